Source: an optimization exercise on an open RTL-to-GDS flow (aim: small area, a short achievable clock period and few clock cycles per item). Production flows keep margins and buffers that such runs may drop. Where RTL was checked, it was by simulation tests only, not by an equivalence proof against the original. Runs are listed by start time; runs that overlapped did not see each other's results, and the first one shown may already differ from the original design. Not every run is shown, and edits may drop behaviour that the tests do not exercise. No functional check of the RTL was part of runs 5 and 6. Power figures rest on the tool's default switching activity, not on a simulated workload.

**design/flow/design.v**
```verilog
module fir_mac_rhe (
    input  wire        clk,
    input  wire        rst,         
    input  wire        in_valid,
    output wire        in_ready,
    input  wire [31:0] in_coef,
    input  wire [31:0] in_sample,
    input  wire        in_last,
    input  wire [5:0]  in_shift,
    output reg         out_valid,
    output reg  [31:0] out_data
);
    localparam AW = 76;
    assign in_ready = 1'b1;
    wire beat = in_valid & in_ready;
    wire signed [63:0] prod    = $signed(in_coef) * $signed(in_sample);
    wire signed [AW-1:0] prod_x = {{(AW-64){prod[63]}}, prod};
    reg  signed [AW-1:0] acc;        
    wire signed [AW-1:0] acc_next = acc + prod_x;
    reg                  sum_valid;
    reg  signed [AW-1:0] sum_q;
    reg         [5:0]    shift_q;
    always @(posedge clk) begin
        if (rst) begin
            acc       <= {AW{1'b0}};
            sum_valid <= 1'b0;
            sum_q     <= {AW{1'b0}};
            shift_q   <= 6'd0;
        end else begin
            sum_valid <= 1'b0;
            if (beat) begin
                if (in_last) begin
                    sum_q     <= acc_next;
                    shift_q   <= in_shift;
                    sum_valid <= 1'b1;
                    acc       <= {AW{1'b0}};
                end else begin
                    acc <= acc_next;
                end
            end
        end
    end
    wire signed [AW-1:0] q     = sum_q >>> shift_q;
    wire        [AW-1:0] r     = sum_q & ~({AW{1'b1}} << shift_q);
    wire        [AW-1:0] h     = (shift_q == 6'd0) ? {AW{1'b0}}
                                                   : ({{(AW-1){1'b0}}, 1'b1} << (shift_q - 6'd1));
    wire                 up    = (shift_q != 6'd0) &&
                                 ((r > h) || ((r == h) && q[0]));
    wire        [31:0]   z     = q[31:0] + {31'd0, up};
    always @(posedge clk) begin
        if (rst) begin
            out_valid <= 1'b0;
            out_data  <= 32'd0;
        end else begin
            out_valid <= sum_valid;
            if (sum_valid)
                out_data <= z;
        end
    end
endmodule
```
**design/flow/run.sh**
```bash
#!/bin/bash
# synth_recipe.tcl (not shown) runs the flow's synth.tcl, then flattens the netlist and writes it again
# the make line also repeats each setting of config.mk as NAME=value (left out here)
make -C /OpenROAD-flow-scripts/flow DESIGN_CONFIG=/design/flow/config.mk WORK_HOME=/design/flow/orfs CLKGATE_MAP_FILE= SYNTH_SCRIPT=/design/flow/synth_recipe.tcl finish
```
**design/flow/config.mk**
```make
export PLATFORM = sky130hd
export DESIGN_NAME = fir_mac_rhe
export DESIGN_NICKNAME = fir_mac_rhe
export VERILOG_FILES = /design/flow/design.v
export SDC_FILE = /design/flow/constraint.sdc
export NUM_CORES = 4
export LEC_CHECK = 0
export CAP_MARGIN = 20
export CORE_MARGIN = 2
export CORE_UTILIZATION = 40
export PLACE_DENSITY = 0.6
export SLEW_MARGIN = 20
```
**design/flow/constraint.sdc**
```tcl
create_clock -name core_clock -period 10.0 [get_ports {clk}]
set_input_delay 2.0000 -clock core_clock [delete_from_list [all_inputs] [get_ports {clk}]]
set_output_delay 2.0000 -clock core_clock [all_outputs]
set_load 0.01 [all_outputs]
```
==> impl_metrics.toml, run 1 <==
[flow_run]
max-cap-violations = 0

[routing]
drc_errors = 0
drtIter0Drc = 3089
routed-via-count = 44300
drt_pass1_iterations = 5
avgViaCountPerCell = 5.18
wl_per_cell_um = 19.2
ant_nets = 0
wl_um = 164000

[global_routing]
grt_pass1_vias = 47400
grt.busiest_layer = "met2"
antenna_found_initial = 2
grt.total_usage = 0.229
grt_use_met1 = 0.332
grtUsageMet3 = 0.0262
use_met2 = 0.374
grt_pass1_wl_um = 269000
grt.overflow.total = 0
grt_max_degree = 83

[floorplan]
io_pins = 108
initial_core_util = 0.402
row_count = 140
die_w_um = 386
core_mm2 = 0.145
die_y_um = 386
dieArea_mm2 = 0.149

[clock_network]
hold_buffers = 0
htreeDepth = 4
cts_buffer_depth = 2
clkTransAtPathRegs_ns = 0.07
cts_tree = "built"
numCtsBuffers = 17
clk_latency_ns = 0.47
cts-root-buf = "clkbuf_16"
cts_sinks = 192

[synth]
dominantRegCellSynth = "dfxtp_1"
yosysTopAreaCell = "fa_1"
synthArstFlopShare = 0
syn_area_mm2 = 0.0584
synth_area_leaders = "fa_1 45%, inv_1 8.8%, ha_1 6.6%, dfxtp_1 6.6%, nand2_1 6.4%"
synth_top_area_share = 0.451
synth_common_cells = "1371 x inv_1, 1316 x fa_1, 1001 x nand2_1"
ys_ff_latch = 192
synth-edff-count = 0
synth_nets = 8042
ys_seq_area_frac = 0.0658
yosys_warnings = 1
synth.most_common_cell = "inv_1"
synthDistinctLibCells = 87
synth_cells = 6342
avgSynthCellArea_um2 = 9.22

[min_path]
holdPathEnd = "out_data[31]$_SDFFE_PP0P_"
hold_depth = 2
hold_start = "out_data[31]$_SDFFE_PP0P_"
hold_path_class = "reg -> reg"

[final_layout]
final_layout_size_suffix_gt1_frac = 0.122
fin_util = 0.456
antennaDiodeCount = 0
nets = 8327
area_growth_pct = 13.3
stdcell_area_mm2 = 0.0662

[sta]
rsz0062_at_grt = "true"
finClkSkew_ns = 0.0154
finalCritPeriodShare = 0.975
fin_tns_setup_ns = 0
hold_viol = 0
drv_slew = 0
worst_slew_pin_slew_ns = 1.15
layout_min_cycle_time_ns = 9.75
maxSlewHeadroom = 0.227
fmax_mhz = 103
report.final.setup_viol = 0
holdWs_ns = 0.455

[worst_setup_path]
cp_slowest_stage_delay_ns = 0.62
critPathArrivalTime_ns = 10.16
worstRegToRegCells = 27
worst_path_max_delay_cell = "fa_2"
r2r-end = "sum_q[74]$_SDFFE_PP0P_"
r2r-start = "acc[19]$_SDFFE_PP0P_"
cp_data_required_time_ns = 10.41
cpMostUsedCell = "fa_1"
cp_max_fo = 19
crit_start = "in_sample[2]"
cp-end-kind = "register"
crit_type = "in -> reg"
critPathLaunchType = "primary input"
rrSetupSlack_ns = 2.20

[outcome]
status = "no timing/DRC/antenna violations"

[placed_design]
numPortBuffers = 106
postPlaceCellArea_mm2 = 0.0652
routabilityCongestion = 0.953
dp_hpwl_um = 142000
## how the worst max path moves through the flow
stage,to,depth (start not counted)
floorplan,sum_q[74]$_SDFFE_PP0P_,27
global placement,sum_q[56]$_SDFFE_PP0P_,30
detailed placement,sum_q[56]$_SDFFE_PP0P_,29
CTS,sum_q[67]$_SDFFE_PP0P_,29
global route,sum_q[60]$_SDFFE_PP0P_,32
finish,sum_q[67]$_SDFFE_PP0P_,33
## flip-flops by register name (all words and copies together) (netlist names)
| name | cells |
|---|---|
| sum_valid | 1 |
| out_valid | 1 |
| sum_q | 76 |
| out_data | 32 |
| shift_q | 6 |
| acc | 76 |
## logic make-up after synthesis
family	share of synthesized area
other cells	0.0000642
fa+ha+maj	0.517
buf+inv	0.116
mux	0.0698
simple gates	0.147
flops	0.0658
compound gates	0.0680
xor+xnor	0.0162
## layout by cell type (no fill, tap or decap), types with 39 or more instances in the layout
cell type	synthesis	routed
clkdlybuf4s50_1	0	101
ha_1	310	307
nor2b_1	53	52
inv_1	1371	1367
nor2_1	188	185
a2bb2oi_1	47	47
and2_1	351	348
nand2_1	1001	998
xnor2_1	74	74
o21ai_0	95	90
buf_4	6	444
dfxtp_1	192	186
fa_1	1316	1310
a21o_1	59	58
buf_12	8	72
mux2i_1	46	46
mux4_2	108	108
nand3_1	42	39
nand4_1	40	40
a21oi_1	210	190
## timing repair
item                                    CTS  global route
resized for setup                         5            85
pin swaps                                 0            36
endpoints found under the setup margin    6            44
setup buffers                             0             5
## per-stage QoR
stage | worst slack, ns | std cells
4_1_cts | 0.0270 | 8550
6_report | 0.247 | 8555
5_1_grt | -0.0329 | 8555
2_1_floorplan | 0.0140 | 6342
3_3_place_gp | -0.643 | 8520
3_5_place_dp | -0.641 | 8520
## worst max-delay path: cells and delay by family
kind / cells / cell delay, ns
fa+ha+maj: 9 / 4.44
simple gates: 6 / 1.25
buf+inv: 14 / 1.99
compound gates: 4 / 0.45
## routing by layer
layer,vias up,part of all wire
li1,19900,-
met1,22900,0.45
met2,1295,0.48
met3,179,0.055
met4,0,0.016
met5,-,0
## final cells by class
type | count | area, um2
clock buffers | 19 | 443
repair buffers | 636 | 6010
fillers | 14000 | 79200
well taps | 1917 | 2400
inverters | 1375 | 5170
flip-flops and latches | 192 | 3860
multi-input cells | 4405 | 48200
clock inverters | 11 | 153
Testbench counts, summed over its fixed seeds: cycles 26,346, items 26,330.
Power of run 1 is not shown: default switching activity piles up to over one toggle a cycle in this logic, so the estimate is an artifact.
==> run 2, diff against run 1 <==
==> design/flow/design.v (replaced) <==
module fir_mac_rhe (
    input  wire        clk,
    input  wire        rst,         
    input  wire        in_valid,
    output wire        in_ready,
    input  wire [31:0] in_coef,
    input  wire [31:0] in_sample,
    input  wire        in_last,
    input  wire [5:0]  in_shift,
    output reg         out_valid,
    output reg  [31:0] out_data
);
    assign in_ready = 1'b1;
    wire beat = in_valid & ~rst;
    reg  [31:0] x_r;     
    reg  [31:0] y_r;     
    reg         l0;
    reg  [5:0]  sh0;
    always @(posedge clk) begin
        x_r <= in_coef & {32{beat}};
        y_r <= in_sample;
        l0  <= beat & in_last;
        sh0 <= in_shift;
    end
    wire [32:0] xs  = {x_r[31], x_r};
    wire [33:0] xs2 = {xs, 1'b0};
    wire [32:0] yb  = {y_r, 1'b0};
    wire [15:0] ng;
    wire [32:0] e0;
    wire [32:0] e1;
    wire [32:0] e2;
    wire [32:0] e3;
    wire [32:0] e4;
    wire [32:0] e5;
    wire [32:0] e6;
    wire [32:0] e7;
    wire [32:0] e8;
    wire [32:0] e9;
    wire [32:0] e10;
    wire [32:0] e11;
    wire [32:0] e12;
    wire [32:0] e13;
    wire [32:0] e14;
    wire [32:0] e15;
    genvar gi;
    generate
        for (gi = 0; gi < 16; gi = gi + 1) begin : g_booth
            wire b0 = yb[2*gi];
            wire b1 = yb[2*gi+1];
            wire b2 = yb[2*gi+2];
            wire one = b1 ^ b0;
            wire two = (b2 & ~b1 & ~b0) | (~b2 & b1 & b0);
            assign ng[gi] = b2;
        end
    endgenerate
    assign e0 = ((xs & {33{g_booth[0].one}}) | (xs2[32:0] & {33{g_booth[0].two}})) ^ {33{ng[0]}};
    assign e1 = ((xs & {33{g_booth[1].one}}) | (xs2[32:0] & {33{g_booth[1].two}})) ^ {33{ng[1]}};
    assign e2 = ((xs & {33{g_booth[2].one}}) | (xs2[32:0] & {33{g_booth[2].two}})) ^ {33{ng[2]}};
    assign e3 = ((xs & {33{g_booth[3].one}}) | (xs2[32:0] & {33{g_booth[3].two}})) ^ {33{ng[3]}};
    assign e4 = ((xs & {33{g_booth[4].one}}) | (xs2[32:0] & {33{g_booth[4].two}})) ^ {33{ng[4]}};
    assign e5 = ((xs & {33{g_booth[5].one}}) | (xs2[32:0] & {33{g_booth[5].two}})) ^ {33{ng[5]}};
    assign e6 = ((xs & {33{g_booth[6].one}}) | (xs2[32:0] & {33{g_booth[6].two}})) ^ {33{ng[6]}};
    assign e7 = ((xs & {33{g_booth[7].one}}) | (xs2[32:0] & {33{g_booth[7].two}})) ^ {33{ng[7]}};
    assign e8 = ((xs & {33{g_booth[8].one}}) | (xs2[32:0] & {33{g_booth[8].two}})) ^ {33{ng[8]}};
    assign e9 = ((xs & {33{g_booth[9].one}}) | (xs2[32:0] & {33{g_booth[9].two}})) ^ {33{ng[9]}};
    assign e10 = ((xs & {33{g_booth[10].one}}) | (xs2[32:0] & {33{g_booth[10].two}})) ^ {33{ng[10]}};
    assign e11 = ((xs & {33{g_booth[11].one}}) | (xs2[32:0] & {33{g_booth[11].two}})) ^ {33{ng[11]}};
    assign e12 = ((xs & {33{g_booth[12].one}}) | (xs2[32:0] & {33{g_booth[12].two}})) ^ {33{ng[12]}};
    assign e13 = ((xs & {33{g_booth[13].one}}) | (xs2[32:0] & {33{g_booth[13].two}})) ^ {33{ng[13]}};
    assign e14 = ((xs & {33{g_booth[14].one}}) | (xs2[32:0] & {33{g_booth[14].two}})) ^ {33{ng[14]}};
    assign e15 = ((xs & {33{g_booth[15].one}}) | (xs2[32:0] & {33{g_booth[15].two}})) ^ {33{ng[15]}};
    wire hs0, hc0;
    assign hs0 = ng[12] ^ e0[24];
    assign hc0 = ng[12] & e0[24];
    wire hs1, hc1;
    assign hs1 = e0[25] ^ e1[23];
    assign hc1 = e0[25] & e1[23];
    wire fs0, fc0;
    assign fs0 = ng[13] ^ e0[26] ^ e1[24];
    assign fc0 = (ng[13] & e0[26]) | (ng[13] & e1[24]) | (e0[26] & e1[24]);
    wire hs2, hc2;
    assign hs2 = e2[22] ^ e3[20];
    assign hc2 = e2[22] & e3[20];
    wire fs1, fc1;
    assign fs1 = e0[27] ^ e1[25] ^ e2[23];
    assign fc1 = (e0[27] & e1[25]) | (e0[27] & e2[23]) | (e1[25] & e2[23]);
    wire hs3, hc3;
    assign hs3 = e3[21] ^ e4[19];
    assign hc3 = e3[21] & e4[19];
    wire fs2, fc2;
    assign fs2 = ng[14] ^ e0[28] ^ e1[26];
    assign fc2 = (ng[14] & e0[28]) | (ng[14] & e1[26]) | (e0[28] & e1[26]);
    wire fs3, fc3;
    assign fs3 = e2[24] ^ e3[22] ^ e4[20];
    assign fc3 = (e2[24] & e3[22]) | (e2[24] & e4[20]) | (e3[22] & e4[20]);
    wire hs4, hc4;
    assign hs4 = e5[18] ^ e6[16];
    assign hc4 = e5[18] & e6[16];
    wire fs4, fc4;
    assign fs4 = e0[29] ^ e1[27] ^ e2[25];
    assign fc4 = (e0[29] & e1[27]) | (e0[29] & e2[25]) | (e1[27] & e2[25]);
    wire fs5, fc5;
    assign fs5 = e3[23] ^ e4[21] ^ e5[19];
    assign fc5 = (e3[23] & e4[21]) | (e3[23] & e5[19]) | (e4[21] & e5[19]);
    wire hs5, hc5;
    assign hs5 = e6[17] ^ e7[15];
    assign hc5 = e6[17] & e7[15];
    wire fs6, fc6;
    assign fs6 = ng[15] ^ e0[30] ^ e1[28];
    assign fc6 = (ng[15] & e0[30]) | (ng[15] & e1[28]) | (e0[30] & e1[28]);
    wire fs7, fc7;
    assign fs7 = e2[26] ^ e3[24] ^ e4[22];
    assign fc7 = (e2[26] & e3[24]) | (e2[26] & e4[22]) | (e3[24] & e4[22]);
    wire fs8, fc8;
    assign fs8 = e5[20] ^ e6[18] ^ e7[16];
    assign fc8 = (e5[20] & e6[18]) | (e5[20] & e7[16]) | (e6[18] & e7[16]);
    wire hs6, hc6;
    assign hs6 = e8[14] ^ e9[12];
    assign hc6 = e8[14] & e9[12];
    wire fs9, fc9;
    assign fs9 = e0[31] ^ e1[29] ^ e2[27];
    assign fc9 = (e0[31] & e1[29]) | (e0[31] & e2[27]) | (e1[29] & e2[27]);
    wire fs10, fc10;
    assign fs10 = e3[25] ^ e4[23] ^ e5[21];
    assign fc10 = (e3[25] & e4[23]) | (e3[25] & e5[21]) | (e4[23] & e5[21]);
    wire fs11, fc11;
    assign fs11 = e6[19] ^ e7[17] ^ e8[15];
    assign fc11 = (e6[19] & e7[17]) | (e6[19] & e8[15]) | (e7[17] & e8[15]);
    wire hs7, hc7;
    assign hs7 = e9[13] ^ e10[11];
    assign hc7 = e9[13] & e10[11];
    wire fs12, fc12;
    assign fs12 = ~e0[32] ^ e1[30] ^ 1'b1;
    assign fc12 = (~e0[32] & e1[30]) | (~e0[32] & 1'b1) | (e1[30] & 1'b1);
    wire fs13, fc13;
    assign fs13 = e2[28] ^ e3[26] ^ e4[24];
    assign fc13 = (e2[28] & e3[26]) | (e2[28] & e4[24]) | (e3[26] & e4[24]);
    wire fs14, fc14;
    assign fs14 = e5[22] ^ e6[20] ^ e7[18];
    assign fc14 = (e5[22] & e6[20]) | (e5[22] & e7[18]) | (e6[20] & e7[18]);
    wire fs15, fc15;
    assign fs15 = e8[16] ^ e9[14] ^ e10[12];
    assign fc15 = (e8[16] & e9[14]) | (e8[16] & e10[12]) | (e9[14] & e10[12]);
    wire fs16, fc16;
    assign fs16 = e1[31] ^ e2[29] ^ 1'b1;
    assign fc16 = (e1[31] & e2[29]) | (e1[31] & 1'b1) | (e2[29] & 1'b1);
    wire fs17, fc17;
    assign fs17 = e3[27] ^ e4[25] ^ e5[23];
    assign fc17 = (e3[27] & e4[25]) | (e3[27] & e5[23]) | (e4[25] & e5[23]);
    wire fs18, fc18;
    assign fs18 = e6[21] ^ e7[19] ^ e8[17];
    assign fc18 = (e6[21] & e7[19]) | (e6[21] & e8[17]) | (e7[19] & e8[17]);
    wire hs8, hc8;
    assign hs8 = e9[15] ^ e10[13];
    assign hc8 = e9[15] & e10[13];
    wire fs19, fc19;
    assign fs19 = ~e1[32] ^ e2[30] ^ e3[28];
    assign fc19 = (~e1[32] & e2[30]) | (~e1[32] & e3[28]) | (e2[30] & e3[28]);
    wire fs20, fc20;
    assign fs20 = e4[26] ^ e5[24] ^ e6[22];
    assign fc20 = (e4[26] & e5[24]) | (e4[26] & e6[22]) | (e5[24] & e6[22]);
    wire fs21, fc21;
    assign fs21 = e7[20] ^ e8[18] ^ e9[16];
    assign fc21 = (e7[20] & e8[18]) | (e7[20] & e9[16]) | (e8[18] & e9[16]);
    wire fs22, fc22;
    assign fs22 = e2[31] ^ e3[29] ^ 1'b1;
    assign fc22 = (e2[31] & e3[29]) | (e2[31] & 1'b1) | (e3[29] & 1'b1);
    wire fs23, fc23;
    assign fs23 = e4[27] ^ e5[25] ^ e6[23];
    assign fc23 = (e4[27] & e5[25]) | (e4[27] & e6[23]) | (e5[25] & e6[23]);
    wire hs9, hc9;
    assign hs9 = e7[21] ^ e8[19];
    assign hc9 = e7[21] & e8[19];
    wire fs24, fc24;
    assign fs24 = ~e2[32] ^ e3[30] ^ e4[28];
    assign fc24 = (~e2[32] & e3[30]) | (~e2[32] & e4[28]) | (e3[30] & e4[28]);
    wire fs25, fc25;
    assign fs25 = e5[26] ^ e6[24] ^ e7[22];
    assign fc25 = (e5[26] & e6[24]) | (e5[26] & e7[22]) | (e6[24] & e7[22]);
    wire fs26, fc26;
    assign fs26 = e3[31] ^ e4[29] ^ 1'b1;
    assign fc26 = (e3[31] & e4[29]) | (e3[31] & 1'b1) | (e4[29] & 1'b1);
    wire hs10, hc10;
    assign hs10 = e5[27] ^ e6[25];
    assign hc10 = e5[27] & e6[25];
    wire fs27, fc27;
    assign fs27 = ~e3[32] ^ e4[30] ^ e5[28];
    assign fc27 = (~e3[32] & e4[30]) | (~e3[32] & e5[28]) | (e4[30] & e5[28]);
    wire hs11, hc11;
    assign hs11 = ng[8] ^ e0[16];
    assign hc11 = ng[8] & e0[16];
    wire hs12, hc12;
    assign hs12 = e0[17] ^ e1[15];
    assign hc12 = e0[17] & e1[15];
    wire fs28, fc28;
    assign fs28 = ng[9] ^ e0[18] ^ e1[16];
    assign fc28 = (ng[9] & e0[18]) | (ng[9] & e1[16]) | (e0[18] & e1[16]);
    wire hs13, hc13;
    assign hs13 = e2[14] ^ e3[12];
    assign hc13 = e2[14] & e3[12];
    wire fs29, fc29;
    assign fs29 = e0[19] ^ e1[17] ^ e2[15];
    assign fc29 = (e0[19] & e1[17]) | (e0[19] & e2[15]) | (e1[17] & e2[15]);
    wire hs14, hc14;
    assign hs14 = e3[13] ^ e4[11];
    assign hc14 = e3[13] & e4[11];
    wire fs30, fc30;
    assign fs30 = ng[10] ^ e0[20] ^ e1[18];
    assign fc30 = (ng[10] & e0[20]) | (ng[10] & e1[18]) | (e0[20] & e1[18]);
    wire fs31, fc31;
    assign fs31 = e2[16] ^ e3[14] ^ e4[12];
    assign fc31 = (e2[16] & e3[14]) | (e2[16] & e4[12]) | (e3[14] & e4[12]);
    wire hs15, hc15;
    assign hs15 = e5[10] ^ e6[8];
    assign hc15 = e5[10] & e6[8];
    wire fs32, fc32;
    assign fs32 = e0[21] ^ e1[19] ^ e2[17];
    assign fc32 = (e0[21] & e1[19]) | (e0[21] & e2[17]) | (e1[19] & e2[17]);
    wire fs33, fc33;
    assign fs33 = e3[15] ^ e4[13] ^ e5[11];
    assign fc33 = (e3[15] & e4[13]) | (e3[15] & e5[11]) | (e4[13] & e5[11]);
    wire hs16, hc16;
    assign hs16 = e6[9] ^ e7[7];
    assign hc16 = e6[9] & e7[7];
    wire fs34, fc34;
    assign fs34 = ng[11] ^ e0[22] ^ e1[20];
    assign fc34 = (ng[11] & e0[22]) | (ng[11] & e1[20]) | (e0[22] & e1[20]);
    wire fs35, fc35;
    assign fs35 = e2[18] ^ e3[16] ^ e4[14];
    assign fc35 = (e2[18] & e3[16]) | (e2[18] & e4[14]) | (e3[16] & e4[14]);
    wire fs36, fc36;
    assign fs36 = e5[12] ^ e6[10] ^ e7[8];
    assign fc36 = (e5[12] & e6[10]) | (e5[12] & e7[8]) | (e6[10] & e7[8]);
    wire hs17, hc17;
    assign hs17 = e8[6] ^ e9[4];
    assign hc17 = e8[6] & e9[4];
    wire fs37, fc37;
    assign fs37 = e0[23] ^ e1[21] ^ e2[19];
    assign fc37 = (e0[23] & e1[21]) | (e0[23] & e2[19]) | (e1[21] & e2[19]);
    wire fs38, fc38;
    assign fs38 = e3[17] ^ e4[15] ^ e5[13];
    assign fc38 = (e3[17] & e4[15]) | (e3[17] & e5[13]) | (e4[15] & e5[13]);
    wire fs39, fc39;
    assign fs39 = e6[11] ^ e7[9] ^ e8[7];
    assign fc39 = (e6[11] & e7[9]) | (e6[11] & e8[7]) | (e7[9] & e8[7]);
    wire hs18, hc18;
    assign hs18 = e9[5] ^ e10[3];
    assign hc18 = e9[5] & e10[3];
    wire fs40, fc40;
    assign fs40 = e1[22] ^ e2[20] ^ e3[18];
    assign fc40 = (e1[22] & e2[20]) | (e1[22] & e3[18]) | (e2[20] & e3[18]);
    wire fs41, fc41;
    assign fs41 = e4[16] ^ e5[14] ^ e6[12];
    assign fc41 = (e4[16] & e5[14]) | (e4[16] & e6[12]) | (e5[14] & e6[12]);
    wire fs42, fc42;
    assign fs42 = e7[10] ^ e8[8] ^ e9[6];
    assign fc42 = (e7[10] & e8[8]) | (e7[10] & e9[6]) | (e8[8] & e9[6]);
    wire fs43, fc43;
    assign fs43 = e10[4] ^ e11[2] ^ e12[0];
    assign fc43 = (e10[4] & e11[2]) | (e10[4] & e12[0]) | (e11[2] & e12[0]);
    wire fs44, fc44;
    assign fs44 = e2[21] ^ e3[19] ^ e4[17];
    assign fc44 = (e2[21] & e3[19]) | (e2[21] & e4[17]) | (e3[19] & e4[17]);
    wire fs45, fc45;
    assign fs45 = e5[15] ^ e6[13] ^ e7[11];
    assign fc45 = (e5[15] & e6[13]) | (e5[15] & e7[11]) | (e6[13] & e7[11]);
    wire fs46, fc46;
    assign fs46 = e8[9] ^ e9[7] ^ e10[5];
    assign fc46 = (e8[9] & e9[7]) | (e8[9] & e10[5]) | (e9[7] & e10[5]);
    wire fs47, fc47;
    assign fs47 = e11[3] ^ e12[1] ^ hc0;
    assign fc47 = (e11[3] & e12[1]) | (e11[3] & hc0) | (e12[1] & hc0);
    wire fs48, fc48;
    assign fs48 = e4[18] ^ e5[16] ^ e6[14];
    assign fc48 = (e4[18] & e5[16]) | (e4[18] & e6[14]) | (e5[16] & e6[14]);
    wire fs49, fc49;
    assign fs49 = e7[12] ^ e8[10] ^ e9[8];
    assign fc49 = (e7[12] & e8[10]) | (e7[12] & e9[8]) | (e8[10] & e9[8]);
    wire fs50, fc50;
    assign fs50 = e10[6] ^ e11[4] ^ e12[2];
    assign fc50 = (e10[6] & e11[4]) | (e10[6] & e12[2]) | (e11[4] & e12[2]);
    wire fs51, fc51;
    assign fs51 = e13[0] ^ hc1 ^ fs0;
    assign fc51 = (e13[0] & hc1) | (e13[0] & fs0) | (hc1 & fs0);
    wire fs52, fc52;
    assign fs52 = e5[17] ^ e6[15] ^ e7[13];
    assign fc52 = (e5[17] & e6[15]) | (e5[17] & e7[13]) | (e6[15] & e7[13]);
    wire fs53, fc53;
    assign fs53 = e8[11] ^ e9[9] ^ e10[7];
    assign fc53 = (e8[11] & e9[9]) | (e8[11] & e10[7]) | (e9[9] & e10[7]);
    wire fs54, fc54;
    assign fs54 = e11[5] ^ e12[3] ^ e13[1];
    assign fc54 = (e11[5] & e12[3]) | (e11[5] & e13[1]) | (e12[3] & e13[1]);
    wire fs55, fc55;
    assign fs55 = fc0 ^ hc2 ^ fs1;
    assign fc55 = (fc0 & hc2) | (fc0 & fs1) | (hc2 & fs1);
    wire fs56, fc56;
    assign fs56 = e7[14] ^ e8[12] ^ e9[10];
    assign fc56 = (e7[14] & e8[12]) | (e7[14] & e9[10]) | (e8[12] & e9[10]);
    wire fs57, fc57;
    assign fs57 = e10[8] ^ e11[6] ^ e12[4];
    assign fc57 = (e10[8] & e11[6]) | (e10[8] & e12[4]) | (e11[6] & e12[4]);
    wire fs58, fc58;
    assign fs58 = e13[2] ^ e14[0] ^ fc1;
    assign fc58 = (e13[2] & e14[0]) | (e13[2] & fc1) | (e14[0] & fc1);
    wire fs59, fc59;
    assign fs59 = hc3 ^ fs2 ^ fs3;
    assign fc59 = (hc3 & fs2) | (hc3 & fs3) | (fs2 & fs3);
    wire fs60, fc60;
    assign fs60 = e8[13] ^ e9[11] ^ e10[9];
    assign fc60 = (e8[13] & e9[11]) | (e8[13] & e10[9]) | (e9[11] & e10[9]);
    wire fs61, fc61;
    assign fs61 = e11[7] ^ e12[5] ^ e13[3];
    assign fc61 = (e11[7] & e12[5]) | (e11[7] & e13[3]) | (e12[5] & e13[3]);
    wire fs62, fc62;
    assign fs62 = e14[1] ^ fc2 ^ fc3;
    assign fc62 = (e14[1] & fc2) | (e14[1] & fc3) | (fc2 & fc3);
    wire fs63, fc63;
    assign fs63 = hc4 ^ fs4 ^ fs5;
    assign fc63 = (hc4 & fs4) | (hc4 & fs5) | (fs4 & fs5);
    wire fs64, fc64;
    assign fs64 = e10[10] ^ e11[8] ^ e12[6];
    assign fc64 = (e10[10] & e11[8]) | (e10[10] & e12[6]) | (e11[8] & e12[6]);
    wire fs65, fc65;
    assign fs65 = e13[4] ^ e14[2] ^ e15[0];
    assign fc65 = (e13[4] & e14[2]) | (e13[4] & e15[0]) | (e14[2] & e15[0]);
    wire fs66, fc66;
    assign fs66 = fc4 ^ fc5 ^ hc5;
    assign fc66 = (fc4 & fc5) | (fc4 & hc5) | (fc5 & hc5);
    wire fs67, fc67;
    assign fs67 = fs6 ^ fs7 ^ fs8;
    assign fc67 = (fs6 & fs7) | (fs6 & fs8) | (fs7 & fs8);
    wire fs68, fc68;
    assign fs68 = e11[9] ^ e12[7] ^ e13[5];
    assign fc68 = (e11[9] & e12[7]) | (e11[9] & e13[5]) | (e12[7] & e13[5]);
    wire fs69, fc69;
    assign fs69 = e14[3] ^ e15[1] ^ fc6;
    assign fc69 = (e14[3] & e15[1]) | (e14[3] & fc6) | (e15[1] & fc6);
    wire fs70, fc70;
    assign fs70 = fc7 ^ fc8 ^ hc6;
    assign fc70 = (fc7 & fc8) | (fc7 & hc6) | (fc8 & hc6);
    wire fs71, fc71;
    assign fs71 = fs9 ^ fs10 ^ fs11;
    assign fc71 = (fs9 & fs10) | (fs9 & fs11) | (fs10 & fs11);
    wire fs72, fc72;
    assign fs72 = e11[10] ^ e12[8] ^ e13[6];
    assign fc72 = (e11[10] & e12[8]) | (e11[10] & e13[6]) | (e12[8] & e13[6]);
    wire fs73, fc73;
    assign fs73 = e14[4] ^ e15[2] ^ fc9;
    assign fc73 = (e14[4] & e15[2]) | (e14[4] & fc9) | (e15[2] & fc9);
    wire fs74, fc74;
    assign fs74 = fc10 ^ fc11 ^ hc7;
    assign fc74 = (fc10 & fc11) | (fc10 & hc7) | (fc11 & hc7);
    wire fs75, fc75;
    assign fs75 = fs12 ^ fs13 ^ fs14;
    assign fc75 = (fs12 & fs13) | (fs12 & fs14) | (fs13 & fs14);
    wire fs76, fc76;
    assign fs76 = e11[11] ^ e12[9] ^ e13[7];
    assign fc76 = (e11[11] & e12[9]) | (e11[11] & e13[7]) | (e12[9] & e13[7]);
    wire fs77, fc77;
    assign fs77 = e14[5] ^ e15[3] ^ fc12;
    assign fc77 = (e14[5] & e15[3]) | (e14[5] & fc12) | (e15[3] & fc12);
    wire fs78, fc78;
    assign fs78 = fc13 ^ fc14 ^ fc15;
    assign fc78 = (fc13 & fc14) | (fc13 & fc15) | (fc14 & fc15);
    wire fs79, fc79;
    assign fs79 = fs16 ^ fs17 ^ fs18;
    assign fc79 = (fs16 & fs17) | (fs16 & fs18) | (fs17 & fs18);
    wire fs80, fc80;
    assign fs80 = e10[14] ^ e11[12] ^ e12[10];
    assign fc80 = (e10[14] & e11[12]) | (e10[14] & e12[10]) | (e11[12] & e12[10]);
    wire fs81, fc81;
    assign fs81 = e13[8] ^ e14[6] ^ e15[4];
    assign fc81 = (e13[8] & e14[6]) | (e13[8] & e15[4]) | (e14[6] & e15[4]);
    wire fs82, fc82;
    assign fs82 = fc16 ^ fc17 ^ fc18;
    assign fc82 = (fc16 & fc17) | (fc16 & fc18) | (fc17 & fc18);
    wire fs83, fc83;
    assign fs83 = hc8 ^ fs19 ^ fs20;
    assign fc83 = (hc8 & fs19) | (hc8 & fs20) | (fs19 & fs20);
    wire fs84, fc84;
    assign fs84 = e9[17] ^ e10[15] ^ e11[13];
    assign fc84 = (e9[17] & e10[15]) | (e9[17] & e11[13]) | (e10[15] & e11[13]);
    wire fs85, fc85;
    assign fs85 = e12[11] ^ e13[9] ^ e14[7];
    assign fc85 = (e12[11] & e13[9]) | (e12[11] & e14[7]) | (e13[9] & e14[7]);
    wire fs86, fc86;
    assign fs86 = e15[5] ^ fc19 ^ fc20;
    assign fc86 = (e15[5] & fc19) | (e15[5] & fc20) | (fc19 & fc20);
    wire fs87, fc87;
    assign fs87 = fc21 ^ fs22 ^ fs23;
    assign fc87 = (fc21 & fs22) | (fc21 & fs23) | (fs22 & fs23);
    wire fs88, fc88;
    assign fs88 = e8[20] ^ e9[18] ^ e10[16];
    assign fc88 = (e8[20] & e9[18]) | (e8[20] & e10[16]) | (e9[18] & e10[16]);
    wire fs89, fc89;
    assign fs89 = e11[14] ^ e12[12] ^ e13[10];
    assign fc89 = (e11[14] & e12[12]) | (e11[14] & e13[10]) | (e12[12] & e13[10]);
    wire fs90, fc90;
    assign fs90 = e14[8] ^ e15[6] ^ fc22;
    assign fc90 = (e14[8] & e15[6]) | (e14[8] & fc22) | (e15[6] & fc22);
    wire fs91, fc91;
    assign fs91 = fc23 ^ hc9 ^ fs24;
    assign fc91 = (fc23 & hc9) | (fc23 & fs24) | (hc9 & fs24);
    wire fs92, fc92;
    assign fs92 = e7[23] ^ e8[21] ^ e9[19];
    assign fc92 = (e7[23] & e8[21]) | (e7[23] & e9[19]) | (e8[21] & e9[19]);
    wire fs93, fc93;
    assign fs93 = e10[17] ^ e11[15] ^ e12[13];
    assign fc93 = (e10[17] & e11[15]) | (e10[17] & e12[13]) | (e11[15] & e12[13]);
    wire fs94, fc94;
    assign fs94 = e13[11] ^ e14[9] ^ e15[7];
    assign fc94 = (e13[11] & e14[9]) | (e13[11] & e15[7]) | (e14[9] & e15[7]);
    wire fs95, fc95;
    assign fs95 = fc24 ^ fc25 ^ fs26;
    assign fc95 = (fc24 & fc25) | (fc24 & fs26) | (fc25 & fs26);
    wire fs96, fc96;
    assign fs96 = e6[26] ^ e7[24] ^ e8[22];
    assign fc96 = (e6[26] & e7[24]) | (e6[26] & e8[22]) | (e7[24] & e8[22]);
    wire fs97, fc97;
    assign fs97 = e9[20] ^ e10[18] ^ e11[16];
    assign fc97 = (e9[20] & e10[18]) | (e9[20] & e11[16]) | (e10[18] & e11[16]);
    wire fs98, fc98;
    assign fs98 = e12[14] ^ e13[12] ^ e14[10];
    assign fc98 = (e12[14] & e13[12]) | (e12[14] & e14[10]) | (e13[12] & e14[10]);
    wire fs99, fc99;
    assign fs99 = e15[8] ^ fc26 ^ hc10;
    assign fc99 = (e15[8] & fc26) | (e15[8] & hc10) | (fc26 & hc10);
    wire fs100, fc100;
    assign fs100 = e5[29] ^ e6[27] ^ e7[25];
    assign fc100 = (e5[29] & e6[27]) | (e5[29] & e7[25]) | (e6[27] & e7[25]);
    wire fs101, fc101;
    assign fs101 = e8[23] ^ e9[21] ^ e10[19];
    assign fc101 = (e8[23] & e9[21]) | (e8[23] & e10[19]) | (e9[21] & e10[19]);
    wire fs102, fc102;
    assign fs102 = e11[17] ^ e12[15] ^ e13[13];
    assign fc102 = (e11[17] & e12[15]) | (e11[17] & e13[13]) | (e12[15] & e13[13]);
    wire fs103, fc103;
    assign fs103 = e14[11] ^ e15[9] ^ ~e4[31];
    assign fc103 = (e14[11] & e15[9]) | (e14[11] & ~e4[31]) | (e15[9] & ~e4[31]);
    wire fs104, fc104;
    assign fs104 = e4[31] ^ ~e4[32] ^ e5[30];
    assign fc104 = (e4[31] & ~e4[32]) | (e4[31] & e5[30]) | (~e4[32] & e5[30]);
    wire fs105, fc105;
    assign fs105 = e6[28] ^ e7[26] ^ e8[24];
    assign fc105 = (e6[28] & e7[26]) | (e6[28] & e8[24]) | (e7[26] & e8[24]);
    wire fs106, fc106;
    assign fs106 = e9[22] ^ e10[20] ^ e11[18];
    assign fc106 = (e9[22] & e10[20]) | (e9[22] & e11[18]) | (e10[20] & e11[18]);
    wire fs107, fc107;
    assign fs107 = e12[16] ^ e13[14] ^ e14[12];
    assign fc107 = (e12[16] & e13[14]) | (e12[16] & e14[12]) | (e13[14] & e14[12]);
    wire fs108, fc108;
    assign fs108 = e5[31] ^ e6[29] ^ 1'b1;
    assign fc108 = (e5[31] & e6[29]) | (e5[31] & 1'b1) | (e6[29] & 1'b1);
    wire fs109, fc109;
    assign fs109 = e7[27] ^ e8[25] ^ e9[23];
    assign fc109 = (e7[27] & e8[25]) | (e7[27] & e9[23]) | (e8[25] & e9[23]);
    wire fs110, fc110;
    assign fs110 = e10[21] ^ e11[19] ^ e12[17];
    assign fc110 = (e10[21] & e11[19]) | (e10[21] & e12[17]) | (e11[19] & e12[17]);
    wire hs19, hc19;
    assign hs19 = e13[15] ^ e14[13];
    assign hc19 = e13[15] & e14[13];
    wire fs111, fc111;
    assign fs111 = ~e5[32] ^ e6[30] ^ e7[28];
    assign fc111 = (~e5[32] & e6[30]) | (~e5[32] & e7[28]) | (e6[30] & e7[28]);
    wire fs112, fc112;
    assign fs112 = e8[26] ^ e9[24] ^ e10[22];
    assign fc112 = (e8[26] & e9[24]) | (e8[26] & e10[22]) | (e9[24] & e10[22]);
    wire fs113, fc113;
    assign fs113 = e11[20] ^ e12[18] ^ e13[16];
    assign fc113 = (e11[20] & e12[18]) | (e11[20] & e13[16]) | (e12[18] & e13[16]);
    wire fs114, fc114;
    assign fs114 = e6[31] ^ e7[29] ^ 1'b1;
    assign fc114 = (e6[31] & e7[29]) | (e6[31] & 1'b1) | (e7[29] & 1'b1);
    wire fs115, fc115;
    assign fs115 = e8[27] ^ e9[25] ^ e10[23];
    assign fc115 = (e8[27] & e9[25]) | (e8[27] & e10[23]) | (e9[25] & e10[23]);
    wire hs20, hc20;
    assign hs20 = e11[21] ^ e12[19];
    assign hc20 = e11[21] & e12[19];
    wire fs116, fc116;
    assign fs116 = ~e6[32] ^ e7[30] ^ e8[28];
    assign fc116 = (~e6[32] & e7[30]) | (~e6[32] & e8[28]) | (e7[30] & e8[28]);
    wire fs117, fc117;
    assign fs117 = e9[26] ^ e10[24] ^ e11[22];
    assign fc117 = (e9[26] & e10[24]) | (e9[26] & e11[22]) | (e10[24] & e11[22]);
    wire fs118, fc118;
    assign fs118 = e7[31] ^ e8[29] ^ 1'b1;
    assign fc118 = (e7[31] & e8[29]) | (e7[31] & 1'b1) | (e8[29] & 1'b1);
    wire hs21, hc21;
    assign hs21 = e9[27] ^ e10[25];
    assign hc21 = e9[27] & e10[25];
    wire fs119, fc119;
    assign fs119 = ~e7[32] ^ e8[30] ^ e9[28];
    assign fc119 = (~e7[32] & e8[30]) | (~e7[32] & e9[28]) | (e8[30] & e9[28]);
    wire hs22, hc22;
    assign hs22 = ng[5] ^ e0[10];
    assign hc22 = ng[5] & e0[10];
    wire hs23, hc23;
    assign hs23 = e0[11] ^ e1[9];
    assign hc23 = e0[11] & e1[9];
    wire fs120, fc120;
    assign fs120 = ng[6] ^ e0[12] ^ e1[10];
    assign fc120 = (ng[6] & e0[12]) | (ng[6] & e1[10]) | (e0[12] & e1[10]);
    wire hs24, hc24;
    assign hs24 = e2[8] ^ e3[6];
    assign hc24 = e2[8] & e3[6];
    wire fs121, fc121;
    assign fs121 = e0[13] ^ e1[11] ^ e2[9];
    assign fc121 = (e0[13] & e1[11]) | (e0[13] & e2[9]) | (e1[11] & e2[9]);
    wire hs25, hc25;
    assign hs25 = e3[7] ^ e4[5];
    assign hc25 = e3[7] & e4[5];
    wire fs122, fc122;
    assign fs122 = ng[7] ^ e0[14] ^ e1[12];
    assign fc122 = (ng[7] & e0[14]) | (ng[7] & e1[12]) | (e0[14] & e1[12]);
    wire fs123, fc123;
    assign fs123 = e2[10] ^ e3[8] ^ e4[6];
    assign fc123 = (e2[10] & e3[8]) | (e2[10] & e4[6]) | (e3[8] & e4[6]);
    wire hs26, hc26;
    assign hs26 = e5[4] ^ e6[2];
    assign hc26 = e5[4] & e6[2];
    wire fs124, fc124;
    assign fs124 = e0[15] ^ e1[13] ^ e2[11];
    assign fc124 = (e0[15] & e1[13]) | (e0[15] & e2[11]) | (e1[13] & e2[11]);
    wire fs125, fc125;
    assign fs125 = e3[9] ^ e4[7] ^ e5[5];
    assign fc125 = (e3[9] & e4[7]) | (e3[9] & e5[5]) | (e4[7] & e5[5]);
    wire hs27, hc27;
    assign hs27 = e6[3] ^ e7[1];
    assign hc27 = e6[3] & e7[1];
    wire fs126, fc126;
    assign fs126 = e1[14] ^ e2[12] ^ e3[10];
    assign fc126 = (e1[14] & e2[12]) | (e1[14] & e3[10]) | (e2[12] & e3[10]);
    wire fs127, fc127;
    assign fs127 = e4[8] ^ e5[6] ^ e6[4];
    assign fc127 = (e4[8] & e5[6]) | (e4[8] & e6[4]) | (e5[6] & e6[4]);
    wire fs128, fc128;
    assign fs128 = e7[2] ^ e8[0] ^ hs11;
    assign fc128 = (e7[2] & e8[0]) | (e7[2] & hs11) | (e8[0] & hs11);
    wire fs129, fc129;
    assign fs129 = e2[13] ^ e3[11] ^ e4[9];
    assign fc129 = (e2[13] & e3[11]) | (e2[13] & e4[9]) | (e3[11] & e4[9]);
    wire fs130, fc130;
    assign fs130 = e5[7] ^ e6[5] ^ e7[3];
    assign fc130 = (e5[7] & e6[5]) | (e5[7] & e7[3]) | (e6[5] & e7[3]);
    wire fs131, fc131;
    assign fs131 = e8[1] ^ hc11 ^ hs12;
    assign fc131 = (e8[1] & hc11) | (e8[1] & hs12) | (hc11 & hs12);
    wire fs132, fc132;
    assign fs132 = e4[10] ^ e5[8] ^ e6[6];
    assign fc132 = (e4[10] & e5[8]) | (e4[10] & e6[6]) | (e5[8] & e6[6]);
    wire fs133, fc133;
    assign fs133 = e7[4] ^ e8[2] ^ e9[0];
    assign fc133 = (e7[4] & e8[2]) | (e7[4] & e9[0]) | (e8[2] & e9[0]);
    wire fs134, fc134;
    assign fs134 = hc12 ^ fs28 ^ hs13;
    assign fc134 = (hc12 & fs28) | (hc12 & hs13) | (fs28 & hs13);
    wire fs135, fc135;
    assign fs135 = e5[9] ^ e6[7] ^ e7[5];
    assign fc135 = (e5[9] & e6[7]) | (e5[9] & e7[5]) | (e6[7] & e7[5]);
    wire fs136, fc136;
    assign fs136 = e8[3] ^ e9[1] ^ fc28;
    assign fc136 = (e8[3] & e9[1]) | (e8[3] & fc28) | (e9[1] & fc28);
    wire fs137, fc137;
    assign fs137 = hc13 ^ fs29 ^ hs14;
    assign fc137 = (hc13 & fs29) | (hc13 & hs14) | (fs29 & hs14);
    wire fs138, fc138;
    assign fs138 = e7[6] ^ e8[4] ^ e9[2];
    assign fc138 = (e7[6] & e8[4]) | (e7[6] & e9[2]) | (e8[4] & e9[2]);
    wire fs139, fc139;
    assign fs139 = e10[0] ^ fc29 ^ hc14;
    assign fc139 = (e10[0] & fc29) | (e10[0] & hc14) | (fc29 & hc14);
    wire fs140, fc140;
    assign fs140 = fs30 ^ fs31 ^ hs15;
    assign fc140 = (fs30 & fs31) | (fs30 & hs15) | (fs31 & hs15);
    wire fs141, fc141;
    assign fs141 = e8[5] ^ e9[3] ^ e10[1];
    assign fc141 = (e8[5] & e9[3]) | (e8[5] & e10[1]) | (e9[3] & e10[1]);
    wire fs142, fc142;
    assign fs142 = fc30 ^ fc31 ^ hc15;
    assign fc142 = (fc30 & fc31) | (fc30 & hc15) | (fc31 & hc15);
    wire fs143, fc143;
    assign fs143 = fs32 ^ fs33 ^ hs16;
    assign fc143 = (fs32 & fs33) | (fs32 & hs16) | (fs33 & hs16);
    wire fs144, fc144;
    assign fs144 = e10[2] ^ e11[0] ^ fc32;
    assign fc144 = (e10[2] & e11[0]) | (e10[2] & fc32) | (e11[0] & fc32);
    wire fs145, fc145;
    assign fs145 = fc33 ^ hc16 ^ fs34;
    assign fc145 = (fc33 & hc16) | (fc33 & fs34) | (hc16 & fs34);
    wire fs146, fc146;
    assign fs146 = fs35 ^ fs36 ^ hs17;
    assign fc146 = (fs35 & fs36) | (fs35 & hs17) | (fs36 & hs17);
    wire fs147, fc147;
    assign fs147 = e11[1] ^ fc34 ^ fc35;
    assign fc147 = (e11[1] & fc34) | (e11[1] & fc35) | (fc34 & fc35);
    wire fs148, fc148;
    assign fs148 = fc36 ^ hc17 ^ fs37;
    assign fc148 = (fc36 & hc17) | (fc36 & fs37) | (hc17 & fs37);
    wire fs149, fc149;
    assign fs149 = fs38 ^ fs39 ^ hs18;
    assign fc149 = (fs38 & fs39) | (fs38 & hs18) | (fs39 & hs18);
    wire fs150, fc150;
    assign fs150 = fc37 ^ fc38 ^ fc39;
    assign fc150 = (fc37 & fc38) | (fc37 & fc39) | (fc38 & fc39);
    wire fs151, fc151;
    assign fs151 = hc18 ^ fs40 ^ fs41;
    assign fc151 = (hc18 & fs40) | (hc18 & fs41) | (fs40 & fs41);
    wire fs152, fc152;
    assign fs152 = fs42 ^ fs43 ^ hs0;
    assign fc152 = (fs42 & fs43) | (fs42 & hs0) | (fs43 & hs0);
    wire fs153, fc153;
    assign fs153 = fc40 ^ fc41 ^ fc42;
    assign fc153 = (fc40 & fc41) | (fc40 & fc42) | (fc41 & fc42);
    wire fs154, fc154;
    assign fs154 = fc43 ^ fs44 ^ fs45;
    assign fc154 = (fc43 & fs44) | (fc43 & fs45) | (fs44 & fs45);
    wire fs155, fc155;
    assign fs155 = fs46 ^ hs1 ^ fs47;
    assign fc155 = (fs46 & hs1) | (fs46 & fs47) | (hs1 & fs47);
    wire fs156, fc156;
    assign fs156 = fc44 ^ fc45 ^ fc46;
    assign fc156 = (fc44 & fc45) | (fc44 & fc46) | (fc45 & fc46);
    wire fs157, fc157;
    assign fs157 = fs48 ^ fs49 ^ fs50;
    assign fc157 = (fs48 & fs49) | (fs48 & fs50) | (fs49 & fs50);
    wire fs158, fc158;
    assign fs158 = hs2 ^ fc47 ^ fs51;
    assign fc158 = (hs2 & fc47) | (hs2 & fs51) | (fc47 & fs51);
    wire fs159, fc159;
    assign fs159 = fc48 ^ fc49 ^ fc50;
    assign fc159 = (fc48 & fc49) | (fc48 & fc50) | (fc49 & fc50);
    wire fs160, fc160;
    assign fs160 = fs52 ^ fs53 ^ fs54;
    assign fc160 = (fs52 & fs53) | (fs52 & fs54) | (fs53 & fs54);
    wire fs161, fc161;
    assign fs161 = hs3 ^ fc51 ^ fs55;
    assign fc161 = (hs3 & fc51) | (hs3 & fs55) | (fc51 & fs55);
    wire fs162, fc162;
    assign fs162 = fc52 ^ fc53 ^ fc54;
    assign fc162 = (fc52 & fc53) | (fc52 & fc54) | (fc53 & fc54);
    wire fs163, fc163;
    assign fs163 = fs56 ^ fs57 ^ hs4;
    assign fc163 = (fs56 & fs57) | (fs56 & hs4) | (fs57 & hs4);
    wire fs164, fc164;
    assign fs164 = fc55 ^ fs58 ^ fs59;
    assign fc164 = (fc55 & fs58) | (fc55 & fs59) | (fs58 & fs59);
    wire fs165, fc165;
    assign fs165 = fc56 ^ fc57 ^ fs60;
    assign fc165 = (fc56 & fc57) | (fc56 & fs60) | (fc57 & fs60);
    wire fs166, fc166;
    assign fs166 = fs61 ^ hs5 ^ fc58;
    assign fc166 = (fs61 & hs5) | (fs61 & fc58) | (hs5 & fc58);
    wire fs167, fc167;
    assign fs167 = fc59 ^ fs62 ^ fs63;
    assign fc167 = (fc59 & fs62) | (fc59 & fs63) | (fs62 & fs63);
    wire fs168, fc168;
    assign fs168 = fc60 ^ fc61 ^ fs64;
    assign fc168 = (fc60 & fc61) | (fc60 & fs64) | (fc61 & fs64);
    wire fs169, fc169;
    assign fs169 = fs65 ^ hs6 ^ fc62;
    assign fc169 = (fs65 & hs6) | (fs65 & fc62) | (hs6 & fc62);
    wire fs170, fc170;
    assign fs170 = fc63 ^ fs66 ^ fs67;
    assign fc170 = (fc63 & fs66) | (fc63 & fs67) | (fs66 & fs67);
    wire fs171, fc171;
    assign fs171 = fc64 ^ fc65 ^ fs68;
    assign fc171 = (fc64 & fc65) | (fc64 & fs68) | (fc65 & fs68);
    wire fs172, fc172;
    assign fs172 = hs7 ^ fc66 ^ fc67;
    assign fc172 = (hs7 & fc66) | (hs7 & fc67) | (fc66 & fc67);
    wire fs173, fc173;
    assign fs173 = fs69 ^ fs70 ^ fs71;
    assign fc173 = (fs69 & fs70) | (fs69 & fs71) | (fs70 & fs71);
    wire fs174, fc174;
    assign fs174 = fc68 ^ fs72 ^ fs15;
    assign fc174 = (fc68 & fs72) | (fc68 & fs15) | (fs72 & fs15);
    wire fs175, fc175;
    assign fs175 = fc69 ^ fc70 ^ fc71;
    assign fc175 = (fc69 & fc70) | (fc69 & fc71) | (fc70 & fc71);
    wire fs176, fc176;
    assign fs176 = fs73 ^ fs74 ^ fs75;
    assign fc176 = (fs73 & fs74) | (fs73 & fs75) | (fs74 & fs75);
    wire fs177, fc177;
    assign fs177 = fc72 ^ fs76 ^ hs8;
    assign fc177 = (fc72 & fs76) | (fc72 & hs8) | (fs76 & hs8);
    wire fs178, fc178;
    assign fs178 = fc73 ^ fc74 ^ fc75;
    assign fc178 = (fc73 & fc74) | (fc73 & fc75) | (fc74 & fc75);
    wire fs179, fc179;
    assign fs179 = fs77 ^ fs78 ^ fs79;
    assign fc179 = (fs77 & fs78) | (fs77 & fs79) | (fs78 & fs79);
    wire fs180, fc180;
    assign fs180 = fc76 ^ fs80 ^ fs81;
    assign fc180 = (fc76 & fs80) | (fc76 & fs81) | (fs80 & fs81);
    wire fs181, fc181;
    assign fs181 = fs21 ^ fc77 ^ fc78;
    assign fc181 = (fs21 & fc77) | (fs21 & fc78) | (fc77 & fc78);
    wire fs182, fc182;
    assign fs182 = fc79 ^ fs82 ^ fs83;
    assign fc182 = (fc79 & fs82) | (fc79 & fs83) | (fs82 & fs83);
    wire fs183, fc183;
    assign fs183 = fc80 ^ fc81 ^ fs84;
    assign fc183 = (fc80 & fc81) | (fc80 & fs84) | (fc81 & fs84);
    wire fs184, fc184;
    assign fs184 = fs85 ^ hs9 ^ fc82;
    assign fc184 = (fs85 & hs9) | (fs85 & fc82) | (hs9 & fc82);
    wire fs185, fc185;
    assign fs185 = fc83 ^ fs86 ^ fs87;
    assign fc185 = (fc83 & fs86) | (fc83 & fs87) | (fs86 & fs87);
    wire fs186, fc186;
    assign fs186 = fc84 ^ fc85 ^ fs88;
    assign fc186 = (fc84 & fc85) | (fc84 & fs88) | (fc85 & fs88);
    wire fs187, fc187;
    assign fs187 = fs89 ^ fs25 ^ fc86;
    assign fc187 = (fs89 & fs25) | (fs89 & fc86) | (fs25 & fc86);
    wire fs188, fc188;
    assign fs188 = fc87 ^ fs90 ^ fs91;
    assign fc188 = (fc87 & fs90) | (fc87 & fs91) | (fs90 & fs91);
    wire fs189, fc189;
    assign fs189 = fc88 ^ fc89 ^ fs92;
    assign fc189 = (fc88 & fc89) | (fc88 & fs92) | (fc89 & fs92);
    wire fs190, fc190;
    assign fs190 = fs93 ^ fs94 ^ hs10;
    assign fc190 = (fs93 & fs94) | (fs93 & hs10) | (fs94 & hs10);
    wire fs191, fc191;
    assign fs191 = fc90 ^ fc91 ^ fs95;
    assign fc191 = (fc90 & fc91) | (fc90 & fs95) | (fc91 & fs95);
    wire fs192, fc192;
    assign fs192 = fc92 ^ fc93 ^ fc94;
    assign fc192 = (fc92 & fc93) | (fc92 & fc94) | (fc93 & fc94);
    wire fs193, fc193;
    assign fs193 = fs96 ^ fs97 ^ fs98;
    assign fc193 = (fs96 & fs97) | (fs96 & fs98) | (fs97 & fs98);
    wire fs194, fc194;
    assign fs194 = fs27 ^ fc95 ^ fs99;
    assign fc194 = (fs27 & fc95) | (fs27 & fs99) | (fc95 & fs99);
    wire fs195, fc195;
    assign fs195 = fc96 ^ fc97 ^ fc98;
    assign fc195 = (fc96 & fc97) | (fc96 & fc98) | (fc97 & fc98);
    wire fs196, fc196;
    assign fs196 = fc27 ^ fs100 ^ fs101;
    assign fc196 = (fc27 & fs100) | (fc27 & fs101) | (fs100 & fs101);
    wire fs197, fc197;
    assign fs197 = fs102 ^ fs103 ^ fc99;
    assign fc197 = (fs102 & fs103) | (fs102 & fc99) | (fs103 & fc99);
    wire fs198, fc198;
    assign fs198 = e15[10] ^ fc100 ^ fc101;
    assign fc198 = (e15[10] & fc100) | (e15[10] & fc101) | (fc100 & fc101);
    wire fs199, fc199;
    assign fs199 = fc102 ^ fs104 ^ fs105;
    assign fc199 = (fc102 & fs104) | (fc102 & fs105) | (fs104 & fs105);
    wire fs200, fc200;
    assign fs200 = fs106 ^ fs107 ^ fc103;
    assign fc200 = (fs106 & fs107) | (fs106 & fc103) | (fs107 & fc103);
    wire fs201, fc201;
    assign fs201 = e15[11] ^ fc104 ^ fc105;
    assign fc201 = (e15[11] & fc104) | (e15[11] & fc105) | (fc104 & fc105);
    wire fs202, fc202;
    assign fs202 = fc106 ^ fc107 ^ fs108;
    assign fc202 = (fc106 & fc107) | (fc106 & fs108) | (fc107 & fs108);
    wire fs203, fc203;
    assign fs203 = fs109 ^ fs110 ^ hs19;
    assign fc203 = (fs109 & fs110) | (fs109 & hs19) | (fs110 & hs19);
    wire fs204, fc204;
    assign fs204 = e14[14] ^ e15[12] ^ fc108;
    assign fc204 = (e14[14] & e15[12]) | (e14[14] & fc108) | (e15[12] & fc108);
    wire fs205, fc205;
    assign fs205 = fc109 ^ fc110 ^ hc19;
    assign fc205 = (fc109 & fc110) | (fc109 & hc19) | (fc110 & hc19);
    wire fs206, fc206;
    assign fs206 = fs111 ^ fs112 ^ fs113;
    assign fc206 = (fs111 & fs112) | (fs111 & fs113) | (fs112 & fs113);
    wire fs207, fc207;
    assign fs207 = e13[17] ^ e14[15] ^ e15[13];
    assign fc207 = (e13[17] & e14[15]) | (e13[17] & e15[13]) | (e14[15] & e15[13]);
    wire fs208, fc208;
    assign fs208 = fc111 ^ fc112 ^ fc113;
    assign fc208 = (fc111 & fc112) | (fc111 & fc113) | (fc112 & fc113);
    wire fs209, fc209;
    assign fs209 = fs114 ^ fs115 ^ hs20;
    assign fc209 = (fs114 & fs115) | (fs114 & hs20) | (fs115 & hs20);
    wire fs210, fc210;
    assign fs210 = e12[20] ^ e13[18] ^ e14[16];
    assign fc210 = (e12[20] & e13[18]) | (e12[20] & e14[16]) | (e13[18] & e14[16]);
    wire fs211, fc211;
    assign fs211 = e15[14] ^ fc114 ^ fc115;
    assign fc211 = (e15[14] & fc114) | (e15[14] & fc115) | (fc114 & fc115);
    wire fs212, fc212;
    assign fs212 = hc20 ^ fs116 ^ fs117;
    assign fc212 = (hc20 & fs116) | (hc20 & fs117) | (fs116 & fs117);
    wire fs213, fc213;
    assign fs213 = e11[23] ^ e12[21] ^ e13[19];
    assign fc213 = (e11[23] & e12[21]) | (e11[23] & e13[19]) | (e12[21] & e13[19]);
    wire fs214, fc214;
    assign fs214 = e14[17] ^ e15[15] ^ fc116;
    assign fc214 = (e14[17] & e15[15]) | (e14[17] & fc116) | (e15[15] & fc116);
    wire fs215, fc215;
    assign fs215 = fc117 ^ fs118 ^ hs21;
    assign fc215 = (fc117 & fs118) | (fc117 & hs21) | (fs118 & hs21);
    wire fs216, fc216;
    assign fs216 = e10[26] ^ e11[24] ^ e12[22];
    assign fc216 = (e10[26] & e11[24]) | (e10[26] & e12[22]) | (e11[24] & e12[22]);
    wire fs217, fc217;
    assign fs217 = e13[20] ^ e14[18] ^ e15[16];
    assign fc217 = (e13[20] & e14[18]) | (e13[20] & e15[16]) | (e14[18] & e15[16]);
    wire fs218, fc218;
    assign fs218 = fc118 ^ hc21 ^ fs119;
    assign fc218 = (fc118 & hc21) | (fc118 & fs119) | (hc21 & fs119);
    wire fs219, fc219;
    assign fs219 = e9[29] ^ e10[27] ^ e11[25];
    assign fc219 = (e9[29] & e10[27]) | (e9[29] & e11[25]) | (e10[27] & e11[25]);
    wire fs220, fc220;
    assign fs220 = e12[23] ^ e13[21] ^ e14[19];
    assign fc220 = (e12[23] & e13[21]) | (e12[23] & e14[19]) | (e13[21] & e14[19]);
    wire fs221, fc221;
    assign fs221 = e15[17] ^ ~e8[31] ^ fc119;
    assign fc221 = (e15[17] & ~e8[31]) | (e15[17] & fc119) | (~e8[31] & fc119);
    wire fs222, fc222;
    assign fs222 = e8[31] ^ ~e8[32] ^ e9[30];
    assign fc222 = (e8[31] & ~e8[32]) | (e8[31] & e9[30]) | (~e8[32] & e9[30]);
    wire fs223, fc223;
    assign fs223 = e10[28] ^ e11[26] ^ e12[24];
    assign fc223 = (e10[28] & e11[26]) | (e10[28] & e12[24]) | (e11[26] & e12[24]);
    wire fs224, fc224;
    assign fs224 = e13[22] ^ e14[20] ^ e15[18];
    assign fc224 = (e13[22] & e14[20]) | (e13[22] & e15[18]) | (e14[20] & e15[18]);
    wire fs225, fc225;
    assign fs225 = e9[31] ^ e10[29] ^ 1'b1;
    assign fc225 = (e9[31] & e10[29]) | (e9[31] & 1'b1) | (e10[29] & 1'b1);
    wire fs226, fc226;
    assign fs226 = e11[27] ^ e12[25] ^ e13[23];
    assign fc226 = (e11[27] & e12[25]) | (e11[27] & e13[23]) | (e12[25] & e13[23]);
    wire hs28, hc28;
    assign hs28 = e14[21] ^ e15[19];
    assign hc28 = e14[21] & e15[19];
    wire fs227, fc227;
    assign fs227 = ~e9[32] ^ e10[30] ^ e11[28];
    assign fc227 = (~e9[32] & e10[30]) | (~e9[32] & e11[28]) | (e10[30] & e11[28]);
    wire fs228, fc228;
    assign fs228 = e12[26] ^ e13[24] ^ e14[22];
    assign fc228 = (e12[26] & e13[24]) | (e12[26] & e14[22]) | (e13[24] & e14[22]);
    wire fs229, fc229;
    assign fs229 = e10[31] ^ e11[29] ^ 1'b1;
    assign fc229 = (e10[31] & e11[29]) | (e10[31] & 1'b1) | (e11[29] & 1'b1);
    wire hs29, hc29;
    assign hs29 = e12[27] ^ e13[25];
    assign hc29 = e12[27] & e13[25];
    wire fs230, fc230;
    assign fs230 = ~e10[32] ^ e11[30] ^ e12[28];
    assign fc230 = (~e10[32] & e11[30]) | (~e10[32] & e12[28]) | (e11[30] & e12[28]);
    wire hs30, hc30;
    assign hs30 = ng[3] ^ e0[6];
    assign hc30 = ng[3] & e0[6];
    wire hs31, hc31;
    assign hs31 = e0[7] ^ e1[5];
    assign hc31 = e0[7] & e1[5];
    wire fs231, fc231;
    assign fs231 = ng[4] ^ e0[8] ^ e1[6];
    assign fc231 = (ng[4] & e0[8]) | (ng[4] & e1[6]) | (e0[8] & e1[6]);
    wire hs32, hc32;
    assign hs32 = e2[4] ^ e3[2];
    assign hc32 = e2[4] & e3[2];
    wire fs232, fc232;
    assign fs232 = e0[9] ^ e1[7] ^ e2[5];
    assign fc232 = (e0[9] & e1[7]) | (e0[9] & e2[5]) | (e1[7] & e2[5]);
    wire hs33, hc33;
    assign hs33 = e3[3] ^ e4[1];
    assign hc33 = e3[3] & e4[1];
    wire fs233, fc233;
    assign fs233 = e1[8] ^ e2[6] ^ e3[4];
    assign fc233 = (e1[8] & e2[6]) | (e1[8] & e3[4]) | (e2[6] & e3[4]);
    wire fs234, fc234;
    assign fs234 = e4[2] ^ e5[0] ^ hs22;
    assign fc234 = (e4[2] & e5[0]) | (e4[2] & hs22) | (e5[0] & hs22);
    wire fs235, fc235;
    assign fs235 = e2[7] ^ e3[5] ^ e4[3];
    assign fc235 = (e2[7] & e3[5]) | (e2[7] & e4[3]) | (e3[5] & e4[3]);
    wire fs236, fc236;
    assign fs236 = e5[1] ^ hc22 ^ hs23;
    assign fc236 = (e5[1] & hc22) | (e5[1] & hs23) | (hc22 & hs23);
    wire fs237, fc237;
    assign fs237 = e4[4] ^ e5[2] ^ e6[0];
    assign fc237 = (e4[4] & e5[2]) | (e4[4] & e6[0]) | (e5[2] & e6[0]);
    wire fs238, fc238;
    assign fs238 = hc23 ^ fs120 ^ hs24;
    assign fc238 = (hc23 & fs120) | (hc23 & hs24) | (fs120 & hs24);
    wire fs239, fc239;
    assign fs239 = e5[3] ^ e6[1] ^ fc120;
    assign fc239 = (e5[3] & e6[1]) | (e5[3] & fc120) | (e6[1] & fc120);
    wire fs240, fc240;
    assign fs240 = hc24 ^ fs121 ^ hs25;
    assign fc240 = (hc24 & fs121) | (hc24 & hs25) | (fs121 & hs25);
    wire fs241, fc241;
    assign fs241 = e7[0] ^ fc121 ^ hc25;
    assign fc241 = (e7[0] & fc121) | (e7[0] & hc25) | (fc121 & hc25);
    wire fs242, fc242;
    assign fs242 = fs122 ^ fs123 ^ hs26;
    assign fc242 = (fs122 & fs123) | (fs122 & hs26) | (fs123 & hs26);
    wire fs243, fc243;
    assign fs243 = fc122 ^ fc123 ^ hc26;
    assign fc243 = (fc122 & fc123) | (fc122 & hc26) | (fc123 & hc26);
    wire fs244, fc244;
    assign fs244 = fs124 ^ fs125 ^ hs27;
    assign fc244 = (fs124 & fs125) | (fs124 & hs27) | (fs125 & hs27);
    wire fs245, fc245;
    assign fs245 = fc124 ^ fc125 ^ hc27;
    assign fc245 = (fc124 & fc125) | (fc124 & hc27) | (fc125 & hc27);
    wire fs246, fc246;
    assign fs246 = fs126 ^ fs127 ^ fs128;
    assign fc246 = (fs126 & fs127) | (fs126 & fs128) | (fs127 & fs128);
    wire fs247, fc247;
    assign fs247 = fc126 ^ fc127 ^ fs129;
    assign fc247 = (fc126 & fc127) | (fc126 & fs129) | (fc127 & fs129);
    wire fs248, fc248;
    assign fs248 = fs130 ^ fc128 ^ fs131;
    assign fc248 = (fs130 & fc128) | (fs130 & fs131) | (fc128 & fs131);
    wire fs249, fc249;
    assign fs249 = fc129 ^ fc130 ^ fs132;
    assign fc249 = (fc129 & fc130) | (fc129 & fs132) | (fc130 & fs132);
    wire fs250, fc250;
    assign fs250 = fs133 ^ fc131 ^ fs134;
    assign fc250 = (fs133 & fc131) | (fs133 & fs134) | (fc131 & fs134);
    wire fs251, fc251;
    assign fs251 = fc132 ^ fc133 ^ fs135;
    assign fc251 = (fc132 & fc133) | (fc132 & fs135) | (fc133 & fs135);
    wire fs252, fc252;
    assign fs252 = fc134 ^ fs136 ^ fs137;
    assign fc252 = (fc134 & fs136) | (fc134 & fs137) | (fs136 & fs137);
    wire fs253, fc253;
    assign fs253 = fc135 ^ fs138 ^ fc136;
    assign fc253 = (fc135 & fs138) | (fc135 & fc136) | (fs138 & fc136);
    wire fs254, fc254;
    assign fs254 = fc137 ^ fs139 ^ fs140;
    assign fc254 = (fc137 & fs139) | (fc137 & fs140) | (fs139 & fs140);
    wire fs255, fc255;
    assign fs255 = fc138 ^ fs141 ^ fc139;
    assign fc255 = (fc138 & fs141) | (fc138 & fc139) | (fs141 & fc139);
    wire fs256, fc256;
    assign fs256 = fc140 ^ fs142 ^ fs143;
    assign fc256 = (fc140 & fs142) | (fc140 & fs143) | (fs142 & fs143);
    wire fs257, fc257;
    assign fs257 = fc141 ^ fc142 ^ fc143;
    assign fc257 = (fc141 & fc142) | (fc141 & fc143) | (fc142 & fc143);
    wire fs258, fc258;
    assign fs258 = fs144 ^ fs145 ^ fs146;
    assign fc258 = (fs144 & fs145) | (fs144 & fs146) | (fs145 & fs146);
    wire fs259, fc259;
    assign fs259 = fc144 ^ fc145 ^ fc146;
    assign fc259 = (fc144 & fc145) | (fc144 & fc146) | (fc145 & fc146);
    wire fs260, fc260;
    assign fs260 = fs147 ^ fs148 ^ fs149;
    assign fc260 = (fs147 & fs148) | (fs147 & fs149) | (fs148 & fs149);
    wire fs261, fc261;
    assign fs261 = fc147 ^ fc148 ^ fc149;
    assign fc261 = (fc147 & fc148) | (fc147 & fc149) | (fc148 & fc149);
    wire fs262, fc262;
    assign fs262 = fs150 ^ fs151 ^ fs152;
    assign fc262 = (fs150 & fs151) | (fs150 & fs152) | (fs151 & fs152);
    wire fs263, fc263;
    assign fs263 = fc150 ^ fc151 ^ fc152;
    assign fc263 = (fc150 & fc151) | (fc150 & fc152) | (fc151 & fc152);
    wire fs264, fc264;
    assign fs264 = fs153 ^ fs154 ^ fs155;
    assign fc264 = (fs153 & fs154) | (fs153 & fs155) | (fs154 & fs155);
    wire fs265, fc265;
    assign fs265 = fc153 ^ fc154 ^ fs156;
    assign fc265 = (fc153 & fc154) | (fc153 & fs156) | (fc154 & fs156);
    wire fs266, fc266;
    assign fs266 = fs157 ^ fc155 ^ fs158;
    assign fc266 = (fs157 & fc155) | (fs157 & fs158) | (fc155 & fs158);
    wire fs267, fc267;
    assign fs267 = fc156 ^ fc157 ^ fs159;
    assign fc267 = (fc156 & fc157) | (fc156 & fs159) | (fc157 & fs159);
    wire fs268, fc268;
    assign fs268 = fs160 ^ fc158 ^ fs161;
    assign fc268 = (fs160 & fc158) | (fs160 & fs161) | (fc158 & fs161);
    wire fs269, fc269;
    assign fs269 = fc159 ^ fc160 ^ fs162;
    assign fc269 = (fc159 & fc160) | (fc159 & fs162) | (fc160 & fs162);
    wire fs270, fc270;
    assign fs270 = fs163 ^ fc161 ^ fs164;
    assign fc270 = (fs163 & fc161) | (fs163 & fs164) | (fc161 & fs164);
    wire fs271, fc271;
    assign fs271 = fc162 ^ fc163 ^ fs165;
    assign fc271 = (fc162 & fc163) | (fc162 & fs165) | (fc163 & fs165);
    wire fs272, fc272;
    assign fs272 = fs166 ^ fc164 ^ fs167;
    assign fc272 = (fs166 & fc164) | (fs166 & fs167) | (fc164 & fs167);
    wire fs273, fc273;
    assign fs273 = fc165 ^ fs168 ^ fc166;
    assign fc273 = (fc165 & fs168) | (fc165 & fc166) | (fs168 & fc166);
    wire fs274, fc274;
    assign fs274 = fs169 ^ fc167 ^ fs170;
    assign fc274 = (fs169 & fc167) | (fs169 & fs170) | (fc167 & fs170);
    wire fs275, fc275;
    assign fs275 = fc168 ^ fs171 ^ fc169;
    assign fc275 = (fc168 & fs171) | (fc168 & fc169) | (fs171 & fc169);
    wire fs276, fc276;
    assign fs276 = fc170 ^ fs172 ^ fs173;
    assign fc276 = (fc170 & fs172) | (fc170 & fs173) | (fs172 & fs173);
    wire fs277, fc277;
    assign fs277 = fc171 ^ fs174 ^ fc172;
    assign fc277 = (fc171 & fs174) | (fc171 & fc172) | (fs174 & fc172);
    wire fs278, fc278;
    assign fs278 = fc173 ^ fs175 ^ fs176;
    assign fc278 = (fc173 & fs175) | (fc173 & fs176) | (fs175 & fs176);
    wire fs279, fc279;
    assign fs279 = fc174 ^ fs177 ^ fc175;
    assign fc279 = (fc174 & fs177) | (fc174 & fc175) | (fs177 & fc175);
    wire fs280, fc280;
    assign fs280 = fc176 ^ fs178 ^ fs179;
    assign fc280 = (fc176 & fs178) | (fc176 & fs179) | (fs178 & fs179);
    wire fs281, fc281;
    assign fs281 = fc177 ^ fs180 ^ fc178;
    assign fc281 = (fc177 & fs180) | (fc177 & fc178) | (fs180 & fc178);
    wire fs282, fc282;
    assign fs282 = fs181 ^ fc179 ^ fs182;
    assign fc282 = (fs181 & fc179) | (fs181 & fs182) | (fc179 & fs182);
    wire fs283, fc283;
    assign fs283 = fc180 ^ fs183 ^ fc181;
    assign fc283 = (fc180 & fs183) | (fc180 & fc181) | (fs183 & fc181);
    wire fs284, fc284;
    assign fs284 = fs184 ^ fc182 ^ fs185;
    assign fc284 = (fs184 & fc182) | (fs184 & fs185) | (fc182 & fs185);
    wire fs285, fc285;
    assign fs285 = fc183 ^ fs186 ^ fc184;
    assign fc285 = (fc183 & fs186) | (fc183 & fc184) | (fs186 & fc184);
    wire fs286, fc286;
    assign fs286 = fs187 ^ fc185 ^ fs188;
    assign fc286 = (fs187 & fc185) | (fs187 & fs188) | (fc185 & fs188);
    wire fs287, fc287;
    assign fs287 = fc186 ^ fs189 ^ fs190;
    assign fc287 = (fc186 & fs189) | (fc186 & fs190) | (fs189 & fs190);
    wire fs288, fc288;
    assign fs288 = fc187 ^ fc188 ^ fs191;
    assign fc288 = (fc187 & fc188) | (fc187 & fs191) | (fc188 & fs191);
    wire fs289, fc289;
    assign fs289 = fc189 ^ fc190 ^ fs192;
    assign fc289 = (fc189 & fc190) | (fc189 & fs192) | (fc190 & fs192);
    wire fs290, fc290;
    assign fs290 = fs193 ^ fc191 ^ fs194;
    assign fc290 = (fs193 & fc191) | (fs193 & fs194) | (fc191 & fs194);
    wire fs291, fc291;
    assign fs291 = fc192 ^ fc193 ^ fs195;
    assign fc291 = (fc192 & fc193) | (fc192 & fs195) | (fc193 & fs195);
    wire fs292, fc292;
    assign fs292 = fs196 ^ fc194 ^ fs197;
    assign fc292 = (fs196 & fc194) | (fs196 & fs197) | (fc194 & fs197);
    wire fs293, fc293;
    assign fs293 = fc195 ^ fc196 ^ fs198;
    assign fc293 = (fc195 & fc196) | (fc195 & fs198) | (fc196 & fs198);
    wire fs294, fc294;
    assign fs294 = fs199 ^ fs200 ^ fc197;
    assign fc294 = (fs199 & fs200) | (fs199 & fc197) | (fs200 & fc197);
    wire fs295, fc295;
    assign fs295 = fc198 ^ fc199 ^ fs201;
    assign fc295 = (fc198 & fc199) | (fc198 & fs201) | (fc199 & fs201);
    wire fs296, fc296;
    assign fs296 = fc200 ^ fs202 ^ fs203;
    assign fc296 = (fc200 & fs202) | (fc200 & fs203) | (fs202 & fs203);
    wire fs297, fc297;
    assign fs297 = fc201 ^ fc202 ^ fc203;
    assign fc297 = (fc201 & fc202) | (fc201 & fc203) | (fc202 & fc203);
    wire fs298, fc298;
    assign fs298 = fs204 ^ fs205 ^ fs206;
    assign fc298 = (fs204 & fs205) | (fs204 & fs206) | (fs205 & fs206);
    wire fs299, fc299;
    assign fs299 = fs207 ^ fc204 ^ fc205;
    assign fc299 = (fs207 & fc204) | (fs207 & fc205) | (fc204 & fc205);
    wire fs300, fc300;
    assign fs300 = fc206 ^ fs208 ^ fs209;
    assign fc300 = (fc206 & fs208) | (fc206 & fs209) | (fs208 & fs209);
    wire fs301, fc301;
    assign fs301 = fc207 ^ fs210 ^ fc208;
    assign fc301 = (fc207 & fs210) | (fc207 & fc208) | (fs210 & fc208);
    wire fs302, fc302;
    assign fs302 = fc209 ^ fs211 ^ fs212;
    assign fc302 = (fc209 & fs211) | (fc209 & fs212) | (fs211 & fs212);
    wire fs303, fc303;
    assign fs303 = fc210 ^ fs213 ^ fc211;
    assign fc303 = (fc210 & fs213) | (fc210 & fc211) | (fs213 & fc211);
    wire fs304, fc304;
    assign fs304 = fc212 ^ fs214 ^ fs215;
    assign fc304 = (fc212 & fs214) | (fc212 & fs215) | (fs214 & fs215);
    wire fs305, fc305;
    assign fs305 = fc213 ^ fs216 ^ fs217;
    assign fc305 = (fc213 & fs216) | (fc213 & fs217) | (fs216 & fs217);
    wire fs306, fc306;
    assign fs306 = fc214 ^ fc215 ^ fs218;
    assign fc306 = (fc214 & fc215) | (fc214 & fs218) | (fc215 & fs218);
    wire fs307, fc307;
    assign fs307 = fc216 ^ fc217 ^ fs219;
    assign fc307 = (fc216 & fc217) | (fc216 & fs219) | (fc217 & fs219);
    wire fs308, fc308;
    assign fs308 = fs220 ^ fc218 ^ fs221;
    assign fc308 = (fs220 & fc218) | (fs220 & fs221) | (fc218 & fs221);
    wire fs309, fc309;
    assign fs309 = fc219 ^ fc220 ^ fs222;
    assign fc309 = (fc219 & fc220) | (fc219 & fs222) | (fc220 & fs222);
    wire fs310, fc310;
    assign fs310 = fs223 ^ fs224 ^ fc221;
    assign fc310 = (fs223 & fs224) | (fs223 & fc221) | (fs224 & fc221);
    wire fs311, fc311;
    assign fs311 = fc222 ^ fc223 ^ fc224;
    assign fc311 = (fc222 & fc223) | (fc222 & fc224) | (fc223 & fc224);
    wire fs312, fc312;
    assign fs312 = fs225 ^ fs226 ^ hs28;
    assign fc312 = (fs225 & fs226) | (fs225 & hs28) | (fs226 & hs28);
    wire fs313, fc313;
    assign fs313 = e15[20] ^ fc225 ^ fc226;
    assign fc313 = (e15[20] & fc225) | (e15[20] & fc226) | (fc225 & fc226);
    wire fs314, fc314;
    assign fs314 = hc28 ^ fs227 ^ fs228;
    assign fc314 = (hc28 & fs227) | (hc28 & fs228) | (fs227 & fs228);
    wire fs315, fc315;
    assign fs315 = e14[23] ^ e15[21] ^ fc227;
    assign fc315 = (e14[23] & e15[21]) | (e14[23] & fc227) | (e15[21] & fc227);
    wire fs316, fc316;
    assign fs316 = fc228 ^ fs229 ^ hs29;
    assign fc316 = (fc228 & fs229) | (fc228 & hs29) | (fs229 & hs29);
    wire fs317, fc317;
    assign fs317 = e13[26] ^ e14[24] ^ e15[22];
    assign fc317 = (e13[26] & e14[24]) | (e13[26] & e15[22]) | (e14[24] & e15[22]);
    wire fs318, fc318;
    assign fs318 = fc229 ^ hc29 ^ fs230;
    assign fc318 = (fc229 & hc29) | (fc229 & fs230) | (hc29 & fs230);
    wire fs319, fc319;
    assign fs319 = e12[29] ^ e13[27] ^ e14[25];
    assign fc319 = (e12[29] & e13[27]) | (e12[29] & e14[25]) | (e13[27] & e14[25]);
    wire fs320, fc320;
    assign fs320 = e15[23] ^ ~e11[31] ^ fc230;
    assign fc320 = (e15[23] & ~e11[31]) | (e15[23] & fc230) | (~e11[31] & fc230);
    wire fs321, fc321;
    assign fs321 = e11[31] ^ ~e11[32] ^ e12[30];
    assign fc321 = (e11[31] & ~e11[32]) | (e11[31] & e12[30]) | (~e11[32] & e12[30]);
    wire fs322, fc322;
    assign fs322 = e13[28] ^ e14[26] ^ e15[24];
    assign fc322 = (e13[28] & e14[26]) | (e13[28] & e15[24]) | (e14[26] & e15[24]);
    wire fs323, fc323;
    assign fs323 = e12[31] ^ e13[29] ^ 1'b1;
    assign fc323 = (e12[31] & e13[29]) | (e12[31] & 1'b1) | (e13[29] & 1'b1);
    wire hs34, hc34;
    assign hs34 = e14[27] ^ e15[25];
    assign hc34 = e14[27] & e15[25];
    wire fs324, fc324;
    assign fs324 = ~e12[32] ^ e13[30] ^ e14[28];
    assign fc324 = (~e12[32] & e13[30]) | (~e12[32] & e14[28]) | (e13[30] & e14[28]);
    wire hs35, hc35;
    assign hs35 = ng[2] ^ e0[4];
    assign hc35 = ng[2] & e0[4];
    wire hs36, hc36;
    assign hs36 = e0[5] ^ e1[3];
    assign hc36 = e0[5] & e1[3];
    wire fs325, fc325;
    assign fs325 = e1[4] ^ e2[2] ^ e3[0];
    assign fc325 = (e1[4] & e2[2]) | (e1[4] & e3[0]) | (e2[2] & e3[0]);
    wire fs326, fc326;
    assign fs326 = e2[3] ^ e3[1] ^ hc30;
    assign fc326 = (e2[3] & e3[1]) | (e2[3] & hc30) | (e3[1] & hc30);
    wire fs327, fc327;
    assign fs327 = e4[0] ^ hc31 ^ fs231;
    assign fc327 = (e4[0] & hc31) | (e4[0] & fs231) | (hc31 & fs231);
    wire fs328, fc328;
    assign fs328 = fc231 ^ hc32 ^ fs232;
    assign fc328 = (fc231 & hc32) | (fc231 & fs232) | (hc32 & fs232);
    wire fs329, fc329;
    assign fs329 = fc232 ^ hc33 ^ fs233;
    assign fc329 = (fc232 & hc33) | (fc232 & fs233) | (hc33 & fs233);
    wire fs330, fc330;
    assign fs330 = fc233 ^ fs235 ^ fc234;
    assign fc330 = (fc233 & fs235) | (fc233 & fc234) | (fs235 & fc234);
    wire fs331, fc331;
    assign fs331 = fc235 ^ fs237 ^ fc236;
    assign fc331 = (fc235 & fs237) | (fc235 & fc236) | (fs237 & fc236);
    wire fs332, fc332;
    assign fs332 = fc237 ^ fc238 ^ fs239;
    assign fc332 = (fc237 & fc238) | (fc237 & fs239) | (fc238 & fs239);
    wire fs333, fc333;
    assign fs333 = fc239 ^ fc240 ^ fs241;
    assign fc333 = (fc239 & fc240) | (fc239 & fs241) | (fc240 & fs241);
    wire fs334, fc334;
    assign fs334 = fc241 ^ fc242 ^ fs243;
    assign fc334 = (fc241 & fc242) | (fc241 & fs243) | (fc242 & fs243);
    wire fs335, fc335;
    assign fs335 = fc243 ^ fc244 ^ fs245;
    assign fc335 = (fc243 & fc244) | (fc243 & fs245) | (fc244 & fs245);
    wire fs336, fc336;
    assign fs336 = fc245 ^ fs247 ^ fc246;
    assign fc336 = (fc245 & fs247) | (fc245 & fc246) | (fs247 & fc246);
    wire fs337, fc337;
    assign fs337 = fc247 ^ fs249 ^ fc248;
    assign fc337 = (fc247 & fs249) | (fc247 & fc248) | (fs249 & fc248);
    wire fs338, fc338;
    assign fs338 = fc249 ^ fs251 ^ fc250;
    assign fc338 = (fc249 & fs251) | (fc249 & fc250) | (fs251 & fc250);
    wire fs339, fc339;
    assign fs339 = fc251 ^ fs253 ^ fc252;
    assign fc339 = (fc251 & fs253) | (fc251 & fc252) | (fs253 & fc252);
    wire fs340, fc340;
    assign fs340 = fc253 ^ fs255 ^ fc254;
    assign fc340 = (fc253 & fs255) | (fc253 & fc254) | (fs255 & fc254);
    wire fs341, fc341;
    assign fs341 = fc255 ^ fc256 ^ fs257;
    assign fc341 = (fc255 & fc256) | (fc255 & fs257) | (fc256 & fs257);
    wire fs342, fc342;
    assign fs342 = fc257 ^ fc258 ^ fs259;
    assign fc342 = (fc257 & fc258) | (fc257 & fs259) | (fc258 & fs259);
    wire fs343, fc343;
    assign fs343 = fc259 ^ fc260 ^ fs261;
    assign fc343 = (fc259 & fc260) | (fc259 & fs261) | (fc260 & fs261);
    wire fs344, fc344;
    assign fs344 = fc261 ^ fc262 ^ fs263;
    assign fc344 = (fc261 & fc262) | (fc261 & fs263) | (fc262 & fs263);
    wire fs345, fc345;
    assign fs345 = fc263 ^ fs265 ^ fc264;
    assign fc345 = (fc263 & fs265) | (fc263 & fc264) | (fs265 & fc264);
    wire fs346, fc346;
    assign fs346 = fc265 ^ fs267 ^ fc266;
    assign fc346 = (fc265 & fs267) | (fc265 & fc266) | (fs267 & fc266);
    wire fs347, fc347;
    assign fs347 = fc267 ^ fs269 ^ fc268;
    assign fc347 = (fc267 & fs269) | (fc267 & fc268) | (fs269 & fc268);
    wire fs348, fc348;
    assign fs348 = fc269 ^ fs271 ^ fc270;
    assign fc348 = (fc269 & fs271) | (fc269 & fc270) | (fs271 & fc270);
    wire fs349, fc349;
    assign fs349 = fc271 ^ fs273 ^ fc272;
    assign fc349 = (fc271 & fs273) | (fc271 & fc272) | (fs273 & fc272);
    wire fs350, fc350;
    assign fs350 = fc273 ^ fs275 ^ fc274;
    assign fc350 = (fc273 & fs275) | (fc273 & fc274) | (fs275 & fc274);
    wire fs351, fc351;
    assign fs351 = fc275 ^ fs277 ^ fc276;
    assign fc351 = (fc275 & fs277) | (fc275 & fc276) | (fs277 & fc276);
    wire fs352, fc352;
    assign fs352 = fc277 ^ fs279 ^ fc278;
    assign fc352 = (fc277 & fs279) | (fc277 & fc278) | (fs279 & fc278);
    wire fs353, fc353;
    assign fs353 = fc279 ^ fs281 ^ fc280;
    assign fc353 = (fc279 & fs281) | (fc279 & fc280) | (fs281 & fc280);
    wire fs354, fc354;
    assign fs354 = fc281 ^ fs283 ^ fc282;
    assign fc354 = (fc281 & fs283) | (fc281 & fc282) | (fs283 & fc282);
    wire fs355, fc355;
    assign fs355 = fc283 ^ fs285 ^ fc284;
    assign fc355 = (fc283 & fs285) | (fc283 & fc284) | (fs285 & fc284);
    wire fs356, fc356;
    assign fs356 = fs287 ^ fc285 ^ fc286;
    assign fc356 = (fs287 & fc285) | (fs287 & fc286) | (fc285 & fc286);
    wire fs357, fc357;
    assign fs357 = fc287 ^ fs289 ^ fc288;
    assign fc357 = (fc287 & fs289) | (fc287 & fc288) | (fs289 & fc288);
    wire fs358, fc358;
    assign fs358 = fc289 ^ fs291 ^ fc290;
    assign fc358 = (fc289 & fs291) | (fc289 & fc290) | (fs291 & fc290);
    wire fs359, fc359;
    assign fs359 = fc291 ^ fs293 ^ fc292;
    assign fc359 = (fc291 & fs293) | (fc291 & fc292) | (fs293 & fc292);
    wire fs360, fc360;
    assign fs360 = fc293 ^ fs295 ^ fs296;
    assign fc360 = (fc293 & fs295) | (fc293 & fs296) | (fs295 & fs296);
    wire fs361, fc361;
    assign fs361 = fc295 ^ fc296 ^ fs297;
    assign fc361 = (fc295 & fc296) | (fc295 & fs297) | (fc296 & fs297);
    wire fs362, fc362;
    assign fs362 = fc297 ^ fs299 ^ fc298;
    assign fc362 = (fc297 & fs299) | (fc297 & fc298) | (fs299 & fc298);
    wire fs363, fc363;
    assign fs363 = fc299 ^ fs301 ^ fc300;
    assign fc363 = (fc299 & fs301) | (fc299 & fc300) | (fs301 & fc300);
    wire fs364, fc364;
    assign fs364 = fc301 ^ fs303 ^ fc302;
    assign fc364 = (fc301 & fs303) | (fc301 & fc302) | (fs303 & fc302);
    wire fs365, fc365;
    assign fs365 = fs305 ^ fc303 ^ fc304;
    assign fc365 = (fs305 & fc303) | (fs305 & fc304) | (fc303 & fc304);
    wire fs366, fc366;
    assign fs366 = fc305 ^ fs307 ^ fc306;
    assign fc366 = (fc305 & fs307) | (fc305 & fc306) | (fs307 & fc306);
    wire fs367, fc367;
    assign fs367 = fc307 ^ fs309 ^ fc308;
    assign fc367 = (fc307 & fs309) | (fc307 & fc308) | (fs309 & fc308);
    wire fs368, fc368;
    assign fs368 = fc309 ^ fs311 ^ fs312;
    assign fc368 = (fc309 & fs311) | (fc309 & fs312) | (fs311 & fs312);
    wire fs369, fc369;
    assign fs369 = fc311 ^ fc312 ^ fs313;
    assign fc369 = (fc311 & fc312) | (fc311 & fs313) | (fc312 & fs313);
    wire fs370, fc370;
    assign fs370 = fc313 ^ fc314 ^ fs315;
    assign fc370 = (fc313 & fc314) | (fc313 & fs315) | (fc314 & fs315);
    wire fs371, fc371;
    assign fs371 = fs317 ^ fc315 ^ fc316;
    assign fc371 = (fs317 & fc315) | (fs317 & fc316) | (fc315 & fc316);
    wire fs372, fc372;
    assign fs372 = fc317 ^ fs319 ^ fc318;
    assign fc372 = (fc317 & fs319) | (fc317 & fc318) | (fs319 & fc318);
    wire fs373, fc373;
    assign fs373 = fc319 ^ fs321 ^ fs322;
    assign fc373 = (fc319 & fs321) | (fc319 & fs322) | (fs321 & fs322);
    wire fs374, fc374;
    assign fs374 = fc321 ^ fc322 ^ fs323;
    assign fc374 = (fc321 & fc322) | (fc321 & fs323) | (fc322 & fs323);
    wire fs375, fc375;
    assign fs375 = e15[26] ^ fc323 ^ hc34;
    assign fc375 = (e15[26] & fc323) | (e15[26] & hc34) | (fc323 & hc34);
    wire fs376, fc376;
    assign fs376 = e14[29] ^ e15[27] ^ ~e13[31];
    assign fc376 = (e14[29] & e15[27]) | (e14[29] & ~e13[31]) | (e15[27] & ~e13[31]);
    wire fs377, fc377;
    assign fs377 = e13[31] ^ ~e13[32] ^ e14[30];
    assign fc377 = (e13[31] & ~e13[32]) | (e13[31] & e14[30]) | (~e13[32] & e14[30]);
    wire hs37, hc37;
    assign hs37 = ng[1] ^ e0[2];
    assign hc37 = ng[1] & e0[2];
    wire hs38, hc38;
    assign hs38 = e0[3] ^ e1[1];
    assign hc38 = e0[3] & e1[1];
    wire fs378, fc378;
    assign fs378 = e1[2] ^ e2[0] ^ hs35;
    assign fc378 = (e1[2] & e2[0]) | (e1[2] & hs35) | (e2[0] & hs35);
    wire fs379, fc379;
    assign fs379 = e2[1] ^ hc35 ^ hs36;
    assign fc379 = (e2[1] & hc35) | (e2[1] & hs36) | (hc35 & hs36);
    wire fs380, fc380;
    assign fs380 = hc36 ^ fs325 ^ hs30;
    assign fc380 = (hc36 & fs325) | (hc36 & hs30) | (fs325 & hs30);
    wire fs381, fc381;
    assign fs381 = fc325 ^ hs31 ^ fs326;
    assign fc381 = (fc325 & hs31) | (fc325 & fs326) | (hs31 & fs326);
    wire fs382, fc382;
    assign fs382 = hs32 ^ fc326 ^ fs327;
    assign fc382 = (hs32 & fc326) | (hs32 & fs327) | (fc326 & fs327);
    wire fs383, fc383;
    assign fs383 = hs33 ^ fc327 ^ fs328;
    assign fc383 = (hs33 & fc327) | (hs33 & fs328) | (fc327 & fs328);
    wire fs384, fc384;
    assign fs384 = fc328 ^ fs329 ^ fs234;
    assign fc384 = (fc328 & fs329) | (fc328 & fs234) | (fs329 & fs234);
    wire fs385, fc385;
    assign fs385 = fc329 ^ fs236 ^ fs330;
    assign fc385 = (fc329 & fs236) | (fc329 & fs330) | (fs236 & fs330);
    wire fs386, fc386;
    assign fs386 = fs238 ^ fc330 ^ fs331;
    assign fc386 = (fs238 & fc330) | (fs238 & fs331) | (fc330 & fs331);
    wire fs387, fc387;
    assign fs387 = fs240 ^ fc331 ^ fs332;
    assign fc387 = (fs240 & fc331) | (fs240 & fs332) | (fc331 & fs332);
    wire fs388, fc388;
    assign fs388 = fs242 ^ fc332 ^ fs333;
    assign fc388 = (fs242 & fc332) | (fs242 & fs333) | (fc332 & fs333);
    wire fs389, fc389;
    assign fs389 = fs244 ^ fc333 ^ fs334;
    assign fc389 = (fs244 & fc333) | (fs244 & fs334) | (fc333 & fs334);
    wire fs390, fc390;
    assign fs390 = fc334 ^ fs335 ^ fs246;
    assign fc390 = (fc334 & fs335) | (fc334 & fs246) | (fs335 & fs246);
    wire fs391, fc391;
    assign fs391 = fc335 ^ fs248 ^ fs336;
    assign fc391 = (fc335 & fs248) | (fc335 & fs336) | (fs248 & fs336);
    wire fs392, fc392;
    assign fs392 = fs250 ^ fc336 ^ fs337;
    assign fc392 = (fs250 & fc336) | (fs250 & fs337) | (fc336 & fs337);
    wire fs393, fc393;
    assign fs393 = fs252 ^ fc337 ^ fs338;
    assign fc393 = (fs252 & fc337) | (fs252 & fs338) | (fc337 & fs338);
    wire fs394, fc394;
    assign fs394 = fs254 ^ fc338 ^ fs339;
    assign fc394 = (fs254 & fc338) | (fs254 & fs339) | (fc338 & fs339);
    wire fs395, fc395;
    assign fs395 = fs256 ^ fc339 ^ fs340;
    assign fc395 = (fs256 & fc339) | (fs256 & fs340) | (fc339 & fs340);
    wire fs396, fc396;
    assign fs396 = fs258 ^ fc340 ^ fs341;
    assign fc396 = (fs258 & fc340) | (fs258 & fs341) | (fc340 & fs341);
    wire fs397, fc397;
    assign fs397 = fs260 ^ fc341 ^ fs342;
    assign fc397 = (fs260 & fc341) | (fs260 & fs342) | (fc341 & fs342);
    wire fs398, fc398;
    assign fs398 = fs262 ^ fc342 ^ fs343;
    assign fc398 = (fs262 & fc342) | (fs262 & fs343) | (fc342 & fs343);
    wire fs399, fc399;
    assign fs399 = fc343 ^ fs344 ^ fs264;
    assign fc399 = (fc343 & fs344) | (fc343 & fs264) | (fs344 & fs264);
    wire fs400, fc400;
    assign fs400 = fc344 ^ fs266 ^ fs345;
    assign fc400 = (fc344 & fs266) | (fc344 & fs345) | (fs266 & fs345);
    wire fs401, fc401;
    assign fs401 = fs268 ^ fc345 ^ fs346;
    assign fc401 = (fs268 & fc345) | (fs268 & fs346) | (fc345 & fs346);
    wire fs402, fc402;
    assign fs402 = fs270 ^ fc346 ^ fs347;
    assign fc402 = (fs270 & fc346) | (fs270 & fs347) | (fc346 & fs347);
    wire fs403, fc403;
    assign fs403 = fs272 ^ fc347 ^ fs348;
    assign fc403 = (fs272 & fc347) | (fs272 & fs348) | (fc347 & fs348);
    wire fs404, fc404;
    assign fs404 = fs274 ^ fc348 ^ fs349;
    assign fc404 = (fs274 & fc348) | (fs274 & fs349) | (fc348 & fs349);
    wire fs405, fc405;
    assign fs405 = fs276 ^ fc349 ^ fs350;
    assign fc405 = (fs276 & fc349) | (fs276 & fs350) | (fc349 & fs350);
    wire fs406, fc406;
    assign fs406 = fs278 ^ fc350 ^ fs351;
    assign fc406 = (fs278 & fc350) | (fs278 & fs351) | (fc350 & fs351);
    wire fs407, fc407;
    assign fs407 = fs280 ^ fc351 ^ fs352;
    assign fc407 = (fs280 & fc351) | (fs280 & fs352) | (fc351 & fs352);
    wire fs408, fc408;
    assign fs408 = fs282 ^ fc352 ^ fs353;
    assign fc408 = (fs282 & fc352) | (fs282 & fs353) | (fc352 & fs353);
    wire fs409, fc409;
    assign fs409 = fs284 ^ fc353 ^ fs354;
    assign fc409 = (fs284 & fc353) | (fs284 & fs354) | (fc353 & fs354);
    wire fs410, fc410;
    assign fs410 = fs286 ^ fc354 ^ fs355;
    assign fc410 = (fs286 & fc354) | (fs286 & fs355) | (fc354 & fs355);
    wire fs411, fc411;
    assign fs411 = fs288 ^ fc355 ^ fs356;
    assign fc411 = (fs288 & fc355) | (fs288 & fs356) | (fc355 & fs356);
    wire fs412, fc412;
    assign fs412 = fs290 ^ fc356 ^ fs357;
    assign fc412 = (fs290 & fc356) | (fs290 & fs357) | (fc356 & fs357);
    wire fs413, fc413;
    assign fs413 = fs292 ^ fc357 ^ fs358;
    assign fc413 = (fs292 & fc357) | (fs292 & fs358) | (fc357 & fs358);
    wire fs414, fc414;
    assign fs414 = fs294 ^ fc358 ^ fs359;
    assign fc414 = (fs294 & fc358) | (fs294 & fs359) | (fc358 & fs359);
    wire fs415, fc415;
    assign fs415 = fc294 ^ fs360 ^ fc359;
    assign fc415 = (fc294 & fs360) | (fc294 & fc359) | (fs360 & fc359);
    wire fs416, fc416;
    assign fs416 = fs298 ^ fc360 ^ fs361;
    assign fc416 = (fs298 & fc360) | (fs298 & fs361) | (fc360 & fs361);
    wire fs417, fc417;
    assign fs417 = fs300 ^ fc361 ^ fs362;
    assign fc417 = (fs300 & fc361) | (fs300 & fs362) | (fc361 & fs362);
    wire fs418, fc418;
    assign fs418 = fs302 ^ fc362 ^ fs363;
    assign fc418 = (fs302 & fc362) | (fs302 & fs363) | (fc362 & fs363);
    wire fs419, fc419;
    assign fs419 = fs304 ^ fc363 ^ fs364;
    assign fc419 = (fs304 & fc363) | (fs304 & fs364) | (fc363 & fs364);
    wire fs420, fc420;
    assign fs420 = fs306 ^ fc364 ^ fs365;
    assign fc420 = (fs306 & fc364) | (fs306 & fs365) | (fc364 & fs365);
    wire fs421, fc421;
    assign fs421 = fs308 ^ fc365 ^ fs366;
    assign fc421 = (fs308 & fc365) | (fs308 & fs366) | (fc365 & fs366);
    wire fs422, fc422;
    assign fs422 = fs310 ^ fc366 ^ fs367;
    assign fc422 = (fs310 & fc366) | (fs310 & fs367) | (fc366 & fs367);
    wire fs423, fc423;
    assign fs423 = fc310 ^ fs368 ^ fc367;
    assign fc423 = (fc310 & fs368) | (fc310 & fc367) | (fs368 & fc367);
    wire fs424, fc424;
    assign fs424 = fs314 ^ fc368 ^ fs369;
    assign fc424 = (fs314 & fc368) | (fs314 & fs369) | (fc368 & fs369);
    wire fs425, fc425;
    assign fs425 = fs316 ^ fc369 ^ fs370;
    assign fc425 = (fs316 & fc369) | (fs316 & fs370) | (fc369 & fs370);
    wire fs426, fc426;
    assign fs426 = fs318 ^ fc370 ^ fs371;
    assign fc426 = (fs318 & fc370) | (fs318 & fs371) | (fc370 & fs371);
    wire fs427, fc427;
    assign fs427 = fs320 ^ fc371 ^ fs372;
    assign fc427 = (fs320 & fc371) | (fs320 & fs372) | (fc371 & fs372);
    wire fs428, fc428;
    assign fs428 = fc320 ^ fs373 ^ fc372;
    assign fc428 = (fc320 & fs373) | (fc320 & fc372) | (fs373 & fc372);
    wire fs429, fc429;
    assign fs429 = hs34 ^ fc373 ^ fs374;
    assign fc429 = (hs34 & fc373) | (hs34 & fs374) | (fc373 & fs374);
    wire fs430, fc430;
    assign fs430 = fs324 ^ fc374 ^ fs375;
    assign fc430 = (fs324 & fc374) | (fs324 & fs375) | (fc374 & fs375);
    wire fs431, fc431;
    assign fs431 = fc324 ^ fs376 ^ fc375;
    assign fc431 = (fc324 & fs376) | (fc324 & fc375) | (fs376 & fc375);
    wire fs432, fc432;
    assign fs432 = e15[28] ^ fs377 ^ fc376;
    assign fc432 = (e15[28] & fs377) | (e15[28] & fc376) | (fs377 & fc376);
    wire fs433, fc433;
    assign fs433 = e15[29] ^ ~e14[31] ^ fc377;
    assign fc433 = (e15[29] & ~e14[31]) | (e15[29] & fc377) | (~e14[31] & fc377);
    wire fs434, fc434;
    assign fs434 = e14[31] ^ ~e14[32] ^ e15[30];
    assign fc434 = (e14[31] & ~e14[32]) | (e14[31] & e15[30]) | (~e14[32] & e15[30]);
    reg  [75:0] ps, pc;     
    reg         l1;
    reg  [5:0]  sh1;
    always @(posedge clk) begin
        ps[0] <= ng[0];
        ps[1] <= e0[1];
        ps[2] <= hs37;
        ps[3] <= hc37;
        ps[4] <= hc38;
        ps[5] <= fc378;
        ps[6] <= fc379;
        ps[7] <= fc380;
        ps[8] <= fc381;
        ps[9] <= fc382;
        ps[10] <= fc383;
        ps[11] <= fc384;
        ps[12] <= fc385;
        ps[13] <= fc386;
        ps[14] <= fc387;
        ps[15] <= fc388;
        ps[16] <= fc389;
        ps[17] <= fc390;
        ps[18] <= fc391;
        ps[19] <= fc392;
        ps[20] <= fc393;
        ps[21] <= fc394;
        ps[22] <= fc395;
        ps[23] <= fc396;
        ps[24] <= fc397;
        ps[25] <= fc398;
        ps[26] <= fc399;
        ps[27] <= fc400;
        ps[28] <= fc401;
        ps[29] <= fc402;
        ps[30] <= fc403;
        ps[31] <= fc404;
        ps[32] <= fc405;
        ps[33] <= fc406;
        ps[34] <= fc407;
        ps[35] <= fc408;
        ps[36] <= fc409;
        ps[37] <= fc410;
        ps[38] <= fc411;
        ps[39] <= fc412;
        ps[40] <= fc413;
        ps[41] <= fc414;
        ps[42] <= fc415;
        ps[43] <= fc416;
        ps[44] <= fc417;
        ps[45] <= fc418;
        ps[46] <= fc419;
        ps[47] <= fc420;
        ps[48] <= fc421;
        ps[49] <= fc422;
        ps[50] <= fc423;
        ps[51] <= fc424;
        ps[52] <= fc425;
        ps[53] <= fc426;
        ps[54] <= fc427;
        ps[55] <= fc428;
        ps[56] <= fc429;
        ps[57] <= fc430;
        ps[58] <= fc431;
        ps[59] <= fc432;
        ps[60] <= fc433;
        ps[61] <= fc434;
        ps[62] <= e15[31];
        pc[0] <= e0[0];
        pc[2] <= e1[0];
        pc[3] <= hs38;
        pc[4] <= fs378;
        pc[5] <= fs379;
        pc[6] <= fs380;
        pc[7] <= fs381;
        pc[8] <= fs382;
        pc[9] <= fs383;
        pc[10] <= fs384;
        pc[11] <= fs385;
        pc[12] <= fs386;
        pc[13] <= fs387;
        pc[14] <= fs388;
        pc[15] <= fs389;
        pc[16] <= fs390;
        pc[17] <= fs391;
        pc[18] <= fs392;
        pc[19] <= fs393;
        pc[20] <= fs394;
        pc[21] <= fs395;
        pc[22] <= fs396;
        pc[23] <= fs397;
        pc[24] <= fs398;
        pc[25] <= fs399;
        pc[26] <= fs400;
        pc[27] <= fs401;
        pc[28] <= fs402;
        pc[29] <= fs403;
        pc[30] <= fs404;
        pc[31] <= fs405;
        pc[32] <= fs406;
        pc[33] <= fs407;
        pc[34] <= fs408;
        pc[35] <= fs409;
        pc[36] <= fs410;
        pc[37] <= fs411;
        pc[38] <= fs412;
        pc[39] <= fs413;
        pc[40] <= fs414;
        pc[41] <= fs415;
        pc[42] <= fs416;
        pc[43] <= fs417;
        pc[44] <= fs418;
        pc[45] <= fs419;
        pc[46] <= fs420;
        pc[47] <= fs421;
        pc[48] <= fs422;
        pc[49] <= fs423;
        pc[50] <= fs424;
        pc[51] <= fs425;
        pc[52] <= fs426;
        pc[53] <= fs427;
        pc[54] <= fs428;
        pc[55] <= fs429;
        pc[56] <= fs430;
        pc[57] <= fs431;
        pc[58] <= fs432;
        pc[59] <= fs433;
        pc[60] <= fs434;
        pc[61] <= ~e15[31];
        pc[62] <= ~e15[32];
        l1  <= l0 & ~rst;
        sh1 <= sh0;
    end
    wire [75:0] psv = {1'b1, 1'b1, 1'b1, 1'b1, 1'b1, 1'b1, 1'b1, 1'b1, 1'b1, 1'b1, 1'b1, 1'b1, 1'b1, ps[62], ps[61], ps[60], ps[59], ps[58], ps[57], ps[56], ps[55], ps[54], ps[53], ps[52], ps[51], ps[50], ps[49], ps[48], ps[47], ps[46], ps[45], ps[44], ps[43], ps[42], ps[41], ps[40], ps[39], ps[38], ps[37], ps[36], ps[35], ps[34], ps[33], ps[32], ps[31], ps[30], ps[29], ps[28], ps[27], ps[26], ps[25], ps[24], ps[23], ps[22], ps[21], ps[20], ps[19], ps[18], ps[17], ps[16], ps[15], ps[14], ps[13], ps[12], ps[11], ps[10], ps[9], ps[8], ps[7], ps[6], ps[5], ps[4], ps[3], ps[2], ps[1], ps[0]};
    wire [75:0] pcv = {1'b0, 1'b0, 1'b0, 1'b0, 1'b0, 1'b0, 1'b0, 1'b0, 1'b0, 1'b0, 1'b0, 1'b0, 1'b0, pc[62], pc[61], pc[60], pc[59], pc[58], pc[57], pc[56], pc[55], pc[54], pc[53], pc[52], pc[51], pc[50], pc[49], pc[48], pc[47], pc[46], pc[45], pc[44], pc[43], pc[42], pc[41], pc[40], pc[39], pc[38], pc[37], pc[36], pc[35], pc[34], pc[33], pc[32], pc[31], pc[30], pc[29], pc[28], pc[27], pc[26], pc[25], pc[24], pc[23], pc[22], pc[21], pc[20], pc[19], pc[18], pc[17], pc[16], pc[15], pc[14], pc[13], pc[12], pc[11], pc[10], pc[9], pc[8], pc[7], pc[6], pc[5], pc[4], pc[3], pc[2], 1'b0, pc[0]};
    reg r1, r2;
    reg l2;
    reg [5:0] sh2;
    reg [75:0] acc;
    wire clr = l2 | r2;
    wire [75:0] acc_g = acc & {76{~clr}};
    wire [75:0] cs_s = acc_g ^ psv ^ pcv;
    wire [75:0] cs_c = (acc_g & psv) | (acc_g & pcv) | (psv & pcv);
    wire [75:0] acc_n = cs_s + {cs_c[74:0], 1'b0};
    always @(posedge clk) begin
        r1  <= rst;
        r2  <= r1;
        l2  <= l1 & ~rst;
        sh2 <= sh1;
        acc <= acc_n;
    end
    wire [75:0] sum = acc;
    wire [76:0] t0 = {sum, 1'b0};
    wire [63:0] t1;
    wire k1 = sh2[5] & (|t0[31:0]);
    assign t1 = sh2[5] ? {{19{t0[76]}}, t0[76:32]} : t0[63:0];
    wire [47:0] t2;
    wire k2 = sh2[4] & (|t1[15:0]);
    assign t2 = sh2[4] ? t1[63:16] : t1[47:0];
    wire [39:0] t3;
    wire k3 = sh2[3] & (|t2[7:0]);
    assign t3 = sh2[3] ? t2[47:8] : t2[39:0];
    wire [35:0] t4;
    wire k4 = sh2[2] & (|t3[3:0]);
    assign t4 = sh2[2] ? t3[39:4] : t3[35:0];
    wire [33:0] t5;
    wire k5 = sh2[1] & (|t4[1:0]);
    assign t5 = sh2[1] ? t4[35:2] : t4[33:0];
    wire [32:0] t6;
    wire k6 = sh2[0] & (|t5[0:0]);
    assign t6 = sh2[0] ? t5[33:1] : t5[32:0];
    wire sticky = k1 | k2 | k3 | k4 | k5 | k6;
    wire up = t6[0] & (sticky | t6[1]);
    wire [31:0] z = t6[32:1] + {31'd0, up};
    always @(posedge clk) begin
        out_valid <= l2 & ~rst;
        out_data  <= z;
    end
endmodule
--- a/design/flow/config.mk
+++ b/design/flow/config.mk
@@ -5,6 +5,7 @@
 export SDC_FILE = /design/flow/constraint.sdc
 export NUM_CORES = 4
 export LEC_CHECK = 0
+export ABC_AREA = 1
 export CAP_MARGIN = 20
 export CORE_MARGIN = 2
 export CORE_UTILIZATION = 40
==> run 2 against run 1 <==
Clock skew increased by 0.0050 ns. Critical path depth shrank 18. Synthesized cell count is 20% lower. Flip-flop and latch count rose by 129. Area after synthesis fell by 33%. Still clean. Core utilization down 1.5 points. Setup slack better by 4.0 ns. Via count is 21% lower. Wire length is 12% lower. Highest routed layer unchanged. Non-clock buffer count fell by 432. Global-route usage is 5.9 points higher. First-iteration DRC count rose by 5.0%.
==> impl_metrics.toml, run 2 <==
[global_routing]
grt.total_usage = 0.288
grt.overflow.total = 0
grtUsageMet3 = 0.0573
grt.busiest_layer = "met2"
grt_use_met1 = 0.379
grt_pass1_vias = 35200
grt_pass1_wl_um = 218000
use_met2 = 0.463
antenna_found_initial = 1
grt_max_degree = 59

[min_path]
hold_path_class = "reg -> reg"
hold_start = "sh1[5]$_DFF_P_"

[worst_setup_path]
worst_path_max_delay_cell = "clkinv_1"
crit_chain = "buf_4, clkinv_1, o21ai_2, buf_4, o22ai_1, xor2_1, fa_1, inv_1, fa_1, inv_1, fa_1, fa_1, fa_1, inv_1, fa_1"
setup.worst_path.end = "pc[27]$_DFF_P_"
cp_max_fo = 25
r2r-start = "y_r[3]$_DFF_P_"
worstRegToRegCells = 15
cp-end-kind = "register"
crit_start = "y_r[3]$_DFF_P_"
rrSetupSlack_ns = 4.24
cp_slowest_stage_delay_ns = 0.64
critPathLaunchType = "register"
cp_data_required_time_ns = 10.49
critPathArrivalTime_ns = 6.25
crit_type = "reg -> reg"
cpMostUsedCell = "fa_1"
r2r-end = "pc[27]$_DFF_P_"

[routing]
drc_errors = 0
drtIter0Drc = 3244
ant_nets = 0
wl_um = 144000
avgViaCountPerCell = 5.56
wl_per_cell_um = 22.8
drt_pass1_iterations = 9
routed-via-count = 35100

[floorplan]
dieArea_mm2 = 0.100
die_y_um = 316
row_count = 114
initial_core_util = 0.403
die_w_um = 316
core_mm2 = 0.0967
io_pins = 108

[outcome]
status = "no timing/DRC/antenna violations"

[final_layout]
nets = 5696
fin_util = 0.440
final_cells = 6315
largest_register = "acc"
fill_cells = 9932
final_common_cell = "inv_1"
final_layout_size_suffix_gt1_frac = 0.0459
largestRegisters = "acc: 76 flops, ps: 63 flops, pc: 62 flops"
final_cell_mix = "913 x inv_1, 657 x nand2_1, 570 x xor2_1"
area_growth_pct = 9.11
largest_reg_flops = 76

[synth]
syn_area_mm2 = 0.0390
yosysTopAreaCell = "fa_1"
synth_cells = 5082
synth.most_common_cell = "inv_1"
synth-edff-count = 0
avgSynthCellArea_um2 = 7.68
synth_top_area_share = 0.250
synth_area_leaders = "fa_1 25%, dfxtp_1 16%, xor2_1 13%, inv_1 8.8%, o22ai_1 8.0%"
yosys_warnings = 1
synthArstFlopShare = 0
synth_common_cells = "913 x inv_1, 658 x nand2_1, 570 x xor2_1"
synthDistinctLibCells = 42
ys_ff_latch = 321
dominantRegCellSynth = "dfxtp_1"
ys_seq_area_frac = 0.165
synth_nets = 5769

[power_and_ir_drop]
peakVddDrop_mv = 0.170
p_leak_uw = 0.0204
power_density_mw_per_mm2 = 348

[placed_design]
place_inst = 6240
dp_hpwl_um = 110000
place_ws_ns = 4.29
numPortBuffers = 106
routabilityCongestion = 0.968

[sta]
finalCritPeriodShare = 0.576
maxSlewHeadroom = 0.268
hold_viol = 0
setup_ws_ns = 4.24
fin_tns_setup_ns = 0
fmax_mhz = 173
worst_slew_pin_slew_ns = 1.09
drv_slew = 0
report.final.setup_viol = 0
layout_min_cycle_time_ns = 5.76
rsz0062_at_grt = "false"
finClkSkew_ns = 0.0204

[clock_network]
cts_sinks = 321
postCtsSetupBuffers = 0
numCtsBuffers = 43
cts_buffer_depth = 3
hold_buffers = 0
htreeDepth = 2
cts-root-buf = "clkbuf_16"
cts_resized = 0
clkTransAtPathRegs_ns = 0.06
clk_latency_ns = 0.61
cts_tree = "built"

[flow_run]
max-cap-violations = 0
[run 2: cell count changes in the layout (fill, tap and decap cells not counted), sizes merged, moves of 434 or more]
cell / before / now
xor2: 34 / 570
o22ai: 11 / 496
buf: 532 / 98
fa: 1316 / 488
inv: 1377 / 924
[run 2: routing by layer]
metal | share of wire | wire [um]
met1 | 0.41 | 58500
met2 | 0.45 | 65300
met3 | 0.094 | 13500
met4 | 0.045 | 6470
met5 | 0 | 0
[run 2: power breakdown]
| group | leakage [uW] | total, uW | internal, uW | switching [uW] |
|---|---|---|---|---|
| clock network | 0.000677 | 1550 | 898 | 648 |
| registers | 0.00270 | 2380 | 1950 | 434 |
| logic | 0.0170 | 10900 | 3840 | 7020 |
| total | 0.0204 | 14800 | 6690 | 8100 |
[run 2: logic make-up (layout without fill, tap and decap cells)]
kind of cell               after synthesis  count (layout)  share of synthesized area
adders and majority gates              613             613                      0.291
AOI/OAI and AO/OA                      815             815                      0.125
xor gates and xnor gates               598             598                      0.134
buffers and inverters                 1251            1207                      0.123
DFF                                    321             321                      0.165
and+or+nand+nor                       1483            1483                      0.162
other                                    1               2                  0.0000961
[run 2: worst min-delay path by stage]
stage | end | cells past startpoint | slack [ns]
floorplan | r2$_DFF_P_ | 0 | 0.31
global placement | r2$_DFF_P_ | 0 | 0.31
detailed placement | r2$_DFF_P_ | 0 | 0.31
CTS | sh2[5]$_DFF_P_ | 0 | 0.33
global route | sh2[5]$_DFF_P_ | 0 | 0.33
finish | sh2[5]$_DFF_P_ | 0 | 0.32
[run 2: stage by stage]
step                power (uW)  hold WS, ns  area [um2]
floorplan                 9530        0.310       39000
global placement         13000        0.312       41200
detailed placement       13100        0.312       41200
CTS                      14700        0.327       42600
global route             16300        0.329       42600
finish                   14800        0.324       42600
[run 2: worst max-delay path: cells and delay by family, from the launching register on]
family	cells	cell delay [ns]
xor+xnor	1	0.20
compound gates	2	0.61
flops	1	0.30
buf+inv	6	1.52
fa+ha+maj	6	2.99
[run 2: layout make-up]
class / instances / area (um2) / share of cell area
Sequential cell: 321 / 6430 / 0.151
Multi-Input combinational cell: 3510 / 27900 / 0.655
Antenna cell: 1 / 2.50 / 0.0000588
Clock inverter: 14 / 133 / 0.00312
Clock buffer: 60 / 1250 / 0.0294
Timing Repair Buffer: 204 / 1800 / 0.0422
Inverter: 929 / 3490 / 0.0821
Tap cell: 1276 / 1600 / 0.0375
Testbench counts for the RTL of run 2, summed over its fixed seeds: cycles 26,362, items 26,330.
## Run 3: large edit since run 2, in outline
design/flow/design.v: 1671 -> 1969 lines; modules unchanged: 0
  fir_mac_rhe: edited, 1671 -> 1969 lines, shown in part
==> module fir_mac_rhe, changes in run 3, first 61 of 3549 lines <==
@@ -12,1634 +12,1851 @@
 );
     assign in_ready = 1'b1;
     wire beat = in_valid & ~rst;
-    reg  [31:0] x_r;     
-    reg  [31:0] y_r;     
+    wire [32:0] ys = {in_sample, 1'b0};
+    wire [15:0] one_d, two_d, neg_d;
+    genvar gi;
+    generate
+        for (gi = 0; gi < 16; gi = gi + 1) begin : g_enc
+            assign one_d[gi] = ys[2*gi+1] ^ ys[2*gi];
+            assign two_d[gi] = (ys[2*gi+2] & ~ys[2*gi+1] & ~ys[2*gi]) |
+                               (~ys[2*gi+2] & ys[2*gi+1] & ys[2*gi]);
+            assign neg_d[gi] = ys[2*gi+2];
+        end
+    endgenerate
+    reg  [31:0] x_r;
+    reg  [15:0] one_r, two_r, neg_r;
     reg         l0;
     reg  [5:0]  sh0;
     always @(posedge clk) begin
-        x_r <= in_coef & {32{beat}};
-        y_r <= in_sample;
-        l0  <= beat & in_last;
-        sh0 <= in_shift;
+        x_r   <= in_coef & {32{beat}};
+        one_r <= one_d;
+        two_r <= two_d;
+        neg_r <= neg_d;
+        l0    <= beat & in_last;
+        sh0   <= in_shift;
     end
     wire [32:0] xs  = {x_r[31], x_r};
-    wire [33:0] xs2 = {xs, 1'b0};
-    wire [32:0] yb  = {y_r, 1'b0};
-    wire [15:0] ng;
-    wire [32:0] e0;
-    wire [32:0] e1;
-    wire [32:0] e2;
-    wire [32:0] e3;
-    wire [32:0] e4;
-    wire [32:0] e5;
-    wire [32:0] e6;
-    wire [32:0] e7;
-    wire [32:0] e8;
-    wire [32:0] e9;
-    wire [32:0] e10;
-    wire [32:0] e11;
-    wire [32:0] e12;
-    wire [32:0] e13;
-    wire [32:0] e14;
-    wire [32:0] e15;
-    genvar gi;
-    generate
-        for (gi = 0; gi < 16; gi = gi + 1) begin : g_booth
-            wire b0 = yb[2*gi];
-            wire b1 = yb[2*gi+1];
-            wire b2 = yb[2*gi+2];
-            wire one = b1 ^ b0;
-            wire two = (b2 & ~b1 & ~b0) | (~b2 & b1 & b0);
==> run 3 against run 2 <==
Clock skew increased by 0.015 ns. Power decreased by 14%. Wire length fell by 14%. Still clean on timing, DRC and antenna. First-iteration DRC count grew 10%. Area after synthesis decreased by 3.3%. Non-clock buffer count decreased by 5. Synthesized cell count decreased by 7.1%. Highest routed layer is now met5. Maximum frequency increased by 10%. Setup slack better by 0.54 ns. Core utilization is 0.19 points higher.
==> impl_metrics.toml, run 3 <==
[worst_setup_path]
crit_start = "l2$_DFF_P_"
critPathLaunchType = "register"
cp_max_fo = 53
critPathArrivalTime_ns = 5.72
r2r-start = "l2$_DFF_P_"
cp-end-kind = "register"
cp_data_required_time_ns = 10.50
crit_type = "reg -> reg"

[clock_network]
cts_tree = "built"
clk_latency_ns = 0.64
numCtsBuffers = 43
cts_resized = 0
postCtsSetupBuffers = 0
hold_buffers = 0
clkTransAtPathRegs_ns = 0.06
htreeDepth = 2
cts_sinks = 337
cts-root-buf = "clkbuf_16"
cts_buffer_depth = 3

[power_and_ir_drop]
p_sw_frac = 0.500
clkPwrFrac = 0.137
switching_power_uw = 6370
power_density_mw_per_mm2 = 309
intPower_uw = 6380
combPwrFrac = 0.678
p_leak_uw = 0.0207
seqPwrFrac = 0.185
peakVddDrop_mv = 0.173

[global_routing]
grt.total_usage = 0.253
grt.overflow.total = 0
grt_pass1_wl_um = 189000
grt_max_degree = 60
antenna_found_initial = 8
grt_pass1_vias = 31600

[sta]
report.final.setup_viol = 0
worst_slew_pin_slew_ns = 1.07
finClkSkew_ns = 0.0350
fmax_mhz = 192
setup_ws_ns = 4.78
maxSlewHeadroom = 0.289
layout_min_cycle_time_ns = 5.22
hold_viol = 0
holdWs_ns = 0.325
finalCritPeriodShare = 0.522
rsz0062_at_grt = "false"
drv_slew = 0
fin_tns_setup_ns = 0

[synth]
synth-edff-count = 0
synth_nets = 5416
yosysTopAreaCell = "fa_1"
ys_seq_area_frac = 0.179
synth.most_common_cell = "inv_1"
avgSynthCellArea_um2 = 7.98
syn_area_mm2 = 0.0377
synth_common_cells = "932 x inv_1, 628 x nand2_1, 572 x xor2_1"
yosys_warnings = 1
synthDistinctLibCells = 43
ys_ff_latch = 337
synthArstFlopShare = 0
synth_area_leaders = "fa_1 26%, dfxtp_1 18%, xor2_1 13%, inv_1 9.3%, o22ai_1 8.2%"
dominantRegCellSynth = "dfxtp_1"
synth_cells = 4723
synth_top_area_share = 0.262

[floorplan]
dieArea_mm2 = 0.0967
die_y_um = 311
core_mm2 = 0.0933
io_pins = 108
die_w_um = 311
row_count = 112
initial_core_util = 0.404

[final_layout]
largestRegisters = "acc: 76 flops, out_data: 32 flops, x_r: 32 flops"
final_layout_size_suffix_gt1_frac = 0.0489
nets = 5339
final_cell_mix = "931 x inv_1, 628 x nand2_1, 572 x xor2_1"
largest_register = "acc"
antennaDiodeCount = 0
final_common_cell = "inv_1"
largest_reg_flops = 76
area_growth_pct = 9.41
fin_util = 0.442

[routing]
routed-via-count = 31800
drc_errors = 0
drt_pass1_iterations = 6
wl_um = 124000
ant_nets = 0
drtIter0Drc = 3581
avgViaCountPerCell = 5.36
wl_per_cell_um = 20.9

[placed_design]
routabilityCongestion = 0.953
numPortBuffers = 106
place_ws_ns = 4.75
dp_hpwl_um = 88300

[min_path]
hold_start = "sh0[1]$_DFF_P_"
hold_path_class = "reg -> reg"

[flow_run]
max-cap-violations = 0

[outcome]
status = "no timing/DRC/antenna violations"
## run 3: cell types whose count changed after synthesis, sizes merged, moves of 16 or more
cell | before | now
xnor2 | 28 | 8
nand2 | 671 | 639
dfxtp | 321 | 337
inv | 921 | 944
nor4 | 17 | 0
o21ai | 115 | 30
a21oi | 129 | 65
nor2 | 362 | 210
## run 3: power by group through the flow
stage               Clock [uW]  Combinational, uW  Sequential [uW]
floorplan                    0               6070             2200
global placement             0               8350             2390
detailed placement           0               8560             2390
CTS                       1790               8580             2370
global route              1850               9940             2400
finish                    1750               8640             2360
## run 3: critical path: stages (launching register included)
cell	delay, ns
dfxtp_1	0.33
nor2_4	0.09
buf_4	0.49
inv_1	0.65
nor2_1	0.32
fa_1	0.46
ha_1	0.35
and3_1	0.21
nand2_1	0.09
nor2_1	0.06
inv_1	0.07
nor2_1	0.05
nand2_1	0.06
nand3_1	0.48
a21oi_1	0.31
nand2_1	0.30
fa_1	0.52
xor2_1	0.16
## run 3: layer usage
metal  wire length [um]  GRT usage
met1              50800      0.332
met2              53200      0.386
met3              13900     0.0760
met4               5890      0.107
met5                 58          0
## run 3: cells by family (layout without fill, tap and decap cells)
logic type / after synthesis / after routing / share of synthesized area
AND/OR/NAND/NOR: 1283 / 1283 / 0.146
buffers and inverters: 1270 / 1228 / 0.132
adder cells (fa/ha/maj): 619 / 619 / 0.304
AO/OA/AOI/OAI: 618 / 618 / 0.100
XOR/XNOR: 580 / 580 / 0.135
flip-flops: 337 / 337 / 0.179
multiplexers: 15 / 15 / 0.00448
other: 1 / 1 / 0.0000995
## run 3: worst paths after layout
kind,cells after the start,slack [ns],end
max,17,4.78,acc[65]$_DFF_P_
min,0,0.32,sh1[1]$_DFF_P_
max reg2reg,17,4.78,acc[65]$_DFF_P_
min reg2reg,0,0.32,sh1[1]$_DFF_P_
## run 3: area by class of cell
class                      count  area, um2
inverter                     949       3570
clock buffer                  53       1190
sequential                   337       6750
tap                         1254       1570
multi-input combinational   3116      26000
timing repair buffer         199       1760
fill                        9445      52100
clock inverter                27        414
## run 3: through the flow
stage | instance area (um2) | power [uW] | instances
finish | 41300 | 12700 | 5935
detailed placement | 39600 | 11000 | 5855
global placement | 39600 | 10700 | 5855
global route | 41300 | 14200 | 5935
floorplan | 37700 | 8270 | 4723
CTS | 41300 | 12700 | 5935
Testbench counts for the RTL of run 3, summed over its fixed seeds: cycles 26,362, items 26,330.
==> run 4, diff against run 3 <==
==> design/flow/flow/run.sh (new file) <==
#!/bin/bash
# Own layout flow: the standard flow (standard synthesis, floorplan,
# placement, CTS, routing) with a tighter setup repair target, so the
# resizer works toward a shorter clock period than the constraint's.
# Each tool's output goes to a log file of its own in this folder.
set -euo pipefail
MARGIN=$(cat flow/margin.txt 2>/dev/null || echo 6)
bash standard.sh synth > synth.log 2>&1
bash standard.sh SETUP_SLACK_MARGIN=$MARGIN floorplan > floorplan.log 2>&1
bash standard.sh SETUP_SLACK_MARGIN=$MARGIN place > place.log 2>&1
bash standard.sh SETUP_SLACK_MARGIN=$MARGIN cts > cts.log 2>&1
bash standard.sh SETUP_SLACK_MARGIN=$MARGIN route > route.log 2>&1
bash standard.sh SETUP_SLACK_MARGIN=$MARGIN finish > finish.log 2>&1
==> design/flow/flow/margin.txt (new file) <==
6
==> design/flow/standard.sh (new file) <==
#!/bin/bash
# synth_recipe.tcl (not shown) runs the flow's synth.tcl, then flattens the netlist and writes it again
# the make line also repeats each setting of config.mk as NAME=value (left out here)
make -C /OpenROAD-flow-scripts/flow DESIGN_CONFIG=/design/flow/config.mk WORK_HOME=/design/flow/orfs CLKGATE_MAP_FILE= SYNTH_SCRIPT=/design/flow/synth_recipe.tcl "${@:-finish}"
removed: design/flow/run.sh
==> run 4 against run 3 <==
Critical path depth decreased by 3. Largest cell class unchanged. Clock skew about the same. Largest power group unchanged. Hold slack about the same. Maximum frequency increased by 28%. Design area increased by 11%.
==> impl_metrics.toml, run 4 <==
[synth]
synth_xor_area_frac = 0.135
ys_seq_area_frac = 0.179
synth_top_area_share = 0.262
synthAdderAreaFrac = 0.304
synthDistinctLibCells = 43
avgSynthCellArea_um2 = 7.98
syn_area_mm2 = 0.0377
synth_area_leaders = "fa_1 26%, dfxtp_1 18%, xor2_1 13%, inv_1 9.3%, o22ai_1 8.2%"
synth_cells = 4723
synth_common_cells = "932 x inv_1, 628 x nand2_1, 572 x xor2_1"
dominantRegCellSynth = "dfxtp_1"
ys_ff_latch = 337
yosys_warnings = 1
synth_comb_area_leader = "adder cells"
synth-compound-area-share = 0.100
synth-edff-count = 0
synth.most_common_cell = "inv_1"
yosysTopAreaCell = "fa_1"
synth_nets = 5416
synthSimpleGateAreaFrac = 0.146
synthMuxAreaShare = 0.00448
synthArstFlopShare = 0

[clock_network]
hold_buffers = 0
clkTransAtPathRegs_ns = 0.06
numCtsBuffers = 42
cts_buffer_depth = 3
cts-root-buf = "clkbuf_16"
htreeDepth = 2
cts_tree = "built"
cts_sinks = 337
clk_latency_ns = 0.62

[routing]
wl_met3_um = 18500
drtIter0Drc = 4373
drt_pass1_iterations = 7
wl_met1_um = 53600
wl_um = 143000
top_layer = "met5"
dr_wl_met2_um = 59900
routed-via-count = 34300
avgViaCountPerCell = 5.58
ant_nets = 0
wl_per_cell_um = 23.3
drc_errors = 0

[sta]
hold_viol = 0
finClkSkew_ns = 0.0349
layout_min_cycle_time_ns = 4.09
finalCritPeriodShare = 0.409
worst_slew_pin_slew_ns = 1.00
fmax_mhz = 244
maxSlewHeadroom = 0.330
rsz0062_at_grt = "true"
report.final.setup_viol = 0
fin_tns_setup_ns = 0
drv_slew = 0
holdWs_ns = 0.324

[flow_run]
max-cap-violations = 0

[worst_setup_path]
critPathLaunchType = "register"
cp-end-kind = "register"
crit_type = "reg -> reg"
critPathArrivalTime_ns = 4.64
cp_data_required_time_ns = 10.55
cp_max_fo = 7

[global_routing]
grt_pass1_wl_um = 206000
grt_pass1_vias = 33300
grt.total_usage = 0.277
grt.overflow.total = 0
antenna_found_initial = 3
grt_max_degree = 60

[final_layout]
nets = 5541
final_layout_size_suffix_gt1_frac = 0.142
final_common_cell = "inv_1"
final_cell_mix = "858 x inv_1, 623 x nand2_1, 548 x xor2_1"
largest_reg_flops = 76
final_cells = 6139
largest_register = "acc"
largestRegisters = "acc: 76 flops, out_data: 32 flops, x_r: 32 flops"
area_growth_pct = 21.9

[power_and_ir_drop]
p_leak_uw = 0.0227
peakVddDrop_mv = 0.177
power_density_mw_per_mm2 = 292
p_total_uw = 13400

[placed_design]
dp_hpwl_um = 88800
numPortBuffers = 106
place_inst = 5854
routabilityCongestion = 0.924

[floorplan]
row_count = 112
die_y_um = 311
initial_core_util = 0.404
core_mm2 = 0.0933
io_pins = 108
dieArea_mm2 = 0.0967
die_w_um = 311

[outcome]
status = "no timing/DRC/antenna violations"

[min_path]
hold_path_class = "reg -> reg"
## run 4: repair_timing
action	CTS	global route
gates resized for setup	313	238
setup endpoints to repair	132	97
setup buffers	81	69
cloned	32	22
pin swaps	33	92
## run 4: routing by layer
metal | GRT usage | up-vias
met5 | 0 | -
met4 | 0.140 | 2
met3 | 0.0802 | 710
met2 | 0.427 | 2469
met1 | 0.354 | 16100
li1 | - | 15000
## run 4: kinds of logic (layout without fill, tap and decap cells)
logic type,Yosys count,count (layout)
buffers and inverters,1270,1429
AOI/OAI and AO/OA,618,618
xor gates and xnor gates,580,580
other,1,4
adders and majority gates,619,619
muxes,15,15
DFF,337,337
and+or+nand+nor,1283,1283
## run 4: path summary, 6_finish.rpt
path | cells past startpoint | slack [ns] | end | start
setup reg to reg | 14 | 5.91 | pp_c32[1]$_DFF_P_ | x_r[31]$_DFF_P_
hold reg to reg | 0 | 0.32 | sh1[5]$_DFF_P_ | sh0[5]$_DFF_P_
hold / removal | 0 | 0.32 | sh1[5]$_DFF_P_ | sh0[5]$_DFF_P_
setup / recovery | 14 | 5.91 | pp_c32[1]$_DFF_P_ | x_r[31]$_DFF_P_
## run 4: through the flow
stage | worst slack (ns) | utilization | area (um2)
2_1_floorplan | 6.00 | - | 37900
3_3_place_gp | 4.86 | 0.425 | 39600
3_5_place_dp | 4.77 | 0.425 | 39700
4_1_cts | 5.93 | 0.472 | 44000
5_1_grt | 5.83 | 0.492 | 45900
6_report | 5.91 | 0.492 | 45900
## run 4: final cells by class
type / count / area (um2)
clock inverters: 28 / 378
diodes: 3 / 7.51
clock buffers: 50 / 1140
well taps: 1254 / 1570
repair inverters: 1 / 7.51
inverters: 949 / 3710
repair buffers: 401 / 5420
fillers: 8860 / 47400
flip-flops and latches: 337 / 6820
multi-input cells: 3116 / 26900
## run 4: worst max-delay path: stages, from the launching register on
cell and delay, ns:
dfxtp_4 0.36, buf_12 0.17, inv_4 0.05, buf_12 0.14
o22ai_4 0.15, xor2_2 0.20, fa_2 0.49, fa_1 0.56
inv_2 0.05, fa_1 0.53, fa_2 0.21, inv_2 0.04
fa_1 0.54, inv_2 0.04, fa_2 0.52
## run 4: where the power goes
group,internal (uW),switching [uW],leakage [uW],total [uW]
Combinational,3720,5640,0.0192,9360
Clock,986,682,0.000735,1670
Sequential,2000,371,0.00284,2370
--- run 5: outline of the changes from run 4 ---
design/flow/design.v: 1969 -> 1836 lines; modules unchanged: 0
  fir_mac_rhe: edited, 1969 -> 1836 lines, shown in part
==> module fir_mac_rhe, changes in run 5, first 29 of 2364 lines <==
@@ -12,998 +12,861 @@
 );
     assign in_ready = 1'b1;
     wire beat = in_valid & ~rst;
-    wire [32:0] ys = {in_sample, 1'b0};
-    wire [15:0] one_d, two_d, neg_d;
+    wire [34:0] ys = {{2{in_sample[31]}}, in_sample, 1'b0};
+    wire [10:0] m1_d, m2_d, m3_d, m4_d, neg_d;
     genvar gi;
     generate
-        for (gi = 0; gi < 16; gi = gi + 1) begin : g_enc
-            assign one_d[gi] = ys[2*gi+1] ^ ys[2*gi];
-            assign two_d[gi] = (ys[2*gi+2] & ~ys[2*gi+1] & ~ys[2*gi]) |
-                               (~ys[2*gi+2] & ys[2*gi+1] & ys[2*gi]);
-            assign neg_d[gi] = ys[2*gi+2];
+        for (gi = 0; gi < 11; gi = gi + 1) begin : g_enc
+            wire b3 = ys[3*gi+3];
+            wire c2 = ys[3*gi+2] ^ b3;
+            wire c1 = ys[3*gi+1] ^ b3;
+            wire c0 = ys[3*gi] ^ b3;
+            assign m1_d[gi] = beat & ~c2 & (c1 ^ c0);
+            assign m2_d[gi] = beat & ((~c2 & c1 & c0) | (c2 & ~c1 & ~c0));
+            assign m3_d[gi] = beat & c2 & (c1 ^ c0);
+            assign m4_d[gi] = beat & c2 & c1 & c0;
+            assign neg_d[gi] = beat & b3;
         end
     endgenerate
+    wire [31:0] xg = in_coef;
+    wire [32:0] x3a_p = {xg[31], xg[31], xg[31], xg[30], xg[29], xg[28], xg[27], xg[26], xg[25], xg[24], xg[23], xg[22], xg[21], xg[20], xg[19], xg[18], xg[17], xg[16], xg[15], xg[14], xg[13], xg[12], xg[11], xg[10], xg[9], xg[8], xg[7], xg[6], xg[5], xg[4], xg[3], xg[2], xg[1]} ^ {xg[31], xg[31], xg[30], xg[29], xg[28], xg[27], xg[26], xg[25], xg[24], xg[23], xg[22], xg[21], xg[20], xg[19], xg[18], xg[17], xg[16], xg[15], xg[14], xg[13], xg[12], xg[11], xg[10], xg[9], xg[8], xg[7], xg[6], xg[5], xg[4], xg[3], xg[2], xg[1], xg[0]};
==> design/flow/flow/margin.txt (replaced) <==
7
==> run 5 against run 4 <==
Sequential power rose by 11%. Register-to-register slack gained 0.27 ns. Clock skew fell by 0.023 ns. Wire length up 16%. Via count grew 11%. Design area grew 9.2%. Critical path type unchanged. Core utilization rose by 5.6 points. Final cell count rose by 0.72%. Critical endpoint is now pp_c37[1]$_DFF_P_. Setup slack better by 0.27 ns. Sequential share of layout area is 0.61 points higher.
==> impl_metrics.toml, run 5 <==
[placed_design]
routabilityCongestion = 0.989
place_ws_ns = 4.85
dp_hpwl_um = 99100
numPortBuffers = 106

[routing]
drtIter0Drc = 5724
wl_um = 167000
drt_pass1_iterations = 10
avgViaCountPerCell = 6.17
ant_nets = 0
wl_per_cell_um = 27.0
drc_errors = 0
routed-via-count = 38100

[power_and_ir_drop]
intPower_uw = 7110
switching_power_uw = 6610
peakVddDrop_mv = 0.176
p_leak_uw = 0.0219
power_density_mw_per_mm2 = 274
seqPwrFrac = 0.193
p_total_uw = 13700
p_sw_frac = 0.482
combPwrFrac = 0.686
clkPwrFrac = 0.122

[synth]
synthDistinctLibCells = 50
dominantRegCellSynth = "dfxtp_1"
synthSimpleGateAreaFrac = 0.162
synth_top_area_share = 0.203
syn_area_mm2 = 0.0369
synth-edff-count = 0
synth_area_leaders = "dfxtp_1 20%, fa_1 19%, xor2_1 10%, inv_1 7.7%, a221oi_1 7.4%"
synth.most_common_cell = "inv_1"
yosysTopAreaCell = "dfxtp_1"
avgSynthCellArea_um2 = 7.83
ys_seq_area_frac = 0.203
synth_common_cells = "756 x inv_1, 685 x nand2_1, 430 x xor2_1"
synth_xor_area_frac = 0.112
synth_comb_area_leader = "adder cells"
ys_ff_latch = 374
synthAdderAreaFrac = 0.240
synthMuxAreaShare = 0
yosys_warnings = 1
synth_nets = 5291
synth-compound-area-share = 0.161
synthArstFlopShare = 0
synth_cells = 4715

[floorplan]
core_mm2 = 0.0915
io_pins = 108
die_y_um = 308
dieArea_mm2 = 0.0947
initial_core_util = 0.403
die_w_um = 308
row_count = 111

[sta]
hold_viol = 0
worst_slew_pin_slew_ns = 0.857
finClkSkew_ns = 0.0115
holdWs_ns = 0.323
setup_ws_ns = 6.17
fmax_mhz = 261
layout_min_cycle_time_ns = 3.83
fin_tns_setup_ns = 0
drv_slew = 0
rsz0062_at_grt = "true"
maxSlewHeadroom = 0.428
report.final.setup_viol = 0
finalCritPeriodShare = 0.383

[global_routing]
grt.total_usage = 0.336
grt.overflow.total = 0
antenna_found_initial = 3
grt_max_degree = 60
grt_pass1_wl_um = 238000
grt_pass1_vias = 36700

[worst_setup_path]
crit_family = "adder cells"
worst_path_max_delay_cell = "fa_2"
cpMostUsedCell = "fa_2"
cp-end-kind = "register"
critPathLaunchType = "register"
cp_data_required_time_ns = 10.59
cp_slowest_stage_delay_ns = 0.53
crit_chain = "buf_12, o41ai_4, xor2_2, fa_2, fa_2, fa_2, fa_1, inv_2, fa_2"
crit_type = "reg -> reg"
cp_max_fo = 32
critPathArrivalTime_ns = 4.42
critPathBufInv = 2

[outcome]
status = "no timing/DRC/antenna violations"

[flow_run]
max-cap-violations = 0

[final_layout]
largest_reg_flops = 76
area_growth_pct = 35.9
fin_util = 0.548
final_layout_size_suffix_gt1_frac = 0.321
largest_register = "acc"
final_common_cell = "nand2_1"
nets = 5536
largestRegisters = "acc: 76 flops, x3_r: 33 flops, out_data: 32 flops"
final_cell_mix = "597 x nand2_1, 588 x inv_1, 395 x xor2_1"

[clock_network]
clkTransAtPathRegs_ns = 0.06
cts_tree = "built"
cts_sinks = 374
cts-root-buf = "clkbuf_16"
clk_latency_ns = 0.65
cts_buffer_depth = 3
htreeDepth = 2
numCtsBuffers = 45

[min_path]
hold_path_class = "reg -> reg"
run 5: changes by cell type in the layout (fill, tap and decap cells not counted), sizes merged, moves of 37 or more:
| cell | previous run | this run |
|---|---|---|
| inv | 934 | 765 |
| dfxtp | 337 | 374 |
| nand2 | 639 | 694 |
| fa | 493 | 342 |
| buf | 243 | 456 |
| clkdlybuf4s50 | 106 | 45 |
| a221oi | 1 | 310 |
| o22ai | 496 | 331 |
| xor2 | 572 | 430 |
run 5: layout make-up:
| cell class | instances | area, um2 |
|---|---|---|
| flip-flops and latches | 374 | 7760 |
| inverters | 771 | 3630 |
| well taps | 1186 | 1480 |
| multi-input cells | 3188 | 29300 |
| clock buffers | 65 | 1310 |
| repair inverters | 41 | 445 |
| repair buffers | 539 | 6050 |
| clock inverters | 17 | 184 |
| diodes | 2 | 5.00 |
| fillers | 7994 | 41400 |
run 5: kinds of logic (layout without fill, tap and decap cells):
family	after synthesis	in the layout
buffers and inverters	1156	1433
AND/OR/NAND/NOR	1376	1379
AO/OA/AOI/OAI	834	834
adder cells (fa/ha/maj)	502	502
other	1	3
flip-flops	374	374
XOR/XNOR	472	472
run 5: power groups by stage:
stage,Sequential [uW],Combinational [uW],Clock [uW]
after floorplan,2280,5200,0
after global placement,2610,6670,0
after detailed placement,2610,6790,0
after CTS,2590,8210,1690
after global routing,2650,10300,1760
final,2640,9410,1670
run 5: stage by stage:
stage	std cells	instance area (um2)
2_1_floorplan	4715	39800
3_3_place_gp	5679	39600
3_5_place_dp	5680	39600
4_1_cts	6045	46900
5_1_grt	6181	50200
6_report	6183	50200
run 5: layer usage:
layer	track usage	part of all wire	vias up	routed length, um
li1	-	-	16100	-
met1	0.401	0.36	17800	60100
met2	0.497	0.41	3035	67700
met3	0.150	0.14	1110	23400
met4	0.196	0.093	6	15500
met5	0.00310	0.00053	-	89
run 5: repair_timing:
item	in CTS	in global routing
endpoints found under the hold margin	0	0
resized for setup	1060	467
hold buffers	0	0
endpoints found under the setup margin	291	259
gates cloned	59	16
pin swaps	210	241
setup buffers	224	120
run 5: worst paths after layout:
| kind | from | cells past startpoint | slack [ns] | endpoint |
|---|---|---|---|---|
| max | m4_r[1]$_DFF_P_ | 9 | 6.17 | pp_c37[1]$_DFF_P_ |
| min | sh1[5]$_DFF_P_ | 0 | 0.32 | sh2[5]$_DFF_P_ |
| max reg2reg | m4_r[1]$_DFF_P_ | 9 | 6.17 | pp_c37[1]$_DFF_P_ |
| min reg2reg | sh1[5]$_DFF_P_ | 0 | 0.32 | sh2[5]$_DFF_P_ |
run 5: worst reg2reg max path, cell delays in order (launching register included):
cell and delay [ns]:
dfxtp_1 0.33, buf_12 0.20, o41ai_4 0.54, xor2_2 0.31, fa_2 0.53, fa_2 0.47
fa_2 0.35, fa_1 0.50, inv_2 0.04, fa_2 0.51
==> run 6, diff against run 5 <==
==> design/flow/flow/margin.txt (replaced) <==
6
==> run 6 against run 5 <==
Wire length decreased by 12%. Still clean. Synthesized cell count unchanged. Global-route usage decreased by 3.6 points. Highest routed layer unchanged.
==> impl_metrics.toml, run 6 <==
[sta]
drv_slew = 0
layout_min_cycle_time_ns = 4.03
finalCritPeriodShare = 0.403
fmax_mhz = 248
fin_tns_setup_ns = 0
rsz0062_at_grt = "true"
hold_viol = 0
finClkSkew_ns = 0.0357
worst_slew_pin_slew_ns = 1.06
maxSlewHeadroom = 0.284
report.final.setup_viol = 0

[routing]
wl_per_cell_um = 24.7
drt_pass1_iterations = 14
avgViaCountPerCell = 6.02
ant_nets = 0
drtIter0Drc = 5671
wl_met3_um = 22100
routed-via-count = 35800
wl_met1_um = 54900
dr_wl_met2_um = 57900
drc_errors = 0
wl_um = 147000
top_layer = "met5"

[worst_setup_path]
cp_max_fo = 19
critPathLaunchType = "register"
cpMostUsedCell = "fa_1"
crit_type = "reg -> reg"
cp-end-kind = "register"
critPathBufInv = 4
cp_data_required_time_ns = 10.50
worst_path_max_delay_cell = "fa_1"
cp_slowest_stage_delay_ns = 0.63
crit_chain = "buf_4, inv_2, xor2_1, ha_1, fa_1, fa_1, inv_1, fa_1, inv_1, fa_1"
crit_family = "adder cells"
critPathArrivalTime_ns = 4.54

[clock_network]
cts_sinks = 374
numCtsBuffers = 43
clk_latency_ns = 0.63
cts-root-buf = "clkbuf_16"
htreeDepth = 2
cts_buffer_depth = 3
clkTransAtPathRegs_ns = 0.07
cts_tree = "built"

[final_layout]
nets = 5307
fin_util = 0.469
area_growth_pct = 16.4
largest_reg_flops = 76
final_common_cell = "inv_1"
largestRegisters = "acc: 76 flops, x3_r: 33 flops, out_data: 32 flops"
final_layout_size_suffix_gt1_frac = 0.122
largest_register = "acc"
final_cell_mix = "708 x inv_1, 680 x nand2_1, 426 x xor2_1"

[synth]
synth_common_cells = "756 x inv_1, 685 x nand2_1, 430 x xor2_1"
dominantRegCellSynth = "dfxtp_1"
synth_top_area_share = 0.203
synth.most_common_cell = "inv_1"
ys_seq_area_frac = 0.203
synthArstFlopShare = 0
synth_area_leaders = "dfxtp_1 20%, fa_1 19%, xor2_1 10%, inv_1 7.7%, a221oi_1 7.4%"
avgSynthCellArea_um2 = 7.83
yosys_warnings = 1
synth_nets = 5291
synth_cells = 4715
synthDistinctLibCells = 50
synth-edff-count = 0
ys_ff_latch = 374
yosysTopAreaCell = "dfxtp_1"
syn_area_mm2 = 0.0369

[global_routing]
antenna_found_initial = 2
grt.overflow.total = 0
grt.total_usage = 0.300
grt_pass1_wl_um = 215000
grt_pass1_vias = 34300
grt_max_degree = 60

[power_and_ir_drop]
intPower_uw = 5730
power_density_mw_per_mm2 = 257
switching_power_uw = 5300
p_sw_frac = 0.481
peakVddDrop_mv = 0.187
p_leak_uw = 0.0196
clkPwrFrac = 0.153
combPwrFrac = 0.613
seqPwrFrac = 0.234

[flow_run]
max-cap-violations = 0

[floorplan]
io_pins = 108
core_mm2 = 0.0915
dieArea_mm2 = 0.0947
die_w_um = 308
initial_core_util = 0.403
die_y_um = 308
row_count = 111

[placed_design]
dp_hpwl_um = 97500
numPortBuffers = 106
routabilityCongestion = 0.991

[outcome]
status = "no timing/DRC/antenna violations"

[min_path]
hold_path_class = "reg -> reg"
==> run 6: cell counts after synthesis <==
No cell type changed its count.
==> run 6: layout make-up <==
type	count	area, um2
fillers	8841	48600
multi-input cells	3185	25400
flip-flops and latches	374	7610
repair buffers	339	3770
inverters	771	3050
well taps	1186	1480
clock buffers	54	1200
clock inverters	22	313
repair inverters	17	110
diodes	1	2.50
==> run 6: final timing paths <==
check                                 startpoint                 to  slack (ns)  cells past startpoint
worst max-delay path            neg_r[7]$_DFF_P_  pp_c36[1]$_DFF_P_        5.97                     10
worst min-delay path              sh0[4]$_DFF_P_     sh1[4]$_DFF_P_        0.32                      0
worst max register to register  neg_r[7]$_DFF_P_  pp_c36[1]$_DFF_P_        5.97                     10
worst min register to register    sh0[4]$_DFF_P_     sh1[4]$_DFF_P_        0.32                      0
==> run 6: repair_timing <==
| action | 4_1_cts | 5_1_grt |
|---|---|---|
| setup buffers | 44 | 80 |
| gates resized for setup | 208 | 150 |
| hold buffers | 0 | 0 |
| pin swaps | 19 | 33 |
| setup endpoints to repair | 109 | 78 |
| cloned | 22 | 16 |
==> run 6: layer usage <==
metal / up-vias / GRT usage
li1: 15700 / -
met1: 16400 / 0.371
met2: 2842 / 0.430
met3: 938 / 0.138
met4: 5 / 0.166
met5: - / 0.00620
==> run 6: through the flow <==
stage	hold slack, ns	std cells	total power, uW	worst slack [ns]	instance area, um2
floorplan	0.310	4715	7040	6.01	36900
global placement	0.311	5710	8860	4.86	38500
detailed placement	0.312	5710	9000	4.86	38500
CTS	0.324	5852	10800	6.00	41400
global route	0.327	5948	12100	5.87	43000
finish	0.320	5949	11000	5.97	43000
==> run 6: power by group through the flow <==
stage	sequential [uW]	combinational [uW]	clock, uW
global placement	2580	6270	0
floorplan	2270	4760	0
global route	2600	7710	1770
CTS	2560	6530	1730
detailed placement	2580	6410	0
finish	2590	6760	1680
==> run 6: cells by family after synthesis <==
kind of cell | synth area share
xor gates and xnor gates | 0.112
AOI/OAI and AO/OA | 0.161
DFF | 0.203
adders and majority gates | 0.240
buffers and inverters | 0.123
other | 0.000102
and+or+nand+nor | 0.162
==> run 7, diff against run 6 <==
--- a/design/flow/design.v
+++ b/design/flow/design.v
@@ -748,186 +748,70 @@
     wire fc223 = (e8[31] & e9[29]) | (e8[31] & e10[26]) | (e9[29] & e10[26]);
     wire fs224 = e8[32] ^ ~e8[33] ^ e9[30];
     wire fc224 = (e8[32] & ~e8[33]) | (e8[32] & e9[30]) | (~e8[33] & e9[30]);
-    wire hs37 = neg_r[1] ^ e0[3];
-    wire hc37 = neg_r[1] & e0[3];
-    wire hs38 = e0[4] ^ e1[1];
-    wire hc38 = e0[4] & e1[1];
-    wire hs39 = e0[5] ^ e1[2];
-    wire hc39 = e0[5] & e1[2];
-    wire fs225 = e1[3] ^ e2[0] ^ hs34;
-    wire fc225 = (e1[3] & e2[0]) | (e1[3] & hs34) | (e2[0] & hs34);
-    wire fs226 = e2[1] ^ hc34 ^ hs35;
-    wire fc226 = (e2[1] & hc34) | (e2[1] & hs35) | (hc34 & hs35);
-    wire fs227 = e2[2] ^ hc35 ^ hs36;
-    wire fc227 = (e2[2] & hc35) | (e2[2] & hs36) | (hc35 & hs36);
-    wire fs228 = hc36 ^ fs176 ^ hs26;
-    wire fc228 = (hc36 & fs176) | (hc36 & hs26) | (fs176 & hs26);
-    wire fs229 = fc176 ^ hs27 ^ fs177;
-    wire fc229 = (fc176 & hs27) | (fc176 & fs177) | (hs27 & fs177);
-    wire fs230 = hs28 ^ fc177 ^ fs178;
-    wire fc230 = (hs28 & fc177) | (hs28 & fs178) | (fc177 & fs178);
-    wire fs231 = hs29 ^ fc178 ^ fs179;
-    wire fc231 = (hs29 & fc178) | (hs29 & fs179) | (fc178 & fs179);
-    wire fs232 = hs30 ^ fc179 ^ fs180;
-    wire fc232 = (hs30 & fc179) | (hs30 & fs180) | (fc179 & fs180);
-    wire fs233 = hs31 ^ fc180 ^ fs181;
-    wire fc233 = (hs31 & fc180) | (hs31 & fs181) | (fc180 & fs181);
-    wire fs234 = fc181 ^ fs182 ^ fs100;
-    wire fc234 = (fc181 & fs182) | (fc181 & fs100) | (fs182 & fs100);
-    wire fs235 = fc182 ^ fs102 ^ fs183;
-    wire fc235 = (fc182 & fs102) | (fc182 & fs183) | (fs102 & fs183);
-    wire fs236 = fs104 ^ fc183 ^ fs184;
-    wire fc236 = (fs104 & fc183) | (fs104 & fs184) | (fc183 & fs184);
-    wire fs237 = fs106 ^ fc184 ^ fs185;
-    wire fc237 = (fs106 & fc184) | (fs106 & fs185) | (fc184 & fs185);
-    wire fs238 = fs108 ^ fc185 ^ fs186;
-    wire fc238 = (fs108 & fc185) | (fs108 & fs186) | (fc185 & fs186);
-    wire fs239 = fs110 ^ fc186 ^ fs187;
-    wire fc239 = (fs110 & fc186) | (fs110 & fs187) | (fc186 & fs187);
-    wire fs240 = fs112 ^ fc187 ^ fs188;
-    wire fc240 = (fs112 & fc187) | (fs112 & fs188) | (fc187 & fs188);
-    wire fs241 = fs114 ^ fc188 ^ fs189;
-    wire fc241 = (fs114 & fc188) | (fs114 & fs189) | (fc188 & fs189);
-    wire fs242 = fs116 ^ fc189 ^ fs190;
-    wire fc242 = (fs116 & fc189) | (fs116 & fs190) | (fc189 & fs190);
-    wire fs243 = fc190 ^ fs191 ^ fs118;
-    wire fc243 = (fc190 & fs191) | (fc190 & fs118) | (fs191 & fs118);
-    wire fs244 = fc191 ^ fs120 ^ fs192;
-    wire fc244 = (fc191 & fs120) | (fc191 & fs192) | (fs120 & fs192);
-    wire fs245 = fs122 ^ fc192 ^ fs193;
-    wire fc245 = (fs122 & fc192) | (fs122 & fs193) | (fc192 & fs193);
-    wire fs246 = fs124 ^ fc193 ^ fs194;
-    wire fc246 = (fs124 & fc193) | (fs124 & fs194) | (fc193 & fs194);
-    wire fs247 = fs126 ^ fc194 ^ fs195;
-    wire fc247 = (fs126 & fc194) | (fs126 & fs195) | (fc194 & fs195);
-    wire fs248 = fs128 ^ fc195 ^ fs196;
-    wire fc248 = (fs128 & fc195) | (fs128 & fs196) | (fc195 & fs196);
-    wire fs249 = fs130 ^ fc196 ^ fs197;
-    wire fc249 = (fs130 & fc196) | (fs130 & fs197) | (fc196 & fs197);
-    wire fs250 = fs132 ^ fc197 ^ fs198;
-    wire fc250 = (fs132 & fc197) | (fs132 & fs198) | (fc197 & fs198);
-    wire fs251 = fs134 ^ fc198 ^ fs199;
-    wire fc251 = (fs134 & fc198) | (fs134 & fs199) | (fc198 & fs199);
-    wire fs252 = fs136 ^ fc199 ^ fs200;
-    wire fc252 = (fs136 & fc199) | (fs136 & fs200) | (fc199 & fs200);
-    wire fs253 = fs138 ^ fc200 ^ fs201;
-    wire fc253 = (fs138 & fc200) | (fs138 & fs201) | (fc200 & fs201);
-    wire fs254 = fs140 ^ fc201 ^ fs202;
-    wire fc254 = (fs140 & fc201) | (fs140 & fs202) | (fc201 & fs202);
-    wire fs255 = fs142 ^ fc202 ^ fs203;
-    wire fc255 = (fs142 & fc202) | (fs142 & fs203) | (fc202 & fs203);
-    wire fs256 = fs144 ^ fc203 ^ fs204;
-    wire fc256 = (fs144 & fc203) | (fs144 & fs204) | (fc203 & fs204);
-    wire fs257 = fs146 ^ fc204 ^ fs205;
-    wire fc257 = (fs146 & fc204) | (fs146 & fs205) | (fc204 & fs205);
-    wire fs258 = fs148 ^ fc205 ^ fs206;
-    wire fc258 = (fs148 & fc205) | (fs148 & fs206) | (fc205 & fs206);
-    wire fs259 = fs150 ^ fc206 ^ fs207;
-    wire fc259 = (fs150 & fc206) | (fs150 & fs207) | (fc206 & fs207);
-    wire fs260 = fs152 ^ fc207 ^ fs208;
-    wire fc260 = (fs152 & fc207) | (fs152 & fs208) | (fc207 & fs208);
-    wire fs261 = fc152 ^ fs209 ^ fc208;
-    wire fc261 = (fc152 & fs209) | (fc152 & fc208) | (fs209 & fc208);
-    wire fs262 = fs156 ^ fc209 ^ fs210;
-    wire fc262 = (fs156 & fc209) | (fs156 & fs210) | (fc209 & fs210);
-    wire fs263 = fs158 ^ fc210 ^ fs211;
-    wire fc263 = (fs158 & fc210) | (fs158 & fs211) | (fc210 & fs211);
-    wire fs264 = fs160 ^ fc211 ^ fs212;
-    wire fc264 = (fs160 & fc211) | (fs160 & fs212) | (fc211 & fs212);
-    wire fs265 = fs162 ^ fc212 ^ fs213;
-    wire fc265 = (fs162 & fc212) | (fs162 & fs213) | (fc212 & fs213);
-    wire fs266 = fs164 ^ fc213 ^ fs214;
-    wire fc266 = (fs164 & fc213) | (fs164 & fs214) | (fc213 & fs214);
-    wire fs267 = fs166 ^ fc214 ^ fs215;
-    wire fc267 = (fs166 & fc214) | (fs166 & fs215) | (fc214 & fs215);
-    wire fs268 = fs168 ^ fc215 ^ fs216;
-    wire fc268 = (fs168 & fc215) | (fs168 & fs216) | (fc215 & fs216);
-    wire fs269 = fc168 ^ fs217 ^ fc216;
-    wire fc269 = (fc168 & fs217) | (fc168 & fc216) | (fs217 & fc216);
-    wire fs270 = fs172 ^ fc217 ^ fs218;
-    wire fc270 = (fs172 & fc217) | (fs172 & fs218) | (fc217 & fs218);
-    wire fs271 = hs32 ^ fc218 ^ fs219;
-    wire fc271 = (hs32 & fc218) | (hs32 & fs219) | (fc218 & fs219);
-    wire fs272 = hs33 ^ fc219 ^ fs220;
-    wire fc272 = (hs33 & fc219) | (hs33 & fs220) | (fc219 & fs220);
-    wire fs273 = fs175 ^ fc220 ^ fs221;
-    wire fc273 = (fs175 & fc220) | (fs175 & fs221) | (fc220 & fs221);
-    wire fs274 = fc175 ^ fs222 ^ fc221;
-    wire fc274 = (fc175 & fs222) | (fc175 & fc221) | (fs222 & fc221);
-    wire fs275 = ~e8[32] ^ fc222 ^ fs223;
-    wire fc275 = (~e8[32] & fc222) | (~e8[32] & fs223) | (fc222 & fs223);
-    wire fs276 = e10[27] ^ fc223 ^ fs224;
-    wire fc276 = (e10[27] & fc223) | (e10[27] & fs224) | (fc223 & fs224);
-    wire fs277 = e10[28] ^ ~e9[31] ^ fc224;
-    wire fc277 = (e10[28] & ~e9[31]) | (e10[28] & fc224) | (~e9[31] & fc224);
-    wire fs278 = e9[31] ^ e10[29] ^ ~e9[32];
-    wire fc278 = (e9[31] & e10[29]) | (e9[31] & ~e9[32]) | (e10[29] & ~e9[32]);
-    wire fs279 = e9[32] ^ ~e9[33] ^ e10[30];
-    wire fc279 = (e9[32] & ~e9[33]) | (e9[32] & e10[30]) | (~e9[33] & e10[30]);
     reg [1:0] pp_c0;
     reg [0:0] pp_c1;
     reg [0:0] pp_c2;
-    reg [1:0] pp_c3;
+    reg [2:0] pp_c3;
     reg [1:0] pp_c4;
     reg [1:0] pp_c5;
-    reg [1:0] pp_c6;
-    reg [1:0] pp_c7;
-    reg [1:0] pp_c8;
-    reg [1:0] pp_c9;
-    reg [1:0] pp_c10;
-    reg [1:0] pp_c11;
-    reg [1:0] pp_c12;
-    reg [1:0] pp_c13;
-    reg [1:0] pp_c14;
-    reg [1:0] pp_c15;
-    reg [1:0] pp_c16;
-    reg [1:0] pp_c17;
-    reg [1:0] pp_c18;
-    reg [1:0] pp_c19;
-    reg [1:0] pp_c20;
-    reg [1:0] pp_c21;
-    reg [1:0] pp_c22;
-    reg [1:0] pp_c23;
-    reg [1:0] pp_c24;
-    reg [1:0] pp_c25;
-    reg [1:0] pp_c26;
-    reg [1:0] pp_c27;
-    reg [1:0] pp_c28;
-    reg [1:0] pp_c29;
-    reg [1:0] pp_c30;
-    reg [1:0] pp_c31;
-    reg [1:0] pp_c32;
-    reg [1:0] pp_c33;
-    reg [1:0] pp_c34;
-    reg [1:0] pp_c35;
-    reg [1:0] pp_c36;
-    reg [1:0] pp_c37;
-    reg [1:0] pp_c38;
-    reg [1:0] pp_c39;
-    reg [1:0] pp_c40;
-    reg [1:0] pp_c41;
-    reg [1:0] pp_c42;
-    reg [1:0] pp_c43;
-    reg [1:0] pp_c44;
-    reg [1:0] pp_c45;
-    reg [1:0] pp_c46;
-    reg [1:0] pp_c47;
-    reg [1:0] pp_c48;
-    reg [1:0] pp_c49;
-    reg [1:0] pp_c50;
-    reg [1:0] pp_c51;
-    reg [1:0] pp_c52;
-    reg [1:0] pp_c53;
-    reg [1:0] pp_c54;
-    reg [1:0] pp_c55;
-    reg [1:0] pp_c56;
-    reg [1:0] pp_c57;
-    reg [1:0] pp_c58;
-    reg [1:0] pp_c59;
-    reg [1:0] pp_c60;
+    reg [2:0] pp_c6;
+    reg [2:0] pp_c7;
+    reg [2:0] pp_c8;
+    reg [2:0] pp_c9;
+    reg [2:0] pp_c10;
+    reg [2:0] pp_c11;
+    reg [2:0] pp_c12;
+    reg [2:0] pp_c13;
+    reg [2:0] pp_c14;
+    reg [2:0] pp_c15;
+    reg [2:0] pp_c16;
+    reg [2:0] pp_c17;
+    reg [2:0] pp_c18;
+    reg [2:0] pp_c19;
+    reg [2:0] pp_c20;
+    reg [2:0] pp_c21;
+    reg [2:0] pp_c22;
+    reg [2:0] pp_c23;
+    reg [2:0] pp_c24;
+    reg [2:0] pp_c25;
+    reg [2:0] pp_c26;
+    reg [2:0] pp_c27;
+    reg [2:0] pp_c28;
+    reg [2:0] pp_c29;
+    reg [2:0] pp_c30;
+    reg [2:0] pp_c31;
+    reg [2:0] pp_c32;
+    reg [2:0] pp_c33;
+    reg [2:0] pp_c34;
+    reg [2:0] pp_c35;
+    reg [2:0] pp_c36;
+    reg [2:0] pp_c37;
+    reg [2:0] pp_c38;
+    reg [2:0] pp_c39;
+    reg [2:0] pp_c40;
+    reg [2:0] pp_c41;
+    reg [2:0] pp_c42;
+    reg [2:0] pp_c43;
+    reg [2:0] pp_c44;
+    reg [2:0] pp_c45;
+    reg [2:0] pp_c46;
+    reg [2:0] pp_c47;
+    reg [2:0] pp_c48;
+    reg [2:0] pp_c49;
+    reg [2:0] pp_c50;
+    reg [2:0] pp_c51;
+    reg [2:0] pp_c52;
+    reg [2:0] pp_c53;
+    reg [2:0] pp_c54;
+    reg [2:0] pp_c55;
+    reg [2:0] pp_c56;
+    reg [2:0] pp_c57;
+    reg [2:0] pp_c58;
+    reg [2:0] pp_c59;
+    reg [2:0] pp_c60;
     reg [1:0] pp_c61;
     reg [1:0] pp_c62;
-    reg [1:0] pp_c63;
+    reg [0:0] pp_c63;
     reg         l1;
     reg  [5:0]  sh1;
     always @(posedge clk) begin
@@ -935,128 +819,181 @@
         pp_c0[1] <= e0[0];
         pp_c1[0] <= e0[1];
         pp_c2[0] <= e0[2];
-        pp_c3[0] <= hs37;
-        pp_c3[1] <= e1[0];
-        pp_c4[0] <= hc37;
-        pp_c4[1] <= hs38;
-        pp_c5[0] <= hc38;
-        pp_c5[1] <= hs39;
-        pp_c6[0] <= hc39;
-        pp_c6[1] <= fs225;
-        pp_c7[0] <= fc225;
-        pp_c7[1] <= fs226;
-        pp_c8[0] <= fc226;
-        pp_c8[1] <= fs227;
-        pp_c9[0] <= fc227;
-        pp_c9[1] <= fs228;
-        pp_c10[0] <= fc228;
-        pp_c10[1] <= fs229;
-        pp_c11[0] <= fc229;
-        pp_c11[1] <= fs230;
-        pp_c12[0] <= fc230;
-        pp_c12[1] <= fs231;
-        pp_c13[0] <= fc231;
-        pp_c13[1] <= fs232;
-        pp_c14[0] <= fc232;
-        pp_c14[1] <= fs233;
-        pp_c15[0] <= fc233;
-        pp_c15[1] <= fs234;
-        pp_c16[0] <= fc234;
-        pp_c16[1] <= fs235;
-        pp_c17[0] <= fc235;
-        pp_c17[1] <= fs236;
-        pp_c18[0] <= fc236;
-        pp_c18[1] <= fs237;
-        pp_c19[0] <= fc237;
-        pp_c19[1] <= fs238;
-        pp_c20[0] <= fc238;
-        pp_c20[1] <= fs239;
-        pp_c21[0] <= fc239;
-        pp_c21[1] <= fs240;
-        pp_c22[0] <= fc240;
-        pp_c22[1] <= fs241;
-        pp_c23[0] <= fc241;
-        pp_c23[1] <= fs242;
-        pp_c24[0] <= fc242;
-        pp_c24[1] <= fs243;
-        pp_c25[0] <= fc243;
-        pp_c25[1] <= fs244;
-        pp_c26[0] <= fc244;
-        pp_c26[1] <= fs245;
-        pp_c27[0] <= fc245;
-        pp_c27[1] <= fs246;
-        pp_c28[0] <= fc246;
-        pp_c28[1] <= fs247;
-        pp_c29[0] <= fc247;
-        pp_c29[1] <= fs248;
-        pp_c30[0] <= fc248;
-        pp_c30[1] <= fs249;
-        pp_c31[0] <= fc249;
-        pp_c31[1] <= fs250;
-        pp_c32[0] <= fc250;
-        pp_c32[1] <= fs251;
-        pp_c33[0] <= fc251;
-        pp_c33[1] <= fs252;
-        pp_c34[0] <= fc252;
-        pp_c34[1] <= fs253;
-        pp_c35[0] <= fc253;
-        pp_c35[1] <= fs254;
-        pp_c36[0] <= fc254;
-        pp_c36[1] <= fs255;
-        pp_c37[0] <= fc255;
-        pp_c37[1] <= fs256;
-        pp_c38[0] <= fc256;
-        pp_c38[1] <= fs257;
-        pp_c39[0] <= fc257;
-        pp_c39[1] <= fs258;
-        pp_c40[0] <= fc258;
-        pp_c40[1] <= fs259;
-        pp_c41[0] <= fc259;
-        pp_c41[1] <= fs260;
-        pp_c42[0] <= fc260;
-        pp_c42[1] <= fs261;
-        pp_c43[0] <= fc261;
-        pp_c43[1] <= fs262;
-        pp_c44[0] <= fc262;
-        pp_c44[1] <= fs263;
-        pp_c45[0] <= fc263;
-        pp_c45[1] <= fs264;
-        pp_c46[0] <= fc264;
-        pp_c46[1] <= fs265;
-        pp_c47[0] <= fc265;
-        pp_c47[1] <= fs266;
-        pp_c48[0] <= fc266;
-        pp_c48[1] <= fs267;
-        pp_c49[0] <= fc267;
-        pp_c49[1] <= fs268;
-        pp_c50[0] <= fc268;
-        pp_c50[1] <= fs269;
-        pp_c51[0] <= fc269;
-        pp_c51[1] <= fs270;
-        pp_c52[0] <= fc270;
-        pp_c52[1] <= fs271;
-        pp_c53[0] <= fc271;
-        pp_c53[1] <= fs272;
-        pp_c54[0] <= fc272;
-        pp_c54[1] <= fs273;
-        pp_c55[0] <= fc273;
-        pp_c55[1] <= fs274;
-        pp_c56[0] <= fc274;
-        pp_c56[1] <= fs275;
-        pp_c57[0] <= fc275;
-        pp_c57[1] <= fs276;
-        pp_c58[0] <= fc276;
-        pp_c58[1] <= fs277;
-        pp_c59[0] <= fc277;
-        pp_c59[1] <= fs278;
-        pp_c60[0] <= fc278;
-        pp_c60[1] <= fs279;
-        pp_c61[0] <= fc279;
-        pp_c61[1] <= ~e10[31];
-        pp_c62[0] <= e10[31];
-        pp_c62[1] <= ~e10[32];
-        pp_c63[0] <= e10[32];
-        pp_c63[1] <= ~e10[33];
+        pp_c3[0] <= neg_r[1];
+        pp_c3[1] <= e0[3];
+        pp_c3[2] <= e1[0];
+        pp_c4[0] <= e0[4];
+        pp_c4[1] <= e1[1];
+        pp_c5[0] <= e0[5];
+        pp_c5[1] <= e1[2];
+        pp_c6[0] <= hs34;
+        pp_c6[1] <= e1[3];
+        pp_c6[2] <= e2[0];
+        pp_c7[0] <= hc34;
+        pp_c7[1] <= hs35;
+        pp_c7[2] <= e2[1];
+        pp_c8[0] <= hc35;
+        pp_c8[1] <= hs36;
+        pp_c8[2] <= e2[2];
+        pp_c9[0] <= hc36;
+        pp_c9[1] <= fs176;
+        pp_c9[2] <= hs26;
+        pp_c10[0] <= fc176;
+        pp_c10[1] <= fs177;
+        pp_c10[2] <= hs27;
+        pp_c11[0] <= fc177;
+        pp_c11[1] <= fs178;
+        pp_c11[2] <= hs28;
+        pp_c12[0] <= fc178;
+        pp_c12[1] <= fs179;
+        pp_c12[2] <= hs29;
+        pp_c13[0] <= fc179;
+        pp_c13[1] <= fs180;
+        pp_c13[2] <= hs30;
+        pp_c14[0] <= fc180;
+        pp_c14[1] <= fs181;
+        pp_c14[2] <= hs31;
+        pp_c15[0] <= fc181;
+        pp_c15[1] <= fs182;
+        pp_c15[2] <= fs100;
+        pp_c16[0] <= fc182;
+        pp_c16[1] <= fs183;
+        pp_c16[2] <= fs102;
+        pp_c17[0] <= fc183;
+        pp_c17[1] <= fs184;
+        pp_c17[2] <= fs104;
+        pp_c18[0] <= fc184;
+        pp_c18[1] <= fs185;
+        pp_c18[2] <= fs106;
+        pp_c19[0] <= fc185;
+        pp_c19[1] <= fs186;
+        pp_c19[2] <= fs108;
+        pp_c20[0] <= fc186;
+        pp_c20[1] <= fs187;
+        pp_c20[2] <= fs110;
+        pp_c21[0] <= fc187;
+        pp_c21[1] <= fs188;
+        pp_c21[2] <= fs112;
+        pp_c22[0] <= fc188;
+        pp_c22[1] <= fs189;
+        pp_c22[2] <= fs114;
+        pp_c23[0] <= fc189;
+        pp_c23[1] <= fs190;
+        pp_c23[2] <= fs116;
+        pp_c24[0] <= fc190;
+        pp_c24[1] <= fs191;
+        pp_c24[2] <= fs118;
+        pp_c25[0] <= fc191;
+        pp_c25[1] <= fs192;
+        pp_c25[2] <= fs120;
+        pp_c26[0] <= fc192;
+        pp_c26[1] <= fs193;
+        pp_c26[2] <= fs122;
+        pp_c27[0] <= fc193;
+        pp_c27[1] <= fs194;
+        pp_c27[2] <= fs124;
+        pp_c28[0] <= fc194;
+        pp_c28[1] <= fs195;
+        pp_c28[2] <= fs126;
+        pp_c29[0] <= fc195;
+        pp_c29[1] <= fs196;
+        pp_c29[2] <= fs128;
+        pp_c30[0] <= fc196;
+        pp_c30[1] <= fs197;
+        pp_c30[2] <= fs130;
+        pp_c31[0] <= fc197;
+        pp_c31[1] <= fs198;
+        pp_c31[2] <= fs132;
+        pp_c32[0] <= fc198;
+        pp_c32[1] <= fs199;
+        pp_c32[2] <= fs134;
+        pp_c33[0] <= fc199;
+        pp_c33[1] <= fs200;
+        pp_c33[2] <= fs136;
+        pp_c34[0] <= fc200;
+        pp_c34[1] <= fs201;
+        pp_c34[2] <= fs138;
+        pp_c35[0] <= fc201;
+        pp_c35[1] <= fs202;
+        pp_c35[2] <= fs140;
+        pp_c36[0] <= fc202;
+        pp_c36[1] <= fs203;
+        pp_c36[2] <= fs142;
+        pp_c37[0] <= fc203;
+        pp_c37[1] <= fs204;
+        pp_c37[2] <= fs144;
+        pp_c38[0] <= fc204;
+        pp_c38[1] <= fs205;
+        pp_c38[2] <= fs146;
+        pp_c39[0] <= fc205;
+        pp_c39[1] <= fs206;
+        pp_c39[2] <= fs148;
+        pp_c40[0] <= fc206;
+        pp_c40[1] <= fs207;
+        pp_c40[2] <= fs150;
+        pp_c41[0] <= fc207;
+        pp_c41[1] <= fs208;
+        pp_c41[2] <= fs152;
+        pp_c42[0] <= fc208;
+        pp_c42[1] <= fs209;
+        pp_c42[2] <= fc152;
+        pp_c43[0] <= fc209;
+        pp_c43[1] <= fs210;
+        pp_c43[2] <= fs156;
+        pp_c44[0] <= fc210;
+        pp_c44[1] <= fs211;
+        pp_c44[2] <= fs158;
+        pp_c45[0] <= fc211;
+        pp_c45[1] <= fs212;
+        pp_c45[2] <= fs160;
+        pp_c46[0] <= fc212;
+        pp_c46[1] <= fs213;
+        pp_c46[2] <= fs162;
+        pp_c47[0] <= fc213;
+        pp_c47[1] <= fs214;
+        pp_c47[2] <= fs164;
+        pp_c48[0] <= fc214;
+        pp_c48[1] <= fs215;
+        pp_c48[2] <= fs166;
+        pp_c49[0] <= fc215;
+        pp_c49[1] <= fs216;
+        pp_c49[2] <= fs168;
+        pp_c50[0] <= fc216;
+        pp_c50[1] <= fs217;
+        pp_c50[2] <= fc168;
+        pp_c51[0] <= fc217;
+        pp_c51[1] <= fs218;
+        pp_c51[2] <= fs172;
+        pp_c52[0] <= fc218;
+        pp_c52[1] <= fs219;
+        pp_c52[2] <= hs32;
+        pp_c53[0] <= fc219;
+        pp_c53[1] <= fs220;
+        pp_c53[2] <= hs33;
+        pp_c54[0] <= fc220;
+        pp_c54[1] <= fs221;
+        pp_c54[2] <= fs175;
+        pp_c55[0] <= fc221;
+        pp_c55[1] <= fs222;
+        pp_c55[2] <= fc175;
+        pp_c56[0] <= fc222;
+        pp_c56[1] <= fs223;
+        pp_c56[2] <= ~e8[32];
+        pp_c57[0] <= fc223;
+        pp_c57[1] <= fs224;
+        pp_c57[2] <= e10[27];
+        pp_c58[0] <= fc224;
+        pp_c58[1] <= ~e9[31];
+        pp_c58[2] <= e10[28];
+        pp_c59[0] <= e9[31];
+        pp_c59[1] <= ~e9[32];
+        pp_c59[2] <= e10[29];
+        pp_c60[0] <= e9[32];
+        pp_c60[1] <= ~e9[33];
+        pp_c60[2] <= e10[30];
+        pp_c61[1] <= e10[31];
+        pp_c62[1] <= e10[32];
+        pp_c63[0] <= ~e10[33];
         l1  <= l0 & ~rst;
         sh1 <= sh0;
     end
@@ -1065,134 +1002,250 @@
     reg [5:0] sh2;
     reg [75:0] acc;
     wire clr = l2 | r2;
+    wire hs37 = pp_c3[0] ^ pp_c3[1];
+    wire hc37 = pp_c3[0] & pp_c3[1];
+    wire hs38 = pp_c4[0] ^ pp_c4[1];
+    wire hc38 = pp_c4[0] & pp_c4[1];
+    wire hs39 = pp_c5[0] ^ pp_c5[1];
+    wire hc39 = pp_c5[0] & pp_c5[1];
+    wire fs225 = pp_c6[0] ^ pp_c6[1] ^ pp_c6[2];
+    wire fc225 = (pp_c6[0] & pp_c6[1]) | (pp_c6[0] & pp_c6[2]) | (pp_c6[1] & pp_c6[2]);
+    wire fs226 = pp_c7[0] ^ pp_c7[1] ^ pp_c7[2];
+    wire fc226 = (pp_c7[0] & pp_c7[1]) | (pp_c7[0] & pp_c7[2]) | (pp_c7[1] & pp_c7[2]);
+    wire fs227 = pp_c8[0] ^ pp_c8[1] ^ pp_c8[2];
+    wire fc227 = (pp_c8[0] & pp_c8[1]) | (pp_c8[0] & pp_c8[2]) | (pp_c8[1] & pp_c8[2]);
+    wire fs228 = pp_c9[0] ^ pp_c9[1] ^ pp_c9[2];
+    wire fc228 = (pp_c9[0] & pp_c9[1]) | (pp_c9[0] & pp_c9[2]) | (pp_c9[1] & pp_c9[2]);
+    wire fs229 = pp_c10[0] ^ pp_c10[1] ^ pp_c10[2];
+    wire fc229 = (pp_c10[0] & pp_c10[1]) | (pp_c10[0] & pp_c10[2]) | (pp_c10[1] & pp_c10[2]);
+    wire fs230 = pp_c11[0] ^ pp_c11[1] ^ pp_c11[2];
+    wire fc230 = (pp_c11[0] & pp_c11[1]) | (pp_c11[0] & pp_c11[2]) | (pp_c11[1] & pp_c11[2]);
+    wire fs231 = pp_c12[0] ^ pp_c12[1] ^ pp_c12[2];
+    wire fc231 = (pp_c12[0] & pp_c12[1]) | (pp_c12[0] & pp_c12[2]) | (pp_c12[1] & pp_c12[2]);
+    wire fs232 = pp_c13[0] ^ pp_c13[1] ^ pp_c13[2];
+    wire fc232 = (pp_c13[0] & pp_c13[1]) | (pp_c13[0] & pp_c13[2]) | (pp_c13[1] & pp_c13[2]);
+    wire fs233 = pp_c14[0] ^ pp_c14[1] ^ pp_c14[2];
+    wire fc233 = (pp_c14[0] & pp_c14[1]) | (pp_c14[0] & pp_c14[2]) | (pp_c14[1] & pp_c14[2]);
+    wire fs234 = pp_c15[0] ^ pp_c15[1] ^ pp_c15[2];
+    wire fc234 = (pp_c15[0] & pp_c15[1]) | (pp_c15[0] & pp_c15[2]) | (pp_c15[1] & pp_c15[2]);
+    wire fs235 = pp_c16[0] ^ pp_c16[1] ^ pp_c16[2];
+    wire fc235 = (pp_c16[0] & pp_c16[1]) | (pp_c16[0] & pp_c16[2]) | (pp_c16[1] & pp_c16[2]);
+    wire fs236 = pp_c17[0] ^ pp_c17[1] ^ pp_c17[2];
+    wire fc236 = (pp_c17[0] & pp_c17[1]) | (pp_c17[0] & pp_c17[2]) | (pp_c17[1] & pp_c17[2]);
+    wire fs237 = pp_c18[0] ^ pp_c18[1] ^ pp_c18[2];
+    wire fc237 = (pp_c18[0] & pp_c18[1]) | (pp_c18[0] & pp_c18[2]) | (pp_c18[1] & pp_c18[2]);
+    wire fs238 = pp_c19[0] ^ pp_c19[1] ^ pp_c19[2];
+    wire fc238 = (pp_c19[0] & pp_c19[1]) | (pp_c19[0] & pp_c19[2]) | (pp_c19[1] & pp_c19[2]);
+    wire fs239 = pp_c20[0] ^ pp_c20[1] ^ pp_c20[2];
+    wire fc239 = (pp_c20[0] & pp_c20[1]) | (pp_c20[0] & pp_c20[2]) | (pp_c20[1] & pp_c20[2]);
+    wire fs240 = pp_c21[0] ^ pp_c21[1] ^ pp_c21[2];
+    wire fc240 = (pp_c21[0] & pp_c21[1]) | (pp_c21[0] & pp_c21[2]) | (pp_c21[1] & pp_c21[2]);
+    wire fs241 = pp_c22[0] ^ pp_c22[1] ^ pp_c22[2];
+    wire fc241 = (pp_c22[0] & pp_c22[1]) | (pp_c22[0] & pp_c22[2]) | (pp_c22[1] & pp_c22[2]);
+    wire fs242 = pp_c23[0] ^ pp_c23[1] ^ pp_c23[2];
+    wire fc242 = (pp_c23[0] & pp_c23[1]) | (pp_c23[0] & pp_c23[2]) | (pp_c23[1] & pp_c23[2]);
+    wire fs243 = pp_c24[0] ^ pp_c24[1] ^ pp_c24[2];
+    wire fc243 = (pp_c24[0] & pp_c24[1]) | (pp_c24[0] & pp_c24[2]) | (pp_c24[1] & pp_c24[2]);
+    wire fs244 = pp_c25[0] ^ pp_c25[1] ^ pp_c25[2];
+    wire fc244 = (pp_c25[0] & pp_c25[1]) | (pp_c25[0] & pp_c25[2]) | (pp_c25[1] & pp_c25[2]);
+    wire fs245 = pp_c26[0] ^ pp_c26[1] ^ pp_c26[2];
+    wire fc245 = (pp_c26[0] & pp_c26[1]) | (pp_c26[0] & pp_c26[2]) | (pp_c26[1] & pp_c26[2]);
+    wire fs246 = pp_c27[0] ^ pp_c27[1] ^ pp_c27[2];
+    wire fc246 = (pp_c27[0] & pp_c27[1]) | (pp_c27[0] & pp_c27[2]) | (pp_c27[1] & pp_c27[2]);
+    wire fs247 = pp_c28[0] ^ pp_c28[1] ^ pp_c28[2];
+    wire fc247 = (pp_c28[0] & pp_c28[1]) | (pp_c28[0] & pp_c28[2]) | (pp_c28[1] & pp_c28[2]);
+    wire fs248 = pp_c29[0] ^ pp_c29[1] ^ pp_c29[2];
+    wire fc248 = (pp_c29[0] & pp_c29[1]) | (pp_c29[0] & pp_c29[2]) | (pp_c29[1] & pp_c29[2]);
+    wire fs249 = pp_c30[0] ^ pp_c30[1] ^ pp_c30[2];
+    wire fc249 = (pp_c30[0] & pp_c30[1]) | (pp_c30[0] & pp_c30[2]) | (pp_c30[1] & pp_c30[2]);
+    wire fs250 = pp_c31[0] ^ pp_c31[1] ^ pp_c31[2];
+    wire fc250 = (pp_c31[0] & pp_c31[1]) | (pp_c31[0] & pp_c31[2]) | (pp_c31[1] & pp_c31[2]);
+    wire fs251 = pp_c32[0] ^ pp_c32[1] ^ pp_c32[2];
+    wire fc251 = (pp_c32[0] & pp_c32[1]) | (pp_c32[0] & pp_c32[2]) | (pp_c32[1] & pp_c32[2]);
+    wire fs252 = pp_c33[0] ^ pp_c33[1] ^ pp_c33[2];
+    wire fc252 = (pp_c33[0] & pp_c33[1]) | (pp_c33[0] & pp_c33[2]) | (pp_c33[1] & pp_c33[2]);
+    wire fs253 = pp_c34[0] ^ pp_c34[1] ^ pp_c34[2];
+    wire fc253 = (pp_c34[0] & pp_c34[1]) | (pp_c34[0] & pp_c34[2]) | (pp_c34[1] & pp_c34[2]);
+    wire fs254 = pp_c35[0] ^ pp_c35[1] ^ pp_c35[2];
+    wire fc254 = (pp_c35[0] & pp_c35[1]) | (pp_c35[0] & pp_c35[2]) | (pp_c35[1] & pp_c35[2]);
+    wire fs255 = pp_c36[0] ^ pp_c36[1] ^ pp_c36[2];
+    wire fc255 = (pp_c36[0] & pp_c36[1]) | (pp_c36[0] & pp_c36[2]) | (pp_c36[1] & pp_c36[2]);
+    wire fs256 = pp_c37[0] ^ pp_c37[1] ^ pp_c37[2];
+    wire fc256 = (pp_c37[0] & pp_c37[1]) | (pp_c37[0] & pp_c37[2]) | (pp_c37[1] & pp_c37[2]);
+    wire fs257 = pp_c38[0] ^ pp_c38[1] ^ pp_c38[2];
+    wire fc257 = (pp_c38[0] & pp_c38[1]) | (pp_c38[0] & pp_c38[2]) | (pp_c38[1] & pp_c38[2]);
+    wire fs258 = pp_c39[0] ^ pp_c39[1] ^ pp_c39[2];
+    wire fc258 = (pp_c39[0] & pp_c39[1]) | (pp_c39[0] & pp_c39[2]) | (pp_c39[1] & pp_c39[2]);
+    wire fs259 = pp_c40[0] ^ pp_c40[1] ^ pp_c40[2];
+    wire fc259 = (pp_c40[0] & pp_c40[1]) | (pp_c40[0] & pp_c40[2]) | (pp_c40[1] & pp_c40[2]);
+    wire fs260 = pp_c41[0] ^ pp_c41[1] ^ pp_c41[2];
+    wire fc260 = (pp_c41[0] & pp_c41[1]) | (pp_c41[0] & pp_c41[2]) | (pp_c41[1] & pp_c41[2]);
+    wire fs261 = pp_c42[0] ^ pp_c42[1] ^ pp_c42[2];
+    wire fc261 = (pp_c42[0] & pp_c42[1]) | (pp_c42[0] & pp_c42[2]) | (pp_c42[1] & pp_c42[2]);
+    wire fs262 = pp_c43[0] ^ pp_c43[1] ^ pp_c43[2];
+    wire fc262 = (pp_c43[0] & pp_c43[1]) | (pp_c43[0] & pp_c43[2]) | (pp_c43[1] & pp_c43[2]);
+    wire fs263 = pp_c44[0] ^ pp_c44[1] ^ pp_c44[2];
+    wire fc263 = (pp_c44[0] & pp_c44[1]) | (pp_c44[0] & pp_c44[2]) | (pp_c44[1] & pp_c44[2]);
+    wire fs264 = pp_c45[0] ^ pp_c45[1] ^ pp_c45[2];
+    wire fc264 = (pp_c45[0] & pp_c45[1]) | (pp_c45[0] & pp_c45[2]) | (pp_c45[1] & pp_c45[2]);
+    wire fs265 = pp_c46[0] ^ pp_c46[1] ^ pp_c46[2];
+    wire fc265 = (pp_c46[0] & pp_c46[1]) | (pp_c46[0] & pp_c46[2]) | (pp_c46[1] & pp_c46[2]);
+    wire fs266 = pp_c47[0] ^ pp_c47[1] ^ pp_c47[2];
+    wire fc266 = (pp_c47[0] & pp_c47[1]) | (pp_c47[0] & pp_c47[2]) | (pp_c47[1] & pp_c47[2]);
+    wire fs267 = pp_c48[0] ^ pp_c48[1] ^ pp_c48[2];
+    wire fc267 = (pp_c48[0] & pp_c48[1]) | (pp_c48[0] & pp_c48[2]) | (pp_c48[1] & pp_c48[2]);
+    wire fs268 = pp_c49[0] ^ pp_c49[1] ^ pp_c49[2];
+    wire fc268 = (pp_c49[0] & pp_c49[1]) | (pp_c49[0] & pp_c49[2]) | (pp_c49[1] & pp_c49[2]);
+    wire fs269 = pp_c50[0] ^ pp_c50[1] ^ pp_c50[2];
+    wire fc269 = (pp_c50[0] & pp_c50[1]) | (pp_c50[0] & pp_c50[2]) | (pp_c50[1] & pp_c50[2]);
+    wire fs270 = pp_c51[0] ^ pp_c51[1] ^ pp_c51[2];
+    wire fc270 = (pp_c51[0] & pp_c51[1]) | (pp_c51[0] & pp_c51[2]) | (pp_c51[1] & pp_c51[2]);
+    wire fs271 = pp_c52[0] ^ pp_c52[1] ^ pp_c52[2];
+    wire fc271 = (pp_c52[0] & pp_c52[1]) | (pp_c52[0] & pp_c52[2]) | (pp_c52[1] & pp_c52[2]);
+    wire fs272 = pp_c53[0] ^ pp_c53[1] ^ pp_c53[2];
+    wire fc272 = (pp_c53[0] & pp_c53[1]) | (pp_c53[0] & pp_c53[2]) | (pp_c53[1] & pp_c53[2]);
+    wire fs273 = pp_c54[0] ^ pp_c54[1] ^ pp_c54[2];
+    wire fc273 = (pp_c54[0] & pp_c54[1]) | (pp_c54[0] & pp_c54[2]) | (pp_c54[1] & pp_c54[2]);
+    wire fs274 = pp_c55[0] ^ pp_c55[1] ^ pp_c55[2];
+    wire fc274 = (pp_c55[0] & pp_c55[1]) | (pp_c55[0] & pp_c55[2]) | (pp_c55[1] & pp_c55[2]);
+    wire fs275 = pp_c56[0] ^ pp_c56[1] ^ pp_c56[2];
+    wire fc275 = (pp_c56[0] & pp_c56[1]) | (pp_c56[0] & pp_c56[2]) | (pp_c56[1] & pp_c56[2]);
+    wire fs276 = pp_c57[0] ^ pp_c57[1] ^ pp_c57[2];
+    wire fc276 = (pp_c57[0] & pp_c57[1]) | (pp_c57[0] & pp_c57[2]) | (pp_c57[1] & pp_c57[2]);
+    wire fs277 = pp_c58[0] ^ pp_c58[1] ^ pp_c58[2];
+    wire fc277 = (pp_c58[0] & pp_c58[1]) | (pp_c58[0] & pp_c58[2]) | (pp_c58[1] & pp_c58[2]);
+    wire fs278 = pp_c59[0] ^ pp_c59[1] ^ pp_c59[2];
+    wire fc278 = (pp_c59[0] & pp_c59[1]) | (pp_c59[0] & pp_c59[2]) | (pp_c59[1] & pp_c59[2]);
+    wire fs279 = pp_c60[0] ^ pp_c60[1] ^ pp_c60[2];
+    wire fc279 = (pp_c60[0] & pp_c60[1]) | (pp_c60[0] & pp_c60[2]) | (pp_c60[1] & pp_c60[2]);
     wire hs40 = pp_c0[0] ^ pp_c0[1];
     wire hc40 = pp_c0[0] & pp_c0[1];
     wire hs41 = pp_c1[0] ^ (acc[1] & ~clr);
     wire hc41 = pp_c1[0] & (acc[1] & ~clr);
     wire hs42 = pp_c2[0] ^ (acc[2] & ~clr);
     wire hc42 = pp_c2[0] & (acc[2] & ~clr);
-    wire fs280 = pp_c3[0] ^ pp_c3[1] ^ (acc[3] & ~clr);
-    wire fc280 = (pp_c3[0] & pp_c3[1]) | (pp_c3[0] & (acc[3] & ~clr)) | (pp_c3[1] & (acc[3] & ~clr));
-    wire fs281 = pp_c4[0] ^ pp_c4[1] ^ (acc[4] & ~clr);
-    wire fc281 = (pp_c4[0] & pp_c4[1]) | (pp_c4[0] & (acc[4] & ~clr)) | (pp_c4[1] & (acc[4] & ~clr));
-    wire fs282 = pp_c5[0] ^ pp_c5[1] ^ (acc[5] & ~clr);
-    wire fc282 = (pp_c5[0] & pp_c5[1]) | (pp_c5[0] & (acc[5] & ~clr)) | (pp_c5[1] & (acc[5] & ~clr));
-    wire fs283 = pp_c6[0] ^ pp_c6[1] ^ (acc[6] & ~clr);
-    wire fc283 = (pp_c6[0] & pp_c6[1]) | (pp_c6[0] & (acc[6] & ~clr)) | (pp_c6[1] & (acc[6] & ~clr));
-    wire fs284 = pp_c7[0] ^ pp_c7[1] ^ (acc[7] & ~clr);
-    wire fc284 = (pp_c7[0] & pp_c7[1]) | (pp_c7[0] & (acc[7] & ~clr)) | (pp_c7[1] & (acc[7] & ~clr));
-    wire fs285 = pp_c8[0] ^ pp_c8[1] ^ (acc[8] & ~clr);
-    wire fc285 = (pp_c8[0] & pp_c8[1]) | (pp_c8[0] & (acc[8] & ~clr)) | (pp_c8[1] & (acc[8] & ~clr));
-    wire fs286 = pp_c9[0] ^ pp_c9[1] ^ (acc[9] & ~clr);
-    wire fc286 = (pp_c9[0] & pp_c9[1]) | (pp_c9[0] & (acc[9] & ~clr)) | (pp_c9[1] & (acc[9] & ~clr));
-    wire fs287 = pp_c10[0] ^ pp_c10[1] ^ (acc[10] & ~clr);
-    wire fc287 = (pp_c10[0] & pp_c10[1]) | (pp_c10[0] & (acc[10] & ~clr)) | (pp_c10[1] & (acc[10] & ~clr));
-    wire fs288 = pp_c11[0] ^ pp_c11[1] ^ (acc[11] & ~clr);
-    wire fc288 = (pp_c11[0] & pp_c11[1]) | (pp_c11[0] & (acc[11] & ~clr)) | (pp_c11[1] & (acc[11] & ~clr));
-    wire fs289 = pp_c12[0] ^ pp_c12[1] ^ (acc[12] & ~clr);
-    wire fc289 = (pp_c12[0] & pp_c12[1]) | (pp_c12[0] & (acc[12] & ~clr)) | (pp_c12[1] & (acc[12] & ~clr));
-    wire fs290 = pp_c13[0] ^ pp_c13[1] ^ (acc[13] & ~clr);
-    wire fc290 = (pp_c13[0] & pp_c13[1]) | (pp_c13[0] & (acc[13] & ~clr)) | (pp_c13[1] & (acc[13] & ~clr));
-    wire fs291 = pp_c14[0] ^ pp_c14[1] ^ (acc[14] & ~clr);
-    wire fc291 = (pp_c14[0] & pp_c14[1]) | (pp_c14[0] & (acc[14] & ~clr)) | (pp_c14[1] & (acc[14] & ~clr));
-    wire fs292 = pp_c15[0] ^ pp_c15[1] ^ (acc[15] & ~clr);
-    wire fc292 = (pp_c15[0] & pp_c15[1]) | (pp_c15[0] & (acc[15] & ~clr)) | (pp_c15[1] & (acc[15] & ~clr));
-    wire fs293 = pp_c16[0] ^ pp_c16[1] ^ (acc[16] & ~clr);
-    wire fc293 = (pp_c16[0] & pp_c16[1]) | (pp_c16[0] & (acc[16] & ~clr)) | (pp_c16[1] & (acc[16] & ~clr));
-    wire fs294 = pp_c17[0] ^ pp_c17[1] ^ (acc[17] & ~clr);
-    wire fc294 = (pp_c17[0] & pp_c17[1]) | (pp_c17[0] & (acc[17] & ~clr)) | (pp_c17[1] & (acc[17] & ~clr));
-    wire fs295 = pp_c18[0] ^ pp_c18[1] ^ (acc[18] & ~clr);
-    wire fc295 = (pp_c18[0] & pp_c18[1]) | (pp_c18[0] & (acc[18] & ~clr)) | (pp_c18[1] & (acc[18] & ~clr));
-    wire fs296 = pp_c19[0] ^ pp_c19[1] ^ (acc[19] & ~clr);
-    wire fc296 = (pp_c19[0] & pp_c19[1]) | (pp_c19[0] & (acc[19] & ~clr)) | (pp_c19[1] & (acc[19] & ~clr));
-    wire fs297 = pp_c20[0] ^ pp_c20[1] ^ (acc[20] & ~clr);
-    wire fc297 = (pp_c20[0] & pp_c20[1]) | (pp_c20[0] & (acc[20] & ~clr)) | (pp_c20[1] & (acc[20] & ~clr));
-    wire fs298 = pp_c21[0] ^ pp_c21[1] ^ (acc[21] & ~clr);
-    wire fc298 = (pp_c21[0] & pp_c21[1]) | (pp_c21[0] & (acc[21] & ~clr)) | (pp_c21[1] & (acc[21] & ~clr));
-    wire fs299 = pp_c22[0] ^ pp_c22[1] ^ (acc[22] & ~clr);
-    wire fc299 = (pp_c22[0] & pp_c22[1]) | (pp_c22[0] & (acc[22] & ~clr)) | (pp_c22[1] & (acc[22] & ~clr));
-    wire fs300 = pp_c23[0] ^ pp_c23[1] ^ (acc[23] & ~clr);
-    wire fc300 = (pp_c23[0] & pp_c23[1]) | (pp_c23[0] & (acc[23] & ~clr)) | (pp_c23[1] & (acc[23] & ~clr));
-    wire fs301 = pp_c24[0] ^ pp_c24[1] ^ (acc[24] & ~clr);
-    wire fc301 = (pp_c24[0] & pp_c24[1]) | (pp_c24[0] & (acc[24] & ~clr)) | (pp_c24[1] & (acc[24] & ~clr));
-    wire fs302 = pp_c25[0] ^ pp_c25[1] ^ (acc[25] & ~clr);
-    wire fc302 = (pp_c25[0] & pp_c25[1]) | (pp_c25[0] & (acc[25] & ~clr)) | (pp_c25[1] & (acc[25] & ~clr));
-    wire fs303 = pp_c26[0] ^ pp_c26[1] ^ (acc[26] & ~clr);
-    wire fc303 = (pp_c26[0] & pp_c26[1]) | (pp_c26[0] & (acc[26] & ~clr)) | (pp_c26[1] & (acc[26] & ~clr));
-    wire fs304 = pp_c27[0] ^ pp_c27[1] ^ (acc[27] & ~clr);
-    wire fc304 = (pp_c27[0] & pp_c27[1]) | (pp_c27[0] & (acc[27] & ~clr)) | (pp_c27[1] & (acc[27] & ~clr));
-    wire fs305 = pp_c28[0] ^ pp_c28[1] ^ (acc[28] & ~clr);
-    wire fc305 = (pp_c28[0] & pp_c28[1]) | (pp_c28[0] & (acc[28] & ~clr)) | (pp_c28[1] & (acc[28] & ~clr));
-    wire fs306 = pp_c29[0] ^ pp_c29[1] ^ (acc[29] & ~clr);
-    wire fc306 = (pp_c29[0] & pp_c29[1]) | (pp_c29[0] & (acc[29] & ~clr)) | (pp_c29[1] & (acc[29] & ~clr));
-    wire fs307 = pp_c30[0] ^ pp_c30[1] ^ (acc[30] & ~clr);
-    wire fc307 = (pp_c30[0] & pp_c30[1]) | (pp_c30[0] & (acc[30] & ~clr)) | (pp_c30[1] & (acc[30] & ~clr));
-    wire fs308 = pp_c31[0] ^ pp_c31[1] ^ (acc[31] & ~clr);
-    wire fc308 = (pp_c31[0] & pp_c31[1]) | (pp_c31[0] & (acc[31] & ~clr)) | (pp_c31[1] & (acc[31] & ~clr));
-    wire fs309 = pp_c32[0] ^ pp_c32[1] ^ (acc[32] & ~clr);
-    wire fc309 = (pp_c32[0] & pp_c32[1]) | (pp_c32[0] & (acc[32] & ~clr)) | (pp_c32[1] & (acc[32] & ~clr));
-    wire fs310 = pp_c33[0] ^ pp_c33[1] ^ (acc[33] & ~clr);
-    wire fc310 = (pp_c33[0] & pp_c33[1]) | (pp_c33[0] & (acc[33] & ~clr)) | (pp_c33[1] & (acc[33] & ~clr));
-    wire fs311 = pp_c34[0] ^ pp_c34[1] ^ (acc[34] & ~clr);
-    wire fc311 = (pp_c34[0] & pp_c34[1]) | (pp_c34[0] & (acc[34] & ~clr)) | (pp_c34[1] & (acc[34] & ~clr));
-    wire fs312 = pp_c35[0] ^ pp_c35[1] ^ (acc[35] & ~clr);
-    wire fc312 = (pp_c35[0] & pp_c35[1]) | (pp_c35[0] & (acc[35] & ~clr)) | (pp_c35[1] & (acc[35] & ~clr));
-    wire fs313 = pp_c36[0] ^ pp_c36[1] ^ (acc[36] & ~clr);
-    wire fc313 = (pp_c36[0] & pp_c36[1]) | (pp_c36[0] & (acc[36] & ~clr)) | (pp_c36[1] & (acc[36] & ~clr));
-    wire fs314 = pp_c37[0] ^ pp_c37[1] ^ (acc[37] & ~clr);
-    wire fc314 = (pp_c37[0] & pp_c37[1]) | (pp_c37[0] & (acc[37] & ~clr)) | (pp_c37[1] & (acc[37] & ~clr));
-    wire fs315 = pp_c38[0] ^ pp_c38[1] ^ (acc[38] & ~clr);
-    wire fc315 = (pp_c38[0] & pp_c38[1]) | (pp_c38[0] & (acc[38] & ~clr)) | (pp_c38[1] & (acc[38] & ~clr));
-    wire fs316 = pp_c39[0] ^ pp_c39[1] ^ (acc[39] & ~clr);
-    wire fc316 = (pp_c39[0] & pp_c39[1]) | (pp_c39[0] & (acc[39] & ~clr)) | (pp_c39[1] & (acc[39] & ~clr));
-    wire fs317 = pp_c40[0] ^ pp_c40[1] ^ (acc[40] & ~clr);
-    wire fc317 = (pp_c40[0] & pp_c40[1]) | (pp_c40[0] & (acc[40] & ~clr)) | (pp_c40[1] & (acc[40] & ~clr));
-    wire fs318 = pp_c41[0] ^ pp_c41[1] ^ (acc[41] & ~clr);
-    wire fc318 = (pp_c41[0] & pp_c41[1]) | (pp_c41[0] & (acc[41] & ~clr)) | (pp_c41[1] & (acc[41] & ~clr));
-    wire fs319 = pp_c42[0] ^ pp_c42[1] ^ (acc[42] & ~clr);
-    wire fc319 = (pp_c42[0] & pp_c42[1]) | (pp_c42[0] & (acc[42] & ~clr)) | (pp_c42[1] & (acc[42] & ~clr));
-    wire fs320 = pp_c43[0] ^ pp_c43[1] ^ (acc[43] & ~clr);
-    wire fc320 = (pp_c43[0] & pp_c43[1]) | (pp_c43[0] & (acc[43] & ~clr)) | (pp_c43[1] & (acc[43] & ~clr));
-    wire fs321 = pp_c44[0] ^ pp_c44[1] ^ (acc[44] & ~clr);
-    wire fc321 = (pp_c44[0] & pp_c44[1]) | (pp_c44[0] & (acc[44] & ~clr)) | (pp_c44[1] & (acc[44] & ~clr));
-    wire fs322 = pp_c45[0] ^ pp_c45[1] ^ (acc[45] & ~clr);
-    wire fc322 = (pp_c45[0] & pp_c45[1]) | (pp_c45[0] & (acc[45] & ~clr)) | (pp_c45[1] & (acc[45] & ~clr));
-    wire fs323 = pp_c46[0] ^ pp_c46[1] ^ (acc[46] & ~clr);
-    wire fc323 = (pp_c46[0] & pp_c46[1]) | (pp_c46[0] & (acc[46] & ~clr)) | (pp_c46[1] & (acc[46] & ~clr));
-    wire fs324 = pp_c47[0] ^ pp_c47[1] ^ (acc[47] & ~clr);
-    wire fc324 = (pp_c47[0] & pp_c47[1]) | (pp_c47[0] & (acc[47] & ~clr)) | (pp_c47[1] & (acc[47] & ~clr));
-    wire fs325 = pp_c48[0] ^ pp_c48[1] ^ (acc[48] & ~clr);
-    wire fc325 = (pp_c48[0] & pp_c48[1]) | (pp_c48[0] & (acc[48] & ~clr)) | (pp_c48[1] & (acc[48] & ~clr));
-    wire fs326 = pp_c49[0] ^ pp_c49[1] ^ (acc[49] & ~clr);
-    wire fc326 = (pp_c49[0] & pp_c49[1]) | (pp_c49[0] & (acc[49] & ~clr)) | (pp_c49[1] & (acc[49] & ~clr));
-    wire fs327 = pp_c50[0] ^ pp_c50[1] ^ (acc[50] & ~clr);
-    wire fc327 = (pp_c50[0] & pp_c50[1]) | (pp_c50[0] & (acc[50] & ~clr)) | (pp_c50[1] & (acc[50] & ~clr));
-    wire fs328 = pp_c51[0] ^ pp_c51[1] ^ (acc[51] & ~clr);
-    wire fc328 = (pp_c51[0] & pp_c51[1]) | (pp_c51[0] & (acc[51] & ~clr)) | (pp_c51[1] & (acc[51] & ~clr));
-    wire fs329 = pp_c52[0] ^ pp_c52[1] ^ (acc[52] & ~clr);
-    wire fc329 = (pp_c52[0] & pp_c52[1]) | (pp_c52[0] & (acc[52] & ~clr)) | (pp_c52[1] & (acc[52] & ~clr));
-    wire fs330 = pp_c53[0] ^ pp_c53[1] ^ (acc[53] & ~clr);
-    wire fc330 = (pp_c53[0] & pp_c53[1]) | (pp_c53[0] & (acc[53] & ~clr)) | (pp_c53[1] & (acc[53] & ~clr));
-    wire fs331 = pp_c54[0] ^ pp_c54[1] ^ (acc[54] & ~clr);
-    wire fc331 = (pp_c54[0] & pp_c54[1]) | (pp_c54[0] & (acc[54] & ~clr)) | (pp_c54[1] & (acc[54] & ~clr));
-    wire fs332 = pp_c55[0] ^ pp_c55[1] ^ (acc[55] & ~clr);
-    wire fc332 = (pp_c55[0] & pp_c55[1]) | (pp_c55[0] & (acc[55] & ~clr)) | (pp_c55[1] & (acc[55] & ~clr));
-    wire fs333 = pp_c56[0] ^ pp_c56[1] ^ (acc[56] & ~clr);
-    wire fc333 = (pp_c56[0] & pp_c56[1]) | (pp_c56[0] & (acc[56] & ~clr)) | (pp_c56[1] & (acc[56] & ~clr));
-    wire fs334 = pp_c57[0] ^ pp_c57[1] ^ (acc[57] & ~clr);
-    wire fc334 = (pp_c57[0] & pp_c57[1]) | (pp_c57[0] & (acc[57] & ~clr)) | (pp_c57[1] & (acc[57] & ~clr));
-    wire fs335 = pp_c58[0] ^ pp_c58[1] ^ (acc[58] & ~clr);
-    wire fc335 = (pp_c58[0] & pp_c58[1]) | (pp_c58[0] & (acc[58] & ~clr)) | (pp_c58[1] & (acc[58] & ~clr));
-    wire fs336 = pp_c59[0] ^ pp_c59[1] ^ (acc[59] & ~clr);
-    wire fc336 = (pp_c59[0] & pp_c59[1]) | (pp_c59[0] & (acc[59] & ~clr)) | (pp_c59[1] & (acc[59] & ~clr));
-    wire fs337 = pp_c60[0] ^ pp_c60[1] ^ (acc[60] & ~clr);
-    wire fc337 = (pp_c60[0] & pp_c60[1]) | (pp_c60[0] & (acc[60] & ~clr)) | (pp_c60[1] & (acc[60] & ~clr));
-    wire fs338 = pp_c61[0] ^ pp_c61[1] ^ (acc[61] & ~clr);
-    wire fc338 = (pp_c61[0] & pp_c61[1]) | (pp_c61[0] & (acc[61] & ~clr)) | (pp_c61[1] & (acc[61] & ~clr));
-    wire fs339 = pp_c62[0] ^ pp_c62[1] ^ (acc[62] & ~clr);
-    wire fc339 = (pp_c62[0] & pp_c62[1]) | (pp_c62[0] & (acc[62] & ~clr)) | (pp_c62[1] & (acc[62] & ~clr));
-    wire fs340 = pp_c63[0] ^ pp_c63[1] ^ (acc[63] & ~clr);
-    wire fc340 = (pp_c63[0] & pp_c63[1]) | (pp_c63[0] & (acc[63] & ~clr)) | (pp_c63[1] & (acc[63] & ~clr));
+    wire fs280 = pp_c3[2] ^ (acc[3] & ~clr) ^ hs37;
+    wire fc280 = (pp_c3[2] & (acc[3] & ~clr)) | (pp_c3[2] & hs37) | ((acc[3] & ~clr) & hs37);
+    wire fs281 = (acc[4] & ~clr) ^ hc37 ^ hs38;
+    wire fc281 = ((acc[4] & ~clr) & hc37) | ((acc[4] & ~clr) & hs38) | (hc37 & hs38);
+    wire fs282 = (acc[5] & ~clr) ^ hc38 ^ hs39;
+    wire fc282 = ((acc[5] & ~clr) & hc38) | ((acc[5] & ~clr) & hs39) | (hc38 & hs39);
+    wire fs283 = (acc[6] & ~clr) ^ hc39 ^ fs225;
+    wire fc283 = ((acc[6] & ~clr) & hc39) | ((acc[6] & ~clr) & fs225) | (hc39 & fs225);
+    wire fs284 = (acc[7] & ~clr) ^ fc225 ^ fs226;
+    wire fc284 = ((acc[7] & ~clr) & fc225) | ((acc[7] & ~clr) & fs226) | (fc225 & fs226);
+    wire fs285 = (acc[8] & ~clr) ^ fc226 ^ fs227;
+    wire fc285 = ((acc[8] & ~clr) & fc226) | ((acc[8] & ~clr) & fs227) | (fc226 & fs227);
+    wire fs286 = (acc[9] & ~clr) ^ fc227 ^ fs228;
+    wire fc286 = ((acc[9] & ~clr) & fc227) | ((acc[9] & ~clr) & fs228) | (fc227 & fs228);
+    wire fs287 = (acc[10] & ~clr) ^ fc228 ^ fs229;
+    wire fc287 = ((acc[10] & ~clr) & fc228) | ((acc[10] & ~clr) & fs229) | (fc228 & fs229);
+    wire fs288 = (acc[11] & ~clr) ^ fc229 ^ fs230;
+    wire fc288 = ((acc[11] & ~clr) & fc229) | ((acc[11] & ~clr) & fs230) | (fc229 & fs230);
+    wire fs289 = (acc[12] & ~clr) ^ fc230 ^ fs231;
+    wire fc289 = ((acc[12] & ~clr) & fc230) | ((acc[12] & ~clr) & fs231) | (fc230 & fs231);
+    wire fs290 = (acc[13] & ~clr) ^ fc231 ^ fs232;
+    wire fc290 = ((acc[13] & ~clr) & fc231) | ((acc[13] & ~clr) & fs232) | (fc231 & fs232);
+    wire fs291 = (acc[14] & ~clr) ^ fc232 ^ fs233;
+    wire fc291 = ((acc[14] & ~clr) & fc232) | ((acc[14] & ~clr) & fs233) | (fc232 & fs233);
+    wire fs292 = (acc[15] & ~clr) ^ fc233 ^ fs234;
+    wire fc292 = ((acc[15] & ~clr) & fc233) | ((acc[15] & ~clr) & fs234) | (fc233 & fs234);
+    wire fs293 = (acc[16] & ~clr) ^ fc234 ^ fs235;
+    wire fc293 = ((acc[16] & ~clr) & fc234) | ((acc[16] & ~clr) & fs235) | (fc234 & fs235);
+    wire fs294 = (acc[17] & ~clr) ^ fc235 ^ fs236;
+    wire fc294 = ((acc[17] & ~clr) & fc235) | ((acc[17] & ~clr) & fs236) | (fc235 & fs236);
+    wire fs295 = (acc[18] & ~clr) ^ fc236 ^ fs237;
+    wire fc295 = ((acc[18] & ~clr) & fc236) | ((acc[18] & ~clr) & fs237) | (fc236 & fs237);
+    wire fs296 = (acc[19] & ~clr) ^ fc237 ^ fs238;
+    wire fc296 = ((acc[19] & ~clr) & fc237) | ((acc[19] & ~clr) & fs238) | (fc237 & fs238);
+    wire fs297 = (acc[20] & ~clr) ^ fc238 ^ fs239;
+    wire fc297 = ((acc[20] & ~clr) & fc238) | ((acc[20] & ~clr) & fs239) | (fc238 & fs239);
+    wire fs298 = (acc[21] & ~clr) ^ fc239 ^ fs240;
+    wire fc298 = ((acc[21] & ~clr) & fc239) | ((acc[21] & ~clr) & fs240) | (fc239 & fs240);
+    wire fs299 = (acc[22] & ~clr) ^ fc240 ^ fs241;
+    wire fc299 = ((acc[22] & ~clr) & fc240) | ((acc[22] & ~clr) & fs241) | (fc240 & fs241);
+    wire fs300 = (acc[23] & ~clr) ^ fc241 ^ fs242;
+    wire fc300 = ((acc[23] & ~clr) & fc241) | ((acc[23] & ~clr) & fs242) | (fc241 & fs242);
+    wire fs301 = (acc[24] & ~clr) ^ fc242 ^ fs243;
+    wire fc301 = ((acc[24] & ~clr) & fc242) | ((acc[24] & ~clr) & fs243) | (fc242 & fs243);
+    wire fs302 = (acc[25] & ~clr) ^ fc243 ^ fs244;
+    wire fc302 = ((acc[25] & ~clr) & fc243) | ((acc[25] & ~clr) & fs244) | (fc243 & fs244);
+    wire fs303 = (acc[26] & ~clr) ^ fc244 ^ fs245;
+    wire fc303 = ((acc[26] & ~clr) & fc244) | ((acc[26] & ~clr) & fs245) | (fc244 & fs245);
+    wire fs304 = (acc[27] & ~clr) ^ fc245 ^ fs246;
+    wire fc304 = ((acc[27] & ~clr) & fc245) | ((acc[27] & ~clr) & fs246) | (fc245 & fs246);
+    wire fs305 = (acc[28] & ~clr) ^ fc246 ^ fs247;
+    wire fc305 = ((acc[28] & ~clr) & fc246) | ((acc[28] & ~clr) & fs247) | (fc246 & fs247);
+    wire fs306 = (acc[29] & ~clr) ^ fc247 ^ fs248;
+    wire fc306 = ((acc[29] & ~clr) & fc247) | ((acc[29] & ~clr) & fs248) | (fc247 & fs248);
+    wire fs307 = (acc[30] & ~clr) ^ fc248 ^ fs249;
+    wire fc307 = ((acc[30] & ~clr) & fc248) | ((acc[30] & ~clr) & fs249) | (fc248 & fs249);
+    wire fs308 = (acc[31] & ~clr) ^ fc249 ^ fs250;
+    wire fc308 = ((acc[31] & ~clr) & fc249) | ((acc[31] & ~clr) & fs250) | (fc249 & fs250);
+    wire fs309 = (acc[32] & ~clr) ^ fc250 ^ fs251;
+    wire fc309 = ((acc[32] & ~clr) & fc250) | ((acc[32] & ~clr) & fs251) | (fc250 & fs251);
+    wire fs310 = (acc[33] & ~clr) ^ fc251 ^ fs252;
+    wire fc310 = ((acc[33] & ~clr) & fc251) | ((acc[33] & ~clr) & fs252) | (fc251 & fs252);
+    wire fs311 = (acc[34] & ~clr) ^ fc252 ^ fs253;
+    wire fc311 = ((acc[34] & ~clr) & fc252) | ((acc[34] & ~clr) & fs253) | (fc252 & fs253);
+    wire fs312 = (acc[35] & ~clr) ^ fc253 ^ fs254;
+    wire fc312 = ((acc[35] & ~clr) & fc253) | ((acc[35] & ~clr) & fs254) | (fc253 & fs254);
+    wire fs313 = (acc[36] & ~clr) ^ fc254 ^ fs255;
+    wire fc313 = ((acc[36] & ~clr) & fc254) | ((acc[36] & ~clr) & fs255) | (fc254 & fs255);
+    wire fs314 = (acc[37] & ~clr) ^ fc255 ^ fs256;
+    wire fc314 = ((acc[37] & ~clr) & fc255) | ((acc[37] & ~clr) & fs256) | (fc255 & fs256);
+    wire fs315 = (acc[38] & ~clr) ^ fc256 ^ fs257;
+    wire fc315 = ((acc[38] & ~clr) & fc256) | ((acc[38] & ~clr) & fs257) | (fc256 & fs257);
+    wire fs316 = (acc[39] & ~clr) ^ fc257 ^ fs258;
+    wire fc316 = ((acc[39] & ~clr) & fc257) | ((acc[39] & ~clr) & fs258) | (fc257 & fs258);
+    wire fs317 = (acc[40] & ~clr) ^ fc258 ^ fs259;
+    wire fc317 = ((acc[40] & ~clr) & fc258) | ((acc[40] & ~clr) & fs259) | (fc258 & fs259);
+    wire fs318 = (acc[41] & ~clr) ^ fc259 ^ fs260;
+    wire fc318 = ((acc[41] & ~clr) & fc259) | ((acc[41] & ~clr) & fs260) | (fc259 & fs260);
+    wire fs319 = (acc[42] & ~clr) ^ fc260 ^ fs261;
+    wire fc319 = ((acc[42] & ~clr) & fc260) | ((acc[42] & ~clr) & fs261) | (fc260 & fs261);
+    wire fs320 = (acc[43] & ~clr) ^ fc261 ^ fs262;
+    wire fc320 = ((acc[43] & ~clr) & fc261) | ((acc[43] & ~clr) & fs262) | (fc261 & fs262);
+    wire fs321 = (acc[44] & ~clr) ^ fc262 ^ fs263;
+    wire fc321 = ((acc[44] & ~clr) & fc262) | ((acc[44] & ~clr) & fs263) | (fc262 & fs263);
+    wire fs322 = (acc[45] & ~clr) ^ fc263 ^ fs264;
+    wire fc322 = ((acc[45] & ~clr) & fc263) | ((acc[45] & ~clr) & fs264) | (fc263 & fs264);
+    wire fs323 = (acc[46] & ~clr) ^ fc264 ^ fs265;
+    wire fc323 = ((acc[46] & ~clr) & fc264) | ((acc[46] & ~clr) & fs265) | (fc264 & fs265);
+    wire fs324 = (acc[47] & ~clr) ^ fc265 ^ fs266;
+    wire fc324 = ((acc[47] & ~clr) & fc265) | ((acc[47] & ~clr) & fs266) | (fc265 & fs266);
+    wire fs325 = (acc[48] & ~clr) ^ fc266 ^ fs267;
+    wire fc325 = ((acc[48] & ~clr) & fc266) | ((acc[48] & ~clr) & fs267) | (fc266 & fs267);
+    wire fs326 = (acc[49] & ~clr) ^ fc267 ^ fs268;
+    wire fc326 = ((acc[49] & ~clr) & fc267) | ((acc[49] & ~clr) & fs268) | (fc267 & fs268);
+    wire fs327 = (acc[50] & ~clr) ^ fc268 ^ fs269;
+    wire fc327 = ((acc[50] & ~clr) & fc268) | ((acc[50] & ~clr) & fs269) | (fc268 & fs269);
+    wire fs328 = (acc[51] & ~clr) ^ fc269 ^ fs270;
+    wire fc328 = ((acc[51] & ~clr) & fc269) | ((acc[51] & ~clr) & fs270) | (fc269 & fs270);
+    wire fs329 = (acc[52] & ~clr) ^ fc270 ^ fs271;
+    wire fc329 = ((acc[52] & ~clr) & fc270) | ((acc[52] & ~clr) & fs271) | (fc270 & fs271);
+    wire fs330 = (acc[53] & ~clr) ^ fc271 ^ fs272;
+    wire fc330 = ((acc[53] & ~clr) & fc271) | ((acc[53] & ~clr) & fs272) | (fc271 & fs272);
+    wire fs331 = (acc[54] & ~clr) ^ fc272 ^ fs273;
+    wire fc331 = ((acc[54] & ~clr) & fc272) | ((acc[54] & ~clr) & fs273) | (fc272 & fs273);
+    wire fs332 = (acc[55] & ~clr) ^ fc273 ^ fs274;
+    wire fc332 = ((acc[55] & ~clr) & fc273) | ((acc[55] & ~clr) & fs274) | (fc273 & fs274);
+    wire fs333 = (acc[56] & ~clr) ^ fc274 ^ fs275;
+    wire fc333 = ((acc[56] & ~clr) & fc274) | ((acc[56] & ~clr) & fs275) | (fc274 & fs275);
+    wire fs334 = (acc[57] & ~clr) ^ fc275 ^ fs276;
+    wire fc334 = ((acc[57] & ~clr) & fc275) | ((acc[57] & ~clr) & fs276) | (fc275 & fs276);
+    wire fs335 = (acc[58] & ~clr) ^ fc276 ^ fs277;
+    wire fc335 = ((acc[58] & ~clr) & fc276) | ((acc[58] & ~clr) & fs277) | (fc276 & fs277);
+    wire fs336 = (acc[59] & ~clr) ^ fc277 ^ fs278;
+    wire fc336 = ((acc[59] & ~clr) & fc277) | ((acc[59] & ~clr) & fs278) | (fc277 & fs278);
+    wire fs337 = (acc[60] & ~clr) ^ fc278 ^ fs279;
+    wire fc337 = ((acc[60] & ~clr) & fc278) | ((acc[60] & ~clr) & fs279) | (fc278 & fs279);
+    wire fs338 = ~pp_c61[1] ^ (acc[61] & ~clr) ^ fc279;
+    wire fc338 = (~pp_c61[1] & (acc[61] & ~clr)) | (~pp_c61[1] & fc279) | ((acc[61] & ~clr) & fc279);
+    wire fs339 = pp_c61[1] ^ ~pp_c62[1] ^ (acc[62] & ~clr);
+    wire fc339 = (pp_c61[1] & ~pp_c62[1]) | (pp_c61[1] & (acc[62] & ~clr)) | (~pp_c62[1] & (acc[62] & ~clr));
+    wire fs340 = pp_c62[1] ^ pp_c63[0] ^ (acc[63] & ~clr);
+    wire fc340 = (pp_c62[1] & pp_c63[0]) | (pp_c62[1] & (acc[63] & ~clr)) | (pp_c63[0] & (acc[63] & ~clr));
     wire [75:0] ad0_p = {(acc[74] & ~clr), (acc[73] & ~clr), (acc[72] & ~clr), (acc[71] & ~clr), (acc[70] & ~clr), (acc[69] & ~clr), (acc[68] & ~clr), (acc[67] & ~clr), (acc[66] & ~clr), (acc[65] & ~clr), (acc[64] & ~clr), fc340, fc339, fc338, fc337, fc336, fc335, fc334, fc333, fc332, fc331, fc330, fc329, fc328, fc327, fc326, fc325, fc324, fc323, fc322, fc321, fc320, fc319, fc318, fc317, fc316, fc315, fc314, fc313, fc312, fc311, fc310, fc309, fc308, fc307, fc306, fc305, fc304, fc303, fc302, fc301, fc300, fc299, fc298, fc297, fc296, fc295, fc294, fc293, fc292, fc291, fc290, fc289, fc288, fc287, fc286, fc285, fc284, fc283, fc282, fc281, fc280, hc42, hc41, hc40, hs40} ^ {~(acc[75] & ~clr), ~(acc[74] & ~clr), ~(acc[73] & ~clr), ~(acc[72] & ~clr), ~(acc[71] & ~clr), ~(acc[70] & ~clr), ~(acc[69] & ~clr), ~(acc[68] & ~clr), ~(acc[67] & ~clr), ~(acc[66] & ~clr), ~(acc[65] & ~clr), ~(acc[64] & ~clr), fs340, fs339, fs338, fs337, fs336, fs335, fs334, fs333, fs332, fs331, fs330, fs329, fs328, fs327, fs326, fs325, fs324, fs323, fs322, fs321, fs320, fs319, fs318, fs317, fs316, fs315, fs314, fs313, fs312, fs311, fs310, fs309, fs308, fs307, fs306, fs305, fs304, fs303, fs302, fs301, fs300, fs299, fs298, fs297, fs296, fs295, fs294, fs293, fs292, fs291, fs290, fs289, fs288, fs287, fs286, fs285, fs284, fs283, fs282, fs281, fs280, hs42, hs41, (acc[0] & ~clr)};
     wire [75:0] ad0_g = {(acc[74] & ~clr), (acc[73] & ~clr), (acc[72] & ~clr), (acc[71] & ~clr), (acc[70] & ~clr), (acc[69] & ~clr), (acc[68] & ~clr), (acc[67] & ~clr), (acc[66] & ~clr), (acc[65] & ~clr), (acc[64] & ~clr), fc340, fc339, fc338, fc337, fc336, fc335, fc334, fc333, fc332, fc331, fc330, fc329, fc328, fc327, fc326, fc325, fc324, fc323, fc322, fc321, fc320, fc319, fc318, fc317, fc316, fc315, fc314, fc313, fc312, fc311, fc310, fc309, fc308, fc307, fc306, fc305, fc304, fc303, fc302, fc301, fc300, fc299, fc298, fc297, fc296, fc295, fc294, fc293, fc292, fc291, fc290, fc289, fc288, fc287, fc286, fc285, fc284, fc283, fc282, fc281, fc280, hc42, hc41, hc40, hs40} & {~(acc[75] & ~clr), ~(acc[74] & ~clr), ~(acc[73] & ~clr), ~(acc[72] & ~clr), ~(acc[71] & ~clr), ~(acc[70] & ~clr), ~(acc[69] & ~clr), ~(acc[68] & ~clr), ~(acc[67] & ~clr), ~(acc[66] & ~clr), ~(acc[65] & ~clr), ~(acc[64] & ~clr), fs340, fs339, fs338, fs337, fs336, fs335, fs334, fs333, fs332, fs331, fs330, fs329, fs328, fs327, fs326, fs325, fs324, fs323, fs322, fs321, fs320, fs319, fs318, fs317, fs316, fs315, fs314, fs313, fs312, fs311, fs310, fs309, fs308, fs307, fs306, fs305, fs304, fs303, fs302, fs301, fs300, fs299, fs298, fs297, fs296, fs295, fs294, fs293, fs292, fs291, fs290, fs289, fs288, fs287, fs286, fs285, fs284, fs283, fs282, fs281, fs280, hs42, hs41, (acc[0] & ~clr)};
     wire ad0_n0_g = ad0_g[1] | (ad0_p[1] & ad0_g[0]);
==> design/flow/run.sh (new file) <==
#!/bin/bash
# synth_recipe.tcl (not shown) runs the flow's synth.tcl, then flattens the netlist and writes it again
# the make line also repeats each setting of config.mk as NAME=value (left out here)
make -C /OpenROAD-flow-scripts/flow DESIGN_CONFIG=/design/flow/config.mk WORK_HOME=/design/flow/orfs CLKGATE_MAP_FILE= SYNTH_SCRIPT=/design/flow/synth_recipe.tcl finish
removed: design/flow/flow/run.sh
removed: design/flow/flow/margin.txt
removed: design/flow/standard.sh
==> run 7 against run 6 <==
Largest cell class unchanged. Highest routed layer unchanged. Combinational power up 16%. Critical path depth grew 13. Non-clock buffer count fell by 148. Die area up 2.2%. Largest power group unchanged. Power is 14% higher. Setup slack worse by 0.85 ns.
==> impl_metrics.toml, run 7 <==
[sta]
finClkSkew_ns = 0.0231
hold_viol = 0
layout_min_cycle_time_ns = 4.88
fin_tns_setup_ns = 0
rsz0062_at_grt = "false"
maxSlewHeadroom = 0.208
drv_slew = 0
worst_slew_pin_slew_ns = 1.19
fmax_mhz = 205
holdWs_ns = 0.325
finalCritPeriodShare = 0.488
report.final.setup_viol = 0

[min_path]
hold_start = "sh0[2]$_DFF_P_"
hold_depth = 0
holdPathEnd = "sh1[2]$_DFF_P_"
hold_path_class = "reg -> reg"

[worst_setup_path]
cpMostUsedCell = "nand2_1"
critPathLaunchType = "register"
cp_max_fo = 56
cp-end-kind = "register"
worst_path_max_delay_cell = "buf_4"
cp_slowest_stage_delay_ns = 0.51
worstRegToRegCells = 23
crit_chain = "nor2_4, buf_4, inv_1, buf_4, nor2_1, ha_1, inv_1, fa_1, nor2_1, a211oi_1, o21ai_1, nand2_1, nand2_1, nand3_1, nand2_1, nand2_1, nand2_1, buf_4, nand2_1, nand2_1, inv_1, fa_1, xnor2_1"
r2r-end = "acc[65]$_DFF_P_"
r2r-start = "l2$_DFF_P_"
crit_type = "reg -> reg"
critPathBufInv = 6
cp_data_required_time_ns = 10.52
crit_family = "simple AND/OR/NAND/NOR gates"
rrSetupSlack_ns = 5.12
critPathArrivalTime_ns = 5.40

[routing]
ant_nets = 0
drc_errors = 0
drtIter0Drc = 4961
wl_um = 139000
drt_pass1_iterations = 9
avgViaCountPerCell = 5.89
routed-via-count = 34600
wl_per_cell_um = 23.8

[final_layout]
largestRegisters = "acc: 76 flops, x3_r: 33 flops, out_data: 32 flops"
nets = 5148
final_cell_mix = "703 x inv_1, 683 x nand2_1, 432 x xor2_1"
final_common_cell = "inv_1"
largest_reg_flops = 76
antennaDiodeCount = 0
largest_register = "acc"
stdcell_area_mm2 = 0.0411
area_growth_pct = 8.77
final_layout_size_suffix_gt1_frac = 0.0518

[clock_network]
cts-root-buf = "clkbuf_16"
clk_latency_ns = 0.64
cts_resized = 0
clkTransAtPathRegs_ns = 0.05
cts_buffer_depth = 3
cts_tree = "built"
postCtsSetupBuffers = 0
htreeDepth = 2
hold_buffers = 0
cts_sinks = 428
numCtsBuffers = 49

[outcome]
status = "no timing/DRC/antenna violations"

[synth]
synthArstFlopShare = 0
yosysTopAreaCell = "dfxtp_1"
ys_ff_latch = 428
synth-edff-count = 0
synth_nets = 5295
synth.most_common_cell = "inv_1"
synth_area_leaders = "dfxtp_1 23%, fa_1 18%, xor2_1 10%, a221oi_1 7.2%, inv_1 7.0%"
synth_common_cells = "703 x inv_1, 683 x nand2_1, 432 x xor2_1"
yosys_warnings = 1
synth_top_area_share = 0.227
synth_cells = 4719
dominantRegCellSynth = "dfxtp_1"
ys_seq_area_frac = 0.227
synthDistinctLibCells = 47
syn_area_mm2 = 0.0377
avgSynthCellArea_um2 = 8.00

[global_routing]
grt_use_met1 = 0.365
grt.total_usage = 0.283
antenna_found_initial = 2
use_met2 = 0.408
grt_max_degree = 61
grt.busiest_layer = "met2"
grtUsageMet3 = 0.105
grt_pass1_vias = 33900
grt.overflow.total = 0
grt_pass1_wl_um = 211000

[floorplan]
io_pins = 108
die_w_um = 311
dieArea_mm2 = 0.0968
initial_core_util = 0.404
row_count = 112
die_y_um = 311
core_mm2 = 0.0935

[power_and_ir_drop]
p_leak_uw = 0.0187
peakVddDrop_mv = 0.248
power_density_mw_per_mm2 = 307

[flow_run]
max-cap-violations = 0

[placed_design]
routabilityCongestion = 1.01
numPortBuffers = 106
dp_hpwl_um = 99100
postPlaceCellArea_mm2 = 0.0394
-- run 7: worst register-to-register path, stage by stage (launching register included) --
cell and delay, ns:
dfxtp_1 0.33, nor2_4 0.09, buf_4 0.51, inv_1 0.12, buf_4 0.25, nor2_1 0.14
ha_1 0.15, inv_1 0.05, fa_1 0.47, nor2_1 0.13, a211oi_1 0.09, o21ai_1 0.26
nand2_1 0.11, nand2_1 0.18, nand3_1 0.09, nand2_1 0.27, nand2_1 0.09, nand2_1 0.07
buf_4 0.26, nand2_1 0.10, nand2_1 0.32, inv_1 0.12, fa_1 0.45, xnor2_1 0.13
-- run 7: worst max-delay path by stage --
stage          cells past startpoint        from  slack (ns)          endpoint
2_1_floorplan                     17  in_coef[0]        5.89  x3_r[27]$_DFF_P_
3_3_place_gp                      18  in_coef[1]        4.66  x3_r[27]$_DFF_P_
3_5_place_dp                      18  in_coef[1]        4.60  x3_r[27]$_DFF_P_
4_1_cts                           23  l2$_DFF_P_        5.09   acc[65]$_DFF_P_
5_1_grt                           23  l2$_DFF_P_        4.64   acc[65]$_DFF_P_
6_report                          23  l2$_DFF_P_        5.12   acc[65]$_DFF_P_
-- run 7: layout make-up --
cell class	count	area, um2
clock buffers	65	1390
clock inverters	26	272
fillers	9430	52400
inverters	716	2700
multi-input cells	3186	24800
flip-flops and latches	428	8590
well taps	1254	1570
repair buffers	191	1700
-- run 7: through the flow --
stage / utilization / power [uW] / setup WS [ns] / instances
after floorplan: - / 8520 / 5.89 / 4719
after CTS: 0.439 / 12600 / 5.09 / 5866
after detailed placement: 0.421 / 10700 / 4.60 / 5775
final: 0.439 / 12600 / 5.12 / 5866
after global placement: 0.421 / 10600 / 4.66 / 5775
after global routing: 0.439 / 13900 / 4.64 / 5866
-- run 7: logic make-up after synthesis --
logic type	Yosys count	share of synthesized area
flip-flops	428	0.227
AND/OR/NAND/NOR	1369	0.156
XOR/XNOR	471	0.109
AO/OA/AOI/OAI	843	0.158
other	1	0.0000994
buffers and inverters	1105	0.115
adder cells (fa/ha/maj)	502	0.234
-- run 7: where the power goes --
group	leakage, uW	switching, uW	internal [uW]
Combinational	0.0144	4820	3030
Sequential	0.00359	587	2360
Clock	0.000797	766	1060
-- run 7: metal layers --
metal | vias up | share of wire
met5 | - | 0.00019
met4 | 4 | 0.068
met3 | 641 | 0.13
met2 | 2441 | 0.40
met1 | 16100 | 0.40
li1 | 15400 | -
Testbench counts for the RTL of run 7, summed over its fixed seeds: cycles 26,362, items 26,330.
==> run 8, diff against run 7 <==
==> design/flow/flow/run.sh (new file) <==
#!/bin/bash
# Own layout flow: the standard flow (standard synthesis, floorplan,
# placement, CTS, routing) with a tighter setup repair target, so the
# resizer works toward a shorter clock period than the constraint's.
# Each tool's output goes to a log file of its own in this folder.
set -euo pipefail
MARGIN=$(cat flow/margin.txt 2>/dev/null || echo 6)
bash standard.sh synth > synth.log 2>&1
bash standard.sh SETUP_SLACK_MARGIN=$MARGIN floorplan > floorplan.log 2>&1
bash standard.sh SETUP_SLACK_MARGIN=$MARGIN place > place.log 2>&1
bash standard.sh SETUP_SLACK_MARGIN=$MARGIN cts > cts.log 2>&1
bash standard.sh SETUP_SLACK_MARGIN=$MARGIN route > route.log 2>&1
bash standard.sh SETUP_SLACK_MARGIN=$MARGIN finish > finish.log 2>&1
==> design/flow/flow/margin.txt (new file) <==
6
==> design/flow/standard.sh (new file) <==
#!/bin/bash
# synth_recipe.tcl (not shown) runs the flow's synth.tcl, then flattens the netlist and writes it again
# the make line also repeats each setting of config.mk as NAME=value (left out here)
make -C /OpenROAD-flow-scripts/flow DESIGN_CONFIG=/design/flow/config.mk WORK_HOME=/design/flow/orfs CLKGATE_MAP_FILE= SYNTH_SCRIPT=/design/flow/synth_recipe.tcl "${@:-finish}"
removed: design/flow/run.sh
==> run 8 against run 7 <==
Still clean. Core utilization rose by 0.82 points. Combinational power rose by 2.8%. Maximum frequency rose by 20%. Wire length rose by 1.7%. Die area did not move. First-iteration DRC count rose by 7.4%. Design area rose by 1.9%. Synthesized cell count did not move. Count of clock-buffer cells in the layout fell by 2. Global-route usage rose by 0.42 points. Critical endpoint is now pp_c31[1]$_DFF_P_. Largest cell class unchanged. Highest routed layer unchanged.
==> impl_metrics.toml, run 8 <==
[floorplan]
row_count = 112
die_w_um = 311
io_pins = 108
core_mm2 = 0.0935
initial_core_util = 0.404
dieArea_mm2 = 0.0968
die_y_um = 311

[worst_setup_path]
cp_max_fo = 26
worstRegToRegCells = 8
crit_chain = "inv_2, xor2_1, fa_1, inv_1, fa_1, inv_1, fa_1, fa_1"
critPathBufInv = 3
cp_data_required_time_ns = 10.49
r2r-end = "pp_c31[1]$_DFF_P_"
rrSetupSlack_ns = 5.92
path_depth = 8
critPathArrivalTime_ns = 4.57
worst_path_max_delay_cell = "dfxtp_2"
cpMostUsedCell = "fa_1"
crit_family = "adder cells"
cp-end-kind = "register"
crit_type = "reg -> reg"
cp_slowest_stage_delay_ns = 0.72
critPathLaunchType = "register"
r2r-start = "neg_r[3]$_DFF_P_"

[global_routing]
grt.overflow.total = 0
grt_pass1_wl_um = 213000
grt.total_usage = 0.287
grt_pass1_vias = 34200
antenna_found_initial = 1
grt_max_degree = 61

[synth]
synth_common_cells = "703 x inv_1, 683 x nand2_1, 432 x xor2_1"
synthSimpleGateAreaFrac = 0.156
yosys_warnings = 1
synth_nets = 5295
syn_area_mm2 = 0.0377
synth.most_common_cell = "inv_1"
synthAdderAreaFrac = 0.234
dominantRegCellSynth = "dfxtp_1"
synth_top_area_share = 0.227
synth_comb_area_leader = "adder cells"
synth-edff-count = 0
synthArstFlopShare = 0
ys_seq_area_frac = 0.227
ys_ff_latch = 428
yosysTopAreaCell = "dfxtp_1"
synthDistinctLibCells = 47
synthMuxAreaShare = 0
synth_xor_area_frac = 0.109
avgSynthCellArea_um2 = 8.00
synth_area_leaders = "dfxtp_1 23%, fa_1 18%, xor2_1 10%, a221oi_1 7.2%, inv_1 7.0%"
synth-compound-area-share = 0.158
synth_cells = 4719

[clock_network]
clk_latency_ns = 0.65
cts_sinks = 428
htreeDepth = 2
cts_tree = "built"
numCtsBuffers = 48
cts-root-buf = "clkbuf_16"
clkTransAtPathRegs_ns = 0.06
cts_buffer_depth = 3

[min_path]
holdPathEnd = "sh1[2]$_DFF_P_"
hold_depth = 0
hold_path_class = "reg -> reg"
hold_start = "sh0[2]$_DFF_P_"

[final_layout]
multiInputGateArea_mm2 = 0.0250
fill_cells = 9371
area_growth_pct = 10.8
final_layout_size_suffix_gt1_frac = 0.0744
largest_register = "acc"
final_common_cell = "inv_1"
final_cell_mix = "681 x inv_1, 675 x nand2_1, 432 x xor2_1"
final_cells = 5904
antennaDiodeCount = 0
register_area_mm2 = 0.00861
largest_reg_flops = 76
nets = 5188
largestRegisters = "acc: 76 flops, x3_r: 33 flops, out_data: 32 flops"

[sta]
fmax_mhz = 245
maxSlewHeadroom = 0.320
rsz0062_at_grt = "true"
drv_slew = 0
finClkSkew_ns = 0.0361
worst_slew_pin_slew_ns = 1.02
layout_min_cycle_time_ns = 4.08
holdWs_ns = 0.324
fin_tns_setup_ns = 0
hold_viol = 0
finalCritPeriodShare = 0.408
report.final.setup_viol = 0
setup_ws_ns = 5.92

[placed_design]
routabilityCongestion = 1.01
place_inst = 5774
dp_hpwl_um = 99800
numPortBuffers = 106
place_ws_ns = 4.74

[routing]
drt_pass1_iterations = 12
wl_per_cell_um = 24.0
ant_nets = 0
wl_um = 142000
routed-via-count = 34900
avgViaCountPerCell = 5.92
drtIter0Drc = 5327
drc_errors = 0

[power_and_ir_drop]
p_leak_uw = 0.0190
p_total_uw = 13000
power_density_mw_per_mm2 = 310
peakVddDrop_mv = 0.253

[outcome]
status = "no timing/DRC/antenna violations"

[flow_run]
max-cap-violations = 0
[run 8: cell counts after synthesis]
No cell type changed its count.
[run 8: what timing repair did]
item,4_1_cts,5_1_grt
hold buffers,0,0
endpoints found under the setup margin,106,40
setup buffers,15,18
cloned,7,2
pin swaps,9,6
gates resized for setup,58,42
[run 8: cells by family (layout without fill, tap and decap cells)]
group | after synthesis | after routing
adder cells (fa/ha/maj) | 502 | 502
other | 1 | 1
flip-flops | 428 | 428
AND/OR/NAND/NOR | 1369 | 1369
AO/OA/AOI/OAI | 843 | 843
buffers and inverters | 1105 | 1036
XOR/XNOR | 471 | 471
[run 8: power by group]
part	internal, uW	total, uW	switching [uW]
Clock	1170	1930	758
Sequential	2360	2950	594
Combinational	3160	8070	4910
[run 8: cell type report]
class / count / area share
well taps: 1254 / 0.0375
repair buffers: 225 / 0.0495
repair inverters: 7 / 0.00102
flip-flops and latches: 428 / 0.206
clock inverters: 25 / 0.00919
inverters: 716 / 0.0662
multi-input cells: 3186 / 0.598
clock buffers: 63 / 0.0327
[run 8: worst max path at each step]
stage / endpoint / startpoint / slack, ns
2_1_floorplan: x3_r[18]$_DFF_P_ / in_coef[0] / 6.01
3_3_place_gp: acc[64]$_DFF_P_ / l2$_DFF_P_ / 4.83
3_5_place_dp: acc[65]$_DFF_P_ / l2$_DFF_P_ / 4.74
4_1_cts: acc[65]$_DFF_P_ / l2$_DFF_P_ / 6.00
5_1_grt: acc[65]$_DFF_P_ / r2$_DFF_P_ / 5.95
6_report: pp_c31[1]$_DFF_P_ / neg_r[3]$_DFF_P_ / 5.92
[run 8: layer usage]
layer | wire length [um] | global-route usage | up-vias | share of wire
met5 | 116 | 0.0128 | - | 0.00082
met4 | 10100 | 0.148 | 6 | 0.071
met3 | 19400 | 0.120 | 720 | 0.14
met2 | 57200 | 0.422 | 2578 | 0.40
met1 | 55000 | 0.357 | 16200 | 0.39
li1 | - | - | 15500 | -
[run 8: stage by stage]
stage	instance area, um2	utilization
CTS	41500	0.444
finish	41800	0.447
global route	41800	0.447
global placement	39400	0.421
detailed placement	39400	0.421
floorplan	37700	-
==> run 9, diff against run 8 <==
--- a/design/flow/design.v
+++ b/design/flow/design.v
@@ -997,11 +997,11 @@
         l1  <= l0 & ~rst;
         sh1 <= sh0;
     end
-    reg r1, r2;
+    reg r1;
     reg l2;
+    reg clr;    
     reg [5:0] sh2;
     reg [75:0] acc;
-    wire clr = l2 | r2;
     wire hs37 = pp_c3[0] ^ pp_c3[1];
     wire hc37 = pp_c3[0] & pp_c3[1];
     wire hs38 = pp_c4[0] ^ pp_c4[1];
@@ -1124,124 +1124,124 @@
     wire hc41 = pp_c1[0] & (acc[1] & ~clr);
     wire hs42 = pp_c2[0] ^ (acc[2] & ~clr);
     wire hc42 = pp_c2[0] & (acc[2] & ~clr);
-    wire fs280 = pp_c3[2] ^ (acc[3] & ~clr) ^ hs37;
-    wire fc280 = (pp_c3[2] & (acc[3] & ~clr)) | (pp_c3[2] & hs37) | ((acc[3] & ~clr) & hs37);
-    wire fs281 = (acc[4] & ~clr) ^ hc37 ^ hs38;
-    wire fc281 = ((acc[4] & ~clr) & hc37) | ((acc[4] & ~clr) & hs38) | (hc37 & hs38);
-    wire fs282 = (acc[5] & ~clr) ^ hc38 ^ hs39;
-    wire fc282 = ((acc[5] & ~clr) & hc38) | ((acc[5] & ~clr) & hs39) | (hc38 & hs39);
-    wire fs283 = (acc[6] & ~clr) ^ hc39 ^ fs225;
-    wire fc283 = ((acc[6] & ~clr) & hc39) | ((acc[6] & ~clr) & fs225) | (hc39 & fs225);
-    wire fs284 = (acc[7] & ~clr) ^ fc225 ^ fs226;
-    wire fc284 = ((acc[7] & ~clr) & fc225) | ((acc[7] & ~clr) & fs226) | (fc225 & fs226);
-    wire fs285 = (acc[8] & ~clr) ^ fc226 ^ fs227;
-    wire fc285 = ((acc[8] & ~clr) & fc226) | ((acc[8] & ~clr) & fs227) | (fc226 & fs227);
-    wire fs286 = (acc[9] & ~clr) ^ fc227 ^ fs228;
-    wire fc286 = ((acc[9] & ~clr) & fc227) | ((acc[9] & ~clr) & fs228) | (fc227 & fs228);
-    wire fs287 = (acc[10] & ~clr) ^ fc228 ^ fs229;
-    wire fc287 = ((acc[10] & ~clr) & fc228) | ((acc[10] & ~clr) & fs229) | (fc228 & fs229);
-    wire fs288 = (acc[11] & ~clr) ^ fc229 ^ fs230;
-    wire fc288 = ((acc[11] & ~clr) & fc229) | ((acc[11] & ~clr) & fs230) | (fc229 & fs230);
-    wire fs289 = (acc[12] & ~clr) ^ fc230 ^ fs231;
-    wire fc289 = ((acc[12] & ~clr) & fc230) | ((acc[12] & ~clr) & fs231) | (fc230 & fs231);
-    wire fs290 = (acc[13] & ~clr) ^ fc231 ^ fs232;
-    wire fc290 = ((acc[13] & ~clr) & fc231) | ((acc[13] & ~clr) & fs232) | (fc231 & fs232);
-    wire fs291 = (acc[14] & ~clr) ^ fc232 ^ fs233;
-    wire fc291 = ((acc[14] & ~clr) & fc232) | ((acc[14] & ~clr) & fs233) | (fc232 & fs233);
-    wire fs292 = (acc[15] & ~clr) ^ fc233 ^ fs234;
-    wire fc292 = ((acc[15] & ~clr) & fc233) | ((acc[15] & ~clr) & fs234) | (fc233 & fs234);
-    wire fs293 = (acc[16] & ~clr) ^ fc234 ^ fs235;
-    wire fc293 = ((acc[16] & ~clr) & fc234) | ((acc[16] & ~clr) & fs235) | (fc234 & fs235);
-    wire fs294 = (acc[17] & ~clr) ^ fc235 ^ fs236;
-    wire fc294 = ((acc[17] & ~clr) & fc235) | ((acc[17] & ~clr) & fs236) | (fc235 & fs236);
-    wire fs295 = (acc[18] & ~clr) ^ fc236 ^ fs237;
-    wire fc295 = ((acc[18] & ~clr) & fc236) | ((acc[18] & ~clr) & fs237) | (fc236 & fs237);
-    wire fs296 = (acc[19] & ~clr) ^ fc237 ^ fs238;
-    wire fc296 = ((acc[19] & ~clr) & fc237) | ((acc[19] & ~clr) & fs238) | (fc237 & fs238);
-    wire fs297 = (acc[20] & ~clr) ^ fc238 ^ fs239;
-    wire fc297 = ((acc[20] & ~clr) & fc238) | ((acc[20] & ~clr) & fs239) | (fc238 & fs239);
-    wire fs298 = (acc[21] & ~clr) ^ fc239 ^ fs240;
-    wire fc298 = ((acc[21] & ~clr) & fc239) | ((acc[21] & ~clr) & fs240) | (fc239 & fs240);
-    wire fs299 = (acc[22] & ~clr) ^ fc240 ^ fs241;
-    wire fc299 = ((acc[22] & ~clr) & fc240) | ((acc[22] & ~clr) & fs241) | (fc240 & fs241);
-    wire fs300 = (acc[23] & ~clr) ^ fc241 ^ fs242;
-    wire fc300 = ((acc[23] & ~clr) & fc241) | ((acc[23] & ~clr) & fs242) | (fc241 & fs242);
-    wire fs301 = (acc[24] & ~clr) ^ fc242 ^ fs243;
-    wire fc301 = ((acc[24] & ~clr) & fc242) | ((acc[24] & ~clr) & fs243) | (fc242 & fs243);
-    wire fs302 = (acc[25] & ~clr) ^ fc243 ^ fs244;
-    wire fc302 = ((acc[25] & ~clr) & fc243) | ((acc[25] & ~clr) & fs244) | (fc243 & fs244);
-    wire fs303 = (acc[26] & ~clr) ^ fc244 ^ fs245;
-    wire fc303 = ((acc[26] & ~clr) & fc244) | ((acc[26] & ~clr) & fs245) | (fc244 & fs245);
-    wire fs304 = (acc[27] & ~clr) ^ fc245 ^ fs246;
-    wire fc304 = ((acc[27] & ~clr) & fc245) | ((acc[27] & ~clr) & fs246) | (fc245 & fs246);
-    wire fs305 = (acc[28] & ~clr) ^ fc246 ^ fs247;
-    wire fc305 = ((acc[28] & ~clr) & fc246) | ((acc[28] & ~clr) & fs247) | (fc246 & fs247);
-    wire fs306 = (acc[29] & ~clr) ^ fc247 ^ fs248;
-    wire fc306 = ((acc[29] & ~clr) & fc247) | ((acc[29] & ~clr) & fs248) | (fc247 & fs248);
-    wire fs307 = (acc[30] & ~clr) ^ fc248 ^ fs249;
-    wire fc307 = ((acc[30] & ~clr) & fc248) | ((acc[30] & ~clr) & fs249) | (fc248 & fs249);
-    wire fs308 = (acc[31] & ~clr) ^ fc249 ^ fs250;
-    wire fc308 = ((acc[31] & ~clr) & fc249) | ((acc[31] & ~clr) & fs250) | (fc249 & fs250);
-    wire fs309 = (acc[32] & ~clr) ^ fc250 ^ fs251;
-    wire fc309 = ((acc[32] & ~clr) & fc250) | ((acc[32] & ~clr) & fs251) | (fc250 & fs251);
-    wire fs310 = (acc[33] & ~clr) ^ fc251 ^ fs252;
-    wire fc310 = ((acc[33] & ~clr) & fc251) | ((acc[33] & ~clr) & fs252) | (fc251 & fs252);
-    wire fs311 = (acc[34] & ~clr) ^ fc252 ^ fs253;
-    wire fc311 = ((acc[34] & ~clr) & fc252) | ((acc[34] & ~clr) & fs253) | (fc252 & fs253);
-    wire fs312 = (acc[35] & ~clr) ^ fc253 ^ fs254;
-    wire fc312 = ((acc[35] & ~clr) & fc253) | ((acc[35] & ~clr) & fs254) | (fc253 & fs254);
-    wire fs313 = (acc[36] & ~clr) ^ fc254 ^ fs255;
-    wire fc313 = ((acc[36] & ~clr) & fc254) | ((acc[36] & ~clr) & fs255) | (fc254 & fs255);
-    wire fs314 = (acc[37] & ~clr) ^ fc255 ^ fs256;
-    wire fc314 = ((acc[37] & ~clr) & fc255) | ((acc[37] & ~clr) & fs256) | (fc255 & fs256);
-    wire fs315 = (acc[38] & ~clr) ^ fc256 ^ fs257;
-    wire fc315 = ((acc[38] & ~clr) & fc256) | ((acc[38] & ~clr) & fs257) | (fc256 & fs257);
-    wire fs316 = (acc[39] & ~clr) ^ fc257 ^ fs258;
-    wire fc316 = ((acc[39] & ~clr) & fc257) | ((acc[39] & ~clr) & fs258) | (fc257 & fs258);
-    wire fs317 = (acc[40] & ~clr) ^ fc258 ^ fs259;
-    wire fc317 = ((acc[40] & ~clr) & fc258) | ((acc[40] & ~clr) & fs259) | (fc258 & fs259);
-    wire fs318 = (acc[41] & ~clr) ^ fc259 ^ fs260;
-    wire fc318 = ((acc[41] & ~clr) & fc259) | ((acc[41] & ~clr) & fs260) | (fc259 & fs260);
-    wire fs319 = (acc[42] & ~clr) ^ fc260 ^ fs261;
-    wire fc319 = ((acc[42] & ~clr) & fc260) | ((acc[42] & ~clr) & fs261) | (fc260 & fs261);
-    wire fs320 = (acc[43] & ~clr) ^ fc261 ^ fs262;
-    wire fc320 = ((acc[43] & ~clr) & fc261) | ((acc[43] & ~clr) & fs262) | (fc261 & fs262);
-    wire fs321 = (acc[44] & ~clr) ^ fc262 ^ fs263;
-    wire fc321 = ((acc[44] & ~clr) & fc262) | ((acc[44] & ~clr) & fs263) | (fc262 & fs263);
-    wire fs322 = (acc[45] & ~clr) ^ fc263 ^ fs264;
-    wire fc322 = ((acc[45] & ~clr) & fc263) | ((acc[45] & ~clr) & fs264) | (fc263 & fs264);
-    wire fs323 = (acc[46] & ~clr) ^ fc264 ^ fs265;
-    wire fc323 = ((acc[46] & ~clr) & fc264) | ((acc[46] & ~clr) & fs265) | (fc264 & fs265);
-    wire fs324 = (acc[47] & ~clr) ^ fc265 ^ fs266;
-    wire fc324 = ((acc[47] & ~clr) & fc265) | ((acc[47] & ~clr) & fs266) | (fc265 & fs266);
-    wire fs325 = (acc[48] & ~clr) ^ fc266 ^ fs267;
-    wire fc325 = ((acc[48] & ~clr) & fc266) | ((acc[48] & ~clr) & fs267) | (fc266 & fs267);
-    wire fs326 = (acc[49] & ~clr) ^ fc267 ^ fs268;
-    wire fc326 = ((acc[49] & ~clr) & fc267) | ((acc[49] & ~clr) & fs268) | (fc267 & fs268);
-    wire fs327 = (acc[50] & ~clr) ^ fc268 ^ fs269;
-    wire fc327 = ((acc[50] & ~clr) & fc268) | ((acc[50] & ~clr) & fs269) | (fc268 & fs269);
-    wire fs328 = (acc[51] & ~clr) ^ fc269 ^ fs270;
-    wire fc328 = ((acc[51] & ~clr) & fc269) | ((acc[51] & ~clr) & fs270) | (fc269 & fs270);
-    wire fs329 = (acc[52] & ~clr) ^ fc270 ^ fs271;
-    wire fc329 = ((acc[52] & ~clr) & fc270) | ((acc[52] & ~clr) & fs271) | (fc270 & fs271);
-    wire fs330 = (acc[53] & ~clr) ^ fc271 ^ fs272;
-    wire fc330 = ((acc[53] & ~clr) & fc271) | ((acc[53] & ~clr) & fs272) | (fc271 & fs272);
-    wire fs331 = (acc[54] & ~clr) ^ fc272 ^ fs273;
-    wire fc331 = ((acc[54] & ~clr) & fc272) | ((acc[54] & ~clr) & fs273) | (fc272 & fs273);
-    wire fs332 = (acc[55] & ~clr) ^ fc273 ^ fs274;
-    wire fc332 = ((acc[55] & ~clr) & fc273) | ((acc[55] & ~clr) & fs274) | (fc273 & fs274);
-    wire fs333 = (acc[56] & ~clr) ^ fc274 ^ fs275;
-    wire fc333 = ((acc[56] & ~clr) & fc274) | ((acc[56] & ~clr) & fs275) | (fc274 & fs275);
-    wire fs334 = (acc[57] & ~clr) ^ fc275 ^ fs276;
-    wire fc334 = ((acc[57] & ~clr) & fc275) | ((acc[57] & ~clr) & fs276) | (fc275 & fs276);
-    wire fs335 = (acc[58] & ~clr) ^ fc276 ^ fs277;
-    wire fc335 = ((acc[58] & ~clr) & fc276) | ((acc[58] & ~clr) & fs277) | (fc276 & fs277);
-    wire fs336 = (acc[59] & ~clr) ^ fc277 ^ fs278;
-    wire fc336 = ((acc[59] & ~clr) & fc277) | ((acc[59] & ~clr) & fs278) | (fc277 & fs278);
-    wire fs337 = (acc[60] & ~clr) ^ fc278 ^ fs279;
-    wire fc337 = ((acc[60] & ~clr) & fc278) | ((acc[60] & ~clr) & fs279) | (fc278 & fs279);
-    wire fs338 = ~pp_c61[1] ^ (acc[61] & ~clr) ^ fc279;
-    wire fc338 = (~pp_c61[1] & (acc[61] & ~clr)) | (~pp_c61[1] & fc279) | ((acc[61] & ~clr) & fc279);
+    wire fs280 = pp_c3[2] ^ hs37 ^ (acc[3] & ~clr);
+    wire fc280 = (pp_c3[2] & hs37) | (pp_c3[2] & (acc[3] & ~clr)) | (hs37 & (acc[3] & ~clr));
+    wire fs281 = hc37 ^ hs38 ^ (acc[4] & ~clr);
+    wire fc281 = (hc37 & hs38) | (hc37 & (acc[4] & ~clr)) | (hs38 & (acc[4] & ~clr));
+    wire fs282 = hc38 ^ hs39 ^ (acc[5] & ~clr);
+    wire fc282 = (hc38 & hs39) | (hc38 & (acc[5] & ~clr)) | (hs39 & (acc[5] & ~clr));
+    wire fs283 = hc39 ^ fs225 ^ (acc[6] & ~clr);
+    wire fc283 = (hc39 & fs225) | (hc39 & (acc[6] & ~clr)) | (fs225 & (acc[6] & ~clr));
+    wire fs284 = fc225 ^ fs226 ^ (acc[7] & ~clr);
+    wire fc284 = (fc225 & fs226) | (fc225 & (acc[7] & ~clr)) | (fs226 & (acc[7] & ~clr));
+    wire fs285 = fc226 ^ fs227 ^ (acc[8] & ~clr);
+    wire fc285 = (fc226 & fs227) | (fc226 & (acc[8] & ~clr)) | (fs227 & (acc[8] & ~clr));
+    wire fs286 = fc227 ^ fs228 ^ (acc[9] & ~clr);
+    wire fc286 = (fc227 & fs228) | (fc227 & (acc[9] & ~clr)) | (fs228 & (acc[9] & ~clr));
+    wire fs287 = fc228 ^ fs229 ^ (acc[10] & ~clr);
+    wire fc287 = (fc228 & fs229) | (fc228 & (acc[10] & ~clr)) | (fs229 & (acc[10] & ~clr));
+    wire fs288 = fc229 ^ fs230 ^ (acc[11] & ~clr);
+    wire fc288 = (fc229 & fs230) | (fc229 & (acc[11] & ~clr)) | (fs230 & (acc[11] & ~clr));
+    wire fs289 = fc230 ^ fs231 ^ (acc[12] & ~clr);
+    wire fc289 = (fc230 & fs231) | (fc230 & (acc[12] & ~clr)) | (fs231 & (acc[12] & ~clr));
+    wire fs290 = fc231 ^ fs232 ^ (acc[13] & ~clr);
+    wire fc290 = (fc231 & fs232) | (fc231 & (acc[13] & ~clr)) | (fs232 & (acc[13] & ~clr));
+    wire fs291 = fc232 ^ fs233 ^ (acc[14] & ~clr);
+    wire fc291 = (fc232 & fs233) | (fc232 & (acc[14] & ~clr)) | (fs233 & (acc[14] & ~clr));
+    wire fs292 = fc233 ^ fs234 ^ (acc[15] & ~clr);
+    wire fc292 = (fc233 & fs234) | (fc233 & (acc[15] & ~clr)) | (fs234 & (acc[15] & ~clr));
+    wire fs293 = fc234 ^ fs235 ^ (acc[16] & ~clr);
+    wire fc293 = (fc234 & fs235) | (fc234 & (acc[16] & ~clr)) | (fs235 & (acc[16] & ~clr));
+    wire fs294 = fc235 ^ fs236 ^ (acc[17] & ~clr);
+    wire fc294 = (fc235 & fs236) | (fc235 & (acc[17] & ~clr)) | (fs236 & (acc[17] & ~clr));
+    wire fs295 = fc236 ^ fs237 ^ (acc[18] & ~clr);
+    wire fc295 = (fc236 & fs237) | (fc236 & (acc[18] & ~clr)) | (fs237 & (acc[18] & ~clr));
+    wire fs296 = fc237 ^ fs238 ^ (acc[19] & ~clr);
+    wire fc296 = (fc237 & fs238) | (fc237 & (acc[19] & ~clr)) | (fs238 & (acc[19] & ~clr));
+    wire fs297 = fc238 ^ fs239 ^ (acc[20] & ~clr);
+    wire fc297 = (fc238 & fs239) | (fc238 & (acc[20] & ~clr)) | (fs239 & (acc[20] & ~clr));
+    wire fs298 = fc239 ^ fs240 ^ (acc[21] & ~clr);
+    wire fc298 = (fc239 & fs240) | (fc239 & (acc[21] & ~clr)) | (fs240 & (acc[21] & ~clr));
+    wire fs299 = fc240 ^ fs241 ^ (acc[22] & ~clr);
+    wire fc299 = (fc240 & fs241) | (fc240 & (acc[22] & ~clr)) | (fs241 & (acc[22] & ~clr));
+    wire fs300 = fc241 ^ fs242 ^ (acc[23] & ~clr);
+    wire fc300 = (fc241 & fs242) | (fc241 & (acc[23] & ~clr)) | (fs242 & (acc[23] & ~clr));
+    wire fs301 = fc242 ^ fs243 ^ (acc[24] & ~clr);
+    wire fc301 = (fc242 & fs243) | (fc242 & (acc[24] & ~clr)) | (fs243 & (acc[24] & ~clr));
+    wire fs302 = fc243 ^ fs244 ^ (acc[25] & ~clr);
+    wire fc302 = (fc243 & fs244) | (fc243 & (acc[25] & ~clr)) | (fs244 & (acc[25] & ~clr));
+    wire fs303 = fc244 ^ fs245 ^ (acc[26] & ~clr);
+    wire fc303 = (fc244 & fs245) | (fc244 & (acc[26] & ~clr)) | (fs245 & (acc[26] & ~clr));
+    wire fs304 = fc245 ^ fs246 ^ (acc[27] & ~clr);
+    wire fc304 = (fc245 & fs246) | (fc245 & (acc[27] & ~clr)) | (fs246 & (acc[27] & ~clr));
+    wire fs305 = fc246 ^ fs247 ^ (acc[28] & ~clr);
+    wire fc305 = (fc246 & fs247) | (fc246 & (acc[28] & ~clr)) | (fs247 & (acc[28] & ~clr));
+    wire fs306 = fc247 ^ fs248 ^ (acc[29] & ~clr);
+    wire fc306 = (fc247 & fs248) | (fc247 & (acc[29] & ~clr)) | (fs248 & (acc[29] & ~clr));
+    wire fs307 = fc248 ^ fs249 ^ (acc[30] & ~clr);
+    wire fc307 = (fc248 & fs249) | (fc248 & (acc[30] & ~clr)) | (fs249 & (acc[30] & ~clr));
+    wire fs308 = fc249 ^ fs250 ^ (acc[31] & ~clr);
+    wire fc308 = (fc249 & fs250) | (fc249 & (acc[31] & ~clr)) | (fs250 & (acc[31] & ~clr));
+    wire fs309 = fc250 ^ fs251 ^ (acc[32] & ~clr);
+    wire fc309 = (fc250 & fs251) | (fc250 & (acc[32] & ~clr)) | (fs251 & (acc[32] & ~clr));
+    wire fs310 = fc251 ^ fs252 ^ (acc[33] & ~clr);
+    wire fc310 = (fc251 & fs252) | (fc251 & (acc[33] & ~clr)) | (fs252 & (acc[33] & ~clr));
+    wire fs311 = fc252 ^ fs253 ^ (acc[34] & ~clr);
+    wire fc311 = (fc252 & fs253) | (fc252 & (acc[34] & ~clr)) | (fs253 & (acc[34] & ~clr));
+    wire fs312 = fc253 ^ fs254 ^ (acc[35] & ~clr);
+    wire fc312 = (fc253 & fs254) | (fc253 & (acc[35] & ~clr)) | (fs254 & (acc[35] & ~clr));
+    wire fs313 = fc254 ^ fs255 ^ (acc[36] & ~clr);
+    wire fc313 = (fc254 & fs255) | (fc254 & (acc[36] & ~clr)) | (fs255 & (acc[36] & ~clr));
+    wire fs314 = fc255 ^ fs256 ^ (acc[37] & ~clr);
+    wire fc314 = (fc255 & fs256) | (fc255 & (acc[37] & ~clr)) | (fs256 & (acc[37] & ~clr));
+    wire fs315 = fc256 ^ fs257 ^ (acc[38] & ~clr);
+    wire fc315 = (fc256 & fs257) | (fc256 & (acc[38] & ~clr)) | (fs257 & (acc[38] & ~clr));
+    wire fs316 = fc257 ^ fs258 ^ (acc[39] & ~clr);
+    wire fc316 = (fc257 & fs258) | (fc257 & (acc[39] & ~clr)) | (fs258 & (acc[39] & ~clr));
+    wire fs317 = fc258 ^ fs259 ^ (acc[40] & ~clr);
+    wire fc317 = (fc258 & fs259) | (fc258 & (acc[40] & ~clr)) | (fs259 & (acc[40] & ~clr));
+    wire fs318 = fc259 ^ fs260 ^ (acc[41] & ~clr);
+    wire fc318 = (fc259 & fs260) | (fc259 & (acc[41] & ~clr)) | (fs260 & (acc[41] & ~clr));
+    wire fs319 = fc260 ^ fs261 ^ (acc[42] & ~clr);
+    wire fc319 = (fc260 & fs261) | (fc260 & (acc[42] & ~clr)) | (fs261 & (acc[42] & ~clr));
+    wire fs320 = fc261 ^ fs262 ^ (acc[43] & ~clr);
+    wire fc320 = (fc261 & fs262) | (fc261 & (acc[43] & ~clr)) | (fs262 & (acc[43] & ~clr));
+    wire fs321 = fc262 ^ fs263 ^ (acc[44] & ~clr);
+    wire fc321 = (fc262 & fs263) | (fc262 & (acc[44] & ~clr)) | (fs263 & (acc[44] & ~clr));
+    wire fs322 = fc263 ^ fs264 ^ (acc[45] & ~clr);
+    wire fc322 = (fc263 & fs264) | (fc263 & (acc[45] & ~clr)) | (fs264 & (acc[45] & ~clr));
+    wire fs323 = fc264 ^ fs265 ^ (acc[46] & ~clr);
+    wire fc323 = (fc264 & fs265) | (fc264 & (acc[46] & ~clr)) | (fs265 & (acc[46] & ~clr));
+    wire fs324 = fc265 ^ fs266 ^ (acc[47] & ~clr);
+    wire fc324 = (fc265 & fs266) | (fc265 & (acc[47] & ~clr)) | (fs266 & (acc[47] & ~clr));
+    wire fs325 = fc266 ^ fs267 ^ (acc[48] & ~clr);
+    wire fc325 = (fc266 & fs267) | (fc266 & (acc[48] & ~clr)) | (fs267 & (acc[48] & ~clr));
+    wire fs326 = fc267 ^ fs268 ^ (acc[49] & ~clr);
+    wire fc326 = (fc267 & fs268) | (fc267 & (acc[49] & ~clr)) | (fs268 & (acc[49] & ~clr));
+    wire fs327 = fc268 ^ fs269 ^ (acc[50] & ~clr);
+    wire fc327 = (fc268 & fs269) | (fc268 & (acc[50] & ~clr)) | (fs269 & (acc[50] & ~clr));
+    wire fs328 = fc269 ^ fs270 ^ (acc[51] & ~clr);
+    wire fc328 = (fc269 & fs270) | (fc269 & (acc[51] & ~clr)) | (fs270 & (acc[51] & ~clr));
+    wire fs329 = fc270 ^ fs271 ^ (acc[52] & ~clr);
+    wire fc329 = (fc270 & fs271) | (fc270 & (acc[52] & ~clr)) | (fs271 & (acc[52] & ~clr));
+    wire fs330 = fc271 ^ fs272 ^ (acc[53] & ~clr);
+    wire fc330 = (fc271 & fs272) | (fc271 & (acc[53] & ~clr)) | (fs272 & (acc[53] & ~clr));
+    wire fs331 = fc272 ^ fs273 ^ (acc[54] & ~clr);
+    wire fc331 = (fc272 & fs273) | (fc272 & (acc[54] & ~clr)) | (fs273 & (acc[54] & ~clr));
+    wire fs332 = fc273 ^ fs274 ^ (acc[55] & ~clr);
+    wire fc332 = (fc273 & fs274) | (fc273 & (acc[55] & ~clr)) | (fs274 & (acc[55] & ~clr));
+    wire fs333 = fc274 ^ fs275 ^ (acc[56] & ~clr);
+    wire fc333 = (fc274 & fs275) | (fc274 & (acc[56] & ~clr)) | (fs275 & (acc[56] & ~clr));
+    wire fs334 = fc275 ^ fs276 ^ (acc[57] & ~clr);
+    wire fc334 = (fc275 & fs276) | (fc275 & (acc[57] & ~clr)) | (fs276 & (acc[57] & ~clr));
+    wire fs335 = fc276 ^ fs277 ^ (acc[58] & ~clr);
+    wire fc335 = (fc276 & fs277) | (fc276 & (acc[58] & ~clr)) | (fs277 & (acc[58] & ~clr));
+    wire fs336 = fc277 ^ fs278 ^ (acc[59] & ~clr);
+    wire fc336 = (fc277 & fs278) | (fc277 & (acc[59] & ~clr)) | (fs278 & (acc[59] & ~clr));
+    wire fs337 = fc278 ^ fs279 ^ (acc[60] & ~clr);
+    wire fc337 = (fc278 & fs279) | (fc278 & (acc[60] & ~clr)) | (fs279 & (acc[60] & ~clr));
+    wire fs338 = ~pp_c61[1] ^ fc279 ^ (acc[61] & ~clr);
+    wire fc338 = (~pp_c61[1] & fc279) | (~pp_c61[1] & (acc[61] & ~clr)) | (fc279 & (acc[61] & ~clr));
     wire fs339 = pp_c61[1] ^ ~pp_c62[1] ^ (acc[62] & ~clr);
     wire fc339 = (pp_c61[1] & ~pp_c62[1]) | (pp_c61[1] & (acc[62] & ~clr)) | (~pp_c62[1] & (acc[62] & ~clr));
     wire fs340 = pp_c62[1] ^ pp_c63[0] ^ (acc[63] & ~clr);
@@ -1698,8 +1698,8 @@
     wire ad0_n223_p = ad0_n147_p & ad0_n211_p;
     always @(posedge clk) begin
         r1  <= rst;
-        r2  <= r1;
         l2  <= l1 & ~rst;
+        clr <= (l1 & ~rst) | r1;
         sh2 <= sh1;
         acc[0] <= (ad0_p[0] ^ 1'b0);
         acc[1] <= (ad0_p[1] ^ ad0_g[0]);
==> run 9 against run 8 <==
Area after synthesis down 0.42%. Flip-flop and latch count unchanged. Setup slack better by 0.065 ns. Final cell count down 0.37%. Clock power about the same. Critical path depth up 1. Clock skew down 0.0046 ns. Sequential share of layout area up 0.097 points. Via count down 2.4%. First-iteration DRC count down 11%. Register-to-register slack better by 0.06 ns. Critical path type unchanged.
==> impl_metrics.toml, run 9 <==
[final_layout]
nets = 5168
fill_cells = 9304
final_cell_mix = "675 x inv_1, 663 x nand2_1, 431 x xor2_1"
largestRegisters = "acc: 76 flops, x3_r: 33 flops, out_data: 32 flops"
antennaDiodeCount = 0
final_common_cell = "inv_1"
final_cells = 5882
largest_reg_flops = 76
largest_register = "acc"
area_growth_pct = 10.7
multiInputGateArea_mm2 = 0.0250
fin_util = 0.446
final_layout_size_suffix_gt1_frac = 0.0728
register_area_mm2 = 0.00860

[sta]
worst_slew_pin_slew_ns = 1.27
report.final.setup_viol = 0
fin_tns_setup_ns = 0
finalCritPeriodShare = 0.402
maxSlewHeadroom = 0.146
fmax_mhz = 249
setup_ws_ns = 5.98
drv_slew = 0
finClkSkew_ns = 0.0315
layout_min_cycle_time_ns = 4.02
rsz0062_at_grt = "true"
hold_viol = 0

[synth]
synth-edff-count = 0
ys_ff_latch = 428
ys_seq_area_frac = 0.228
synthArstFlopShare = 0
synth.most_common_cell = "inv_1"
synthMuxAreaShare = 0
synthSimpleGateAreaFrac = 0.158
synthAdderAreaFrac = 0.235
synth_nets = 5276
avgSynthCellArea_um2 = 8.00
synth_common_cells = "693 x inv_1, 670 x nand2_1, 431 x xor2_1"
yosysTopAreaCell = "dfxtp_1"
synth_cells = 4700
dominantRegCellSynth = "dfxtp_1"
synth_comb_area_leader = "adder cells"
syn_area_mm2 = 0.0376
synth-compound-area-share = 0.157
synth_area_leaders = "dfxtp_1 23%, fa_1 18%, xor2_1 10%, a221oi_1 7.2%, inv_1 6.9%"
yosys_warnings = 1
synth_xor_area_frac = 0.110
synthDistinctLibCells = 47
synth_top_area_share = 0.228

[floorplan]
core_mm2 = 0.0932
die_w_um = 311
row_count = 112
io_pins = 108
die_y_um = 311
dieArea_mm2 = 0.0964
initial_core_util = 0.403

[global_routing]
grt_pass1_wl_um = 211000
grt.overflow.total = 0
grt.total_usage = 0.283
grt_pass1_vias = 33500
grt_max_degree = 63
antenna_found_initial = 3

[worst_setup_path]
cp_slowest_stage_delay_ns = 0.66
cp_max_fo = 12
cp_data_required_time_ns = 10.48
critPathLaunchType = "register"
critPathArrivalTime_ns = 4.49
crit_type = "reg -> reg"
cpMostUsedCell = "fa_1"
cp-end-kind = "register"
crit_chain = "clkinvlp_4, buf_4, o22ai_1, a221oi_1, xor2_1, ha_1, fa_1, fa_1, fa_1"
worst_path_max_delay_cell = "dfxtp_2"

[power_and_ir_drop]
peakVddDrop_mv = 0.259
p_leak_uw = 0.0189
power_density_mw_per_mm2 = 307

[clock_network]
clk_latency_ns = 0.63
numCtsBuffers = 47
hold_buffers = 0
cts-root-buf = "clkbuf_16"
clkTransAtPathRegs_ns = 0.06
cts_buffer_depth = 3
htreeDepth = 2
cts_tree = "built"
cts_sinks = 428

[flow_run]
max-cap-violations = 0

[placed_design]
dp_hpwl_um = 99100
routabilityCongestion = 0.999
place_inst = 5760
place_ws_ns = 4.70
numPortBuffers = 106

[routing]
avgViaCountPerCell = 5.80
routed-via-count = 34100
wl_um = 140000
drc_errors = 0
wl_per_cell_um = 23.7
drtIter0Drc = 4716
ant_nets = 0
drt_pass1_iterations = 10

[outcome]
status = "no timing/DRC/antenna violations"

[min_path]
hold_path_class = "reg -> reg"
## run 9: cell types whose count changed after synthesis, sizes merged, moves of 3 or more
cell | before | now
nor2 | 203 | 207
and3 | 4 | 1
a21oi | 89 | 80
buf | 90 | 82
inv | 712 | 700
nand2 | 693 | 688
nand3 | 406 | 414
clkbuf | 299 | 305
## run 9: power by group
group          total, uW  leakage (uW)  switching [uW]  internal [uW]
Clock               1930      0.000831             766           1160
Combinational       7900        0.0144            4810           3090
Sequential          2930       0.00359             570           2350
Total              12800        0.0189            6150           6610
## run 9: cell type report
cell class,count,area share
Sequential cell,428,0.207
Inverter,706,0.0651
Multi-Input combinational cell,3179,0.600
Clock inverter,27,0.00965
Timing Repair inverter,9,0.00114
Tap cell,1254,0.0377
Clock buffer,58,0.0315
Timing Repair Buffer,221,0.0479
## run 9: per-layer routing
metal	wire length (um)	GRT usage	vias to the layer above	share of wire
met3	18300	0.109	687	0.13
met1	55800	0.364	15700	0.40
li1	-	-	15400	-
met5	41	0.00148	-	0.00029
met2	56400	0.411	2367	0.40
met4	9250	0.148	6	0.066
## run 9: through the flow
step	cell area (um2)	total power [uW]	hold slack [ns]
after CTS	41400	12700	0.328
final	41600	12800	0.325
after global placement	39300	10500	0.311
after floorplan	37600	8500	0.310
after global routing	41600	14100	0.334
after detailed placement	39300	10600	0.314
## run 9: path summary, 6_finish.rpt
| path | start | cells after the start | slack, ns | end |
|---|---|---|---|---|
| worst max-delay path | x_r[17]$_DFF_P_ | 9 | 5.98 | pp_c28[1]$_DFF_P_ |
| worst max register to register | x_r[17]$_DFF_P_ | 9 | 5.98 | pp_c28[1]$_DFF_P_ |
| worst min register to register | sh0[4]$_DFF_P_ | 0 | 0.33 | sh1[4]$_DFF_P_ |
| worst min-delay path | sh0[4]$_DFF_P_ | 0 | 0.33 | sh1[4]$_DFF_P_ |
## run 9: kinds of logic after synthesis
| group | count (synthesis) |
|---|---|
| flops | 428 |
| xor+xnor | 472 |
| compound gates | 830 |
| other cells | 1 |
| buf+inv | 1093 |
| fa+ha+maj | 502 |
| simple gates | 1374 |
## run 9: repair_timing
item                       in CTS  in global routing
pin swaps                       6                  8
gates cloned                    8                  1
setup buffers                  14                 13
gates resized for setup        55                 41
setup endpoints to repair      92                 79
## run 9: critical path: cells and delay by family, from the launching register on
family	cells	cell delay (ns)
flops	1	0.66
compound gates	2	0.20
buf+inv	2	0.61
fa+ha+maj	4	1.85
xor+xnor	1	0.55
Testbench counts for the RTL of run 9, summed over its fixed seeds: cycles 26,362, items 26,330.
==> run 10, diff against run 9 <==
==> design/flow/flow/margin.txt (replaced) <==
6.5
==> run 10 against run 9 <==
Flip-flop and latch count stayed put. Final cell count is 2.3% higher. Maximum frequency is 13% higher. Synthesized cell count stayed put. Core utilization is 3.8 points higher. Sequential power hardly changed. Setup slack better by 0.46 ns. Count of clock-buffer cells in the layout is 1 lower. Power is 18% higher. Wire length is 6.1% higher. Sequential share of layout area is 1.4 points lower. Critical path type unchanged. Largest power group unchanged.
==> impl_metrics.toml, run 10 <==
[placed_design]
place_ws_ns = 4.94
routabilityCongestion = 0.997
postPlaceCellArea_mm2 = 0.0394
numPortBuffers = 106
dp_hpwl_um = 99200

[floorplan]
core_mm2 = 0.0932
die_w_um = 311
io_pins = 108
dieArea_mm2 = 0.0964
initial_core_util = 0.403
die_y_um = 311
row_count = 112

[synth]
dominantRegCellSynth = "dfxtp_1"
yosysTopAreaCell = "dfxtp_1"
ys_seq_area_frac = 0.228
synth_common_cells = "693 x inv_1, 670 x nand2_1, 431 x xor2_1"
syn_area_mm2 = 0.0376
synthArstFlopShare = 0
synth_area_leaders = "dfxtp_1 23%, fa_1 18%, xor2_1 10%, a221oi_1 7.2%, inv_1 6.9%"
synth-edff-count = 0
synth_cells = 4700
synthDistinctLibCells = 47
ys_ff_latch = 428
synth_top_area_share = 0.228
synth.most_common_cell = "inv_1"
yosys_warnings = 1
synth_nets = 5276
avgSynthCellArea_um2 = 8.00

[routing]
wl_um = 148000
drtIter0Drc = 5712
drc_errors = 0
avgViaCountPerCell = 5.95
routed-via-count = 35800
ant_nets = 0
wl_per_cell_um = 24.6
drt_pass1_iterations = 13

[final_layout]
area_growth_pct = 20.0
largest_reg_flops = 76
register_area_mm2 = 0.00869
final_common_cell = "inv_1"
nets = 5300
largestRegisters = "acc: 76 flops, x3_r: 33 flops, out_data: 32 flops"
final_layout_size_suffix_gt1_frac = 0.158
final_cell_mix = "635 x inv_1, 608 x nand2_1, 426 x xor2_1"
stdcell_area_mm2 = 0.0451
fill_cells = 8947
multiInputGateArea_mm2 = 0.0264
largest_register = "acc"

[min_path]
holdPathEnd = "sh2[2]$_DFF_P_"
hold_start = "sh1[2]$_DFF_P_"
hold_depth = 0
hold_path_class = "reg -> reg"

[global_routing]
grt_pass1_vias = 34200
grt.overflow.total = 0
grt_max_degree = 63
grt.total_usage = 0.293
grt_pass1_wl_um = 218000
antenna_found_initial = 3

[worst_setup_path]
critPathLaunchType = "register"
r2r-start = "x_r[13]$_DFF_P_"
rrSetupSlack_ns = 6.44
critPathArrivalTime_ns = 4.07
r2r-end = "pp_c36[1]$_DFF_P_"
cp_max_fo = 12
cp_data_required_time_ns = 10.51
crit_type = "reg -> reg"
cp-end-kind = "register"
worstRegToRegCells = 9

[clock_network]
cts-root-buf = "clkbuf_16"
cts_tree = "built"
clk_latency_ns = 0.64
hold_buffers = 0
numCtsBuffers = 48
htreeDepth = 2
cts_buffer_depth = 3
clkTransAtPathRegs_ns = 0.06
cts_sinks = 428

[sta]
worst_slew_pin_slew_ns = 0.965
finalCritPeriodShare = 0.356
setup_ws_ns = 6.44
maxSlewHeadroom = 0.357
holdWs_ns = 0.327
drv_slew = 0
hold_viol = 0
rsz0062_at_grt = "true"
fmax_mhz = 281
layout_min_cycle_time_ns = 3.56
finClkSkew_ns = 0.0332
fin_tns_setup_ns = 0
report.final.setup_viol = 0

[power_and_ir_drop]
seqPwrFrac = 0.196
combPwrFrac = 0.671
intPower_uw = 7790
power_density_mw_per_mm2 = 332
p_leak_uw = 0.0203
peakVddDrop_mv = 0.316
clkPwrFrac = 0.132
p_sw_frac = 0.480
switching_power_uw = 7200

[flow_run]
max-cap-violations = 0

[outcome]
status = "no timing/DRC/antenna violations"
[run 10: cell count changes in the layout (fill, tap and decap cells not counted), sizes merged]
cell / before / now
nor2: 207 / 208
buf: 114 / 224
clkinv: 18 / 16
clkinvlp: 28 / 52
bufbuf: 0 / 5
inv: 687 / 679
clkdlybuf4s50: 101 / 51
diode: 0 / 2
dlygate4sd2: 2 / 27
clkbuf: 59 / 67
bufinv: 9 / 10
clkdlybuf4s15: 0 / 3
dlymetal6s2s: 3 / 21
[run 10: cell families after synthesis]
logic type | share of synthesized area
AND/OR/NAND/NOR | 0.158
other | 0.0000998
XOR/XNOR | 0.110
buffers and inverters | 0.111
flip-flops | 0.228
AO/OA/AOI/OAI | 0.157
adder cells (fa/ha/maj) | 0.235
[run 10: cell type report]
| type | instances | area share |
|---|---|---|
| antenna | 2 | 0.000111 |
| clock buffer | 57 | 0.0287 |
| clock inverter | 32 | 0.0103 |
| inverter | 706 | 0.0618 |
| multi-input combinational | 3180 | 0.586 |
| sequential | 428 | 0.193 |
| tap | 1254 | 0.0348 |
| timing repair buffer | 341 | 0.0830 |
| timing repair inverter | 19 | 0.00255 |
[run 10: worst max path at each step]
stage | start | to | slack [ns]
floorplan | in_coef[0] | x3_r[17]$_DFF_P_ | 6.08
global placement | clr$_DFF_P_ | acc[64]$_DFF_P_ | 4.99
detailed placement | clr$_DFF_P_ | acc[64]$_DFF_P_ | 4.94
CTS | clr$_DFF_P_ | acc[64]$_DFF_P_ | 6.43
global route | clr$_DFF_P_ | acc[64]$_DFF_P_ | 6.37
finish | x_r[13]$_DFF_P_ | pp_c36[1]$_DFF_P_ | 6.44
[run 10: per-layer routing]
layer | track usage | vias to the layer above | wire [um]
met5 | 0 | - | 49
met4 | 0.156 | 2 | 11700
met3 | 0.110 | 875 | 19300
met2 | 0.431 | 2642 | 60200
met1 | 0.371 | 16600 | 56900
li1 | - | 15700 | -
[run 10: critical path, stage by stage, from the launching register on]
cell and delay, ns:
dfxtp_2 0.61, clkinvlp_4 0.34, buf_4 0.23, o22ai_1 0.12, a221oi_1 0.08, xor2_1 0.20
ha_1 0.41, fa_1 0.55, fa_2 0.42, fa_1 0.46
[run 10: power by group through the flow]
stage          Sequential (uW)  Clock (uW)  Combinational [uW]
2_1_floorplan             2610           0                5910
3_3_place_gp              2940           0                7610
3_5_place_dp              2950           0                7740
4_1_cts                   2910        2020                8530
5_1_grt                   2970        2090               11200
6_report                  2940        1990               10100
[run 10: through the flow]
stage / power, uW / instances / utilization
finish: 15000 / 6019 / 0.484
global route: 16300 / 6018 / 0.484
CTS: 13500 / 5934 / 0.462
detailed placement: 10700 / 5755 / 0.423
global placement: 10500 / 5755 / 0.423
floorplan: 8530 / 4700 / -
[run 10: what timing repair did]
action | in CTS | in global routing
setup endpoints to repair | 202 | 143
pin swaps | 35 | 99
setup buffers | 63 | 72
endpoints found under the hold margin | 0 | 0
gates cloned | 27 | 10
resized for setup | 324 | 301
==> run 11, diff against run 10 <==
--- a/design/flow/design.v
+++ b/design/flow/design.v
@@ -1800,88 +1800,47 @@
     assign t6 = sh2[0] ? t5[33:1] : t5[32:0];
     wire sticky = k1 | k2 | k3 | k4 | k5 | k6;
     wire up = t6[0] & (sticky | t6[1]);
-    wire [31:0] rz_a = {t6[32], t6[31], t6[30], t6[29], t6[28], t6[27], t6[26], t6[25], t6[24], t6[23], t6[22], t6[21], t6[20], t6[19], t6[18], t6[17], t6[16], t6[15], t6[14], t6[13], t6[12], t6[11], t6[10], t6[9], t6[8], t6[7], t6[6], t6[5], t6[4], t6[3], t6[2], t6[1]};
-    wire rz_n0 = rz_a[1] & rz_a[0];
-    wire rz_n1 = rz_a[3] & rz_a[2];
-    wire rz_n2 = rz_a[5] & rz_a[4];
-    wire rz_n3 = rz_a[7] & rz_a[6];
-    wire rz_n4 = rz_a[9] & rz_a[8];
-    wire rz_n5 = rz_a[11] & rz_a[10];
-    wire rz_n6 = rz_a[13] & rz_a[12];
-    wire rz_n7 = rz_a[15] & rz_a[14];
-    wire rz_n8 = rz_a[17] & rz_a[16];
-    wire rz_n9 = rz_a[19] & rz_a[18];
-    wire rz_n10 = rz_a[21] & rz_a[20];
-    wire rz_n11 = rz_a[23] & rz_a[22];
-    wire rz_n12 = rz_a[25] & rz_a[24];
-    wire rz_n13 = rz_a[27] & rz_a[26];
-    wire rz_n14 = rz_a[29] & rz_a[28];
-    wire rz_n15 = rz_a[31] & rz_a[30];
-    wire rz_n16 = rz_a[2] & rz_n0;
-    wire rz_n17 = rz_n1 & rz_n0;
-    wire rz_n18 = rz_a[6] & rz_n2;
-    wire rz_n19 = rz_n3 & rz_n2;
-    wire rz_n20 = rz_a[10] & rz_n4;
-    wire rz_n21 = rz_n5 & rz_n4;
-    wire rz_n22 = rz_a[14] & rz_n6;
-    wire rz_n23 = rz_n7 & rz_n6;
-    wire rz_n24 = rz_a[18] & rz_n8;
-    wire rz_n25 = rz_n9 & rz_n8;
-    wire rz_n26 = rz_a[22] & rz_n10;
-    wire rz_n27 = rz_n11 & rz_n10;
-    wire rz_n28 = rz_a[26] & rz_n12;
-    wire rz_n29 = rz_n13 & rz_n12;
-    wire rz_n30 = rz_a[30] & rz_n14;
-    wire rz_n31 = rz_n15 & rz_n14;
-    wire rz_n32 = rz_a[4] & rz_n17;
-    wire rz_n33 = rz_n2 & rz_n17;
-    wire rz_n34 = rz_n18 & rz_n17;
-    wire rz_n35 = rz_n19 & rz_n17;
-    wire rz_n36 = rz_a[12] & rz_n21;
-    wire rz_n37 = rz_n6 & rz_n21;
-    wire rz_n38 = rz_n22 & rz_n21;
-    wire rz_n39 = rz_n23 & rz_n21;
-    wire rz_n40 = rz_a[20] & rz_n25;
-    wire rz_n41 = rz_n10 & rz_n25;
-    wire rz_n42 = rz_n26 & rz_n25;
-    wire rz_n43 = rz_n27 & rz_n25;
-    wire rz_n44 = rz_a[28] & rz_n29;
-    wire rz_n45 = rz_n14 & rz_n29;
-    wire rz_n46 = rz_n30 & rz_n29;
-    wire rz_n47 = rz_n31 & rz_n29;
-    wire rz_n48 = rz_a[8] & rz_n35;
-    wire rz_n49 = rz_n4 & rz_n35;
-    wire rz_n50 = rz_n20 & rz_n35;
-    wire rz_n51 = rz_n21 & rz_n35;
-    wire rz_n52 = rz_n36 & rz_n35;
-    wire rz_n53 = rz_n37 & rz_n35;
-    wire rz_n54 = rz_n38 & rz_n35;
-    wire rz_n55 = rz_n39 & rz_n35;
-    wire rz_n56 = rz_a[24] & rz_n43;
-    wire rz_n57 = rz_n12 & rz_n43;
-    wire rz_n58 = rz_n28 & rz_n43;
-    wire rz_n59 = rz_n29 & rz_n43;
-    wire rz_n60 = rz_n44 & rz_n43;
-    wire rz_n61 = rz_n45 & rz_n43;
-    wire rz_n62 = rz_n46 & rz_n43;
-    wire rz_n63 = rz_n47 & rz_n43;
-    wire rz_n64 = rz_a[16] & rz_n55;
-    wire rz_n65 = rz_n8 & rz_n55;
-    wire rz_n66 = rz_n24 & rz_n55;
-    wire rz_n67 = rz_n25 & rz_n55;
-    wire rz_n68 = rz_n40 & rz_n55;
-    wire rz_n69 = rz_n41 & rz_n55;
-    wire rz_n70 = rz_n42 & rz_n55;
-    wire rz_n71 = rz_n43 & rz_n55;
-    wire rz_n72 = rz_n56 & rz_n55;
-    wire rz_n73 = rz_n57 & rz_n55;
-    wire rz_n74 = rz_n58 & rz_n55;
-    wire rz_n75 = rz_n59 & rz_n55;
-    wire rz_n76 = rz_n60 & rz_n55;
-    wire rz_n77 = rz_n61 & rz_n55;
-    wire rz_n78 = rz_n62 & rz_n55;
-    wire rz_n79 = rz_n63 & rz_n55;
-    wire [31:0] z = {(rz_a[31] ^ (up & rz_n78)), (rz_a[30] ^ (up & rz_n77)), (rz_a[29] ^ (up & rz_n76)), (rz_a[28] ^ (up & rz_n75)), (rz_a[27] ^ (up & rz_n74)), (rz_a[26] ^ (up & rz_n73)), (rz_a[25] ^ (up & rz_n72)), (rz_a[24] ^ (up & rz_n71)), (rz_a[23] ^ (up & rz_n70)), (rz_a[22] ^ (up & rz_n69)), (rz_a[21] ^ (up & rz_n68)), (rz_a[20] ^ (up & rz_n67)), (rz_a[19] ^ (up & rz_n66)), (rz_a[18] ^ (up & rz_n65)), (rz_a[17] ^ (up & rz_n64)), (rz_a[16] ^ (up & rz_n55)), (rz_a[15] ^ (up & rz_n54)), (rz_a[14] ^ (up & rz_n53)), (rz_a[13] ^ (up & rz_n52)), (rz_a[12] ^ (up & rz_n51)), (rz_a[11] ^ (up & rz_n50)), (rz_a[10] ^ (up & rz_n49)), (rz_a[9] ^ (up & rz_n48)), (rz_a[8] ^ (up & rz_n35)), (rz_a[7] ^ (up & rz_n34)), (rz_a[6] ^ (up & rz_n33)), (rz_a[5] ^ (up & rz_n32)), (rz_a[4] ^ (up & rz_n17)), (rz_a[3] ^ (up & rz_n16)), (rz_a[2] ^ (up & rz_n0)), (rz_a[1] ^ (up & rz_a[0])), (rz_a[0] ^ up)};
+    wire rz_c0 = up & t6[1];
+    wire rz_c1 = rz_c0 & t6[2];
+    wire rz_c2 = rz_c1 & t6[3];
+    wire rz_c3 = rz_c2 & t6[4];
+    wire rz_c4 = rz_c3 & t6[5];
+    wire rz_c5 = rz_c4 & t6[6];
+    wire rz_c6 = rz_c5 & t6[7];
+    wire rz_c7 = rz_c6 & t6[8];
+    wire rz_g0 = &{t6[1], t6[2], t6[3], t6[4], t6[5], t6[6], t6[7], t6[8]};
+    wire rz_k0 = up & rz_g0;
+    wire rz_c8 = rz_k0 & t6[9];
+    wire rz_c9 = rz_c8 & t6[10];
+    wire rz_c10 = rz_c9 & t6[11];
+    wire rz_c11 = rz_c10 & t6[12];
+    wire rz_c12 = rz_c11 & t6[13];
+    wire rz_c13 = rz_c12 & t6[14];
+    wire rz_c14 = rz_c13 & t6[15];
+    wire rz_c15 = rz_c14 & t6[16];
+    wire rz_g8 = &{t6[9], t6[10], t6[11], t6[12], t6[13], t6[14], t6[15], t6[16]};
+    wire rz_k8 = rz_k0 & rz_g8;
+    wire rz_c16 = rz_k8 & t6[17];
+    wire rz_c17 = rz_c16 & t6[18];
+    wire rz_c18 = rz_c17 & t6[19];
+    wire rz_c19 = rz_c18 & t6[20];
+    wire rz_c20 = rz_c19 & t6[21];
+    wire rz_c21 = rz_c20 & t6[22];
+    wire rz_c22 = rz_c21 & t6[23];
+    wire rz_c23 = rz_c22 & t6[24];
+    wire rz_g16 = &{t6[17], t6[18], t6[19], t6[20], t6[21], t6[22], t6[23], t6[24]};
+    wire rz_k16 = rz_k8 & rz_g16;
+    wire rz_c24 = rz_k16 & t6[25];
+    wire rz_c25 = rz_c24 & t6[26];
+    wire rz_c26 = rz_c25 & t6[27];
+    wire rz_c27 = rz_c26 & t6[28];
+    wire rz_c28 = rz_c27 & t6[29];
+    wire rz_c29 = rz_c28 & t6[30];
+    wire rz_c30 = rz_c29 & t6[31];
+    wire rz_c31 = rz_c30 & t6[32];
+    wire rz_g24 = &{t6[25], t6[26], t6[27], t6[28], t6[29], t6[30], t6[31], t6[32]};
+    wire rz_k24 = rz_k16 & rz_g24;
+    wire [31:0] z = {(t6[32] ^ rz_c30), (t6[31] ^ rz_c29), (t6[30] ^ rz_c28), (t6[29] ^ rz_c27), (t6[28] ^ rz_c26), (t6[27] ^ rz_c25), (t6[26] ^ rz_c24), (t6[25] ^ rz_k16), (t6[24] ^ rz_c22), (t6[23] ^ rz_c21), (t6[22] ^ rz_c20), (t6[21] ^ rz_c19), (t6[20] ^ rz_c18), (t6[19] ^ rz_c17), (t6[18] ^ rz_c16), (t6[17] ^ rz_k8), (t6[16] ^ rz_c14), (t6[15] ^ rz_c13), (t6[14] ^ rz_c12), (t6[13] ^ rz_c11), (t6[12] ^ rz_c10), (t6[11] ^ rz_c9), (t6[10] ^ rz_c8), (t6[9] ^ rz_k0), (t6[8] ^ rz_c6), (t6[7] ^ rz_c5), (t6[6] ^ rz_c4), (t6[5] ^ rz_c3), (t6[4] ^ rz_c2), (t6[3] ^ rz_c1), (t6[2] ^ rz_c0), (t6[1] ^ up)};
     always @(posedge clk) begin
         out_valid <= l2 & ~rst;
         out_data  <= z;
==> run 11 against run 10 <==
Power fell by 6.9%. Core utilization rose by 1.6 points. Final cell count fell by 3.5%. Sequential share of layout area fell by 0.27 points. Critical path depth fell by 2. Setup slack got worse by 0.044 ns. Non-clock buffer count rose by 18. First-iteration DRC count fell by 8.4%. Register-to-register slack got worse by 0.04 ns. Maximum frequency fell by 1.2%. Synthesized cell count fell by 3.4%. Critical path type unchanged. Critical endpoint is now pp_c35[1]$_DFF_P_.
==> impl_metrics.toml, run 11 <==
[outcome]
status = "no timing/DRC/antenna violations"

[floorplan]
io_pins = 108
dieArea_mm2 = 0.0951
die_y_um = 308
core_mm2 = 0.0917
row_count = 111
die_w_um = 308
initial_core_util = 0.404

[routing]
avgViaCountPerCell = 6.17
drtIter0Drc = 5231
wl_per_cell_um = 27.0
drt_pass1_iterations = 22
drc_errors = 0
ant_nets = 0
routed-via-count = 35900
wl_um = 157000

[synth]
synth_nets = 5143
ys_ff_latch = 428
ys_seq_area_frac = 0.231
yosysTopAreaCell = "dfxtp_1"
synthArstFlopShare = 0
dominantRegCellSynth = "dfxtp_1"
synth_top_area_share = 0.231
syn_area_mm2 = 0.0371
synth_area_leaders = "dfxtp_1 23%, fa_1 18%, xor2_1 9.8%, a221oi_1 7.2%, inv_1 6.7%"
synth-edff-count = 0
synth_cells = 4541
synth_common_cells = "664 x inv_1, 577 x nand2_1, 428 x dfxtp_1"
synth.most_common_cell = "inv_1"
avgSynthCellArea_um2 = 8.16
synthDistinctLibCells = 49
yosys_warnings = 1

[global_routing]
grt_pass1_vias = 34300
grt_max_degree = 40
grt.overflow.total = 0
grt_pass1_wl_um = 223000
grt.total_usage = 0.315
antenna_found_initial = 3

[final_layout]
final_cells = 5810
largestRegisters = "acc: 76 flops, x3_r: 33 flops, out_data: 32 flops"
final_cell_mix = "618 x inv_1, 477 x nand2_1, 411 x xor2_1"
final_layout_size_suffix_gt1_frac = 0.201
nets = 5184
largest_register = "acc"
largest_reg_flops = 76
area_growth_pct = 23.7
final_common_cell = "inv_1"

[power_and_ir_drop]
p_leak_uw = 0.0206
peakVddDrop_mv = 0.248
power_density_mw_per_mm2 = 305

[worst_setup_path]
cp_data_required_time_ns = 10.49
cp-end-kind = "register"
cp_max_fo = 10
critPathArrivalTime_ns = 4.09
crit_type = "reg -> reg"
critPathLaunchType = "register"

[sta]
report.final.setup_viol = 0
fmax_mhz = 278
layout_min_cycle_time_ns = 3.60
worst_slew_pin_slew_ns = 1.29
finalCritPeriodShare = 0.360
fin_tns_setup_ns = 0
rsz0062_at_grt = "true"
hold_viol = 0
finClkSkew_ns = 0.0284
maxSlewHeadroom = 0.133
drv_slew = 0

[placed_design]
routabilityCongestion = 1.04
dp_hpwl_um = 101000
place_inst = 5557
numPortBuffers = 106

[clock_network]
cts_buffer_depth = 3
hold_buffers = 0
cts_sinks = 428
cts-root-buf = "clkbuf_16"
htreeDepth = 2
clk_latency_ns = 0.65
clkTransAtPathRegs_ns = 0.06
numCtsBuffers = 50
cts_tree = "built"

[min_path]
hold_path_class = "reg -> reg"

[flow_run]
max-cap-violations = 0
## run 11: cell types whose count changed in the layout (fill, tap and decap cells not counted), sizes merged, moves of 8 or more
| cell | change |
|---|---|
| nand4 | -20 |
| clkinvlp | -26 |
| nand3 | -54 |
| o21ai | +36 |
| ha | +26 |
| nand2 | -101 |
| xor2 | -17 |
| inv | -12 |
| clkbuf | +13 |
| clkdlybuf4s50 | +8 |
## run 11: repair_timing
action	CTS	global route
pin swaps	45	98
cloned	26	16
setup buffers	62	55
setup endpoints to repair	185	138
resized for setup	432	430
## run 11: layout make-up
cell class / instances / area, um2
Timing Repair Buffer: 359 / 4350
Inverter: 678 / 2700
Clock inverter: 30 / 339
Antenna cell: 1 / 2.50
Multi-Input combinational cell: 3058 / 26800
Tap cell: 1186 / 1480
Clock buffer: 63 / 1360
Fill cell: 8629 / 45800
Timing Repair inverter: 7 / 81.3
Sequential cell: 428 / 8710
## run 11: power breakdown
group	switching, uW	internal (uW)	leakage, uW
Clock	789	1100	0.000821
Combinational	5410	3670	0.0162
Sequential	638	2350	0.00360
Total	6840	7120	0.0206
## run 11: cell families after synthesis
logic type | after synthesis | synth area share
compound gates | 876 | 0.166
xor+xnor | 454 | 0.107
fa+ha+maj | 528 | 0.248
buf+inv | 1055 | 0.110
flops | 428 | 0.231
mux | 2 | 0.000540
other cells | 1 | 0.000101
simple gates | 1197 | 0.137
## run 11: worst max-delay path, cell delays in order, from the launching register on
cell and delay [ns]:
dfxtp_1 0.96, a221oi_1 0.24, xor2_1 0.21, fa_1 0.45
fa_2 0.56, inv_1 0.06, fa_2 0.43, fa_1 0.53
## run 11: path summary, 6_finish.rpt
path                            slack (ns)  cells past startpoint                 to              from
worst max-delay path                  6.40                      7  pp_c35[1]$_DFF_P_  x3_r[27]$_DFF_P_
worst max register to register        6.40                      7  pp_c35[1]$_DFF_P_  x3_r[27]$_DFF_P_
worst min register to register        0.32                      0     sh2[3]$_DFF_P_    sh1[3]$_DFF_P_
worst min-delay path                  0.32                      0     sh2[3]$_DFF_P_    sh1[3]$_DFF_P_
## run 11: metal layers
metal / track usage / part of all wire
met5: 0.0186 / 0.0024
met4: 0.193 / 0.095
met3: 0.143 / 0.14
met2: 0.454 / 0.39
met1: 0.381 / 0.37
## run 11: per-stage QoR
step	area (um2)	setup slack, ns	total power [uW]	hold WS [ns]	utilization
after floorplan	37100	6.04	8330	0.310	-
after global placement	38900	4.86	10400	0.313	0.425
after detailed placement	38900	4.84	10500	0.313	0.425
after CTS	43200	6.41	13000	0.326	0.471
after global routing	45800	6.34	15200	0.331	0.500
final	45800	6.40	14000	0.324	0.500
Testbench counts for the RTL of run 11, summed over its fixed seeds: cycles 26,362, items 26,330.
==> run 12, diff against run 11 <==
--- a/design/flow/design.v
+++ b/design/flow/design.v
@@ -197,6 +197,8 @@
     reg  [31:0] x_r;
     reg  [33:0] x3_r;
     reg  [10:0] m1_r, m2_r, m3_r, m4_r, neg_r;
+    reg  [31:0] xn_r;
+    reg  [10:0] m1n_r, m2n_r, m3n_r, m4n_r, negn_r;
     reg         l0;
     reg  [5:0]  sh0;
     always @(posedge clk) begin
@@ -207,23 +209,55 @@
         m3_r  <= m3_d;
         m4_r  <= m4_d;
         neg_r <= neg_d;
+        xn_r   <= ~xg;
+        m1n_r  <= ~m1_d;
+        m2n_r  <= ~m2_d;
+        m3n_r  <= ~m3_d;
+        m4n_r  <= ~m4_d;
+        negn_r <= ~neg_d;
         l0    <= beat & in_last;
         sh0   <= in_shift;
     end
     wire [33:0] x1s = {{2{x_r[31]}}, x_r};
     wire [33:0] x2s = {x_r[31], x_r, 1'b0};
     wire [33:0] x4s = {x_r, 2'b0};
-    wire [33:0] e0 = ((x1s & {34{m1_r[0]}}) | (x2s & {34{m2_r[0]}}) | (x3_r & {34{m3_r[0]}}) | (x4s & {34{m4_r[0]}})) ^ {34{neg_r[0]}};
-    wire [33:0] e1 = ((x1s & {34{m1_r[1]}}) | (x2s & {34{m2_r[1]}}) | (x3_r & {34{m3_r[1]}}) | (x4s & {34{m4_r[1]}})) ^ {34{neg_r[1]}};
-    wire [33:0] e2 = ((x1s & {34{m1_r[2]}}) | (x2s & {34{m2_r[2]}}) | (x3_r & {34{m3_r[2]}}) | (x4s & {34{m4_r[2]}})) ^ {34{neg_r[2]}};
-    wire [33:0] e3 = ((x1s & {34{m1_r[3]}}) | (x2s & {34{m2_r[3]}}) | (x3_r & {34{m3_r[3]}}) | (x4s & {34{m4_r[3]}})) ^ {34{neg_r[3]}};
-    wire [33:0] e4 = ((x1s & {34{m1_r[4]}}) | (x2s & {34{m2_r[4]}}) | (x3_r & {34{m3_r[4]}}) | (x4s & {34{m4_r[4]}})) ^ {34{neg_r[4]}};
-    wire [33:0] e5 = ((x1s & {34{m1_r[5]}}) | (x2s & {34{m2_r[5]}}) | (x3_r & {34{m3_r[5]}}) | (x4s & {34{m4_r[5]}})) ^ {34{neg_r[5]}};
-    wire [33:0] e6 = ((x1s & {34{m1_r[6]}}) | (x2s & {34{m2_r[6]}}) | (x3_r & {34{m3_r[6]}}) | (x4s & {34{m4_r[6]}})) ^ {34{neg_r[6]}};
-    wire [33:0] e7 = ((x1s & {34{m1_r[7]}}) | (x2s & {34{m2_r[7]}}) | (x3_r & {34{m3_r[7]}}) | (x4s & {34{m4_r[7]}})) ^ {34{neg_r[7]}};
-    wire [33:0] e8 = ((x1s & {34{m1_r[8]}}) | (x2s & {34{m2_r[8]}}) | (x3_r & {34{m3_r[8]}}) | (x4s & {34{m4_r[8]}})) ^ {34{neg_r[8]}};
-    wire [33:0] e9 = ((x1s & {34{m1_r[9]}}) | (x2s & {34{m2_r[9]}}) | (x3_r & {34{m3_r[9]}}) | (x4s & {34{m4_r[9]}})) ^ {34{neg_r[9]}};
-    wire [33:0] e10 = ((x1s & {34{m1_r[10]}}) | (x2s & {34{m2_r[10]}}) | (x3_r & {34{m3_r[10]}}) | (x4s & {34{m4_r[10]}})) ^ {34{neg_r[10]}};
+    wire [31:0] xb = ~xn_r;
+    wire [33:0] y1s = {{2{xb[31]}}, xb};
+    wire [33:0] y2s = {xb[31], xb, 1'b0};
+    wire [33:0] y4s = {xb, 2'b0};
+    wire [16:0] e0_0 = ((x1s[16:0] & {17{m1_r[0]}}) | (x2s[16:0] & {17{m2_r[0]}}) | (x3_r[16:0] & {17{m3_r[0]}}) | (x4s[16:0] & {17{m4_r[0]}})) ^ {17{neg_r[0]}};
+    wire [33:17] e0_1 = ((x1s[33:17] & {17{~m1n_r[0]}}) | (x2s[33:17] & {17{~m2n_r[0]}}) | (x3_r[33:17] & {17{~m3n_r[0]}}) | (x4s[33:17] & {17{~m4n_r[0]}})) ^ {17{~negn_r[0]}};
+    wire [33:0] e0 = {e0_1, e0_0};
+    wire [16:0] e1_0 = ((x1s[16:0] & {17{m1_r[1]}}) | (x2s[16:0] & {17{m2_r[1]}}) | (x3_r[16:0] & {17{m3_r[1]}}) | (x4s[16:0] & {17{m4_r[1]}})) ^ {17{neg_r[1]}};
+    wire [33:17] e1_1 = ((x1s[33:17] & {17{~m1n_r[1]}}) | (x2s[33:17] & {17{~m2n_r[1]}}) | (x3_r[33:17] & {17{~m3n_r[1]}}) | (x4s[33:17] & {17{~m4n_r[1]}})) ^ {17{~negn_r[1]}};
+    wire [33:0] e1 = {e1_1, e1_0};
+    wire [16:0] e2_0 = ((x1s[16:0] & {17{m1_r[2]}}) | (x2s[16:0] & {17{m2_r[2]}}) | (x3_r[16:0] & {17{m3_r[2]}}) | (x4s[16:0] & {17{m4_r[2]}})) ^ {17{neg_r[2]}};
+    wire [33:17] e2_1 = ((x1s[33:17] & {17{~m1n_r[2]}}) | (x2s[33:17] & {17{~m2n_r[2]}}) | (x3_r[33:17] & {17{~m3n_r[2]}}) | (x4s[33:17] & {17{~m4n_r[2]}})) ^ {17{~negn_r[2]}};
+    wire [33:0] e2 = {e2_1, e2_0};
+    wire [16:0] e3_0 = ((x1s[16:0] & {17{m1_r[3]}}) | (x2s[16:0] & {17{m2_r[3]}}) | (x3_r[16:0] & {17{m3_r[3]}}) | (x4s[16:0] & {17{m4_r[3]}})) ^ {17{neg_r[3]}};
+    wire [33:17] e3_1 = ((x1s[33:17] & {17{~m1n_r[3]}}) | (x2s[33:17] & {17{~m2n_r[3]}}) | (x3_r[33:17] & {17{~m3n_r[3]}}) | (x4s[33:17] & {17{~m4n_r[3]}})) ^ {17{~negn_r[3]}};
+    wire [33:0] e3 = {e3_1, e3_0};
+    wire [16:0] e4_0 = ((x1s[16:0] & {17{m1_r[4]}}) | (x2s[16:0] & {17{m2_r[4]}}) | (x3_r[16:0] & {17{m3_r[4]}}) | (x4s[16:0] & {17{m4_r[4]}})) ^ {17{neg_r[4]}};
+    wire [33:17] e4_1 = ((x1s[33:17] & {17{~m1n_r[4]}}) | (x2s[33:17] & {17{~m2n_r[4]}}) | (x3_r[33:17] & {17{~m3n_r[4]}}) | (x4s[33:17] & {17{~m4n_r[4]}})) ^ {17{~negn_r[4]}};
+    wire [33:0] e4 = {e4_1, e4_0};
+    wire [16:0] e5_0 = ((x1s[16:0] & {17{m1_r[5]}}) | (x2s[16:0] & {17{m2_r[5]}}) | (x3_r[16:0] & {17{m3_r[5]}}) | (x4s[16:0] & {17{m4_r[5]}})) ^ {17{neg_r[5]}};
+    wire [33:17] e5_1 = ((x1s[33:17] & {17{~m1n_r[5]}}) | (x2s[33:17] & {17{~m2n_r[5]}}) | (x3_r[33:17] & {17{~m3n_r[5]}}) | (x4s[33:17] & {17{~m4n_r[5]}})) ^ {17{~negn_r[5]}};
+    wire [33:0] e5 = {e5_1, e5_0};
+    wire [16:0] e6_0 = ((y1s[16:0] & {17{m1_r[6]}}) | (y2s[16:0] & {17{m2_r[6]}}) | (x3_r[16:0] & {17{m3_r[6]}}) | (y4s[16:0] & {17{m4_r[6]}})) ^ {17{neg_r[6]}};
+    wire [33:17] e6_1 = ((y1s[33:17] & {17{~m1n_r[6]}}) | (y2s[33:17] & {17{~m2n_r[6]}}) | (x3_r[33:17] & {17{~m3n_r[6]}}) | (y4s[33:17] & {17{~m4n_r[6]}})) ^ {17{~negn_r[6]}};
+    wire [33:0] e6 = {e6_1, e6_0};
+    wire [16:0] e7_0 = ((y1s[16:0] & {17{m1_r[7]}}) | (y2s[16:0] & {17{m2_r[7]}}) | (x3_r[16:0] & {17{m3_r[7]}}) | (y4s[16:0] & {17{m4_r[7]}})) ^ {17{neg_r[7]}};
+    wire [33:17] e7_1 = ((y1s[33:17] & {17{~m1n_r[7]}}) | (y2s[33:17] & {17{~m2n_r[7]}}) | (x3_r[33:17] & {17{~m3n_r[7]}}) | (y4s[33:17] & {17{~m4n_r[7]}})) ^ {17{~negn_r[7]}};
+    wire [33:0] e7 = {e7_1, e7_0};
+    wire [16:0] e8_0 = ((y1s[16:0] & {17{m1_r[8]}}) | (y2s[16:0] & {17{m2_r[8]}}) | (x3_r[16:0] & {17{m3_r[8]}}) | (y4s[16:0] & {17{m4_r[8]}})) ^ {17{neg_r[8]}};
+    wire [33:17] e8_1 = ((y1s[33:17] & {17{~m1n_r[8]}}) | (y2s[33:17] & {17{~m2n_r[8]}}) | (x3_r[33:17] & {17{~m3n_r[8]}}) | (y4s[33:17] & {17{~m4n_r[8]}})) ^ {17{~negn_r[8]}};
+    wire [33:0] e8 = {e8_1, e8_0};
+    wire [16:0] e9_0 = ((y1s[16:0] & {17{m1_r[9]}}) | (y2s[16:0] & {17{m2_r[9]}}) | (x3_r[16:0] & {17{m3_r[9]}}) | (y4s[16:0] & {17{m4_r[9]}})) ^ {17{neg_r[9]}};
+    wire [33:17] e9_1 = ((y1s[33:17] & {17{~m1n_r[9]}}) | (y2s[33:17] & {17{~m2n_r[9]}}) | (x3_r[33:17] & {17{~m3n_r[9]}}) | (y4s[33:17] & {17{~m4n_r[9]}})) ^ {17{~negn_r[9]}};
+    wire [33:0] e9 = {e9_1, e9_0};
+    wire [16:0] e10_0 = ((y1s[16:0] & {17{m1_r[10]}}) | (y2s[16:0] & {17{m2_r[10]}}) | (x3_r[16:0] & {17{m3_r[10]}}) | (y4s[16:0] & {17{m4_r[10]}})) ^ {17{neg_r[10]}};
+    wire [33:17] e10_1 = ((y1s[33:17] & {17{~m1n_r[10]}}) | (y2s[33:17] & {17{~m2n_r[10]}}) | (x3_r[33:17] & {17{~m3n_r[10]}}) | (y4s[33:17] & {17{~m4n_r[10]}})) ^ {17{~negn_r[10]}};
+    wire [33:0] e10 = {e10_1, e10_0};
     wire hs0 = neg_r[8] ^ e0[24];
     wire hc0 = neg_r[8] & e0[24];
     wire hs1 = e0[25] ^ e1[22];
==> run 12 against run 11 <==
Still clean. Count of clock-buffer cells in the layout grew 17. Non-clock buffer count shrank 53. Hold slack gained 0.00070 ns. Sequential power grew about 10%. Via count shrank 2.4%. Flip-flop and latch count grew 85. Core utilization shrank 1.3 points. Setup slack gained 0.080 ns. Critical path type unchanged. Largest power group unchanged. Highest routed layer unchanged.
==> impl_metrics.toml, run 12 <==
[outcome]
status = "no timing/DRC/antenna violations"

[flow_run]
max-cap-violations = 0

[routing]
ant_nets = 0
wl_per_cell_um = 23.0
drc_errors = 0
avgViaCountPerCell = 5.67
routed-via-count = 35000
drt_pass1_iterations = 8
drtIter0Drc = 3740
wl_um = 142000

[sta]
holdWs_ns = 0.324
finClkSkew_ns = 0.0460
layout_min_cycle_time_ns = 3.52
drv_slew = 0
hold_viol = 0
report.final.setup_viol = 0
fin_tns_setup_ns = 0
fmax_mhz = 284
setup_ws_ns = 6.48
maxSlewHeadroom = 0.293
worst_slew_pin_slew_ns = 1.06
rsz0062_at_grt = "true"
finalCritPeriodShare = 0.352

[clock_network]
cts_buffer_depth = 3
hold_buffers = 0
htreeDepth = 2
cts-root-buf = "clkbuf_16"
clkTransAtPathRegs_ns = 0.06
cts_tree = "built"
cts_sinks = 513
numCtsBuffers = 58
clk_latency_ns = 0.66

[final_layout]
largestRegisters = "acc: 76 flops, x3_r: 33 flops"
antennaDiodeCount = 0
final_cell_mix = "718 x inv_1, 456 x nand2_1, 454 x dfxtp_1"
nets = 5451
multiInputGateArea_mm2 = 0.0266
final_common_cell = "inv_1"
fill_cells = 9255
largest_reg_flops = 76
stdcell_area_mm2 = 0.0471
register_area_mm2 = 0.0104
largest_register = "acc"
area_growth_pct = 20.5
final_layout_size_suffix_gt1_frac = 0.179
final_cells = 6171

[floorplan]
core_mm2 = 0.0969
dieArea_mm2 = 0.100
io_pins = 108
die_y_um = 317
die_w_um = 317
row_count = 114
initial_core_util = 0.404

[power_and_ir_drop]
power_density_mw_per_mm2 = 314
peakVddDrop_mv = 0.268
p_leak_uw = 0.0216

[synth]
syn_area_mm2 = 0.0391
synth_common_cells = "778 x inv_1, 574 x nand2_1, 513 x dfxtp_1"
ys_ff_latch = 513
synthDistinctLibCells = 53
yosysTopAreaCell = "dfxtp_1"
synth_nets = 5375
synth_top_area_share = 0.263
synth_cells = 4773
avgSynthCellArea_um2 = 8.20
synth_area_leaders = "dfxtp_1 26%, fa_1 18%, xor2_1 9.5%, inv_1 7.5%, o22ai_1 6.1%"
synth-edff-count = 0
synth.most_common_cell = "inv_1"
ys_seq_area_frac = 0.263
yosys_warnings = 1
dominantRegCellSynth = "dfxtp_1"
synthArstFlopShare = 0

[worst_setup_path]
cp_max_fo = 10
crit_chain = "a221oi_2, xor2_1, fa_2, inv_1, fa_1, fa_1, fa_1"
critPathArrivalTime_ns = 4.02
critPathBufInv = 1
cp_data_required_time_ns = 10.50
crit_family = "adder cells"
rrSetupSlack_ns = 6.48
crit_type = "reg -> reg"
cp-end-kind = "register"
worst_path_max_delay_cell = "dfxtp_1"
cpMostUsedCell = "fa_1"
cp_slowest_stage_delay_ns = 0.85
critPathLaunchType = "register"

[global_routing]
antenna_found_initial = 1
grt.total_usage = 0.275
grt_max_degree = 52
grt.overflow.total = 0
grt_pass1_vias = 33500
grt_pass1_wl_um = 209000

[placed_design]
numPortBuffers = 106
place_inst = 5876
routabilityCongestion = 0.988
place_ws_ns = 4.66
dp_hpwl_um = 105000
postPlaceCellArea_mm2 = 0.0408

[min_path]
hold_path_class = "reg -> reg"
-- run 12: cell types whose count changed after synthesis, moves of 18 or more --
cell / change
buf_1: -24
inv_1: +114
clkbuf_1: -58
a21oi_1: +58
o21ai_0: +41
dfxtp_1: +85
nor2_1: +40
a221oi_1: -117
or2_2: -18
o22ai_1: +52
-- run 12: where the power goes --
group	switching, uW	leakage, uW	internal (uW)
combinational	5490	0.0164	3800
sequential	580	0.00428	2710
clock	912	0.000975	1290
total	6980	0.0216	7810
-- run 12: metrics by stage --
stage               power (uW)  utilization
global route             16100        0.487
detailed placement       10900        0.421
finish                   14800        0.487
floorplan                 8770            -
global placement         10800        0.421
CTS                      13800        0.463
-- run 12: timing repair --
item | CTS | global route
gates cloned | 14 | 12
setup buffers | 104 | 59
pin swaps | 31 | 106
setup endpoints to repair | 203 | 138
gates resized for setup | 318 | 429
-- run 12: worst register-to-register path: stages (launching register included) --
cell and delay, ns:
dfxtp_1 0.85, a221oi_2 0.20, xor2_1 0.20, fa_2 0.54
inv_1 0.08, fa_1 0.51, fa_1 0.48, fa_1 0.53
-- run 12: cell type report --
class / count / share of cell area
multi-input combinational: 3157 / 0.565
clock inverter: 26 / 0.00619
tap: 1276 / 0.0339
clock buffer: 80 / 0.0360
timing repair buffer: 306 / 0.0667
sequential: 513 / 0.221
timing repair inverter: 9 / 0.00234
inverter: 804 / 0.0687
-- run 12: routing by layer --
layer	share of wire	vias to the layer above	track usage
li1	-	15900	-
met1	0.42	16700	0.372
met2	0.44	1917	0.430
met3	0.083	482	0.0478
met4	0.057	2	0.123
met5	0.000078	-	0
-- run 12: kinds of logic (layout without fill, tap and decap cells) --
group | after synthesis | count (layout) | share of synthesized area
adders and majority gates | 528 | 528 | 0.235
AOI/OAI and AO/OA | 931 | 931 | 0.157
DFF | 513 | 513 | 0.263
muxes | 1 | 1 | 0.000256
and+or+nand+nor | 1230 | 1230 | 0.132
other | 1 | 1 | 0.0000959
buffers and inverters | 1103 | 1225 | 0.109
xor gates and xnor gates | 466 | 466 | 0.104
-- run 12: final timing paths --
check / from / endpoint / cells past startpoint
setup / recovery: x3_r[28]$_DFF_P_ / pp_c29[1]$_DFF_P_ / 7
hold / removal: sh1[5]$_DFF_P_ / sh2[5]$_DFF_P_ / 0
setup reg to reg: x3_r[28]$_DFF_P_ / pp_c29[1]$_DFF_P_ / 7
hold reg to reg: sh1[5]$_DFF_P_ / sh2[5]$_DFF_P_ / 0
Testbench counts for the RTL of run 12, summed over its fixed seeds: cycles 26,362, items 26,330.
==> run 13, diff against run 12 <==
==> design/flow/design.v: back to that of run 11 <==
--- a/design/flow/config.mk
+++ b/design/flow/config.mk
@@ -9,5 +9,5 @@
 export CAP_MARGIN = 20
 export CORE_MARGIN = 2
 export CORE_UTILIZATION = 40
-export PLACE_DENSITY = 0.6
+export PLACE_DENSITY = 0.5
 export SLEW_MARGIN = 20
==> run 13 against run 12 <==
Register-to-register slack hardly changed. Design area is 2.2% lower. Power is 1.1% lower. Final cell count is 5.4% lower. Hold slack better by 0.0024 ns. Count of clock-buffer cells in the layout is 15 lower. Wire length is 13% higher. Combinational power is 4.4% higher. Flip-flop and latch count is 85 lower. Clock power is about 10% lower. Sequential power is about 10% lower. Largest cell class unchanged.
==> impl_metrics.toml, run 13 <==
[outcome]
status = "no timing/DRC/antenna violations"

[final_layout]
final_common_cell = "inv_1"
largest_register = "acc"
area_growth_pct = 24.3
final_layout_size_suffix_gt1_frac = 0.203
largest_reg_flops = 76
largestRegisters = "acc: 76 flops, x3_r: 33 flops, out_data: 32 flops"
final_cells = 5838
stdcell_area_mm2 = 0.0461
nets = 5215
final_cell_mix = "609 x inv_1, 477 x nand2_1, 412 x xor2_1"

[flow_run]
max-cap-violations = 0

[power_and_ir_drop]
switching_power_uw = 7130
peakVddDrop_mv = 0.237
seqPwrFrac = 0.201
combPwrFrac = 0.663
intPower_uw = 7500
p_sw_frac = 0.487
clkPwrFrac = 0.136
power_density_mw_per_mm2 = 317
p_leak_uw = 0.0205

[routing]
ant_nets = 0
drtIter0Drc = 4689
wl_um = 160000
wl_per_cell_um = 27.5
routed-via-count = 35400
avgViaCountPerCell = 6.06
drt_pass1_iterations = 13
drc_errors = 0

[floorplan]
core_mm2 = 0.0917
row_count = 111
io_pins = 108
die_w_um = 308
dieArea_mm2 = 0.0951
initial_core_util = 0.404
die_y_um = 308

[sta]
fmax_mhz = 284
hold_viol = 0
layout_min_cycle_time_ns = 3.53
drv_slew = 0
maxSlewHeadroom = 0.287
report.final.setup_viol = 0
worst_slew_pin_slew_ns = 1.07
finClkSkew_ns = 0.0448
fin_tns_setup_ns = 0
finalCritPeriodShare = 0.353
rsz0062_at_grt = "true"

[placed_design]
dp_hpwl_um = 104000
numPortBuffers = 106
place_inst = 5565
postPlaceCellArea_mm2 = 0.0390
routabilityCongestion = 0.993

[global_routing]
grtUsageMet3 = 0.127
grt_max_degree = 40
grt_pass1_wl_um = 228000
grt.total_usage = 0.324
grt.busiest_layer = "met2"
grt_pass1_vias = 34100
antenna_found_initial = 3
grt_use_met1 = 0.413
grt.overflow.total = 0
use_met2 = 0.460

[synth]
ys_ff_latch = 428
synthArstFlopShare = 0
synth_common_cells = "664 x inv_1, 577 x nand2_1, 428 x dfxtp_1"
synth-edff-count = 0
synthDistinctLibCells = 49
synth_cells = 4541
avgSynthCellArea_um2 = 8.16
synth_area_leaders = "dfxtp_1 23%, fa_1 18%, xor2_1 9.8%, a221oi_1 7.2%, inv_1 6.7%"
yosys_warnings = 1
synth_top_area_share = 0.231
syn_area_mm2 = 0.0371
synth.most_common_cell = "inv_1"
yosysTopAreaCell = "dfxtp_1"
ys_seq_area_frac = 0.231
synth_nets = 5143
dominantRegCellSynth = "dfxtp_1"

[clock_network]
htreeDepth = 2
cts_buffer_depth = 3
clk_latency_ns = 0.68
cts_sinks = 428
clkTransAtPathRegs_ns = 0.06
numCtsBuffers = 50
cts-root-buf = "clkbuf_16"
cts_tree = "built"

[worst_setup_path]
cp_data_required_time_ns = 10.51
critPathLaunchType = "register"
cp-end-kind = "register"
crit_type = "reg -> reg"
critPathArrivalTime_ns = 4.04
cp_max_fo = 32
rrSetupSlack_ns = 6.47

[min_path]
hold_path_class = "reg -> reg"
[run 13: changes by cell type after synthesis, sizes merged, moves of 20 or more]
cell	change
nor2	-45
inv	-116
clkbuf	+58
a21oi	-58
dfxtp	-85
o22ai	-52
buf	+20
a221oi	+117
o21ai	-37
[run 13: power groups by stage]
stage / sequential, uW / combinational [uW] / clock, uW
after floorplan: 2580 / 5750 / 0
after global placement: 2920 / 7640 / 0
after detailed placement: 2920 / 7690 / 0
after CTS: 2900 / 8350 / 2030
after global routing: 2970 / 10900 / 2100
final: 2950 / 9700 / 1980
[run 13: cell families after synthesis]
logic type      Yosys count  synth area share
buf+inv                1055             0.110
other cells               1          0.000101
xor+xnor                454             0.107
simple gates           1197             0.137
mux                       2          0.000540
compound gates          876             0.166
fa+ha+maj               528             0.248
flops                   428             0.231
[run 13: path summary, 6_finish.rpt]
| kind | startpoint | endpoint | depth (start not counted) |
|---|---|---|---|
| setup / recovery | m4_r[3]$_DFF_P_ | pp_c42[1]$_DFF_P_ | 8 |
| hold / removal | sh0[4]$_DFF_P_ | sh1[4]$_DFF_P_ | 0 |
| setup reg to reg | m4_r[3]$_DFF_P_ | pp_c42[1]$_DFF_P_ | 8 |
| hold reg to reg | sh0[4]$_DFF_P_ | sh1[4]$_DFF_P_ | 0 |
[run 13: final cells by class]
cell class | count | area (um2)
sequential | 428 | 8680
fill | 8728 | 45600
timing repair buffer | 384 | 4440
clock buffer | 65 | 1390
timing repair inverter | 11 | 129
clock inverter | 25 | 379
tap | 1186 | 1480
antenna | 1 | 2.50
multi-input combinational | 3060 | 26800
inverter | 678 | 2720
[run 13: per-layer routing]
layer / wire length, um / vias up / share of wire
li1: - / 15300 / -
met1: 62100 / 16600 / 0.39
met2: 64100 / 2636 / 0.40
met3: 21400 / 783 / 0.13
met4: 12700 / 4 / 0.079
met5: 58 / - / 0.00036
[run 13: repair_timing]
item / 4_1_cts / 5_1_grt
hold endpoints to repair: 0 / 0
hold buffers: 0 / 0
resized for setup: 469 / 394
setup buffers: 73 / 65
pin swaps: 55 / 98
gates cloned: 23 / 21
setup endpoints to repair: 208 / 112
[run 13: worst max-delay path, cell delays in order, from the launching register on]
cell and delay (ns):
dfxtp_1 0.29, buf_4 0.26, o41ai_1 0.47, xor2_1 0.80, fa_1 0.56, inv_1 0.08
fa_1 0.40, inv_1 0.09, fa_1 0.42
[run 13: through the flow]
step / hold WS [ns] / util / total power, uW / setup slack (ns)
global route: 0.338 / 0.503 / 15900 / 6.34
finish: 0.327 / 0.503 / 14600 / 6.47
floorplan: 0.310 / - / 8330 / 6.04
global placement: 0.313 / 0.425 / 10600 / 4.79
CTS: 0.331 / 0.473 / 13300 / 6.41
detailed placement: 0.316 / 0.425 / 10600 / 4.78
Testbench counts for the RTL of run 13, summed over its fixed seeds: cycles 26,362, items 26,330.
==> run 14, diff against run 13 <==
--- a/design/flow/config.mk
+++ b/design/flow/config.mk
@@ -9,5 +9,7 @@
 export CAP_MARGIN = 20
 export CORE_MARGIN = 2
 export CORE_UTILIZATION = 40
+export CTS_CLUSTER_DIAMETER = 100
+export CTS_CLUSTER_SIZE = 30
 export PLACE_DENSITY = 0.5
 export SLEW_MARGIN = 20
==> run 14 against run 13 <==
Hold slack gained 0.0084 ns. Wire length up 0.34%. Critical path type unchanged. Largest cell class unchanged. Non-clock buffer count increased by 24. Still clean. Setup slack improved by 0.0035 ns. Sequential power about the same. Largest power group unchanged. Die area is the same. Clock power fell by 42%. Flip-flop and latch count stayed put. Maximum frequency about the same. Power is 0.55% lower.
==> impl_metrics.toml, run 14 <==
[sta]
report.final.setup_viol = 0
drv_slew = 0
fmax_mhz = 284
layout_min_cycle_time_ns = 3.52
worst_slew_pin_slew_ns = 1.07
maxSlewHeadroom = 0.285
finClkSkew_ns = 0.0318
fin_tns_setup_ns = 0
hold_viol = 0
rsz0062_at_grt = "true"
setup_ws_ns = 6.48
finalCritPeriodShare = 0.352

[routing]
ant_nets = 0
drt_pass1_iterations = 11
drtIter0Drc = 4586
drc_errors = 0
wl_um = 161000
routed-via-count = 35200
wl_per_cell_um = 27.7
avgViaCountPerCell = 6.06

[synth]
ys_ff_latch = 428
synth_nets = 5143
syn_area_mm2 = 0.0371
ys_seq_area_frac = 0.231
synthDistinctLibCells = 49
synthArstFlopShare = 0
synth_comb_area_leader = "adder cells"
synthSimpleGateAreaFrac = 0.137
yosysTopAreaCell = "dfxtp_1"
avgSynthCellArea_um2 = 8.16
synth_xor_area_frac = 0.107
synth_top_area_share = 0.231
yosys_warnings = 1
synth.most_common_cell = "inv_1"
synthMuxAreaShare = 0.000540
synth_cells = 4541
synthAdderAreaFrac = 0.248
synth_area_leaders = "dfxtp_1 23%, fa_1 18%, xor2_1 9.8%, a221oi_1 7.2%, inv_1 6.7%"
synth_common_cells = "664 x inv_1, 577 x nand2_1, 428 x dfxtp_1"
dominantRegCellSynth = "dfxtp_1"
synth-edff-count = 0
synth-compound-area-share = 0.166

[clock_network]
hold_buffers = 0
cts_tree = "built"
clk_latency_ns = 0.65
cts_buffer_depth = 3
numCtsBuffers = 22
clkTransAtPathRegs_ns = 0.11
cts-root-buf = "clkbuf_16"
cts_sinks = 428
htreeDepth = 1

[floorplan]
io_pins = 108
initial_core_util = 0.404
dieArea_mm2 = 0.0951
die_w_um = 308
die_y_um = 308
core_mm2 = 0.0917
row_count = 111

[power_and_ir_drop]
peakVddDrop_mv = 0.293
p_leak_uw = 0.0205
power_density_mw_per_mm2 = 316

[flow_run]
max-cap-violations = 0

[final_layout]
fill_cells = 8689
antennaDiodeCount = 0
largest_reg_flops = 76
largestRegisters = "acc: 76 flops, x3_r: 33 flops, out_data: 32 flops"
final_layout_size_suffix_gt1_frac = 0.221
area_growth_pct = 24.4
largest_register = "acc"
nets = 5211
final_cell_mix = "596 x inv_1, 432 x nand2_1, 411 x xor2_1"
register_area_mm2 = 0.00870
multiInputGateArea_mm2 = 0.0274
final_common_cell = "inv_1"

[worst_setup_path]
critPathLaunchType = "register"
cp_max_fo = 8
critPathArrivalTime_ns = 4.06
cp_data_required_time_ns = 10.54
crit_type = "reg -> reg"
cp-end-kind = "register"

[placed_design]
dp_hpwl_um = 104000
place_ws_ns = 4.78
routabilityCongestion = 0.993
numPortBuffers = 106

[global_routing]
grt_pass1_wl_um = 230000
grt_max_degree = 40
grt.total_usage = 0.327
grtUsageMet3 = 0.124
grt.overflow.total = 0
grt_pass1_vias = 34200
grt.busiest_layer = "met2"
grt_use_met1 = 0.418
antenna_found_initial = 2
use_met2 = 0.465

[min_path]
hold_path_class = "reg -> reg"

[outcome]
status = "no timing/DRC/antenna violations"
[run 14: cell counts after synthesis]
No cell type changed its count.
[run 14: final timing paths]
| kind | from | to | slack, ns | cells after the start |
|---|---|---|---|---|
| max | clr$_DFF_P_ | acc[64]$_DFF_P_ | 6.48 | 19 |
| max reg2reg | clr$_DFF_P_ | acc[64]$_DFF_P_ | 6.48 | 19 |
| min reg2reg | sh1[3]$_DFF_P_ | sh2[3]$_DFF_P_ | 0.34 | 0 |
| min | sh1[3]$_DFF_P_ | sh2[3]$_DFF_P_ | 0.34 | 0 |
[run 14: cell type report]
type / count / area share
clock inverters: 13 / 0.00432
inverters: 678 / 0.0590
flip-flops and latches: 428 / 0.189
repair inverters: 11 / 0.00263
repair buffers: 408 / 0.105
multi-input cells: 3060 / 0.596
clock buffers: 25 / 0.0124
well taps: 1186 / 0.0322
[run 14: through the flow]
stage               hold slack (ns)  utilization  cells  total power [uW]  area (um2)
floorplan                     0.310            -   4541              8330       37100
detailed placement            0.316        0.425   5565             10600       39000
CTS                           0.341        0.472   5727             12700       43300
global placement              0.313        0.425   5565             10600       39000
finish                        0.335        0.503   5809             14500       46100
global route                  0.348        0.503   5809             15800       46100
[run 14: what timing repair did]
action                                 in CTS  in global routing
gates resized for setup                   593                443
endpoints found under the hold margin       0                  0
gates cloned                               31                 16
pin swaps                                  84                130
setup endpoints to repair                 209                113
setup buffers                              93                 66
[run 14: logic make-up (layout without fill, tap and decap cells)]
| logic type | Yosys count | count (layout) |
|---|---|---|
| AND/OR/NAND/NOR | 1197 | 1198 |
| buffers and inverters | 1055 | 1135 |
| AO/OA/AOI/OAI | 876 | 877 |
| adder cells (fa/ha/maj) | 528 | 528 |
| XOR/XNOR | 454 | 454 |
| flip-flops | 428 | 428 |
| multiplexers | 2 | 2 |
| other | 1 | 1 |
[run 14: worst max-delay path, cell delays in order (launching register included)]
cell        delay (ns)
dfxtp_4           0.37
buf_12            0.13
clkinvlp_4        0.14
buf_12            0.16
nand2_2           0.07
fa_1              0.54
inv_1             0.06
ha_4              0.28
and3_4            0.21
nand2_2           0.09
nor2_4            0.16
inv_4             0.08
nor2_4            0.12
nand3_2           0.10
nor2_4            0.11
nand2_4           0.07
nand2_8           0.11
inv_2             0.04
fa_2              0.51
inv_1             0.03
[run 14: power breakdown]
part | internal [uW] | switching (uW) | total [uW]
sequential | 2340 | 610 | 2950
combinational | 4380 | 6060 | 10400
clock | 474 | 673 | 1150
[run 14: routing by layer]
metal | up-vias | share of wire
met5 | - | 0
met4 | 0 | 0.083
met3 | 795 | 0.13
met2 | 2522 | 0.40
met1 | 16600 | 0.39
li1 | 15300 | -
==> run 15, diff against run 14 <==
==> design/flow/flow/margin.txt (replaced) <==
6.3
--- a/design/flow/config.mk
+++ b/design/flow/config.mk
@@ -9,7 +9,5 @@
 export CAP_MARGIN = 20
 export CORE_MARGIN = 2
 export CORE_UTILIZATION = 40
-export CTS_CLUSTER_DIAMETER = 100
-export CTS_CLUSTER_SIZE = 30
 export PLACE_DENSITY = 0.5
 export SLEW_MARGIN = 20
==> run 15 against run 14 <==
Count of clock-buffer cells in the layout rose by 39. First-iteration DRC count fell by 1.4%. Via count fell by 2.3%. Highest routed layer is now met5.
==> impl_metrics.toml, run 15 <==
[synth]
synth.most_common_cell = "inv_1"
ys_ff_latch = 428
synth_common_cells = "664 x inv_1, 577 x nand2_1, 428 x dfxtp_1"
yosys_warnings = 1
syn_area_mm2 = 0.0371
synth_nets = 5143
synth_cells = 4541
synth_area_leaders = "dfxtp_1 23%, fa_1 18%, xor2_1 9.8%, a221oi_1 7.2%, inv_1 6.7%"
avgSynthCellArea_um2 = 8.16
ys_seq_area_frac = 0.231
synthArstFlopShare = 0
synth-edff-count = 0
dominantRegCellSynth = "dfxtp_1"
synth_top_area_share = 0.231
synthDistinctLibCells = 49
yosysTopAreaCell = "dfxtp_1"

[final_layout]
final_cell_mix = "634 x inv_1, 525 x nand2_1, 413 x xor2_1"
nets = 5132
fin_util = 0.471
largest_register = "acc"
area_growth_pct = 16.5
fill_cells = 9114
largest_reg_flops = 76
final_layout_size_suffix_gt1_frac = 0.133
final_common_cell = "inv_1"
largestRegisters = "acc: 76 flops, x3_r: 33 flops, out_data: 32 flops"

[worst_setup_path]
critPathBufInv = 2
worst_path_max_delay_cell = "clkinvlp_2"
cp-end-kind = "register"
critPathLaunchType = "register"
cp_slowest_stage_delay_ns = 0.82
crit_type = "reg -> reg"
critPathArrivalTime_ns = 4.36
worstRegToRegCells = 7
crit_family = "adder cells"
crit_chain = "clkinvlp_2, o22ai_1, xor2_1, fa_1, inv_1, fa_1, fa_1"
path_depth = 7
cp_data_required_time_ns = 10.54
cpMostUsedCell = "fa_1"
cp_max_fo = 12

[clock_network]
cts_tree = "built"
cts-root-buf = "clkbuf_16"
clk_latency_ns = 0.67
numCtsBuffers = 52
htreeDepth = 2
cts_buffer_depth = 3
hold_buffers = 0
cts_sinks = 428
clkTransAtPathRegs_ns = 0.06

[sta]
finClkSkew_ns = 0.0300
layout_min_cycle_time_ns = 3.82
setup_ws_ns = 6.18
hold_viol = 0
rsz0062_at_grt = "true"
drv_slew = 0
fmax_mhz = 262
worst_slew_pin_slew_ns = 1.21
finalCritPeriodShare = 0.382
maxSlewHeadroom = 0.182
report.final.setup_viol = 0
fin_tns_setup_ns = 0

[min_path]
hold_path_class = "reg -> reg"
hold_depth = 0

[global_routing]
grt_pass1_vias = 33700
grt_pass1_wl_um = 226000
antenna_found_initial = 5
grt.overflow.total = 0
grt_max_degree = 52
grt.total_usage = 0.321

[routing]
drc_errors = 0
avgViaCountPerCell = 5.97
ant_nets = 0
wl_um = 155000
wl_per_cell_um = 26.9
drt_pass1_iterations = 10
drtIter0Drc = 4523
routed-via-count = 34400

[floorplan]
die_w_um = 308
dieArea_mm2 = 0.0951
io_pins = 108
core_mm2 = 0.0917
initial_core_util = 0.404
die_y_um = 308
row_count = 111

[placed_design]
dp_hpwl_um = 105000
routabilityCongestion = 0.979
numPortBuffers = 106
place_ws_ns = 4.79

[power_and_ir_drop]
p_leak_uw = 0.0194
power_density_mw_per_mm2 = 305
peakVddDrop_mv = 0.198

[flow_run]
max-cap-violations = 0

[outcome]
status = "no timing/DRC/antenna violations"
==> run 15: cell counts after synthesis <==
No cell type changed its count.
==> run 15: worst paths after layout <==
path,slack (ns),to,startpoint
setup / recovery,6.18,pp_c38[1]$_DFF_P_,x_r[7]$_DFF_P_
hold reg to reg,0.32,sh2[3]$_DFF_P_,sh1[3]$_DFF_P_
setup reg to reg,6.18,pp_c38[1]$_DFF_P_,x_r[7]$_DFF_P_
hold / removal,0.32,sh2[3]$_DFF_P_,sh1[3]$_DFF_P_
==> run 15: kinds of logic after synthesis <==
kind of cell / share of synthesized area
multiplexers: 0.000540
AO/OA/AOI/OAI: 0.166
adder cells (fa/ha/maj): 0.248
XOR/XNOR: 0.107
flip-flops: 0.231
other: 0.000101
AND/OR/NAND/NOR: 0.137
buffers and inverters: 0.110
==> run 15: cell type report <==
cell class                 count  area (um2)  share of cell area
timing repair buffer         304        3250              0.0753
multi-input combinational   3058       25300               0.587
clock inverter                33         287             0.00664
timing repair inverter         8        40.0            0.000927
clock buffer                  64        1440              0.0333
sequential                   428        8650               0.200
tap                         1186        1480              0.0344
inverter                     678        2680              0.0621
antenna                        2        5.00            0.000116
==> run 15: power breakdown <==
group          internal, uW  switching (uW)
clock                  1100             805
combinational          3280            5080
sequential             2350             567
total                  6730            6450
==> run 15: worst reg2reg max path, delay by kind of cell, from the launching register on <==
family          cells  cell delay, ns
fa+ha+maj           3            1.45
buf+inv             2            0.90
flops               1            0.68
compound gates      1            0.54
xor+xnor            1            0.14
==> run 15: repair_timing <==
action | CTS | global route
pin swaps | 7 | 32
resized for setup | 137 | 274
gates cloned | 12 | 8
endpoints found under the setup margin | 138 | 91
setup buffers | 24 | 51
==> run 15: layer usage <==
layer,GRT usage,part of all wire,up-vias
met4,0.181,0.072,4
met2,0.464,0.40,2402
met3,0.118,0.12,722
met1,0.412,0.40,16100
li1,-,-,15100
met5,0,0.00053,-
==> run 15: stage by stage <==
stage	cell area [um2]	power (uW)	hold slack [ns]	instances
floorplan	37100	8320	0.310	4541
global placement	39000	10600	0.312	5567
detailed placement	39000	10600	0.313	5567
CTS	41600	12700	0.327	5700
global route	43200	14500	0.333	5759
finish	43200	13200	0.324	5761

## static timing again, ports no longer ideal
The flow's constraints put no driver on any port. The routed layouts listed below were extracted and timed again, unchanged, in two steps. Step 1, drivers: a clkbuf_16 drives clk and a buf_2 each remaining input, both assumed. Step 2 times the ports against the registers' clock, not the clock port: input delays grow and output delays shrink by t, the midpoint of the rising clock arrivals with the driver on. Slacks: ideal ports / drivers / drivers and shift; pairs: ideal ports / drivers.
run	t (ns)	setup WS [ns]	hold slack, ns
run 1	0.521	0.247 / 0.277 / -0.244	0.455 / 0.455 / 0.455
run 2	0.673	4.235 / 4.235 / 4.235	0.324 / 0.324 / 0.324
run 3	0.691	4.779 / 4.779 / 4.779	0.325 / 0.325 / 0.325
run 4	0.674	5.907 / 5.907 / 5.907	0.324 / 0.324 / 0.324
run 5	0.707	6.173 / 6.173 / 5.809	0.323 / 0.323 / 0.323
run 6	0.672	5.967 / 5.967 / 5.545	0.320 / 0.320 / 0.320
run 7	0.689	5.121 / 5.121 / 4.592	0.325 / 0.325 / 0.325
run 8	0.692	5.918 / 5.918 / 5.555	0.324 / 0.324 / 0.324
run 9	0.682	5.982 / 5.982 / 5.561	0.325 / 0.325 / 0.325
run 10	0.699	6.443 / 6.443 / 5.803	0.327 / 0.327 / 0.327
run 11	0.706	6.399 / 6.399 / 5.857	0.324 / 0.324 / 0.324
run 12	0.698	6.479 / 6.479 / 5.814	0.324 / 0.324 / 0.324
run 13	0.722	6.473 / 6.473 / 5.858	0.327 / 0.327 / 0.327
run 14	0.702	6.476 / 6.476 / 5.877	0.335 / 0.335 / 0.335
run 15	0.721	6.183 / 6.183 / 5.728	0.324 / 0.324 / 0.324
Met with ideal ports but missed after step 2: setup timing in run 1. The setup slack of run 12, which loses most, moves by 0.000 ns with the drivers and by -0.665 ns with both steps.
